From an optimization exercise on the open Yosys and OpenROAD flow, aimed at small area, a short achievable clock period and few clock cycles per item; shortcuts taken in it are not production practice.
Function was checked by simulation only, so behaviour that the tests miss may differ from the original.
Order is by start time. A run may have started before the one above it ended, and the first run may already hold edits.
Not every run is shown, and edits may drop behaviour that the tests do not exercise.
Power is estimated from default activity; no workload was simulated.

File: flow/run.sh
#!/bin/bash
# synth_recipe.tcl (not shown) runs the flow's synth.tcl, then flattens the netlist and writes it again
# the make line also repeats each setting of config.mk as NAME=value (left out here)
make -C /OpenROAD-flow-scripts/flow DESIGN_CONFIG=/design/flow/config.mk WORK_HOME=/design/flow/orfs CLKGATE_MAP_FILE= SYNTH_SCRIPT=/design/flow/synth_recipe.tcl finish
File: flow/config.mk
export PLATFORM = sky130hd
export DESIGN_NAME = ffc_core
export DESIGN_NICKNAME = ffc_core
export VERILOG_FILES = /design/flow/design.v
export SDC_FILE = /design/flow/constraint.sdc
export NUM_CORES = 4
export LEC_CHECK = 0
export CAP_MARGIN = 20
export CORE_MARGIN = 2
export CORE_UTILIZATION = 40
export SLEW_MARGIN = 20
export SYNTH_MEMORY_MAX_BITS = 16384
File: flow/constraint.sdc
create_clock -name core_clock -period 13.0 [get_ports {clk}]
set_input_delay 2.6000 -clock core_clock [delete_from_list [all_inputs] [get_ports {clk}]]
set_output_delay 2.6000 -clock core_clock [all_outputs]
set_load 0.01 [all_outputs]
File: flow/design.v
module ffc_core (
    input  wire        clk,
    input  wire        rst_n,
    output wire        init_done,
    input  wire        cmd_valid,
    output wire        cmd_ready,
    input  wire [7:0]  cmd_op,
    input  wire [95:0] cmd_a,
    output wire        rsp_valid,
    input  wire        rsp_ready,
    output reg  [95:0] rsp_data,
    output reg  [7:0]  rsp_status
);
    localparam [2:0] OP_ENC  = 3'd0;
    localparam [2:0] OP_DEC  = 3'd1;
    localparam [2:0] OP_ENCR = 3'd2;
    localparam [2:0] OP_DECR = 3'd3;
    localparam [2:0] OP_CHK  = 3'd4;
    localparam [2:0] CLS_W8   = 3'd0;
    localparam [2:0] CLS_W16  = 3'd1;
    localparam [2:0] CLS_W32  = 3'd2;
    localparam [2:0] CLS_W64  = 3'd3;
    localparam [2:0] CLS_W64X = 3'd4;
    localparam [7:0] ST_OK  = 8'h00;
    localparam [7:0] ST_OOC = 8'h01;
    localparam [7:0] ST_ADJ = 8'h02;
    localparam [7:0] ST_ILL = 8'h04;
    localparam [1:0] S_IDLE = 2'd0;    
    localparam [1:0] S_ENC  = 2'd1;    
    localparam [1:0] S_DEC  = 2'd2;    
    localparam [1:0] S_RSP  = 2'd3;    
    function [63:0] fib_rom;
        input [6:0] i;
        begin
            case (i)
            7'd1: fib_rom = 64'd1;
            7'd2: fib_rom = 64'd2;
            7'd3: fib_rom = 64'd3;
            7'd4: fib_rom = 64'd5;
            7'd5: fib_rom = 64'd8;
            7'd6: fib_rom = 64'd13;
            7'd7: fib_rom = 64'd21;
            7'd8: fib_rom = 64'd34;
            7'd9: fib_rom = 64'd55;
            7'd10: fib_rom = 64'd89;
            7'd11: fib_rom = 64'd144;
            7'd12: fib_rom = 64'd233;
            7'd13: fib_rom = 64'd377;
            7'd14: fib_rom = 64'd610;
            7'd15: fib_rom = 64'd987;
            7'd16: fib_rom = 64'd1597;
            7'd17: fib_rom = 64'd2584;
            7'd18: fib_rom = 64'd4181;
            7'd19: fib_rom = 64'd6765;
            7'd20: fib_rom = 64'd10946;
            7'd21: fib_rom = 64'd17711;
            7'd22: fib_rom = 64'd28657;
            7'd23: fib_rom = 64'd46368;
            7'd24: fib_rom = 64'd75025;
            7'd25: fib_rom = 64'd121393;
            7'd26: fib_rom = 64'd196418;
            7'd27: fib_rom = 64'd317811;
            7'd28: fib_rom = 64'd514229;
            7'd29: fib_rom = 64'd832040;
            7'd30: fib_rom = 64'd1346269;
            7'd31: fib_rom = 64'd2178309;
            7'd32: fib_rom = 64'd3524578;
            7'd33: fib_rom = 64'd5702887;
            7'd34: fib_rom = 64'd9227465;
            7'd35: fib_rom = 64'd14930352;
            7'd36: fib_rom = 64'd24157817;
            7'd37: fib_rom = 64'd39088169;
            7'd38: fib_rom = 64'd63245986;
            7'd39: fib_rom = 64'd102334155;
            7'd40: fib_rom = 64'd165580141;
            7'd41: fib_rom = 64'd267914296;
            7'd42: fib_rom = 64'd433494437;
            7'd43: fib_rom = 64'd701408733;
            7'd44: fib_rom = 64'd1134903170;
            7'd45: fib_rom = 64'd1836311903;
            7'd46: fib_rom = 64'd2971215073;
            7'd47: fib_rom = 64'd4807526976;
            7'd48: fib_rom = 64'd7778742049;
            7'd49: fib_rom = 64'd12586269025;
            7'd50: fib_rom = 64'd20365011074;
            7'd51: fib_rom = 64'd32951280099;
            7'd52: fib_rom = 64'd53316291173;
            7'd53: fib_rom = 64'd86267571272;
            7'd54: fib_rom = 64'd139583862445;
            7'd55: fib_rom = 64'd225851433717;
            7'd56: fib_rom = 64'd365435296162;
            7'd57: fib_rom = 64'd591286729879;
            7'd58: fib_rom = 64'd956722026041;
            7'd59: fib_rom = 64'd1548008755920;
            7'd60: fib_rom = 64'd2504730781961;
            7'd61: fib_rom = 64'd4052739537881;
            7'd62: fib_rom = 64'd6557470319842;
            7'd63: fib_rom = 64'd10610209857723;
            7'd64: fib_rom = 64'd17167680177565;
            7'd65: fib_rom = 64'd27777890035288;
            7'd66: fib_rom = 64'd44945570212853;
            7'd67: fib_rom = 64'd72723460248141;
            7'd68: fib_rom = 64'd117669030460994;
            7'd69: fib_rom = 64'd190392490709135;
            7'd70: fib_rom = 64'd308061521170129;
            7'd71: fib_rom = 64'd498454011879264;
            7'd72: fib_rom = 64'd806515533049393;
            7'd73: fib_rom = 64'd1304969544928657;
            7'd74: fib_rom = 64'd2111485077978050;
            7'd75: fib_rom = 64'd3416454622906707;
            7'd76: fib_rom = 64'd5527939700884757;
            7'd77: fib_rom = 64'd8944394323791464;
            7'd78: fib_rom = 64'd14472334024676221;
            7'd79: fib_rom = 64'd23416728348467685;
            7'd80: fib_rom = 64'd37889062373143906;
            7'd81: fib_rom = 64'd61305790721611591;
            7'd82: fib_rom = 64'd99194853094755497;
            7'd83: fib_rom = 64'd160500643816367088;
            7'd84: fib_rom = 64'd259695496911122585;
            7'd85: fib_rom = 64'd420196140727489673;
            7'd86: fib_rom = 64'd679891637638612258;
            7'd87: fib_rom = 64'd1100087778366101931;
            7'd88: fib_rom = 64'd1779979416004714189;
            7'd89: fib_rom = 64'd2880067194370816120;
            7'd90: fib_rom = 64'd4660046610375530309;
            7'd91: fib_rom = 64'd7540113804746346429;
            7'd92: fib_rom = 64'd12200160415121876738;
            default: fib_rom = 64'd0;
            endcase
        end
    endfunction
    function [6:0] cls_cw;             
        input [2:0] cls;
        case (cls)
            CLS_W8:  cls_cw = 7'd16;
            CLS_W16: cls_cw = 7'd32;
            CLS_W32: cls_cw = 7'd48;
            CLS_W64: cls_cw = 7'd64;
            default: cls_cw = 7'd96;
        endcase
    endfunction
    function [6:0] cls_imax;           
        input [2:0] cls;
        case (cls)
            CLS_W8:  cls_imax = 7'd12;
            CLS_W16: cls_imax = 7'd23;
            CLS_W32: cls_imax = 7'd46;
            CLS_W64: cls_imax = 7'd64;
            default: cls_imax = 7'd92;
        endcase
    endfunction
    function [64:0] cls_vmax;          
        input [2:0] cls;
        case (cls)
            CLS_W8:  cls_vmax = 65'd256;
            CLS_W16: cls_vmax = 65'd65536;
            CLS_W32: cls_vmax = 65'd4294967296;
            CLS_W64: cls_vmax = 65'd27777890035287;
            default: cls_vmax = 65'h1_0000_0000_0000_0000;
        endcase
    endfunction
    wire [2:0] c_op  = cmd_op[5:3];
    wire [2:0] c_cls = cmd_op[2:0];
    wire       c_ill = (cmd_op[7:6] != 2'b00) || (c_op > OP_CHK) || (c_cls > CLS_W64X);
    wire       c_is_enc = (c_op == OP_ENC) || (c_op == OP_ENCR);
    wire       c_is_dec = (c_op == OP_DEC) || (c_op == OP_DECR);
    wire [6:0]  c_cw   = cls_cw(c_cls);
    wire [64:0] c_vmax = cls_vmax(c_cls);
    wire [95:0] c_mask  = (c_cw == 7'd96) ? {96{1'b1}} : ((96'd1 << c_cw) - 96'd1);
    wire        c_wide  = |(cmd_a & ~c_mask);
    wire [95:0] c_low   = cmd_a & c_mask;
    wire        c_adj   = |(c_low & (c_low >> 1));
    wire        c_enc_ooc = (cmd_a[95:65] != 31'd0) || ({1'b0, cmd_a[64:0]} + 66'd1 > {1'b0, c_vmax});
    wire        c_dec_top = (c_cls == CLS_W64X) && (cmd_a[95:92] != 4'd0);
    reg  [1:0]  state;
    reg         running;               
    reg  [2:0]  cls;                   
    reg  [6:0]  idx;                   
    reg  [6:0]  last;                  
    reg         adj;                   
    reg  [64:0] enc_v;                 
    reg  [95:0] enc_cw;                
    reg  [95:0] dec_c;                 
    reg  [71:0] dec_s;                 
    wire [6:0]  rom_idx = (state == S_ENC) ? idx : (idx + 7'd1);
    wire [63:0] fib     = fib_rom(rom_idx);
    wire        enc_take = ({1'b0, fib} <= enc_v);
    wire [64:0] enc_v_nx = enc_take ? (enc_v - {1'b0, fib}) : enc_v;
    wire [95:0] enc_bit  = 96'd1 << (idx - 7'd1);
    wire [71:0] dec_s_nx = dec_c[idx] ? (dec_s + {8'd0, fib}) : dec_s;
    wire [64:0] dec_vmax = cls_vmax(cls);
    assign init_done = running;
    assign cmd_ready = running && (state == S_IDLE);
    assign rsp_valid = running && (state == S_RSP);
    always @(posedge clk) begin
        if (!rst_n) begin
            running    <= 1'b0;
            state      <= S_IDLE;
            cls        <= 3'd0;
            idx        <= 7'd0;
            last       <= 7'd0;
            adj        <= 1'b0;
            enc_v      <= 65'd0;
            enc_cw     <= 96'd0;
            dec_c      <= 96'd0;
            dec_s      <= 72'd0;
            rsp_data   <= 96'd0;
            rsp_status <= 8'd0;
        end else begin
            running <= 1'b1;
            case (state)
                S_IDLE: begin
                    if (running && cmd_valid) begin
                        cls <= c_cls;
                        if (c_ill) begin
                            rsp_data   <= 96'd0;
                            rsp_status <= ST_ILL;
                            state      <= S_RSP;
                        end else if (c_op == OP_CHK) begin
                            if (c_wide) begin
                                rsp_data   <= 96'd0;
                                rsp_status <= ST_OOC;
                            end else begin
                                rsp_data   <= {95'd0, ~c_adj};
                                rsp_status <= c_adj ? ST_ADJ : ST_OK;
                            end
                            state <= S_RSP;
                        end else if (c_is_enc) begin
                            if (c_enc_ooc) begin
                                rsp_data   <= 96'd0;
                                rsp_status <= ST_OOC;
                                state      <= S_RSP;
                            end else begin
                                enc_v  <= cmd_a[64:0] + 65'd1;
                                enc_cw <= 96'd0;
                                idx    <= cls_imax(c_cls);
                                state  <= S_ENC;
                            end
                        end else if (c_is_dec) begin
                            if (c_wide || c_dec_top) begin
                                rsp_data   <= 96'd0;
                                rsp_status <= ST_OOC;
                                state      <= S_RSP;
                            end else begin
                                dec_c <= cmd_a;
                                dec_s <= 72'd0;
                                adj   <= c_adj;
                                idx   <= 7'd0;
                                last  <= (c_cls == CLS_W64X) ? 7'd91 : (c_cw - 7'd1);
                                state <= S_DEC;
                            end
                        end
                    end
                end
                S_ENC: begin
                    enc_v <= enc_v_nx;
                    if (enc_take)
                        enc_cw <= enc_cw | enc_bit;
                    idx <= idx - 7'd1;
                    if (enc_v_nx == 65'd0) begin
                        rsp_data   <= enc_take ? (enc_cw | enc_bit) : enc_cw;
                        rsp_status <= ST_OK;
                        state      <= S_RSP;
                    end
                end
                S_DEC: begin
                    dec_s <= dec_s_nx;
                    idx   <= idx + 7'd1;
                    if (idx == last) begin
                        if (dec_s_nx == 72'd0 || dec_s_nx > {7'd0, dec_vmax}) begin
                            rsp_data   <= 96'd0;
                            rsp_status <= ST_OOC;
                        end else begin
                            rsp_data   <= {24'd0, dec_s_nx - 72'd1};
                            rsp_status <= adj ? ST_ADJ : ST_OK;
                        end
                        state <= S_RSP;
                    end
                end
                S_RSP: begin
                    if (rsp_ready)
                        state <= S_IDLE;
                end
            endcase
        end
    end
endmodule
==> results of run 1 <==
## cell type report
class                      count  area (µm²)
clock inverter                19         184
inverter                     154         588
antenna                        3        7.51
clock buffer                  66        1330
timing repair buffer         287        2740
sequential                   447        8950
tap                         1368        1710
multi-input combinational   4832       29800
fill                       10702       56400
## how the worst max path moves through the flow
stage / start / to / slack (ns) / cells after the start
finish: idx[1] / rsp_data[3] / 2.16 / 26
global route: idx[1] / rsp_data[58] / 1.79 / 24
CTS: idx[1] / rsp_data[63] / 2.49 / 26
detailed placement: idx[1] / rsp_data[63] / 2.54 / 26
global placement: idx[1] / rsp_data[3] / 2.39 / 28
floorplan: idx[2] / rsp_data[66] / 5.01 / 31
## cells in the final DEF, fill, tap and decap left out, types with 57 or more instances in the layout
cell type,n
a211oi_1,64
a21o_1,64
a21oi_1,660
a22oi_1,69
a31oi_1,66
and2_1,61
buf_4,73
clkdlybuf4s50_1,208
dfxtp_1,445
ha_1,217
inv_1,148
mux2i_1,191
nand2_1,706
nand3_1,186
nand4_1,120
nor2_1,686
nor3_1,207
nor4_1,80
o211ai_1,61
o21ai_0,318
o22ai_1,101
or3_1,57
xnor2_1,148
xor2_1,76
## state kept, by name (all words and copies together), names as in the netlist, 3 cells and up
signal	flops
enc_cw	96
dec_s	72
rsp_status	3
enc_v	65
idx	7
cls	3
dec_c	96
rsp_data	96
last	5
## cell families (layout without fill, tap and decap cells)
| family | after synthesis | after routing |
|---|---|---|
| other | 1 | 8 |
| muxes | 218 | 218 |
| AOI/OAI and AO/OA | 1826 | 1826 |
| and+or+nand+nor | 2331 | 2331 |
| adders and majority gates | 220 | 220 |
| buffers and inverters | 621 | 526 |
| xor gates and xnor gates | 232 | 232 |
| DFF | 447 | 447 |
## worst max-delay path, cell delays in order, from the launching register on
cell and delay (ns):
dfxtp_2 0.32, buf_4 0.52, mux2_2 0.71, clkinv_1 0.64
ha_1 0.61, nor2_1 0.28, nand2_1 0.22, o2111a_1 0.25
o32ai_1 0.94, inv_1 0.27, ha_1 0.46, a21oi_1 0.24
o21ai_0 0.13, a221oi_2 0.58, a2111oi_4 0.17, o2111ai_2 0.35
and3_1 0.75, buf_4 0.34, nand3_1 0.09, o31ai_1 0.11
o211ai_1 0.15, or4_1 0.54, or4_4 0.63, a21oi_4 0.53
buf_12 0.39, mux2i_1 0.24, o22ai_1 0.09
## stage by stage
stage / total power [µW] / std cells / cell area [µm²] / hold slack, ns
global placement: 11000 / 7087 / 43800 / 0.440
global route: 13200 / 7173 / 45300 / 0.465
CTS: 12300 / 7172 / 45300 / 0.453
floorplan: 7630 / 5900 / 41000 / 0.433
detailed placement: 10900 / 7087 / 43800 / 0.444
finish: 12700 / 7176 / 45300 / 0.453
## cell usage after synthesis (25+ instances only)
master / count
buf_1: 40
o211ai_1: 61
buf_2: 35
nor4_1: 80
a21o_1: 65
xor2_1: 78
xnor2_1: 154
inv_1: 149
and2_1: 62
dfxtp_1: 447
o22ai_1: 101
a211oi_1: 64
nor3_1: 208
nand2_1: 707
mux2i_1: 191
o21a_1: 41
nor2_1: 687
or3_1: 57
nand4_1: 120
o221a_2: 35
a22oi_1: 69
o21ai_0: 322
ha_1: 218
a31oi_1: 66
a21oi_1: 661
nand2b_1: 35
nor2b_1: 27
o31ai_1: 29
nand3_1: 186
clkbuf_1: 378
or4_1: 25
and3_1: 51
## power by group through the flow
stage	Clock (µW)	Sequential, µW	Combinational (µW)
floorplan	0	1500	6130
global placement	0	1540	9460
detailed placement	0	1540	9380
CTS	1400	1510	9420
global route	1450	1510	10300
finish	1380	1510	9840
## metal layers
layer | part of all wire | GRT usage
met1 | 0.40 | 0.451
met4 | 0.060 | 0.179
met5 | 0.00014 | 0
met2 | 0.44 | 0.562
met3 | 0.096 | 0.0773
==> impl_metrics.py, run 1 <==
metrics = {
    "synthesis": {
        "syn_avg_cell_area_um2": 6.95,
        "yosys-top-cells-area": "dfxtp_1 22%, a21oi_1 8.1%, ha_1 6.7%",
        "yosys_register_bits": 447,
        "synth_flop_cell": "dfxtp_1",
        "synth_top_area_frac": 0.218,
        "synth_largest_area_cell": "dfxtp_1",
        "synth_edf_count": 0,
        "yosys.area_share.xor_xnor": 0.0496,
        "synth_compound_area_frac": 0.283,
        "synth_comb_area_leader": "compound AO/OA/AOI/OAI gates",
        "synthArstFlopShare": 0,
        "synth_cells": 5896,
        "synth_seq_area_share": 0.218,
        "synth.area.mux_share": 0.0590,
        "ys_warn_count": 1,
        "synth-simple-area-share": 0.263,
        "synth_fa_ha_area_frac": 0.0675,
        "yosysUniqueCellTypes": 99,
        "syn_area_um2": 41000,
    },
    "grt": {
        "first_global_vias": 43074,
        "gr-usage-all-layers": 0.354,
        "grt_first_pass_wirelength_mm": 282,
        "grt-ovfl-total": 0,
        "antenna_found_initial": 8,
        "grt_max_degree": 171,
    },
    "clocking": {
        "post_cts_resize_count": 0,
        "clkLatencyLatePin_ns": 0.64,
        "post_cts_buffers": 0,
        "cts.sinks": 447,
        "cts_tree": "built",
        "htreeDepth": 2,
        "root_buffer": "clkbuf_16",
        "clk_pin_slew_worst_paths_ns": 0.06,
        "hold_buffers": 0,
        "cts_buffer_depth": 3,
        "cts_buffers": 47,
    },
    "routing": {
        "first_iter_violations": 5912,
        "drc": 0,
        "routed_via_density": 6.52,
        "firstDrtPassIters": 9,
        "wl_per_cell_um": 27.1,
        "postRouteAntennaNets": 0,
        "via_count": 46815,
        "wl_mm": 194,
    },
    "floorplanning": {
        "fp.dieW_um": 324,
        "initial_core_util": 0.403,
        "pin_count": 215,
        "die_h_um": 324,
        "core_area_um2": 102000,
        "die_area_um2": 105000,
        "std_cell_rows": 117,
    },
    "timing": {
        "fin_crit_sh": 0.834,
        "rsz0062_at_grt": "no",
        "finalWorstSetupSlack_ns": 2.16,
        "tns_ns": 0,
        "drv_slew": 0,
        "post-route-min-period_ns": 10.84,
        "hold_violations": 0,
        "max_slew_margin": 0.191,
        "setup_violations": 0,
        "worst_pin_slew_ns": 1.20,
        "clock_skew_ns": 0.0492,
        "max_clock_freq_mhz": 92.2,
    },
    "critical_path": {
        "reg2reg_depth": 26,
        "r2r_slack_ns": 2.16,
        "required_ns": 13.46,
        "r2r-end": "rsp_data[3]",
        "cp_max_fo": 48,
        "arrival_ns": 11.30,
        "worstReg2RegStart": "idx[1]",
        "end_kind": "flop",
        "crit_type": "flop to flop",
        "crit_path_start_kind": "flop",
    },
    "power": {
        "seq_power_share": 0.119,
        "power_density_nw_per_um2": 281,
        "intPower_uw": 5180,
        "share_comb_of_total_power": 0.773,
        "power.leakage_uw": 0.0173,
        "ir_worst_vdd_uv": 285,
        "switching_share": 0.593,
        "clkPwrFrac": 0.109,
        "p_sw_uw": 7550,
    },
    "placement": {
        "pre_cts_ws_ns": 2.54,
        "dp_hpwl_mm": 148,
        "port_buffers": 209,
        "gp_congestion": 1.07,
    },
    "layout": {
        "nNetsFinal": 6097,
        "drive_gt1_frac": 0.0496,
        "syn_to_final_growth_pct": 10.5,
        "fin_util": 0.445,
    },
    "min_path": {
        "hold_path_depth": 2,
        "hp-start": "rsp_data[93]",
        "hp-class": "flop to flop",
        "worstHoldEndpoint": "rsp_data[93]",
    },
    "status": {
        "status": "finished clean",
    },
    "job": {
        "max_cap_viol_count": 0,
    },
}
Testbench counts, summed over its fixed seeds: cycles 198,252, items 4,800.
==> run 2, diff against run 1 <==
==> flow/design.v (replaced) <==
module ffc_core (
    input  wire        clk,
    input  wire        rst_n,
    output wire        init_done,
    input  wire        cmd_valid,
    output wire        cmd_ready,
    input  wire [7:0]  cmd_op,
    input  wire [95:0] cmd_a,
    output wire        rsp_valid,
    input  wire        rsp_ready,
    output wire [95:0] rsp_data,
    output wire [7:0]  rsp_status
);
    localparam [1:0] E_IDLE  = 2'd0;
    localparam [1:0] E_ENC   = 2'd1;
    localparam [1:0] E_DEC   = 2'd2;
    localparam [1:0] E_SHORT = 2'd3;
    localparam [44:0] XMAX64 = 45'd27777890035286;
    reg         running;
    reg  [1:0]  est;
    reg         out_valid;
    reg  [91:0] cw;           
    reg  [64:0] acc;          
    reg         retry;        
    reg         adj_r;        
    reg  [2:0]  cls_r;        
    reg  [2:0]  sh_st;        
    reg         sh_bit;       
    reg  [91:0] out_data;
    reg  [2:0]  out_st;       
    reg         out_dchk;     
    reg  [2:0]  out_cls;
    wire [2:0] c_op  = cmd_op[5:3];
    wire [2:0] c_cls = cmd_op[2:0];
    wire       c_ill = (cmd_op[7:6] != 2'b00) || (c_op > 3'd4) || (c_cls > 3'd4);
    wire       c_enc = !c_op[2] && !c_op[0];
    wire       c_dec = !c_op[2] &&  c_op[0];
    reg        c_wide;        
    reg        c_eooc;        
    always @(*) begin
        case (c_cls)
            3'd0: begin c_wide = |cmd_a[95:16]; c_eooc = |cmd_a[95:8];  end
            3'd1: begin c_wide = |cmd_a[95:32]; c_eooc = |cmd_a[95:16]; end
            3'd2: begin c_wide = |cmd_a[95:48]; c_eooc = |cmd_a[95:32]; end
            3'd3: begin c_wide = |cmd_a[95:64];
                        c_eooc = (|cmd_a[95:45]) || (cmd_a[44:0] > XMAX64); end
            default: begin c_wide = 1'b0; c_eooc = |cmd_a[95:64]; end
        endcase
    end
    wire       c_top  = (c_cls == 3'd4) && (|cmd_a[95:92]);
    wire       c_adj  = |(cmd_a[95:1] & cmd_a[94:0]);
    wire       c_zero = ~|cmd_a[91:0];
    wire       c_long = !c_ill && ((c_enc && !c_eooc) || (c_dec && !c_wide && !c_top && !c_zero));
    wire [2:0] c_st   = c_ill ? 3'b100 :
                        (c_enc || c_dec || c_wide) ? 3'b001 :
                        {1'b0, c_adj, 1'b0};
    wire       c_bit  = !c_ill && !c_enc && !c_dec && !c_wide && !c_adj;
    wire [91:0] above;        
    wire pa_l0_0 = cw[0] | cw[1];
    wire pa_l0_2 = cw[2] | cw[3];
    wire pa_l0_4 = cw[4] | cw[5];
    wire pa_l0_6 = cw[6] | cw[7];
    wire pa_l0_8 = cw[8] | cw[9];
    wire pa_l0_10 = cw[10] | cw[11];
    wire pa_l0_12 = cw[12] | cw[13];
    wire pa_l0_14 = cw[14] | cw[15];
    wire pa_l0_16 = cw[16] | cw[17];
    wire pa_l0_18 = cw[18] | cw[19];
    wire pa_l0_20 = cw[20] | cw[21];
    wire pa_l0_22 = cw[22] | cw[23];
    wire pa_l0_24 = cw[24] | cw[25];
    wire pa_l0_26 = cw[26] | cw[27];
    wire pa_l0_28 = cw[28] | cw[29];
    wire pa_l0_30 = cw[30] | cw[31];
    wire pa_l0_32 = cw[32] | cw[33];
    wire pa_l0_34 = cw[34] | cw[35];
    wire pa_l0_36 = cw[36] | cw[37];
    wire pa_l0_38 = cw[38] | cw[39];
    wire pa_l0_40 = cw[40] | cw[41];
    wire pa_l0_42 = cw[42] | cw[43];
    wire pa_l0_44 = cw[44] | cw[45];
    wire pa_l0_46 = cw[46] | cw[47];
    wire pa_l0_48 = cw[48] | cw[49];
    wire pa_l0_50 = cw[50] | cw[51];
    wire pa_l0_52 = cw[52] | cw[53];
    wire pa_l0_54 = cw[54] | cw[55];
    wire pa_l0_56 = cw[56] | cw[57];
    wire pa_l0_58 = cw[58] | cw[59];
    wire pa_l0_60 = cw[60] | cw[61];
    wire pa_l0_62 = cw[62] | cw[63];
    wire pa_l0_64 = cw[64] | cw[65];
    wire pa_l0_66 = cw[66] | cw[67];
    wire pa_l0_68 = cw[68] | cw[69];
    wire pa_l0_70 = cw[70] | cw[71];
    wire pa_l0_72 = cw[72] | cw[73];
    wire pa_l0_74 = cw[74] | cw[75];
    wire pa_l0_76 = cw[76] | cw[77];
    wire pa_l0_78 = cw[78] | cw[79];
    wire pa_l0_80 = cw[80] | cw[81];
    wire pa_l0_82 = cw[82] | cw[83];
    wire pa_l0_84 = cw[84] | cw[85];
    wire pa_l0_86 = cw[86] | cw[87];
    wire pa_l0_88 = cw[88] | cw[89];
    wire pa_l0_90 = cw[90] | cw[91];
    wire pa_l1_0 = pa_l0_0 | pa_l0_2;
    wire pa_l1_1 = cw[1] | pa_l0_2;
    wire pa_l1_4 = pa_l0_4 | pa_l0_6;
    wire pa_l1_5 = cw[5] | pa_l0_6;
    wire pa_l1_8 = pa_l0_8 | pa_l0_10;
    wire pa_l1_9 = cw[9] | pa_l0_10;
    wire pa_l1_12 = pa_l0_12 | pa_l0_14;
    wire pa_l1_13 = cw[13] | pa_l0_14;
    wire pa_l1_16 = pa_l0_16 | pa_l0_18;
    wire pa_l1_17 = cw[17] | pa_l0_18;
    wire pa_l1_20 = pa_l0_20 | pa_l0_22;
    wire pa_l1_21 = cw[21] | pa_l0_22;
    wire pa_l1_24 = pa_l0_24 | pa_l0_26;
    wire pa_l1_25 = cw[25] | pa_l0_26;
    wire pa_l1_28 = pa_l0_28 | pa_l0_30;
    wire pa_l1_29 = cw[29] | pa_l0_30;
    wire pa_l1_32 = pa_l0_32 | pa_l0_34;
    wire pa_l1_33 = cw[33] | pa_l0_34;
    wire pa_l1_36 = pa_l0_36 | pa_l0_38;
    wire pa_l1_37 = cw[37] | pa_l0_38;
    wire pa_l1_40 = pa_l0_40 | pa_l0_42;
    wire pa_l1_41 = cw[41] | pa_l0_42;
    wire pa_l1_44 = pa_l0_44 | pa_l0_46;
    wire pa_l1_45 = cw[45] | pa_l0_46;
    wire pa_l1_48 = pa_l0_48 | pa_l0_50;
    wire pa_l1_49 = cw[49] | pa_l0_50;
    wire pa_l1_52 = pa_l0_52 | pa_l0_54;
    wire pa_l1_53 = cw[53] | pa_l0_54;
    wire pa_l1_56 = pa_l0_56 | pa_l0_58;
    wire pa_l1_57 = cw[57] | pa_l0_58;
    wire pa_l1_60 = pa_l0_60 | pa_l0_62;
    wire pa_l1_61 = cw[61] | pa_l0_62;
    wire pa_l1_64 = pa_l0_64 | pa_l0_66;
    wire pa_l1_65 = cw[65] | pa_l0_66;
    wire pa_l1_68 = pa_l0_68 | pa_l0_70;
    wire pa_l1_69 = cw[69] | pa_l0_70;
    wire pa_l1_72 = pa_l0_72 | pa_l0_74;
    wire pa_l1_73 = cw[73] | pa_l0_74;
    wire pa_l1_76 = pa_l0_76 | pa_l0_78;
    wire pa_l1_77 = cw[77] | pa_l0_78;
    wire pa_l1_80 = pa_l0_80 | pa_l0_82;
    wire pa_l1_81 = cw[81] | pa_l0_82;
    wire pa_l1_84 = pa_l0_84 | pa_l0_86;
    wire pa_l1_85 = cw[85] | pa_l0_86;
    wire pa_l1_88 = pa_l0_88 | pa_l0_90;
    wire pa_l1_89 = cw[89] | pa_l0_90;
    wire pa_l2_4 = pa_l1_4 | pa_l1_8;
    wire pa_l2_5 = pa_l1_5 | pa_l1_8;
    wire pa_l2_6 = pa_l0_6 | pa_l1_8;
    wire pa_l2_7 = cw[7] | pa_l1_8;
    wire pa_l2_12 = pa_l1_12 | pa_l1_16;
    wire pa_l2_13 = pa_l1_13 | pa_l1_16;
    wire pa_l2_14 = pa_l0_14 | pa_l1_16;
    wire pa_l2_15 = cw[15] | pa_l1_16;
    wire pa_l2_20 = pa_l1_20 | pa_l1_24;
    wire pa_l2_21 = pa_l1_21 | pa_l1_24;
    wire pa_l2_22 = pa_l0_22 | pa_l1_24;
    wire pa_l2_23 = cw[23] | pa_l1_24;
    wire pa_l2_28 = pa_l1_28 | pa_l1_32;
    wire pa_l2_29 = pa_l1_29 | pa_l1_32;
    wire pa_l2_30 = pa_l0_30 | pa_l1_32;
    wire pa_l2_31 = cw[31] | pa_l1_32;
    wire pa_l2_36 = pa_l1_36 | pa_l1_40;
    wire pa_l2_37 = pa_l1_37 | pa_l1_40;
    wire pa_l2_38 = pa_l0_38 | pa_l1_40;
    wire pa_l2_39 = cw[39] | pa_l1_40;
    wire pa_l2_44 = pa_l1_44 | pa_l1_48;
    wire pa_l2_45 = pa_l1_45 | pa_l1_48;
    wire pa_l2_46 = pa_l0_46 | pa_l1_48;
    wire pa_l2_47 = cw[47] | pa_l1_48;
    wire pa_l2_52 = pa_l1_52 | pa_l1_56;
    wire pa_l2_53 = pa_l1_53 | pa_l1_56;
    wire pa_l2_54 = pa_l0_54 | pa_l1_56;
    wire pa_l2_55 = cw[55] | pa_l1_56;
    wire pa_l2_60 = pa_l1_60 | pa_l1_64;
    wire pa_l2_61 = pa_l1_61 | pa_l1_64;
    wire pa_l2_62 = pa_l0_62 | pa_l1_64;
    wire pa_l2_63 = cw[63] | pa_l1_64;
    wire pa_l2_68 = pa_l1_68 | pa_l1_72;
    wire pa_l2_69 = pa_l1_69 | pa_l1_72;
    wire pa_l2_70 = pa_l0_70 | pa_l1_72;
    wire pa_l2_71 = cw[71] | pa_l1_72;
    wire pa_l2_76 = pa_l1_76 | pa_l1_80;
    wire pa_l2_77 = pa_l1_77 | pa_l1_80;
    wire pa_l2_78 = pa_l0_78 | pa_l1_80;
    wire pa_l2_79 = cw[79] | pa_l1_80;
    wire pa_l2_84 = pa_l1_84 | pa_l1_88;
    wire pa_l2_85 = pa_l1_85 | pa_l1_88;
    wire pa_l2_86 = pa_l0_86 | pa_l1_88;
    wire pa_l2_87 = cw[87] | pa_l1_88;
    wire pa_l3_0 = pa_l1_0 | pa_l2_4;
    wire pa_l3_1 = pa_l1_1 | pa_l2_4;
    wire pa_l3_2 = pa_l0_2 | pa_l2_4;
    wire pa_l3_3 = cw[3] | pa_l2_4;
    wire pa_l3_12 = pa_l2_12 | pa_l2_20;
    wire pa_l3_13 = pa_l2_13 | pa_l2_20;
    wire pa_l3_14 = pa_l2_14 | pa_l2_20;
    wire pa_l3_15 = pa_l2_15 | pa_l2_20;
    wire pa_l3_16 = pa_l1_16 | pa_l2_20;
    wire pa_l3_17 = pa_l1_17 | pa_l2_20;
    wire pa_l3_18 = pa_l0_18 | pa_l2_20;
    wire pa_l3_19 = cw[19] | pa_l2_20;
    wire pa_l3_28 = pa_l2_28 | pa_l2_36;
    wire pa_l3_29 = pa_l2_29 | pa_l2_36;
    wire pa_l3_30 = pa_l2_30 | pa_l2_36;
    wire pa_l3_31 = pa_l2_31 | pa_l2_36;
    wire pa_l3_32 = pa_l1_32 | pa_l2_36;
    wire pa_l3_33 = pa_l1_33 | pa_l2_36;
    wire pa_l3_34 = pa_l0_34 | pa_l2_36;
    wire pa_l3_35 = cw[35] | pa_l2_36;
    wire pa_l3_44 = pa_l2_44 | pa_l2_52;
    wire pa_l3_45 = pa_l2_45 | pa_l2_52;
    wire pa_l3_46 = pa_l2_46 | pa_l2_52;
    wire pa_l3_47 = pa_l2_47 | pa_l2_52;
    wire pa_l3_48 = pa_l1_48 | pa_l2_52;
    wire pa_l3_49 = pa_l1_49 | pa_l2_52;
    wire pa_l3_50 = pa_l0_50 | pa_l2_52;
    wire pa_l3_51 = cw[51] | pa_l2_52;
    wire pa_l3_60 = pa_l2_60 | pa_l2_68;
    wire pa_l3_61 = pa_l2_61 | pa_l2_68;
    wire pa_l3_62 = pa_l2_62 | pa_l2_68;
    wire pa_l3_63 = pa_l2_63 | pa_l2_68;
    wire pa_l3_64 = pa_l1_64 | pa_l2_68;
    wire pa_l3_65 = pa_l1_65 | pa_l2_68;
    wire pa_l3_66 = pa_l0_66 | pa_l2_68;
    wire pa_l3_67 = cw[67] | pa_l2_68;
    wire pa_l3_76 = pa_l2_76 | pa_l2_84;
    wire pa_l3_77 = pa_l2_77 | pa_l2_84;
    wire pa_l3_78 = pa_l2_78 | pa_l2_84;
    wire pa_l3_79 = pa_l2_79 | pa_l2_84;
    wire pa_l3_80 = pa_l1_80 | pa_l2_84;
    wire pa_l3_81 = pa_l1_81 | pa_l2_84;
    wire pa_l3_82 = pa_l0_82 | pa_l2_84;
    wire pa_l3_83 = cw[83] | pa_l2_84;
    wire pa_l4_0 = pa_l3_0 | pa_l3_12;
    wire pa_l4_1 = pa_l3_1 | pa_l3_12;
    wire pa_l4_2 = pa_l3_2 | pa_l3_12;
    wire pa_l4_3 = pa_l3_3 | pa_l3_12;
    wire pa_l4_4 = pa_l2_4 | pa_l3_12;
    wire pa_l4_5 = pa_l2_5 | pa_l3_12;
    wire pa_l4_6 = pa_l2_6 | pa_l3_12;
    wire pa_l4_7 = pa_l2_7 | pa_l3_12;
    wire pa_l4_8 = pa_l1_8 | pa_l3_12;
    wire pa_l4_9 = pa_l1_9 | pa_l3_12;
    wire pa_l4_10 = pa_l0_10 | pa_l3_12;
    wire pa_l4_11 = cw[11] | pa_l3_12;
    wire pa_l4_28 = pa_l3_28 | pa_l3_44;
    wire pa_l4_29 = pa_l3_29 | pa_l3_44;
    wire pa_l4_30 = pa_l3_30 | pa_l3_44;
    wire pa_l4_31 = pa_l3_31 | pa_l3_44;
    wire pa_l4_32 = pa_l3_32 | pa_l3_44;
    wire pa_l4_33 = pa_l3_33 | pa_l3_44;
    wire pa_l4_34 = pa_l3_34 | pa_l3_44;
    wire pa_l4_35 = pa_l3_35 | pa_l3_44;
    wire pa_l4_36 = pa_l2_36 | pa_l3_44;
    wire pa_l4_37 = pa_l2_37 | pa_l3_44;
    wire pa_l4_38 = pa_l2_38 | pa_l3_44;
    wire pa_l4_39 = pa_l2_39 | pa_l3_44;
    wire pa_l4_40 = pa_l1_40 | pa_l3_44;
    wire pa_l4_41 = pa_l1_41 | pa_l3_44;
    wire pa_l4_42 = pa_l0_42 | pa_l3_44;
    wire pa_l4_43 = cw[43] | pa_l3_44;
    wire pa_l4_60 = pa_l3_60 | pa_l3_76;
    wire pa_l4_61 = pa_l3_61 | pa_l3_76;
    wire pa_l4_62 = pa_l3_62 | pa_l3_76;
    wire pa_l4_63 = pa_l3_63 | pa_l3_76;
    wire pa_l4_64 = pa_l3_64 | pa_l3_76;
    wire pa_l4_65 = pa_l3_65 | pa_l3_76;
    wire pa_l4_66 = pa_l3_66 | pa_l3_76;
    wire pa_l4_67 = pa_l3_67 | pa_l3_76;
    wire pa_l4_68 = pa_l2_68 | pa_l3_76;
    wire pa_l4_69 = pa_l2_69 | pa_l3_76;
    wire pa_l4_70 = pa_l2_70 | pa_l3_76;
    wire pa_l4_71 = pa_l2_71 | pa_l3_76;
    wire pa_l4_72 = pa_l1_72 | pa_l3_76;
    wire pa_l4_73 = pa_l1_73 | pa_l3_76;
    wire pa_l4_74 = pa_l0_74 | pa_l3_76;
    wire pa_l4_75 = cw[75] | pa_l3_76;
    wire pa_l5_28 = pa_l4_28 | pa_l4_60;
    wire pa_l5_29 = pa_l4_29 | pa_l4_60;
    wire pa_l5_30 = pa_l4_30 | pa_l4_60;
    wire pa_l5_31 = pa_l4_31 | pa_l4_60;
    wire pa_l5_32 = pa_l4_32 | pa_l4_60;
    wire pa_l5_33 = pa_l4_33 | pa_l4_60;
    wire pa_l5_34 = pa_l4_34 | pa_l4_60;
    wire pa_l5_35 = pa_l4_35 | pa_l4_60;
    wire pa_l5_36 = pa_l4_36 | pa_l4_60;
    wire pa_l5_37 = pa_l4_37 | pa_l4_60;
    wire pa_l5_38 = pa_l4_38 | pa_l4_60;
    wire pa_l5_39 = pa_l4_39 | pa_l4_60;
    wire pa_l5_40 = pa_l4_40 | pa_l4_60;
    wire pa_l5_41 = pa_l4_41 | pa_l4_60;
    wire pa_l5_42 = pa_l4_42 | pa_l4_60;
    wire pa_l5_43 = pa_l4_43 | pa_l4_60;
    wire pa_l5_44 = pa_l3_44 | pa_l4_60;
    wire pa_l5_45 = pa_l3_45 | pa_l4_60;
    wire pa_l5_46 = pa_l3_46 | pa_l4_60;
    wire pa_l5_47 = pa_l3_47 | pa_l4_60;
    wire pa_l5_48 = pa_l3_48 | pa_l4_60;
    wire pa_l5_49 = pa_l3_49 | pa_l4_60;
    wire pa_l5_50 = pa_l3_50 | pa_l4_60;
    wire pa_l5_51 = pa_l3_51 | pa_l4_60;
    wire pa_l5_52 = pa_l2_52 | pa_l4_60;
    wire pa_l5_53 = pa_l2_53 | pa_l4_60;
    wire pa_l5_54 = pa_l2_54 | pa_l4_60;
    wire pa_l5_55 = pa_l2_55 | pa_l4_60;
    wire pa_l5_56 = pa_l1_56 | pa_l4_60;
    wire pa_l5_57 = pa_l1_57 | pa_l4_60;
    wire pa_l5_58 = pa_l0_58 | pa_l4_60;
    wire pa_l5_59 = cw[59] | pa_l4_60;
    wire pa_l6_0 = pa_l4_0 | pa_l5_28;
    wire pa_l6_1 = pa_l4_1 | pa_l5_28;
    wire pa_l6_2 = pa_l4_2 | pa_l5_28;
    wire pa_l6_3 = pa_l4_3 | pa_l5_28;
    wire pa_l6_4 = pa_l4_4 | pa_l5_28;
    wire pa_l6_5 = pa_l4_5 | pa_l5_28;
    wire pa_l6_6 = pa_l4_6 | pa_l5_28;
    wire pa_l6_7 = pa_l4_7 | pa_l5_28;
    wire pa_l6_8 = pa_l4_8 | pa_l5_28;
    wire pa_l6_9 = pa_l4_9 | pa_l5_28;
    wire pa_l6_10 = pa_l4_10 | pa_l5_28;
    wire pa_l6_11 = pa_l4_11 | pa_l5_28;
    wire pa_l6_12 = pa_l3_12 | pa_l5_28;
    wire pa_l6_13 = pa_l3_13 | pa_l5_28;
    wire pa_l6_14 = pa_l3_14 | pa_l5_28;
    wire pa_l6_15 = pa_l3_15 | pa_l5_28;
    wire pa_l6_16 = pa_l3_16 | pa_l5_28;
    wire pa_l6_17 = pa_l3_17 | pa_l5_28;
    wire pa_l6_18 = pa_l3_18 | pa_l5_28;
    wire pa_l6_19 = pa_l3_19 | pa_l5_28;
    wire pa_l6_20 = pa_l2_20 | pa_l5_28;
    wire pa_l6_21 = pa_l2_21 | pa_l5_28;
    wire pa_l6_22 = pa_l2_22 | pa_l5_28;
    wire pa_l6_23 = pa_l2_23 | pa_l5_28;
    wire pa_l6_24 = pa_l1_24 | pa_l5_28;
    wire pa_l6_25 = pa_l1_25 | pa_l5_28;
    wire pa_l6_26 = pa_l0_26 | pa_l5_28;
    wire pa_l6_27 = cw[27] | pa_l5_28;
    assign above[91] = 1'b0;
    assign above[0] = pa_l6_1;
    assign above[1] = pa_l6_2;
    assign above[2] = pa_l6_3;
    assign above[3] = pa_l6_4;
    assign above[4] = pa_l6_5;
    assign above[5] = pa_l6_6;
    assign above[6] = pa_l6_7;
    assign above[7] = pa_l6_8;
    assign above[8] = pa_l6_9;
    assign above[9] = pa_l6_10;
    assign above[10] = pa_l6_11;
    assign above[11] = pa_l6_12;
    assign above[12] = pa_l6_13;
    assign above[13] = pa_l6_14;
    assign above[14] = pa_l6_15;
    assign above[15] = pa_l6_16;
    assign above[16] = pa_l6_17;
    assign above[17] = pa_l6_18;
    assign above[18] = pa_l6_19;
    assign above[19] = pa_l6_20;
    assign above[20] = pa_l6_21;
    assign above[21] = pa_l6_22;
    assign above[22] = pa_l6_23;
    assign above[23] = pa_l6_24;
    assign above[24] = pa_l6_25;
    assign above[25] = pa_l6_26;
    assign above[26] = pa_l6_27;
    assign above[27] = pa_l5_28;
    assign above[28] = pa_l5_29;
    assign above[29] = pa_l5_30;
    assign above[30] = pa_l5_31;
    assign above[31] = pa_l5_32;
    assign above[32] = pa_l5_33;
    assign above[33] = pa_l5_34;
    assign above[34] = pa_l5_35;
    assign above[35] = pa_l5_36;
    assign above[36] = pa_l5_37;
    assign above[37] = pa_l5_38;
    assign above[38] = pa_l5_39;
    assign above[39] = pa_l5_40;
    assign above[40] = pa_l5_41;
    assign above[41] = pa_l5_42;
    assign above[42] = pa_l5_43;
    assign above[43] = pa_l5_44;
    assign above[44] = pa_l5_45;
    assign above[45] = pa_l5_46;
    assign above[46] = pa_l5_47;
    assign above[47] = pa_l5_48;
    assign above[48] = pa_l5_49;
    assign above[49] = pa_l5_50;
    assign above[50] = pa_l5_51;
    assign above[51] = pa_l5_52;
    assign above[52] = pa_l5_53;
    assign above[53] = pa_l5_54;
    assign above[54] = pa_l5_55;
    assign above[55] = pa_l5_56;
    assign above[56] = pa_l5_57;
    assign above[57] = pa_l5_58;
    assign above[58] = pa_l5_59;
    assign above[59] = pa_l4_60;
    assign above[60] = pa_l4_61;
    assign above[61] = pa_l4_62;
    assign above[62] = pa_l4_63;
    assign above[63] = pa_l4_64;
    assign above[64] = pa_l4_65;
    assign above[65] = pa_l4_66;
    assign above[66] = pa_l4_67;
    assign above[67] = pa_l4_68;
    assign above[68] = pa_l4_69;
    assign above[69] = pa_l4_70;
    assign above[70] = pa_l4_71;
    assign above[71] = pa_l4_72;
    assign above[72] = pa_l4_73;
    assign above[73] = pa_l4_74;
    assign above[74] = pa_l4_75;
    assign above[75] = pa_l3_76;
    assign above[76] = pa_l3_77;
    assign above[77] = pa_l3_78;
    assign above[78] = pa_l3_79;
    assign above[79] = pa_l3_80;
    assign above[80] = pa_l3_81;
    assign above[81] = pa_l3_82;
    assign above[82] = pa_l3_83;
    assign above[83] = pa_l2_84;
    assign above[84] = pa_l2_85;
    assign above[85] = pa_l2_86;
    assign above[86] = pa_l2_87;
    assign above[87] = pa_l1_88;
    assign above[88] = pa_l1_89;
    assign above[89] = pa_l0_90;
    assign above[90] = cw[91];
    wire [91:0] dsel  = cw & ~above;
    wire        dlast = ~|(cw & above);           
    wire [93:0] thr;
    assign thr[93:92] = 2'b00;
    wire ph_l0_1 = acc[1] | acc[2];
    wire ph_l0_3 = acc[3] | acc[4];
    wire ph_l0_5 = acc[5] | acc[6];
    wire ph_l0_7 = acc[7] | acc[8];
    wire ph_l0_9 = acc[9] | acc[10];
    wire ph_l0_11 = acc[11] | acc[12];
    wire ph_l0_13 = acc[13] | acc[14];
    wire ph_l0_15 = acc[15] | acc[16];
    wire ph_l0_17 = acc[17] | acc[18];
    wire ph_l0_19 = acc[19] | acc[20];
    wire ph_l0_21 = acc[21] | acc[22];
    wire ph_l0_23 = acc[23] | acc[24];
    wire ph_l0_25 = acc[25] | acc[26];
    wire ph_l0_27 = acc[27] | acc[28];
    wire ph_l0_29 = acc[29] | acc[30];
    wire ph_l0_31 = acc[31] | acc[32];
    wire ph_l0_33 = acc[33] | acc[34];
    wire ph_l0_35 = acc[35] | acc[36];
    wire ph_l0_37 = acc[37] | acc[38];
    wire ph_l0_39 = acc[39] | acc[40];
    wire ph_l0_41 = acc[41] | acc[42];
    wire ph_l0_43 = acc[43] | acc[44];
    wire ph_l0_45 = acc[45] | acc[46];
    wire ph_l0_47 = acc[47] | acc[48];
    wire ph_l0_49 = acc[49] | acc[50];
    wire ph_l0_51 = acc[51] | acc[52];
    wire ph_l0_53 = acc[53] | acc[54];
    wire ph_l0_55 = acc[55] | acc[56];
    wire ph_l0_57 = acc[57] | acc[58];
    wire ph_l0_59 = acc[59] | acc[60];
    wire ph_l0_61 = acc[61] | acc[62];
    wire ph_l0_63 = acc[63] | acc[64];
    wire ph_l1_1 = ph_l0_1 | ph_l0_3;
    wire ph_l1_2 = acc[2] | ph_l0_3;
    wire ph_l1_5 = ph_l0_5 | ph_l0_7;
    wire ph_l1_6 = acc[6] | ph_l0_7;
    wire ph_l1_9 = ph_l0_9 | ph_l0_11;
    wire ph_l1_10 = acc[10] | ph_l0_11;
    wire ph_l1_13 = ph_l0_13 | ph_l0_15;
    wire ph_l1_14 = acc[14] | ph_l0_15;
    wire ph_l1_17 = ph_l0_17 | ph_l0_19;
    wire ph_l1_18 = acc[18] | ph_l0_19;
    wire ph_l1_21 = ph_l0_21 | ph_l0_23;
    wire ph_l1_22 = acc[22] | ph_l0_23;
    wire ph_l1_25 = ph_l0_25 | ph_l0_27;
    wire ph_l1_26 = acc[26] | ph_l0_27;
    wire ph_l1_29 = ph_l0_29 | ph_l0_31;
    wire ph_l1_30 = acc[30] | ph_l0_31;
    wire ph_l1_33 = ph_l0_33 | ph_l0_35;
    wire ph_l1_34 = acc[34] | ph_l0_35;
    wire ph_l1_37 = ph_l0_37 | ph_l0_39;
    wire ph_l1_38 = acc[38] | ph_l0_39;
    wire ph_l1_41 = ph_l0_41 | ph_l0_43;
    wire ph_l1_42 = acc[42] | ph_l0_43;
    wire ph_l1_45 = ph_l0_45 | ph_l0_47;
    wire ph_l1_46 = acc[46] | ph_l0_47;
    wire ph_l1_49 = ph_l0_49 | ph_l0_51;
    wire ph_l1_50 = acc[50] | ph_l0_51;
    wire ph_l1_53 = ph_l0_53 | ph_l0_55;
    wire ph_l1_54 = acc[54] | ph_l0_55;
    wire ph_l1_57 = ph_l0_57 | ph_l0_59;
    wire ph_l1_58 = acc[58] | ph_l0_59;
    wire ph_l1_61 = ph_l0_61 | ph_l0_63;
    wire ph_l1_62 = acc[62] | ph_l0_63;
    wire ph_l2_1 = ph_l1_1 | ph_l1_5;
    wire ph_l2_2 = ph_l1_2 | ph_l1_5;
    wire ph_l2_3 = ph_l0_3 | ph_l1_5;
    wire ph_l2_4 = acc[4] | ph_l1_5;
    wire ph_l2_9 = ph_l1_9 | ph_l1_13;
    wire ph_l2_10 = ph_l1_10 | ph_l1_13;
    wire ph_l2_11 = ph_l0_11 | ph_l1_13;
    wire ph_l2_12 = acc[12] | ph_l1_13;
    wire ph_l2_17 = ph_l1_17 | ph_l1_21;
    wire ph_l2_18 = ph_l1_18 | ph_l1_21;
    wire ph_l2_19 = ph_l0_19 | ph_l1_21;
    wire ph_l2_20 = acc[20] | ph_l1_21;
    wire ph_l2_25 = ph_l1_25 | ph_l1_29;
    wire ph_l2_26 = ph_l1_26 | ph_l1_29;
    wire ph_l2_27 = ph_l0_27 | ph_l1_29;
    wire ph_l2_28 = acc[28] | ph_l1_29;
    wire ph_l2_33 = ph_l1_33 | ph_l1_37;
    wire ph_l2_34 = ph_l1_34 | ph_l1_37;
    wire ph_l2_35 = ph_l0_35 | ph_l1_37;
    wire ph_l2_36 = acc[36] | ph_l1_37;
    wire ph_l2_41 = ph_l1_41 | ph_l1_45;
    wire ph_l2_42 = ph_l1_42 | ph_l1_45;
    wire ph_l2_43 = ph_l0_43 | ph_l1_45;
    wire ph_l2_44 = acc[44] | ph_l1_45;
    wire ph_l2_49 = ph_l1_49 | ph_l1_53;
    wire ph_l2_50 = ph_l1_50 | ph_l1_53;
    wire ph_l2_51 = ph_l0_51 | ph_l1_53;
    wire ph_l2_52 = acc[52] | ph_l1_53;
    wire ph_l2_57 = ph_l1_57 | ph_l1_61;
    wire ph_l2_58 = ph_l1_58 | ph_l1_61;
    wire ph_l2_59 = ph_l0_59 | ph_l1_61;
    wire ph_l2_60 = acc[60] | ph_l1_61;
    wire ph_l3_1 = ph_l2_1 | ph_l2_9;
    wire ph_l3_2 = ph_l2_2 | ph_l2_9;
    wire ph_l3_3 = ph_l2_3 | ph_l2_9;
    wire ph_l3_4 = ph_l2_4 | ph_l2_9;
    wire ph_l3_5 = ph_l1_5 | ph_l2_9;
    wire ph_l3_6 = ph_l1_6 | ph_l2_9;
    wire ph_l3_7 = ph_l0_7 | ph_l2_9;
    wire ph_l3_8 = acc[8] | ph_l2_9;
    wire ph_l3_17 = ph_l2_17 | ph_l2_25;
    wire ph_l3_18 = ph_l2_18 | ph_l2_25;
    wire ph_l3_19 = ph_l2_19 | ph_l2_25;
    wire ph_l3_20 = ph_l2_20 | ph_l2_25;
    wire ph_l3_21 = ph_l1_21 | ph_l2_25;
    wire ph_l3_22 = ph_l1_22 | ph_l2_25;
    wire ph_l3_23 = ph_l0_23 | ph_l2_25;
    wire ph_l3_24 = acc[24] | ph_l2_25;
    wire ph_l3_33 = ph_l2_33 | ph_l2_41;
    wire ph_l3_34 = ph_l2_34 | ph_l2_41;
    wire ph_l3_35 = ph_l2_35 | ph_l2_41;
    wire ph_l3_36 = ph_l2_36 | ph_l2_41;
    wire ph_l3_37 = ph_l1_37 | ph_l2_41;
    wire ph_l3_38 = ph_l1_38 | ph_l2_41;
    wire ph_l3_39 = ph_l0_39 | ph_l2_41;
    wire ph_l3_40 = acc[40] | ph_l2_41;
    wire ph_l3_49 = ph_l2_49 | ph_l2_57;
    wire ph_l3_50 = ph_l2_50 | ph_l2_57;
    wire ph_l3_51 = ph_l2_51 | ph_l2_57;
    wire ph_l3_52 = ph_l2_52 | ph_l2_57;
    wire ph_l3_53 = ph_l1_53 | ph_l2_57;
    wire ph_l3_54 = ph_l1_54 | ph_l2_57;
    wire ph_l3_55 = ph_l0_55 | ph_l2_57;
    wire ph_l3_56 = acc[56] | ph_l2_57;
    wire ph_l4_1 = ph_l3_1 | ph_l3_17;
    wire ph_l4_2 = ph_l3_2 | ph_l3_17;
    wire ph_l4_3 = ph_l3_3 | ph_l3_17;
    wire ph_l4_4 = ph_l3_4 | ph_l3_17;
    wire ph_l4_5 = ph_l3_5 | ph_l3_17;
    wire ph_l4_6 = ph_l3_6 | ph_l3_17;
    wire ph_l4_7 = ph_l3_7 | ph_l3_17;
    wire ph_l4_8 = ph_l3_8 | ph_l3_17;
    wire ph_l4_9 = ph_l2_9 | ph_l3_17;
    wire ph_l4_10 = ph_l2_10 | ph_l3_17;
    wire ph_l4_11 = ph_l2_11 | ph_l3_17;
    wire ph_l4_12 = ph_l2_12 | ph_l3_17;
    wire ph_l4_13 = ph_l1_13 | ph_l3_17;
    wire ph_l4_14 = ph_l1_14 | ph_l3_17;
    wire ph_l4_15 = ph_l0_15 | ph_l3_17;
    wire ph_l4_16 = acc[16] | ph_l3_17;
    wire ph_l4_33 = ph_l3_33 | ph_l3_49;
    wire ph_l4_34 = ph_l3_34 | ph_l3_49;
    wire ph_l4_35 = ph_l3_35 | ph_l3_49;
    wire ph_l4_36 = ph_l3_36 | ph_l3_49;
    wire ph_l4_37 = ph_l3_37 | ph_l3_49;
    wire ph_l4_38 = ph_l3_38 | ph_l3_49;
    wire ph_l4_39 = ph_l3_39 | ph_l3_49;
    wire ph_l4_40 = ph_l3_40 | ph_l3_49;
    wire ph_l4_41 = ph_l2_41 | ph_l3_49;
    wire ph_l4_42 = ph_l2_42 | ph_l3_49;
    wire ph_l4_43 = ph_l2_43 | ph_l3_49;
    wire ph_l4_44 = ph_l2_44 | ph_l3_49;
    wire ph_l4_45 = ph_l1_45 | ph_l3_49;
    wire ph_l4_46 = ph_l1_46 | ph_l3_49;
    wire ph_l4_47 = ph_l0_47 | ph_l3_49;
    wire ph_l4_48 = acc[48] | ph_l3_49;
    wire ph_l5_1 = ph_l4_1 | ph_l4_33;
    wire ph_l5_2 = ph_l4_2 | ph_l4_33;
    wire ph_l5_3 = ph_l4_3 | ph_l4_33;
    wire ph_l5_4 = ph_l4_4 | ph_l4_33;
    wire ph_l5_5 = ph_l4_5 | ph_l4_33;
    wire ph_l5_6 = ph_l4_6 | ph_l4_33;
    wire ph_l5_7 = ph_l4_7 | ph_l4_33;
    wire ph_l5_8 = ph_l4_8 | ph_l4_33;
    wire ph_l5_9 = ph_l4_9 | ph_l4_33;
    wire ph_l5_10 = ph_l4_10 | ph_l4_33;
    wire ph_l5_11 = ph_l4_11 | ph_l4_33;
    wire ph_l5_12 = ph_l4_12 | ph_l4_33;
    wire ph_l5_13 = ph_l4_13 | ph_l4_33;
    wire ph_l5_14 = ph_l4_14 | ph_l4_33;
    wire ph_l5_15 = ph_l4_15 | ph_l4_33;
    wire ph_l5_16 = ph_l4_16 | ph_l4_33;
    wire ph_l5_17 = ph_l3_17 | ph_l4_33;
    wire ph_l5_18 = ph_l3_18 | ph_l4_33;
    wire ph_l5_19 = ph_l3_19 | ph_l4_33;
    wire ph_l5_20 = ph_l3_20 | ph_l4_33;
    wire ph_l5_21 = ph_l3_21 | ph_l4_33;
    wire ph_l5_22 = ph_l3_22 | ph_l4_33;
    wire ph_l5_23 = ph_l3_23 | ph_l4_33;
    wire ph_l5_24 = ph_l3_24 | ph_l4_33;
    wire ph_l5_25 = ph_l2_25 | ph_l4_33;
    wire ph_l5_26 = ph_l2_26 | ph_l4_33;
    wire ph_l5_27 = ph_l2_27 | ph_l4_33;
    wire ph_l5_28 = ph_l2_28 | ph_l4_33;
    wire ph_l5_29 = ph_l1_29 | ph_l4_33;
    wire ph_l5_30 = ph_l1_30 | ph_l4_33;
    wire ph_l5_31 = ph_l0_31 | ph_l4_33;
    wire ph_l5_32 = acc[32] | ph_l4_33;
    wire ph_l6_0 = acc[0] | ph_l5_1;
    wire hor0 = ph_l6_0;
    wire hor1 = ph_l5_1;
    wire hor2 = ph_l5_2;
    wire hor3 = ph_l5_3;
    wire hor4 = ph_l5_4;
    wire hor5 = ph_l5_5;
    wire hor6 = ph_l5_6;
    wire hor7 = ph_l5_7;
    wire hor8 = ph_l5_8;
    wire hor9 = ph_l5_9;
    wire hor10 = ph_l5_10;
    wire hor11 = ph_l5_11;
    wire hor12 = ph_l5_12;
    wire hor13 = ph_l5_13;
    wire hor14 = ph_l5_14;
    wire hor15 = ph_l5_15;
    wire hor16 = ph_l5_16;
    wire hor17 = ph_l5_17;
    wire hor18 = ph_l5_18;
    wire hor19 = ph_l5_19;
    wire hor20 = ph_l5_20;
    wire hor21 = ph_l5_21;
    wire hor22 = ph_l5_22;
    wire hor23 = ph_l5_23;
    wire hor24 = ph_l5_24;
    wire hor25 = ph_l5_25;
    wire hor26 = ph_l5_26;
    wire hor27 = ph_l5_27;
    wire hor28 = ph_l5_28;
    wire hor29 = ph_l5_29;
    wire hor30 = ph_l5_30;
    wire hor31 = ph_l5_31;
    wire hor32 = ph_l5_32;
    wire hor33 = ph_l4_33;
    wire hor34 = ph_l4_34;
    wire hor35 = ph_l4_35;
    wire hor36 = ph_l4_36;
    wire hor37 = ph_l4_37;
    wire hor38 = ph_l4_38;
    wire hor39 = ph_l4_39;
    wire hor40 = ph_l4_40;
    wire hor41 = ph_l4_41;
    wire hor42 = ph_l4_42;
    wire hor43 = ph_l4_43;
    wire hor44 = ph_l4_44;
    wire hor45 = ph_l4_45;
    wire hor46 = ph_l4_46;
    wire hor47 = ph_l4_47;
    wire hor48 = ph_l4_48;
    wire hor49 = ph_l3_49;
    wire hor50 = ph_l3_50;
    wire hor51 = ph_l3_51;
    wire hor52 = ph_l3_52;
    wire hor53 = ph_l3_53;
    wire hor54 = ph_l3_54;
    wire hor55 = ph_l3_55;
    wire hor56 = ph_l3_56;
    wire hor57 = ph_l2_57;
    wire hor58 = ph_l2_58;
    wire hor59 = ph_l2_59;
    wire hor60 = ph_l2_60;
    wire hor61 = ph_l1_61;
    wire hor62 = ph_l1_62;
    wire hor63 = ph_l0_63;
    wire hor64 = acc[64];
    wire hor65 = 1'b0;
    assign thr[0] = hor1 | (acc[0:0] >= 1'd1);
    assign thr[1] = hor2 | (acc[1:0] >= 2'd2);
    assign thr[2] = hor2 | (acc[1:0] >= 2'd3);
    assign thr[3] = hor3 | (acc[2:0] >= 3'd5);
    assign thr[4] = hor4 | (acc[3:0] >= 4'd8);
    assign thr[5] = hor4 | (acc[3:0] >= 4'd13);
    assign thr[6] = hor5 | (acc[4:0] >= 5'd21);
    assign thr[7] = hor6 | (acc[5:0] >= 6'd34);
    assign thr[8] = hor6 | (acc[5:0] >= 6'd55);
    assign thr[9] = hor7 | (acc[6:1] >= 6'd44);
    assign thr[10] = hor8 | (acc[7:2] >= 6'd36);
    assign thr[11] = hor8 | (acc[7:2] >= 6'd58);
    assign thr[12] = hor9 | (acc[8:3] >= 6'd47);
    assign thr[13] = hor10 | (acc[9:4] >= 6'd38);
    assign thr[14] = hor10 | (acc[9:4] >= 6'd61);
    assign thr[15] = hor11 | (acc[10:5] >= 6'd49);
    assign thr[16] = hor12 | (acc[11:6] >= 6'd40);
    assign thr[17] = hor13 | (acc[12:7] >= 6'd32);
    assign thr[18] = hor13 | (acc[12:7] >= 6'd52);
    assign thr[19] = hor14 | (acc[13:8] >= 6'd42);
    assign thr[20] = hor15 | (acc[14:9] >= 6'd34);
    assign thr[21] = hor15 | (acc[14:9] >= 6'd55);
    assign thr[22] = hor16 | (acc[15:10] >= 6'd45);
    assign thr[23] = hor17 | (acc[16:11] >= 6'd36);
    assign thr[24] = hor17 | (acc[16:11] >= 6'd59);
    assign thr[25] = hor18 | (acc[17:12] >= 6'd47);
    assign thr[26] = hor19 | (acc[18:13] >= 6'd38);
    assign thr[27] = hor19 | (acc[18:13] >= 6'd62);
    assign thr[28] = hor20 | (acc[19:14] >= 6'd50);
    assign thr[29] = hor21 | (acc[20:15] >= 6'd41);
    assign thr[30] = hor22 | (acc[21:16] >= 6'd33);
    assign thr[31] = hor22 | (acc[21:16] >= 6'd53);
    assign thr[32] = hor23 | (acc[22:17] >= 6'd43);
    assign thr[33] = hor24 | (acc[23:18] >= 6'd35);
    assign thr[34] = hor24 | (acc[23:18] >= 6'd56);
    assign thr[35] = hor25 | (acc[24:19] >= 6'd46);
    assign thr[36] = hor26 | (acc[25:20] >= 6'd37);
    assign thr[37] = hor26 | (acc[25:20] >= 6'd60);
    assign thr[38] = hor27 | (acc[26:21] >= 6'd48);
    assign thr[39] = hor28 | (acc[27:22] >= 6'd39);
    assign thr[40] = hor28 | (acc[27:22] >= 6'd63);
    assign thr[41] = hor29 | (acc[28:23] >= 6'd51);
    assign thr[42] = hor30 | (acc[29:24] >= 6'd41);
    assign thr[43] = hor31 | (acc[30:25] >= 6'd33);
    assign thr[44] = hor31 | (acc[30:25] >= 6'd54);
    assign thr[45] = hor32 | (acc[31:26] >= 6'd44);
    assign thr[46] = hor33 | (acc[32:27] >= 6'd35);
    assign thr[47] = hor33 | (acc[32:27] >= 6'd57);
    assign thr[48] = hor34 | (acc[33:28] >= 6'd46);
    assign thr[49] = hor35 | (acc[34:29] >= 6'd37);
    assign thr[50] = hor35 | (acc[34:29] >= 6'd61);
    assign thr[51] = hor36 | (acc[35:30] >= 6'd49);
    assign thr[52] = hor37 | (acc[36:31] >= 6'd40);
    assign thr[53] = hor38 | (acc[37:32] >= 6'd32);
    assign thr[54] = hor38 | (acc[37:32] >= 6'd52);
    assign thr[55] = hor39 | (acc[38:33] >= 6'd42);
    assign thr[56] = hor40 | (acc[39:34] >= 6'd34);
    assign thr[57] = hor40 | (acc[39:34] >= 6'd55);
    assign thr[58] = hor41 | (acc[40:35] >= 6'd45);
    assign thr[59] = hor42 | (acc[41:36] >= 6'd36);
    assign thr[60] = hor42 | (acc[41:36] >= 6'd58);
    assign thr[61] = hor43 | (acc[42:37] >= 6'd47);
    assign thr[62] = hor44 | (acc[43:38] >= 6'd38);
    assign thr[63] = hor44 | (acc[43:38] >= 6'd62);
    assign thr[64] = hor45 | (acc[44:39] >= 6'd50);
    assign thr[65] = hor46 | (acc[45:40] >= 6'd40);
    assign thr[66] = hor47 | (acc[46:41] >= 6'd33);
    assign thr[67] = hor47 | (acc[46:41] >= 6'd53);
    assign thr[68] = hor48 | (acc[47:42] >= 6'd43);
    assign thr[69] = hor49 | (acc[48:43] >= 6'd35);
    assign thr[70] = hor49 | (acc[48:43] >= 6'd56);
    assign thr[71] = hor50 | (acc[49:44] >= 6'd45);
    assign thr[72] = hor51 | (acc[50:45] >= 6'd37);
    assign thr[73] = hor51 | (acc[50:45] >= 6'd60);
    assign thr[74] = hor52 | (acc[51:46] >= 6'd48);
    assign thr[75] = hor53 | (acc[52:47] >= 6'd39);
    assign thr[76] = hor53 | (acc[52:47] >= 6'd63);
    assign thr[77] = hor54 | (acc[53:48] >= 6'd51);
    assign thr[78] = hor55 | (acc[54:49] >= 6'd41);
    assign thr[79] = hor56 | (acc[55:50] >= 6'd33);
    assign thr[80] = hor56 | (acc[55:50] >= 6'd54);
    assign thr[81] = hor57 | (acc[56:51] >= 6'd44);
    assign thr[82] = hor58 | (acc[57:52] >= 6'd35);
    assign thr[83] = hor58 | (acc[57:52] >= 6'd57);
    assign thr[84] = hor59 | (acc[58:53] >= 6'd46);
    assign thr[85] = hor60 | (acc[59:54] >= 6'd37);
    assign thr[86] = hor60 | (acc[59:54] >= 6'd61);
    assign thr[87] = hor61 | (acc[60:55] >= 6'd49);
    assign thr[88] = hor62 | (acc[61:56] >= 6'd39);
    assign thr[89] = hor63 | (acc[62:57] >= 6'd32);
    assign thr[90] = hor63 | (acc[62:57] >= 6'd52);
    assign thr[91] = hor64 | (acc[63:58] >= 6'd42);
    wire [91:0] esel = retry ? (thr[92:1] & ~thr[93:2]) : (thr[91:0] & ~thr[92:1]);
    wire        is_enc = (est == E_ENC);
    wire [91:0] sel = is_enc ? esel : dsel;
    wire [63:0] fsel;
    assign fsel[0] = sel[0] | sel[2] | sel[3] | sel[5] | sel[6] | sel[8] | sel[9] | sel[11] | sel[12] | sel[14] | sel[15] | sel[17] | sel[18] | sel[20] | sel[21] | sel[23] | sel[24] | sel[26] | sel[27] | sel[29] | sel[30] | sel[32] | sel[33] | sel[35] | sel[36] | sel[38] | sel[39] | sel[41] | sel[42] | sel[44] | sel[45] | sel[47] | sel[48] | sel[50] | sel[51] | sel[53] | sel[54] | sel[56] | sel[57] | sel[59] | sel[60] | sel[62] | sel[63] | sel[65] | sel[66] | sel[68] | sel[69] | sel[71] | sel[72] | sel[74] | sel[75] | sel[77] | sel[78] | sel[80] | sel[81] | sel[83] | sel[84] | sel[86] | sel[87] | sel[89] | sel[90];
    assign fsel[1] = sel[1] | sel[2] | sel[7] | sel[8] | sel[13] | sel[14] | sel[19] | sel[20] | sel[25] | sel[26] | sel[31] | sel[32] | sel[37] | sel[38] | sel[43] | sel[44] | sel[49] | sel[50] | sel[55] | sel[56] | sel[61] | sel[62] | sel[67] | sel[68] | sel[73] | sel[74] | sel[79] | sel[80] | sel[85] | sel[86] | sel[91];
    assign fsel[2] = sel[3] | sel[5] | sel[6] | sel[8] | sel[15] | sel[17] | sel[18] | sel[20] | sel[27] | sel[29] | sel[30] | sel[32] | sel[39] | sel[41] | sel[42] | sel[44] | sel[51] | sel[53] | sel[54] | sel[56] | sel[63] | sel[65] | sel[66] | sel[68] | sel[75] | sel[77] | sel[78] | sel[80] | sel[87] | sel[89] | sel[90];
    assign fsel[3] = sel[4] | sel[5] | sel[9] | sel[11] | sel[12] | sel[14] | sel[15] | sel[16] | sel[18] | sel[20] | sel[28] | sel[29] | sel[33] | sel[35] | sel[36] | sel[38] | sel[39] | sel[40] | sel[42] | sel[44] | sel[52] | sel[53] | sel[57] | sel[59] | sel[60] | sel[62] | sel[63] | sel[64] | sel[66] | sel[68] | sel[76] | sel[77] | sel[81] | sel[83] | sel[84] | sel[86] | sel[87] | sel[88] | sel[90];
    assign fsel[4] = sel[6] | sel[8] | sel[9] | sel[10] | sel[12] | sel[14] | sel[15] | sel[16] | sel[17] | sel[21] | sel[23] | sel[24] | sel[26] | sel[27] | sel[29] | sel[34] | sel[35] | sel[40] | sel[42] | sel[44] | sel[54] | sel[56] | sel[57] | sel[58] | sel[60] | sel[62] | sel[63] | sel[64] | sel[65] | sel[69] | sel[71] | sel[72] | sel[74] | sel[75] | sel[77] | sel[82] | sel[83] | sel[88] | sel[90];
    assign fsel[5] = sel[7] | sel[8] | sel[11] | sel[12] | sel[13] | sel[15] | sel[18] | sel[20] | sel[21] | sel[22] | sel[24] | sel[26] | sel[27] | sel[28] | sel[31] | sel[32] | sel[34] | sel[35] | sel[36] | sel[37] | sel[39] | sel[40] | sel[41] | sel[45] | sel[47] | sel[48] | sel[50] | sel[51] | sel[53] | sel[54] | sel[55] | sel[57] | sel[61] | sel[62] | sel[65] | sel[70] | sel[71] | sel[76] | sel[77] | sel[78] | sel[79] | sel[81] | sel[82] | sel[85] | sel[86] | sel[88] | sel[90];
    assign fsel[6] = sel[9] | sel[11] | sel[12] | sel[13] | sel[14] | sel[17] | sel[18] | sel[19] | sel[21] | sel[25] | sel[26] | sel[29] | sel[31] | sel[32] | sel[33] | sel[35] | sel[38] | sel[39] | sel[42] | sel[44] | sel[45] | sel[46] | sel[48] | sel[50] | sel[51] | sel[52] | sel[54] | sel[58] | sel[60] | sel[61] | sel[64] | sel[65] | sel[66] | sel[67] | sel[69] | sel[70] | sel[73] | sel[74] | sel[76] | sel[77] | sel[78] | sel[79] | sel[80] | sel[82] | sel[87] | sel[88] | sel[89];
    assign fsel[7] = sel[10] | sel[11] | sel[14] | sel[19] | sel[21] | sel[27] | sel[29] | sel[31] | sel[32] | sel[33] | sel[34] | sel[37] | sel[38] | sel[41] | sel[42] | sel[43] | sel[45] | sel[49] | sel[50] | sel[53] | sel[54] | sel[55] | sel[56] | sel[58] | sel[60] | sel[61] | sel[62] | sel[63] | sel[65] | sel[68] | sel[69] | sel[72] | sel[73] | sel[78] | sel[81] | sel[82] | sel[83] | sel[84] | sel[86] | sel[87] | sel[90];
    assign fsel[8] = sel[12] | sel[14] | sel[20] | sel[21] | sel[22] | sel[23] | sel[25] | sel[26] | sel[30] | sel[31] | sel[34] | sel[39] | sel[41] | sel[42] | sel[43] | sel[44] | sel[47] | sel[48] | sel[50] | sel[55] | sel[59] | sel[60] | sel[63] | sel[65] | sel[70] | sel[72] | sel[73] | sel[74] | sel[75] | sel[77] | sel[78] | sel[79] | sel[80] | sel[82] | sel[85] | sel[86] | sel[89] | sel[90] | sel[91];
    assign fsel[9] = sel[13] | sel[14] | sel[15] | sel[16] | sel[18] | sel[19] | sel[21] | sel[24] | sel[25] | sel[28] | sel[29] | sel[31] | sel[35] | sel[37] | sel[38] | sel[43] | sel[46] | sel[47] | sel[51] | sel[53] | sel[54] | sel[57] | sel[58] | sel[60] | sel[64] | sel[65] | sel[66] | sel[67] | sel[69] | sel[70] | sel[71] | sel[73] | sel[76] | sel[77] | sel[80] | sel[82] | sel[87] | sel[89] | sel[90] | sel[91];
    assign fsel[10] = sel[15] | sel[20] | sel[21] | sel[22] | sel[23] | sel[25] | sel[30] | sel[31] | sel[32] | sel[33] | sel[35] | sel[37] | sel[38] | sel[39] | sel[40] | sel[42] | sel[43] | sel[44] | sel[45] | sel[47] | sel[52] | sel[53] | sel[56] | sel[57] | sel[61] | sel[63] | sel[64] | sel[67] | sel[69] | sel[70] | sel[71] | sel[72] | sel[75] | sel[76] | sel[79] | sel[80] | sel[81] | sel[84] | sel[85] | sel[87] | sel[89] | sel[90] | sel[91];
    assign fsel[11] = sel[16] | sel[18] | sel[19] | sel[21] | sel[24] | sel[25] | sel[26] | sel[27] | sel[29] | sel[30] | sel[33] | sel[35] | sel[37] | sel[38] | sel[39] | sel[40] | sel[41] | sel[43] | sel[46] | sel[47] | sel[48] | sel[49] | sel[51] | sel[52] | sel[55] | sel[56] | sel[59] | sel[60] | sel[65] | sel[67] | sel[69] | sel[70] | sel[71] | sel[72] | sel[73] | sel[74] | sel[76] | sel[81] | sel[86] | sel[87] | sel[88] | sel[90];
    assign fsel[12] = sel[17] | sel[18] | sel[22] | sel[24] | sel[25] | sel[26] | sel[27] | sel[28] | sel[30] | sel[34] | sel[35] | sel[36] | sel[38] | sel[41] | sel[43] | sel[48] | sel[53] | sel[55] | sel[56] | sel[57] | sel[58] | sel[60] | sel[66] | sel[67] | sel[68] | sel[70] | sel[73] | sel[77] | sel[79] | sel[80] | sel[83] | sel[84] | sel[86] | sel[87] | sel[88] | sel[89];
    assign fsel[13] = sel[19] | sel[21] | sel[22] | sel[23] | sel[25] | sel[28] | sel[30] | sel[36] | sel[38] | sel[42] | sel[43] | sel[44] | sel[45] | sel[47] | sel[48] | sel[49] | sel[50] | sel[52] | sel[53] | sel[54] | sel[56] | sel[59] | sel[60] | sel[61] | sel[62] | sel[64] | sel[65] | sel[67] | sel[71] | sel[73] | sel[78] | sel[79] | sel[82] | sel[83] | sel[88] | sel[91];
    assign fsel[14] = sel[20] | sel[21] | sel[24] | sel[25] | sel[26] | sel[27] | sel[31] | sel[33] | sel[34] | sel[36] | sel[38] | sel[44] | sel[49] | sel[54] | sel[56] | sel[61] | sel[66] | sel[67] | sel[68] | sel[69] | sel[71] | sel[73] | sel[80] | sel[82] | sel[83] | sel[84] | sel[85] | sel[87] | sel[88] | sel[89] | sel[90];
    assign fsel[15] = sel[22] | sel[24] | sel[25] | sel[26] | sel[27] | sel[28] | sel[29] | sel[31] | sel[33] | sel[34] | sel[35] | sel[39] | sel[41] | sel[42] | sel[44] | sel[50] | sel[52] | sel[53] | sel[57] | sel[59] | sel[60] | sel[63] | sel[64] | sel[66] | sel[67] | sel[68] | sel[69] | sel[70] | sel[74] | sel[76] | sel[77] | sel[79] | sel[80] | sel[81] | sel[83] | sel[86] | sel[87] | sel[90];
    assign fsel[16] = sel[23] | sel[24] | sel[27] | sel[30] | sel[31] | sel[32] | sel[34] | sel[37] | sel[38] | sel[43] | sel[44] | sel[45] | sel[46] | sel[48] | sel[49] | sel[54] | sel[56] | sel[57] | sel[58] | sel[60] | sel[65] | sel[66] | sel[69] | sel[72] | sel[73] | sel[78] | sel[79] | sel[82] | sel[83] | sel[84] | sel[85] | sel[87] | sel[91];
    assign fsel[17] = sel[25] | sel[27] | sel[32] | sel[34] | sel[39] | sel[41] | sel[42] | sel[44] | sel[47] | sel[48] | sel[51] | sel[52] | sel[54] | sel[56] | sel[57] | sel[58] | sel[59] | sel[62] | sel[63] | sel[65] | sel[66] | sel[67] | sel[68] | sel[71] | sel[72] | sel[75] | sel[76] | sel[78] | sel[79] | sel[80] | sel[81] | sel[83] | sel[86] | sel[87] | sel[88] | sel[89] | sel[91];
    assign fsel[18] = sel[26] | sel[27] | sel[28] | sel[29] | sel[31] | sel[32] | sel[33] | sel[36] | sel[37] | sel[39] | sel[41] | sel[42] | sel[43] | sel[46] | sel[47] | sel[50] | sel[51] | sel[55] | sel[56] | sel[59] | sel[64] | sel[65] | sel[68] | sel[73] | sel[75] | sel[76] | sel[77] | sel[79] | sel[82] | sel[83] | sel[84] | sel[85] | sel[87] | sel[90] | sel[91];
    assign fsel[19] = sel[28] | sel[33] | sel[38] | sel[39] | sel[40] | sel[42] | sel[45] | sel[46] | sel[49] | sel[50] | sel[53] | sel[54] | sel[56] | sel[60] | sel[62] | sel[63] | sel[65] | sel[69] | sel[71] | sel[72] | sel[77] | sel[79] | sel[84] | sel[88] | sel[90] | sel[91];
    assign fsel[20] = sel[29] | sel[31] | sel[32] | sel[35] | sel[36] | sel[38] | sel[39] | sel[40] | sel[41] | sel[44] | sel[45] | sel[48] | sel[49] | sel[52] | sel[53] | sel[57] | sel[59] | sel[60] | sel[61] | sel[63] | sel[65] | sel[70] | sel[71] | sel[74] | sel[75] | sel[77] | sel[79] | sel[85] | sel[87] | sel[88] | sel[89] | sel[91];
    assign fsel[21] = sel[30] | sel[31] | sel[34] | sel[35] | sel[40] | sel[43] | sel[44] | sel[47] | sel[48] | sel[51] | sel[52] | sel[55] | sel[56] | sel[61] | sel[63] | sel[65] | sel[72] | sel[74] | sel[75] | sel[76] | sel[80] | sel[82] | sel[83] | sel[85] | sel[87] | sel[88] | sel[89] | sel[90];
    assign fsel[22] = sel[32] | sel[34] | sel[35] | sel[36] | sel[37] | sel[39] | sel[40] | sel[41] | sel[42] | sel[44] | sel[49] | sel[51] | sel[52] | sel[53] | sel[54] | sel[56] | sel[62] | sel[63] | sel[64] | sel[67] | sel[68] | sel[70] | sel[71] | sel[76] | sel[81] | sel[82] | sel[86] | sel[87] | sel[90];
    assign fsel[23] = sel[33] | sel[34] | sel[37] | sel[39] | sel[40] | sel[41] | sel[42] | sel[43] | sel[46] | sel[47] | sel[49] | sel[51] | sel[52] | sel[53] | sel[54] | sel[55] | sel[58] | sel[59] | sel[61] | sel[62] | sel[65] | sel[67] | sel[68] | sel[69] | sel[71] | sel[77] | sel[79] | sel[80] | sel[82] | sel[88] | sel[90];
    assign fsel[24] = sel[35] | sel[37] | sel[39] | sel[40] | sel[41] | sel[42] | sel[43] | sel[44] | sel[45] | sel[47] | sel[49] | sel[51] | sel[52] | sel[53] | sel[54] | sel[55] | sel[56] | sel[57] | sel[59] | sel[61] | sel[62] | sel[63] | sel[64] | sel[69] | sel[71] | sel[78] | sel[79] | sel[83] | sel[85] | sel[86] | sel[88] | sel[90];
    assign fsel[25] = sel[36] | sel[37] | sel[38] | sel[40] | sel[43] | sel[46] | sel[47] | sel[48] | sel[53] | sel[56] | sel[60] | sel[61] | sel[64] | sel[70] | sel[71] | sel[72] | sel[73] | sel[75] | sel[76] | sel[78] | sel[79] | sel[80] | sel[81] | sel[83] | sel[85] | sel[86] | sel[87] | sel[91];
    assign fsel[26] = sel[38] | sel[40] | sel[44] | sel[46] | sel[47] | sel[48] | sel[49] | sel[50] | sel[52] | sel[53] | sel[54] | sel[55] | sel[58] | sel[59] | sel[61] | sel[65] | sel[67] | sel[68] | sel[70] | sel[71] | sel[72] | sel[73] | sel[74] | sel[76] | sel[78] | sel[79] | sel[80] | sel[81] | sel[82] | sel[87];
    assign fsel[27] = sel[39] | sel[40] | sel[41] | sel[42] | sel[44] | sel[46] | sel[47] | sel[48] | sel[49] | sel[50] | sel[51] | sel[53] | sel[56] | sel[58] | sel[59] | sel[60] | sel[63] | sel[64] | sel[69] | sel[70] | sel[73] | sel[77] | sel[78] | sel[81] | sel[84] | sel[85] | sel[87];
    assign fsel[28] = sel[41] | sel[45] | sel[46] | sel[49] | sel[52] | sel[53] | sel[54] | sel[55] | sel[60] | sel[65] | sel[67] | sel[68] | sel[70] | sel[74] | sel[76] | sel[77] | sel[80] | sel[81] | sel[82] | sel[83] | sel[85] | sel[87];
    assign fsel[29] = sel[42] | sel[44] | sel[45] | sel[48] | sel[49] | sel[50] | sel[51] | sel[53] | sel[56] | sel[58] | sel[59] | sel[62] | sel[63] | sel[65] | sel[67] | sel[68] | sel[69] | sel[72] | sel[73] | sel[78] | sel[80] | sel[81] | sel[82] | sel[83] | sel[84] | sel[88] | sel[90] | sel[91];
    assign fsel[30] = sel[43] | sel[44] | sel[47] | sel[48] | sel[51] | sel[53] | sel[57] | sel[58] | sel[61] | sel[62] | sel[66] | sel[67] | sel[70] | sel[72] | sel[73] | sel[74] | sel[75] | sel[77] | sel[78] | sel[79] | sel[81] | sel[84] | sel[89] | sel[90];
    assign fsel[31] = sel[45] | sel[47] | sel[48] | sel[49] | sel[50] | sel[54] | sel[56] | sel[57] | sel[60] | sel[61] | sel[64] | sel[65] | sel[67] | sel[71] | sel[72] | sel[75] | sel[77] | sel[78] | sel[79] | sel[80] | sel[83] | sel[84] | sel[85] | sel[86] | sel[88] | sel[89];
    assign fsel[32] = sel[46] | sel[47] | sel[50] | sel[55] | sel[56] | sel[59] | sel[60] | sel[63] | sel[64] | sel[68] | sel[70] | sel[71] | sel[74] | sel[75] | sel[76] | sel[78] | sel[81] | sel[83] | sel[84] | sel[85] | sel[86] | sel[87] | sel[89];
    assign fsel[33] = sel[48] | sel[50] | sel[57] | sel[59] | sel[60] | sel[61] | sel[62] | sel[64] | sel[69] | sel[70] | sel[73] | sel[74] | sel[77] | sel[78] | sel[79] | sel[80] | sel[85] | sel[88] | sel[89] | sel[90] | sel[91];
    assign fsel[34] = sel[49] | sel[50] | sel[51] | sel[52] | sel[54] | sel[55] | sel[57] | sel[59] | sel[60] | sel[61] | sel[62] | sel[63] | sel[66] | sel[67] | sel[69] | sel[70] | sel[71] | sel[72] | sel[74] | sel[79] | sel[82] | sel[83] | sel[85] | sel[90];
    assign fsel[35] = sel[51] | sel[56] | sel[57] | sel[58] | sel[60] | sel[63] | sel[68] | sel[69] | sel[72] | sel[74] | sel[80] | sel[82] | sel[83] | sel[84] | sel[87] | sel[88] | sel[90];
    assign fsel[36] = sel[52] | sel[54] | sel[55] | sel[57] | sel[61] | sel[63] | sel[70] | sel[72] | sel[74] | sel[81] | sel[82] | sel[85] | sel[87] | sel[88] | sel[89];
    assign fsel[37] = sel[53] | sel[54] | sel[58] | sel[60] | sel[61] | sel[62] | sel[65] | sel[66] | sel[68] | sel[69] | sel[73] | sel[74] | sel[75] | sel[76] | sel[78] | sel[79] | sel[81] | sel[82] | sel[83] | sel[84] | sel[89];
    assign fsel[38] = sel[55] | sel[57] | sel[58] | sel[59] | sel[61] | sel[64] | sel[65] | sel[70] | sel[72] | sel[73] | sel[76] | sel[78] | sel[79] | sel[80] | sel[82] | sel[85] | sel[87] | sel[88] | sel[91];
    assign fsel[39] = sel[56] | sel[57] | sel[60] | sel[61] | sel[62] | sel[63] | sel[65] | sel[71] | sel[72] | sel[75] | sel[76] | sel[77] | sel[79] | sel[83] | sel[85] | sel[87] | sel[88] | sel[89] | sel[90];
    assign fsel[40] = sel[58] | sel[60] | sel[61] | sel[62] | sel[63] | sel[64] | sel[67] | sel[68] | sel[70] | sel[71] | sel[74] | sel[75] | sel[78] | sel[79] | sel[80] | sel[81] | sel[83] | sel[85] | sel[87] | sel[88] | sel[89] | sel[90] | sel[91];
    assign fsel[41] = sel[59] | sel[60] | sel[63] | sel[66] | sel[67] | sel[72] | sel[74] | sel[75] | sel[76] | sel[77] | sel[79] | sel[82] | sel[83] | sel[84] | sel[89];
    assign fsel[42] = sel[61] | sel[63] | sel[68] | sel[70] | sel[71] | sel[76] | sel[80] | sel[82] | sel[83] | sel[84] | sel[85] | sel[86] | sel[88] | sel[89] | sel[90] | sel[91];
    assign fsel[43] = sel[62] | sel[63] | sel[64] | sel[65] | sel[67] | sel[68] | sel[69] | sel[71] | sel[77] | sel[79] | sel[80] | sel[81] | sel[83] | sel[86] | sel[88] | sel[89] | sel[90] | sel[91];
    assign fsel[44] = sel[64] | sel[69] | sel[71] | sel[78] | sel[79] | sel[82] | sel[83] | sel[84] | sel[85] | sel[90];
    assign fsel[45] = sel[65] | sel[67] | sel[68] | sel[72] | sel[74] | sel[75] | sel[77] | sel[78] | sel[81] | sel[82] | sel[85] | sel[91];
    assign fsel[46] = sel[66] | sel[67] | sel[70] | sel[71] | sel[76] | sel[77] | sel[80] | sel[81] | sel[84] | sel[85] | sel[86] | sel[87] | sel[89] | sel[90];
    assign fsel[47] = sel[68] | sel[70] | sel[71] | sel[72] | sel[73] | sel[75] | sel[76] | sel[79] | sel[80] | sel[83] | sel[84] | sel[87] | sel[89] | sel[90] | sel[91];
    assign fsel[48] = sel[69] | sel[70] | sel[73] | sel[75] | sel[76] | sel[77] | sel[78] | sel[80] | sel[85] | sel[87] | sel[89] | sel[90] | sel[91];
    assign fsel[49] = sel[71] | sel[73] | sel[75] | sel[76] | sel[77] | sel[78] | sel[79] | sel[82] | sel[83] | sel[85] | sel[87] | sel[89] | sel[90] | sel[91];
    assign fsel[50] = sel[72] | sel[73] | sel[74] | sel[76] | sel[79] | sel[84] | sel[85] | sel[86] | sel[91];
    assign fsel[51] = sel[74] | sel[76] | sel[80] | sel[82] | sel[83] | sel[85] | sel[88] | sel[89] | sel[91];
    assign fsel[52] = sel[75] | sel[76] | sel[77] | sel[78] | sel[80] | sel[82] | sel[83] | sel[84] | sel[87] | sel[88];
    assign fsel[53] = sel[77] | sel[81] | sel[82] | sel[85] | sel[87] | sel[88] | sel[89] | sel[90];
    assign fsel[54] = sel[78] | sel[80] | sel[81] | sel[84] | sel[85] | sel[86] | sel[88] | sel[91];
    assign fsel[55] = sel[79] | sel[80] | sel[83] | sel[84] | sel[87] | sel[88] | sel[89] | sel[90];
    assign fsel[56] = sel[81] | sel[83] | sel[84] | sel[85] | sel[86] | sel[88] | sel[91];
    assign fsel[57] = sel[82] | sel[83] | sel[86] | sel[88];
    assign fsel[58] = sel[84] | sel[86] | sel[88];
    assign fsel[59] = sel[85] | sel[86] | sel[87] | sel[90] | sel[91];
    assign fsel[60] = sel[87];
    assign fsel[61] = sel[88] | sel[90] | sel[91];
    assign fsel[62] = sel[89] | sel[90];
    assign fsel[63] = sel[91];
    wire [64:0] fx   = is_enc ? ~{1'b0, fsel} : {1'b0, fsel};
    wire [65:0] sum  = {1'b0, acc} + {1'b0, fx} + {65'd0, is_enc};
    wire        nob  = sum[65];                    
    wire        eq   = (acc == {1'b0, fsel});      
    wire [91:0] cw_x = cw ^ sel;
    wire out_free = !out_valid || rsp_ready;
    wire fin_ok   = (est == E_SHORT) || (est == E_DEC && dlast);
    assign cmd_ready = running && ((est == E_IDLE) || (fin_ok && !out_valid));
    wire acc_cmd  = cmd_valid && cmd_ready;
    wire fin_short = (est == E_SHORT) && out_free;
    wire fin_dec   = (est == E_DEC) && dlast && out_free;
    wire fin_enc   = is_enc && eq && out_free;
    wire step_dec  = (est == E_DEC) && (!dlast || out_free);
    wire step_enc  = is_enc && nob && !eq;
    wire direct    = acc_cmd && (est == E_IDLE) && !c_long && out_free;
    wire out_wr    = fin_short || fin_dec || fin_enc || direct;
    wire eng_free  = (est == E_IDLE) || fin_short || fin_dec || fin_enc;
    assign init_done  = running;
    assign rsp_valid  = out_valid;
    assign rsp_data   = {4'd0, out_data};
    reg ovf;
    always @(*) begin
        case (out_cls)
            3'd0: ovf = |out_data[64:8];
            3'd1: ovf = |out_data[64:16];
            3'd2: ovf = |out_data[64:32];
            3'd3: ovf = (|out_data[64:45]) || (out_data[44:0] > XMAX64);
            default: ovf = out_data[64];
        endcase
    end
    wire dovf = out_dchk && ovf;
    assign rsp_status = {5'd0, out_st[2], out_st[1] && !dovf, out_st[0] || dovf};
    always @(posedge clk) begin
        if (!rst_n) begin
            running   <= 1'b0;
            est       <= E_IDLE;
            out_valid <= 1'b0;
        end else begin
            running <= 1'b1;
            if (out_wr)
                out_valid <= 1'b1;
            else if (rsp_ready)
                out_valid <= 1'b0;
            if (acc_cmd)
                est <= c_long ? (c_enc ? E_ENC : E_DEC) : ((est == E_IDLE && out_free) ? E_IDLE : E_SHORT);
            else if (eng_free)
                est <= E_IDLE;
        end
    end
    always @(posedge clk) begin
        if (acc_cmd) begin
            cw     <= c_enc ? 92'd0 : cmd_a[91:0];
            acc    <= c_enc ? (cmd_a[64:0] + 65'd1) : {65{1'b1}};
            retry  <= 1'b0;
            adj_r  <= c_adj;
            cls_r  <= c_cls;
            sh_st  <= c_st;
            sh_bit <= c_bit;
        end else if (step_dec) begin
            cw  <= cw_x;
            acc <= sum[64:0];
        end else if (is_enc && !eq) begin
            if (nob) begin
                cw  <= cw_x;
                acc <= sum[64:0];
            end
            retry <= !nob;
        end
        if (out_wr) begin
            if (direct) begin
                out_data <= {91'd0, c_bit};
                out_st   <= c_st;
                out_dchk <= 1'b0;
            end else if (fin_short) begin
                out_data <= {91'd0, sh_bit};
                out_st   <= sh_st;
                out_dchk <= 1'b0;
            end else if (fin_dec) begin
                out_data <= {27'd0, sum[64:0]};
                out_st   <= {1'b0, adj_r, 1'b0};
                out_dchk <= 1'b1;
            end else begin
                out_data <= cw_x;
                out_st   <= 3'b000;
                out_dchk <= 1'b0;
            end
            out_cls <= cls_r;
        end
    end
endmodule
==> run 2 against run 1 <==
Effect of this change: largest cell class unchanged; cell area is 25% lower; combinational power is 78% lower; flip-flop and latch count is 178 lower; wire length is 7.4% lower; area after synthesis is 27% lower; sequential share of layout area is 4.0 points higher; utilization is 1.1 points higher; power is 66% lower; largest power group unchanged; hold slack worse by 0.025 ns; first-iteration DRC count is 3.2% higher; register-to-register slack better by 0.70 ns.
==> impl_metrics.py, run 2 <==
metrics = {
    "synthesis": {
        "synth_flop_cell": "edfxtp_1",
        "synth_most_common_cell": "nor2_1",
        "synth_comb_area_leader": "simple AND/OR/NAND/NOR gates",
        "synth_fa_ha_area_frac": 0.0329,
        "yosysUniqueCellTypes": 106,
        "ys_warn_count": 1,
        "synth_seq_area_share": 0.269,
        "synthArstFlopShare": 0,
        "synth_compound_area_frac": 0.241,
        "ys_top_cells_by_count": "339 x nor2_1, 314 x nand2_1, 272 x o21ai_0, 264 x edfxtp_1, 249 x nand3_1",
        "synth.area.mux_share": 0.0209,
        "synth-simple-area-share": 0.311,
        "syn_area_um2": 29800,
        "yosys.area_share.xor_xnor": 0.0699,
        "synth_edf_count": 264,
        "synth_largest_area_cell": "edfxtp_1",
        "syn_avg_cell_area_um2": 7.66,
        "yosys-top-cells-area": "edfxtp_1 27%, xnor2_1 4.8%, o21ai_0 4.6%",
        "synth_cells": 3893,
        "yosys_register_bits": 269,
        "synth_top_area_frac": 0.266,
    },
    "timing": {
        "clock_skew_ns": 0.0479,
        "hold-worst-slack_ns": 0.428,
        "worst_pin_slew_ns": 1.25,
        "rsz0062_at_grt": "no",
        "setup_violations": 0,
        "post-route-min-period_ns": 10.15,
        "max_slew_margin": 0.161,
        "drv_slew": 0,
        "fin_crit_sh": 0.781,
        "tns_ns": 0,
        "hold_violations": 0,
        "max_clock_freq_mhz": 98.6,
    },
    "grt": {
        "gr-usage-met3": 0.178,
        "grt_first_pass_wirelength_mm": 246,
        "gr-usage-met2": 0.597,
        "met1_usage": 0.620,
        "grt_max_degree": 119,
        "first_global_vias": 31471,
        "gr-usage-all-layers": 0.447,
        "grt-busiest-layer": "met1",
        "antenna_found_initial": 7,
        "grt-ovfl-total": 0,
    },
    "floorplanning": {
        "core_area_um2": 74100,
        "die_h_um": 277,
        "std_cell_rows": 100,
        "fp.dieW_um": 277,
        "pin_count": 215,
        "initial_core_util": 0.403,
        "die_area_um2": 76700,
    },
    "layout": {
        "nNetsFinal": 4126,
        "fin_util": 0.456,
        "top_regs": "cw (92), out_data (92), acc (65)",
        "final_cells": 4945,
        "final_cell_mix": "339 x nor2_1, 314 x nand2_1, 269 x o21ai_0",
        "syn_to_final_growth_pct": 13.4,
        "drive_gt1_frac": 0.0669,
        "multi_input_area_um2": 20300,
        "final_common_cell": "nor2_1",
        "fill_cells": 7544,
        "ff_latch_area_um2": 8030,
    },
    "critical_path": {
        "crit_type": "flop to flop",
        "path_delay_family": "simple AND/OR/NAND/NOR gates",
        "cp_max_fo": 20,
        "arrival_ns": 10.51,
        "cp.buffers_inverters": 2,
        "slowest_stage": "o41ai_1",
        "critPathMaxStageDelay_ns": 0.93,
        "required_ns": 13.37,
        "cpMostUsedCell": "nand3_1",
        "end_kind": "flop",
        "crit_path_start_kind": "flop",
    },
    "clocking": {
        "clk_pin_slew_worst_paths_ns": 0.06,
        "clkLatencyLatePin_ns": 0.62,
        "root_buffer": "clkbuf_16",
        "cts.sinks": 269,
        "cts_buffer_depth": 3,
        "htreeDepth": 1,
        "cts_tree": "built",
        "hold_buffers": 0,
        "cts_buffers": 30,
        "post_cts_buffers": 0,
        "post_cts_resize_count": 0,
    },
    "placement": {
        "port_buffers": 205,
        "dp_hpwl_mm": 146,
        "dp_cells": 4887,
        "gp_congestion": 1.09,
    },
    "routing": {
        "wl_mm": 180,
        "first_iter_violations": 6102,
        "wl_per_cell_um": 36.4,
        "drc": 0,
        "via_count": 35278,
        "postRouteAntennaNets": 0,
        "routed_via_density": 7.13,
        "firstDrtPassIters": 9,
    },
    "status": {
        "status": "finished clean",
    },
    "power": {
        "power_density_nw_per_um2": 130,
        "ir_worst_vdd_uv": 113,
        "power.leakage_uw": 0.0122,
    },
    "job": {
        "max_cap_viol_count": 0,
    },
    "min_path": {
        "hp-class": "flop to flop",
    },
}
[run 2: cell types whose count changed after synthesis, sizes merged, moves of 151 or more]
cell	before	now
nor2	687	340
edfxtp	0	264
a21oi	663	190
nand2	708	317
dfxtp	447	5
clkbuf	380	223
ha	218	67
[run 2: stage by stage]
stage | worst slack (ns) | total power [µW] | cell area (µm²)
4_1_cts | 3.25 | 4260 | 33800
3_5_place_dp | 3.30 | 3370 | 32800
3_3_place_gp | 3.19 | 3400 | 32800
6_report | 2.85 | 4380 | 33800
2_1_floorplan | 2.72 | 2600 | 29900
5_1_grt | 2.29 | 4520 | 33800
[run 2: cells by family after synthesis]
logic type | Yosys count
AO/OA/AOI/OAI | 1093
multiplexers | 60
AND/OR/NAND/NOR | 1756
buffers and inverters | 396
flip-flops | 269
adder cells (fa/ha/maj) | 80
other | 1
XOR/XNOR | 238
[run 2: per-layer routing]
| metal | share of wire | vias up | routed length [µm] |
|---|---|---|---|
| met3 | 0.16 | 480 | 28400 |
| met4 | 0.060 | 10 | 10700 |
| met2 | 0.38 | 2869 | 68400 |
| li1 | - | 15033 | - |
| met5 | 0.00033 | - | 60 |
| met1 | 0.40 | 16886 | 72200 |
[run 2: final cells by class]
class,count,area share
multi-input combinational,3236,0.600
clock inverter,19,0.00581
timing repair buffer,320,0.0866
tap,969,0.0359
inverter,93,0.0106
clock buffer,37,0.0236
sequential,269,0.238
antenna,2,0.000148
[run 2: worst reg2reg max path, delay by kind of cell (launching register included)]
family	cells	cell delay (ns)
buffers and inverters	2	0.49
flip-flops	1	0.55
AND/OR/NAND/NOR	12	4.34
AO/OA/AOI/OAI	12	3.77
adder cells (fa/ha/maj)	1	0.47
XOR/XNOR	2	0.30
[run 2: report_power, final]
part           leakage, µW  internal, µW  switching (µW)
registers          0.00253          1110             219
logic              0.00924           743            1410
clock network     0.000483           513             381
[run 2: final timing paths]
| path | start | to | slack [ns] | cells after the start |
|---|---|---|---|---|
| max reg2reg | cw[91] | acc[64] | 2.85 | 29 |
| min | cls_r[1] | out_cls[1] | 0.43 | 0 |
| max | cw[91] | acc[64] | 2.85 | 29 |
| min reg2reg | cls_r[1] | out_cls[1] | 0.43 | 0 |
Testbench counts for the RTL of run 2, summed over its fixed seeds: cycles 32,131, items 4,800.
==> run 3, diff against run 2 <==
==> flow/design.v (replaced) <==
module ffc_core (
    input  wire        clk,
    input  wire        rst_n,
    output wire        init_done,
    input  wire        cmd_valid,
    output wire        cmd_ready,
    input  wire [7:0]  cmd_op,
    input  wire [95:0] cmd_a,
    output wire        rsp_valid,
    input  wire        rsp_ready,
    output wire [95:0] rsp_data,
    output wire [7:0]  rsp_status
);
    localparam LOWP = 11;
    localparam LOWW = 10;
    localparam [1:0] E_IDLE = 2'd0;
    localparam [1:0] E_ENC  = 2'd1;
    localparam [1:0] E_DEC  = 2'd2;
    localparam [44:0] XMAX64 = 45'd27777890035286;
    reg          running;
    reg  [1:0]   est;
    reg          out_valid;
    reg  [91:LOWP] cw;        
    reg  [64:0]  acc;         
    reg          retry;       
    reg          adj_r;       
    reg  [2:0]   cls_r;       
    reg  [1:0]   sq_n;        
    reg  [3:0]   sq0, sq1;    
    reg  [91:0]  out_data;
    reg  [2:0]   out_st;      
    reg          out_dchk;    
    reg  [2:0]   out_cls;
    wire [2:0] c_op  = cmd_op[5:3];
    wire [2:0] c_cls = cmd_op[2:0];
    wire       c_ill = (cmd_op[7:6] != 2'b00) || (c_op > 3'd4) || (c_cls > 3'd4);
    wire       c_enc = !c_op[2] && !c_op[0];
    wire       c_dec = !c_op[2] &&  c_op[0];
    reg        c_wide;        
    reg        c_eooc;        
    always @(*) begin
        case (c_cls)
            3'd0: begin c_wide = |cmd_a[95:16]; c_eooc = |cmd_a[95:8];  end
            3'd1: begin c_wide = |cmd_a[95:32]; c_eooc = |cmd_a[95:16]; end
            3'd2: begin c_wide = |cmd_a[95:48]; c_eooc = |cmd_a[95:32]; end
            3'd3: begin c_wide = |cmd_a[95:64];
                        c_eooc = (|cmd_a[95:45]) || (cmd_a[44:0] > XMAX64); end
            default: begin c_wide = 1'b0; c_eooc = |cmd_a[95:64]; end
        endcase
    end
    wire       c_top  = (c_cls == 3'd4) && (|cmd_a[95:92]);    
    wire       c_adj  = |(cmd_a[95:1] & cmd_a[94:0]);
    wire       c_zero = ~|cmd_a[91:0];
    wire       c_long = !c_ill && ((c_enc && !c_eooc) || (c_dec && !c_wide && !c_top && !c_zero));
    wire [3:0] c_sh   = c_ill ? 4'b1000 :
                        (c_enc || c_dec || c_wide) ? 4'b0010 :
                        (c_adj ? 4'b0100 : 4'b0001);
    wire [LOWW-1:0] dlow = (cmd_a[0] ? 10'd1 : 10'd0) + (cmd_a[1] ? 10'd2 : 10'd0) + (cmd_a[2] ? 10'd3 : 10'd0) + (cmd_a[3] ? 10'd5 : 10'd0) + (cmd_a[4] ? 10'd8 : 10'd0) + (cmd_a[5] ? 10'd13 : 10'd0) + (cmd_a[6] ? 10'd21 : 10'd0) + (cmd_a[7] ? 10'd34 : 10'd0) + (cmd_a[8] ? 10'd55 : 10'd0) + (cmd_a[9] ? 10'd89 : 10'd0) + (cmd_a[10] ? 10'd144 : 10'd0) - 10'd1;
    wire [91:LOWP] above;     
    wire [40:0] cb0 = {cw[91], cw[88], cw[87], cw[84], cw[83], cw[80], cw[79], cw[76], cw[75], cw[72], cw[71], cw[68], cw[67], cw[64], cw[63], cw[60], cw[59], cw[56], cw[55], cw[52], cw[51], cw[48], cw[47], cw[44], cw[43], cw[40], cw[39], cw[36], cw[35], cw[32], cw[31], cw[28], cw[27], cw[24], cw[23], cw[20], cw[19], cw[16], cw[15], cw[12], cw[11]};
    wire pa0__l0_1 = cb0[1] | cb0[2];
    wire pa0__l0_3 = cb0[3] | cb0[4];
    wire pa0__l0_5 = cb0[5] | cb0[6];
    wire pa0__l0_7 = cb0[7] | cb0[8];
    wire pa0__l0_9 = cb0[9] | cb0[10];
    wire pa0__l0_11 = cb0[11] | cb0[12];
    wire pa0__l0_13 = cb0[13] | cb0[14];
    wire pa0__l0_15 = cb0[15] | cb0[16];
    wire pa0__l0_17 = cb0[17] | cb0[18];
    wire pa0__l0_19 = cb0[19] | cb0[20];
    wire pa0__l0_21 = cb0[21] | cb0[22];
    wire pa0__l0_23 = cb0[23] | cb0[24];
    wire pa0__l0_25 = cb0[25] | cb0[26];
    wire pa0__l0_27 = cb0[27] | cb0[28];
    wire pa0__l0_29 = cb0[29] | cb0[30];
    wire pa0__l0_31 = cb0[31] | cb0[32];
    wire pa0__l0_33 = cb0[33] | cb0[34];
    wire pa0__l0_35 = cb0[35] | cb0[36];
    wire pa0__l0_37 = cb0[37] | cb0[38];
    wire pa0__l0_39 = cb0[39] | cb0[40];
    wire pa0__l1_1 = pa0__l0_1 | pa0__l0_3;
    wire pa0__l1_2 = cb0[2] | pa0__l0_3;
    wire pa0__l1_5 = pa0__l0_5 | pa0__l0_7;
    wire pa0__l1_6 = cb0[6] | pa0__l0_7;
    wire pa0__l1_9 = pa0__l0_9 | pa0__l0_11;
    wire pa0__l1_10 = cb0[10] | pa0__l0_11;
    wire pa0__l1_13 = pa0__l0_13 | pa0__l0_15;
    wire pa0__l1_14 = cb0[14] | pa0__l0_15;
    wire pa0__l1_17 = pa0__l0_17 | pa0__l0_19;
    wire pa0__l1_18 = cb0[18] | pa0__l0_19;
    wire pa0__l1_21 = pa0__l0_21 | pa0__l0_23;
    wire pa0__l1_22 = cb0[22] | pa0__l0_23;
    wire pa0__l1_25 = pa0__l0_25 | pa0__l0_27;
    wire pa0__l1_26 = cb0[26] | pa0__l0_27;
    wire pa0__l1_29 = pa0__l0_29 | pa0__l0_31;
    wire pa0__l1_30 = cb0[30] | pa0__l0_31;
    wire pa0__l1_33 = pa0__l0_33 | pa0__l0_35;
    wire pa0__l1_34 = cb0[34] | pa0__l0_35;
    wire pa0__l1_37 = pa0__l0_37 | pa0__l0_39;
    wire pa0__l1_38 = cb0[38] | pa0__l0_39;
    wire pa0__l2_1 = pa0__l1_1 | pa0__l1_5;
    wire pa0__l2_2 = pa0__l1_2 | pa0__l1_5;
    wire pa0__l2_3 = pa0__l0_3 | pa0__l1_5;
    wire pa0__l2_4 = cb0[4] | pa0__l1_5;
    wire pa0__l2_9 = pa0__l1_9 | pa0__l1_13;
    wire pa0__l2_10 = pa0__l1_10 | pa0__l1_13;
    wire pa0__l2_11 = pa0__l0_11 | pa0__l1_13;
    wire pa0__l2_12 = cb0[12] | pa0__l1_13;
    wire pa0__l2_17 = pa0__l1_17 | pa0__l1_21;
    wire pa0__l2_18 = pa0__l1_18 | pa0__l1_21;
    wire pa0__l2_19 = pa0__l0_19 | pa0__l1_21;
    wire pa0__l2_20 = cb0[20] | pa0__l1_21;
    wire pa0__l2_25 = pa0__l1_25 | pa0__l1_29;
    wire pa0__l2_26 = pa0__l1_26 | pa0__l1_29;
    wire pa0__l2_27 = pa0__l0_27 | pa0__l1_29;
    wire pa0__l2_28 = cb0[28] | pa0__l1_29;
    wire pa0__l2_33 = pa0__l1_33 | pa0__l1_37;
    wire pa0__l2_34 = pa0__l1_34 | pa0__l1_37;
    wire pa0__l2_35 = pa0__l0_35 | pa0__l1_37;
    wire pa0__l2_36 = cb0[36] | pa0__l1_37;
    wire pa0__l3_0 = cb0[0] | pa0__l2_1;
    wire pa0__l3_9 = pa0__l2_9 | pa0__l2_17;
    wire pa0__l3_10 = pa0__l2_10 | pa0__l2_17;
    wire pa0__l3_11 = pa0__l2_11 | pa0__l2_17;
    wire pa0__l3_12 = pa0__l2_12 | pa0__l2_17;
    wire pa0__l3_13 = pa0__l1_13 | pa0__l2_17;
    wire pa0__l3_14 = pa0__l1_14 | pa0__l2_17;
    wire pa0__l3_15 = pa0__l0_15 | pa0__l2_17;
    wire pa0__l3_16 = cb0[16] | pa0__l2_17;
    wire pa0__l3_25 = pa0__l2_25 | pa0__l2_33;
    wire pa0__l3_26 = pa0__l2_26 | pa0__l2_33;
    wire pa0__l3_27 = pa0__l2_27 | pa0__l2_33;
    wire pa0__l3_28 = pa0__l2_28 | pa0__l2_33;
    wire pa0__l3_29 = pa0__l1_29 | pa0__l2_33;
    wire pa0__l3_30 = pa0__l1_30 | pa0__l2_33;
    wire pa0__l3_31 = pa0__l0_31 | pa0__l2_33;
    wire pa0__l3_32 = cb0[32] | pa0__l2_33;
    wire pa0__l4_9 = pa0__l3_9 | pa0__l3_25;
    wire pa0__l4_10 = pa0__l3_10 | pa0__l3_25;
    wire pa0__l4_11 = pa0__l3_11 | pa0__l3_25;
    wire pa0__l4_12 = pa0__l3_12 | pa0__l3_25;
    wire pa0__l4_13 = pa0__l3_13 | pa0__l3_25;
    wire pa0__l4_14 = pa0__l3_14 | pa0__l3_25;
    wire pa0__l4_15 = pa0__l3_15 | pa0__l3_25;
    wire pa0__l4_16 = pa0__l3_16 | pa0__l3_25;
    wire pa0__l4_17 = pa0__l2_17 | pa0__l3_25;
    wire pa0__l4_18 = pa0__l2_18 | pa0__l3_25;
    wire pa0__l4_19 = pa0__l2_19 | pa0__l3_25;
    wire pa0__l4_20 = pa0__l2_20 | pa0__l3_25;
    wire pa0__l4_21 = pa0__l1_21 | pa0__l3_25;
    wire pa0__l4_22 = pa0__l1_22 | pa0__l3_25;
    wire pa0__l4_23 = pa0__l0_23 | pa0__l3_25;
    wire pa0__l4_24 = cb0[24] | pa0__l3_25;
    wire pa0__l5_0 = pa0__l3_0 | pa0__l4_9;
    wire pa0__l5_1 = pa0__l2_1 | pa0__l4_9;
    wire pa0__l5_2 = pa0__l2_2 | pa0__l4_9;
    wire pa0__l5_3 = pa0__l2_3 | pa0__l4_9;
    wire pa0__l5_4 = pa0__l2_4 | pa0__l4_9;
    wire pa0__l5_5 = pa0__l1_5 | pa0__l4_9;
    wire pa0__l5_6 = pa0__l1_6 | pa0__l4_9;
    wire pa0__l5_7 = pa0__l0_7 | pa0__l4_9;
    wire pa0__l5_8 = cb0[8] | pa0__l4_9;
    assign above[11] = pa0__l5_1;
    assign above[12] = pa0__l5_2;
    assign above[15] = pa0__l5_3;
    assign above[16] = pa0__l5_4;
    assign above[19] = pa0__l5_5;
    assign above[20] = pa0__l5_6;
    assign above[23] = pa0__l5_7;
    assign above[24] = pa0__l5_8;
    assign above[27] = pa0__l4_9;
    assign above[28] = pa0__l4_10;
    assign above[31] = pa0__l4_11;
    assign above[32] = pa0__l4_12;
    assign above[35] = pa0__l4_13;
    assign above[36] = pa0__l4_14;
    assign above[39] = pa0__l4_15;
    assign above[40] = pa0__l4_16;
    assign above[43] = pa0__l4_17;
    assign above[44] = pa0__l4_18;
    assign above[47] = pa0__l4_19;
    assign above[48] = pa0__l4_20;
    assign above[51] = pa0__l4_21;
    assign above[52] = pa0__l4_22;
    assign above[55] = pa0__l4_23;
    assign above[56] = pa0__l4_24;
    assign above[59] = pa0__l3_25;
    assign above[60] = pa0__l3_26;
    assign above[63] = pa0__l3_27;
    assign above[64] = pa0__l3_28;
    assign above[67] = pa0__l3_29;
    assign above[68] = pa0__l3_30;
    assign above[71] = pa0__l3_31;
    assign above[72] = pa0__l3_32;
    assign above[75] = pa0__l2_33;
    assign above[76] = pa0__l2_34;
    assign above[79] = pa0__l2_35;
    assign above[80] = pa0__l2_36;
    assign above[83] = pa0__l1_37;
    assign above[84] = pa0__l1_38;
    assign above[87] = pa0__l0_39;
    assign above[88] = cb0[40];
    assign above[91] = 1'b0;
    wire [39:0] cb1 = {cw[90], cw[89], cw[86], cw[85], cw[82], cw[81], cw[78], cw[77], cw[74], cw[73], cw[70], cw[69], cw[66], cw[65], cw[62], cw[61], cw[58], cw[57], cw[54], cw[53], cw[50], cw[49], cw[46], cw[45], cw[42], cw[41], cw[38], cw[37], cw[34], cw[33], cw[30], cw[29], cw[26], cw[25], cw[22], cw[21], cw[18], cw[17], cw[14], cw[13]};
    wire pa1__l0_0 = cb1[0] | cb1[1];
    wire pa1__l0_2 = cb1[2] | cb1[3];
    wire pa1__l0_4 = cb1[4] | cb1[5];
    wire pa1__l0_6 = cb1[6] | cb1[7];
    wire pa1__l0_8 = cb1[8] | cb1[9];
    wire pa1__l0_10 = cb1[10] | cb1[11];
    wire pa1__l0_12 = cb1[12] | cb1[13];
    wire pa1__l0_14 = cb1[14] | cb1[15];
    wire pa1__l0_16 = cb1[16] | cb1[17];
    wire pa1__l0_18 = cb1[18] | cb1[19];
    wire pa1__l0_20 = cb1[20] | cb1[21];
    wire pa1__l0_22 = cb1[22] | cb1[23];
    wire pa1__l0_24 = cb1[24] | cb1[25];
    wire pa1__l0_26 = cb1[26] | cb1[27];
    wire pa1__l0_28 = cb1[28] | cb1[29];
    wire pa1__l0_30 = cb1[30] | cb1[31];
    wire pa1__l0_32 = cb1[32] | cb1[33];
    wire pa1__l0_34 = cb1[34] | cb1[35];
    wire pa1__l0_36 = cb1[36] | cb1[37];
    wire pa1__l0_38 = cb1[38] | cb1[39];
    wire pa1__l1_0 = pa1__l0_0 | pa1__l0_2;
    wire pa1__l1_1 = cb1[1] | pa1__l0_2;
    wire pa1__l1_4 = pa1__l0_4 | pa1__l0_6;
    wire pa1__l1_5 = cb1[5] | pa1__l0_6;
    wire pa1__l1_8 = pa1__l0_8 | pa1__l0_10;
    wire pa1__l1_9 = cb1[9] | pa1__l0_10;
    wire pa1__l1_12 = pa1__l0_12 | pa1__l0_14;
    wire pa1__l1_13 = cb1[13] | pa1__l0_14;
    wire pa1__l1_16 = pa1__l0_16 | pa1__l0_18;
    wire pa1__l1_17 = cb1[17] | pa1__l0_18;
    wire pa1__l1_20 = pa1__l0_20 | pa1__l0_22;
    wire pa1__l1_21 = cb1[21] | pa1__l0_22;
    wire pa1__l1_24 = pa1__l0_24 | pa1__l0_26;
    wire pa1__l1_25 = cb1[25] | pa1__l0_26;
    wire pa1__l1_28 = pa1__l0_28 | pa1__l0_30;
    wire pa1__l1_29 = cb1[29] | pa1__l0_30;
    wire pa1__l1_32 = pa1__l0_32 | pa1__l0_34;
    wire pa1__l1_33 = cb1[33] | pa1__l0_34;
    wire pa1__l1_36 = pa1__l0_36 | pa1__l0_38;
    wire pa1__l1_37 = cb1[37] | pa1__l0_38;
    wire pa1__l2_0 = pa1__l1_0 | pa1__l1_4;
    wire pa1__l2_1 = pa1__l1_1 | pa1__l1_4;
    wire pa1__l2_2 = pa1__l0_2 | pa1__l1_4;
    wire pa1__l2_3 = cb1[3] | pa1__l1_4;
    wire pa1__l2_8 = pa1__l1_8 | pa1__l1_12;
    wire pa1__l2_9 = pa1__l1_9 | pa1__l1_12;
    wire pa1__l2_10 = pa1__l0_10 | pa1__l1_12;
    wire pa1__l2_11 = cb1[11] | pa1__l1_12;
    wire pa1__l2_16 = pa1__l1_16 | pa1__l1_20;
    wire pa1__l2_17 = pa1__l1_17 | pa1__l1_20;
    wire pa1__l2_18 = pa1__l0_18 | pa1__l1_20;
    wire pa1__l2_19 = cb1[19] | pa1__l1_20;
    wire pa1__l2_24 = pa1__l1_24 | pa1__l1_28;
    wire pa1__l2_25 = pa1__l1_25 | pa1__l1_28;
    wire pa1__l2_26 = pa1__l0_26 | pa1__l1_28;
    wire pa1__l2_27 = cb1[27] | pa1__l1_28;
    wire pa1__l2_32 = pa1__l1_32 | pa1__l1_36;
    wire pa1__l2_33 = pa1__l1_33 | pa1__l1_36;
    wire pa1__l2_34 = pa1__l0_34 | pa1__l1_36;
    wire pa1__l2_35 = cb1[35] | pa1__l1_36;
    wire pa1__l3_8 = pa1__l2_8 | pa1__l2_16;
    wire pa1__l3_9 = pa1__l2_9 | pa1__l2_16;
    wire pa1__l3_10 = pa1__l2_10 | pa1__l2_16;
    wire pa1__l3_11 = pa1__l2_11 | pa1__l2_16;
    wire pa1__l3_12 = pa1__l1_12 | pa1__l2_16;
    wire pa1__l3_13 = pa1__l1_13 | pa1__l2_16;
    wire pa1__l3_14 = pa1__l0_14 | pa1__l2_16;
    wire pa1__l3_15 = cb1[15] | pa1__l2_16;
    wire pa1__l3_24 = pa1__l2_24 | pa1__l2_32;
    wire pa1__l3_25 = pa1__l2_25 | pa1__l2_32;
    wire pa1__l3_26 = pa1__l2_26 | pa1__l2_32;
    wire pa1__l3_27 = pa1__l2_27 | pa1__l2_32;
    wire pa1__l3_28 = pa1__l1_28 | pa1__l2_32;
    wire pa1__l3_29 = pa1__l1_29 | pa1__l2_32;
    wire pa1__l3_30 = pa1__l0_30 | pa1__l2_32;
    wire pa1__l3_31 = cb1[31] | pa1__l2_32;
    wire pa1__l4_8 = pa1__l3_8 | pa1__l3_24;
    wire pa1__l4_9 = pa1__l3_9 | pa1__l3_24;
    wire pa1__l4_10 = pa1__l3_10 | pa1__l3_24;
    wire pa1__l4_11 = pa1__l3_11 | pa1__l3_24;
    wire pa1__l4_12 = pa1__l3_12 | pa1__l3_24;
    wire pa1__l4_13 = pa1__l3_13 | pa1__l3_24;
    wire pa1__l4_14 = pa1__l3_14 | pa1__l3_24;
    wire pa1__l4_15 = pa1__l3_15 | pa1__l3_24;
    wire pa1__l4_16 = pa1__l2_16 | pa1__l3_24;
    wire pa1__l4_17 = pa1__l2_17 | pa1__l3_24;
    wire pa1__l4_18 = pa1__l2_18 | pa1__l3_24;
    wire pa1__l4_19 = pa1__l2_19 | pa1__l3_24;
    wire pa1__l4_20 = pa1__l1_20 | pa1__l3_24;
    wire pa1__l4_21 = pa1__l1_21 | pa1__l3_24;
    wire pa1__l4_22 = pa1__l0_22 | pa1__l3_24;
    wire pa1__l4_23 = cb1[23] | pa1__l3_24;
    wire pa1__l5_0 = pa1__l2_0 | pa1__l4_8;
    wire pa1__l5_1 = pa1__l2_1 | pa1__l4_8;
    wire pa1__l5_2 = pa1__l2_2 | pa1__l4_8;
    wire pa1__l5_3 = pa1__l2_3 | pa1__l4_8;
    wire pa1__l5_4 = pa1__l1_4 | pa1__l4_8;
    wire pa1__l5_5 = pa1__l1_5 | pa1__l4_8;
    wire pa1__l5_6 = pa1__l0_6 | pa1__l4_8;
    wire pa1__l5_7 = cb1[7] | pa1__l4_8;
    assign above[13] = pa1__l5_1;
    assign above[14] = pa1__l5_2;
    assign above[17] = pa1__l5_3;
    assign above[18] = pa1__l5_4;
    assign above[21] = pa1__l5_5;
    assign above[22] = pa1__l5_6;
    assign above[25] = pa1__l5_7;
    assign above[26] = pa1__l4_8;
    assign above[29] = pa1__l4_9;
    assign above[30] = pa1__l4_10;
    assign above[33] = pa1__l4_11;
    assign above[34] = pa1__l4_12;
    assign above[37] = pa1__l4_13;
    assign above[38] = pa1__l4_14;
    assign above[41] = pa1__l4_15;
    assign above[42] = pa1__l4_16;
    assign above[45] = pa1__l4_17;
    assign above[46] = pa1__l4_18;
    assign above[49] = pa1__l4_19;
    assign above[50] = pa1__l4_20;
    assign above[53] = pa1__l4_21;
    assign above[54] = pa1__l4_22;
    assign above[57] = pa1__l4_23;
    assign above[58] = pa1__l3_24;
    assign above[61] = pa1__l3_25;
    assign above[62] = pa1__l3_26;
    assign above[65] = pa1__l3_27;
    assign above[66] = pa1__l3_28;
    assign above[69] = pa1__l3_29;
    assign above[70] = pa1__l3_30;
    assign above[73] = pa1__l3_31;
    assign above[74] = pa1__l2_32;
    assign above[77] = pa1__l2_33;
    assign above[78] = pa1__l2_34;
    assign above[81] = pa1__l2_35;
    assign above[82] = pa1__l1_36;
    assign above[85] = pa1__l1_37;
    assign above[86] = pa1__l0_38;
    assign above[89] = cb1[39];
    assign above[90] = 1'b0;
    wire [91:LOWP] dsel  = cw & ~above;
    wire           dlast = ~|(cw & above);        
    wire [64:0] racc = ~acc;                      
    wire ph_l0_1 = racc[1] | racc[2];
    wire ph_l0_3 = racc[3] | racc[4];
    wire ph_l0_5 = racc[5] | racc[6];
    wire ph_l0_7 = racc[7] | racc[8];
    wire ph_l0_9 = racc[9] | racc[10];
    wire ph_l0_11 = racc[11] | racc[12];
    wire ph_l0_13 = racc[13] | racc[14];
    wire ph_l0_15 = racc[15] | racc[16];
    wire ph_l0_17 = racc[17] | racc[18];
    wire ph_l0_19 = racc[19] | racc[20];
    wire ph_l0_21 = racc[21] | racc[22];
    wire ph_l0_23 = racc[23] | racc[24];
    wire ph_l0_25 = racc[25] | racc[26];
    wire ph_l0_27 = racc[27] | racc[28];
    wire ph_l0_29 = racc[29] | racc[30];
    wire ph_l0_31 = racc[31] | racc[32];
    wire ph_l0_33 = racc[33] | racc[34];
    wire ph_l0_35 = racc[35] | racc[36];
    wire ph_l0_37 = racc[37] | racc[38];
    wire ph_l0_39 = racc[39] | racc[40];
    wire ph_l0_41 = racc[41] | racc[42];
    wire ph_l0_43 = racc[43] | racc[44];
    wire ph_l0_45 = racc[45] | racc[46];
    wire ph_l0_47 = racc[47] | racc[48];
    wire ph_l0_49 = racc[49] | racc[50];
    wire ph_l0_51 = racc[51] | racc[52];
    wire ph_l0_53 = racc[53] | racc[54];
    wire ph_l0_55 = racc[55] | racc[56];
    wire ph_l0_57 = racc[57] | racc[58];
    wire ph_l0_59 = racc[59] | racc[60];
    wire ph_l0_61 = racc[61] | racc[62];
    wire ph_l0_63 = racc[63] | racc[64];
    wire ph_l1_1 = ph_l0_1 | ph_l0_3;
    wire ph_l1_2 = racc[2] | ph_l0_3;
    wire ph_l1_5 = ph_l0_5 | ph_l0_7;
    wire ph_l1_6 = racc[6] | ph_l0_7;
    wire ph_l1_9 = ph_l0_9 | ph_l0_11;
    wire ph_l1_10 = racc[10] | ph_l0_11;
    wire ph_l1_13 = ph_l0_13 | ph_l0_15;
    wire ph_l1_14 = racc[14] | ph_l0_15;
    wire ph_l1_17 = ph_l0_17 | ph_l0_19;
    wire ph_l1_18 = racc[18] | ph_l0_19;
    wire ph_l1_21 = ph_l0_21 | ph_l0_23;
    wire ph_l1_22 = racc[22] | ph_l0_23;
    wire ph_l1_25 = ph_l0_25 | ph_l0_27;
    wire ph_l1_26 = racc[26] | ph_l0_27;
    wire ph_l1_29 = ph_l0_29 | ph_l0_31;
    wire ph_l1_30 = racc[30] | ph_l0_31;
    wire ph_l1_33 = ph_l0_33 | ph_l0_35;
    wire ph_l1_34 = racc[34] | ph_l0_35;
    wire ph_l1_37 = ph_l0_37 | ph_l0_39;
    wire ph_l1_38 = racc[38] | ph_l0_39;
    wire ph_l1_41 = ph_l0_41 | ph_l0_43;
    wire ph_l1_42 = racc[42] | ph_l0_43;
    wire ph_l1_45 = ph_l0_45 | ph_l0_47;
    wire ph_l1_46 = racc[46] | ph_l0_47;
    wire ph_l1_49 = ph_l0_49 | ph_l0_51;
    wire ph_l1_50 = racc[50] | ph_l0_51;
    wire ph_l1_53 = ph_l0_53 | ph_l0_55;
    wire ph_l1_54 = racc[54] | ph_l0_55;
    wire ph_l1_57 = ph_l0_57 | ph_l0_59;
    wire ph_l1_58 = racc[58] | ph_l0_59;
    wire ph_l1_61 = ph_l0_61 | ph_l0_63;
    wire ph_l1_62 = racc[62] | ph_l0_63;
    wire ph_l2_1 = ph_l1_1 | ph_l1_5;
    wire ph_l2_2 = ph_l1_2 | ph_l1_5;
    wire ph_l2_3 = ph_l0_3 | ph_l1_5;
    wire ph_l2_4 = racc[4] | ph_l1_5;
    wire ph_l2_9 = ph_l1_9 | ph_l1_13;
    wire ph_l2_10 = ph_l1_10 | ph_l1_13;
    wire ph_l2_11 = ph_l0_11 | ph_l1_13;
    wire ph_l2_12 = racc[12] | ph_l1_13;
    wire ph_l2_17 = ph_l1_17 | ph_l1_21;
    wire ph_l2_18 = ph_l1_18 | ph_l1_21;
    wire ph_l2_19 = ph_l0_19 | ph_l1_21;
    wire ph_l2_20 = racc[20] | ph_l1_21;
    wire ph_l2_25 = ph_l1_25 | ph_l1_29;
    wire ph_l2_26 = ph_l1_26 | ph_l1_29;
    wire ph_l2_27 = ph_l0_27 | ph_l1_29;
    wire ph_l2_28 = racc[28] | ph_l1_29;
    wire ph_l2_33 = ph_l1_33 | ph_l1_37;
    wire ph_l2_34 = ph_l1_34 | ph_l1_37;
    wire ph_l2_35 = ph_l0_35 | ph_l1_37;
    wire ph_l2_36 = racc[36] | ph_l1_37;
    wire ph_l2_41 = ph_l1_41 | ph_l1_45;
    wire ph_l2_42 = ph_l1_42 | ph_l1_45;
    wire ph_l2_43 = ph_l0_43 | ph_l1_45;
    wire ph_l2_44 = racc[44] | ph_l1_45;
    wire ph_l2_49 = ph_l1_49 | ph_l1_53;
    wire ph_l2_50 = ph_l1_50 | ph_l1_53;
    wire ph_l2_51 = ph_l0_51 | ph_l1_53;
    wire ph_l2_52 = racc[52] | ph_l1_53;
    wire ph_l2_57 = ph_l1_57 | ph_l1_61;
    wire ph_l2_58 = ph_l1_58 | ph_l1_61;
    wire ph_l2_59 = ph_l0_59 | ph_l1_61;
    wire ph_l2_60 = racc[60] | ph_l1_61;
    wire ph_l3_1 = ph_l2_1 | ph_l2_9;
    wire ph_l3_2 = ph_l2_2 | ph_l2_9;
    wire ph_l3_3 = ph_l2_3 | ph_l2_9;
    wire ph_l3_4 = ph_l2_4 | ph_l2_9;
    wire ph_l3_5 = ph_l1_5 | ph_l2_9;
    wire ph_l3_6 = ph_l1_6 | ph_l2_9;
    wire ph_l3_7 = ph_l0_7 | ph_l2_9;
    wire ph_l3_8 = racc[8] | ph_l2_9;
    wire ph_l3_17 = ph_l2_17 | ph_l2_25;
    wire ph_l3_18 = ph_l2_18 | ph_l2_25;
    wire ph_l3_19 = ph_l2_19 | ph_l2_25;
    wire ph_l3_20 = ph_l2_20 | ph_l2_25;
    wire ph_l3_21 = ph_l1_21 | ph_l2_25;
    wire ph_l3_22 = ph_l1_22 | ph_l2_25;
    wire ph_l3_23 = ph_l0_23 | ph_l2_25;
    wire ph_l3_24 = racc[24] | ph_l2_25;
    wire ph_l3_33 = ph_l2_33 | ph_l2_41;
    wire ph_l3_34 = ph_l2_34 | ph_l2_41;
    wire ph_l3_35 = ph_l2_35 | ph_l2_41;
    wire ph_l3_36 = ph_l2_36 | ph_l2_41;
    wire ph_l3_37 = ph_l1_37 | ph_l2_41;
    wire ph_l3_38 = ph_l1_38 | ph_l2_41;
    wire ph_l3_39 = ph_l0_39 | ph_l2_41;
    wire ph_l3_40 = racc[40] | ph_l2_41;
    wire ph_l3_49 = ph_l2_49 | ph_l2_57;
    wire ph_l3_50 = ph_l2_50 | ph_l2_57;
    wire ph_l3_51 = ph_l2_51 | ph_l2_57;
    wire ph_l3_52 = ph_l2_52 | ph_l2_57;
    wire ph_l3_53 = ph_l1_53 | ph_l2_57;
    wire ph_l3_54 = ph_l1_54 | ph_l2_57;
    wire ph_l3_55 = ph_l0_55 | ph_l2_57;
    wire ph_l3_56 = racc[56] | ph_l2_57;
    wire ph_l4_1 = ph_l3_1 | ph_l3_17;
    wire ph_l4_2 = ph_l3_2 | ph_l3_17;
    wire ph_l4_3 = ph_l3_3 | ph_l3_17;
    wire ph_l4_4 = ph_l3_4 | ph_l3_17;
    wire ph_l4_5 = ph_l3_5 | ph_l3_17;
    wire ph_l4_6 = ph_l3_6 | ph_l3_17;
    wire ph_l4_7 = ph_l3_7 | ph_l3_17;
    wire ph_l4_8 = ph_l3_8 | ph_l3_17;
    wire ph_l4_9 = ph_l2_9 | ph_l3_17;
    wire ph_l4_10 = ph_l2_10 | ph_l3_17;
    wire ph_l4_11 = ph_l2_11 | ph_l3_17;
    wire ph_l4_12 = ph_l2_12 | ph_l3_17;
    wire ph_l4_13 = ph_l1_13 | ph_l3_17;
    wire ph_l4_14 = ph_l1_14 | ph_l3_17;
    wire ph_l4_15 = ph_l0_15 | ph_l3_17;
    wire ph_l4_16 = racc[16] | ph_l3_17;
    wire ph_l4_33 = ph_l3_33 | ph_l3_49;
    wire ph_l4_34 = ph_l3_34 | ph_l3_49;
    wire ph_l4_35 = ph_l3_35 | ph_l3_49;
    wire ph_l4_36 = ph_l3_36 | ph_l3_49;
    wire ph_l4_37 = ph_l3_37 | ph_l3_49;
    wire ph_l4_38 = ph_l3_38 | ph_l3_49;
    wire ph_l4_39 = ph_l3_39 | ph_l3_49;
    wire ph_l4_40 = ph_l3_40 | ph_l3_49;
    wire ph_l4_41 = ph_l2_41 | ph_l3_49;
    wire ph_l4_42 = ph_l2_42 | ph_l3_49;
    wire ph_l4_43 = ph_l2_43 | ph_l3_49;
    wire ph_l4_44 = ph_l2_44 | ph_l3_49;
    wire ph_l4_45 = ph_l1_45 | ph_l3_49;
    wire ph_l4_46 = ph_l1_46 | ph_l3_49;
    wire ph_l4_47 = ph_l0_47 | ph_l3_49;
    wire ph_l4_48 = racc[48] | ph_l3_49;
    wire ph_l5_1 = ph_l4_1 | ph_l4_33;
    wire ph_l5_2 = ph_l4_2 | ph_l4_33;
    wire ph_l5_3 = ph_l4_3 | ph_l4_33;
    wire ph_l5_4 = ph_l4_4 | ph_l4_33;
    wire ph_l5_5 = ph_l4_5 | ph_l4_33;
    wire ph_l5_6 = ph_l4_6 | ph_l4_33;
    wire ph_l5_7 = ph_l4_7 | ph_l4_33;
    wire ph_l5_8 = ph_l4_8 | ph_l4_33;
    wire ph_l5_9 = ph_l4_9 | ph_l4_33;
    wire ph_l5_10 = ph_l4_10 | ph_l4_33;
    wire ph_l5_11 = ph_l4_11 | ph_l4_33;
    wire ph_l5_12 = ph_l4_12 | ph_l4_33;
    wire ph_l5_13 = ph_l4_13 | ph_l4_33;
    wire ph_l5_14 = ph_l4_14 | ph_l4_33;
    wire ph_l5_15 = ph_l4_15 | ph_l4_33;
    wire ph_l5_16 = ph_l4_16 | ph_l4_33;
    wire ph_l5_17 = ph_l3_17 | ph_l4_33;
    wire ph_l5_18 = ph_l3_18 | ph_l4_33;
    wire ph_l5_19 = ph_l3_19 | ph_l4_33;
    wire ph_l5_20 = ph_l3_20 | ph_l4_33;
    wire ph_l5_21 = ph_l3_21 | ph_l4_33;
    wire ph_l5_22 = ph_l3_22 | ph_l4_33;
    wire ph_l5_23 = ph_l3_23 | ph_l4_33;
    wire ph_l5_24 = ph_l3_24 | ph_l4_33;
    wire ph_l5_25 = ph_l2_25 | ph_l4_33;
    wire ph_l5_26 = ph_l2_26 | ph_l4_33;
    wire ph_l5_27 = ph_l2_27 | ph_l4_33;
    wire ph_l5_28 = ph_l2_28 | ph_l4_33;
    wire ph_l5_29 = ph_l1_29 | ph_l4_33;
    wire ph_l5_30 = ph_l1_30 | ph_l4_33;
    wire ph_l5_31 = ph_l0_31 | ph_l4_33;
    wire ph_l5_32 = racc[32] | ph_l4_33;
    wire ph_l6_0 = racc[0] | ph_l5_1;
    wire hor0 = ph_l6_0;
    wire hor1 = ph_l5_1;
    wire hor2 = ph_l5_2;
    wire hor3 = ph_l5_3;
    wire hor4 = ph_l5_4;
    wire hor5 = ph_l5_5;
    wire hor6 = ph_l5_6;
    wire hor7 = ph_l5_7;
    wire hor8 = ph_l5_8;
    wire hor9 = ph_l5_9;
    wire hor10 = ph_l5_10;
    wire hor11 = ph_l5_11;
    wire hor12 = ph_l5_12;
    wire hor13 = ph_l5_13;
    wire hor14 = ph_l5_14;
    wire hor15 = ph_l5_15;
    wire hor16 = ph_l5_16;
    wire hor17 = ph_l5_17;
    wire hor18 = ph_l5_18;
    wire hor19 = ph_l5_19;
    wire hor20 = ph_l5_20;
    wire hor21 = ph_l5_21;
    wire hor22 = ph_l5_22;
    wire hor23 = ph_l5_23;
    wire hor24 = ph_l5_24;
    wire hor25 = ph_l5_25;
    wire hor26 = ph_l5_26;
    wire hor27 = ph_l5_27;
    wire hor28 = ph_l5_28;
    wire hor29 = ph_l5_29;
    wire hor30 = ph_l5_30;
    wire hor31 = ph_l5_31;
    wire hor32 = ph_l5_32;
    wire hor33 = ph_l4_33;
    wire hor34 = ph_l4_34;
    wire hor35 = ph_l4_35;
    wire hor36 = ph_l4_36;
    wire hor37 = ph_l4_37;
    wire hor38 = ph_l4_38;
    wire hor39 = ph_l4_39;
    wire hor40 = ph_l4_40;
    wire hor41 = ph_l4_41;
    wire hor42 = ph_l4_42;
    wire hor43 = ph_l4_43;
    wire hor44 = ph_l4_44;
    wire hor45 = ph_l4_45;
    wire hor46 = ph_l4_46;
    wire hor47 = ph_l4_47;
    wire hor48 = ph_l4_48;
    wire hor49 = ph_l3_49;
    wire hor50 = ph_l3_50;
    wire hor51 = ph_l3_51;
    wire hor52 = ph_l3_52;
    wire hor53 = ph_l3_53;
    wire hor54 = ph_l3_54;
    wire hor55 = ph_l3_55;
    wire hor56 = ph_l3_56;
    wire hor57 = ph_l2_57;
    wire hor58 = ph_l2_58;
    wire hor59 = ph_l2_59;
    wire hor60 = ph_l2_60;
    wire hor61 = ph_l1_61;
    wire hor62 = ph_l1_62;
    wire hor63 = ph_l0_63;
    wire hor64 = racc[64];
    wire hor65 = 1'b0;
    wire [93:LOWP] thr;                           
    assign thr[93:92] = 2'b00;
    assign thr[LOWP] = 1'b1;                      
    assign thr[12] = hor9 | (racc[8:3] >= 6'd47);
    assign thr[13] = hor10 | (racc[9:4] >= 6'd38);
    assign thr[14] = hor10 | (racc[9:4] >= 6'd61);
    assign thr[15] = hor11 | (racc[10:5] >= 6'd49);
    assign thr[16] = hor12 | (racc[11:6] >= 6'd40);
    assign thr[17] = hor13 | (racc[12:7] >= 6'd32);
    assign thr[18] = hor13 | (racc[12:7] >= 6'd52);
    assign thr[19] = hor14 | (racc[13:8] >= 6'd42);
    assign thr[20] = hor15 | (racc[14:9] >= 6'd34);
    assign thr[21] = hor15 | (racc[14:9] >= 6'd55);
    assign thr[22] = hor16 | (racc[15:10] >= 6'd45);
    assign thr[23] = hor17 | (racc[16:11] >= 6'd36);
    assign thr[24] = hor17 | (racc[16:11] >= 6'd59);
    assign thr[25] = hor18 | (racc[17:12] >= 6'd47);
    assign thr[26] = hor19 | (racc[18:13] >= 6'd38);
    assign thr[27] = hor19 | (racc[18:13] >= 6'd62);
    assign thr[28] = hor20 | (racc[19:14] >= 6'd50);
    assign thr[29] = hor21 | (racc[20:15] >= 6'd41);
    assign thr[30] = hor22 | (racc[21:16] >= 6'd33);
    assign thr[31] = hor22 | (racc[21:16] >= 6'd53);
    assign thr[32] = hor23 | (racc[22:17] >= 6'd43);
    assign thr[33] = hor24 | (racc[23:18] >= 6'd35);
    assign thr[34] = hor24 | (racc[23:18] >= 6'd56);
    assign thr[35] = hor25 | (racc[24:19] >= 6'd46);
    assign thr[36] = hor26 | (racc[25:20] >= 6'd37);
    assign thr[37] = hor26 | (racc[25:20] >= 6'd60);
    assign thr[38] = hor27 | (racc[26:21] >= 6'd48);
    assign thr[39] = hor28 | (racc[27:22] >= 6'd39);
    assign thr[40] = hor28 | (racc[27:22] >= 6'd63);
    assign thr[41] = hor29 | (racc[28:23] >= 6'd51);
    assign thr[42] = hor30 | (racc[29:24] >= 6'd41);
    assign thr[43] = hor31 | (racc[30:25] >= 6'd33);
    assign thr[44] = hor31 | (racc[30:25] >= 6'd54);
    assign thr[45] = hor32 | (racc[31:26] >= 6'd44);
    assign thr[46] = hor33 | (racc[32:27] >= 6'd35);
    assign thr[47] = hor33 | (racc[32:27] >= 6'd57);
    assign thr[48] = hor34 | (racc[33:28] >= 6'd46);
    assign thr[49] = hor35 | (racc[34:29] >= 6'd37);
    assign thr[50] = hor35 | (racc[34:29] >= 6'd61);
    assign thr[51] = hor36 | (racc[35:30] >= 6'd49);
    assign thr[52] = hor37 | (racc[36:31] >= 6'd40);
    assign thr[53] = hor38 | (racc[37:32] >= 6'd32);
    assign thr[54] = hor38 | (racc[37:32] >= 6'd52);
    assign thr[55] = hor39 | (racc[38:33] >= 6'd42);
    assign thr[56] = hor40 | (racc[39:34] >= 6'd34);
    assign thr[57] = hor40 | (racc[39:34] >= 6'd55);
    assign thr[58] = hor41 | (racc[40:35] >= 6'd45);
    assign thr[59] = hor42 | (racc[41:36] >= 6'd36);
    assign thr[60] = hor42 | (racc[41:36] >= 6'd58);
    assign thr[61] = hor43 | (racc[42:37] >= 6'd47);
    assign thr[62] = hor44 | (racc[43:38] >= 6'd38);
    assign thr[63] = hor44 | (racc[43:38] >= 6'd62);
    assign thr[64] = hor45 | (racc[44:39] >= 6'd50);
    assign thr[65] = hor46 | (racc[45:40] >= 6'd40);
    assign thr[66] = hor47 | (racc[46:41] >= 6'd33);
    assign thr[67] = hor47 | (racc[46:41] >= 6'd53);
    assign thr[68] = hor48 | (racc[47:42] >= 6'd43);
    assign thr[69] = hor49 | (racc[48:43] >= 6'd35);
    assign thr[70] = hor49 | (racc[48:43] >= 6'd56);
    assign thr[71] = hor50 | (racc[49:44] >= 6'd45);
    assign thr[72] = hor51 | (racc[50:45] >= 6'd37);
    assign thr[73] = hor51 | (racc[50:45] >= 6'd60);
    assign thr[74] = hor52 | (racc[51:46] >= 6'd48);
    assign thr[75] = hor53 | (racc[52:47] >= 6'd39);
    assign thr[76] = hor53 | (racc[52:47] >= 6'd63);
    assign thr[77] = hor54 | (racc[53:48] >= 6'd51);
    assign thr[78] = hor55 | (racc[54:49] >= 6'd41);
    assign thr[79] = hor56 | (racc[55:50] >= 6'd33);
    assign thr[80] = hor56 | (racc[55:50] >= 6'd54);
    assign thr[81] = hor57 | (racc[56:51] >= 6'd44);
    assign thr[82] = hor58 | (racc[57:52] >= 6'd35);
    assign thr[83] = hor58 | (racc[57:52] >= 6'd57);
    assign thr[84] = hor59 | (racc[58:53] >= 6'd46);
    assign thr[85] = hor60 | (racc[59:54] >= 6'd37);
    assign thr[86] = hor60 | (racc[59:54] >= 6'd61);
    assign thr[87] = hor61 | (racc[60:55] >= 6'd49);
    assign thr[88] = hor62 | (racc[61:56] >= 6'd39);
    assign thr[89] = hor63 | (racc[62:57] >= 6'd32);
    assign thr[90] = hor63 | (racc[62:57] >= 6'd52);
    assign thr[91] = hor64 | (racc[63:58] >= 6'd42);
    wire [91:LOWP] esel = retry ? (thr[92:LOWP+1] & ~thr[93:LOWP+2]) : (thr[91:LOWP] & ~thr[92:LOWP+1]);
    wire           rsmall = ((~|racc[64:8]) && (racc[7:0] < 8'd233));               
    reg  [LOWP-1:0] ztab;                         
    always @(*) begin
        case (racc[7:0])
            8'd0: ztab = 11'd0;
            8'd1: ztab = 11'd1;
            8'd2: ztab = 11'd2;
            8'd3: ztab = 11'd4;
            8'd4: ztab = 11'd5;
            8'd5: ztab = 11'd8;
            8'd6: ztab = 11'd9;
            8'd7: ztab = 11'd10;
            8'd8: ztab = 11'd16;
            8'd9: ztab = 11'd17;
            8'd10: ztab = 11'd18;
            8'd11: ztab = 11'd20;
            8'd12: ztab = 11'd21;
            8'd13: ztab = 11'd32;
            8'd14: ztab = 11'd33;
            8'd15: ztab = 11'd34;
            8'd16: ztab = 11'd36;
            8'd17: ztab = 11'd37;
            8'd18: ztab = 11'd40;
            8'd19: ztab = 11'd41;
            8'd20: ztab = 11'd42;
            8'd21: ztab = 11'd64;
            8'd22: ztab = 11'd65;
            8'd23: ztab = 11'd66;
            8'd24: ztab = 11'd68;
            8'd25: ztab = 11'd69;
            8'd26: ztab = 11'd72;
            8'd27: ztab = 11'd73;
            8'd28: ztab = 11'd74;
            8'd29: ztab = 11'd80;
            8'd30: ztab = 11'd81;
            8'd31: ztab = 11'd82;
            8'd32: ztab = 11'd84;
            8'd33: ztab = 11'd85;
            8'd34: ztab = 11'd128;
            8'd35: ztab = 11'd129;
            8'd36: ztab = 11'd130;
            8'd37: ztab = 11'd132;
            8'd38: ztab = 11'd133;
            8'd39: ztab = 11'd136;
            8'd40: ztab = 11'd137;
            8'd41: ztab = 11'd138;
            8'd42: ztab = 11'd144;
            8'd43: ztab = 11'd145;
            8'd44: ztab = 11'd146;
            8'd45: ztab = 11'd148;
            8'd46: ztab = 11'd149;
            8'd47: ztab = 11'd160;
            8'd48: ztab = 11'd161;
            8'd49: ztab = 11'd162;
            8'd50: ztab = 11'd164;
            8'd51: ztab = 11'd165;
            8'd52: ztab = 11'd168;
            8'd53: ztab = 11'd169;
            8'd54: ztab = 11'd170;
            8'd55: ztab = 11'd256;
            8'd56: ztab = 11'd257;
            8'd57: ztab = 11'd258;
            8'd58: ztab = 11'd260;
            8'd59: ztab = 11'd261;
            8'd60: ztab = 11'd264;
            8'd61: ztab = 11'd265;
            8'd62: ztab = 11'd266;
            8'd63: ztab = 11'd272;
            8'd64: ztab = 11'd273;
            8'd65: ztab = 11'd274;
            8'd66: ztab = 11'd276;
            8'd67: ztab = 11'd277;
            8'd68: ztab = 11'd288;
            8'd69: ztab = 11'd289;
            8'd70: ztab = 11'd290;
            8'd71: ztab = 11'd292;
            8'd72: ztab = 11'd293;
            8'd73: ztab = 11'd296;
            8'd74: ztab = 11'd297;
            8'd75: ztab = 11'd298;
            8'd76: ztab = 11'd320;
            8'd77: ztab = 11'd321;
            8'd78: ztab = 11'd322;
            8'd79: ztab = 11'd324;
            8'd80: ztab = 11'd325;
            8'd81: ztab = 11'd328;
            8'd82: ztab = 11'd329;
            8'd83: ztab = 11'd330;
            8'd84: ztab = 11'd336;
            8'd85: ztab = 11'd337;
            8'd86: ztab = 11'd338;
            8'd87: ztab = 11'd340;
            8'd88: ztab = 11'd341;
            8'd89: ztab = 11'd512;
            8'd90: ztab = 11'd513;
            8'd91: ztab = 11'd514;
            8'd92: ztab = 11'd516;
            8'd93: ztab = 11'd517;
            8'd94: ztab = 11'd520;
            8'd95: ztab = 11'd521;
            8'd96: ztab = 11'd522;
            8'd97: ztab = 11'd528;
            8'd98: ztab = 11'd529;
            8'd99: ztab = 11'd530;
            8'd100: ztab = 11'd532;
            8'd101: ztab = 11'd533;
            8'd102: ztab = 11'd544;
            8'd103: ztab = 11'd545;
            8'd104: ztab = 11'd546;
            8'd105: ztab = 11'd548;
            8'd106: ztab = 11'd549;
            8'd107: ztab = 11'd552;
            8'd108: ztab = 11'd553;
            8'd109: ztab = 11'd554;
            8'd110: ztab = 11'd576;
            8'd111: ztab = 11'd577;
            8'd112: ztab = 11'd578;
            8'd113: ztab = 11'd580;
            8'd114: ztab = 11'd581;
            8'd115: ztab = 11'd584;
            8'd116: ztab = 11'd585;
            8'd117: ztab = 11'd586;
            8'd118: ztab = 11'd592;
            8'd119: ztab = 11'd593;
            8'd120: ztab = 11'd594;
            8'd121: ztab = 11'd596;
            8'd122: ztab = 11'd597;
            8'd123: ztab = 11'd640;
            8'd124: ztab = 11'd641;
            8'd125: ztab = 11'd642;
            8'd126: ztab = 11'd644;
            8'd127: ztab = 11'd645;
            8'd128: ztab = 11'd648;
            8'd129: ztab = 11'd649;
            8'd130: ztab = 11'd650;
            8'd131: ztab = 11'd656;
            8'd132: ztab = 11'd657;
            8'd133: ztab = 11'd658;
            8'd134: ztab = 11'd660;
            8'd135: ztab = 11'd661;
            8'd136: ztab = 11'd672;
            8'd137: ztab = 11'd673;
            8'd138: ztab = 11'd674;
            8'd139: ztab = 11'd676;
            8'd140: ztab = 11'd677;
            8'd141: ztab = 11'd680;
            8'd142: ztab = 11'd681;
            8'd143: ztab = 11'd682;
            8'd144: ztab = 11'd1024;
            8'd145: ztab = 11'd1025;
            8'd146: ztab = 11'd1026;
            8'd147: ztab = 11'd1028;
            8'd148: ztab = 11'd1029;
            8'd149: ztab = 11'd1032;
            8'd150: ztab = 11'd1033;
            8'd151: ztab = 11'd1034;
            8'd152: ztab = 11'd1040;
            8'd153: ztab = 11'd1041;
            8'd154: ztab = 11'd1042;
            8'd155: ztab = 11'd1044;
            8'd156: ztab = 11'd1045;
            8'd157: ztab = 11'd1056;
            8'd158: ztab = 11'd1057;
            8'd159: ztab = 11'd1058;
            8'd160: ztab = 11'd1060;
            8'd161: ztab = 11'd1061;
            8'd162: ztab = 11'd1064;
            8'd163: ztab = 11'd1065;
            8'd164: ztab = 11'd1066;
            8'd165: ztab = 11'd1088;
            8'd166: ztab = 11'd1089;
            8'd167: ztab = 11'd1090;
            8'd168: ztab = 11'd1092;
            8'd169: ztab = 11'd1093;
            8'd170: ztab = 11'd1096;
            8'd171: ztab = 11'd1097;
            8'd172: ztab = 11'd1098;
            8'd173: ztab = 11'd1104;
            8'd174: ztab = 11'd1105;
            8'd175: ztab = 11'd1106;
            8'd176: ztab = 11'd1108;
            8'd177: ztab = 11'd1109;
            8'd178: ztab = 11'd1152;
            8'd179: ztab = 11'd1153;
            8'd180: ztab = 11'd1154;
            8'd181: ztab = 11'd1156;
            8'd182: ztab = 11'd1157;
            8'd183: ztab = 11'd1160;
            8'd184: ztab = 11'd1161;
            8'd185: ztab = 11'd1162;
            8'd186: ztab = 11'd1168;
            8'd187: ztab = 11'd1169;
            8'd188: ztab = 11'd1170;
            8'd189: ztab = 11'd1172;
            8'd190: ztab = 11'd1173;
            8'd191: ztab = 11'd1184;
            8'd192: ztab = 11'd1185;
            8'd193: ztab = 11'd1186;
            8'd194: ztab = 11'd1188;
            8'd195: ztab = 11'd1189;
            8'd196: ztab = 11'd1192;
            8'd197: ztab = 11'd1193;
            8'd198: ztab = 11'd1194;
            8'd199: ztab = 11'd1280;
            8'd200: ztab = 11'd1281;
            8'd201: ztab = 11'd1282;
            8'd202: ztab = 11'd1284;
            8'd203: ztab = 11'd1285;
            8'd204: ztab = 11'd1288;
            8'd205: ztab = 11'd1289;
            8'd206: ztab = 11'd1290;
            8'd207: ztab = 11'd1296;
            8'd208: ztab = 11'd1297;
            8'd209: ztab = 11'd1298;
            8'd210: ztab = 11'd1300;
            8'd211: ztab = 11'd1301;
            8'd212: ztab = 11'd1312;
            8'd213: ztab = 11'd1313;
            8'd214: ztab = 11'd1314;
            8'd215: ztab = 11'd1316;
            8'd216: ztab = 11'd1317;
            8'd217: ztab = 11'd1320;
            8'd218: ztab = 11'd1321;
            8'd219: ztab = 11'd1322;
            8'd220: ztab = 11'd1344;
            8'd221: ztab = 11'd1345;
            8'd222: ztab = 11'd1346;
            8'd223: ztab = 11'd1348;
            8'd224: ztab = 11'd1349;
            8'd225: ztab = 11'd1352;
            8'd226: ztab = 11'd1353;
            8'd227: ztab = 11'd1354;
            8'd228: ztab = 11'd1360;
            8'd229: ztab = 11'd1361;
            8'd230: ztab = 11'd1362;
            8'd231: ztab = 11'd1364;
            8'd232: ztab = 11'd1365;
            default: ztab = {LOWP{1'bx}};
        endcase
    end
    wire        is_enc = (est == E_ENC);
    wire        is_dec = (est == E_DEC);
    wire [91:LOWP] sel = is_enc ? esel : dsel;
    wire [63:0] fsel0;
    assign fsel0[0] = sel[11] | sel[12] | sel[15] | sel[20] | sel[23] | sel[24] | sel[27] | sel[32] | sel[35] | sel[36] | sel[39] | sel[44] | sel[47] | sel[48] | sel[51] | sel[56] | sel[59] | sel[60] | sel[63] | sel[68] | sel[71] | sel[72] | sel[75] | sel[80] | sel[83] | sel[84] | sel[87];
    assign fsel0[1] = sel[19] | sel[20] | sel[31] | sel[32] | sel[43] | sel[44] | sel[55] | sel[56] | sel[67] | sel[68] | sel[79] | sel[80] | sel[91];
    assign fsel0[2] = sel[15] | sel[20] | sel[27] | sel[32] | sel[39] | sel[44] | sel[51] | sel[56] | sel[63] | sel[68] | sel[75] | sel[80] | sel[87];
    assign fsel0[3] = sel[11] | sel[12] | sel[15] | sel[16] | sel[20] | sel[28] | sel[35] | sel[36] | sel[39] | sel[40] | sel[44] | sel[52] | sel[59] | sel[60] | sel[63] | sel[64] | sel[68] | sel[76] | sel[83] | sel[84] | sel[87] | sel[88];
    assign fsel0[4] = sel[12] | sel[15] | sel[16] | sel[23] | sel[24] | sel[27] | sel[35] | sel[40] | sel[44] | sel[56] | sel[60] | sel[63] | sel[64] | sel[71] | sel[72] | sel[75] | sel[83] | sel[88];
    assign fsel0[5] = sel[11] | sel[12] | sel[15] | sel[20] | sel[24] | sel[27] | sel[28] | sel[31] | sel[32] | sel[35] | sel[36] | sel[39] | sel[40] | sel[47] | sel[48] | sel[51] | sel[55] | sel[71] | sel[76] | sel[79] | sel[88];
    assign fsel0[6] = sel[11] | sel[12] | sel[19] | sel[31] | sel[32] | sel[35] | sel[39] | sel[44] | sel[48] | sel[51] | sel[52] | sel[60] | sel[64] | sel[67] | sel[76] | sel[79] | sel[80] | sel[87] | sel[88];
    assign fsel0[7] = sel[11] | sel[19] | sel[27] | sel[31] | sel[32] | sel[43] | sel[55] | sel[56] | sel[60] | sel[63] | sel[68] | sel[72] | sel[83] | sel[84] | sel[87];
    assign fsel0[8] = sel[12] | sel[20] | sel[23] | sel[31] | sel[39] | sel[43] | sel[44] | sel[47] | sel[48] | sel[55] | sel[59] | sel[60] | sel[63] | sel[72] | sel[75] | sel[79] | sel[80] | sel[91];
    assign fsel0[9] = sel[15] | sel[16] | sel[19] | sel[24] | sel[28] | sel[31] | sel[35] | sel[43] | sel[47] | sel[51] | sel[60] | sel[64] | sel[67] | sel[71] | sel[76] | sel[80] | sel[87] | sel[91];
    assign fsel0[10] = sel[15] | sel[20] | sel[23] | sel[31] | sel[32] | sel[35] | sel[39] | sel[40] | sel[43] | sel[44] | sel[47] | sel[52] | sel[56] | sel[63] | sel[64] | sel[67] | sel[71] | sel[72] | sel[75] | sel[76] | sel[79] | sel[80] | sel[84] | sel[87] | sel[91];
    assign fsel0[11] = sel[16] | sel[19] | sel[24] | sel[27] | sel[35] | sel[39] | sel[40] | sel[43] | sel[47] | sel[48] | sel[51] | sel[52] | sel[55] | sel[56] | sel[59] | sel[60] | sel[67] | sel[71] | sel[72] | sel[76] | sel[87] | sel[88];
    assign fsel0[12] = sel[24] | sel[27] | sel[28] | sel[35] | sel[36] | sel[43] | sel[48] | sel[55] | sel[56] | sel[60] | sel[67] | sel[68] | sel[79] | sel[80] | sel[83] | sel[84] | sel[87] | sel[88];
    assign fsel0[13] = sel[19] | sel[23] | sel[28] | sel[36] | sel[43] | sel[44] | sel[47] | sel[48] | sel[52] | sel[56] | sel[59] | sel[60] | sel[64] | sel[67] | sel[71] | sel[79] | sel[83] | sel[88] | sel[91];
    assign fsel0[14] = sel[20] | sel[24] | sel[27] | sel[31] | sel[36] | sel[44] | sel[56] | sel[67] | sel[68] | sel[71] | sel[80] | sel[83] | sel[84] | sel[87] | sel[88];
    assign fsel0[15] = sel[24] | sel[27] | sel[28] | sel[31] | sel[35] | sel[39] | sel[44] | sel[52] | sel[59] | sel[60] | sel[63] | sel[64] | sel[67] | sel[68] | sel[76] | sel[79] | sel[80] | sel[83] | sel[87];
    assign fsel0[16] = sel[23] | sel[24] | sel[27] | sel[31] | sel[32] | sel[43] | sel[44] | sel[48] | sel[56] | sel[60] | sel[72] | sel[79] | sel[83] | sel[84] | sel[87] | sel[91];
    assign fsel0[17] = sel[27] | sel[32] | sel[39] | sel[44] | sel[47] | sel[48] | sel[51] | sel[52] | sel[56] | sel[59] | sel[63] | sel[67] | sel[68] | sel[71] | sel[72] | sel[75] | sel[76] | sel[79] | sel[80] | sel[83] | sel[87] | sel[88] | sel[91];
    assign fsel0[18] = sel[27] | sel[28] | sel[31] | sel[32] | sel[36] | sel[39] | sel[43] | sel[47] | sel[51] | sel[55] | sel[56] | sel[59] | sel[64] | sel[68] | sel[75] | sel[76] | sel[79] | sel[83] | sel[84] | sel[87] | sel[91];
    assign fsel0[19] = sel[28] | sel[39] | sel[40] | sel[56] | sel[60] | sel[63] | sel[71] | sel[72] | sel[79] | sel[84] | sel[88] | sel[91];
    assign fsel0[20] = sel[31] | sel[32] | sel[35] | sel[36] | sel[39] | sel[40] | sel[44] | sel[48] | sel[52] | sel[59] | sel[60] | sel[63] | sel[71] | sel[75] | sel[79] | sel[87] | sel[88] | sel[91];
    assign fsel0[21] = sel[31] | sel[35] | sel[40] | sel[43] | sel[44] | sel[47] | sel[48] | sel[51] | sel[52] | sel[55] | sel[56] | sel[63] | sel[72] | sel[75] | sel[76] | sel[80] | sel[83] | sel[87] | sel[88];
    assign fsel0[22] = sel[32] | sel[35] | sel[36] | sel[39] | sel[40] | sel[44] | sel[51] | sel[52] | sel[56] | sel[63] | sel[64] | sel[67] | sel[68] | sel[71] | sel[76] | sel[87];
    assign fsel0[23] = sel[39] | sel[40] | sel[43] | sel[47] | sel[51] | sel[52] | sel[55] | sel[59] | sel[67] | sel[68] | sel[71] | sel[79] | sel[80] | sel[88];
    assign fsel0[24] = sel[35] | sel[39] | sel[40] | sel[43] | sel[44] | sel[47] | sel[51] | sel[52] | sel[55] | sel[56] | sel[59] | sel[63] | sel[64] | sel[71] | sel[79] | sel[83] | sel[88];
    assign fsel0[25] = sel[36] | sel[40] | sel[43] | sel[47] | sel[48] | sel[56] | sel[60] | sel[64] | sel[71] | sel[72] | sel[75] | sel[76] | sel[79] | sel[80] | sel[83] | sel[87] | sel[91];
    assign fsel0[26] = sel[40] | sel[44] | sel[47] | sel[48] | sel[52] | sel[55] | sel[59] | sel[67] | sel[68] | sel[71] | sel[72] | sel[76] | sel[79] | sel[80] | sel[87];
    assign fsel0[27] = sel[39] | sel[40] | sel[44] | sel[47] | sel[48] | sel[51] | sel[56] | sel[59] | sel[60] | sel[63] | sel[64] | sel[84] | sel[87];
    assign fsel0[28] = sel[52] | sel[55] | sel[60] | sel[67] | sel[68] | sel[76] | sel[80] | sel[83] | sel[87];
    assign fsel0[29] = sel[44] | sel[48] | sel[51] | sel[56] | sel[59] | sel[63] | sel[67] | sel[68] | sel[72] | sel[80] | sel[83] | sel[84] | sel[88] | sel[91];
    assign fsel0[30] = sel[43] | sel[44] | sel[47] | sel[48] | sel[51] | sel[67] | sel[72] | sel[75] | sel[79] | sel[84];
    assign fsel0[31] = sel[47] | sel[48] | sel[56] | sel[60] | sel[64] | sel[67] | sel[71] | sel[72] | sel[75] | sel[79] | sel[80] | sel[83] | sel[84] | sel[88];
    assign fsel0[32] = sel[47] | sel[55] | sel[56] | sel[59] | sel[60] | sel[63] | sel[64] | sel[68] | sel[71] | sel[75] | sel[76] | sel[83] | sel[84] | sel[87];
    assign fsel0[33] = sel[48] | sel[59] | sel[60] | sel[64] | sel[79] | sel[80] | sel[88] | sel[91];
    assign fsel0[34] = sel[51] | sel[52] | sel[55] | sel[59] | sel[60] | sel[63] | sel[67] | sel[71] | sel[72] | sel[79] | sel[83];
    assign fsel0[35] = sel[51] | sel[56] | sel[60] | sel[63] | sel[68] | sel[72] | sel[80] | sel[83] | sel[84] | sel[87] | sel[88];
    assign fsel0[36] = sel[52] | sel[55] | sel[63] | sel[72] | sel[87] | sel[88];
    assign fsel0[37] = sel[60] | sel[68] | sel[75] | sel[76] | sel[79] | sel[83] | sel[84];
    assign fsel0[38] = sel[55] | sel[59] | sel[64] | sel[72] | sel[76] | sel[79] | sel[80] | sel[87] | sel[88] | sel[91];
    assign fsel0[39] = sel[56] | sel[60] | sel[63] | sel[71] | sel[72] | sel[75] | sel[76] | sel[79] | sel[83] | sel[87] | sel[88];
    assign fsel0[40] = sel[60] | sel[63] | sel[64] | sel[67] | sel[68] | sel[71] | sel[75] | sel[79] | sel[80] | sel[83] | sel[87] | sel[88] | sel[91];
    assign fsel0[41] = sel[59] | sel[60] | sel[63] | sel[67] | sel[72] | sel[75] | sel[76] | sel[79] | sel[83] | sel[84];
    assign fsel0[42] = sel[63] | sel[68] | sel[71] | sel[76] | sel[80] | sel[83] | sel[84] | sel[88] | sel[91];
    assign fsel0[43] = sel[63] | sel[64] | sel[67] | sel[68] | sel[71] | sel[79] | sel[80] | sel[83] | sel[88] | sel[91];
    assign fsel0[44] = sel[64] | sel[71] | sel[79] | sel[83] | sel[84];
    assign fsel0[45] = sel[67] | sel[68] | sel[72] | sel[75] | sel[91];
    assign fsel0[46] = sel[67] | sel[71] | sel[76] | sel[80] | sel[84] | sel[87];
    assign fsel0[47] = sel[68] | sel[71] | sel[72] | sel[75] | sel[76] | sel[79] | sel[80] | sel[83] | sel[84] | sel[87] | sel[91];
    assign fsel0[48] = sel[75] | sel[76] | sel[80] | sel[87] | sel[91];
    assign fsel0[49] = sel[71] | sel[75] | sel[76] | sel[79] | sel[83] | sel[87] | sel[91];
    assign fsel0[50] = sel[72] | sel[76] | sel[79] | sel[84] | sel[91];
    assign fsel0[51] = sel[76] | sel[80] | sel[83] | sel[88] | sel[91];
    assign fsel0[52] = sel[75] | sel[76] | sel[80] | sel[83] | sel[84] | sel[87] | sel[88];
    assign fsel0[53] = sel[87] | sel[88];
    assign fsel0[54] = sel[80] | sel[84] | sel[88] | sel[91];
    assign fsel0[55] = sel[79] | sel[80] | sel[83] | sel[84] | sel[87] | sel[88];
    assign fsel0[56] = sel[83] | sel[84] | sel[88] | sel[91];
    assign fsel0[57] = sel[83] | sel[88];
    assign fsel0[58] = sel[84] | sel[88];
    assign fsel0[59] = sel[87] | sel[91];
    assign fsel0[60] = sel[87];
    assign fsel0[61] = sel[88] | sel[91];
    assign fsel0[62] = 1'b0;
    assign fsel0[63] = sel[91];
    wire [63:0] fsel1;
    assign fsel1[0] = sel[14] | sel[17] | sel[18] | sel[21] | sel[26] | sel[29] | sel[30] | sel[33] | sel[38] | sel[41] | sel[42] | sel[45] | sel[50] | sel[53] | sel[54] | sel[57] | sel[62] | sel[65] | sel[66] | sel[69] | sel[74] | sel[77] | sel[78] | sel[81] | sel[86] | sel[89] | sel[90];
    assign fsel1[1] = sel[13] | sel[14] | sel[25] | sel[26] | sel[37] | sel[38] | sel[49] | sel[50] | sel[61] | sel[62] | sel[73] | sel[74] | sel[85] | sel[86];
    assign fsel1[2] = sel[17] | sel[18] | sel[29] | sel[30] | sel[41] | sel[42] | sel[53] | sel[54] | sel[65] | sel[66] | sel[77] | sel[78] | sel[89] | sel[90];
    assign fsel1[3] = sel[14] | sel[18] | sel[29] | sel[33] | sel[38] | sel[42] | sel[53] | sel[57] | sel[62] | sel[66] | sel[77] | sel[81] | sel[86] | sel[90];
    assign fsel1[4] = sel[14] | sel[17] | sel[21] | sel[26] | sel[29] | sel[34] | sel[42] | sel[54] | sel[57] | sel[58] | sel[62] | sel[65] | sel[69] | sel[74] | sel[77] | sel[82] | sel[90];
    assign fsel1[5] = sel[13] | sel[18] | sel[21] | sel[22] | sel[26] | sel[34] | sel[37] | sel[41] | sel[45] | sel[50] | sel[53] | sel[54] | sel[57] | sel[61] | sel[62] | sel[65] | sel[70] | sel[77] | sel[78] | sel[81] | sel[82] | sel[85] | sel[86] | sel[90];
    assign fsel1[6] = sel[13] | sel[14] | sel[17] | sel[18] | sel[21] | sel[25] | sel[26] | sel[29] | sel[33] | sel[38] | sel[42] | sel[45] | sel[46] | sel[50] | sel[54] | sel[58] | sel[61] | sel[65] | sel[66] | sel[69] | sel[70] | sel[73] | sel[74] | sel[77] | sel[78] | sel[82] | sel[89];
    assign fsel1[7] = sel[14] | sel[21] | sel[29] | sel[33] | sel[34] | sel[37] | sel[38] | sel[41] | sel[42] | sel[45] | sel[49] | sel[50] | sel[53] | sel[54] | sel[58] | sel[61] | sel[62] | sel[65] | sel[69] | sel[73] | sel[78] | sel[81] | sel[82] | sel[86] | sel[90];
    assign fsel1[8] = sel[14] | sel[21] | sel[22] | sel[25] | sel[26] | sel[30] | sel[34] | sel[41] | sel[42] | sel[50] | sel[65] | sel[70] | sel[73] | sel[74] | sel[77] | sel[78] | sel[82] | sel[85] | sel[86] | sel[89] | sel[90];
    assign fsel1[9] = sel[13] | sel[14] | sel[18] | sel[21] | sel[25] | sel[29] | sel[37] | sel[38] | sel[46] | sel[53] | sel[54] | sel[57] | sel[58] | sel[65] | sel[66] | sel[69] | sel[70] | sel[73] | sel[77] | sel[82] | sel[89] | sel[90];
    assign fsel1[10] = sel[21] | sel[22] | sel[25] | sel[30] | sel[33] | sel[37] | sel[38] | sel[42] | sel[45] | sel[53] | sel[57] | sel[61] | sel[69] | sel[70] | sel[81] | sel[85] | sel[89] | sel[90];
    assign fsel1[11] = sel[18] | sel[21] | sel[25] | sel[26] | sel[29] | sel[30] | sel[33] | sel[37] | sel[38] | sel[41] | sel[46] | sel[49] | sel[65] | sel[69] | sel[70] | sel[73] | sel[74] | sel[81] | sel[86] | sel[90];
    assign fsel1[12] = sel[17] | sel[18] | sel[22] | sel[25] | sel[26] | sel[30] | sel[34] | sel[38] | sel[41] | sel[53] | sel[57] | sel[58] | sel[66] | sel[70] | sel[73] | sel[77] | sel[86] | sel[89];
    assign fsel1[13] = sel[21] | sel[22] | sel[25] | sel[30] | sel[38] | sel[42] | sel[45] | sel[49] | sel[50] | sel[53] | sel[54] | sel[61] | sel[62] | sel[65] | sel[73] | sel[78] | sel[82];
    assign fsel1[14] = sel[21] | sel[25] | sel[26] | sel[33] | sel[34] | sel[38] | sel[49] | sel[54] | sel[61] | sel[66] | sel[69] | sel[73] | sel[82] | sel[85] | sel[89] | sel[90];
    assign fsel1[15] = sel[22] | sel[25] | sel[26] | sel[29] | sel[33] | sel[34] | sel[41] | sel[42] | sel[50] | sel[53] | sel[57] | sel[66] | sel[69] | sel[70] | sel[74] | sel[77] | sel[81] | sel[86] | sel[90];
    assign fsel1[16] = sel[30] | sel[34] | sel[37] | sel[38] | sel[45] | sel[46] | sel[49] | sel[54] | sel[57] | sel[58] | sel[65] | sel[66] | sel[69] | sel[73] | sel[78] | sel[82] | sel[85];
    assign fsel1[17] = sel[25] | sel[34] | sel[41] | sel[42] | sel[54] | sel[57] | sel[58] | sel[62] | sel[65] | sel[66] | sel[78] | sel[81] | sel[86] | sel[89];
    assign fsel1[18] = sel[26] | sel[29] | sel[33] | sel[37] | sel[41] | sel[42] | sel[46] | sel[50] | sel[65] | sel[73] | sel[77] | sel[82] | sel[85] | sel[90];
    assign fsel1[19] = sel[33] | sel[38] | sel[42] | sel[45] | sel[46] | sel[49] | sel[50] | sel[53] | sel[54] | sel[62] | sel[65] | sel[69] | sel[77] | sel[90];
    assign fsel1[20] = sel[29] | sel[38] | sel[41] | sel[45] | sel[49] | sel[53] | sel[57] | sel[61] | sel[65] | sel[70] | sel[74] | sel[77] | sel[85] | sel[89];
    assign fsel1[21] = sel[30] | sel[34] | sel[61] | sel[65] | sel[74] | sel[82] | sel[85] | sel[89] | sel[90];
    assign fsel1[22] = sel[34] | sel[37] | sel[41] | sel[42] | sel[49] | sel[53] | sel[54] | sel[62] | sel[70] | sel[81] | sel[82] | sel[86] | sel[90];
    assign fsel1[23] = sel[33] | sel[34] | sel[37] | sel[41] | sel[42] | sel[46] | sel[49] | sel[53] | sel[54] | sel[58] | sel[61] | sel[62] | sel[65] | sel[69] | sel[77] | sel[82] | sel[90];
    assign fsel1[24] = sel[37] | sel[41] | sel[42] | sel[45] | sel[49] | sel[53] | sel[54] | sel[57] | sel[61] | sel[62] | sel[69] | sel[78] | sel[85] | sel[86] | sel[90];
    assign fsel1[25] = sel[37] | sel[38] | sel[46] | sel[53] | sel[61] | sel[70] | sel[73] | sel[78] | sel[81] | sel[85] | sel[86];
    assign fsel1[26] = sel[38] | sel[46] | sel[49] | sel[50] | sel[53] | sel[54] | sel[58] | sel[61] | sel[65] | sel[70] | sel[73] | sel[74] | sel[78] | sel[81] | sel[82];
    assign fsel1[27] = sel[41] | sel[42] | sel[46] | sel[49] | sel[50] | sel[53] | sel[58] | sel[69] | sel[70] | sel[73] | sel[77] | sel[78] | sel[81] | sel[85];
    assign fsel1[28] = sel[41] | sel[45] | sel[46] | sel[49] | sel[53] | sel[54] | sel[65] | sel[70] | sel[74] | sel[77] | sel[81] | sel[82] | sel[85];
    assign fsel1[29] = sel[42] | sel[45] | sel[49] | sel[50] | sel[53] | sel[58] | sel[62] | sel[65] | sel[69] | sel[73] | sel[78] | sel[81] | sel[82] | sel[90];
    assign fsel1[30] = sel[53] | sel[57] | sel[58] | sel[61] | sel[62] | sel[66] | sel[70] | sel[73] | sel[74] | sel[77] | sel[78] | sel[81] | sel[89] | sel[90];
    assign fsel1[31] = sel[45] | sel[49] | sel[50] | sel[54] | sel[57] | sel[61] | sel[65] | sel[77] | sel[78] | sel[85] | sel[86] | sel[89];
    assign fsel1[32] = sel[46] | sel[50] | sel[70] | sel[74] | sel[78] | sel[81] | sel[85] | sel[86] | sel[89];
    assign fsel1[33] = sel[50] | sel[57] | sel[61] | sel[62] | sel[69] | sel[70] | sel[73] | sel[74] | sel[77] | sel[78] | sel[85] | sel[89] | sel[90];
    assign fsel1[34] = sel[49] | sel[50] | sel[54] | sel[57] | sel[61] | sel[62] | sel[66] | sel[69] | sel[70] | sel[74] | sel[82] | sel[85] | sel[90];
    assign fsel1[35] = sel[57] | sel[58] | sel[69] | sel[74] | sel[82] | sel[90];
    assign fsel1[36] = sel[54] | sel[57] | sel[61] | sel[70] | sel[74] | sel[81] | sel[82] | sel[85] | sel[89];
    assign fsel1[37] = sel[53] | sel[54] | sel[58] | sel[61] | sel[62] | sel[65] | sel[66] | sel[69] | sel[73] | sel[74] | sel[78] | sel[81] | sel[82] | sel[89];
    assign fsel1[38] = sel[57] | sel[58] | sel[61] | sel[65] | sel[70] | sel[73] | sel[78] | sel[82] | sel[85];
    assign fsel1[39] = sel[57] | sel[61] | sel[62] | sel[65] | sel[77] | sel[85] | sel[89] | sel[90];
    assign fsel1[40] = sel[58] | sel[61] | sel[62] | sel[70] | sel[74] | sel[78] | sel[81] | sel[85] | sel[89] | sel[90];
    assign fsel1[41] = sel[66] | sel[74] | sel[77] | sel[82] | sel[89];
    assign fsel1[42] = sel[61] | sel[70] | sel[82] | sel[85] | sel[86] | sel[89] | sel[90];
    assign fsel1[43] = sel[62] | sel[65] | sel[69] | sel[77] | sel[81] | sel[86] | sel[89] | sel[90];
    assign fsel1[44] = sel[69] | sel[78] | sel[82] | sel[85] | sel[90];
    assign fsel1[45] = sel[65] | sel[74] | sel[77] | sel[78] | sel[81] | sel[82] | sel[85];
    assign fsel1[46] = sel[66] | sel[70] | sel[77] | sel[81] | sel[85] | sel[86] | sel[89] | sel[90];
    assign fsel1[47] = sel[70] | sel[73] | sel[89] | sel[90];
    assign fsel1[48] = sel[69] | sel[70] | sel[73] | sel[77] | sel[78] | sel[85] | sel[89] | sel[90];
    assign fsel1[49] = sel[73] | sel[77] | sel[78] | sel[82] | sel[85] | sel[89] | sel[90];
    assign fsel1[50] = sel[73] | sel[74] | sel[85] | sel[86];
    assign fsel1[51] = sel[74] | sel[82] | sel[85] | sel[89];
    assign fsel1[52] = sel[77] | sel[78] | sel[82];
    assign fsel1[53] = sel[77] | sel[81] | sel[82] | sel[85] | sel[89] | sel[90];
    assign fsel1[54] = sel[78] | sel[81] | sel[85] | sel[86];
    assign fsel1[55] = sel[89] | sel[90];
    assign fsel1[56] = sel[81] | sel[85] | sel[86];
    assign fsel1[57] = sel[82] | sel[86];
    assign fsel1[58] = sel[86];
    assign fsel1[59] = sel[85] | sel[86] | sel[90];
    assign fsel1[60] = 1'b0;
    assign fsel1[61] = sel[90];
    assign fsel1[62] = sel[89] | sel[90];
    assign fsel1[63] = 1'b0;
    wire [64:0] cs0_s = acc ^ {1'b0, fsel0} ^ {1'b0, fsel1};
    wire [64:0] cs0_m = (acc & {1'b0, fsel0}) | (acc & {1'b0, fsel1}) | ({1'b0, fsel0} & {1'b0, fsel1});
    wire [64:0] cs0_c = {cs0_m[63:0], 1'b0};
    wire [64:0] sum  = cs0_s + cs0_c;
    wire        nob  = sum[64];                   
    wire out_free = !out_valid || rsp_ready;
    wire eng_fin_ok = (is_dec && dlast) || (is_enc && rsmall);
    assign cmd_ready = running && (sq_n != 2'd2 || !out_valid) &&
                       ((est == E_IDLE) || (eng_fin_ok && sq_n == 2'd0 && !out_valid));
    wire acc_cmd  = cmd_valid && cmd_ready;
    wire sq_out   = (sq_n != 2'd0) && out_free;             
    wire fin_dec  = is_dec && dlast && sq_n == 2'd0 && out_free;
    wire fin_enc  = is_enc && rsmall && sq_n == 2'd0 && out_free;
    wire step_dec = is_dec && !fin_dec && (!dlast);
    wire direct   = acc_cmd && !c_long && (est == E_IDLE) && sq_n == 2'd0 && out_free;
    wire sq_in    = acc_cmd && !c_long && !direct;
    wire out_wr   = sq_out || fin_dec || fin_enc || direct;
    wire eng_done = fin_dec || fin_enc;
    assign init_done  = running;
    assign rsp_valid  = out_valid;
    assign rsp_data   = {4'd0, out_data};
    reg ovf;
    always @(*) begin
        case (out_cls)
            3'd0: ovf = |out_data[64:8];
            3'd1: ovf = |out_data[64:16];
            3'd2: ovf = |out_data[64:32];
            3'd3: ovf = (|out_data[64:45]) || (out_data[44:0] > XMAX64);
            default: ovf = out_data[64];
        endcase
    end
    wire dovf = out_dchk && ovf;
    assign rsp_status = {5'd0, out_st[2], out_st[1] && !dovf, out_st[0] || dovf};
    always @(posedge clk) begin
        if (!rst_n) begin
            running   <= 1'b0;
            est       <= E_IDLE;
            out_valid <= 1'b0;
            sq_n      <= 2'd0;
        end else begin
            running <= 1'b1;
            if (out_wr)
                out_valid <= 1'b1;
            else if (rsp_ready)
                out_valid <= 1'b0;
            if (acc_cmd && c_long)
                est <= c_enc ? E_ENC : E_DEC;
            else if (eng_done)
                est <= E_IDLE;
            sq_n <= sq_n + {1'b0, sq_in} - {1'b0, sq_out};
        end
    end
    always @(posedge clk) begin
        if (acc_cmd && c_long) begin
            cw     <= c_enc ? {(92-LOWP){1'b0}} : cmd_a[91:LOWP];
            acc    <= c_enc ? ~(cmd_a[64:0] + 65'd1) : {{(65-LOWW){dlow[LOWW-1]}}, dlow};
            retry  <= 1'b0;
            adj_r  <= c_adj;
            cls_r  <= c_cls;
        end else if (step_dec || fin_dec) begin
            cw  <= cw ^ sel;
            acc <= sum;
        end else if (is_enc && !rsmall) begin
            if (nob) begin
                cw  <= cw ^ sel;
                acc <= sum;
            end
            retry <= !nob;
        end
        if (sq_out) begin
            sq0 <= (sq_in && sq_n == 2'd1) ? c_sh : sq1;
            if (sq_in && sq_n == 2'd2)
                sq1 <= c_sh;
        end else if (sq_in) begin
            if (sq_n == 2'd0)
                sq0 <= c_sh;
            else
                sq1 <= c_sh;
        end
        if (out_wr) begin
            if (sq_out) begin
                out_data <= {91'd0, sq0[0]};
                out_st   <= sq0[3:1];
                out_dchk <= 1'b0;
            end else if (direct) begin
                out_data <= {91'd0, c_sh[0]};
                out_st   <= c_sh[3:1];
                out_dchk <= 1'b0;
            end else if (fin_dec) begin
                out_data <= {27'd0, sum};
                out_st   <= {1'b0, adj_r, 1'b0};
                out_dchk <= 1'b1;
            end else begin
                out_data <= {cw, ztab};
                out_st   <= 3'b000;
                out_dchk <= 1'b0;
            end
            out_cls <= cls_r;
        end
    end
endmodule
--- a/flow/config.mk
+++ b/flow/config.mk
@@ -7,6 +7,7 @@
 export LEC_CHECK = 0
 export CAP_MARGIN = 20
 export CORE_MARGIN = 2
-export CORE_UTILIZATION = 40
+export CORE_UTILIZATION = 55
+export SETUP_SLACK_MARGIN = 5
 export SLEW_MARGIN = 20
 export SYNTH_MEMORY_MAX_BITS = 16384
==> run 3 against run 2 <==
Effect of this change: cell area is 6.3% higher; critical path type unchanged; highest routed layer unchanged; still clean on timing, DRC and antenna; non-clock buffer count increased by 79; via count is 8.5% higher; hold slack barely moved; wire length fell by 5.0%; sequential power about the same.
==> impl_metrics.py, run 3 <==
metrics = {
    "status": {
        "status": "finished clean",
    },
    "critical_path": {
        "r2r-end": "out_data[57]",
        "slowest_stage": "a31oi_2",
        "cpMostUsedCell": "o21ai_0",
        "path_delay_family": "simple AND/OR/NAND/NOR gates",
        "arrival_ns": 8.59,
        "end_kind": "flop",
        "cp_max_fo": 64,
        "path_cells": "inv_2 > buf_4 > nor3_1 > o21ai_0 > nor2_1 > a31oi_2 > nand3_1 > nor2_1 > nand3_1 > nor3_1 > nand3_1 > fa_1 > ha_1 > a21oi_1 > o21ai_0 > nor4_2 > a2111oi_4 > buf_4 > o21ai_0 > nand4b_1 > nand2_2 > o21ai_0 > xnor2_1 > a2bb2o_1",
        "reg2reg_depth": 24,
        "crit_type": "flop to flop",
        "critPathMaxStageDelay_ns": 0.79,
        "r2r_slack_ns": 4.80,
        "required_ns": 13.39,
        "cp.buffers_inverters": 3,
        "worstReg2RegStart": "retry",
        "crit_path_start_kind": "flop",
    },
    "min_path": {
        "hp-start": "cls_r[1]",
        "worstHoldEndpoint": "out_cls[1]",
        "hp-class": "flop to flop",
        "hold_path_depth": 0,
    },
    "floorplanning": {
        "pin_count": 215,
        "die_h_um": 241,
        "core_area_um2": 55300,
        "die_area_um2": 58000,
        "fp.dieW_um": 241,
        "initial_core_util": 0.558,
        "std_cell_rows": 86,
    },
    "synthesis": {
        "yosysUniqueCellTypes": 96,
        "yosys-top-cells-area": "edfxtp_1 25%, nand2_1 5.1%, nand3_1 4.7%",
        "ys_top_cells_by_count": "419 x nand2_1, 366 x nor2_1, 291 x nand3_1, 286 x a21oi_1, 282 x o21ai_0",
        "synth_top_area_frac": 0.250,
        "syn_avg_cell_area_um2": 7.60,
        "synth_flop_cell": "edfxtp_1",
        "synthArstFlopShare": 0,
        "syn_area_um2": 30900,
        "synth_seq_area_share": 0.254,
        "yosys_register_bits": 264,
        "synth_most_common_cell": "nand2_1",
        "ys_warn_count": 1,
        "synth_edf_count": 257,
        "synth_largest_area_cell": "edfxtp_1",
        "synth_cells": 4062,
    },
    "routing": {
        "wl_per_cell_um": 34.2,
        "firstDrtPassIters": 14,
        "postRouteAntennaNets": 0,
        "routed_via_density": 7.67,
        "first_iter_violations": 8966,
        "wl_mm": 171,
        "via_count": 38280,
        "drc": 0,
    },
    "power": {
        "clkPwrFrac": 0.251,
        "ir_worst_vdd_uv": 172,
        "power_density_nw_per_um2": 99.2,
        "intPower_uw": 2160,
        "finalPower_uw": 3560,
        "share_comb_of_total_power": 0.377,
        "switching_share": 0.395,
        "power.leakage_uw": 0.0139,
        "p_sw_uw": 1410,
        "seq_power_share": 0.372,
    },
    "clocking": {
        "htreeDepth": 1,
        "clkLatencyLatePin_ns": 0.64,
        "cts_buffers": 30,
        "hold_buffers": 0,
        "clk_pin_slew_worst_paths_ns": 0.07,
        "cts_buffer_depth": 3,
        "cts_tree": "built",
        "cts.sinks": 264,
        "root_buffer": "clkbuf_16",
    },
    "grt": {
        "grt_max_degree": 91,
        "grt_first_pass_wirelength_mm": 234,
        "antenna_found_initial": 11,
        "first_global_vias": 33313,
        "gr-usage-all-layers": 0.563,
        "grt-ovfl-total": 0,
    },
    "placement": {
        "port_buffers": 205,
        "dp_hpwl_mm": 131,
        "pre_cts_ws_ns": 3.12,
        "gp_congestion": 1.16,
    },
    "timing": {
        "setup_violations": 0,
        "tns_ns": 0,
        "rsz0062_at_grt": "yes",
        "max_clock_freq_mhz": 122,
        "fin_crit_sh": 0.631,
        "finalWorstSetupSlack_ns": 4.80,
        "post-route-min-period_ns": 8.20,
        "max_slew_margin": 0.193,
        "worst_pin_slew_ns": 1.20,
        "hold_violations": 0,
        "drv_slew": 0,
        "clock_skew_ns": 0.0586,
    },
    "layout": {
        "largest_reg_flops": 92,
        "syn_to_final_growth_pct": 16.4,
        "top_regs": "out_data (92), cw (81), acc (65)",
        "drive_gt1_frac": 0.0991,
        "largest-register": "out_data",
        "final_common_cell": "nand2_1",
        "nNetsFinal": 4504,
        "final_cell_mix": "417 x nand2_1, 363 x nor2_1, 286 x nand3_1",
    },
    "job": {
        "max_cap_viol_count": 0,
    },
}
==> run 3: changes by cell type after synthesis, sizes merged, moves of 44 or more <==
| cell | change |
|---|---|
| nand2 | +102 |
| a21oi | +96 |
| xnor2 | -75 |
| fa | +71 |
| nor4 | -63 |
| inv | +57 |
| a22o | +44 |
==> run 3: worst max-delay path by stage <==
stage | startpoint | to | slack (ns) | cells past startpoint
after floorplan | cw[87] | acc[0] | 5.03 | 24
after global placement | acc[59] | acc[1] | 3.24 | 25
after detailed placement | acc[59] | acc[1] | 3.12 | 25
after CTS | acc[46] | cw[45] | 4.99 | 25
after global routing | acc[40] | out_data[61] | 4.89 | 25
final | retry | out_data[57] | 4.80 | 24
==> run 3: stage by stage <==
stage,instances,hold WS (ns),cell area [µm²],util
finish,4993,0.428,36000,0.650
global route,4989,0.430,35900,0.650
CTS,4892,0.425,34800,0.630
detailed placement,4799,0.410,33300,0.602
global placement,4799,0.401,33300,0.602
floorplan,4070,0.400,30900,-
==> run 3: routing by layer <==
metal | vias up | part of all wire | global-route usage
met1 | 17521 | 0.34 | 0.705
met2 | 4132 | 0.36 | 0.725
met3 | 1072 | 0.20 | 0.321
met4 | 24 | 0.092 | 0.346
li1 | 15531 | - | -
met5 | - | 0.0062 | 0.100
==> run 3: power by group through the flow <==
stage | clock network (µW) | registers (µW) | logic (µW)
after floorplan | 0 | 1330 | 545
after global placement | 0 | 1320 | 1210
after detailed placement | 0 | 1320 | 1230
after CTS | 868 | 1310 | 1250
after global routing | 899 | 1330 | 1370
final | 894 | 1330 | 1350
==> run 3: timing repair <==
action	in CTS	in global routing
resized for setup	36	72
gates cloned	3	5
hold endpoints to repair	0	0
setup buffers	36	88
setup endpoints to repair	227	219
pin swaps	6	16
==> run 3: area by class of cell <==
cell class,instances,area (µm²)
antenna,7,17.5
clock buffer,32,758
clock inverter,22,219
fill,4784,19400
inverter,150,564
multi-input combinational,3371,22000
sequential,264,7860
tap,748,936
timing repair buffer,399,3630
==> run 3: logic make-up after synthesis <==
kind of cell,synth area share
and+or+nand+nor,0.310
muxes,0.0246
AOI/OAI and AO/OA,0.226
other,0.000121
buffers and inverters,0.0564
xor gates and xnor gates,0.0363
DFF,0.254
adders and majority gates,0.0921
Testbench counts for the RTL of run 3, summed over its fixed seeds: cycles 19,748, items 4,800.
==> run 4, diff against run 3 <==
==> flow/flow/run.sh (new file) <==
#!/bin/bash
set -euo pipefail
MARGIN=$(cat "$(dirname "$0")/setup_margin")
bash standard.sh SETUP_SLACK_MARGIN="$MARGIN" finish > standard_flow.log 2>&1
==> flow/flow/setup_margin (new file) <==
8
==> flow/standard.sh (new file) <==
#!/bin/bash
# synth_recipe.tcl (not shown) runs the flow's synth.tcl, then flattens the netlist and writes it again
# the make line also repeats each setting of config.mk as NAME=value (left out here)
make -C /OpenROAD-flow-scripts/flow DESIGN_CONFIG=/design/flow/config.mk WORK_HOME=/design/flow/orfs CLKGATE_MAP_FILE= SYNTH_SCRIPT=/design/flow/synth_recipe.tcl "${@:-finish}"
--- a/flow/config.mk
+++ b/flow/config.mk
@@ -8,6 +8,5 @@
 export CAP_MARGIN = 20
 export CORE_MARGIN = 2
 export CORE_UTILIZATION = 55
-export SETUP_SLACK_MARGIN = 5
 export SLEW_MARGIN = 20
 export SYNTH_MEMORY_MAX_BITS = 16384
removed: flow/run.sh
==> run 4 against run 3 <==
Effect of this change: the run now fails in 5_1_grt; area after synthesis unchanged; synthesized cell count unchanged.
==> impl_metrics.py, run 4 <==
metrics = {
    "synthesis": {
        "synth_fa_ha_area_frac": 0.0921,
        "synth_edf_count": 257,
        "synth_cells": 4062,
        "synth_compound_area_frac": 0.226,
        "synth_seq_area_share": 0.254,
        "syn_area_um2": 30900,
        "synth-simple-area-share": 0.310,
        "yosys.area_share.xor_xnor": 0.0363,
        "yosys-top-cells-area": "edfxtp_1 25%, nand2_1 5.1%, nand3_1 4.7%",
        "synthArstFlopShare": 0,
        "yosysUniqueCellTypes": 96,
        "synth_largest_area_cell": "edfxtp_1",
        "synth_flop_cell": "edfxtp_1",
        "ys_warn_count": 1,
        "yosys_register_bits": 264,
        "synth.area.mux_share": 0.0246,
        "synth_top_area_frac": 0.250,
        "ys_top_cells_by_count": "419 x nand2_1, 366 x nor2_1, 291 x nand3_1, 286 x a21oi_1, 282 x o21ai_0",
        "synth_most_common_cell": "nand2_1",
        "syn_avg_cell_area_um2": 7.60,
        "synth_comb_area_leader": "simple AND/OR/NAND/NOR gates",
    },
    "placement": {
        "dp_hpwl_mm": 131,
        "pre_cts_ws_ns": 4.05,
        "gp_congestion": 1.18,
        "port_buffers": 205,
    },
    "grt": {
        "grt_max_degree": 58,
        "grt_first_pass_wirelength_mm": 358,
        "gr-usage-all-layers": 0.837,
        "first_global_vias": 48867,
        "grt-ovfl-total": 322,
    },
    "floorplanning": {
        "initial_core_util": 0.558,
        "std_cell_rows": 86,
        "die_h_um": 241,
        "pin_count": 215,
        "fp.dieW_um": 241,
    },
    "clocking": {
        "htreeDepth": 1,
        "cts_buffer_depth": 3,
        "root_buffer": "clkbuf_16",
        "hold_buffers": 0,
        "cts_buffers": 30,
        "cts.sinks": 264,
    },
    "status": {
        "status": "did not finish",
        "stop_stage": "5_1_grt",
        "error": "[ERROR GRT-0116] Global routing finished with congestion. Check the congestion regions in the DRC Viewer.",
    },
}
[run 4: cell families after synthesis]
family | count (synthesis)
xor gates and xnor gates | 128
and+or+nand+nor | 1896
muxes | 69
AOI/OAI and AO/OA | 1081
buffers and inverters | 438
other | 1
adders and majority gates | 185
DFF | 264
[run 4: worst max path at each step]
stage          startpoint  endpoint  slack, ns
2_1_floorplan     acc[59]    acc[0]       5.62
3_3_place_gp      acc[55]   acc[19]       4.15
3_5_place_dp      acc[55]    cw[20]       4.05
4_1_cts           acc[61]    cw[18]       5.84
[run 4: power by group through the flow]
stage,registers (µW),logic (µW),clock network [µW]
after floorplan,1330,612,0
after CTS,1320,1930,864
after global placement,1330,1240,0
after detailed placement,1330,1260,0
[run 4: metal layers]
layer,GRT overflow,GRT usage
met1,43,0.851
met3,52,0.753
met2,117,0.938
met5,9,0.591
met4,101,0.779
[run 4: through the flow]
stage	power, µW	utilization	cell area, µm²	std cells	hold WS [ns]
2_1_floorplan	1940	-	32300	4070	0.400
3_3_place_gp	2560	0.622	34400	4798	0.404
3_5_place_dp	2590	0.622	34400	4798	0.407
4_1_cts	4110	0.779	43100	5250	0.422
[run 4: timing repair]
item	4_1_cts
setup buffers	331
endpoints found under the setup margin	512
pin swaps	177
gates cloned	67
resized for setup	1059
==> run 5, diff against run 4 <==
--- a/flow/design.v
+++ b/flow/design.v
@@ -22,7 +22,8 @@
     reg          out_valid;
     reg  [91:LOWP] cw;        
     reg  [64:0]  acc;         
-    reg          retry;       
+    reg          tst;         
+    reg          tst_ge;      
     reg          adj_r;       
     reg  [2:0]   cls_r;       
     reg  [1:0]   sq_n;        
@@ -687,7 +688,91 @@
     assign thr[89] = hor63 | (racc[62:57] >= 6'd32);
     assign thr[90] = hor63 | (racc[62:57] >= 6'd52);
     assign thr[91] = hor64 | (racc[63:58] >= 6'd42);
-    wire [91:LOWP] esel = retry ? (thr[92:LOWP+1] & ~thr[93:LOWP+2]) : (thr[91:LOWP] & ~thr[92:LOWP+1]);
+    wire [91:LOWP] eest = thr[91:LOWP] & ~thr[92:LOWP+1];      
+    wire [91:LOWP] thu;                           
+    assign thu[11] = 1'b1;
+    assign thu[12] = hor9 | (racc[8:3] >= 6'd48);
+    assign thu[13] = hor10 | (racc[9:4] >= 6'd39);
+    assign thu[14] = hor10 | (racc[9:4] >= 6'd62);
+    assign thu[15] = hor11 | (racc[10:5] >= 6'd50);
+    assign thu[16] = hor12 | (racc[11:6] >= 6'd41);
+    assign thu[17] = hor13 | (racc[12:7] >= 6'd33);
+    assign thu[18] = hor13 | (racc[12:7] >= 6'd53);
+    assign thu[19] = hor14 | (racc[13:8] >= 6'd43);
+    assign thu[20] = hor15 | (racc[14:9] >= 6'd35);
+    assign thu[21] = hor15 | (racc[14:9] >= 6'd56);
+    assign thu[22] = hor16 | (racc[15:10] >= 6'd46);
+    assign thu[23] = hor17 | (racc[16:11] >= 6'd37);
+    assign thu[24] = hor17 | (racc[16:11] >= 6'd60);
+    assign thu[25] = hor18 | (racc[17:12] >= 6'd48);
+    assign thu[26] = hor19 | (racc[18:13] >= 6'd39);
+    assign thu[27] = hor19 | (racc[18:13] >= 6'd63);
+    assign thu[28] = hor20 | (racc[19:14] >= 6'd51);
+    assign thu[29] = hor21 | (racc[20:15] >= 6'd42);
+    assign thu[30] = hor22 | (racc[21:16] >= 6'd34);
+    assign thu[31] = hor22 | (racc[21:16] >= 6'd54);
+    assign thu[32] = hor23 | (racc[22:17] >= 6'd44);
+    assign thu[33] = hor24 | (racc[23:18] >= 6'd36);
+    assign thu[34] = hor24 | (racc[23:18] >= 6'd57);
+    assign thu[35] = hor25 | (racc[24:19] >= 6'd47);
+    assign thu[36] = hor26 | (racc[25:20] >= 6'd38);
+    assign thu[37] = hor26 | (racc[25:20] >= 6'd61);
+    assign thu[38] = hor27 | (racc[26:21] >= 6'd49);
+    assign thu[39] = hor28 | (racc[27:22] >= 6'd40);
+    assign thu[40] = hor28;
+    assign thu[41] = hor29 | (racc[28:23] >= 6'd52);
+    assign thu[42] = hor30 | (racc[29:24] >= 6'd42);
+    assign thu[43] = hor31 | (racc[30:25] >= 6'd34);
+    assign thu[44] = hor31 | (racc[30:25] >= 6'd55);
+    assign thu[45] = hor32 | (racc[31:26] >= 6'd45);
+    assign thu[46] = hor33 | (racc[32:27] >= 6'd36);
+    assign thu[47] = hor33 | (racc[32:27] >= 6'd58);
+    assign thu[48] = hor34 | (racc[33:28] >= 6'd47);
+    assign thu[49] = hor35 | (racc[34:29] >= 6'd38);
+    assign thu[50] = hor35 | (racc[34:29] >= 6'd62);
+    assign thu[51] = hor36 | (racc[35:30] >= 6'd50);
+    assign thu[52] = hor37 | (racc[36:31] >= 6'd41);
+    assign thu[53] = hor38 | (racc[37:32] >= 6'd33);
+    assign thu[54] = hor38 | (racc[37:32] >= 6'd53);
+    assign thu[55] = hor39 | (racc[38:33] >= 6'd43);
+    assign thu[56] = hor40 | (racc[39:34] >= 6'd35);
+    assign thu[57] = hor40 | (racc[39:34] >= 6'd56);
+    assign thu[58] = hor41 | (racc[40:35] >= 6'd46);
+    assign thu[59] = hor42 | (racc[41:36] >= 6'd37);
+    assign thu[60] = hor42 | (racc[41:36] >= 6'd59);
+    assign thu[61] = hor43 | (racc[42:37] >= 6'd48);
+    assign thu[62] = hor44 | (racc[43:38] >= 6'd39);
+    assign thu[63] = hor44 | (racc[43:38] >= 6'd63);
+    assign thu[64] = hor45 | (racc[44:39] >= 6'd51);
+    assign thu[65] = hor46 | (racc[45:40] >= 6'd41);
+    assign thu[66] = hor47 | (racc[46:41] >= 6'd34);
+    assign thu[67] = hor47 | (racc[46:41] >= 6'd54);
+    assign thu[68] = hor48 | (racc[47:42] >= 6'd44);
+    assign thu[69] = hor49 | (racc[48:43] >= 6'd36);
+    assign thu[70] = hor49 | (racc[48:43] >= 6'd57);
+    assign thu[71] = hor50 | (racc[49:44] >= 6'd46);
+    assign thu[72] = hor51 | (racc[50:45] >= 6'd38);
+    assign thu[73] = hor51 | (racc[50:45] >= 6'd61);
+    assign thu[74] = hor52 | (racc[51:46] >= 6'd49);
+    assign thu[75] = hor53 | (racc[52:47] >= 6'd40);
+    assign thu[76] = hor53;
+    assign thu[77] = hor54 | (racc[53:48] >= 6'd52);
+    assign thu[78] = hor55 | (racc[54:49] >= 6'd42);
+    assign thu[79] = hor56 | (racc[55:50] >= 6'd34);
+    assign thu[80] = hor56 | (racc[55:50] >= 6'd55);
+    assign thu[81] = hor57 | (racc[56:51] >= 6'd45);
+    assign thu[82] = hor58 | (racc[57:52] >= 6'd36);
+    assign thu[83] = hor58 | (racc[57:52] >= 6'd58);
+    assign thu[84] = hor59 | (racc[58:53] >= 6'd47);
+    assign thu[85] = hor60 | (racc[59:54] >= 6'd38);
+    assign thu[86] = hor60 | (racc[59:54] >= 6'd62);
+    assign thu[87] = hor61 | (racc[60:55] >= 6'd50);
+    assign thu[88] = hor62 | (racc[61:56] >= 6'd40);
+    assign thu[89] = hor63 | (racc[62:57] >= 6'd33);
+    assign thu[90] = hor63 | (racc[62:57] >= 6'd53);
+    assign thu[91] = hor64 | (racc[63:58] >= 6'd43);
+    wire           amb  = |(eest & ~thu);         
+    wire [91:LOWP] esel = (tst && !tst_ge) ? (thr[92:LOWP+1] & ~thr[93:LOWP+2]) : eest;
     wire           rsmall = ((~|racc[64:8]) && (racc[7:0] < 8'd233));               
     reg  [LOWP-1:0] ztab;                         
     always @(*) begin
@@ -1117,18 +1202,19 @@
         if (acc_cmd && c_long) begin
             cw     <= c_enc ? {(92-LOWP){1'b0}} : cmd_a[91:LOWP];
             acc    <= c_enc ? ~(cmd_a[64:0] + 65'd1) : {{(65-LOWW){dlow[LOWW-1]}}, dlow};
-            retry  <= 1'b0;
+            tst    <= 1'b0;
             adj_r  <= c_adj;
             cls_r  <= c_cls;
         end else if (step_dec || fin_dec) begin
             cw  <= cw ^ sel;
             acc <= sum;
         end else if (is_enc && !rsmall) begin
-            if (nob) begin
+            if (tst || !amb) begin
                 cw  <= cw ^ sel;
                 acc <= sum;
             end
-            retry <= !nob;
+            tst    <= !tst && amb;
+            tst_ge <= nob;
         end
         if (sq_out) begin
             sq0 <= (sq_in && sq_n == 2'd1) ? c_sh : sq1;
==> flow/run.sh (new file) <==
#!/bin/bash
# synth_recipe.tcl (not shown) runs the flow's synth.tcl, then flattens the netlist and writes it again
# the make line also repeats each setting of config.mk as NAME=value (left out here)
make -C /OpenROAD-flow-scripts/flow DESIGN_CONFIG=/design/flow/config.mk WORK_HOME=/design/flow/orfs CLKGATE_MAP_FILE= SYNTH_SCRIPT=/design/flow/synth_recipe.tcl finish
==> flow/config.mk (replaced) <==
export PLATFORM = sky130hd
export DESIGN_NAME = ffc_core
export DESIGN_NICKNAME = ffc_core
export VERILOG_FILES = /design/flow/design.v
export SDC_FILE = /design/flow/constraint.sdc
export NUM_CORES = 4
export LEC_CHECK = 0
export CAP_MARGIN = 40
export CORE_MARGIN = 2
export CORE_UTILIZATION = 40
export SETUP_SLACK_MARGIN = 5
export SLEW_MARGIN = 40
export SYNTH_MEMORY_MAX_BITS = 16384
removed: flow/flow/run.sh
removed: flow/flow/setup_margin
removed: flow/standard.sh
==> run 5 against run 4 <==
Effect of this change: the run now finishes clean; area after synthesis is 4.4% higher; synthesized cell count grew 7.3%.
==> impl_metrics.py, run 5 <==
metrics = {
    "timing": {
        "clock_skew_ns": 0.0240,
        "post-route-min-period_ns": 7.92,
        "worst_pin_slew_ns": 1.02,
        "tns_ns": 0,
        "max_slew_margin": 0.308,
        "max_clock_freq_mhz": 126,
        "hold_violations": 0,
        "setup_violations": 0,
        "fin_crit_sh": 0.609,
        "rsz0062_at_grt": "yes",
        "drv_slew": 0,
    },
    "routing": {
        "wl_per_cell_um": 34.4,
        "postRouteAntennaNets": 0,
        "wl_mm": 189,
        "first_iter_violations": 6293,
        "drc": 0,
        "routed_via_density": 6.89,
        "firstDrtPassIters": 9,
        "via_count": 37975,
    },
    "synthesis": {
        "synth_largest_area_cell": "edfxtp_1",
        "yosysUniqueCellTypes": 94,
        "syn_avg_cell_area_um2": 7.39,
        "yosys_register_bits": 265,
        "synth_edf_count": 258,
        "synth_cells": 4358,
        "ys_top_cells_by_count": "512 x nand2_1, 376 x nor2_1, 346 x o21ai_0, 302 x nand3_1, 296 x a21oi_1",
        "synth_most_common_cell": "nand2_1",
        "synth_seq_area_share": 0.245,
        "ys_warn_count": 1,
        "synth_top_area_frac": 0.240,
        "synthArstFlopShare": 0,
        "syn_area_um2": 32200,
        "synth_flop_cell": "edfxtp_1",
        "yosys-top-cells-area": "edfxtp_1 24%, nand2_1 6.0%, o21ai_0 5.4%",
    },
    "layout": {
        "top_regs": "out_data (92), cw (81), acc (65)",
        "syn_to_final_growth_pct": 15.7,
        "largest-register": "out_data",
        "drive_gt1_frac": 0.0890,
        "fin_area_um2": 37300,
        "final_cell_mix": "509 x nand2_1, 365 x nor2_1, 326 x o21ai_0",
        "fill_cells": 8261,
        "final_common_cell": "nand2_1",
        "nNetsFinal": 4715,
        "largest_reg_flops": 92,
        "final_cells": 5514,
    },
    "power": {
        "ir_worst_vdd_uv": 132,
        "share_comb_of_total_power": 0.341,
        "power_density_nw_per_um2": 93.5,
        "intPower_uw": 2230,
        "power.leakage_uw": 0.0145,
        "clkPwrFrac": 0.280,
        "seq_power_share": 0.380,
        "finalPower_uw": 3490,
        "p_sw_uw": 1260,
        "switching_share": 0.360,
    },
    "grt": {
        "first_global_vias": 33991,
        "gr-usage-all-layers": 0.444,
        "grt_first_pass_wirelength_mm": 262,
        "grt-ovfl-total": 0,
        "grt_max_degree": 152,
        "antenna_found_initial": 14,
    },
    "clocking": {
        "clk_pin_slew_worst_paths_ns": 0.06,
        "htreeDepth": 2,
        "cts_buffers": 34,
        "cts.sinks": 265,
        "hold_buffers": 0,
        "cts_tree": "built",
        "clkLatencyLatePin_ns": 0.57,
        "cts_buffer_depth": 3,
        "root_buffer": "clkbuf_16",
    },
    "floorplanning": {
        "core_area_um2": 80200,
        "die_h_um": 288,
        "fp.dieW_um": 288,
        "initial_core_util": 0.402,
        "die_area_um2": 82800,
        "pin_count": 215,
        "std_cell_rows": 104,
    },
    "critical_path": {
        "slowest_stage": "or4_1",
        "crit_path_start_kind": "flop",
        "cp_max_fo": 9,
        "critPathMaxStageDelay_ns": 0.81,
        "crit_type": "flop to flop",
        "end_kind": "flop",
        "arrival_ns": 8.18,
        "required_ns": 13.26,
    },
    "placement": {
        "port_buffers": 205,
        "place_area_um2": 35200,
        "gp_congestion": 1.08,
        "dp_cells": 5389,
        "dp_hpwl_mm": 154,
    },
    "job": {
        "max_cap_viol_count": 0,
    },
    "status": {
        "status": "finished clean",
    },
    "min_path": {
        "hp-class": "flop to flop",
    },
}
[run 5: cell count changes after synthesis, sizes merged, moves of 16 or more]
cell and change:
nand2 +93, o21ai +67, and3 +58, a22o -44, or4 -16, nor3 +20, nor4 +16, a21o +54
and2 -29, clkbuf +59
[run 5: worst max-delay path, delay by kind of cell, from the launching register on]
kind            cells  cell delay, ns
xor+xnor            1            0.17
flops               1            0.49
compound gates     10            2.43
fa+ha+maj           3            0.86
simple gates       11            3.57
buf+inv             1            0.07
[run 5: metal layers]
layer | wire length, µm | track usage | vias up
li1 | - | - | 16348
met5 | 119 | 0 | -
met2 | 75000 | 0.612 | 2734
met3 | 25300 | 0.146 | 424
met1 | 78800 | 0.626 | 18457
met4 | 10200 | 0.191 | 12
[run 5: cell families (layout without fill, tap and decap cells)]
group,count (synthesis),after routing,share of synthesized area
and+or+nand+nor,2048,2048,0.319
AOI/OAI and AO/OA,1173,1173,0.229
buffers and inverters,485,569,0.0595
DFF,265,265,0.245
adders and majority gates,184,184,0.0879
xor gates and xnor gates,134,134,0.0364
muxes,68,68,0.0239
other,1,13,0.000116
[run 5: through the flow]
step | hold slack, ns | util | setup WS [ns]
final | 0.423 | 0.465 | 5.08
after global routing | 0.429 | 0.465 | 4.97
after CTS | 0.418 | 0.459 | 5.00
after detailed placement | 0.406 | 0.440 | 3.58
after global placement | 0.402 | 0.438 | 3.34
after floorplan | 0.400 | - | 5.16
[run 5: path summary, 6_finish.rpt]
kind	startpoint	end	slack [ns]	cells after the start
setup / recovery	acc[59]	acc[61]	5.08	26
hold reg to reg	cls_r[2]	out_cls[2]	0.42	0
setup reg to reg	acc[59]	acc[61]	5.08	26
hold / removal	cls_r[2]	out_cls[2]	0.42	0
[run 5: cell type report]
class	count	area (µm²)	area share
repair buffers	359	3270	0.0877
diodes	4	10.0	0.000269
clock buffers	46	947	0.0254
inverters	151	567	0.0152
flip-flops and latches	265	7890	0.212
well taps	1060	1330	0.0356
multi-input cells	3616	23100	0.620
clock inverters	13	151	0.00406
[run 5: power groups by stage]
stage	logic [µW]	registers [µW]	clock network (µW)
2_1_floorplan	497	1350	0
3_3_place_gp	1130	1330	0
3_5_place_dp	1150	1330	0
4_1_cts	1160	1320	974
5_1_grt	1250	1330	1000
6_report	1190	1320	976
[run 5: repair_timing]
item                       4_1_cts  5_1_grt
cloned                           0        0
gates resized for setup         48       52
pin swaps                        6        6
setup buffers                   34       28
setup endpoints to repair       84      159
Testbench counts for the RTL of run 5, summed over its fixed seeds: cycles 19,902, items 4,800.
==> run 6, diff against run 5 <==
--- a/flow/design.v
+++ b/flow/design.v
@@ -51,8 +51,14 @@
     end
     wire       c_top  = (c_cls == 3'd4) && (|cmd_a[95:92]);    
     wire       c_adj  = |(cmd_a[95:1] & cmd_a[94:0]);
-    wire       c_zero = ~|cmd_a[91:0];
-    wire       c_long = !c_ill && ((c_enc && !c_eooc) || (c_dec && !c_wide && !c_top && !c_zero));
+    wire       c_hi0  = ~|cmd_a[91:LOWP];            
+    wire       c_zero = c_hi0 && ~|cmd_a[LOWP-1:0];
+    wire [64:0] c_inc = cmd_a[64:0] + 65'd1;          
+    wire       c_esm  = ((~|cmd_a[95:8]) && (cmd_a[7:0] < 8'd232));                       
+    wire       can_direct;
+    wire       c_eok  = c_enc && !c_eooc;
+    wire       c_dok  = c_dec && !c_wide && !c_top && !c_zero;
+    wire       c_long = !c_ill && ((c_eok && !(c_esm && can_direct)) || (c_dok && !(c_hi0 && can_direct)));
     wire [3:0] c_sh   = c_ill ? 4'b1000 :
                         (c_enc || c_dec || c_wide) ? 4'b0010 :
                         (c_adj ? 4'b0100 : 4'b0001);
@@ -775,8 +781,9 @@
     wire [91:LOWP] esel = (tst && !tst_ge) ? (thr[92:LOWP+1] & ~thr[93:LOWP+2]) : eest;
     wire           rsmall = ((~|racc[64:8]) && (racc[7:0] < 8'd233));               
     reg  [LOWP-1:0] ztab;                         
+    wire [7:0] zin = is_enc ? racc[7:0] : c_inc[7:0];    
     always @(*) begin
-        case (racc[7:0])
+        case (zin)
             8'd0: ztab = 11'd0;
             8'd1: ztab = 11'd1;
             8'd2: ztab = 11'd2;
@@ -1160,8 +1167,11 @@
     wire fin_dec  = is_dec && dlast && sq_n == 2'd0 && out_free;
     wire fin_enc  = is_enc && rsmall && sq_n == 2'd0 && out_free;
     wire step_dec = is_dec && !fin_dec && (!dlast);
-    wire direct   = acc_cmd && !c_long && (est == E_IDLE) && sq_n == 2'd0 && out_free;
+    assign can_direct = (est == E_IDLE) && sq_n == 2'd0 && out_free;
+    wire direct   = acc_cmd && !c_long && can_direct;
     wire sq_in    = acc_cmd && !c_long && !direct;
+    wire d_enc    = !c_ill && c_eok;                  
+    wire d_dec    = !c_ill && c_dok;                  
     wire out_wr   = sq_out || fin_dec || fin_enc || direct;
     wire eng_done = fin_dec || fin_enc;
     assign init_done  = running;
@@ -1201,7 +1211,7 @@
     always @(posedge clk) begin
         if (acc_cmd && c_long) begin
             cw     <= c_enc ? {(92-LOWP){1'b0}} : cmd_a[91:LOWP];
-            acc    <= c_enc ? ~(cmd_a[64:0] + 65'd1) : {{(65-LOWW){dlow[LOWW-1]}}, dlow};
+            acc    <= c_enc ? ~c_inc : {{(65-LOWW){dlow[LOWW-1]}}, dlow};
             tst    <= 1'b0;
             adj_r  <= c_adj;
             cls_r  <= c_cls;
@@ -1232,9 +1242,14 @@
                 out_st   <= sq0[3:1];
                 out_dchk <= 1'b0;
             end else if (direct) begin
-                out_data <= {91'd0, c_sh[0]};
-                out_st   <= c_sh[3:1];
-                out_dchk <= 1'b0;
+                if (d_enc)
+                    out_data <= {{(92-LOWP){1'b0}}, ztab};
+                else if (d_dec)
+                    out_data <= {{(92-LOWW){1'b0}}, dlow};
+                else
+                    out_data <= {91'd0, c_sh[0]};
+                out_st   <= d_enc ? 3'b000 : d_dec ? {1'b0, c_adj, 1'b0} : c_sh[3:1];
+                out_dchk <= d_dec;
             end else if (fin_dec) begin
                 out_data <= {27'd0, sum};
                 out_st   <= {1'b0, adj_r, 1'b0};
@@ -1244,7 +1259,7 @@
                 out_st   <= 3'b000;
                 out_dchk <= 1'b0;
             end
-            out_cls <= cls_r;
+            out_cls <= direct ? c_cls : cls_r;
         end
     end
 endmodule
--- a/flow/config.mk
+++ b/flow/config.mk
@@ -11,3 +11,4 @@
 export SETUP_SLACK_MARGIN = 5
 export SLEW_MARGIN = 40
 export SYNTH_MEMORY_MAX_BITS = 16384
+export TNS_END_PERCENT = 0
==> run 6 against run 5 <==
Effect of this change: sequential share of layout area decreased by 0.23 points; count of clock-buffer cells in the layout decreased by 9; global-route usage increased by 2.7 points; via count increased by 3.3%; register-to-register slack got worse by 0.39 ns; clock power increased by 5%; synthesized cell count decreased by 0.99%; combinational power increased by about 10%; first-iteration DRC count increased by 7.7%; die area increased by 0.91%; non-clock buffer count increased by 15; area after synthesis increased by 0.92%; critical endpoint is now acc[64]; highest routed layer unchanged.
==> impl_metrics.py, run 6 <==
metrics = {
    "routing": {
        "postRouteAntennaNets": 0,
        "drc": 0,
        "via_count": 39231,
        "first_iter_violations": 6779,
        "firstDrtPassIters": 7,
        "wl_per_cell_um": 37.0,
        "routed_via_density": 7.13,
        "wl_mm": 203,
    },
    "timing": {
        "clock_skew_ns": 0.0524,
        "worst_pin_slew_ns": 0.971,
        "fin_crit_sh": 0.639,
        "max_clock_freq_mhz": 120,
        "max_slew_margin": 0.352,
        "setup_violations": 0,
        "rsz0062_at_grt": "yes",
        "drv_slew": 0,
        "post-route-min-period_ns": 8.31,
        "hold_violations": 0,
        "tns_ns": 0,
    },
    "power": {
        "intPower_uw": 2240,
        "seq_power_share": 0.362,
        "ir_worst_vdd_uv": 134,
        "switching_share": 0.387,
        "clkPwrFrac": 0.279,
        "share_comb_of_total_power": 0.360,
        "power_density_nw_per_um2": 97.0,
        "p_sw_uw": 1410,
        "finalPower_uw": 3660,
        "power.leakage_uw": 0.0140,
    },
    "clocking": {
        "cts.sinks": 265,
        "htreeDepth": 2,
        "clk_pin_slew_worst_paths_ns": 0.07,
        "cts_tree": "built",
        "cts_buffer_depth": 3,
        "cts_buffers": 34,
        "clkLatencyLatePin_ns": 0.63,
        "root_buffer": "clkbuf_16",
        "hold_buffers": 0,
    },
    "placement": {
        "gp_congestion": 1.09,
        "port_buffers": 205,
        "dp_hpwl_mm": 162,
        "dp_cells": 5341,
    },
    "critical_path": {
        "critPathMaxStageDelay_ns": 0.64,
        "reg2reg_depth": 23,
        "end_kind": "flop",
        "path_cells": "nor2b_4 > clkbuf_8 > nor2_1 > o21ai_0 > and2_0 > and2_1 > nand2_1 > nor4_1 > nand4_1 > fa_1 > ha_1 > a21oi_1 > o221ai_1 > a21oi_1 > a211o_1 > a211oi_1 > nor3_1 > buf_4 > a211oi_2 > nand4_1 > and4_1 > nor3_2 > a2bb2oi_1",
        "crit_path_start_kind": "flop",
        "path_depth": 23,
        "cp_max_fo": 54,
        "crit_type": "flop to flop",
        "arrival_ns": 8.73,
        "path_delay_family": "simple AND/OR/NAND/NOR gates",
        "slowest_stage": "o21ai_0",
        "required_ns": 13.42,
        "cp.buffers_inverters": 2,
    },
    "layout": {
        "final_cells": 5504,
        "drive_gt1_frac": 0.103,
        "final_common_cell": "nand2_1",
        "final_cell_mix": "480 x nand2_1, 334 x nor2_1, 314 x a21oi_1",
        "largest-register": "out_data",
        "top_regs": "out_data (92), cw (81), acc (65)",
        "nNetsFinal": 4700,
        "syn_to_final_growth_pct": 15.9,
        "fin_util": 0.468,
        "largest_reg_flops": 92,
    },
    "floorplanning": {
        "core_area_um2": 80500,
        "die_h_um": 289,
        "initial_core_util": 0.404,
        "fp.dieW_um": 289,
        "std_cell_rows": 104,
        "die_area_um2": 83600,
        "pin_count": 215,
    },
    "synthesis": {
        "synth_comb_area_leader": "simple AND/OR/NAND/NOR gates",
        "syn_area_um2": 32500,
        "yosys.area_share.xor_xnor": 0.0374,
        "synth_largest_area_cell": "edfxtp_1",
        "synth-simple-area-share": 0.312,
        "synth_top_area_frac": 0.238,
        "synth_cells": 4315,
        "synth_fa_ha_area_frac": 0.0875,
        "synth_most_common_cell": "nand2_1",
        "yosys_register_bits": 265,
        "synth_flop_cell": "edfxtp_1",
        "syn_avg_cell_area_um2": 7.54,
        "ys_warn_count": 1,
        "synth_edf_count": 258,
        "synthArstFlopShare": 0,
        "synth_seq_area_share": 0.243,
        "ys_top_cells_by_count": "480 x nand2_1, 346 x nor2_1, 336 x a21oi_1, 271 x nand3_1, 258 x edfxtp_1",
        "yosysUniqueCellTypes": 104,
        "yosys-top-cells-area": "edfxtp_1 24%, nand2_1 5.5%, a21oi_1 5.2%",
        "synth.area.mux_share": 0.0259,
        "synth_compound_area_frac": 0.234,
    },
    "status": {
        "status": "finished clean",
    },
    "min_path": {
        "hp-class": "flop to flop",
        "hold_path_depth": 2,
    },
    "job": {
        "max_cap_viol_count": 0,
    },
    "grt": {
        "grt_first_pass_wirelength_mm": 276,
        "grt_max_degree": 137,
        "first_global_vias": 34665,
        "grt-ovfl-total": 0,
        "gr-usage-all-layers": 0.471,
        "antenna_found_initial": 19,
    },
}
[run 6: changes by cell type in the layout (fill, tap and decap cells not counted), moves of 30 or more]
cell | previous run | this run
o21ai_0 | 326 | 219
a22o_1 | 12 | 51
and2_1 | 40 | 76
a21oi_1 | 284 | 314
o21ai_1 | 23 | 79
nand3_1 | 300 | 269
a21o_1 | 102 | 55
nor2_1 | 365 | 334
and3_1 | 118 | 57
[run 6: cell families after synthesis]
logic type,Yosys count
XOR/XNOR,139
AO/OA/AOI/OAI,1195
buffers and inverters,468
AND/OR/NAND/NOR,1981
adder cells (fa/ha/maj),185
other,1
multiplexers,81
flip-flops,265
[run 6: power groups by stage]
| stage | clock network (µW) | registers [µW] | logic, µW |
|---|---|---|---|
| final | 1020 | 1320 | 1310 |
| after global routing | 1040 | 1340 | 1380 |
| after CTS | 1010 | 1320 | 1280 |
| after detailed placement | 0 | 1330 | 1270 |
| after global placement | 0 | 1330 | 1260 |
| after floorplan | 0 | 1340 | 557 |
[run 6: stage by stage]
| step | hold WS (ns) | worst slack [ns] | area, µm² |
|---|---|---|---|
| floorplan | 0.457 | 6.00 | 32600 |
| finish | 0.543 | 4.69 | 37700 |
| detailed placement | 0.517 | 3.45 | 35300 |
| global placement | 0.503 | 3.12 | 35200 |
| CTS | 0.532 | 4.84 | 37000 |
| global route | 0.564 | 4.74 | 37700 |
[run 6: metal layers]
metal / vias to the layer above / GRT usage / part of all wire
met5: - / 0.0153 / 0.0022
met4: 16 / 0.239 / 0.065
met3: 606 / 0.196 / 0.15
met2: 3247 / 0.652 / 0.40
met1: 18940 / 0.621 / 0.38
li1: 16422 / - / -
[run 6: layout make-up]
| class | instances | area, µm² |
|---|---|---|
| Inverter | 144 | 543 |
| Tap cell | 1060 | 1330 |
| Fill cell | 8175 | 42800 |
| Clock buffer | 37 | 862 |
| Antenna cell | 10 | 25.0 |
| Sequential cell | 265 | 7890 |
| Timing Repair Buffer | 374 | 3380 |
| Clock inverter | 21 | 268 |
| Multi-Input combinational cell | 3593 | 23400 |
[run 6: worst paths after layout]
check	startpoint	endpoint	slack [ns]
max	tst	acc[64]	4.69
min	sq0[1]	out_st[0]	0.54
max reg2reg	tst	acc[64]	4.69
min reg2reg	sq0[1]	out_st[0]	0.54
[run 6: worst register-to-register path, delay by kind of cell, from the launching register on]
| kind | cells | cell delay [ns] |
|---|---|---|
| compound gates | 8 | 2.30 |
| fa+ha+maj | 2 | 0.90 |
| buf+inv | 2 | 0.73 |
| flops | 1 | 0.59 |
| simple gates | 11 | 3.63 |
[run 6: repair_timing]
action / 4_1_cts / 5_1_grt
gates resized for setup: 45 / 62
pin swaps: 0 / 5
cloned: 2 / 1
setup buffers: 43 / 48
setup endpoints to repair: 91 / 187
Testbench counts for the RTL of run 6, summed over its fixed seeds: cycles 19,665, items 4,800.
==> run 7, diff against run 6 <==
--- a/flow/config.mk
+++ b/flow/config.mk
@@ -11,4 +11,3 @@
 export SETUP_SLACK_MARGIN = 5
 export SLEW_MARGIN = 40
 export SYNTH_MEMORY_MAX_BITS = 16384
-export TNS_END_PERCENT = 0
==> run 7 against run 6 <==
Effect of this change: largest cell class unchanged; cell area increased by 1.4%; clock power is essentially flat; non-clock buffer count up 49; count of clock-buffer cells in the layout is the same; still clean; sequential power about the same; largest power group unchanged; wire length up 0.41%.
==> impl_metrics.py, run 7 <==
metrics = {
    "power": {
        "share_comb_of_total_power": 0.361,
        "ir_worst_vdd_uv": 133,
        "p_sw_uw": 1420,
        "switching_share": 0.388,
        "power_density_nw_per_um2": 95.9,
        "intPower_uw": 2240,
        "clkPwrFrac": 0.278,
        "power.leakage_uw": 0.0143,
        "seq_power_share": 0.361,
    },
    "critical_path": {
        "cpMostUsedCell": "nand4_1",
        "slowest_stage": "nor4_2",
        "worstReg2RegStart": "acc[57]",
        "critPathLaunch": "acc[57]",
        "cp.buffers_inverters": 4,
        "crit_type": "flop to flop",
        "crit_path_start_kind": "flop",
        "cp_max_fo": 7,
        "path_delay_family": "simple AND/OR/NAND/NOR gates",
        "reg2reg_depth": 27,
        "critPathMaxStageDelay_ns": 0.61,
        "arrival_ns": 8.43,
        "end_kind": "flop",
        "path_depth": 27,
        "required_ns": 13.41,
    },
    "floorplanning": {
        "initial_core_util": 0.404,
        "pin_count": 215,
        "std_cell_rows": 104,
        "core_area_um2": 80500,
        "die_h_um": 289,
        "fp.dieW_um": 289,
        "die_area_um2": 83600,
    },
    "status": {
        "status": "finished clean",
    },
    "synthesis": {
        "yosys-top-cells-area": "edfxtp_1 24%, nand2_1 5.5%, a21oi_1 5.2%",
        "synth_largest_area_cell": "edfxtp_1",
        "synth_most_common_cell": "nand2_1",
        "syn_avg_cell_area_um2": 7.54,
        "synthArstFlopShare": 0,
        "yosysUniqueCellTypes": 104,
        "synth_top_area_frac": 0.238,
        "yosys_register_bits": 265,
        "ys_top_cells_by_count": "480 x nand2_1, 346 x nor2_1, 336 x a21oi_1, 271 x nand3_1, 258 x edfxtp_1",
        "synth_seq_area_share": 0.243,
        "ys_warn_count": 1,
        "synth_flop_cell": "edfxtp_1",
        "synth_edf_count": 258,
        "synth_cells": 4315,
        "syn_area_um2": 32500,
    },
    "routing": {
        "first_iter_violations": 7116,
        "routed_via_density": 7.14,
        "via_count": 39669,
        "wl_per_cell_um": 36.8,
        "drc": 0,
        "postRouteAntennaNets": 0,
        "wl_mm": 204,
        "firstDrtPassIters": 11,
    },
    "clocking": {
        "clk_pin_slew_worst_paths_ns": 0.06,
        "root_buffer": "clkbuf_16",
        "htreeDepth": 2,
        "cts_tree": "built",
        "cts_buffers": 34,
        "clkLatencyLatePin_ns": 0.63,
        "cts.sinks": 265,
        "cts_buffer_depth": 3,
    },
    "min_path": {
        "hp-start": "sq1[3]",
        "hp-class": "flop to flop",
        "hold_path_depth": 1,
    },
    "grt": {
        "gr-usage-met2": 0.654,
        "grt-ovfl-total": 0,
        "met1_usage": 0.625,
        "gr-usage-all-layers": 0.471,
        "grt_max_degree": 137,
        "grt_first_pass_wirelength_mm": 276,
        "grt-busiest-layer": "met2",
        "gr-usage-met3": 0.190,
        "antenna_found_initial": 20,
        "first_global_vias": 34800,
    },
    "timing": {
        "max_clock_freq_mhz": 125,
        "drv_slew": 0,
        "worst_pin_slew_ns": 0.982,
        "tns_ns": 0,
        "hold_violations": 0,
        "post-route-min-period_ns": 8.01,
        "setup_violations": 0,
        "clock_skew_ns": 0.0535,
        "fin_crit_sh": 0.617,
        "max_slew_margin": 0.345,
        "rsz0062_at_grt": "yes",
    },
    "placement": {
        "gp_congestion": 1.09,
        "dp_hpwl_mm": 162,
        "port_buffers": 205,
    },
    "layout": {
        "nNetsFinal": 4749,
        "largest_reg_flops": 92,
        "top_regs": "out_data (92), cw (81), acc (65)",
        "final_cell_mix": "480 x nand2_1, 331 x nor2_1, 315 x a21oi_1",
        "syn_to_final_growth_pct": 17.5,
        "final_common_cell": "nand2_1",
        "fin_util": 0.474,
        "drive_gt1_frac": 0.118,
        "largest-register": "out_data",
    },
    "job": {
        "max_cap_viol_count": 0,
    },
}
[run 7: cell counts after synthesis]
No cell type changed its count.
[run 7: stage by stage]
| step | std cells | hold WS (ns) | cell area (µm²) | total power [µW] | setup WS (ns) |
|---|---|---|---|---|---|
| 6_report | 5552 | 0.551 | 38200 | 3670 | 4.99 |
| 5_1_grt | 5543 | 0.564 | 38200 | 3760 | 4.91 |
| 3_5_place_dp | 5341 | 0.517 | 35300 | 2600 | 3.45 |
| 4_1_cts | 5444 | 0.532 | 37000 | 3610 | 4.84 |
| 3_3_place_gp | 5340 | 0.503 | 35200 | 2600 | 3.12 |
| 2_1_floorplan | 4323 | 0.457 | 32600 | 1900 | 6.00 |
[run 7: layout make-up]
class                           count  area [µm²]
Fill cell                        8127       42300
Multi-Input combinational cell   3593       23500
Sequential cell                   265        7890
Timing Repair Buffer              423        3770
Tap cell                         1060        1330
Clock buffer                       37         862
Inverter                          144         547
Clock inverter                     21         268
Antenna cell                        9        22.5
[run 7: worst paths after layout]
kind | endpoint | slack (ns)
setup / recovery | acc[64] | 4.99
hold / removal | sq0[3] | 0.55
setup reg to reg | acc[64] | 4.99
hold reg to reg | sq0[3] | 0.55
[run 7: kinds of logic after synthesis]
logic type	share of synthesized area
AOI/OAI and AO/OA	0.234
buffers and inverters	0.0599
other	0.000115
DFF	0.243
and+or+nand+nor	0.312
adders and majority gates	0.0875
muxes	0.0259
xor gates and xnor gates	0.0374
[run 7: power groups by stage]
stage | logic [µW] | clock network (µW) | registers, µW
after floorplan | 557 | 0 | 1340
after global placement | 1260 | 0 | 1330
after detailed placement | 1270 | 0 | 1330
after CTS | 1280 | 1010 | 1320
after global routing | 1380 | 1040 | 1330
final | 1320 | 1020 | 1320
[run 7: what timing repair did]
item	in CTS	in global routing
cloned	2	1
resized for setup	53	86
hold buffers	0	0
pin swaps	0	9
setup buffers	43	97
setup endpoints to repair	91	192
[run 7: routing by layer]
| metal | wire, µm | vias to the layer above |
|---|---|---|
| met2 | 80800 | 3360 |
| li1 | - | 16506 |
| met3 | 31100 | 609 |
| met5 | 330 | - |
| met4 | 13500 | 16 |
| met1 | 78600 | 19178 |
==> run 8, diff against run 7 <==
--- a/flow/config.mk
+++ b/flow/config.mk
@@ -8,6 +8,7 @@
 export CAP_MARGIN = 40
 export CORE_MARGIN = 2
 export CORE_UTILIZATION = 40
+export PLACE_DENSITY = 0.72
 export SETUP_SLACK_MARGIN = 5
 export SLEW_MARGIN = 40
 export SYNTH_MEMORY_MAX_BITS = 16384
==> run 8 against run 7 <==
Effect of this change: global-route usage hardly changed; first-iteration DRC count is 2.2% higher; worst setup slack worse by 0.036 ns; combinational power hardly changed; largest cell class unchanged.
==> impl_metrics.py, run 8 <==
metrics = {
    "layout": {
        "syn_to_final_growth_pct": 16.9,
        "fill_cells": 8079,
        "fin_area_um2": 38000,
        "multi_input_area_um2": 23500,
        "nNetsFinal": 4727,
        "ff_latch_area_um2": 7890,
        "largest_reg_flops": 92,
        "drive_gt1_frac": 0.114,
        "largest-register": "out_data",
        "final_cells": 5530,
        "final_common_cell": "nand2_1",
        "final_cell_mix": "478 x nand2_1, 334 x nor2_1, 312 x a21oi_1",
        "top_regs": "out_data (92), cw (81), acc (65)",
    },
    "placement": {
        "place_area_um2": 35400,
        "dp_cells": 5347,
        "dp_hpwl_mm": 162,
        "port_buffers": 205,
        "gp_congestion": 1.15,
        "pre_cts_ws_ns": 3.13,
    },
    "synthesis": {
        "syn_avg_cell_area_um2": 7.54,
        "synth_top_area_frac": 0.238,
        "synth_flop_cell": "edfxtp_1",
        "yosys-top-cells-area": "edfxtp_1 24%, nand2_1 5.5%, a21oi_1 5.2%",
        "synth.area.mux_share": 0.0259,
        "synth-simple-area-share": 0.312,
        "synth_fa_ha_area_frac": 0.0875,
        "synth_compound_area_frac": 0.234,
        "synth_cells": 4315,
        "synth_most_common_cell": "nand2_1",
        "yosysUniqueCellTypes": 104,
        "synth_comb_area_leader": "simple AND/OR/NAND/NOR gates",
        "synthArstFlopShare": 0,
        "synth_largest_area_cell": "edfxtp_1",
        "ys_warn_count": 1,
        "syn_area_um2": 32500,
        "ys_top_cells_by_count": "480 x nand2_1, 346 x nor2_1, 336 x a21oi_1, 271 x nand3_1, 258 x edfxtp_1",
        "synth_seq_area_share": 0.243,
        "synth_edf_count": 258,
        "yosys_register_bits": 265,
        "yosys.area_share.xor_xnor": 0.0374,
    },
    "timing": {
        "max_slew_margin": 0.263,
        "hold_violations": 0,
        "finalWorstSetupSlack_ns": 4.95,
        "setup_violations": 0,
        "rsz0062_at_grt": "yes",
        "drv_slew": 0,
        "tns_ns": 0,
        "worst_pin_slew_ns": 1.10,
        "fin_crit_sh": 0.619,
        "post-route-min-period_ns": 8.05,
        "clock_skew_ns": 0.0350,
        "max_clock_freq_mhz": 124,
    },
    "status": {
        "status": "finished clean",
    },
    "job": {
        "max_cap_viol_count": 0,
    },
    "power": {
        "power_density_nw_per_um2": 95.5,
        "power.leakage_uw": 0.0142,
        "ir_worst_vdd_uv": 162,
    },
    "min_path": {
        "worstHoldEndpoint": "out_st[0]",
        "hp-start": "sq0[1]",
        "hold_path_depth": 2,
        "hp-class": "flop to flop",
    },
    "critical_path": {
        "crit_type": "flop to flop",
        "cpMostUsedCell": "a21oi_1",
        "path_delay_family": "simple AND/OR/NAND/NOR gates",
        "worstReg2RegStart": "tst",
        "critPathMaxStageDelay_ns": 0.58,
        "reg2reg_depth": 22,
        "path_cells": "nor2b_4 > buf_8 > nor2_1 > o21ai_1 > and2_0 > and2_1 > nand2_1 > nor4_1 > nand4_1 > fa_1 > ha_1 > a21oi_1 > o221ai_1 > a21oi_1 > a211o_1 > a211oi_2 > nor3_2 > buf_4 > a21oi_1 > a31oi_1 > xor2_1 > a22oi_1",
        "r2r_slack_ns": 4.95,
        "required_ns": 13.25,
        "end_kind": "flop",
        "slowest_stage": "nor4_1",
        "r2r-end": "acc[46]",
        "cp_max_fo": 57,
        "arrival_ns": 8.30,
        "crit_path_start_kind": "flop",
        "cp.buffers_inverters": 2,
    },
    "grt": {
        "gr-usage-all-layers": 0.470,
        "first_global_vias": 35574,
        "grt_max_degree": 115,
        "grt-busiest-layer": "met2",
        "antenna_found_initial": 15,
        "gr-usage-met2": 0.668,
        "met1_usage": 0.626,
        "grt_first_pass_wirelength_mm": 277,
        "grt-ovfl-total": 0,
        "gr-usage-met3": 0.175,
    },
    "routing": {
        "drc": 0,
        "first_iter_violations": 7275,
        "wl_mm": 202,
        "postRouteAntennaNets": 0,
        "firstDrtPassIters": 12,
        "via_count": 39724,
        "routed_via_density": 7.18,
        "wl_per_cell_um": 36.6,
    },
    "clocking": {
        "clk_pin_slew_worst_paths_ns": 0.07,
        "cts_buffers": 36,
        "cts.sinks": 265,
        "htreeDepth": 2,
        "root_buffer": "clkbuf_16",
        "cts_buffer_depth": 3,
        "cts_tree": "built",
        "clkLatencyLatePin_ns": 0.59,
    },
    "floorplanning": {
        "fp.dieW_um": 289,
        "std_cell_rows": 104,
        "die_h_um": 289,
        "pin_count": 215,
        "die_area_um2": 83600,
        "initial_core_util": 0.404,
        "core_area_um2": 80500,
    },
}
==> run 8: cell count changes in the layout (fill, tap and decap cells not counted), sizes merged <==
| cell | previous run | this run |
|---|---|---|
| diode | 9 | 5 |
| clkinv | 12 | 16 |
| clkinvlp | 6 | 4 |
| clkbuf | 38 | 37 |
| bufinv | 3 | 1 |
| buf | 217 | 196 |
| nor2b | 35 | 34 |
| nand2b | 24 | 23 |
| inv | 144 | 150 |
==> run 8: worst max-delay path by stage <==
stage | to | from | slack [ns] | cells after the start
detailed placement | acc[61] | acc[43] | 3.13 | 25
floorplan | acc[0] | cmd_a[93] | 6.00 | 10
global placement | acc[61] | acc[54] | 2.41 | 24
global route | out_data[44] | acc[11] | 4.97 | 23
CTS | acc[63] | acc[62] | 5.00 | 25
finish | acc[46] | tst | 4.95 | 22
==> run 8: layout make-up <==
cell class / instances / area share
Antenna cell: 5 / 0.000329
Multi-Input combinational cell: 3591 / 0.619
Clock inverter: 27 / 0.00602
Clock buffer: 37 / 0.0238
Tap cell: 1060 / 0.0349
Timing Repair Buffer: 401 / 0.0941
Sequential cell: 265 / 0.208
Inverter: 144 / 0.0143
==> run 8: metrics by stage <==
step                 util  total power [µW]  hold WS, ns
floorplan               -              1900        0.457
global placement    0.437              2570        0.528
detailed placement  0.439              2580        0.534
CTS                 0.464              3570        0.551
global route        0.472              3720        0.557
finish              0.472              3630        0.549
==> run 8: tightest hold or removal path, delay by kind of cell, from the launching register on <==
family           cells  cell delay (ns)
AND/OR/NAND/NOR      1             0.05
AO/OA/AOI/OAI        1             0.07
flip-flops           1             0.32
==> run 8: routing by layer <==
layer	part of all wire	up-vias
met5	0.0018	-
li1	-	16477
met2	0.40	3364
met1	0.39	19191
met4	0.066	14
met3	0.14	678
==> run 8: cells by family (layout without fill, tap and decap cells) <==
group / Yosys count / after routing
compound gates: 1195 / 1195
xor+xnor: 139 / 139
fa+ha+maj: 185 / 185
buf+inv: 468 / 609
flops: 265 / 265
mux: 81 / 81
other cells: 1 / 14
simple gates: 1981 / 1982
==> run 8: repair_timing <==
action | CTS | global route
pin swaps | 4 | 8
cloned | 1 | 0
setup endpoints to repair | 94 | 164
hold buffers | 0 | 0
resized for setup | 68 | 86
setup buffers | 73 | 40
==> run 8: where the power goes <==
group	internal, µW	switching, µW	total (µW)	leakage (µW)
combinational	511	813	1320	0.0111
clock	539	464	1000	0.000549
sequential	1180	126	1300	0.00247
==> run 9, diff against run 8 <==
--- a/flow/design.v
+++ b/flow/design.v
@@ -1156,7 +1156,332 @@
     wire [64:0] cs0_s = acc ^ {1'b0, fsel0} ^ {1'b0, fsel1};
     wire [64:0] cs0_m = (acc & {1'b0, fsel0}) | (acc & {1'b0, fsel1}) | ({1'b0, fsel0} & {1'b0, fsel1});
     wire [64:0] cs0_c = {cs0_m[63:0], 1'b0};
-    wire [64:0] sum  = cs0_s + cs0_c;
+    wire [64:0] ad_a = cs0_s, ad_b = cs0_c;
+    wire [64:0] pg_g0 = ad_a & ad_b;
+    wire [64:0] pg_p0 = ad_a ^ ad_b;
+    wire pg_g1_1 = pg_g0[1] | (pg_p0[1] & pg_g0[0]);
+    wire pg_g1_3 = pg_g0[3] | (pg_p0[3] & pg_g0[2]);
+    wire pg_p1_3 = pg_p0[3] & pg_p0[2];
+    wire pg_g1_5 = pg_g0[5] | (pg_p0[5] & pg_g0[4]);
+    wire pg_p1_5 = pg_p0[5] & pg_p0[4];
+    wire pg_g1_7 = pg_g0[7] | (pg_p0[7] & pg_g0[6]);
+    wire pg_p1_7 = pg_p0[7] & pg_p0[6];
+    wire pg_g1_9 = pg_g0[9] | (pg_p0[9] & pg_g0[8]);
+    wire pg_p1_9 = pg_p0[9] & pg_p0[8];
+    wire pg_g1_11 = pg_g0[11] | (pg_p0[11] & pg_g0[10]);
+    wire pg_p1_11 = pg_p0[11] & pg_p0[10];
+    wire pg_g1_13 = pg_g0[13] | (pg_p0[13] & pg_g0[12]);
+    wire pg_p1_13 = pg_p0[13] & pg_p0[12];
+    wire pg_g1_15 = pg_g0[15] | (pg_p0[15] & pg_g0[14]);
+    wire pg_p1_15 = pg_p0[15] & pg_p0[14];
+    wire pg_g1_17 = pg_g0[17] | (pg_p0[17] & pg_g0[16]);
+    wire pg_p1_17 = pg_p0[17] & pg_p0[16];
+    wire pg_g1_19 = pg_g0[19] | (pg_p0[19] & pg_g0[18]);
+    wire pg_p1_19 = pg_p0[19] & pg_p0[18];
+    wire pg_g1_21 = pg_g0[21] | (pg_p0[21] & pg_g0[20]);
+    wire pg_p1_21 = pg_p0[21] & pg_p0[20];
+    wire pg_g1_23 = pg_g0[23] | (pg_p0[23] & pg_g0[22]);
+    wire pg_p1_23 = pg_p0[23] & pg_p0[22];
+    wire pg_g1_25 = pg_g0[25] | (pg_p0[25] & pg_g0[24]);
+    wire pg_p1_25 = pg_p0[25] & pg_p0[24];
+    wire pg_g1_27 = pg_g0[27] | (pg_p0[27] & pg_g0[26]);
+    wire pg_p1_27 = pg_p0[27] & pg_p0[26];
+    wire pg_g1_29 = pg_g0[29] | (pg_p0[29] & pg_g0[28]);
+    wire pg_p1_29 = pg_p0[29] & pg_p0[28];
+    wire pg_g1_31 = pg_g0[31] | (pg_p0[31] & pg_g0[30]);
+    wire pg_p1_31 = pg_p0[31] & pg_p0[30];
+    wire pg_g1_33 = pg_g0[33] | (pg_p0[33] & pg_g0[32]);
+    wire pg_p1_33 = pg_p0[33] & pg_p0[32];
+    wire pg_g1_35 = pg_g0[35] | (pg_p0[35] & pg_g0[34]);
+    wire pg_p1_35 = pg_p0[35] & pg_p0[34];
+    wire pg_g1_37 = pg_g0[37] | (pg_p0[37] & pg_g0[36]);
+    wire pg_p1_37 = pg_p0[37] & pg_p0[36];
+    wire pg_g1_39 = pg_g0[39] | (pg_p0[39] & pg_g0[38]);
+    wire pg_p1_39 = pg_p0[39] & pg_p0[38];
+    wire pg_g1_41 = pg_g0[41] | (pg_p0[41] & pg_g0[40]);
+    wire pg_p1_41 = pg_p0[41] & pg_p0[40];
+    wire pg_g1_43 = pg_g0[43] | (pg_p0[43] & pg_g0[42]);
+    wire pg_p1_43 = pg_p0[43] & pg_p0[42];
+    wire pg_g1_45 = pg_g0[45] | (pg_p0[45] & pg_g0[44]);
+    wire pg_p1_45 = pg_p0[45] & pg_p0[44];
+    wire pg_g1_47 = pg_g0[47] | (pg_p0[47] & pg_g0[46]);
+    wire pg_p1_47 = pg_p0[47] & pg_p0[46];
+    wire pg_g1_49 = pg_g0[49] | (pg_p0[49] & pg_g0[48]);
+    wire pg_p1_49 = pg_p0[49] & pg_p0[48];
+    wire pg_g1_51 = pg_g0[51] | (pg_p0[51] & pg_g0[50]);
+    wire pg_p1_51 = pg_p0[51] & pg_p0[50];
+    wire pg_g1_53 = pg_g0[53] | (pg_p0[53] & pg_g0[52]);
+    wire pg_p1_53 = pg_p0[53] & pg_p0[52];
+    wire pg_g1_55 = pg_g0[55] | (pg_p0[55] & pg_g0[54]);
+    wire pg_p1_55 = pg_p0[55] & pg_p0[54];
+    wire pg_g1_57 = pg_g0[57] | (pg_p0[57] & pg_g0[56]);
+    wire pg_p1_57 = pg_p0[57] & pg_p0[56];
+    wire pg_g1_59 = pg_g0[59] | (pg_p0[59] & pg_g0[58]);
+    wire pg_p1_59 = pg_p0[59] & pg_p0[58];
+    wire pg_g1_61 = pg_g0[61] | (pg_p0[61] & pg_g0[60]);
+    wire pg_p1_61 = pg_p0[61] & pg_p0[60];
+    wire pg_g1_63 = pg_g0[63] | (pg_p0[63] & pg_g0[62]);
+    wire pg_p1_63 = pg_p0[63] & pg_p0[62];
+    wire pg_g2_2 = pg_g0[2] | (pg_p0[2] & pg_g1_1);
+    wire pg_g2_3 = pg_g1_3 | (pg_p1_3 & pg_g1_1);
+    wire pg_g2_6 = pg_g0[6] | (pg_p0[6] & pg_g1_5);
+    wire pg_p2_6 = pg_p0[6] & pg_p1_5;
+    wire pg_g2_7 = pg_g1_7 | (pg_p1_7 & pg_g1_5);
+    wire pg_p2_7 = pg_p1_7 & pg_p1_5;
+    wire pg_g2_10 = pg_g0[10] | (pg_p0[10] & pg_g1_9);
+    wire pg_p2_10 = pg_p0[10] & pg_p1_9;
+    wire pg_g2_11 = pg_g1_11 | (pg_p1_11 & pg_g1_9);
+    wire pg_p2_11 = pg_p1_11 & pg_p1_9;
+    wire pg_g2_14 = pg_g0[14] | (pg_p0[14] & pg_g1_13);
+    wire pg_p2_14 = pg_p0[14] & pg_p1_13;
+    wire pg_g2_15 = pg_g1_15 | (pg_p1_15 & pg_g1_13);
+    wire pg_p2_15 = pg_p1_15 & pg_p1_13;
+    wire pg_g2_18 = pg_g0[18] | (pg_p0[18] & pg_g1_17);
+    wire pg_p2_18 = pg_p0[18] & pg_p1_17;
+    wire pg_g2_19 = pg_g1_19 | (pg_p1_19 & pg_g1_17);
+    wire pg_p2_19 = pg_p1_19 & pg_p1_17;
+    wire pg_g2_22 = pg_g0[22] | (pg_p0[22] & pg_g1_21);
+    wire pg_p2_22 = pg_p0[22] & pg_p1_21;
+    wire pg_g2_23 = pg_g1_23 | (pg_p1_23 & pg_g1_21);
+    wire pg_p2_23 = pg_p1_23 & pg_p1_21;
+    wire pg_g2_26 = pg_g0[26] | (pg_p0[26] & pg_g1_25);
+    wire pg_p2_26 = pg_p0[26] & pg_p1_25;
+    wire pg_g2_27 = pg_g1_27 | (pg_p1_27 & pg_g1_25);
+    wire pg_p2_27 = pg_p1_27 & pg_p1_25;
+    wire pg_g2_30 = pg_g0[30] | (pg_p0[30] & pg_g1_29);
+    wire pg_p2_30 = pg_p0[30] & pg_p1_29;
+    wire pg_g2_31 = pg_g1_31 | (pg_p1_31 & pg_g1_29);
+    wire pg_p2_31 = pg_p1_31 & pg_p1_29;
+    wire pg_g2_34 = pg_g0[34] | (pg_p0[34] & pg_g1_33);
+    wire pg_p2_34 = pg_p0[34] & pg_p1_33;
+    wire pg_g2_35 = pg_g1_35 | (pg_p1_35 & pg_g1_33);
+    wire pg_p2_35 = pg_p1_35 & pg_p1_33;
+    wire pg_g2_38 = pg_g0[38] | (pg_p0[38] & pg_g1_37);
+    wire pg_p2_38 = pg_p0[38] & pg_p1_37;
+    wire pg_g2_39 = pg_g1_39 | (pg_p1_39 & pg_g1_37);
+    wire pg_p2_39 = pg_p1_39 & pg_p1_37;
+    wire pg_g2_42 = pg_g0[42] | (pg_p0[42] & pg_g1_41);
+    wire pg_p2_42 = pg_p0[42] & pg_p1_41;
+    wire pg_g2_43 = pg_g1_43 | (pg_p1_43 & pg_g1_41);
+    wire pg_p2_43 = pg_p1_43 & pg_p1_41;
+    wire pg_g2_46 = pg_g0[46] | (pg_p0[46] & pg_g1_45);
+    wire pg_p2_46 = pg_p0[46] & pg_p1_45;
+    wire pg_g2_47 = pg_g1_47 | (pg_p1_47 & pg_g1_45);
+    wire pg_p2_47 = pg_p1_47 & pg_p1_45;
+    wire pg_g2_50 = pg_g0[50] | (pg_p0[50] & pg_g1_49);
+    wire pg_p2_50 = pg_p0[50] & pg_p1_49;
+    wire pg_g2_51 = pg_g1_51 | (pg_p1_51 & pg_g1_49);
+    wire pg_p2_51 = pg_p1_51 & pg_p1_49;
+    wire pg_g2_54 = pg_g0[54] | (pg_p0[54] & pg_g1_53);
+    wire pg_p2_54 = pg_p0[54] & pg_p1_53;
+    wire pg_g2_55 = pg_g1_55 | (pg_p1_55 & pg_g1_53);
+    wire pg_p2_55 = pg_p1_55 & pg_p1_53;
+    wire pg_g2_58 = pg_g0[58] | (pg_p0[58] & pg_g1_57);
+    wire pg_p2_58 = pg_p0[58] & pg_p1_57;
+    wire pg_g2_59 = pg_g1_59 | (pg_p1_59 & pg_g1_57);
+    wire pg_p2_59 = pg_p1_59 & pg_p1_57;
+    wire pg_g2_62 = pg_g0[62] | (pg_p0[62] & pg_g1_61);
+    wire pg_p2_62 = pg_p0[62] & pg_p1_61;
+    wire pg_g2_63 = pg_g1_63 | (pg_p1_63 & pg_g1_61);
+    wire pg_p2_63 = pg_p1_63 & pg_p1_61;
+    wire pg_g3_4 = pg_g0[4] | (pg_p0[4] & pg_g2_3);
+    wire pg_g3_5 = pg_g1_5 | (pg_p1_5 & pg_g2_3);
+    wire pg_g3_6 = pg_g2_6 | (pg_p2_6 & pg_g2_3);
+    wire pg_g3_7 = pg_g2_7 | (pg_p2_7 & pg_g2_3);
+    wire pg_g3_12 = pg_g0[12] | (pg_p0[12] & pg_g2_11);
+    wire pg_p3_12 = pg_p0[12] & pg_p2_11;
+    wire pg_g3_13 = pg_g1_13 | (pg_p1_13 & pg_g2_11);
+    wire pg_p3_13 = pg_p1_13 & pg_p2_11;
+    wire pg_g3_14 = pg_g2_14 | (pg_p2_14 & pg_g2_11);
+    wire pg_p3_14 = pg_p2_14 & pg_p2_11;
+    wire pg_g3_15 = pg_g2_15 | (pg_p2_15 & pg_g2_11);
+    wire pg_p3_15 = pg_p2_15 & pg_p2_11;
+    wire pg_g3_20 = pg_g0[20] | (pg_p0[20] & pg_g2_19);
+    wire pg_p3_20 = pg_p0[20] & pg_p2_19;
+    wire pg_g3_21 = pg_g1_21 | (pg_p1_21 & pg_g2_19);
+    wire pg_p3_21 = pg_p1_21 & pg_p2_19;
+    wire pg_g3_22 = pg_g2_22 | (pg_p2_22 & pg_g2_19);
+    wire pg_p3_22 = pg_p2_22 & pg_p2_19;
+    wire pg_g3_23 = pg_g2_23 | (pg_p2_23 & pg_g2_19);
+    wire pg_p3_23 = pg_p2_23 & pg_p2_19;
+    wire pg_g3_28 = pg_g0[28] | (pg_p0[28] & pg_g2_27);
+    wire pg_p3_28 = pg_p0[28] & pg_p2_27;
+    wire pg_g3_29 = pg_g1_29 | (pg_p1_29 & pg_g2_27);
+    wire pg_p3_29 = pg_p1_29 & pg_p2_27;
+    wire pg_g3_30 = pg_g2_30 | (pg_p2_30 & pg_g2_27);
+    wire pg_p3_30 = pg_p2_30 & pg_p2_27;
+    wire pg_g3_31 = pg_g2_31 | (pg_p2_31 & pg_g2_27);
+    wire pg_p3_31 = pg_p2_31 & pg_p2_27;
+    wire pg_g3_36 = pg_g0[36] | (pg_p0[36] & pg_g2_35);
+    wire pg_p3_36 = pg_p0[36] & pg_p2_35;
+    wire pg_g3_37 = pg_g1_37 | (pg_p1_37 & pg_g2_35);
+    wire pg_p3_37 = pg_p1_37 & pg_p2_35;
+    wire pg_g3_38 = pg_g2_38 | (pg_p2_38 & pg_g2_35);
+    wire pg_p3_38 = pg_p2_38 & pg_p2_35;
+    wire pg_g3_39 = pg_g2_39 | (pg_p2_39 & pg_g2_35);
+    wire pg_p3_39 = pg_p2_39 & pg_p2_35;
+    wire pg_g3_44 = pg_g0[44] | (pg_p0[44] & pg_g2_43);
+    wire pg_p3_44 = pg_p0[44] & pg_p2_43;
+    wire pg_g3_45 = pg_g1_45 | (pg_p1_45 & pg_g2_43);
+    wire pg_p3_45 = pg_p1_45 & pg_p2_43;
+    wire pg_g3_46 = pg_g2_46 | (pg_p2_46 & pg_g2_43);
+    wire pg_p3_46 = pg_p2_46 & pg_p2_43;
+    wire pg_g3_47 = pg_g2_47 | (pg_p2_47 & pg_g2_43);
+    wire pg_p3_47 = pg_p2_47 & pg_p2_43;
+    wire pg_g3_52 = pg_g0[52] | (pg_p0[52] & pg_g2_51);
+    wire pg_p3_52 = pg_p0[52] & pg_p2_51;
+    wire pg_g3_53 = pg_g1_53 | (pg_p1_53 & pg_g2_51);
+    wire pg_p3_53 = pg_p1_53 & pg_p2_51;
+    wire pg_g3_54 = pg_g2_54 | (pg_p2_54 & pg_g2_51);
+    wire pg_p3_54 = pg_p2_54 & pg_p2_51;
+    wire pg_g3_55 = pg_g2_55 | (pg_p2_55 & pg_g2_51);
+    wire pg_p3_55 = pg_p2_55 & pg_p2_51;
+    wire pg_g3_60 = pg_g0[60] | (pg_p0[60] & pg_g2_59);
+    wire pg_p3_60 = pg_p0[60] & pg_p2_59;
+    wire pg_g3_61 = pg_g1_61 | (pg_p1_61 & pg_g2_59);
+    wire pg_p3_61 = pg_p1_61 & pg_p2_59;
+    wire pg_g3_62 = pg_g2_62 | (pg_p2_62 & pg_g2_59);
+    wire pg_p3_62 = pg_p2_62 & pg_p2_59;
+    wire pg_g3_63 = pg_g2_63 | (pg_p2_63 & pg_g2_59);
+    wire pg_p3_63 = pg_p2_63 & pg_p2_59;
+    wire pg_g4_8 = pg_g0[8] | (pg_p0[8] & pg_g3_7);
+    wire pg_g4_9 = pg_g1_9 | (pg_p1_9 & pg_g3_7);
+    wire pg_g4_10 = pg_g2_10 | (pg_p2_10 & pg_g3_7);
+    wire pg_g4_11 = pg_g2_11 | (pg_p2_11 & pg_g3_7);
+    wire pg_g4_12 = pg_g3_12 | (pg_p3_12 & pg_g3_7);
+    wire pg_g4_13 = pg_g3_13 | (pg_p3_13 & pg_g3_7);
+    wire pg_g4_14 = pg_g3_14 | (pg_p3_14 & pg_g3_7);
+    wire pg_g4_15 = pg_g3_15 | (pg_p3_15 & pg_g3_7);
+    wire pg_g4_24 = pg_g0[24] | (pg_p0[24] & pg_g3_23);
+    wire pg_p4_24 = pg_p0[24] & pg_p3_23;
+    wire pg_g4_25 = pg_g1_25 | (pg_p1_25 & pg_g3_23);
+    wire pg_p4_25 = pg_p1_25 & pg_p3_23;
+    wire pg_g4_26 = pg_g2_26 | (pg_p2_26 & pg_g3_23);
+    wire pg_p4_26 = pg_p2_26 & pg_p3_23;
+    wire pg_g4_27 = pg_g2_27 | (pg_p2_27 & pg_g3_23);
+    wire pg_p4_27 = pg_p2_27 & pg_p3_23;
+    wire pg_g4_28 = pg_g3_28 | (pg_p3_28 & pg_g3_23);
+    wire pg_p4_28 = pg_p3_28 & pg_p3_23;
+    wire pg_g4_29 = pg_g3_29 | (pg_p3_29 & pg_g3_23);
+    wire pg_p4_29 = pg_p3_29 & pg_p3_23;
+    wire pg_g4_30 = pg_g3_30 | (pg_p3_30 & pg_g3_23);
+    wire pg_p4_30 = pg_p3_30 & pg_p3_23;
+    wire pg_g4_31 = pg_g3_31 | (pg_p3_31 & pg_g3_23);
+    wire pg_p4_31 = pg_p3_31 & pg_p3_23;
+    wire pg_g4_40 = pg_g0[40] | (pg_p0[40] & pg_g3_39);
+    wire pg_p4_40 = pg_p0[40] & pg_p3_39;
+    wire pg_g4_41 = pg_g1_41 | (pg_p1_41 & pg_g3_39);
+    wire pg_p4_41 = pg_p1_41 & pg_p3_39;
+    wire pg_g4_42 = pg_g2_42 | (pg_p2_42 & pg_g3_39);
+    wire pg_p4_42 = pg_p2_42 & pg_p3_39;
+    wire pg_g4_43 = pg_g2_43 | (pg_p2_43 & pg_g3_39);
+    wire pg_p4_43 = pg_p2_43 & pg_p3_39;
+    wire pg_g4_44 = pg_g3_44 | (pg_p3_44 & pg_g3_39);
+    wire pg_p4_44 = pg_p3_44 & pg_p3_39;
+    wire pg_g4_45 = pg_g3_45 | (pg_p3_45 & pg_g3_39);
+    wire pg_p4_45 = pg_p3_45 & pg_p3_39;
+    wire pg_g4_46 = pg_g3_46 | (pg_p3_46 & pg_g3_39);
+    wire pg_p4_46 = pg_p3_46 & pg_p3_39;
+    wire pg_g4_47 = pg_g3_47 | (pg_p3_47 & pg_g3_39);
+    wire pg_p4_47 = pg_p3_47 & pg_p3_39;
+    wire pg_g4_56 = pg_g0[56] | (pg_p0[56] & pg_g3_55);
+    wire pg_p4_56 = pg_p0[56] & pg_p3_55;
+    wire pg_g4_57 = pg_g1_57 | (pg_p1_57 & pg_g3_55);
+    wire pg_p4_57 = pg_p1_57 & pg_p3_55;
+    wire pg_g4_58 = pg_g2_58 | (pg_p2_58 & pg_g3_55);
+    wire pg_p4_58 = pg_p2_58 & pg_p3_55;
+    wire pg_g4_59 = pg_g2_59 | (pg_p2_59 & pg_g3_55);
+    wire pg_p4_59 = pg_p2_59 & pg_p3_55;
+    wire pg_g4_60 = pg_g3_60 | (pg_p3_60 & pg_g3_55);
+    wire pg_p4_60 = pg_p3_60 & pg_p3_55;
+    wire pg_g4_61 = pg_g3_61 | (pg_p3_61 & pg_g3_55);
+    wire pg_p4_61 = pg_p3_61 & pg_p3_55;
+    wire pg_g4_62 = pg_g3_62 | (pg_p3_62 & pg_g3_55);
+    wire pg_p4_62 = pg_p3_62 & pg_p3_55;
+    wire pg_g4_63 = pg_g3_63 | (pg_p3_63 & pg_g3_55);
+    wire pg_p4_63 = pg_p3_63 & pg_p3_55;
+    wire pg_g5_16 = pg_g0[16] | (pg_p0[16] & pg_g4_15);
+    wire pg_g5_17 = pg_g1_17 | (pg_p1_17 & pg_g4_15);
+    wire pg_g5_18 = pg_g2_18 | (pg_p2_18 & pg_g4_15);
+    wire pg_g5_19 = pg_g2_19 | (pg_p2_19 & pg_g4_15);
+    wire pg_g5_20 = pg_g3_20 | (pg_p3_20 & pg_g4_15);
+    wire pg_g5_21 = pg_g3_21 | (pg_p3_21 & pg_g4_15);
+    wire pg_g5_22 = pg_g3_22 | (pg_p3_22 & pg_g4_15);
+    wire pg_g5_23 = pg_g3_23 | (pg_p3_23 & pg_g4_15);
+    wire pg_g5_24 = pg_g4_24 | (pg_p4_24 & pg_g4_15);
+    wire pg_g5_25 = pg_g4_25 | (pg_p4_25 & pg_g4_15);
+    wire pg_g5_26 = pg_g4_26 | (pg_p4_26 & pg_g4_15);
+    wire pg_g5_27 = pg_g4_27 | (pg_p4_27 & pg_g4_15);
+    wire pg_g5_28 = pg_g4_28 | (pg_p4_28 & pg_g4_15);
+    wire pg_g5_29 = pg_g4_29 | (pg_p4_29 & pg_g4_15);
+    wire pg_g5_30 = pg_g4_30 | (pg_p4_30 & pg_g4_15);
+    wire pg_g5_31 = pg_g4_31 | (pg_p4_31 & pg_g4_15);
+    wire pg_g5_48 = pg_g0[48] | (pg_p0[48] & pg_g4_47);
+    wire pg_p5_48 = pg_p0[48] & pg_p4_47;
+    wire pg_g5_49 = pg_g1_49 | (pg_p1_49 & pg_g4_47);
+    wire pg_p5_49 = pg_p1_49 & pg_p4_47;
+    wire pg_g5_50 = pg_g2_50 | (pg_p2_50 & pg_g4_47);
+    wire pg_p5_50 = pg_p2_50 & pg_p4_47;
+    wire pg_g5_51 = pg_g2_51 | (pg_p2_51 & pg_g4_47);
+    wire pg_p5_51 = pg_p2_51 & pg_p4_47;
+    wire pg_g5_52 = pg_g3_52 | (pg_p3_52 & pg_g4_47);
+    wire pg_p5_52 = pg_p3_52 & pg_p4_47;
+    wire pg_g5_53 = pg_g3_53 | (pg_p3_53 & pg_g4_47);
+    wire pg_p5_53 = pg_p3_53 & pg_p4_47;
+    wire pg_g5_54 = pg_g3_54 | (pg_p3_54 & pg_g4_47);
+    wire pg_p5_54 = pg_p3_54 & pg_p4_47;
+    wire pg_g5_55 = pg_g3_55 | (pg_p3_55 & pg_g4_47);
+    wire pg_p5_55 = pg_p3_55 & pg_p4_47;
+    wire pg_g5_56 = pg_g4_56 | (pg_p4_56 & pg_g4_47);
+    wire pg_p5_56 = pg_p4_56 & pg_p4_47;
+    wire pg_g5_57 = pg_g4_57 | (pg_p4_57 & pg_g4_47);
+    wire pg_p5_57 = pg_p4_57 & pg_p4_47;
+    wire pg_g5_58 = pg_g4_58 | (pg_p4_58 & pg_g4_47);
+    wire pg_p5_58 = pg_p4_58 & pg_p4_47;
+    wire pg_g5_59 = pg_g4_59 | (pg_p4_59 & pg_g4_47);
+    wire pg_p5_59 = pg_p4_59 & pg_p4_47;
+    wire pg_g5_60 = pg_g4_60 | (pg_p4_60 & pg_g4_47);
+    wire pg_p5_60 = pg_p4_60 & pg_p4_47;
+    wire pg_g5_61 = pg_g4_61 | (pg_p4_61 & pg_g4_47);
+    wire pg_p5_61 = pg_p4_61 & pg_p4_47;
+    wire pg_g5_62 = pg_g4_62 | (pg_p4_62 & pg_g4_47);
+    wire pg_p5_62 = pg_p4_62 & pg_p4_47;
+    wire pg_g5_63 = pg_g4_63 | (pg_p4_63 & pg_g4_47);
+    wire pg_p5_63 = pg_p4_63 & pg_p4_47;
+    wire pg_g6_32 = pg_g0[32] | (pg_p0[32] & pg_g5_31);
+    wire pg_g6_33 = pg_g1_33 | (pg_p1_33 & pg_g5_31);
+    wire pg_g6_34 = pg_g2_34 | (pg_p2_34 & pg_g5_31);
+    wire pg_g6_35 = pg_g2_35 | (pg_p2_35 & pg_g5_31);
+    wire pg_g6_36 = pg_g3_36 | (pg_p3_36 & pg_g5_31);
+    wire pg_g6_37 = pg_g3_37 | (pg_p3_37 & pg_g5_31);
+    wire pg_g6_38 = pg_g3_38 | (pg_p3_38 & pg_g5_31);
+    wire pg_g6_39 = pg_g3_39 | (pg_p3_39 & pg_g5_31);
+    wire pg_g6_40 = pg_g4_40 | (pg_p4_40 & pg_g5_31);
+    wire pg_g6_41 = pg_g4_41 | (pg_p4_41 & pg_g5_31);
+    wire pg_g6_42 = pg_g4_42 | (pg_p4_42 & pg_g5_31);
+    wire pg_g6_43 = pg_g4_43 | (pg_p4_43 & pg_g5_31);
+    wire pg_g6_44 = pg_g4_44 | (pg_p4_44 & pg_g5_31);
+    wire pg_g6_45 = pg_g4_45 | (pg_p4_45 & pg_g5_31);
+    wire pg_g6_46 = pg_g4_46 | (pg_p4_46 & pg_g5_31);
+    wire pg_g6_47 = pg_g4_47 | (pg_p4_47 & pg_g5_31);
+    wire pg_g6_48 = pg_g5_48 | (pg_p5_48 & pg_g5_31);
+    wire pg_g6_49 = pg_g5_49 | (pg_p5_49 & pg_g5_31);
+    wire pg_g6_50 = pg_g5_50 | (pg_p5_50 & pg_g5_31);
+    wire pg_g6_51 = pg_g5_51 | (pg_p5_51 & pg_g5_31);
+    wire pg_g6_52 = pg_g5_52 | (pg_p5_52 & pg_g5_31);
+    wire pg_g6_53 = pg_g5_53 | (pg_p5_53 & pg_g5_31);
+    wire pg_g6_54 = pg_g5_54 | (pg_p5_54 & pg_g5_31);
+    wire pg_g6_55 = pg_g5_55 | (pg_p5_55 & pg_g5_31);
+    wire pg_g6_56 = pg_g5_56 | (pg_p5_56 & pg_g5_31);
+    wire pg_g6_57 = pg_g5_57 | (pg_p5_57 & pg_g5_31);
+    wire pg_g6_58 = pg_g5_58 | (pg_p5_58 & pg_g5_31);
+    wire pg_g6_59 = pg_g5_59 | (pg_p5_59 & pg_g5_31);
+    wire pg_g6_60 = pg_g5_60 | (pg_p5_60 & pg_g5_31);
+    wire pg_g6_61 = pg_g5_61 | (pg_p5_61 & pg_g5_31);
+    wire pg_g6_62 = pg_g5_62 | (pg_p5_62 & pg_g5_31);
+    wire pg_g6_63 = pg_g5_63 | (pg_p5_63 & pg_g5_31);
+    wire pg_g7_64 = pg_g0[64] | (pg_p0[64] & pg_g6_63);
+    wire [64:0] sum = pg_p0 ^ {pg_g6_63, pg_g6_62, pg_g6_61, pg_g6_60, pg_g6_59, pg_g6_58, pg_g6_57, pg_g6_56, pg_g6_55, pg_g6_54, pg_g6_53, pg_g6_52, pg_g6_51, pg_g6_50, pg_g6_49, pg_g6_48, pg_g6_47, pg_g6_46, pg_g6_45, pg_g6_44, pg_g6_43, pg_g6_42, pg_g6_41, pg_g6_40, pg_g6_39, pg_g6_38, pg_g6_37, pg_g6_36, pg_g6_35, pg_g6_34, pg_g6_33, pg_g6_32, pg_g5_31, pg_g5_30, pg_g5_29, pg_g5_28, pg_g5_27, pg_g5_26, pg_g5_25, pg_g5_24, pg_g5_23, pg_g5_22, pg_g5_21, pg_g5_20, pg_g5_19, pg_g5_18, pg_g5_17, pg_g5_16, pg_g4_15, pg_g4_14, pg_g4_13, pg_g4_12, pg_g4_11, pg_g4_10, pg_g4_9, pg_g4_8, pg_g3_7, pg_g3_6, pg_g3_5, pg_g3_4, pg_g2_3, pg_g2_2, pg_g1_1, pg_g0[0], 1'b0};
     wire        nob  = sum[64];                   
     wire out_free = !out_valid || rsp_ready;
     wire eng_fin_ok = (is_dec && dlast) || (is_enc && rsmall);
==> flow/flow/run.sh (new file) <==
#!/bin/bash
set -euo pipefail
here=$(dirname "$0")
margin=$(cat "$here/setup_margin")
bash standard.sh SETUP_SLACK_MARGIN="$margin" finish > standard_flow.log 2>&1
==> flow/flow/setup_margin (new file) <==
6
==> flow/standard.sh (new file) <==
#!/bin/bash
# synth_recipe.tcl (not shown) runs the flow's synth.tcl, then flattens the netlist and writes it again
# the make line also repeats each setting of config.mk as NAME=value (left out here)
make -C /OpenROAD-flow-scripts/flow DESIGN_CONFIG=/design/flow/config.mk WORK_HOME=/design/flow/orfs CLKGATE_MAP_FILE= SYNTH_SCRIPT=/design/flow/synth_recipe.tcl "${@:-finish}"
--- a/flow/config.mk
+++ b/flow/config.mk
@@ -8,7 +8,5 @@
 export CAP_MARGIN = 40
 export CORE_MARGIN = 2
 export CORE_UTILIZATION = 40
-export PLACE_DENSITY = 0.72
-export SETUP_SLACK_MARGIN = 5
 export SLEW_MARGIN = 40
 export SYNTH_MEMORY_MAX_BITS = 16384
removed: flow/run.sh
==> run 9 against run 8 <==
Effect of this change: critical path depth is 5 higher; highest routed layer unchanged; first-iteration DRC count is 17% lower; critical path type unchanged; via count rose by 2.2%; non-clock buffer count up 124; largest cell class unchanged; clock skew increased by 0.0037 ns; count of clock-buffer cells in the layout grew 6; critical endpoint is now out_data[55].
==> impl_metrics.py, run 9 <==
metrics = {
    "status": {
        "status": "finished clean",
    },
    "critical_path": {
        "reg2reg_depth": 27,
        "critPathLaunch": "acc[48]",
        "r2r_slack_ns": 5.92,
        "r2r-end": "out_data[55]",
        "required_ns": 13.33,
        "end_kind": "flop",
        "worstReg2RegStart": "acc[48]",
        "arrival_ns": 7.41,
        "cp_max_fo": 8,
        "crit_path_start_kind": "flop",
        "crit_type": "flop to flop",
    },
    "synthesis": {
        "ys_warn_count": 1,
        "yosysUniqueCellTypes": 98,
        "synth_seq_area_share": 0.241,
        "syn_avg_cell_area_um2": 7.55,
        "synth_largest_area_cell": "edfxtp_1",
        "syn_area_um2": 32700,
        "synthArstFlopShare": 0,
        "synth_most_common_cell": "nand2_1",
        "synth_edf_count": 258,
        "synth_cells": 4331,
        "yosys_register_bits": 265,
        "synth_top_area_frac": 0.237,
        "synth_flop_cell": "edfxtp_1",
        "yosys-top-cells-area": "edfxtp_1 24%, nand2_1 6.0%, fa_1 4.7%",
        "ys_top_cells_by_count": "524 x nand2_1, 367 x nor2_1, 303 x o21ai_0, 267 x clkbuf_1, 258 x edfxtp_1",
    },
    "timing": {
        "max_clock_freq_mhz": 141,
        "post-route-min-period_ns": 7.08,
        "tns_ns": 0,
        "finalWorstSetupSlack_ns": 5.92,
        "hold-worst-slack_ns": 0.554,
        "worst_pin_slew_ns": 1.03,
        "setup_violations": 0,
        "hold_violations": 0,
        "rsz0062_at_grt": "yes",
        "max_slew_margin": 0.308,
        "drv_slew": 0,
        "clock_skew_ns": 0.0387,
        "fin_crit_sh": 0.545,
    },
    "grt": {
        "grt-ovfl-total": 0,
        "antenna_found_initial": 14,
        "grt_max_degree": 77,
        "first_global_vias": 35890,
        "gr-usage-all-layers": 0.467,
        "grt_first_pass_wirelength_mm": 281,
    },
    "clocking": {
        "cts_buffer_depth": 3,
        "clk_pin_slew_worst_paths_ns": 0.06,
        "cts_buffers": 36,
        "cts.sinks": 265,
        "cts_tree": "built",
        "hold_buffers": 0,
        "clkLatencyLatePin_ns": 0.58,
        "root_buffer": "clkbuf_16",
        "htreeDepth": 2,
    },
    "routing": {
        "wl_per_cell_um": 36.5,
        "drc": 0,
        "via_count": 40586,
        "postRouteAntennaNets": 0,
        "wl_mm": 207,
        "first_iter_violations": 6005,
        "routed_via_density": 7.14,
        "firstDrtPassIters": 7,
    },
    "power": {
        "power_density_nw_per_um2": 87.8,
        "power.leakage_uw": 0.0155,
        "finalPower_uw": 3620,
        "ir_worst_vdd_uv": 92.1,
    },
    "layout": {
        "syn_to_final_growth_pct": 26.2,
        "top_regs": "out_data (92), cw (81), acc (65)",
        "final_common_cell": "nand2_1",
        "drive_gt1_frac": 0.185,
        "nNetsFinal": 4884,
        "fin_area_um2": 41300,
        "largest_reg_flops": 92,
        "largest-register": "out_data",
        "fill_cells": 7846,
        "final_cell_mix": "494 x nand2_1, 332 x nor2_1, 274 x buf_4",
    },
    "min_path": {
        "worstHoldEndpoint": "out_st[2]",
        "hold_path_depth": 2,
        "hp-start": "sq0[3]",
        "hp-class": "flop to flop",
    },
    "floorplanning": {
        "die_area_um2": 84100,
        "core_area_um2": 80700,
        "initial_core_util": 0.405,
        "fp.dieW_um": 290,
        "pin_count": 215,
        "die_h_um": 290,
        "std_cell_rows": 104,
    },
    "placement": {
        "pre_cts_ws_ns": 3.63,
        "dp_hpwl_mm": 160,
        "port_buffers": 205,
        "place_area_um2": 35800,
        "gp_congestion": 1.11,
    },
    "job": {
        "max_cap_viol_count": 0,
    },
}
[run 9: changes by cell type after synthesis, sizes merged, moves of 13 or more]
cell / change
nand3: -49
nor2: +18
nand4: +27
clkbuf: +29
buf: -37
o21ai: +62
nand2: +43
a2bb2o: +17
a31oi: -19
a21oi: -118
a21o: -13
[run 9: cell type report]
class | count | area (µm²) | share of cell area
clock inverter | 22 | 164 | 0.00397
antenna | 8 | 20.0 | 0.000485
sequential | 265 | 7890 | 0.191
timing repair buffer | 525 | 4780 | 0.116
inverter | 136 | 513 | 0.0124
clock buffer | 43 | 958 | 0.0232
tap | 1060 | 1330 | 0.0321
multi-input combinational | 3627 | 25600 | 0.621
[run 9: cell families after synthesis]
logic type | Yosys count | synth area share
and+or+nand+nor | 2073 | 0.327
AOI/OAI and AO/OA | 1137 | 0.227
buffers and inverters | 452 | 0.0542
DFF | 265 | 0.241
adders and majority gates | 191 | 0.0901
xor gates and xnor gates | 133 | 0.0356
muxes | 79 | 0.0256
other | 1 | 0.000115
[run 9: what timing repair did]
action / 4_1_cts / 5_1_grt
setup buffers: 150 / 77
cloned: 6 / 6
pin swaps: 44 / 78
resized for setup: 291 / 259
setup endpoints to repair: 407 / 362
[run 9: power breakdown]
part	internal, µW	switching, µW	total [µW]	leakage, µW
Combinational	527	771	1300	0.0125
Clock	536	456	992	0.000534
Sequential	1170	169	1340	0.00248
Total	2230	1400	3620	0.0155
[run 9: layer usage]
metal  global-route usage  up-vias  wire, µm
li1                     -    16867         -
met1                0.632    19665     81000
met2                0.651     3421     82300
met3                0.175      625     30600
met4                0.223        8     13200
met5              0.00113        -        49
[run 9: worst max path at each step]
stage | end | slack (ns) | cells past startpoint
finish | out_data[55] | 5.92 | 27
global route | out_data[55] | 5.82 | 28
CTS | acc[38] | 5.96 | 23
detailed placement | out_data[56] | 3.63 | 23
global placement | out_data[56] | 3.28 | 23
floorplan | acc[0] | 2.88 | 13
[run 9: metrics by stage]
step | std cells | util
after global routing | 5678 | 0.512
after floorplan | 4339 | -
final | 5686 | 0.512
after CTS | 5594 | 0.488
after detailed placement | 5373 | 0.443
after global placement | 5372 | 0.442
[run 9: worst max-delay path, stage by stage (launching register included)]
cell and delay (ns):
edfxtp_1 0.56, buf_6 0.18, nand2_8 0.07, nor3_4 0.25, nand4_1 0.14, buf_6 0.17, buf_6 0.13, clkbuf_16 0.16
nor3_4 0.23, nor4_4 0.10, mux2i_4 0.27, o211ai_1 0.19, or3_4 0.41, or4_4 0.54, fa_2 0.59, ha_4 0.22
a211oi_4 0.24, o21ai_2 0.12, a2111oi_4 0.45, o311ai_4 0.17, buf_6 0.17, o21ai_2 0.14, nand2_2 0.10, a211oi_4 0.38
buf_12 0.19, o31ai_2 0.06, xnor2_1 0.30, a2bb2o_4 0.24
Testbench counts for the RTL of run 9, summed over its fixed seeds: cycles 19,665, items 4,800.
==> run 10, diff against run 9 <==
--- a/flow/design.v
+++ b/flow/design.v
@@ -64,291 +64,271 @@
                         (c_adj ? 4'b0100 : 4'b0001);
     wire [LOWW-1:0] dlow = (cmd_a[0] ? 10'd1 : 10'd0) + (cmd_a[1] ? 10'd2 : 10'd0) + (cmd_a[2] ? 10'd3 : 10'd0) + (cmd_a[3] ? 10'd5 : 10'd0) + (cmd_a[4] ? 10'd8 : 10'd0) + (cmd_a[5] ? 10'd13 : 10'd0) + (cmd_a[6] ? 10'd21 : 10'd0) + (cmd_a[7] ? 10'd34 : 10'd0) + (cmd_a[8] ? 10'd55 : 10'd0) + (cmd_a[9] ? 10'd89 : 10'd0) + (cmd_a[10] ? 10'd144 : 10'd0) - 10'd1;
     wire [91:LOWP] above;     
-    wire [40:0] cb0 = {cw[91], cw[88], cw[87], cw[84], cw[83], cw[80], cw[79], cw[76], cw[75], cw[72], cw[71], cw[68], cw[67], cw[64], cw[63], cw[60], cw[59], cw[56], cw[55], cw[52], cw[51], cw[48], cw[47], cw[44], cw[43], cw[40], cw[39], cw[36], cw[35], cw[32], cw[31], cw[28], cw[27], cw[24], cw[23], cw[20], cw[19], cw[16], cw[15], cw[12], cw[11]};
-    wire pa0__l0_1 = cb0[1] | cb0[2];
-    wire pa0__l0_3 = cb0[3] | cb0[4];
-    wire pa0__l0_5 = cb0[5] | cb0[6];
-    wire pa0__l0_7 = cb0[7] | cb0[8];
-    wire pa0__l0_9 = cb0[9] | cb0[10];
-    wire pa0__l0_11 = cb0[11] | cb0[12];
-    wire pa0__l0_13 = cb0[13] | cb0[14];
-    wire pa0__l0_15 = cb0[15] | cb0[16];
-    wire pa0__l0_17 = cb0[17] | cb0[18];
-    wire pa0__l0_19 = cb0[19] | cb0[20];
-    wire pa0__l0_21 = cb0[21] | cb0[22];
-    wire pa0__l0_23 = cb0[23] | cb0[24];
-    wire pa0__l0_25 = cb0[25] | cb0[26];
-    wire pa0__l0_27 = cb0[27] | cb0[28];
-    wire pa0__l0_29 = cb0[29] | cb0[30];
-    wire pa0__l0_31 = cb0[31] | cb0[32];
-    wire pa0__l0_33 = cb0[33] | cb0[34];
-    wire pa0__l0_35 = cb0[35] | cb0[36];
-    wire pa0__l0_37 = cb0[37] | cb0[38];
-    wire pa0__l0_39 = cb0[39] | cb0[40];
-    wire pa0__l1_1 = pa0__l0_1 | pa0__l0_3;
-    wire pa0__l1_2 = cb0[2] | pa0__l0_3;
-    wire pa0__l1_5 = pa0__l0_5 | pa0__l0_7;
-    wire pa0__l1_6 = cb0[6] | pa0__l0_7;
-    wire pa0__l1_9 = pa0__l0_9 | pa0__l0_11;
-    wire pa0__l1_10 = cb0[10] | pa0__l0_11;
-    wire pa0__l1_13 = pa0__l0_13 | pa0__l0_15;
-    wire pa0__l1_14 = cb0[14] | pa0__l0_15;
-    wire pa0__l1_17 = pa0__l0_17 | pa0__l0_19;
-    wire pa0__l1_18 = cb0[18] | pa0__l0_19;
-    wire pa0__l1_21 = pa0__l0_21 | pa0__l0_23;
-    wire pa0__l1_22 = cb0[22] | pa0__l0_23;
-    wire pa0__l1_25 = pa0__l0_25 | pa0__l0_27;
-    wire pa0__l1_26 = cb0[26] | pa0__l0_27;
-    wire pa0__l1_29 = pa0__l0_29 | pa0__l0_31;
-    wire pa0__l1_30 = cb0[30] | pa0__l0_31;
-    wire pa0__l1_33 = pa0__l0_33 | pa0__l0_35;
-    wire pa0__l1_34 = cb0[34] | pa0__l0_35;
-    wire pa0__l1_37 = pa0__l0_37 | pa0__l0_39;
-    wire pa0__l1_38 = cb0[38] | pa0__l0_39;
-    wire pa0__l2_1 = pa0__l1_1 | pa0__l1_5;
-    wire pa0__l2_2 = pa0__l1_2 | pa0__l1_5;
-    wire pa0__l2_3 = pa0__l0_3 | pa0__l1_5;
-    wire pa0__l2_4 = cb0[4] | pa0__l1_5;
-    wire pa0__l2_9 = pa0__l1_9 | pa0__l1_13;
-    wire pa0__l2_10 = pa0__l1_10 | pa0__l1_13;
-    wire pa0__l2_11 = pa0__l0_11 | pa0__l1_13;
-    wire pa0__l2_12 = cb0[12] | pa0__l1_13;
-    wire pa0__l2_17 = pa0__l1_17 | pa0__l1_21;
-    wire pa0__l2_18 = pa0__l1_18 | pa0__l1_21;
-    wire pa0__l2_19 = pa0__l0_19 | pa0__l1_21;
-    wire pa0__l2_20 = cb0[20] | pa0__l1_21;
-    wire pa0__l2_25 = pa0__l1_25 | pa0__l1_29;
-    wire pa0__l2_26 = pa0__l1_26 | pa0__l1_29;
-    wire pa0__l2_27 = pa0__l0_27 | pa0__l1_29;
-    wire pa0__l2_28 = cb0[28] | pa0__l1_29;
-    wire pa0__l2_33 = pa0__l1_33 | pa0__l1_37;
-    wire pa0__l2_34 = pa0__l1_34 | pa0__l1_37;
-    wire pa0__l2_35 = pa0__l0_35 | pa0__l1_37;
-    wire pa0__l2_36 = cb0[36] | pa0__l1_37;
-    wire pa0__l3_0 = cb0[0] | pa0__l2_1;
-    wire pa0__l3_9 = pa0__l2_9 | pa0__l2_17;
-    wire pa0__l3_10 = pa0__l2_10 | pa0__l2_17;
-    wire pa0__l3_11 = pa0__l2_11 | pa0__l2_17;
-    wire pa0__l3_12 = pa0__l2_12 | pa0__l2_17;
-    wire pa0__l3_13 = pa0__l1_13 | pa0__l2_17;
-    wire pa0__l3_14 = pa0__l1_14 | pa0__l2_17;
-    wire pa0__l3_15 = pa0__l0_15 | pa0__l2_17;
-    wire pa0__l3_16 = cb0[16] | pa0__l2_17;
-    wire pa0__l3_25 = pa0__l2_25 | pa0__l2_33;
-    wire pa0__l3_26 = pa0__l2_26 | pa0__l2_33;
-    wire pa0__l3_27 = pa0__l2_27 | pa0__l2_33;
-    wire pa0__l3_28 = pa0__l2_28 | pa0__l2_33;
-    wire pa0__l3_29 = pa0__l1_29 | pa0__l2_33;
-    wire pa0__l3_30 = pa0__l1_30 | pa0__l2_33;
-    wire pa0__l3_31 = pa0__l0_31 | pa0__l2_33;
-    wire pa0__l3_32 = cb0[32] | pa0__l2_33;
-    wire pa0__l4_9 = pa0__l3_9 | pa0__l3_25;
-    wire pa0__l4_10 = pa0__l3_10 | pa0__l3_25;
-    wire pa0__l4_11 = pa0__l3_11 | pa0__l3_25;
-    wire pa0__l4_12 = pa0__l3_12 | pa0__l3_25;
-    wire pa0__l4_13 = pa0__l3_13 | pa0__l3_25;
-    wire pa0__l4_14 = pa0__l3_14 | pa0__l3_25;
-    wire pa0__l4_15 = pa0__l3_15 | pa0__l3_25;
-    wire pa0__l4_16 = pa0__l3_16 | pa0__l3_25;
-    wire pa0__l4_17 = pa0__l2_17 | pa0__l3_25;
-    wire pa0__l4_18 = pa0__l2_18 | pa0__l3_25;
-    wire pa0__l4_19 = pa0__l2_19 | pa0__l3_25;
-    wire pa0__l4_20 = pa0__l2_20 | pa0__l3_25;
-    wire pa0__l4_21 = pa0__l1_21 | pa0__l3_25;
-    wire pa0__l4_22 = pa0__l1_22 | pa0__l3_25;
-    wire pa0__l4_23 = pa0__l0_23 | pa0__l3_25;
-    wire pa0__l4_24 = cb0[24] | pa0__l3_25;
-    wire pa0__l5_0 = pa0__l3_0 | pa0__l4_9;
-    wire pa0__l5_1 = pa0__l2_1 | pa0__l4_9;
-    wire pa0__l5_2 = pa0__l2_2 | pa0__l4_9;
-    wire pa0__l5_3 = pa0__l2_3 | pa0__l4_9;
-    wire pa0__l5_4 = pa0__l2_4 | pa0__l4_9;
-    wire pa0__l5_5 = pa0__l1_5 | pa0__l4_9;
-    wire pa0__l5_6 = pa0__l1_6 | pa0__l4_9;
-    wire pa0__l5_7 = pa0__l0_7 | pa0__l4_9;
-    wire pa0__l5_8 = cb0[8] | pa0__l4_9;
-    assign above[11] = pa0__l5_1;
-    assign above[12] = pa0__l5_2;
-    assign above[15] = pa0__l5_3;
-    assign above[16] = pa0__l5_4;
-    assign above[19] = pa0__l5_5;
-    assign above[20] = pa0__l5_6;
-    assign above[23] = pa0__l5_7;
-    assign above[24] = pa0__l5_8;
-    assign above[27] = pa0__l4_9;
-    assign above[28] = pa0__l4_10;
-    assign above[31] = pa0__l4_11;
-    assign above[32] = pa0__l4_12;
-    assign above[35] = pa0__l4_13;
-    assign above[36] = pa0__l4_14;
-    assign above[39] = pa0__l4_15;
-    assign above[40] = pa0__l4_16;
-    assign above[43] = pa0__l4_17;
-    assign above[44] = pa0__l4_18;
-    assign above[47] = pa0__l4_19;
-    assign above[48] = pa0__l4_20;
-    assign above[51] = pa0__l4_21;
-    assign above[52] = pa0__l4_22;
-    assign above[55] = pa0__l4_23;
-    assign above[56] = pa0__l4_24;
-    assign above[59] = pa0__l3_25;
-    assign above[60] = pa0__l3_26;
-    assign above[63] = pa0__l3_27;
-    assign above[64] = pa0__l3_28;
-    assign above[67] = pa0__l3_29;
-    assign above[68] = pa0__l3_30;
-    assign above[71] = pa0__l3_31;
-    assign above[72] = pa0__l3_32;
-    assign above[75] = pa0__l2_33;
-    assign above[76] = pa0__l2_34;
-    assign above[79] = pa0__l2_35;
-    assign above[80] = pa0__l2_36;
-    assign above[83] = pa0__l1_37;
-    assign above[84] = pa0__l1_38;
-    assign above[87] = pa0__l0_39;
-    assign above[88] = cb0[40];
-    assign above[91] = 1'b0;
-    wire [39:0] cb1 = {cw[90], cw[89], cw[86], cw[85], cw[82], cw[81], cw[78], cw[77], cw[74], cw[73], cw[70], cw[69], cw[66], cw[65], cw[62], cw[61], cw[58], cw[57], cw[54], cw[53], cw[50], cw[49], cw[46], cw[45], cw[42], cw[41], cw[38], cw[37], cw[34], cw[33], cw[30], cw[29], cw[26], cw[25], cw[22], cw[21], cw[18], cw[17], cw[14], cw[13]};
-    wire pa1__l0_0 = cb1[0] | cb1[1];
-    wire pa1__l0_2 = cb1[2] | cb1[3];
-    wire pa1__l0_4 = cb1[4] | cb1[5];
-    wire pa1__l0_6 = cb1[6] | cb1[7];
-    wire pa1__l0_8 = cb1[8] | cb1[9];
-    wire pa1__l0_10 = cb1[10] | cb1[11];
-    wire pa1__l0_12 = cb1[12] | cb1[13];
-    wire pa1__l0_14 = cb1[14] | cb1[15];
-    wire pa1__l0_16 = cb1[16] | cb1[17];
-    wire pa1__l0_18 = cb1[18] | cb1[19];
-    wire pa1__l0_20 = cb1[20] | cb1[21];
-    wire pa1__l0_22 = cb1[22] | cb1[23];
-    wire pa1__l0_24 = cb1[24] | cb1[25];
-    wire pa1__l0_26 = cb1[26] | cb1[27];
-    wire pa1__l0_28 = cb1[28] | cb1[29];
-    wire pa1__l0_30 = cb1[30] | cb1[31];
-    wire pa1__l0_32 = cb1[32] | cb1[33];
-    wire pa1__l0_34 = cb1[34] | cb1[35];
-    wire pa1__l0_36 = cb1[36] | cb1[37];
-    wire pa1__l0_38 = cb1[38] | cb1[39];
-    wire pa1__l1_0 = pa1__l0_0 | pa1__l0_2;
-    wire pa1__l1_1 = cb1[1] | pa1__l0_2;
-    wire pa1__l1_4 = pa1__l0_4 | pa1__l0_6;
-    wire pa1__l1_5 = cb1[5] | pa1__l0_6;
-    wire pa1__l1_8 = pa1__l0_8 | pa1__l0_10;
-    wire pa1__l1_9 = cb1[9] | pa1__l0_10;
-    wire pa1__l1_12 = pa1__l0_12 | pa1__l0_14;
-    wire pa1__l1_13 = cb1[13] | pa1__l0_14;
-    wire pa1__l1_16 = pa1__l0_16 | pa1__l0_18;
-    wire pa1__l1_17 = cb1[17] | pa1__l0_18;
-    wire pa1__l1_20 = pa1__l0_20 | pa1__l0_22;
-    wire pa1__l1_21 = cb1[21] | pa1__l0_22;
-    wire pa1__l1_24 = pa1__l0_24 | pa1__l0_26;
-    wire pa1__l1_25 = cb1[25] | pa1__l0_26;
-    wire pa1__l1_28 = pa1__l0_28 | pa1__l0_30;
-    wire pa1__l1_29 = cb1[29] | pa1__l0_30;
-    wire pa1__l1_32 = pa1__l0_32 | pa1__l0_34;
-    wire pa1__l1_33 = cb1[33] | pa1__l0_34;
-    wire pa1__l1_36 = pa1__l0_36 | pa1__l0_38;
-    wire pa1__l1_37 = cb1[37] | pa1__l0_38;
-    wire pa1__l2_0 = pa1__l1_0 | pa1__l1_4;
-    wire pa1__l2_1 = pa1__l1_1 | pa1__l1_4;
-    wire pa1__l2_2 = pa1__l0_2 | pa1__l1_4;
-    wire pa1__l2_3 = cb1[3] | pa1__l1_4;
-    wire pa1__l2_8 = pa1__l1_8 | pa1__l1_12;
-    wire pa1__l2_9 = pa1__l1_9 | pa1__l1_12;
-    wire pa1__l2_10 = pa1__l0_10 | pa1__l1_12;
-    wire pa1__l2_11 = cb1[11] | pa1__l1_12;
-    wire pa1__l2_16 = pa1__l1_16 | pa1__l1_20;
-    wire pa1__l2_17 = pa1__l1_17 | pa1__l1_20;
-    wire pa1__l2_18 = pa1__l0_18 | pa1__l1_20;
-    wire pa1__l2_19 = cb1[19] | pa1__l1_20;
-    wire pa1__l2_24 = pa1__l1_24 | pa1__l1_28;
-    wire pa1__l2_25 = pa1__l1_25 | pa1__l1_28;
-    wire pa1__l2_26 = pa1__l0_26 | pa1__l1_28;
-    wire pa1__l2_27 = cb1[27] | pa1__l1_28;
-    wire pa1__l2_32 = pa1__l1_32 | pa1__l1_36;
-    wire pa1__l2_33 = pa1__l1_33 | pa1__l1_36;
-    wire pa1__l2_34 = pa1__l0_34 | pa1__l1_36;
-    wire pa1__l2_35 = cb1[35] | pa1__l1_36;
-    wire pa1__l3_8 = pa1__l2_8 | pa1__l2_16;
-    wire pa1__l3_9 = pa1__l2_9 | pa1__l2_16;
-    wire pa1__l3_10 = pa1__l2_10 | pa1__l2_16;
-    wire pa1__l3_11 = pa1__l2_11 | pa1__l2_16;
-    wire pa1__l3_12 = pa1__l1_12 | pa1__l2_16;
-    wire pa1__l3_13 = pa1__l1_13 | pa1__l2_16;
-    wire pa1__l3_14 = pa1__l0_14 | pa1__l2_16;
-    wire pa1__l3_15 = cb1[15] | pa1__l2_16;
-    wire pa1__l3_24 = pa1__l2_24 | pa1__l2_32;
-    wire pa1__l3_25 = pa1__l2_25 | pa1__l2_32;
-    wire pa1__l3_26 = pa1__l2_26 | pa1__l2_32;
-    wire pa1__l3_27 = pa1__l2_27 | pa1__l2_32;
-    wire pa1__l3_28 = pa1__l1_28 | pa1__l2_32;
-    wire pa1__l3_29 = pa1__l1_29 | pa1__l2_32;
-    wire pa1__l3_30 = pa1__l0_30 | pa1__l2_32;
-    wire pa1__l3_31 = cb1[31] | pa1__l2_32;
-    wire pa1__l4_8 = pa1__l3_8 | pa1__l3_24;
-    wire pa1__l4_9 = pa1__l3_9 | pa1__l3_24;
-    wire pa1__l4_10 = pa1__l3_10 | pa1__l3_24;
-    wire pa1__l4_11 = pa1__l3_11 | pa1__l3_24;
-    wire pa1__l4_12 = pa1__l3_12 | pa1__l3_24;
-    wire pa1__l4_13 = pa1__l3_13 | pa1__l3_24;
-    wire pa1__l4_14 = pa1__l3_14 | pa1__l3_24;
-    wire pa1__l4_15 = pa1__l3_15 | pa1__l3_24;
-    wire pa1__l4_16 = pa1__l2_16 | pa1__l3_24;
-    wire pa1__l4_17 = pa1__l2_17 | pa1__l3_24;
-    wire pa1__l4_18 = pa1__l2_18 | pa1__l3_24;
-    wire pa1__l4_19 = pa1__l2_19 | pa1__l3_24;
-    wire pa1__l4_20 = pa1__l1_20 | pa1__l3_24;
-    wire pa1__l4_21 = pa1__l1_21 | pa1__l3_24;
-    wire pa1__l4_22 = pa1__l0_22 | pa1__l3_24;
-    wire pa1__l4_23 = cb1[23] | pa1__l3_24;
-    wire pa1__l5_0 = pa1__l2_0 | pa1__l4_8;
-    wire pa1__l5_1 = pa1__l2_1 | pa1__l4_8;
-    wire pa1__l5_2 = pa1__l2_2 | pa1__l4_8;
-    wire pa1__l5_3 = pa1__l2_3 | pa1__l4_8;
-    wire pa1__l5_4 = pa1__l1_4 | pa1__l4_8;
-    wire pa1__l5_5 = pa1__l1_5 | pa1__l4_8;
-    wire pa1__l5_6 = pa1__l0_6 | pa1__l4_8;
-    wire pa1__l5_7 = cb1[7] | pa1__l4_8;
-    assign above[13] = pa1__l5_1;
-    assign above[14] = pa1__l5_2;
-    assign above[17] = pa1__l5_3;
-    assign above[18] = pa1__l5_4;
-    assign above[21] = pa1__l5_5;
-    assign above[22] = pa1__l5_6;
-    assign above[25] = pa1__l5_7;
-    assign above[26] = pa1__l4_8;
-    assign above[29] = pa1__l4_9;
-    assign above[30] = pa1__l4_10;
-    assign above[33] = pa1__l4_11;
-    assign above[34] = pa1__l4_12;
-    assign above[37] = pa1__l4_13;
-    assign above[38] = pa1__l4_14;
-    assign above[41] = pa1__l4_15;
-    assign above[42] = pa1__l4_16;
-    assign above[45] = pa1__l4_17;
-    assign above[46] = pa1__l4_18;
-    assign above[49] = pa1__l4_19;
-    assign above[50] = pa1__l4_20;
-    assign above[53] = pa1__l4_21;
-    assign above[54] = pa1__l4_22;
-    assign above[57] = pa1__l4_23;
-    assign above[58] = pa1__l3_24;
-    assign above[61] = pa1__l3_25;
-    assign above[62] = pa1__l3_26;
-    assign above[65] = pa1__l3_27;
-    assign above[66] = pa1__l3_28;
-    assign above[69] = pa1__l3_29;
-    assign above[70] = pa1__l3_30;
-    assign above[73] = pa1__l3_31;
-    assign above[74] = pa1__l2_32;
-    assign above[77] = pa1__l2_33;
-    assign above[78] = pa1__l2_34;
-    assign above[81] = pa1__l2_35;
-    assign above[82] = pa1__l1_36;
-    assign above[85] = pa1__l1_37;
-    assign above[86] = pa1__l0_38;
-    assign above[89] = cb1[39];
+    wire [27:0] cb0 = {cw[90], cw[89], cw[84], cw[83], cw[78], cw[77], cw[72], cw[71], cw[66], cw[65], cw[60], cw[59], cw[54], cw[53], cw[48], cw[47], cw[42], cw[41], cw[36], cw[35], cw[30], cw[29], cw[24], cw[23], cw[18], cw[17], cw[12], cw[11]};
+    wire pa0__l0_0 = cb0[0] | cb0[1];
+    wire pa0__l0_2 = cb0[2] | cb0[3];
+    wire pa0__l0_4 = cb0[4] | cb0[5];
+    wire pa0__l0_6 = cb0[6] | cb0[7];
+    wire pa0__l0_8 = cb0[8] | cb0[9];
+    wire pa0__l0_10 = cb0[10] | cb0[11];
+    wire pa0__l0_12 = cb0[12] | cb0[13];
+    wire pa0__l0_14 = cb0[14] | cb0[15];
+    wire pa0__l0_16 = cb0[16] | cb0[17];
+    wire pa0__l0_18 = cb0[18] | cb0[19];
+    wire pa0__l0_20 = cb0[20] | cb0[21];
+    wire pa0__l0_22 = cb0[22] | cb0[23];
+    wire pa0__l0_24 = cb0[24] | cb0[25];
+    wire pa0__l0_26 = cb0[26] | cb0[27];
+    wire pa0__l1_0 = pa0__l0_0 | pa0__l0_2;
+    wire pa0__l1_1 = cb0[1] | pa0__l0_2;
+    wire pa0__l1_4 = pa0__l0_4 | pa0__l0_6;
+    wire pa0__l1_5 = cb0[5] | pa0__l0_6;
+    wire pa0__l1_8 = pa0__l0_8 | pa0__l0_10;
+    wire pa0__l1_9 = cb0[9] | pa0__l0_10;
+    wire pa0__l1_12 = pa0__l0_12 | pa0__l0_14;
+    wire pa0__l1_13 = cb0[13] | pa0__l0_14;
+    wire pa0__l1_16 = pa0__l0_16 | pa0__l0_18;
+    wire pa0__l1_17 = cb0[17] | pa0__l0_18;
+    wire pa0__l1_20 = pa0__l0_20 | pa0__l0_22;
+    wire pa0__l1_21 = cb0[21] | pa0__l0_22;
+    wire pa0__l1_24 = pa0__l0_24 | pa0__l0_26;
+    wire pa0__l1_25 = cb0[25] | pa0__l0_26;
+    wire pa0__l2_4 = pa0__l1_4 | pa0__l1_8;
+    wire pa0__l2_5 = pa0__l1_5 | pa0__l1_8;
+    wire pa0__l2_6 = pa0__l0_6 | pa0__l1_8;
+    wire pa0__l2_7 = cb0[7] | pa0__l1_8;
+    wire pa0__l2_12 = pa0__l1_12 | pa0__l1_16;
+    wire pa0__l2_13 = pa0__l1_13 | pa0__l1_16;
+    wire pa0__l2_14 = pa0__l0_14 | pa0__l1_16;
+    wire pa0__l2_15 = cb0[15] | pa0__l1_16;
+    wire pa0__l2_20 = pa0__l1_20 | pa0__l1_24;
+    wire pa0__l2_21 = pa0__l1_21 | pa0__l1_24;
+    wire pa0__l2_22 = pa0__l0_22 | pa0__l1_24;
+    wire pa0__l2_23 = cb0[23] | pa0__l1_24;
+    wire pa0__l3_0 = pa0__l1_0 | pa0__l2_4;
+    wire pa0__l3_1 = pa0__l1_1 | pa0__l2_4;
+    wire pa0__l3_2 = pa0__l0_2 | pa0__l2_4;
+    wire pa0__l3_3 = cb0[3] | pa0__l2_4;
+    wire pa0__l3_12 = pa0__l2_12 | pa0__l2_20;
+    wire pa0__l3_13 = pa0__l2_13 | pa0__l2_20;
+    wire pa0__l3_14 = pa0__l2_14 | pa0__l2_20;
+    wire pa0__l3_15 = pa0__l2_15 | pa0__l2_20;
+    wire pa0__l3_16 = pa0__l1_16 | pa0__l2_20;
+    wire pa0__l3_17 = pa0__l1_17 | pa0__l2_20;
+    wire pa0__l3_18 = pa0__l0_18 | pa0__l2_20;
+    wire pa0__l3_19 = cb0[19] | pa0__l2_20;
+    wire pa0__l4_0 = pa0__l3_0 | pa0__l3_12;
+    wire pa0__l4_1 = pa0__l3_1 | pa0__l3_12;
+    wire pa0__l4_2 = pa0__l3_2 | pa0__l3_12;
+    wire pa0__l4_3 = pa0__l3_3 | pa0__l3_12;
+    wire pa0__l4_4 = pa0__l2_4 | pa0__l3_12;
+    wire pa0__l4_5 = pa0__l2_5 | pa0__l3_12;
+    wire pa0__l4_6 = pa0__l2_6 | pa0__l3_12;
+    wire pa0__l4_7 = pa0__l2_7 | pa0__l3_12;
+    wire pa0__l4_8 = pa0__l1_8 | pa0__l3_12;
+    wire pa0__l4_9 = pa0__l1_9 | pa0__l3_12;
+    wire pa0__l4_10 = pa0__l0_10 | pa0__l3_12;
+    wire pa0__l4_11 = cb0[11] | pa0__l3_12;
+    assign above[11] = pa0__l4_1;
+    assign above[12] = pa0__l4_2;
+    assign above[17] = pa0__l4_3;
+    assign above[18] = pa0__l4_4;
+    assign above[23] = pa0__l4_5;
+    assign above[24] = pa0__l4_6;
+    assign above[29] = pa0__l4_7;
+    assign above[30] = pa0__l4_8;
+    assign above[35] = pa0__l4_9;
+    assign above[36] = pa0__l4_10;
+    assign above[41] = pa0__l4_11;
+    assign above[42] = pa0__l3_12;
+    assign above[47] = pa0__l3_13;
+    assign above[48] = pa0__l3_14;
+    assign above[53] = pa0__l3_15;
+    assign above[54] = pa0__l3_16;
+    assign above[59] = pa0__l3_17;
+    assign above[60] = pa0__l3_18;
+    assign above[65] = pa0__l3_19;
+    assign above[66] = pa0__l2_20;
+    assign above[71] = pa0__l2_21;
+    assign above[72] = pa0__l2_22;
+    assign above[77] = pa0__l2_23;
+    assign above[78] = pa0__l1_24;
+    assign above[83] = pa0__l1_25;
+    assign above[84] = pa0__l0_26;
+    assign above[89] = cb0[27];
     assign above[90] = 1'b0;
+    wire [26:0] cb1 = {cw[91], cw[86], cw[85], cw[80], cw[79], cw[74], cw[73], cw[68], cw[67], cw[62], cw[61], cw[56], cw[55], cw[50], cw[49], cw[44], cw[43], cw[38], cw[37], cw[32], cw[31], cw[26], cw[25], cw[20], cw[19], cw[14], cw[13]};
+    wire pa1__l0_1 = cb1[1] | cb1[2];
+    wire pa1__l0_3 = cb1[3] | cb1[4];
+    wire pa1__l0_5 = cb1[5] | cb1[6];
+    wire pa1__l0_7 = cb1[7] | cb1[8];
+    wire pa1__l0_9 = cb1[9] | cb1[10];
+    wire pa1__l0_11 = cb1[11] | cb1[12];
+    wire pa1__l0_13 = cb1[13] | cb1[14];
+    wire pa1__l0_15 = cb1[15] | cb1[16];
+    wire pa1__l0_17 = cb1[17] | cb1[18];
+    wire pa1__l0_19 = cb1[19] | cb1[20];
+    wire pa1__l0_21 = cb1[21] | cb1[22];
+    wire pa1__l0_23 = cb1[23] | cb1[24];
+    wire pa1__l0_25 = cb1[25] | cb1[26];
+    wire pa1__l1_0 = cb1[0] | pa1__l0_1;
+    wire pa1__l1_3 = pa1__l0_3 | pa1__l0_5;
+    wire pa1__l1_4 = cb1[4] | pa1__l0_5;
+    wire pa1__l1_7 = pa1__l0_7 | pa1__l0_9;
+    wire pa1__l1_8 = cb1[8] | pa1__l0_9;
+    wire pa1__l1_11 = pa1__l0_11 | pa1__l0_13;
+    wire pa1__l1_12 = cb1[12] | pa1__l0_13;
+    wire pa1__l1_15 = pa1__l0_15 | pa1__l0_17;
+    wire pa1__l1_16 = cb1[16] | pa1__l0_17;
+    wire pa1__l1_19 = pa1__l0_19 | pa1__l0_21;
+    wire pa1__l1_20 = cb1[20] | pa1__l0_21;
+    wire pa1__l1_23 = pa1__l0_23 | pa1__l0_25;
+    wire pa1__l1_24 = cb1[24] | pa1__l0_25;
+    wire pa1__l2_3 = pa1__l1_3 | pa1__l1_7;
+    wire pa1__l2_4 = pa1__l1_4 | pa1__l1_7;
+    wire pa1__l2_5 = pa1__l0_5 | pa1__l1_7;
+    wire pa1__l2_6 = cb1[6] | pa1__l1_7;
+    wire pa1__l2_11 = pa1__l1_11 | pa1__l1_15;
+    wire pa1__l2_12 = pa1__l1_12 | pa1__l1_15;
+    wire pa1__l2_13 = pa1__l0_13 | pa1__l1_15;
+    wire pa1__l2_14 = cb1[14] | pa1__l1_15;
+    wire pa1__l2_19 = pa1__l1_19 | pa1__l1_23;
+    wire pa1__l2_20 = pa1__l1_20 | pa1__l1_23;
+    wire pa1__l2_21 = pa1__l0_21 | pa1__l1_23;
+    wire pa1__l2_22 = cb1[22] | pa1__l1_23;
+    wire pa1__l3_0 = pa1__l1_0 | pa1__l2_3;
+    wire pa1__l3_1 = pa1__l0_1 | pa1__l2_3;
+    wire pa1__l3_2 = cb1[2] | pa1__l2_3;
+    wire pa1__l3_11 = pa1__l2_11 | pa1__l2_19;
+    wire pa1__l3_12 = pa1__l2_12 | pa1__l2_19;
+    wire pa1__l3_13 = pa1__l2_13 | pa1__l2_19;
+    wire pa1__l3_14 = pa1__l2_14 | pa1__l2_19;
+    wire pa1__l3_15 = pa1__l1_15 | pa1__l2_19;
+    wire pa1__l3_16 = pa1__l1_16 | pa1__l2_19;
+    wire pa1__l3_17 = pa1__l0_17 | pa1__l2_19;
+    wire pa1__l3_18 = cb1[18] | pa1__l2_19;
+    wire pa1__l4_0 = pa1__l3_0 | pa1__l3_11;
+    wire pa1__l4_1 = pa1__l3_1 | pa1__l3_11;
+    wire pa1__l4_2 = pa1__l3_2 | pa1__l3_11;
+    wire pa1__l4_3 = pa1__l2_3 | pa1__l3_11;
+    wire pa1__l4_4 = pa1__l2_4 | pa1__l3_11;
+    wire pa1__l4_5 = pa1__l2_5 | pa1__l3_11;
+    wire pa1__l4_6 = pa1__l2_6 | pa1__l3_11;
+    wire pa1__l4_7 = pa1__l1_7 | pa1__l3_11;
+    wire pa1__l4_8 = pa1__l1_8 | pa1__l3_11;
+    wire pa1__l4_9 = pa1__l0_9 | pa1__l3_11;
+    wire pa1__l4_10 = cb1[10] | pa1__l3_11;
+    assign above[13] = pa1__l4_1;
+    assign above[14] = pa1__l4_2;
+    assign above[19] = pa1__l4_3;
+    assign above[20] = pa1__l4_4;
+    assign above[25] = pa1__l4_5;
+    assign above[26] = pa1__l4_6;
+    assign above[31] = pa1__l4_7;
+    assign above[32] = pa1__l4_8;
+    assign above[37] = pa1__l4_9;
+    assign above[38] = pa1__l4_10;
+    assign above[43] = pa1__l3_11;
+    assign above[44] = pa1__l3_12;
+    assign above[49] = pa1__l3_13;
+    assign above[50] = pa1__l3_14;
+    assign above[55] = pa1__l3_15;
+    assign above[56] = pa1__l3_16;
+    assign above[61] = pa1__l3_17;
+    assign above[62] = pa1__l3_18;
+    assign above[67] = pa1__l2_19;
+    assign above[68] = pa1__l2_20;
+    assign above[73] = pa1__l2_21;
+    assign above[74] = pa1__l2_22;
+    assign above[79] = pa1__l1_23;
+    assign above[80] = pa1__l1_24;
+    assign above[85] = pa1__l0_25;
+    assign above[86] = cb1[26];
+    assign above[91] = 1'b0;
+    wire [25:0] cb2 = {cw[88], cw[87], cw[82], cw[81], cw[76], cw[75], cw[70], cw[69], cw[64], cw[63], cw[58], cw[57], cw[52], cw[51], cw[46], cw[45], cw[40], cw[39], cw[34], cw[33], cw[28], cw[27], cw[22], cw[21], cw[16], cw[15]};
+    wire pa2__l0_0 = cb2[0] | cb2[1];
+    wire pa2__l0_2 = cb2[2] | cb2[3];
+    wire pa2__l0_4 = cb2[4] | cb2[5];
+    wire pa2__l0_6 = cb2[6] | cb2[7];
+    wire pa2__l0_8 = cb2[8] | cb2[9];
+    wire pa2__l0_10 = cb2[10] | cb2[11];
+    wire pa2__l0_12 = cb2[12] | cb2[13];
+    wire pa2__l0_14 = cb2[14] | cb2[15];
+    wire pa2__l0_16 = cb2[16] | cb2[17];
+    wire pa2__l0_18 = cb2[18] | cb2[19];
+    wire pa2__l0_20 = cb2[20] | cb2[21];
+    wire pa2__l0_22 = cb2[22] | cb2[23];
+    wire pa2__l0_24 = cb2[24] | cb2[25];
+    wire pa2__l1_2 = pa2__l0_2 | pa2__l0_4;
+    wire pa2__l1_3 = cb2[3] | pa2__l0_4;
+    wire pa2__l1_6 = pa2__l0_6 | pa2__l0_8;
+    wire pa2__l1_7 = cb2[7] | pa2__l0_8;
+    wire pa2__l1_10 = pa2__l0_10 | pa2__l0_12;
+    wire pa2__l1_11 = cb2[11] | pa2__l0_12;
+    wire pa2__l1_14 = pa2__l0_14 | pa2__l0_16;
+    wire pa2__l1_15 = cb2[15] | pa2__l0_16;
+    wire pa2__l1_18 = pa2__l0_18 | pa2__l0_20;
+    wire pa2__l1_19 = cb2[19] | pa2__l0_20;
+    wire pa2__l1_22 = pa2__l0_22 | pa2__l0_24;
+    wire pa2__l1_23 = cb2[23] | pa2__l0_24;
+    wire pa2__l2_2 = pa2__l1_2 | pa2__l1_6;
+    wire pa2__l2_3 = pa2__l1_3 | pa2__l1_6;
+    wire pa2__l2_4 = pa2__l0_4 | pa2__l1_6;
+    wire pa2__l2_5 = cb2[5] | pa2__l1_6;
+    wire pa2__l2_10 = pa2__l1_10 | pa2__l1_14;
+    wire pa2__l2_11 = pa2__l1_11 | pa2__l1_14;
+    wire pa2__l2_12 = pa2__l0_12 | pa2__l1_14;
+    wire pa2__l2_13 = cb2[13] | pa2__l1_14;
+    wire pa2__l2_18 = pa2__l1_18 | pa2__l1_22;
+    wire pa2__l2_19 = pa2__l1_19 | pa2__l1_22;
+    wire pa2__l2_20 = pa2__l0_20 | pa2__l1_22;
+    wire pa2__l2_21 = cb2[21] | pa2__l1_22;
+    wire pa2__l3_0 = pa2__l0_0 | pa2__l2_2;
+    wire pa2__l3_1 = cb2[1] | pa2__l2_2;
+    wire pa2__l3_10 = pa2__l2_10 | pa2__l2_18;
+    wire pa2__l3_11 = pa2__l2_11 | pa2__l2_18;
+    wire pa2__l3_12 = pa2__l2_12 | pa2__l2_18;
+    wire pa2__l3_13 = pa2__l2_13 | pa2__l2_18;
+    wire pa2__l3_14 = pa2__l1_14 | pa2__l2_18;
+    wire pa2__l3_15 = pa2__l1_15 | pa2__l2_18;
+    wire pa2__l3_16 = pa2__l0_16 | pa2__l2_18;
+    wire pa2__l3_17 = cb2[17] | pa2__l2_18;
+    wire pa2__l4_0 = pa2__l3_0 | pa2__l3_10;
+    wire pa2__l4_1 = pa2__l3_1 | pa2__l3_10;
+    wire pa2__l4_2 = pa2__l2_2 | pa2__l3_10;
+    wire pa2__l4_3 = pa2__l2_3 | pa2__l3_10;
+    wire pa2__l4_4 = pa2__l2_4 | pa2__l3_10;
+    wire pa2__l4_5 = pa2__l2_5 | pa2__l3_10;
+    wire pa2__l4_6 = pa2__l1_6 | pa2__l3_10;
+    wire pa2__l4_7 = pa2__l1_7 | pa2__l3_10;
+    wire pa2__l4_8 = pa2__l0_8 | pa2__l3_10;
+    wire pa2__l4_9 = cb2[9] | pa2__l3_10;
+    assign above[15] = pa2__l4_1;
+    assign above[16] = pa2__l4_2;
+    assign above[21] = pa2__l4_3;
+    assign above[22] = pa2__l4_4;
+    assign above[27] = pa2__l4_5;
+    assign above[28] = pa2__l4_6;
+    assign above[33] = pa2__l4_7;
+    assign above[34] = pa2__l4_8;
+    assign above[39] = pa2__l4_9;
+    assign above[40] = pa2__l3_10;
+    assign above[45] = pa2__l3_11;
+    assign above[46] = pa2__l3_12;
+    assign above[51] = pa2__l3_13;
+    assign above[52] = pa2__l3_14;
+    assign above[57] = pa2__l3_15;
+    assign above[58] = pa2__l3_16;
+    assign above[63] = pa2__l3_17;
+    assign above[64] = pa2__l2_18;
+    assign above[69] = pa2__l2_19;
+    assign above[70] = pa2__l2_20;
+    assign above[75] = pa2__l2_21;
+    assign above[76] = pa2__l1_22;
+    assign above[81] = pa2__l1_23;
+    assign above[82] = pa2__l0_24;
+    assign above[87] = cb2[25];
+    assign above[88] = 1'b0;
     wire [91:LOWP] dsel  = cw & ~above;
     wire           dlast = ~|(cw & above);        
     wire [64:0] racc = ~acc;                      
@@ -1024,139 +1004,207 @@
     wire        is_dec = (est == E_DEC);
     wire [91:LOWP] sel = is_enc ? esel : dsel;
     wire [63:0] fsel0;
-    assign fsel0[0] = sel[11] | sel[12] | sel[15] | sel[20] | sel[23] | sel[24] | sel[27] | sel[32] | sel[35] | sel[36] | sel[39] | sel[44] | sel[47] | sel[48] | sel[51] | sel[56] | sel[59] | sel[60] | sel[63] | sel[68] | sel[71] | sel[72] | sel[75] | sel[80] | sel[83] | sel[84] | sel[87];
-    assign fsel0[1] = sel[19] | sel[20] | sel[31] | sel[32] | sel[43] | sel[44] | sel[55] | sel[56] | sel[67] | sel[68] | sel[79] | sel[80] | sel[91];
-    assign fsel0[2] = sel[15] | sel[20] | sel[27] | sel[32] | sel[39] | sel[44] | sel[51] | sel[56] | sel[63] | sel[68] | sel[75] | sel[80] | sel[87];
-    assign fsel0[3] = sel[11] | sel[12] | sel[15] | sel[16] | sel[20] | sel[28] | sel[35] | sel[36] | sel[39] | sel[40] | sel[44] | sel[52] | sel[59] | sel[60] | sel[63] | sel[64] | sel[68] | sel[76] | sel[83] | sel[84] | sel[87] | sel[88];
-    assign fsel0[4] = sel[12] | sel[15] | sel[16] | sel[23] | sel[24] | sel[27] | sel[35] | sel[40] | sel[44] | sel[56] | sel[60] | sel[63] | sel[64] | sel[71] | sel[72] | sel[75] | sel[83] | sel[88];
-    assign fsel0[5] = sel[11] | sel[12] | sel[15] | sel[20] | sel[24] | sel[27] | sel[28] | sel[31] | sel[32] | sel[35] | sel[36] | sel[39] | sel[40] | sel[47] | sel[48] | sel[51] | sel[55] | sel[71] | sel[76] | sel[79] | sel[88];
-    assign fsel0[6] = sel[11] | sel[12] | sel[19] | sel[31] | sel[32] | sel[35] | sel[39] | sel[44] | sel[48] | sel[51] | sel[52] | sel[60] | sel[64] | sel[67] | sel[76] | sel[79] | sel[80] | sel[87] | sel[88];
-    assign fsel0[7] = sel[11] | sel[19] | sel[27] | sel[31] | sel[32] | sel[43] | sel[55] | sel[56] | sel[60] | sel[63] | sel[68] | sel[72] | sel[83] | sel[84] | sel[87];
-    assign fsel0[8] = sel[12] | sel[20] | sel[23] | sel[31] | sel[39] | sel[43] | sel[44] | sel[47] | sel[48] | sel[55] | sel[59] | sel[60] | sel[63] | sel[72] | sel[75] | sel[79] | sel[80] | sel[91];
-    assign fsel0[9] = sel[15] | sel[16] | sel[19] | sel[24] | sel[28] | sel[31] | sel[35] | sel[43] | sel[47] | sel[51] | sel[60] | sel[64] | sel[67] | sel[71] | sel[76] | sel[80] | sel[87] | sel[91];
-    assign fsel0[10] = sel[15] | sel[20] | sel[23] | sel[31] | sel[32] | sel[35] | sel[39] | sel[40] | sel[43] | sel[44] | sel[47] | sel[52] | sel[56] | sel[63] | sel[64] | sel[67] | sel[71] | sel[72] | sel[75] | sel[76] | sel[79] | sel[80] | sel[84] | sel[87] | sel[91];
-    assign fsel0[11] = sel[16] | sel[19] | sel[24] | sel[27] | sel[35] | sel[39] | sel[40] | sel[43] | sel[47] | sel[48] | sel[51] | sel[52] | sel[55] | sel[56] | sel[59] | sel[60] | sel[67] | sel[71] | sel[72] | sel[76] | sel[87] | sel[88];
-    assign fsel0[12] = sel[24] | sel[27] | sel[28] | sel[35] | sel[36] | sel[43] | sel[48] | sel[55] | sel[56] | sel[60] | sel[67] | sel[68] | sel[79] | sel[80] | sel[83] | sel[84] | sel[87] | sel[88];
-    assign fsel0[13] = sel[19] | sel[23] | sel[28] | sel[36] | sel[43] | sel[44] | sel[47] | sel[48] | sel[52] | sel[56] | sel[59] | sel[60] | sel[64] | sel[67] | sel[71] | sel[79] | sel[83] | sel[88] | sel[91];
-    assign fsel0[14] = sel[20] | sel[24] | sel[27] | sel[31] | sel[36] | sel[44] | sel[56] | sel[67] | sel[68] | sel[71] | sel[80] | sel[83] | sel[84] | sel[87] | sel[88];
-    assign fsel0[15] = sel[24] | sel[27] | sel[28] | sel[31] | sel[35] | sel[39] | sel[44] | sel[52] | sel[59] | sel[60] | sel[63] | sel[64] | sel[67] | sel[68] | sel[76] | sel[79] | sel[80] | sel[83] | sel[87];
-    assign fsel0[16] = sel[23] | sel[24] | sel[27] | sel[31] | sel[32] | sel[43] | sel[44] | sel[48] | sel[56] | sel[60] | sel[72] | sel[79] | sel[83] | sel[84] | sel[87] | sel[91];
-    assign fsel0[17] = sel[27] | sel[32] | sel[39] | sel[44] | sel[47] | sel[48] | sel[51] | sel[52] | sel[56] | sel[59] | sel[63] | sel[67] | sel[68] | sel[71] | sel[72] | sel[75] | sel[76] | sel[79] | sel[80] | sel[83] | sel[87] | sel[88] | sel[91];
-    assign fsel0[18] = sel[27] | sel[28] | sel[31] | sel[32] | sel[36] | sel[39] | sel[43] | sel[47] | sel[51] | sel[55] | sel[56] | sel[59] | sel[64] | sel[68] | sel[75] | sel[76] | sel[79] | sel[83] | sel[84] | sel[87] | sel[91];
-    assign fsel0[19] = sel[28] | sel[39] | sel[40] | sel[56] | sel[60] | sel[63] | sel[71] | sel[72] | sel[79] | sel[84] | sel[88] | sel[91];
-    assign fsel0[20] = sel[31] | sel[32] | sel[35] | sel[36] | sel[39] | sel[40] | sel[44] | sel[48] | sel[52] | sel[59] | sel[60] | sel[63] | sel[71] | sel[75] | sel[79] | sel[87] | sel[88] | sel[91];
-    assign fsel0[21] = sel[31] | sel[35] | sel[40] | sel[43] | sel[44] | sel[47] | sel[48] | sel[51] | sel[52] | sel[55] | sel[56] | sel[63] | sel[72] | sel[75] | sel[76] | sel[80] | sel[83] | sel[87] | sel[88];
-    assign fsel0[22] = sel[32] | sel[35] | sel[36] | sel[39] | sel[40] | sel[44] | sel[51] | sel[52] | sel[56] | sel[63] | sel[64] | sel[67] | sel[68] | sel[71] | sel[76] | sel[87];
-    assign fsel0[23] = sel[39] | sel[40] | sel[43] | sel[47] | sel[51] | sel[52] | sel[55] | sel[59] | sel[67] | sel[68] | sel[71] | sel[79] | sel[80] | sel[88];
-    assign fsel0[24] = sel[35] | sel[39] | sel[40] | sel[43] | sel[44] | sel[47] | sel[51] | sel[52] | sel[55] | sel[56] | sel[59] | sel[63] | sel[64] | sel[71] | sel[79] | sel[83] | sel[88];
-    assign fsel0[25] = sel[36] | sel[40] | sel[43] | sel[47] | sel[48] | sel[56] | sel[60] | sel[64] | sel[71] | sel[72] | sel[75] | sel[76] | sel[79] | sel[80] | sel[83] | sel[87] | sel[91];
-    assign fsel0[26] = sel[40] | sel[44] | sel[47] | sel[48] | sel[52] | sel[55] | sel[59] | sel[67] | sel[68] | sel[71] | sel[72] | sel[76] | sel[79] | sel[80] | sel[87];
-    assign fsel0[27] = sel[39] | sel[40] | sel[44] | sel[47] | sel[48] | sel[51] | sel[56] | sel[59] | sel[60] | sel[63] | sel[64] | sel[84] | sel[87];
-    assign fsel0[28] = sel[52] | sel[55] | sel[60] | sel[67] | sel[68] | sel[76] | sel[80] | sel[83] | sel[87];
-    assign fsel0[29] = sel[44] | sel[48] | sel[51] | sel[56] | sel[59] | sel[63] | sel[67] | sel[68] | sel[72] | sel[80] | sel[83] | sel[84] | sel[88] | sel[91];
-    assign fsel0[30] = sel[43] | sel[44] | sel[47] | sel[48] | sel[51] | sel[67] | sel[72] | sel[75] | sel[79] | sel[84];
-    assign fsel0[31] = sel[47] | sel[48] | sel[56] | sel[60] | sel[64] | sel[67] | sel[71] | sel[72] | sel[75] | sel[79] | sel[80] | sel[83] | sel[84] | sel[88];
-    assign fsel0[32] = sel[47] | sel[55] | sel[56] | sel[59] | sel[60] | sel[63] | sel[64] | sel[68] | sel[71] | sel[75] | sel[76] | sel[83] | sel[84] | sel[87];
-    assign fsel0[33] = sel[48] | sel[59] | sel[60] | sel[64] | sel[79] | sel[80] | sel[88] | sel[91];
-    assign fsel0[34] = sel[51] | sel[52] | sel[55] | sel[59] | sel[60] | sel[63] | sel[67] | sel[71] | sel[72] | sel[79] | sel[83];
-    assign fsel0[35] = sel[51] | sel[56] | sel[60] | sel[63] | sel[68] | sel[72] | sel[80] | sel[83] | sel[84] | sel[87] | sel[88];
-    assign fsel0[36] = sel[52] | sel[55] | sel[63] | sel[72] | sel[87] | sel[88];
-    assign fsel0[37] = sel[60] | sel[68] | sel[75] | sel[76] | sel[79] | sel[83] | sel[84];
-    assign fsel0[38] = sel[55] | sel[59] | sel[64] | sel[72] | sel[76] | sel[79] | sel[80] | sel[87] | sel[88] | sel[91];
-    assign fsel0[39] = sel[56] | sel[60] | sel[63] | sel[71] | sel[72] | sel[75] | sel[76] | sel[79] | sel[83] | sel[87] | sel[88];
-    assign fsel0[40] = sel[60] | sel[63] | sel[64] | sel[67] | sel[68] | sel[71] | sel[75] | sel[79] | sel[80] | sel[83] | sel[87] | sel[88] | sel[91];
-    assign fsel0[41] = sel[59] | sel[60] | sel[63] | sel[67] | sel[72] | sel[75] | sel[76] | sel[79] | sel[83] | sel[84];
-    assign fsel0[42] = sel[63] | sel[68] | sel[71] | sel[76] | sel[80] | sel[83] | sel[84] | sel[88] | sel[91];
-    assign fsel0[43] = sel[63] | sel[64] | sel[67] | sel[68] | sel[71] | sel[79] | sel[80] | sel[83] | sel[88] | sel[91];
-    assign fsel0[44] = sel[64] | sel[71] | sel[79] | sel[83] | sel[84];
-    assign fsel0[45] = sel[67] | sel[68] | sel[72] | sel[75] | sel[91];
-    assign fsel0[46] = sel[67] | sel[71] | sel[76] | sel[80] | sel[84] | sel[87];
-    assign fsel0[47] = sel[68] | sel[71] | sel[72] | sel[75] | sel[76] | sel[79] | sel[80] | sel[83] | sel[84] | sel[87] | sel[91];
-    assign fsel0[48] = sel[75] | sel[76] | sel[80] | sel[87] | sel[91];
-    assign fsel0[49] = sel[71] | sel[75] | sel[76] | sel[79] | sel[83] | sel[87] | sel[91];
-    assign fsel0[50] = sel[72] | sel[76] | sel[79] | sel[84] | sel[91];
-    assign fsel0[51] = sel[76] | sel[80] | sel[83] | sel[88] | sel[91];
-    assign fsel0[52] = sel[75] | sel[76] | sel[80] | sel[83] | sel[84] | sel[87] | sel[88];
-    assign fsel0[53] = sel[87] | sel[88];
-    assign fsel0[54] = sel[80] | sel[84] | sel[88] | sel[91];
-    assign fsel0[55] = sel[79] | sel[80] | sel[83] | sel[84] | sel[87] | sel[88];
-    assign fsel0[56] = sel[83] | sel[84] | sel[88] | sel[91];
-    assign fsel0[57] = sel[83] | sel[88];
-    assign fsel0[58] = sel[84] | sel[88];
-    assign fsel0[59] = sel[87] | sel[91];
-    assign fsel0[60] = sel[87];
-    assign fsel0[61] = sel[88] | sel[91];
-    assign fsel0[62] = 1'b0;
-    assign fsel0[63] = sel[91];
+    assign fsel0[0] = sel[11] | sel[12] | sel[17] | sel[18] | sel[23] | sel[24] | sel[29] | sel[30] | sel[35] | sel[36] | sel[41] | sel[42] | sel[47] | sel[48] | sel[53] | sel[54] | sel[59] | sel[60] | sel[65] | sel[66] | sel[71] | sel[72] | sel[77] | sel[78] | sel[83] | sel[84] | sel[89] | sel[90];
+    assign fsel0[1] = 1'b0;
+    assign fsel0[2] = sel[17] | sel[18] | sel[29] | sel[30] | sel[41] | sel[42] | sel[53] | sel[54] | sel[65] | sel[66] | sel[77] | sel[78] | sel[89] | sel[90];
+    assign fsel0[3] = sel[11] | sel[12] | sel[18] | sel[29] | sel[35] | sel[36] | sel[42] | sel[53] | sel[59] | sel[60] | sel[66] | sel[77] | sel[83] | sel[84] | sel[90];
+    assign fsel0[4] = sel[12] | sel[17] | sel[23] | sel[24] | sel[29] | sel[35] | sel[42] | sel[54] | sel[60] | sel[65] | sel[71] | sel[72] | sel[77] | sel[83] | sel[90];
+    assign fsel0[5] = sel[11] | sel[12] | sel[18] | sel[24] | sel[35] | sel[36] | sel[41] | sel[47] | sel[48] | sel[53] | sel[54] | sel[65] | sel[71] | sel[77] | sel[78] | sel[90];
+    assign fsel0[6] = sel[11] | sel[12] | sel[17] | sel[18] | sel[29] | sel[35] | sel[42] | sel[48] | sel[54] | sel[60] | sel[65] | sel[66] | sel[77] | sel[78] | sel[89];
+    assign fsel0[7] = sel[11] | sel[29] | sel[41] | sel[42] | sel[53] | sel[54] | sel[60] | sel[65] | sel[72] | sel[78] | sel[83] | sel[84] | sel[90];
+    assign fsel0[8] = sel[12] | sel[23] | sel[30] | sel[41] | sel[42] | sel[47] | sel[48] | sel[59] | sel[60] | sel[65] | sel[72] | sel[77] | sel[78] | sel[89] | sel[90];
+    assign fsel0[9] = sel[18] | sel[24] | sel[29] | sel[35] | sel[47] | sel[53] | sel[54] | sel[60] | sel[65] | sel[66] | sel[71] | sel[77] | sel[89] | sel[90];
+    assign fsel0[10] = sel[23] | sel[30] | sel[35] | sel[42] | sel[47] | sel[53] | sel[71] | sel[72] | sel[84] | sel[89] | sel[90];
+    assign fsel0[11] = sel[18] | sel[24] | sel[29] | sel[30] | sel[35] | sel[41] | sel[47] | sel[48] | sel[59] | sel[60] | sel[65] | sel[71] | sel[72] | sel[90];
+    assign fsel0[12] = sel[17] | sel[18] | sel[24] | sel[30] | sel[35] | sel[36] | sel[41] | sel[48] | sel[53] | sel[60] | sel[66] | sel[77] | sel[83] | sel[84] | sel[89];
+    assign fsel0[13] = sel[23] | sel[30] | sel[36] | sel[42] | sel[47] | sel[48] | sel[53] | sel[54] | sel[59] | sel[60] | sel[65] | sel[71] | sel[78] | sel[83];
+    assign fsel0[14] = sel[24] | sel[36] | sel[54] | sel[66] | sel[71] | sel[83] | sel[84] | sel[89] | sel[90];
+    assign fsel0[15] = sel[24] | sel[29] | sel[35] | sel[41] | sel[42] | sel[53] | sel[59] | sel[60] | sel[66] | sel[77] | sel[83] | sel[90];
+    assign fsel0[16] = sel[23] | sel[24] | sel[30] | sel[48] | sel[54] | sel[60] | sel[65] | sel[66] | sel[72] | sel[78] | sel[83] | sel[84];
+    assign fsel0[17] = sel[41] | sel[42] | sel[47] | sel[48] | sel[54] | sel[59] | sel[65] | sel[66] | sel[71] | sel[72] | sel[78] | sel[83] | sel[89];
+    assign fsel0[18] = sel[29] | sel[36] | sel[41] | sel[42] | sel[47] | sel[59] | sel[65] | sel[77] | sel[83] | sel[84] | sel[90];
+    assign fsel0[19] = sel[42] | sel[53] | sel[54] | sel[60] | sel[65] | sel[71] | sel[72] | sel[77] | sel[84] | sel[90];
+    assign fsel0[20] = sel[29] | sel[35] | sel[36] | sel[41] | sel[48] | sel[53] | sel[59] | sel[60] | sel[65] | sel[71] | sel[77] | sel[89];
+    assign fsel0[21] = sel[30] | sel[35] | sel[47] | sel[48] | sel[65] | sel[72] | sel[83] | sel[89] | sel[90];
+    assign fsel0[22] = sel[35] | sel[36] | sel[41] | sel[42] | sel[53] | sel[54] | sel[71] | sel[90];
+    assign fsel0[23] = sel[41] | sel[42] | sel[47] | sel[53] | sel[54] | sel[59] | sel[65] | sel[71] | sel[77] | sel[90];
+    assign fsel0[24] = sel[35] | sel[41] | sel[42] | sel[47] | sel[53] | sel[54] | sel[59] | sel[71] | sel[78] | sel[83] | sel[90];
+    assign fsel0[25] = sel[36] | sel[47] | sel[48] | sel[53] | sel[60] | sel[71] | sel[72] | sel[78] | sel[83];
+    assign fsel0[26] = sel[47] | sel[48] | sel[53] | sel[54] | sel[59] | sel[65] | sel[71] | sel[72] | sel[78];
+    assign fsel0[27] = sel[41] | sel[42] | sel[47] | sel[48] | sel[53] | sel[59] | sel[60] | sel[77] | sel[78] | sel[84];
+    assign fsel0[28] = sel[41] | sel[53] | sel[54] | sel[60] | sel[65] | sel[77] | sel[83];
+    assign fsel0[29] = sel[42] | sel[48] | sel[53] | sel[59] | sel[65] | sel[72] | sel[78] | sel[83] | sel[84] | sel[90];
+    assign fsel0[30] = sel[47] | sel[48] | sel[53] | sel[66] | sel[72] | sel[77] | sel[78] | sel[84] | sel[89] | sel[90];
+    assign fsel0[31] = sel[47] | sel[48] | sel[54] | sel[60] | sel[65] | sel[71] | sel[72] | sel[77] | sel[78] | sel[83] | sel[84] | sel[89];
+    assign fsel0[32] = sel[47] | sel[59] | sel[60] | sel[71] | sel[78] | sel[83] | sel[84] | sel[89];
+    assign fsel0[33] = sel[48] | sel[59] | sel[60] | sel[77] | sel[78] | sel[89] | sel[90];
+    assign fsel0[34] = sel[54] | sel[59] | sel[60] | sel[66] | sel[71] | sel[72] | sel[83] | sel[90];
+    assign fsel0[35] = sel[60] | sel[72] | sel[83] | sel[84] | sel[90];
+    assign fsel0[36] = sel[54] | sel[72] | sel[89];
+    assign fsel0[37] = sel[53] | sel[54] | sel[60] | sel[65] | sel[66] | sel[78] | sel[83] | sel[84] | sel[89];
+    assign fsel0[38] = sel[59] | sel[65] | sel[72] | sel[78];
+    assign fsel0[39] = sel[60] | sel[65] | sel[71] | sel[72] | sel[77] | sel[83] | sel[89] | sel[90];
+    assign fsel0[40] = sel[60] | sel[71] | sel[78] | sel[83] | sel[89] | sel[90];
+    assign fsel0[41] = sel[59] | sel[60] | sel[66] | sel[72] | sel[77] | sel[83] | sel[84] | sel[89];
+    assign fsel0[42] = sel[71] | sel[83] | sel[84] | sel[89] | sel[90];
+    assign fsel0[43] = sel[65] | sel[71] | sel[77] | sel[83] | sel[89] | sel[90];
+    assign fsel0[44] = sel[71] | sel[78] | sel[83] | sel[84] | sel[90];
+    assign fsel0[45] = sel[65] | sel[72] | sel[77] | sel[78];
+    assign fsel0[46] = sel[66] | sel[71] | sel[77] | sel[84] | sel[89] | sel[90];
+    assign fsel0[47] = sel[71] | sel[72] | sel[83] | sel[84] | sel[89] | sel[90];
+    assign fsel0[48] = sel[77] | sel[78] | sel[89] | sel[90];
+    assign fsel0[49] = sel[71] | sel[77] | sel[78] | sel[83] | sel[89] | sel[90];
+    assign fsel0[50] = sel[72] | sel[84];
+    assign fsel0[51] = sel[83] | sel[89];
+    assign fsel0[52] = sel[77] | sel[78] | sel[83] | sel[84];
+    assign fsel0[53] = sel[77] | sel[89] | sel[90];
+    assign fsel0[54] = sel[78] | sel[84];
+    assign fsel0[55] = sel[83] | sel[84] | sel[89] | sel[90];
+    assign fsel0[56] = sel[83] | sel[84];
+    assign fsel0[57] = sel[83];
+    assign fsel0[58] = sel[84];
+    assign fsel0[59] = sel[90];
+    assign fsel0[60] = 1'b0;
+    assign fsel0[61] = sel[90];
+    assign fsel0[62] = sel[89] | sel[90];
+    assign fsel0[63] = 1'b0;
     wire [63:0] fsel1;
-    assign fsel1[0] = sel[14] | sel[17] | sel[18] | sel[21] | sel[26] | sel[29] | sel[30] | sel[33] | sel[38] | sel[41] | sel[42] | sel[45] | sel[50] | sel[53] | sel[54] | sel[57] | sel[62] | sel[65] | sel[66] | sel[69] | sel[74] | sel[77] | sel[78] | sel[81] | sel[86] | sel[89] | sel[90];
-    assign fsel1[1] = sel[13] | sel[14] | sel[25] | sel[26] | sel[37] | sel[38] | sel[49] | sel[50] | sel[61] | sel[62] | sel[73] | sel[74] | sel[85] | sel[86];
-    assign fsel1[2] = sel[17] | sel[18] | sel[29] | sel[30] | sel[41] | sel[42] | sel[53] | sel[54] | sel[65] | sel[66] | sel[77] | sel[78] | sel[89] | sel[90];
-    assign fsel1[3] = sel[14] | sel[18] | sel[29] | sel[33] | sel[38] | sel[42] | sel[53] | sel[57] | sel[62] | sel[66] | sel[77] | sel[81] | sel[86] | sel[90];
-    assign fsel1[4] = sel[14] | sel[17] | sel[21] | sel[26] | sel[29] | sel[34] | sel[42] | sel[54] | sel[57] | sel[58] | sel[62] | sel[65] | sel[69] | sel[74] | sel[77] | sel[82] | sel[90];
-    assign fsel1[5] = sel[13] | sel[18] | sel[21] | sel[22] | sel[26] | sel[34] | sel[37] | sel[41] | sel[45] | sel[50] | sel[53] | sel[54] | sel[57] | sel[61] | sel[62] | sel[65] | sel[70] | sel[77] | sel[78] | sel[81] | sel[82] | sel[85] | sel[86] | sel[90];
-    assign fsel1[6] = sel[13] | sel[14] | sel[17] | sel[18] | sel[21] | sel[25] | sel[26] | sel[29] | sel[33] | sel[38] | sel[42] | sel[45] | sel[46] | sel[50] | sel[54] | sel[58] | sel[61] | sel[65] | sel[66] | sel[69] | sel[70] | sel[73] | sel[74] | sel[77] | sel[78] | sel[82] | sel[89];
-    assign fsel1[7] = sel[14] | sel[21] | sel[29] | sel[33] | sel[34] | sel[37] | sel[38] | sel[41] | sel[42] | sel[45] | sel[49] | sel[50] | sel[53] | sel[54] | sel[58] | sel[61] | sel[62] | sel[65] | sel[69] | sel[73] | sel[78] | sel[81] | sel[82] | sel[86] | sel[90];
-    assign fsel1[8] = sel[14] | sel[21] | sel[22] | sel[25] | sel[26] | sel[30] | sel[34] | sel[41] | sel[42] | sel[50] | sel[65] | sel[70] | sel[73] | sel[74] | sel[77] | sel[78] | sel[82] | sel[85] | sel[86] | sel[89] | sel[90];
-    assign fsel1[9] = sel[13] | sel[14] | sel[18] | sel[21] | sel[25] | sel[29] | sel[37] | sel[38] | sel[46] | sel[53] | sel[54] | sel[57] | sel[58] | sel[65] | sel[66] | sel[69] | sel[70] | sel[73] | sel[77] | sel[82] | sel[89] | sel[90];
-    assign fsel1[10] = sel[21] | sel[22] | sel[25] | sel[30] | sel[33] | sel[37] | sel[38] | sel[42] | sel[45] | sel[53] | sel[57] | sel[61] | sel[69] | sel[70] | sel[81] | sel[85] | sel[89] | sel[90];
-    assign fsel1[11] = sel[18] | sel[21] | sel[25] | sel[26] | sel[29] | sel[30] | sel[33] | sel[37] | sel[38] | sel[41] | sel[46] | sel[49] | sel[65] | sel[69] | sel[70] | sel[73] | sel[74] | sel[81] | sel[86] | sel[90];
-    assign fsel1[12] = sel[17] | sel[18] | sel[22] | sel[25] | sel[26] | sel[30] | sel[34] | sel[38] | sel[41] | sel[53] | sel[57] | sel[58] | sel[66] | sel[70] | sel[73] | sel[77] | sel[86] | sel[89];
-    assign fsel1[13] = sel[21] | sel[22] | sel[25] | sel[30] | sel[38] | sel[42] | sel[45] | sel[49] | sel[50] | sel[53] | sel[54] | sel[61] | sel[62] | sel[65] | sel[73] | sel[78] | sel[82];
-    assign fsel1[14] = sel[21] | sel[25] | sel[26] | sel[33] | sel[34] | sel[38] | sel[49] | sel[54] | sel[61] | sel[66] | sel[69] | sel[73] | sel[82] | sel[85] | sel[89] | sel[90];
-    assign fsel1[15] = sel[22] | sel[25] | sel[26] | sel[29] | sel[33] | sel[34] | sel[41] | sel[42] | sel[50] | sel[53] | sel[57] | sel[66] | sel[69] | sel[70] | sel[74] | sel[77] | sel[81] | sel[86] | sel[90];
-    assign fsel1[16] = sel[30] | sel[34] | sel[37] | sel[38] | sel[45] | sel[46] | sel[49] | sel[54] | sel[57] | sel[58] | sel[65] | sel[66] | sel[69] | sel[73] | sel[78] | sel[82] | sel[85];
-    assign fsel1[17] = sel[25] | sel[34] | sel[41] | sel[42] | sel[54] | sel[57] | sel[58] | sel[62] | sel[65] | sel[66] | sel[78] | sel[81] | sel[86] | sel[89];
-    assign fsel1[18] = sel[26] | sel[29] | sel[33] | sel[37] | sel[41] | sel[42] | sel[46] | sel[50] | sel[65] | sel[73] | sel[77] | sel[82] | sel[85] | sel[90];
-    assign fsel1[19] = sel[33] | sel[38] | sel[42] | sel[45] | sel[46] | sel[49] | sel[50] | sel[53] | sel[54] | sel[62] | sel[65] | sel[69] | sel[77] | sel[90];
-    assign fsel1[20] = sel[29] | sel[38] | sel[41] | sel[45] | sel[49] | sel[53] | sel[57] | sel[61] | sel[65] | sel[70] | sel[74] | sel[77] | sel[85] | sel[89];
-    assign fsel1[21] = sel[30] | sel[34] | sel[61] | sel[65] | sel[74] | sel[82] | sel[85] | sel[89] | sel[90];
-    assign fsel1[22] = sel[34] | sel[37] | sel[41] | sel[42] | sel[49] | sel[53] | sel[54] | sel[62] | sel[70] | sel[81] | sel[82] | sel[86] | sel[90];
-    assign fsel1[23] = sel[33] | sel[34] | sel[37] | sel[41] | sel[42] | sel[46] | sel[49] | sel[53] | sel[54] | sel[58] | sel[61] | sel[62] | sel[65] | sel[69] | sel[77] | sel[82] | sel[90];
-    assign fsel1[24] = sel[37] | sel[41] | sel[42] | sel[45] | sel[49] | sel[53] | sel[54] | sel[57] | sel[61] | sel[62] | sel[69] | sel[78] | sel[85] | sel[86] | sel[90];
-    assign fsel1[25] = sel[37] | sel[38] | sel[46] | sel[53] | sel[61] | sel[70] | sel[73] | sel[78] | sel[81] | sel[85] | sel[86];
-    assign fsel1[26] = sel[38] | sel[46] | sel[49] | sel[50] | sel[53] | sel[54] | sel[58] | sel[61] | sel[65] | sel[70] | sel[73] | sel[74] | sel[78] | sel[81] | sel[82];
-    assign fsel1[27] = sel[41] | sel[42] | sel[46] | sel[49] | sel[50] | sel[53] | sel[58] | sel[69] | sel[70] | sel[73] | sel[77] | sel[78] | sel[81] | sel[85];
-    assign fsel1[28] = sel[41] | sel[45] | sel[46] | sel[49] | sel[53] | sel[54] | sel[65] | sel[70] | sel[74] | sel[77] | sel[81] | sel[82] | sel[85];
-    assign fsel1[29] = sel[42] | sel[45] | sel[49] | sel[50] | sel[53] | sel[58] | sel[62] | sel[65] | sel[69] | sel[73] | sel[78] | sel[81] | sel[82] | sel[90];
-    assign fsel1[30] = sel[53] | sel[57] | sel[58] | sel[61] | sel[62] | sel[66] | sel[70] | sel[73] | sel[74] | sel[77] | sel[78] | sel[81] | sel[89] | sel[90];
-    assign fsel1[31] = sel[45] | sel[49] | sel[50] | sel[54] | sel[57] | sel[61] | sel[65] | sel[77] | sel[78] | sel[85] | sel[86] | sel[89];
-    assign fsel1[32] = sel[46] | sel[50] | sel[70] | sel[74] | sel[78] | sel[81] | sel[85] | sel[86] | sel[89];
-    assign fsel1[33] = sel[50] | sel[57] | sel[61] | sel[62] | sel[69] | sel[70] | sel[73] | sel[74] | sel[77] | sel[78] | sel[85] | sel[89] | sel[90];
-    assign fsel1[34] = sel[49] | sel[50] | sel[54] | sel[57] | sel[61] | sel[62] | sel[66] | sel[69] | sel[70] | sel[74] | sel[82] | sel[85] | sel[90];
-    assign fsel1[35] = sel[57] | sel[58] | sel[69] | sel[74] | sel[82] | sel[90];
-    assign fsel1[36] = sel[54] | sel[57] | sel[61] | sel[70] | sel[74] | sel[81] | sel[82] | sel[85] | sel[89];
-    assign fsel1[37] = sel[53] | sel[54] | sel[58] | sel[61] | sel[62] | sel[65] | sel[66] | sel[69] | sel[73] | sel[74] | sel[78] | sel[81] | sel[82] | sel[89];
-    assign fsel1[38] = sel[57] | sel[58] | sel[61] | sel[65] | sel[70] | sel[73] | sel[78] | sel[82] | sel[85];
-    assign fsel1[39] = sel[57] | sel[61] | sel[62] | sel[65] | sel[77] | sel[85] | sel[89] | sel[90];
-    assign fsel1[40] = sel[58] | sel[61] | sel[62] | sel[70] | sel[74] | sel[78] | sel[81] | sel[85] | sel[89] | sel[90];
-    assign fsel1[41] = sel[66] | sel[74] | sel[77] | sel[82] | sel[89];
-    assign fsel1[42] = sel[61] | sel[70] | sel[82] | sel[85] | sel[86] | sel[89] | sel[90];
-    assign fsel1[43] = sel[62] | sel[65] | sel[69] | sel[77] | sel[81] | sel[86] | sel[89] | sel[90];
-    assign fsel1[44] = sel[69] | sel[78] | sel[82] | sel[85] | sel[90];
-    assign fsel1[45] = sel[65] | sel[74] | sel[77] | sel[78] | sel[81] | sel[82] | sel[85];
-    assign fsel1[46] = sel[66] | sel[70] | sel[77] | sel[81] | sel[85] | sel[86] | sel[89] | sel[90];
-    assign fsel1[47] = sel[70] | sel[73] | sel[89] | sel[90];
-    assign fsel1[48] = sel[69] | sel[70] | sel[73] | sel[77] | sel[78] | sel[85] | sel[89] | sel[90];
-    assign fsel1[49] = sel[73] | sel[77] | sel[78] | sel[82] | sel[85] | sel[89] | sel[90];
-    assign fsel1[50] = sel[73] | sel[74] | sel[85] | sel[86];
-    assign fsel1[51] = sel[74] | sel[82] | sel[85] | sel[89];
-    assign fsel1[52] = sel[77] | sel[78] | sel[82];
-    assign fsel1[53] = sel[77] | sel[81] | sel[82] | sel[85] | sel[89] | sel[90];
-    assign fsel1[54] = sel[78] | sel[81] | sel[85] | sel[86];
-    assign fsel1[55] = sel[89] | sel[90];
-    assign fsel1[56] = sel[81] | sel[85] | sel[86];
-    assign fsel1[57] = sel[82] | sel[86];
+    assign fsel1[0] = sel[14] | sel[20] | sel[26] | sel[32] | sel[38] | sel[44] | sel[50] | sel[56] | sel[62] | sel[68] | sel[74] | sel[80] | sel[86];
+    assign fsel1[1] = sel[13] | sel[14] | sel[19] | sel[20] | sel[25] | sel[26] | sel[31] | sel[32] | sel[37] | sel[38] | sel[43] | sel[44] | sel[49] | sel[50] | sel[55] | sel[56] | sel[61] | sel[62] | sel[67] | sel[68] | sel[73] | sel[74] | sel[79] | sel[80] | sel[85] | sel[86] | sel[91];
+    assign fsel1[2] = sel[20] | sel[32] | sel[44] | sel[56] | sel[68] | sel[80];
+    assign fsel1[3] = sel[14] | sel[20] | sel[38] | sel[44] | sel[62] | sel[68] | sel[86];
+    assign fsel1[4] = sel[14] | sel[26] | sel[44] | sel[56] | sel[62] | sel[74];
+    assign fsel1[5] = sel[13] | sel[20] | sel[26] | sel[31] | sel[32] | sel[37] | sel[50] | sel[55] | sel[61] | sel[62] | sel[79] | sel[85] | sel[86];
+    assign fsel1[6] = sel[13] | sel[14] | sel[19] | sel[25] | sel[26] | sel[31] | sel[32] | sel[38] | sel[44] | sel[50] | sel[61] | sel[67] | sel[73] | sel[74] | sel[79] | sel[80];
+    assign fsel1[7] = sel[14] | sel[19] | sel[31] | sel[32] | sel[37] | sel[38] | sel[43] | sel[49] | sel[50] | sel[55] | sel[56] | sel[61] | sel[62] | sel[68] | sel[73] | sel[86];
+    assign fsel1[8] = sel[14] | sel[20] | sel[25] | sel[26] | sel[31] | sel[43] | sel[44] | sel[50] | sel[55] | sel[73] | sel[74] | sel[79] | sel[80] | sel[85] | sel[86] | sel[91];
+    assign fsel1[9] = sel[13] | sel[14] | sel[19] | sel[25] | sel[31] | sel[37] | sel[38] | sel[43] | sel[67] | sel[73] | sel[80] | sel[91];
+    assign fsel1[10] = sel[20] | sel[25] | sel[31] | sel[32] | sel[37] | sel[38] | sel[43] | sel[44] | sel[56] | sel[61] | sel[67] | sel[79] | sel[80] | sel[85] | sel[91];
+    assign fsel1[11] = sel[19] | sel[25] | sel[26] | sel[37] | sel[38] | sel[43] | sel[49] | sel[55] | sel[56] | sel[67] | sel[73] | sel[74] | sel[86];
+    assign fsel1[12] = sel[25] | sel[26] | sel[38] | sel[43] | sel[55] | sel[56] | sel[67] | sel[68] | sel[73] | sel[79] | sel[80] | sel[86];
+    assign fsel1[13] = sel[19] | sel[25] | sel[38] | sel[43] | sel[44] | sel[49] | sel[50] | sel[56] | sel[61] | sel[62] | sel[67] | sel[73] | sel[79] | sel[91];
+    assign fsel1[14] = sel[20] | sel[25] | sel[26] | sel[31] | sel[38] | sel[44] | sel[49] | sel[56] | sel[61] | sel[67] | sel[68] | sel[73] | sel[80] | sel[85];
+    assign fsel1[15] = sel[25] | sel[26] | sel[31] | sel[44] | sel[50] | sel[67] | sel[68] | sel[74] | sel[79] | sel[80] | sel[86];
+    assign fsel1[16] = sel[31] | sel[32] | sel[37] | sel[38] | sel[43] | sel[44] | sel[49] | sel[56] | sel[73] | sel[79] | sel[85] | sel[91];
+    assign fsel1[17] = sel[25] | sel[32] | sel[44] | sel[56] | sel[62] | sel[67] | sel[68] | sel[79] | sel[80] | sel[86] | sel[91];
+    assign fsel1[18] = sel[26] | sel[31] | sel[32] | sel[37] | sel[43] | sel[50] | sel[55] | sel[56] | sel[68] | sel[73] | sel[79] | sel[85] | sel[91];
+    assign fsel1[19] = sel[38] | sel[49] | sel[50] | sel[56] | sel[62] | sel[79] | sel[91];
+    assign fsel1[20] = sel[31] | sel[32] | sel[38] | sel[44] | sel[49] | sel[61] | sel[74] | sel[79] | sel[85] | sel[91];
+    assign fsel1[21] = sel[31] | sel[43] | sel[44] | sel[55] | sel[56] | sel[61] | sel[74] | sel[80] | sel[85];
+    assign fsel1[22] = sel[32] | sel[37] | sel[44] | sel[49] | sel[56] | sel[62] | sel[67] | sel[68] | sel[86];
+    assign fsel1[23] = sel[37] | sel[43] | sel[49] | sel[55] | sel[61] | sel[62] | sel[67] | sel[68] | sel[79] | sel[80];
+    assign fsel1[24] = sel[37] | sel[43] | sel[44] | sel[49] | sel[55] | sel[56] | sel[61] | sel[62] | sel[79] | sel[85] | sel[86];
+    assign fsel1[25] = sel[37] | sel[38] | sel[43] | sel[56] | sel[61] | sel[73] | sel[79] | sel[80] | sel[85] | sel[86] | sel[91];
+    assign fsel1[26] = sel[38] | sel[44] | sel[49] | sel[50] | sel[55] | sel[61] | sel[67] | sel[68] | sel[73] | sel[74] | sel[79] | sel[80];
+    assign fsel1[27] = sel[44] | sel[49] | sel[50] | sel[56] | sel[73] | sel[85];
+    assign fsel1[28] = sel[49] | sel[55] | sel[67] | sel[68] | sel[74] | sel[80] | sel[85];
+    assign fsel1[29] = sel[44] | sel[49] | sel[50] | sel[56] | sel[62] | sel[67] | sel[68] | sel[73] | sel[80] | sel[91];
+    assign fsel1[30] = sel[43] | sel[44] | sel[61] | sel[62] | sel[67] | sel[73] | sel[74] | sel[79];
+    assign fsel1[31] = sel[49] | sel[50] | sel[56] | sel[61] | sel[67] | sel[79] | sel[80] | sel[85] | sel[86];
+    assign fsel1[32] = sel[50] | sel[55] | sel[56] | sel[68] | sel[74] | sel[85] | sel[86];
+    assign fsel1[33] = sel[50] | sel[61] | sel[62] | sel[73] | sel[74] | sel[79] | sel[80] | sel[85] | sel[91];
+    assign fsel1[34] = sel[49] | sel[50] | sel[55] | sel[61] | sel[62] | sel[67] | sel[74] | sel[79] | sel[85];
+    assign fsel1[35] = sel[56] | sel[68] | sel[74] | sel[80];
+    assign fsel1[36] = sel[55] | sel[61] | sel[74] | sel[85];
+    assign fsel1[37] = sel[61] | sel[62] | sel[68] | sel[73] | sel[74] | sel[79];
+    assign fsel1[38] = sel[55] | sel[61] | sel[73] | sel[79] | sel[80] | sel[85] | sel[91];
+    assign fsel1[39] = sel[56] | sel[61] | sel[62] | sel[79] | sel[85];
+    assign fsel1[40] = sel[61] | sel[62] | sel[67] | sel[68] | sel[74] | sel[79] | sel[80] | sel[85] | sel[91];
+    assign fsel1[41] = sel[67] | sel[74] | sel[79];
+    assign fsel1[42] = sel[61] | sel[68] | sel[80] | sel[85] | sel[86] | sel[91];
+    assign fsel1[43] = sel[62] | sel[67] | sel[68] | sel[79] | sel[80] | sel[86] | sel[91];
+    assign fsel1[44] = sel[79] | sel[85];
+    assign fsel1[45] = sel[67] | sel[68] | sel[74] | sel[85] | sel[91];
+    assign fsel1[46] = sel[67] | sel[80] | sel[85] | sel[86];
+    assign fsel1[47] = sel[68] | sel[73] | sel[79] | sel[80] | sel[91];
+    assign fsel1[48] = sel[73] | sel[80] | sel[85] | sel[91];
+    assign fsel1[49] = sel[73] | sel[79] | sel[85] | sel[91];
+    assign fsel1[50] = sel[73] | sel[74] | sel[79] | sel[85] | sel[86] | sel[91];
+    assign fsel1[51] = sel[74] | sel[80] | sel[85] | sel[91];
+    assign fsel1[52] = sel[80];
+    assign fsel1[53] = sel[85];
+    assign fsel1[54] = sel[80] | sel[85] | sel[86] | sel[91];
+    assign fsel1[55] = sel[79] | sel[80];
+    assign fsel1[56] = sel[85] | sel[86] | sel[91];
+    assign fsel1[57] = sel[86];
     assign fsel1[58] = sel[86];
-    assign fsel1[59] = sel[85] | sel[86] | sel[90];
+    assign fsel1[59] = sel[85] | sel[86] | sel[91];
     assign fsel1[60] = 1'b0;
-    assign fsel1[61] = sel[90];
-    assign fsel1[62] = sel[89] | sel[90];
-    assign fsel1[63] = 1'b0;
+    assign fsel1[61] = sel[91];
+    assign fsel1[62] = 1'b0;
+    assign fsel1[63] = sel[91];
+    wire [63:0] fsel2;
+    assign fsel2[0] = sel[15] | sel[21] | sel[27] | sel[33] | sel[39] | sel[45] | sel[51] | sel[57] | sel[63] | sel[69] | sel[75] | sel[81] | sel[87];
+    assign fsel2[1] = 1'b0;
+    assign fsel2[2] = sel[15] | sel[27] | sel[39] | sel[51] | sel[63] | sel[75] | sel[87];
+    assign fsel2[3] = sel[15] | sel[16] | sel[28] | sel[33] | sel[39] | sel[40] | sel[52] | sel[57] | sel[63] | sel[64] | sel[76] | sel[81] | sel[87] | sel[88];
+    assign fsel2[4] = sel[15] | sel[16] | sel[21] | sel[27] | sel[34] | sel[40] | sel[57] | sel[58] | sel[63] | sel[64] | sel[69] | sel[75] | sel[82] | sel[88];
+    assign fsel2[5] = sel[15] | sel[21] | sel[22] | sel[27] | sel[28] | sel[34] | sel[39] | sel[40] | sel[45] | sel[51] | sel[57] | sel[70] | sel[76] | sel[81] | sel[82] | sel[88];
+    assign fsel2[6] = sel[21] | sel[33] | sel[39] | sel[45] | sel[46] | sel[51] | sel[52] | sel[58] | sel[64] | sel[69] | sel[70] | sel[76] | sel[82] | sel[87] | sel[88];
+    assign fsel2[7] = sel[21] | sel[27] | sel[33] | sel[34] | sel[45] | sel[58] | sel[63] | sel[69] | sel[81] | sel[82] | sel[87];
+    assign fsel2[8] = sel[21] | sel[22] | sel[34] | sel[39] | sel[63] | sel[70] | sel[75] | sel[82];
+    assign fsel2[9] = sel[15] | sel[16] | sel[21] | sel[28] | sel[46] | sel[51] | sel[57] | sel[58] | sel[64] | sel[69] | sel[70] | sel[76] | sel[82] | sel[87];
+    assign fsel2[10] = sel[15] | sel[21] | sel[22] | sel[33] | sel[39] | sel[40] | sel[45] | sel[52] | sel[57] | sel[63] | sel[64] | sel[69] | sel[70] | sel[75] | sel[76] | sel[81] | sel[87];
+    assign fsel2[11] = sel[16] | sel[21] | sel[27] | sel[33] | sel[39] | sel[40] | sel[46] | sel[51] | sel[52] | sel[69] | sel[70] | sel[76] | sel[81] | sel[87] | sel[88];
+    assign fsel2[12] = sel[22] | sel[27] | sel[28] | sel[34] | sel[57] | sel[58] | sel[70] | sel[87] | sel[88];
+    assign fsel2[13] = sel[21] | sel[22] | sel[28] | sel[45] | sel[52] | sel[64] | sel[82] | sel[88];
+    assign fsel2[14] = sel[21] | sel[27] | sel[33] | sel[34] | sel[69] | sel[82] | sel[87] | sel[88];
+    assign fsel2[15] = sel[22] | sel[27] | sel[28] | sel[33] | sel[34] | sel[39] | sel[52] | sel[57] | sel[63] | sel[64] | sel[69] | sel[70] | sel[76] | sel[81] | sel[87];
+    assign fsel2[16] = sel[27] | sel[34] | sel[45] | sel[46] | sel[57] | sel[58] | sel[69] | sel[82] | sel[87];
+    assign fsel2[17] = sel[27] | sel[34] | sel[39] | sel[51] | sel[52] | sel[57] | sel[58] | sel[63] | sel[75] | sel[76] | sel[81] | sel[87] | sel[88];
+    assign fsel2[18] = sel[27] | sel[28] | sel[33] | sel[39] | sel[46] | sel[51] | sel[64] | sel[75] | sel[76] | sel[82] | sel[87];
+    assign fsel2[19] = sel[28] | sel[33] | sel[39] | sel[40] | sel[45] | sel[46] | sel[63] | sel[69] | sel[88];
+    assign fsel2[20] = sel[39] | sel[40] | sel[45] | sel[52] | sel[57] | sel[63] | sel[70] | sel[75] | sel[87] | sel[88];
+    assign fsel2[21] = sel[34] | sel[40] | sel[51] | sel[52] | sel[63] | sel[75] | sel[76] | sel[82] | sel[87] | sel[88];
+    assign fsel2[22] = sel[34] | sel[39] | sel[40] | sel[51] | sel[52] | sel[63] | sel[64] | sel[70] | sel[76] | sel[81] | sel[82] | sel[87];
+    assign fsel2[23] = sel[33] | sel[34] | sel[39] | sel[40] | sel[46] | sel[51] | sel[52] | sel[58] | sel[69] | sel[82] | sel[88];
+    assign fsel2[24] = sel[39] | sel[40] | sel[45] | sel[51] | sel[52] | sel[57] | sel[63] | sel[64] | sel[69] | sel[88];
+    assign fsel2[25] = sel[40] | sel[46] | sel[64] | sel[70] | sel[75] | sel[76] | sel[81] | sel[87];
+    assign fsel2[26] = sel[40] | sel[46] | sel[52] | sel[58] | sel[70] | sel[76] | sel[81] | sel[82] | sel[87];
+    assign fsel2[27] = sel[39] | sel[40] | sel[46] | sel[51] | sel[58] | sel[63] | sel[64] | sel[69] | sel[70] | sel[81] | sel[87];
+    assign fsel2[28] = sel[45] | sel[46] | sel[52] | sel[70] | sel[76] | sel[81] | sel[82] | sel[87];
+    assign fsel2[29] = sel[45] | sel[51] | sel[58] | sel[63] | sel[69] | sel[81] | sel[82] | sel[88];
+    assign fsel2[30] = sel[51] | sel[57] | sel[58] | sel[70] | sel[75] | sel[81];
+    assign fsel2[31] = sel[45] | sel[57] | sel[64] | sel[75] | sel[88];
+    assign fsel2[32] = sel[46] | sel[63] | sel[64] | sel[70] | sel[75] | sel[76] | sel[81] | sel[87];
+    assign fsel2[33] = sel[57] | sel[64] | sel[69] | sel[70] | sel[88];
+    assign fsel2[34] = sel[51] | sel[52] | sel[57] | sel[63] | sel[69] | sel[70] | sel[82];
+    assign fsel2[35] = sel[51] | sel[57] | sel[58] | sel[63] | sel[69] | sel[82] | sel[87] | sel[88];
+    assign fsel2[36] = sel[52] | sel[57] | sel[63] | sel[70] | sel[81] | sel[82] | sel[87] | sel[88];
+    assign fsel2[37] = sel[58] | sel[69] | sel[75] | sel[76] | sel[81] | sel[82];
+    assign fsel2[38] = sel[57] | sel[58] | sel[64] | sel[70] | sel[76] | sel[82] | sel[87] | sel[88];
+    assign fsel2[39] = sel[57] | sel[63] | sel[75] | sel[76] | sel[87] | sel[88];
+    assign fsel2[40] = sel[58] | sel[63] | sel[64] | sel[70] | sel[75] | sel[81] | sel[87] | sel[88];
+    assign fsel2[41] = sel[63] | sel[75] | sel[76] | sel[82];
+    assign fsel2[42] = sel[63] | sel[70] | sel[76] | sel[82] | sel[88];
+    assign fsel2[43] = sel[63] | sel[64] | sel[69] | sel[81] | sel[88];
+    assign fsel2[44] = sel[64] | sel[69] | sel[82];
+    assign fsel2[45] = sel[75] | sel[81] | sel[82];
+    assign fsel2[46] = sel[70] | sel[76] | sel[81] | sel[87];
+    assign fsel2[47] = sel[70] | sel[75] | sel[76] | sel[87];
+    assign fsel2[48] = sel[69] | sel[70] | sel[75] | sel[76] | sel[87];
+    assign fsel2[49] = sel[75] | sel[76] | sel[82] | sel[87];
+    assign fsel2[50] = sel[76];
+    assign fsel2[51] = sel[76] | sel[82] | sel[88];
+    assign fsel2[52] = sel[75] | sel[76] | sel[82] | sel[87] | sel[88];
+    assign fsel2[53] = sel[81] | sel[82] | sel[87] | sel[88];
+    assign fsel2[54] = sel[81] | sel[88];
+    assign fsel2[55] = sel[87] | sel[88];
+    assign fsel2[56] = sel[81] | sel[88];
+    assign fsel2[57] = sel[82] | sel[88];
+    assign fsel2[58] = sel[88];
+    assign fsel2[59] = sel[87];
+    assign fsel2[60] = sel[87];
+    assign fsel2[61] = sel[88];
+    assign fsel2[62] = 1'b0;
+    assign fsel2[63] = 1'b0;
     wire [64:0] cs0_s = acc ^ {1'b0, fsel0} ^ {1'b0, fsel1};
     wire [64:0] cs0_m = (acc & {1'b0, fsel0}) | (acc & {1'b0, fsel1}) | ({1'b0, fsel0} & {1'b0, fsel1});
     wire [64:0] cs0_c = {cs0_m[63:0], 1'b0};
-    wire [64:0] ad_a = cs0_s, ad_b = cs0_c;
+    wire [64:0] cs1_s = {1'b0, fsel2} ^ cs0_s ^ cs0_c;
+    wire [64:0] cs1_m = ({1'b0, fsel2} & cs0_s) | ({1'b0, fsel2} & cs0_c) | (cs0_s & cs0_c);
+    wire [64:0] cs1_c = {cs1_m[63:0], 1'b0};
+    wire [64:0] ad_a = cs1_s, ad_b = cs1_c;
     wire [64:0] pg_g0 = ad_a & ad_b;
     wire [64:0] pg_p0 = ad_a ^ ad_b;
     wire pg_g1_1 = pg_g0[1] | (pg_p0[1] & pg_g0[0]);
==> run 10 against run 9 <==
Effect of this change: still clean on timing, DRC and antenna; count of clock-buffer cells in the layout decreased by 11; power is 0.90% lower; clock skew fell by 0.0034 ns; synthesized cell count is 3.6% lower; register-to-register slack about the same; via count fell by 2.3%; worst setup slack lost 0.0033 ns; first-iteration DRC count increased by 6.3%; cell count shrank 0.65%; clock power down 4.1%; critical endpoint is now acc[64]; highest routed layer unchanged.
==> impl_metrics.py, run 10 <==
metrics = {
    "routing": {
        "wl_mm": 199,
        "drc": 0,
        "wl_per_cell_um": 35.2,
        "first_iter_violations": 6385,
        "routed_via_density": 7.02,
        "firstDrtPassIters": 9,
        "via_count": 39663,
        "postRouteAntennaNets": 0,
    },
    "critical_path": {
        "reg2reg_depth": 25,
        "cp_max_fo": 10,
        "crit_path_start_kind": "flop",
        "required_ns": 13.38,
        "end_kind": "flop",
        "arrival_ns": 7.47,
        "r2r-end": "acc[64]",
        "r2r_slack_ns": 5.91,
        "worstReg2RegStart": "tst_ge",
        "critPathMaxStageDelay_ns": 0.64,
        "slowest_stage": "fa_1",
        "crit_type": "flop to flop",
    },
    "timing": {
        "fin_crit_sh": 0.545,
        "drv_slew": 0,
        "hold_violations": 0,
        "worst_pin_slew_ns": 0.960,
        "max_clock_freq_mhz": 141,
        "max_slew_margin": 0.358,
        "clock_skew_ns": 0.0354,
        "setup_violations": 0,
        "hold-worst-slack_ns": 0.561,
        "finalWorstSetupSlack_ns": 5.91,
        "post-route-min-period_ns": 7.09,
        "rsz0062_at_grt": "yes",
        "tns_ns": 0,
    },
    "layout": {
        "largest-register": "out_data",
        "drive_gt1_frac": 0.216,
        "final_cell_mix": "391 x buf_4, 367 x nand2_1, 304 x nor2_1",
        "nNetsFinal": 4909,
        "fill_cells": 7651,
        "largest_reg_flops": 92,
        "top_regs": "out_data (92), cw (81), acc (65)",
        "final_common_cell": "buf_4",
        "syn_to_final_growth_pct": 29.8,
    },
    "synthesis": {
        "ys_top_cells_by_count": "394 x nand2_1, 334 x nor2_1, 266 x a21oi_1, 260 x o21ai_0, 258 x edfxtp_1",
        "synth_top_area_frac": 0.236,
        "yosysUniqueCellTypes": 96,
        "synth_edf_count": 258,
        "ys_warn_count": 1,
        "synth_largest_area_cell": "edfxtp_1",
        "synth_seq_area_share": 0.241,
        "yosys_register_bits": 265,
        "synth_most_common_cell": "nand2_1",
        "synth_flop_cell": "edfxtp_1",
        "synthArstFlopShare": 0,
        "yosys-top-cells-area": "edfxtp_1 24%, fa_1 8.2%, nand2_1 4.5%",
        "synth_cells": 4173,
        "syn_area_um2": 32800,
        "syn_avg_cell_area_um2": 7.85,
    },
    "min_path": {
        "hp-start": "sq1[1]",
        "hold_path_depth": 1,
        "worstHoldEndpoint": "sq0[1]",
        "hp-class": "flop to flop",
    },
    "floorplanning": {
        "std_cell_rows": 104,
        "pin_count": 215,
        "core_area_um2": 80800,
        "initial_core_util": 0.405,
        "die_h_um": 290,
        "fp.dieW_um": 290,
        "die_area_um2": 84200,
    },
    "clocking": {
        "cts_tree": "built",
        "clk_pin_slew_worst_paths_ns": 0.07,
        "hold_buffers": 0,
        "htreeDepth": 1,
        "cts_buffer_depth": 3,
        "cts.sinks": 265,
        "cts_buffers": 31,
        "root_buffer": "clkbuf_16",
        "clkLatencyLatePin_ns": 0.64,
    },
    "status": {
        "status": "finished clean",
    },
    "placement": {
        "pre_cts_ws_ns": 3.93,
        "gp_congestion": 1.10,
        "dp_hpwl_mm": 151,
        "port_buffers": 205,
    },
    "power": {
        "power.leakage_uw": 0.0162,
        "power_density_nw_per_um2": 84.5,
        "ir_worst_vdd_uv": 106,
    },
    "grt": {
        "first_global_vias": 35292,
        "gr-usage-all-layers": 0.447,
        "grt_max_degree": 95,
        "grt-ovfl-total": 0,
        "grt_first_pass_wirelength_mm": 272,
        "antenna_found_initial": 17,
    },
    "job": {
        "max_cap_viol_count": 0,
    },
}
-- run 10: cell count changes after synthesis, sizes merged, moves of 37 or more --
cell and delta:
a21oi +47, fa +58, inv +40, nand2 -130
nor4 -37, o21ai -86
-- run 10: worst max-delay path by stage --
stage / start / to / slack [ns] / cells after the start
global placement: acc[40] / out_data[44] / 3.65 / 23
floorplan: acc[63] / out_data[64] / 6.02 / 26
detailed placement: acc[40] / out_data[44] / 3.93 / 23
global route: acc[40] / acc[64] / 5.83 / 27
finish: tst_ge / acc[64] / 5.91 / 25
CTS: cmd_a[0] / acc[60] / 5.95 / 12
-- run 10: repair_timing --
action | CTS | global route
gates resized for setup | 338 | 249
endpoints found under the setup margin | 410 | 260
setup buffers | 232 | 115
cloned | 4 | 4
pin swaps | 87 | 82
hold endpoints to repair | 0 | 0
-- run 10: report_power, final --
group	total, µW	leakage, µW	internal (µW)	switching [µW]
logic	1290	0.0132	531	761
registers	1350	0.00248	1180	173
clock network	951	0.000507	509	442
total	3590	0.0162	2220	1380
-- run 10: routing by layer --
layer	GRT usage	share of wire	vias up	wire [µm]
met5	0	0.00064	-	127
met4	0.204	0.061	14	12100
met3	0.178	0.16	621	31300
met2	0.633	0.40	3479	80300
met1	0.594	0.38	19083	75200
li1	-	-	16466	-
-- run 10: kinds of logic (layout without fill, tap and decap cells) --
| kind of cell | count (synthesis) | in the layout | share of synthesized area |
|---|---|---|---|
| compound gates | 1109 | 1110 | 0.222 |
| simple gates | 1826 | 1830 | 0.287 |
| fa+ha+maj | 252 | 252 | 0.127 |
| mux | 49 | 49 | 0.0159 |
| xor+xnor | 178 | 178 | 0.0476 |
| flops | 265 | 265 | 0.241 |
| buf+inv | 493 | 884 | 0.0597 |
| other cells | 1 | 21 | 0.000114 |
-- run 10: through the flow --
stage / power, µW / util / area [µm²] / std cells
after floorplan: 1900 / - / 32800 / 4181
after global placement: 2570 / 0.442 / 35800 / 5222
after detailed placement: 2570 / 0.445 / 35900 / 5224
after CTS: 3520 / 0.499 / 40300 / 5517
after global routing: 3670 / 0.526 / 42500 / 5637
final: 3590 / 0.526 / 42500 / 5649
-- run 10: layout make-up --
class | count | area [µm²] | area share
timing repair buffer | 647 | 5780 | 0.136
clock inverter | 25 | 274 | 0.00644
sequential | 265 | 7890 | 0.186
clock buffer | 32 | 779 | 0.0183
multi-input combinational | 3428 | 25700 | 0.605
tap | 1060 | 1330 | 0.0312
inverter | 180 | 698 | 0.0164
antenna | 12 | 30.0 | 0.000706
-- run 10: worst max-delay path: cells and delay by family, from the launching register on --
| kind | cells | cell delay, ns |
|---|---|---|
| buffers and inverters | 3 | 0.54 |
| and+or+nand+nor | 12 | 2.21 |
| AOI/OAI and AO/OA | 7 | 2.15 |
| DFF | 1 | 0.48 |
| adders and majority gates | 3 | 1.41 |
Testbench counts for the RTL of run 10, summed over its fixed seeds: cycles 18,390, items 4,800.

[what the ideal ports hide]
The flow's constraints put no driver on any port. The routed layouts listed below were extracted and timed again, unchanged, in two steps. Step 1 assumes that a clkbuf_16 drives the clock port and a buf_2 every other input. Step 2, shift: input delay + t, output delay - t, t = (earliest + latest rising clock arrival at the registers) / 2. This alone moves slack from input paths to output paths. Three values: ideal, step 1, step 2; two values: the first two.
run	shift t [ns]	setup WS [ns]	pins driven straight from the clock port
run 1	0.685	2.156 / 2.156 / 2.156	1
run 2	0.652	2.853 / 2.853 / 2.853	1
run 3	0.687	4.803 / 4.803 / 4.604	1
run 5	0.619	5.082 / 5.082 / 4.736	1
run 6	0.668	4.688 / 4.688 / 4.272	1
run 7	0.667	4.985 / 4.985 / 4.512	1
run 8	0.649	4.949 / 4.949 / 4.517	1
run 9	0.635	5.918 / 5.918 / 5.493	1
run 10	0.683	5.914 / 5.914 / 5.437	1
After both steps setup and hold are still met in every run listed. For run 10, which loses most, drivers alone change the setup slack by 0.000 ns; drivers and shift together by -0.477 ns.
